Background: an optimization exercise with open tools, aiming at small area, a short achievable clock period and few clock cycles per item. Do not read the settings as production practice.
At most, simulation tests tie the RTL to the original design; equivalence was not proved.
The runs stand in the order in which they began. Some may have run side by side, so a run need not build on the results above it, and the first need not be the original design.
The series may have gaps, and a smaller design here may also do less where the tests do not look.
Only the layout flow was run in runs 3, 4, 6 to 9, 15 to 17, 19, 21 and 29; the RTL was not checked for function there.

### design/flow/run.sh
#!/bin/bash
# synth_recipe.tcl (not shown) runs the flow's synth.tcl, then flattens the netlist and writes it again
# the make line also repeats each setting of config.mk as NAME=value (left out here)
make -C /OpenROAD-flow-scripts/flow DESIGN_CONFIG=/design/flow/config.mk WORK_HOME=/design/flow/orfs CLKGATE_MAP_FILE= SYNTH_SCRIPT=/design/flow/synth_recipe.tcl finish
### design/flow/config.mk
export PLATFORM = sky130hd
export DESIGN_NAME = xarm_codec_a
export DESIGN_NICKNAME = xarm_codec_a
export VERILOG_FILES = /design/flow/design.v
export SDC_FILE = /design/flow/constraint.sdc
export NUM_CORES = 4
export LEC_CHECK = 0
export CAP_MARGIN = 20
export CORE_MARGIN = 2
export CORE_UTILIZATION = 40
export SLEW_MARGIN = 20
### design/flow/constraint.sdc
create_clock -name core_clock -period 6.5 [get_ports {clk}]
set_input_delay 1.3000 -clock core_clock [delete_from_list [all_inputs] [get_ports {clk}]]
set_output_delay 1.3000 -clock core_clock [all_outputs]
set_load 0.01 [all_outputs]
### design/flow/design.v
module xarm_codec_a (
    input  wire        clk,
    input  wire        rst,
    input  wire        req_valid,
    output wire        req_ready,
    input  wire [7:0]  req_op,
    input  wire [7:0]  req_cmd,
    input  wire [7:0]  req_n,
    input  wire [7:0]  req_rxn,
    input  wire [15:0] req_dur,
    input  wire        in_valid,
    output wire        in_ready,
    input  wire [7:0]  in_data,
    output wire        out_valid,
    input  wire        out_ready,
    output wire [7:0]  out_data,
    output wire        out_last,
    output wire        resp_valid,
    input  wire        resp_ready,
    output wire [7:0]  resp_status,
    output wire [7:0]  resp_reason,
    output wire [15:0] resp_val
);
    localparam [7:0] OP_ENC     = 8'h01;
    localparam [7:0] OP_SETPOS  = 8'h02;
    localparam [7:0] OP_GETPOS  = 8'h03;
    localparam [7:0] OP_STOP    = 8'h04;
    localparam [7:0] OP_BATT    = 8'h05;
    localparam [7:0] OP_DEC     = 8'h08;
    localparam [7:0] OP_DECPOS  = 8'h09;
    localparam [7:0] OP_DECBATT = 8'h0A;
    localparam [7:0] CMD_SETPOS = 8'h03;
    localparam [7:0] CMD_GETPOS = 8'h15;
    localparam [7:0] CMD_STOP   = 8'h14;
    localparam [7:0] CMD_BATT   = 8'h0F;
    localparam [7:0] SIG = 8'h55;
    localparam [7:0] ST_OK      = 8'h00;
    localparam [7:0] ST_NORESP  = 8'h03;
    localparam [7:0] ST_PM      = 8'h04;
    localparam [7:0] ST_BADREQ  = 8'h10;
    localparam [7:0] ST_REFUSED = 8'hFF;
    localparam [7:0] RS_TOOLONG  = 8'd1;
    localparam [7:0] RS_COUNT    = 8'd2;
    localparam [7:0] RS_RXTOOLNG = 8'd11;
    localparam [7:0] RS_ELEN     = 8'd12;
    localparam [3:0] S_IDLE  = 4'd0;
    localparam [3:0] S_DRAIN = 4'd1;    
    localparam [3:0] S_FRAME = 4'd2;    
    localparam [3:0] S_IDS   = 4'd3;    
    localparam [3:0] S_RX    = 4'd4;    
    localparam [3:0] S_FIN   = 4'd5;    
    localparam [3:0] S_POS   = 4'd6;    
    localparam [3:0] S_RESP  = 4'd7;    
    reg [3:0]  state;
    reg [7:0]  op;
    reg [7:0]  cmd;        
    reg [7:0]  n;          
    reg [7:0]  rxn;        
    reg [15:0] dur;
    reg [9:0]  cnt;        
    reg [9:0]  need;       
    reg [5:0]  idx;        
    reg [2:0]  hlen;       
    reg [7:0]  plen;       
    reg        sig_ok;
    reg        cmd_ok;
    reg        ids_ok;
    reg [15:0] val;
    reg [7:0]  id_buf  [0:18];
    reg [15:0] pos_buf [0:18];
    reg [7:0]  r_status;
    reg [7:0]  r_reason;
    wire in_hdr  = ({2'b00, idx} < {5'd0, hlen});
    wire in_pay  = !in_hdr && ({2'b00, idx} < {5'd0, hlen} + {2'b00, plen[5:0]}) && (plen != 8'd0);
    reg [7:0] hdr_byte;
    always @(*) begin
        case (idx[2:0])
            3'd0:    hdr_byte = SIG;
            3'd1:    hdr_byte = SIG;
            3'd2:    hdr_byte = (op == OP_ENC)    ? n + 8'd2 :
                                (op == OP_SETPOS) ? n + n + n + 8'd5 :
                                (op == OP_BATT)   ? 8'd2 :
                                                    n + 8'd3;
            3'd3:    hdr_byte = cmd;
            3'd4:    hdr_byte = n;
            3'd5:    hdr_byte = dur[7:0];
            default: hdr_byte = dur[15:8];
        endcase
    end
    wire [7:0] rx_j = cnt[7:0];
    wire [9:0] elen = (op == OP_DEC)     ? {2'b00, n} :
                      (op == OP_DECPOS)  ? ({2'b00, n} + {1'b0, n, 1'b0} + 10'd1) :
                                           10'd2;
    reg [4:0] tk;
    reg [1:0] tp;
    always @(*) begin
        tk = 5'd0;
        tp = 2'd3;
        if (rx_j >= 8'd5 && rx_j < 8'd62) begin
            tk = (rx_j - 8'd5) / 8'd3;
            tp = (rx_j - 8'd5) % 8'd3;
        end
    end
    reg [7:0] pre_status;
    reg [7:0] pre_reason;
    always @(*) begin
        pre_status = ST_OK;
        pre_reason = 8'd0;
        if (rxn > 8'd64) begin
            pre_status = ST_BADREQ; pre_reason = RS_RXTOOLNG;
        end else if (op == OP_DEC && n > 8'd60) begin
            pre_status = ST_BADREQ; pre_reason = RS_ELEN;
        end else if (op == OP_DECPOS && (n < 8'd1 || n > 8'd19)) begin
            pre_status = ST_BADREQ; pre_reason = RS_COUNT;
        end
    end
    reg [7:0] d_status;
    always @(*) begin
        if (pre_status != ST_OK)
            d_status = pre_status;
        else if (rxn == 8'd0)
            d_status = ST_NORESP;
        else if (rxn < 8'd4 || !sig_ok || !cmd_ok)
            d_status = ST_PM;
        else if ({2'b00, rxn} < 10'd4 + elen)
            d_status = ST_PM;
        else if (op == OP_DECPOS && !ids_ok)
            d_status = ST_PM;
        else
            d_status = ST_OK;
    end
    wire dec_pass = (op == OP_DEC) && (pre_status == ST_OK) && sig_ok && cmd_ok &&
                    ({2'b00, rxn} >= 10'd4 + elen) &&
                    (rx_j >= 8'd4) && ({2'b00, rx_j} < 10'd4 + elen);
    assign req_ready = (state == S_IDLE);
    assign in_ready = (state == S_DRAIN) ? (cnt != need) :
                      (state == S_FRAME) ? (in_pay && out_ready) :
                      (state == S_IDS)   ? (cnt != need) :
                      (state == S_RX)    ? ((cnt != need) && (!dec_pass || out_ready)) :
                      1'b0;
    assign out_valid = (state == S_FRAME) ? (in_pay ? in_valid : 1'b1) :
                       (state == S_RX)    ? ((cnt != need) && dec_pass && in_valid) :
                       (state == S_POS)   ? 1'b1 :
                       1'b0;
    wire [15:0] pos_word = pos_buf[cnt[5:1]];
    assign out_data = (state == S_FRAME) ? (in_hdr ? hdr_byte : in_pay ? in_data : 8'h00) :
                      (state == S_POS)   ? (cnt[0] ? pos_word[15:8] : pos_word[7:0]) :
                      in_data;
    assign out_last = (state == S_FRAME) ? (idx == 6'd63) :
                      (state == S_POS)   ? (cnt == need - 10'd1) :
                      ({2'b00, rx_j} == 10'd3 + elen);
    wire in_fire  = in_valid && in_ready;
    wire out_fire = out_valid && out_ready;
    assign resp_valid  = (state == S_RESP);
    assign resp_status = r_status;
    assign resp_reason = r_reason;
    assign resp_val    = val;
    always @(posedge clk) begin
        if (rst) begin
            state <= S_IDLE;
        end else begin
            case (state)
                S_IDLE: begin
                    if (req_valid) begin
                        op       <= req_op;
                        n        <= req_n;
                        rxn      <= req_rxn;
                        dur      <= req_dur;
                        cnt      <= 10'd0;
                        idx      <= 6'd0;
                        plen     <= 8'd0;
                        r_status <= ST_OK;
                        r_reason <= 8'd0;
                        case (req_op)
                            OP_ENC: begin
                                cmd  <= req_cmd;
                                hlen <= 3'd4;
                                plen <= req_n;
                                need <= {2'b00, req_n};
                                if (req_n > 8'd60) begin
                                    r_status <= ST_BADREQ;
                                    r_reason <= RS_TOOLONG;
                                    state    <= S_DRAIN;
                                end else begin
                                    state <= S_FRAME;
                                end
                            end
                            OP_SETPOS: begin
                                cmd  <= CMD_SETPOS;
                                hlen <= 3'd7;
                                plen <= req_n + req_n + req_n;
                                need <= {2'b00, req_n} + {1'b0, req_n, 1'b0};
                                if (req_n < 8'd1 || req_n > 8'd19) begin
                                    r_status <= ST_BADREQ;
                                    r_reason <= RS_COUNT;
                                    state    <= S_DRAIN;
                                end else begin
                                    state <= S_FRAME;
                                end
                            end
                            OP_GETPOS, OP_STOP: begin
                                cmd  <= (req_op == OP_GETPOS) ? CMD_GETPOS : CMD_STOP;
                                hlen <= 3'd5;
                                plen <= req_n;
                                need <= {2'b00, req_n};
                                if (req_n < 8'd1 || req_n > ((req_op == OP_GETPOS) ? 8'd19 : 8'd59)) begin
                                    r_status <= ST_BADREQ;
                                    r_reason <= RS_COUNT;
                                    state    <= S_DRAIN;
                                end else begin
                                    state <= S_FRAME;
                                end
                            end
                            OP_BATT: begin
                                cmd   <= CMD_BATT;
                                hlen  <= 3'd4;
                                state <= S_FRAME;
                            end
                            OP_DEC, OP_DECPOS, OP_DECBATT: begin
                                cmd    <= (req_op == OP_DEC)    ? req_cmd :
                                          (req_op == OP_DECPOS) ? CMD_GETPOS : CMD_BATT;
                                sig_ok <= 1'b1;
                                cmd_ok <= 1'b1;
                                ids_ok <= 1'b1;
                                if (req_op == OP_DECPOS) begin
                                    need  <= {2'b00, req_n};
                                    state <= S_IDS;
                                end else begin
                                    need  <= {2'b00, req_rxn};
                                    state <= S_RX;
                                end
                            end
                            default: begin
                                r_status <= ST_REFUSED;
                                state    <= S_RESP;
                            end
                        endcase
                    end
                end
                S_DRAIN: begin
                    if (cnt == need)
                        state <= S_RESP;
                    else if (in_fire)
                        cnt <= cnt + 10'd1;
                end
                S_FRAME: begin
                    if (out_fire) begin
                        idx <= idx + 6'd1;
                        if (idx == 6'd63)
                            state <= S_RESP;
                    end
                end
                S_IDS: begin
                    if (cnt == need) begin
                        cnt   <= 10'd0;
                        need  <= {2'b00, rxn};
                        state <= S_RX;
                    end else if (in_fire) begin
                        if (cnt < 10'd19)
                            id_buf[cnt[4:0]] <= in_data;
                        cnt <= cnt + 10'd1;
                    end
                end
                S_RX: begin
                    if (cnt == need) begin
                        state <= S_FIN;
                    end else if (in_fire) begin
                        cnt <= cnt + 10'd1;
                        if ((rx_j == 8'd0 || rx_j == 8'd1) && in_data != SIG)
                            sig_ok <= 1'b0;
                        if (rx_j == 8'd3 && in_data != cmd)
                            cmd_ok <= 1'b0;
                        if (op == OP_DECBATT) begin
                            if (rx_j == 8'd4) val[7:0]  <= in_data;
                            if (rx_j == 8'd5) val[15:8] <= in_data;
                        end
                        if (op == OP_DECPOS && tp != 2'd3 && {3'b000, tk} < {2'b00, n}) begin
                            if (tp == 2'd0 && in_data != id_buf[tk])
                                ids_ok <= 1'b0;
                            if (tp == 2'd1) pos_buf[tk][7:0]  <= in_data;
                            if (tp == 2'd2) pos_buf[tk][15:8] <= in_data;
                        end
                    end
                end
                S_FIN: begin
                    r_status <= d_status;
                    r_reason <= (d_status == ST_BADREQ) ? pre_reason : 8'd0;
                    cnt      <= 10'd0;
                    need     <= {1'b0, n, 1'b0};
                    if (op == OP_DECPOS && d_status == ST_OK)
                        state <= S_POS;
                    else
                        state <= S_RESP;
                end
                S_POS: begin
                    if (out_fire) begin
                        cnt <= cnt + 10'd1;
                        if (cnt == need - 10'd1)
                            state <= S_RESP;
                    end
                end
                S_RESP: begin
                    if (resp_ready)
                        state <= S_IDLE;
                end
                default: state <= S_IDLE;
            endcase
        end
    end
endmodule
==> results of run 1 <==
## placed cells by master (no fill, tap or decap), types with 24 or more instances in the layout
cell	count
mux4_2	88
edfxtp_1	567
nand4_1	30
nor3_1	50
xor2_1	38
nor2_1	149
buf_4	160
clkbuf_16	59
o221ai_1	25
nand2_1	172
a21oi_1	126
clkdlybuf4s50_1	92
xnor2_1	42
mux2i_1	24
nand3_1	44
inv_1	77
o21ai_0	93
ha_1	81
## layer usage
layer	vias up	global-route usage, %	wire length, um
met2	918	38.2	42600
met4	10	7.11	2940
met1	10617	32.6	37900
li1	9429	-	-
met5	-	0	73
met3	176	3.68	6780
## layout make-up
class | instances | share of cell area (%)
Antenna cell | 1 | 0.00716
Clock buffer | 65 | 4.32
Clock inverter | 46 | 1.54
Inverter | 86 | 0.924
Multi-Input combinational cell | 1519 | 34.1
Sequential cell | 575 | 49.2
Tap cell | 959 | 3.43
Timing Repair Buffer | 268 | 6.53
## timing repair
| action | in CTS | in global routing |
|---|---|---|
| setup buffers | 8 | 8 |
| hold endpoints to repair | 0 | 0 |
| pin swaps | 2 | 10 |
| setup endpoints to repair | 4 | 308 |
| gates resized for setup | 9 | 41 |
## registers in the layout, indices dropped and copies added (netlist names), named ones only
| signal | cells |
|---|---|
| state | 3 |
| rxn | 8 |
| hlen | 2 |
| idx | 6 |
| id_buf | 152 |
| dur | 16 |
| cmd | 8 |
| r_status | 4 |
| op | 8 |
| sig_ok | 1 |
| pos_buf | 304 |
| n | 8 |
| ids_ok | 1 |
| cnt | 10 |
| r_reason | 4 |
| val | 16 |
| need | 10 |
| cmd_ok | 1 |
| plen | 8 |
## cells by family after synthesis
family / synth area share [%]
AND/OR/NAND/NOR: 10.7
flip-flops: 58.3
AO/OA/AOI/OAI: 13.2
buffers and inverters: 2.98
multiplexers: 8.04
adder cells (fa/ha/maj): 4.22
XOR/XNOR: 2.56
other: 0.0127
## through the flow
step                      setup TNS [ns]  cell area (um2)  hold WS, ns  util [%]  worst slack (ns)
final                                  0            35000        0.718      47.9             0.225
after global routing              -0.113            34900        0.749      47.9            -0.112
after CTS                              0            34700        0.712      47.6           0.00647
after detailed placement        -0.00380            32600        0.692      44.7          -0.00380
after global placement                 0            32600        0.662      44.7            0.0848
after floorplan                        0            29800        0.582         -           0.00408
## worst reg2reg max path: cells and delay by family, from the launching register on
kind                       cells  cell delay, ns
buffers and inverters          3            0.42
and+or+nand+nor               12            2.86
DFF                            1            0.40
adders and majority gates      3            0.57
xor gates and xnor gates       1            0.15
AOI/OAI and AO/OA              9            1.60
## final timing paths
| check | startpoint | end | cells past startpoint |
|---|---|---|---|
| max | cnt[1] | ids_ok | 28 |
| min | idx[4] | idx[4] | 2 |
| max reg2reg | cnt[1] | ids_ok | 28 |
| min reg2reg | idx[4] | idx[4] | 2 |
==> flow_summary_export.csv, run 1 <==
group,metric,value,unit
setup_path,cp.required,6.87,ns
timing,period_share,96.5,%
synth,synth_top_area_share,57.7,%
setup_path,worst_setup_path_end_kind,"register",
synth,synth_cells,2306,
setup_path,slowest_delay,0.52,ns
timing,fin_crit,6.27,ns
placement,placedCellCount,3391,
timing,worst_slew_pin_slew,1.02,ns
clock_tree,holdBufCountCts,0,
setup_path,worst_path_max_delay_cell,"or4_1",
floorplanning,start_util,40.4,%
clock_tree,cts_buffers,59,
placement,dpl.hpwl,63.4,mm
final_layout,nFillCells,6361,
run_status,status,"timing/DRC/antenna clean",
final_layout,fin_nets,2665,
synth,yosysWarningCount,1,
clock_tree,cts_max_path_buffers,3,
drt,wl_per_cell,25.7,um
run,max-cap-violations,0,
timing,fmax,0.159,GHz
synth,async_flop_share,0,%
timing,skew,0.0472,ns
floorplanning,coreArea,0.0730,mm2
floorplanning,fp.dieH,276,um
grt,grt_pass1_wl,133,mm
final_layout,seq_area,0.0172,mm2
grt,grt_pass1_vias,20545,
setup_path,rrSetupSlack,0.23,ns
synth,synth_edf_count,567,
grt,grtUsageTotal,23.5,%
drt,detail-route-antenna-nets,0,
floorplanning,die_w,276,um
setup_path,criticalPathCategory,"register to register",
synth,synthTopCellsByCount,"edfxtp_1 (567), nor2_1 (188), nand2_1 (182)",
synth,syn-cell-area,0.0295,mm2
drt,vias,21150,
timing,slew_viol_final,0,
floorplanning,fp-row-count,99,
setup_path,crit_family,"simple AND/OR/NAND/NOR gates",
synth,synth_most_common_cell,"edfxtp_1",
clock_tree,cts.sinks,575,
drt,dr.pass1.iters,6,
timing,max-slew-margin-rel,31.9,%
floorplanning,dieArea,0.0759,mm2
synth,synthDistinctLibCells,105,
placement,gp_congestion,0.905,
floorplanning,num_io_pins,107,
synth,synth_ff_type,"edfxtp_1",
synth,avgSynthCellArea,12.8,um2
clock_tree,clockRootBuffer,"clkbuf_16",
grt,antenna_found_initial,7,
clock_tree,clk_pin_slew,0.06,ns
clock_tree,tritoncts,"done",
timing,rsz0062_at_grt,"yes",
drt,drc,0,
synth,synthTopCellsByArea,"edfxtp_1 (58%), mux4_2 (6.7%), ha_1 (3.6%)",
setup_path,crit_arrival,6.64,ns
clock_tree,clk_latency,0.65,ns
min_path,min_path_type,"register to register",
synth,ys_seq_elements,575,
placement,port_buffers,102,
drt,drt-total-wl,90.3,mm
final_layout,fin_cells,3519,
drt,viasPerCell,6.01,
setup_path,crit_fanout,12,
timing,setup_viol,0,
grt,grt_max_degree,65,
setup_path,crit_buf_inv,3,
final_layout,areaGrowthSynthToFinish,18.5,%
synth,ys_seq_area_share,58.3,%
timing,hold_violations,0,
drt,dr.first_iter.drc_count,2431,
setup_path,start_kind,"register",
synth,yosys.area.top_type,"edfxtp_1",
grt,grt-ovfl-total,0,
final_layout,multi_input_area,0.0119,mm2
clock_tree,cts_max_level,2,
final_layout,drive_above_1_share,19.7,%
Testbench counts, summed over its fixed seeds: cycles 190,590, items 3,200.
Power of run 1 is not shown: the default activity estimate is doubtful for this run.
==> run 2: changes to the inputs <==
==> design/flow/design.v (replaced) <==
module xarm_codec_a (
    input  wire        clk,
    input  wire        rst,
    input  wire        req_valid,
    output wire        req_ready,
    input  wire [7:0]  req_op,
    input  wire [7:0]  req_cmd,
    input  wire [7:0]  req_n,
    input  wire [7:0]  req_rxn,
    input  wire [15:0] req_dur,
    input  wire        in_valid,
    output wire        in_ready,
    input  wire [7:0]  in_data,
    output wire        out_valid,
    input  wire        out_ready,
    output wire [7:0]  out_data,
    output wire        out_last,
    output wire        resp_valid,
    input  wire        resp_ready,
    output wire [7:0]  resp_status,
    output wire [7:0]  resp_reason,
    output wire [15:0] resp_val
);
    localparam [7:0] SIG = 8'h55;
    localparam [2:0] C_ENC = 3'd0, C_SETPOS = 3'd1, C_GETPOS = 3'd2, C_STOP = 3'd3,
                     C_BATT = 3'd4, C_DEC = 3'd5, C_DECPOS = 3'd6, C_DECBATT = 3'd7;
    localparam [2:0] R_OK = 3'd0, R_NR = 3'd1, R_PM = 3'd2, R_BR1 = 3'd3,
                     R_BR2 = 3'd4, R_BR11 = 3'd5, R_BR12 = 3'd6, R_FF = 3'd7;
    localparam [2:0] M_IDLE = 3'd0, M_EWAIT = 3'd1, M_ERUN = 3'd2, M_DRAIN = 3'd3,
                     M_RESP = 3'd4, M_IDS = 3'd5, M_RX = 3'd6;
    localparam [1:0] O_IDLE = 2'd0, O_FRAME = 2'd1, O_POS = 2'd2;
    reg [2:0]  mst;
    reg [2:0]  opc;
    reg [7:0]  cmd;        
    reg [7:0]  n;
    reg [7:0]  rxn;
    reg [15:0] dur;
    reg [6:0]  pend;       
    reg [7:0]  j;          
    reg [4:0]  k;          
    reg [1:0]  tp;         
    reg [1:0]  rpt;        
    reg        sig_ok, cmd_ok, ids_ok;
    reg        lbad;       
    reg [2:0]  pre;        
    reg [15:0] val;
    reg        resp_v;
    reg [2:0]  rcode;
    reg [1:0]  osm;
    reg [5:0]  ocnt;
    reg        os_cur;     
    reg        pos_todo;   
    reg [7:0]  lbuf [0:18];
    reg [7:0]  hbuf [0:18];
    reg        q_ok;
    reg [2:0]  q_opc;
    reg [2:0]  q_pre;
    reg        q_lbad;
    reg [6:0]  q_pend;
    reg [7:0]  q_cmd;
    wire [7:0] q_n3 = req_n + req_n + req_n;
    always @(*) begin
        q_ok   = 1'b1;
        q_opc  = C_ENC;
        q_pre  = R_OK;
        q_lbad = 1'b0;
        q_pend = 7'd4 + {1'b0, req_n[5:0]};
        q_cmd  = req_cmd;
        case (req_op)
            8'h01: begin
                if (req_n > 8'd60) q_pre = R_BR1;
            end
            8'h02: begin
                q_opc  = C_SETPOS;
                q_cmd  = 8'h03;
                q_pend = 7'd7 + q_n3[6:0];
                if (req_n == 8'd0 || req_n > 8'd19) q_pre = R_BR2;
            end
            8'h03: begin
                q_opc  = C_GETPOS;
                q_cmd  = 8'h15;
                q_pend = 7'd5 + {1'b0, req_n[5:0]};
                if (req_n == 8'd0 || req_n > 8'd19) q_pre = R_BR2;
            end
            8'h04: begin
                q_opc  = C_STOP;
                q_cmd  = 8'h14;
                q_pend = 7'd5 + {1'b0, req_n[5:0]};
                if (req_n == 8'd0 || req_n > 8'd59) q_pre = R_BR2;
            end
            8'h05: begin
                q_opc  = C_BATT;
                q_cmd  = 8'h0F;
                q_pend = 7'd4;
            end
            8'h08: begin
                q_opc  = C_DEC;
                q_lbad = ({1'b0, req_rxn} < 9'd4 + {1'b0, req_n});
                if (req_rxn > 8'd64)    q_pre = R_BR11;
                else if (req_n > 8'd60) q_pre = R_BR12;
                else if (req_rxn == 8'd0) q_pre = R_NR;
            end
            8'h09: begin
                q_opc  = C_DECPOS;
                q_cmd  = 8'h15;
                q_lbad = (req_rxn < 8'd5 + q_n3);
                if (req_rxn > 8'd64)                     q_pre = R_BR11;
                else if (req_n == 8'd0 || req_n > 8'd19) q_pre = R_BR2;
                else if (req_rxn == 8'd0)                q_pre = R_NR;
            end
            8'h0A: begin
                q_opc  = C_DECBATT;
                q_cmd  = 8'h0F;
                q_lbad = (req_rxn < 8'd6);
                if (req_rxn > 8'd64)      q_pre = R_BR11;
                else if (req_rxn == 8'd0) q_pre = R_NR;
            end
            default: begin
                q_ok  = 1'b0;
                q_pre = R_FF;
            end
        endcase
    end
    wire q_enc  = q_ok && !q_opc[2] || q_opc == C_BATT && q_ok;
    wire q_good = (q_pre == R_OK);
    wire is_dec     = (opc == C_DEC);
    wire is_decpos  = (opc == C_DECPOS);
    wire is_decbatt = (opc == C_DECBATT);
    wire is_decode  = opc[2] && (opc[1] || opc[0]);
    wire [7:0] j1    = j + 8'd1;
    wire [7:0] dtarg = (rpt == 2'd0 && is_decode) ? rxn : n;
    wire       rx_last = (j1 == rxn);
    wire dec_ok   = (pre == R_OK) && !lbad && sig_ok && cmd_ok;
    wire dec_win  = is_dec && dec_ok && (j >= 8'd4) && (j < n + 8'd4);
    wire k_lt_n   = ({3'b000, k} < n);
    wire trip     = is_decpos && (j >= 8'd5) && k_lt_n;
    wire k_last   = ({3'b000, k} == n - 8'd1);
    wire o_idle  = (osm == O_IDLE);
    wire o_frame = (osm == O_FRAME);
    wire o_pos   = (osm == O_POS);
    wire [2:0] hlen = (opc == C_SETPOS) ? 3'd7 :
                      (opc == C_GETPOS || opc == C_STOP) ? 3'd5 : 3'd4;
    wire fr_hdr = os_cur && (ocnt < {3'b000, hlen});
    wire fr_pay = os_cur && !fr_hdr && ({1'b0, ocnt} < pend);
    wire o63    = (ocnt == 6'd63);
    reg [7:0] hdr_byte;
    always @(*) begin
        case (ocnt[2:0])
            3'd0, 3'd1: hdr_byte = SIG;
            3'd2:       hdr_byte = {1'b0, pend} - 8'd2;
            3'd3:       hdr_byte = cmd;
            3'd4:       hdr_byte = n;
            3'd5:       hdr_byte = dur[7:0];
            default:    hdr_byte = dur[15:8];
        endcase
    end
    wire [4:0] ridx = o_pos ? ocnt[5:1] : k;
    wire [7:0] lrd  = lbuf[ridx];
    wire [7:0] hrd  = hbuf[ocnt[5:1]];
    wire       pos_lastb = ocnt[0] && ({3'b000, ocnt[5:1]} == n - 8'd1);
    assign req_ready = (mst == M_IDLE);
    wire frame_gate = !o63 || !resp_v;    
    assign out_valid = o_frame ? ((fr_pay ? in_valid : 1'b1) && frame_gate) :
                       o_pos   ? 1'b1 :
                       (mst == M_RX) && dec_win && in_valid;
    assign out_data  = o_frame ? (fr_hdr ? hdr_byte : fr_pay ? in_data : 8'h00) :
                       o_pos   ? (ocnt[0] ? hrd : lrd) :
                       in_data;
    assign out_last  = o_frame ? o63 :
                       o_pos   ? pos_lastb :
                       (j == n + 8'd3);
    reg in_rdy;
    always @(*) begin
        case (mst)
            M_ERUN:  in_rdy = fr_pay && out_ready && frame_gate;
            M_DRAIN: in_rdy = (j != dtarg);
            M_IDS:   in_rdy = 1'b1;
            M_RX:    in_rdy = dec_win ? (o_idle && out_ready) :
                              (is_decbatt && (j == 8'd4 || j == 8'd5)) ? !resp_v : 1'b1;
            default: in_rdy = 1'b0;
        endcase
    end
    assign in_ready = in_rdy;
    wire in_fire  = in_valid && in_rdy;
    wire out_fire = out_valid && out_ready;
    wire req_fire = req_valid && (mst == M_IDLE);
    wire fend_fire = o_frame && o63 && out_fire;
    wire pend_fire = o_pos && pos_lastb && out_ready;
    wire sig_nx = sig_ok && !(in_fire && (mst == M_RX) && (j < 8'd2) && (in_data != SIG));
    wire cmd_nx = cmd_ok && !(in_fire && (mst == M_RX) && (j == 8'd3) && (in_data != cmd));
    function [2:0] outcome(input s_ok, input c_ok);
        if (pre != R_OK)                                   outcome = pre;
        else if (lbad || !s_ok || !c_ok || (is_decpos && !ids_ok)) outcome = R_PM;
        else                                               outcome = R_OK;
    endfunction
    wire slot_free = !resp_v || resp_ready;
    wire can_post  = slot_free && !pos_todo && (o_idle || pend_fire);
    wire pos_trig  = (mst == M_RX) && in_fire && trip && (tp == 2'd2) && k_last && dec_ok && ids_ok;
    wire acc_enc   = req_fire && q_enc && q_good;
    wire o_free    = o_idle || fend_fire;
    wire frame_start = ((mst == M_EWAIT) || acc_enc) && o_free;
    wire pos_start   = (pos_todo || pos_trig) && o_free;
    wire enc_done  = (mst == M_ERUN) && (({1'b0, ocnt} >= pend) || fend_fire);
    wire rx_end    = (mst == M_RX) && in_fire && rx_last;
    wire post_main = ((mst == M_RESP) || (rx_end && !pos_trig)) && can_post;
    always @(posedge clk) begin
        if (rst) begin
            mst <= M_IDLE;
        end else begin
            case (mst)
                M_IDLE: if (req_valid) begin
                    opc    <= q_opc;
                    cmd    <= q_cmd;
                    n      <= req_n;
                    rxn    <= req_rxn;
                    dur    <= req_dur;
                    pend   <= q_pend;
                    pre    <= q_pre;
                    lbad   <= q_lbad;
                    j      <= 8'd0;
                    k      <= 5'd0;
                    tp     <= 2'd0;
                    sig_ok <= 1'b1;
                    cmd_ok <= 1'b1;
                    ids_ok <= 1'b1;
                    rpt    <= (req_op == 8'h02) ? 2'd2 : (req_op == 8'h09) ? 2'd1 : 2'd0;
                    if (!q_ok)
                        mst <= M_RESP;
                    else if (q_enc)
                        mst <= !q_good ? M_DRAIN : o_free ? M_ERUN : M_EWAIT;
                    else if (q_pre == R_BR11 || q_pre == R_BR12 || q_pre == R_BR2)
                        mst <= M_DRAIN;
                    else if (q_opc == C_DECPOS)
                        mst <= M_IDS;
                    else if (q_pre == R_NR)
                        mst <= M_RESP;
                    else
                        mst <= M_RX;
                end
                M_EWAIT: if (o_free) mst <= M_ERUN;
                M_ERUN: if (enc_done) mst <= M_IDLE;
                M_DRAIN: begin
                    if (j == dtarg) begin
                        j <= 8'd0;
                        if (rpt == 2'd0) mst <= M_RESP;
                        else             rpt <= rpt - 2'd1;
                    end else if (in_fire) begin
                        j <= j1;
                    end
                end
                M_IDS: if (in_fire) begin
                    lbuf[k] <= in_data;
                    k       <= k + 5'd1;
                    if (k_last) begin
                        k   <= 5'd0;
                        mst <= (pre == R_NR) ? M_RESP : M_RX;
                    end
                end
                M_RX: if (in_fire) begin
                    j      <= j1;
                    sig_ok <= sig_nx;
                    cmd_ok <= cmd_nx;
                    if (is_decbatt && j == 8'd4) val[7:0]  <= in_data;
                    if (is_decbatt && j == 8'd5) val[15:8] <= in_data;
                    if (trip) begin
                        case (tp)
                            2'd0: begin
                                if (in_data != lrd) ids_ok <= 1'b0;
                                tp <= 2'd1;
                            end
                            2'd1: begin
                                lbuf[k] <= in_data;
                                tp <= 2'd2;
                            end
                            default: begin
                                hbuf[k] <= in_data;
                                tp <= 2'd0;
                                k  <= k + 5'd1;
                            end
                        endcase
                    end
                    if (rx_last)
                        mst <= post_main ? M_IDLE : M_RESP;
                end
                M_RESP: if (post_main) mst <= M_IDLE;
                default: mst <= M_IDLE;
            endcase
        end
    end
    always @(posedge clk) begin
        if (rst) begin
            osm      <= O_IDLE;
            os_cur   <= 1'b0;
            pos_todo <= 1'b0;
        end else begin
            if (frame_start) begin
                osm    <= O_FRAME;
                ocnt   <= 6'd0;
                os_cur <= 1'b1;
            end else if (pos_start) begin
                osm    <= O_POS;
                ocnt   <= 6'd0;
            end else if (fend_fire || pend_fire) begin
                osm    <= O_IDLE;
            end else if (out_fire && !o_idle) begin
                ocnt   <= ocnt + 6'd1;
            end
            if (enc_done)
                os_cur <= 1'b0;
            if (pos_start)
                pos_todo <= 1'b0;
            else if (pos_trig)
                pos_todo <= 1'b1;
        end
    end
    always @(posedge clk) begin
        if (rst) begin
            resp_v <= 1'b0;
        end else if (fend_fire) begin
            resp_v <= 1'b1;
            rcode  <= R_OK;
        end else if (post_main) begin
            resp_v <= 1'b1;
            rcode  <= (mst == M_RX) ? outcome(sig_nx, cmd_nx) : outcome(sig_ok, cmd_ok);
        end else if (resp_ready) begin
            resp_v <= 1'b0;
        end
    end
    assign resp_valid  = resp_v;
    assign resp_status = (rcode == R_OK) ? 8'h00 :
                         (rcode == R_NR) ? 8'h03 :
                         (rcode == R_PM) ? 8'h04 :
                         (rcode == R_FF) ? 8'hFF : 8'h10;
    assign resp_reason = (rcode == R_BR1)  ? 8'd1 :
                         (rcode == R_BR2)  ? 8'd2 :
                         (rcode == R_BR11) ? 8'd11 :
                         (rcode == R_BR12) ? 8'd12 : 8'd0;
    assign resp_val    = val;
endmodule
==> run 2 against run 1 <==
Compared with the run above:
- still clean
- flip-flop and latch count shrank 159
- fmax is 1.0% higher
- die area shrank 25%
- count of clock-buffer cells in the layout fell by 17
- synthesized cell count fell by 21%
- utilization fell by 2.0 points
- register-to-register slack gained 1.4 ns
- clock skew increased by 0.0017 ns
- highest routed layer is now met4
==> flow_summary_export.csv, run 2 <==
group,metric,value,unit
run_status,status,"timing/DRC/antenna clean",
grt,grt_pass1_wl,96.0,mm
synth,synth_edf_count,403,
timing,worst_slew_pin_slew,1.05,ns
synth,synth_ff_type,"edfxtp_1",
synth,synth_top_area_share,54.9,%
timing,skew,0.0488,ns
floorplanning,dieArea,0.0571,mm2
floorplanning,fp.dieH,239,um
timing,setup_viol,0,
min_path,worst_hold_startpoint,"os_cur",
final_layout,mostFrequentLayoutCell,"edfxtp_1",
synth,synth_most_common_cell,"edfxtp_1",
setup_path,start_kind,"register",
clock_tree,cts.sinks,416,
setup_path,worst_setup_path_end_kind,"primary output",
drt,dr.first_iter.drc_count,1780,
clock_tree,holdBufCountCts,0,
placement,port_buffers,102,
drt,viasPerCell,5.98,
grt,grt_max_degree,47,
final_layout,layout_common_cells,"edfxtp_1 (403), nor2_1 (163), nand2_1 (140), clkdlybuf4s50_1 (94)",
timing,rsz0062_at_grt,"no",
synth,ys_seq_area_share,56.0,%
setup_path,reg2reg_from,"opc[2]",
setup_path,cp.required,5.20,ns
synth,async_flop_share,0,%
drt,dr.pass1.iters,6,
synth,synthTopCellsByArea,"edfxtp_1 (55%), mux4_2 (4.4%), mux2i_1 (4.0%)",
clock_tree,cts_max_path_buffers,3,
grt,grtUsageTotal,22.4,%
floorplanning,fp-row-count,86,
setup_path,critPathLaunch,"osm[1]",
floorplanning,die_w,239,um
synth,synthDistinctLibCells,88,
drt,wl_per_cell,24.3,um
clock_tree,cts_resized,0,
synth,ys_seq_elements,416,
clock_tree,clk_latency,0.61,ns
drt,detail-route-antenna-nets,0,
drt,drt-total-wl,64.1,mm
clock_tree,cts_max_level,2,
placement,dpl.hpwl,44.4,mm
setup_path,criticalPathCategory,"register to primary output",
clock_tree,tritoncts,"done",
drt,drc,0,
final_layout,nFillCells,4909,
timing,max-slew-margin-rel,29.9,%
final_layout,areaGrowthSynthToFinish,14.0,%
grt,grt_pass1_vias,15107,
run,max-cap-violations,0,
clock_tree,clockRootBuffer,"clkbuf_16",
floorplanning,num_io_pins,107,
clock_tree,post_cts_buffers,0,
synth,avgSynthCellArea,12.0,um2
final_layout,fin_nets,2035,
final_layout,n_antenna_cell,0,
clock_tree,cts_buffers,44,
final_layout,fin_cells,2642,
grt,grt-ovfl-total,0,
floorplanning,start_util,40.3,%
drt,vias,15806,
timing,fmax,0.161,GHz
placement,post_dp_cell_area,0.0237,mm2
setup_path,crit_arrival,4.91,ns
clock_tree,clk_pin_slew,0.07,ns
synth,yosysWarningCount,1,
final_layout,drive_above_1_share,9.44,%
timing,fin_setup_tns,0,ns
grt,antenna_found_initial,2,
synth,synthTopCellsByCount,"edfxtp_1 (403), nor2_1 (164), nand2_1 (140)",
synth,syn-cell-area,0.0221,mm2
timing,slew_viol_final,0,
synth,synth_cells,1833,
floorplanning,coreArea,0.0548,mm2
timing,fin_crit,6.21,ns
min_path,min_path_type,"register to register",
synth,yosys.area.top_type,"edfxtp_1",
setup_path,crit_fanout,20,
placement,placedCellCount,2560,
final_layout,final_cell_area,0.0252,mm2
timing,hold_violations,0,
placement,gp_congestion,0.932,
timing,period_share,95.5,%
==> run 2: cell count changes after synthesis, moves of 17 or more <==
cell	before	now
o221ai_1	25	4
a21oi_1	129	89
edfxtp_1	567	403
nor3_1	52	35
o21ai_0	96	65
mux2i_1	25	89
nor2_1	188	164
a211oi_1	18	46
mux4_2	88	43
nand2_1	182	140
==> run 2: cells by family after synthesis <==
group                      count (synthesis)  share of synthesized area, %
AOI/OAI and AO/OA                        392                          12.1
xor gates and xnor gates                  91                          3.61
adders and majority gates                 71                          4.06
buffers and inverters                    191                          3.64
DFF                                      416                          56.0
muxes                                    136                          8.63
other                                      1                        0.0170
and+or+nand+nor                          535                          11.9
==> run 2: worst max-delay path: stages, from the launching register on <==
cell and delay [ns]:
dfxtp_1 0.51, buf_4 0.25, and3b_1 0.17, buf_4 0.23
a21o_2 0.47, buf_4 0.35, mux2i_1 0.24, o22ai_1 0.11
nor4_1 0.78, o21ai_0 0.25, o21ai_0 0.25, a21oi_1 0.16
clkdlybuf4s50_1 0.55
==> run 2: final timing paths <==
| check | end | slack [ns] | depth (start not counted) |
|---|---|---|---|
| setup / recovery | out_data[0] | 0.29 | 12 |
| hold / removal | os_cur | 0.57 | 2 |
| setup reg to reg | hbuf[12][6] | 1.63 | 9 |
| hold reg to reg | os_cur | 0.57 | 2 |
==> run 2: layout make-up <==
class | instances | area (um2) | share of cell area, %
clock buffer | 48 | 1120 | 4.44
multi-input combinational | 1229 | 8930 | 35.5
clock inverter | 34 | 338 | 1.34
inverter | 76 | 285 | 1.13
sequential | 416 | 12400 | 49.2
tap | 704 | 881 | 3.50
timing repair buffer | 135 | 1240 | 4.93
==> run 2: layer usage <==
| metal | track usage (%) | wire [um] |
|---|---|---|
| met5 | 0 | 0 |
| met1 | 33.0 | 28800 |
| met3 | 4.53 | 5570 |
| met4 | 7.52 | 1980 |
| met2 | 33.0 | 27800 |
==> run 2: stage by stage <==
| stage | util (%) | hold slack [ns] | setup slack (ns) |
|---|---|---|---|
| 2_1_floorplan | - | 0.476 | 1.15 |
| 3_3_place_gp | 43.3 | 0.552 | 1.10 |
| 3_5_place_dp | 43.3 | 0.541 | 1.04 |
| 4_1_cts | 45.9 | 0.562 | 0.383 |
| 5_1_grt | 45.9 | 0.594 | 0.0718 |
| 6_report | 45.9 | 0.570 | 0.289 |
Testbench counts for the RTL of run 2, summed over its fixed seeds: cycles 159,669, items 3,200.
Power of run 2 is not shown: the default activity estimate is doubtful for this run.
==> run 3: changes to the inputs <==
--- a/design/flow/design.v
+++ b/design/flow/design.v
@@ -34,7 +34,6 @@
     reg [7:0]  cmd;        
     reg [7:0]  n;
     reg [7:0]  rxn;
-    reg [15:0] dur;
     reg [6:0]  pend;       
     reg [7:0]  j;          
     reg [4:0]  k;          
@@ -43,7 +42,7 @@
     reg        sig_ok, cmd_ok, ids_ok;
     reg        lbad;       
     reg [2:0]  pre;        
-    reg [15:0] val;
+    reg        rv_hold;    
     reg        resp_v;
     reg [2:0]  rcode;
     reg [1:0]  osm;
@@ -150,8 +149,8 @@
             3'd2:       hdr_byte = {1'b0, pend} - 8'd2;
             3'd3:       hdr_byte = cmd;
             3'd4:       hdr_byte = n;
-            3'd5:       hdr_byte = dur[7:0];
-            default:    hdr_byte = dur[15:8];
+            3'd5:       hdr_byte = lbuf[17];
+            default:    hdr_byte = lbuf[18];
         endcase
     end
     wire [4:0] ridx = o_pos ? ocnt[5:1] : k;
@@ -175,8 +174,7 @@
             M_ERUN:  in_rdy = fr_pay && out_ready && frame_gate;
             M_DRAIN: in_rdy = (j != dtarg);
             M_IDS:   in_rdy = 1'b1;
-            M_RX:    in_rdy = dec_win ? (o_idle && out_ready) :
-                              (is_decbatt && (j == 8'd4 || j == 8'd5)) ? !resp_v : 1'b1;
+            M_RX:    in_rdy = !(resp_v && rv_hold) && (!dec_win || (o_idle && out_ready));
             default: in_rdy = 1'b0;
         endcase
     end
@@ -213,7 +211,8 @@
                     cmd    <= q_cmd;
                     n      <= req_n;
                     rxn    <= req_rxn;
-                    dur    <= req_dur;
+                    lbuf[17] <= req_dur[7:0];
+                    lbuf[18] <= req_dur[15:8];
                     pend   <= q_pend;
                     pre    <= q_pre;
                     lbad   <= q_lbad;
@@ -260,8 +259,8 @@
                     j      <= j1;
                     sig_ok <= sig_nx;
                     cmd_ok <= cmd_nx;
-                    if (is_decbatt && j == 8'd4) val[7:0]  <= in_data;
-                    if (is_decbatt && j == 8'd5) val[15:8] <= in_data;
+                    if (is_decbatt && j == 8'd4) hbuf[0] <= in_data;
+                    if (is_decbatt && j == 8'd5) hbuf[1] <= in_data;
                     if (trip) begin
                         case (tp)
                             2'd0: begin
@@ -317,13 +316,15 @@
         if (rst) begin
             resp_v <= 1'b0;
         end else if (fend_fire) begin
-            resp_v <= 1'b1;
-            rcode  <= R_OK;
+            resp_v  <= 1'b1;
+            rv_hold <= 1'b0;
+            rcode   <= R_OK;
         end else if (post_main) begin
-            resp_v <= 1'b1;
-            rcode  <= (mst == M_RX) ? outcome(sig_nx, cmd_nx) : outcome(sig_ok, cmd_ok);
+            resp_v  <= 1'b1;
+            rv_hold <= is_decbatt;
+            rcode   <= (mst == M_RX) ? outcome(sig_nx, cmd_nx) : outcome(sig_ok, cmd_ok);
         end else if (resp_ready) begin
-            resp_v <= 1'b0;
+            resp_v  <= 1'b0;
         end
     end
     assign resp_valid  = resp_v;
@@ -335,5 +336,5 @@
                          (rcode == R_BR2)  ? 8'd2 :
                          (rcode == R_BR11) ? 8'd11 :
                          (rcode == R_BR12) ? 8'd12 : 8'd0;
-    assign resp_val    = val;
+    assign resp_val    = {hbuf[1], hbuf[0]};
 endmodule
--- a/design/flow/config.mk
+++ b/design/flow/config.mk
@@ -8,4 +8,5 @@
 export CAP_MARGIN = 20
 export CORE_MARGIN = 2
 export CORE_UTILIZATION = 40
+export SETUP_SLACK_MARGIN = 2.5
 export SLEW_MARGIN = 20
==> run 3 against run 2 <==
Compared with the run above:
- first-iteration DRC count decreased by 5.2%
- wire length increased by 3.5%
- worst hold slack got worse by 0.019 ns
- clock skew decreased by 0.025 ns
- sequential share of layout area decreased by 4.8 points
- die area decreased by 3.8%
- fmax increased by 34%
- non-clock buffer count increased by 121
- synthesized cell count decreased by 6.7%
- count of clock-buffer cells in the layout increased by 5
- global-route usage increased by 1.6 points
- critical path type unchanged
==> flow_summary_export.csv, run 3 <==
group,metric,value,unit
grt,grt-ovfl-total,0,
floorplanning,fp.dieH,234,um
timing,period_share,71.4,%
drt,drt-total-wl,66.4,mm
drt,drc,0,
synth,yosys.area.top_type,"edfxtp_1",
timing,max-slew-margin-rel,34.1,%
setup_path,start_kind,"register",
final_layout,regMostFlops,"hbuf",
synth,ys_seq_elements,393,
synth,synthTopCellsByCount,"edfxtp_1 (380), nor2_1 (108), nand2_1 (97)",
timing,timing.final.ws_setup,1.86,ns
setup_path,crit_arrival,3.34,ns
clock_tree,cts_buffers,44,
setup_path,criticalPathCategory,"register to primary output",
setup_path,reg2reg_from,"n[3]",
setup_path,worst_path_max_delay_cell,"edfxtp_1",
drt,vias,15736,
setup_path,r2r_end,"lbuf[8][3]",
clock_tree,clk_latency,0.59,ns
final_layout,drive_above_1_share,25.0,%
final_layout,areaGrowthSynthToFinish,24.3,%
clock_tree,cts_max_level,2,
setup_path,worst_setup_path_end_kind,"primary output",
setup_path,crit_buf_inv,3,
clock_tree,cts.sinks,393,
timing,fmax,0.216,GHz
setup_path,cp.depth,11,
grt,grt_pass1_wl,98.1,mm
synth,yosysWarningCount,1,
grt,antenna_found_initial,1,
timing,hold_violations,0,
placement,port_buffers,102,
setup_path,cp-endpoint,"out_valid",
synth,synth_top_area_share,53.8,%
placement,gp_congestion,0.945,
clock_tree,clockRootBuffer,"clkbuf_16",
timing,setup_viol,0,
run_status,status,"timing/DRC/antenna clean",
final_layout,n_antenna_cell,0,
timing,fin_setup_tns,0,ns
synth,avgSynthCellArea,12.4,um2
clock_tree,cts_max_path_buffers,3,
final_layout,fin_nets,2040,
drt,dr.first_iter.drc_count,1687,
floorplanning,coreArea,0.0526,mm2
floorplanning,num_io_pins,107,
setup_path,cp.required,5.20,ns
floorplanning,start_util,40.4,%
synth,synthTopCellsByArea,"edfxtp_1 (54%), mux4_2 (5.7%), ha_1 (4.1%)",
synth,synth_most_common_cell,"edfxtp_1",
setup_path,crit_family,"simple AND/OR/NAND/NOR gates",
setup_path,path_cells,"clkinvlp_4 > nor3_4 > nand3_2 > xor2_1 > ha_2 > nor4bb_1 > o2111a_2 > buf_6 > nand4_1 > a32oi_4 > buf_2",
drt,detail-route-antenna-nets,0,
setup_path,r2r_cells,14,
synth,synth_edf_count,380,
synth,ys_seq_area_share,55.0,%
final_layout,largest_register_ffs,160,
drt,dr.pass1.iters,6,
final_layout,layout_common_cells,"edfxtp_1 (380), buf_4 (120), nand2_1 (93), a21oi_1 (82), clkdlybuf4s50_1 (82)",
placement,dpl.hpwl,45.7,mm
drt,viasPerCell,5.99,
final_layout,nFillCells,4511,
timing,fin_crit,4.64,ns
timing,rsz0062_at_grt,"yes",
synth,async_flop_share,0,%
clock_tree,tritoncts,"done",
synth,synth_cells,1710,
final_layout,mostFrequentLayoutCell,"edfxtp_1",
setup_path,critPathLaunch,"n[3]",
floorplanning,fp-row-count,84,
grt,grt_pass1_vias,15294,
setup_path,rrSetupSlack,2.48,ns
setup_path,slowest_delay,0.48,ns
run,max-cap-violations,0,
synth,syn-cell-area,0.0212,mm2
placement,dpl_worst_slack,1.19,ns
synth,synthDistinctLibCells,96,
grt,grt_max_degree,39,
floorplanning,die_w,234,um
setup_path,crit_fanout,4,
timing,worst_slew_pin_slew,0.982,ns
drt,wl_per_cell,25.3,um
timing,slew_viol_final,0,
grt,grtUsageTotal,24.0,%
clock_tree,clk_pin_slew,0.06,ns
floorplanning,dieArea,0.0549,mm2
min_path,min_path_type,"register to register",
timing,skew,0.0237,ns
synth,synth_ff_type,"edfxtp_1",
[run 3: changes by cell type in the layout (fill, tap and decap cells not counted), moves of 12 or more]
cell and delta:
mux2i_1 -36, nor2_4 +25, clkdlybuf4s50_1 -12, mux2_2 +19
buf_6 +13, nor2_1 -82, o211ai_1 -18, a211oi_1 -19
a21oi_2 +12, buf_4 +88, nand2_1 -47, edfxtp_1 -23
a221oi_1 +13, buf_12 +15
[run 3: worst min path at each step]
stage / from / end / slack (ns) / depth (start not counted)
after floorplan: os_cur / os_cur / 0.48 / 2
after CTS: os_cur / os_cur / 0.55 / 2
after global placement: os_cur / os_cur / 0.52 / 2
after global routing: sig_ok / sig_ok / 0.61 / 1
after detailed placement: os_cur / os_cur / 0.51 / 2
final: os_cur / os_cur / 0.55 / 2
[run 3: repair_timing]
action | in CTS | in global routing
setup buffers | 71 | 35
cloned | 2 | 0
resized for setup | 247 | 64
hold buffers | 0 | 0
pin swaps | 44 | 48
endpoints found under the setup margin | 507 | 289
[run 3: per-layer routing]
layer	wire length [um]	GRT usage, %	share of wire [%]
met1	28300	33.7	43
met2	31000	38.6	47
met3	5080	3.73	7.6
met4	2040	7.11	3.1
met5	17	0	0.026
[run 3: cell families after synthesis]
family / after synthesis / share of synthesized area (%)
XOR/XNOR: 90 / 3.72
other: 1 / 0.0177
AO/OA/AOI/OAI: 390 / 12.6
AND/OR/NAND/NOR: 429 / 10.1
multiplexers: 147 / 10.3
buffers and inverters: 189 / 3.97
adder cells (fa/ha/maj): 71 / 4.22
flip-flops: 393 / 55.0
[run 3: layout make-up]
class                           count  area (um2)  area share, %
Clock buffer                       53        1130           4.31
Clock inverter                     25         206          0.783
Inverter                           81         318           1.21
Multi-Input combinational cell   1131        9720           36.9
Sequential cell                   393       11700           44.3
Tap cell                          688         861           3.27
Timing Repair Buffer              256        2430           9.23
[run 3: stage by stage]
stage | utilization, % | instances | hold WS (ns) | cell area [um2]
2_1_floorplan | - | 1713 | 0.480 | 21200
3_3_place_gp | 43.7 | 2440 | 0.521 | 23000
3_5_place_dp | 43.7 | 2440 | 0.514 | 23000
4_1_cts | 49.0 | 2591 | 0.549 | 25700
5_1_grt | 50.2 | 2627 | 0.608 | 26400
6_report | 50.2 | 2627 | 0.551 | 26400
[run 3: worst register-to-register path: stages, from the launching register on]
cell and delay, ns:
edfxtp_1 0.48, clkinvlp_4 0.19, nor3_4 0.25, nand3_2 0.12, xor2_1 0.19, ha_2 0.36
and4_1 0.23, o21ai_2 0.12, a21oi_4 0.18, buf_4 0.17, o211ai_1 0.16, a21o_4 0.26
buf_4 0.19, buf_4 0.16, nor4_4 0.59
Power of run 3 is not shown: the default activity estimate is doubtful for this run.
==> run 4: changes to the inputs <==
--- a/design/flow/design.v
+++ b/design/flow/design.v
@@ -34,7 +34,7 @@
     reg [7:0]  cmd;        
     reg [7:0]  n;
     reg [7:0]  rxn;
-    reg [6:0]  pend;       
+    reg [5:0]  flen;       
     reg [7:0]  j;          
     reg [4:0]  k;          
     reg [1:0]  tp;         
@@ -42,20 +42,25 @@
     reg        sig_ok, cmd_ok, ids_ok;
     reg        lbad;       
     reg [2:0]  pre;        
-    reg        rv_hold;    
+    reg        dec_win;    
+    reg        dec_last;   
     reg        resp_v;
+    reg        rv_hold;    
     reg [2:0]  rcode;
     reg [1:0]  osm;
     reg [5:0]  ocnt;
     reg        os_cur;     
     reg        pos_todo;   
+    reg        fr_pay;     
+    reg        pos_last;   
+    reg [7:0]  ob;         
     reg [7:0]  lbuf [0:18];
     reg [7:0]  hbuf [0:18];
     reg        q_ok;
     reg [2:0]  q_opc;
     reg [2:0]  q_pre;
     reg        q_lbad;
-    reg [6:0]  q_pend;
+    reg [5:0]  q_flen;
     reg [7:0]  q_cmd;
     wire [7:0] q_n3 = req_n + req_n + req_n;
     always @(*) begin
@@ -63,7 +68,7 @@
         q_opc  = C_ENC;
         q_pre  = R_OK;
         q_lbad = 1'b0;
-        q_pend = 7'd4 + {1'b0, req_n[5:0]};
+        q_flen = 6'd2 + req_n[5:0];
         q_cmd  = req_cmd;
         case (req_op)
             8'h01: begin
@@ -72,25 +77,25 @@
             8'h02: begin
                 q_opc  = C_SETPOS;
                 q_cmd  = 8'h03;
-                q_pend = 7'd7 + q_n3[6:0];
+                q_flen = 6'd5 + q_n3[5:0];
                 if (req_n == 8'd0 || req_n > 8'd19) q_pre = R_BR2;
             end
             8'h03: begin
                 q_opc  = C_GETPOS;
                 q_cmd  = 8'h15;
-                q_pend = 7'd5 + {1'b0, req_n[5:0]};
+                q_flen = 6'd3 + req_n[5:0];
                 if (req_n == 8'd0 || req_n > 8'd19) q_pre = R_BR2;
             end
             8'h04: begin
                 q_opc  = C_STOP;
                 q_cmd  = 8'h14;
-                q_pend = 7'd5 + {1'b0, req_n[5:0]};
+                q_flen = 6'd3 + req_n[5:0];
                 if (req_n == 8'd0 || req_n > 8'd59) q_pre = R_BR2;
             end
             8'h05: begin
                 q_opc  = C_BATT;
                 q_cmd  = 8'h0F;
-                q_pend = 7'd4;
+                q_flen = 6'd2;
             end
             8'h08: begin
                 q_opc  = C_DEC;
@@ -120,59 +125,58 @@
             end
         endcase
     end
-    wire q_enc  = q_ok && !q_opc[2] || q_opc == C_BATT && q_ok;
-    wire q_good = (q_pre == R_OK);
+    wire q_enc   = q_ok && (!q_opc[2] || q_opc == C_BATT);
+    wire q_good  = (q_pre == R_OK);
+    wire q_drain = q_ok && (q_pre == R_BR1 || q_pre == R_BR2 || q_pre == R_BR11 || q_pre == R_BR12);
+    wire [7:0] q_dlen = (req_op == 8'h08 || req_op == 8'h0A) ? req_rxn : req_n;
     wire is_dec     = (opc == C_DEC);
     wire is_decpos  = (opc == C_DECPOS);
     wire is_decbatt = (opc == C_DECBATT);
-    wire is_decode  = opc[2] && (opc[1] || opc[0]);
-    wire [7:0] j1    = j + 8'd1;
-    wire [7:0] dtarg = (rpt == 2'd0 && is_decode) ? rxn : n;
+    wire [7:0] j1      = j + 8'd1;
     wire       rx_last = (j1 == rxn);
-    wire dec_ok   = (pre == R_OK) && !lbad && sig_ok && cmd_ok;
-    wire dec_win  = is_dec && dec_ok && (j >= 8'd4) && (j < n + 8'd4);
+    wire       dec_ok  = (pre == R_OK) && !lbad && sig_ok && cmd_ok;
     wire k_lt_n   = ({3'b000, k} < n);
     wire trip     = is_decpos && (j >= 8'd5) && k_lt_n;
     wire k_last   = ({3'b000, k} == n - 8'd1);
     wire o_idle  = (osm == O_IDLE);
     wire o_frame = (osm == O_FRAME);
     wire o_pos   = (osm == O_POS);
+    wire o63     = (ocnt == 6'd63);
     wire [2:0] hlen = (opc == C_SETPOS) ? 3'd7 :
                       (opc == C_GETPOS || opc == C_STOP) ? 3'd5 : 3'd4;
-    wire fr_hdr = os_cur && (ocnt < {3'b000, hlen});
-    wire fr_pay = os_cur && !fr_hdr && ({1'b0, ocnt} < pend);
-    wire o63    = (ocnt == 6'd63);
+    wire [6:0] pend = {1'b0, flen} + 7'd2;
+    wire [5:0] ocnt_s;
     reg [7:0] hdr_byte;
     always @(*) begin
-        case (ocnt[2:0])
+        case (ocnt_s[2:0])
             3'd0, 3'd1: hdr_byte = SIG;
-            3'd2:       hdr_byte = {1'b0, pend} - 8'd2;
+            3'd2:       hdr_byte = {2'b00, flen};
             3'd3:       hdr_byte = cmd;
             3'd4:       hdr_byte = n;
             3'd5:       hdr_byte = lbuf[17];
             default:    hdr_byte = lbuf[18];
         endcase
     end
-    wire [4:0] ridx = o_pos ? ocnt[5:1] : k;
+    wire [5:0] onx  = ocnt + 6'd1;
+    wire [4:0] ridx = o_pos ? onx[5:1] : k;
     wire [7:0] lrd  = lbuf[ridx];
     wire [7:0] hrd  = hbuf[ocnt[5:1]];
-    wire       pos_lastb = ocnt[0] && ({3'b000, ocnt[5:1]} == n - 8'd1);
     assign req_ready = (mst == M_IDLE);
     wire frame_gate = !o63 || !resp_v;    
-    assign out_valid = o_frame ? ((fr_pay ? in_valid : 1'b1) && frame_gate) :
+    wire m_rx       = (mst == M_RX);
+    wire pass_in    = o_frame ? fr_pay : !o_pos;
+    assign out_valid = o_frame ? ((!fr_pay || in_valid) && frame_gate) :
                        o_pos   ? 1'b1 :
-                       (mst == M_RX) && dec_win && in_valid;
-    assign out_data  = o_frame ? (fr_hdr ? hdr_byte : fr_pay ? in_data : 8'h00) :
-                       o_pos   ? (ocnt[0] ? hrd : lrd) :
-                       in_data;
+                       m_rx && dec_win && in_valid;
+    assign out_data  = pass_in ? in_data : ob;
     assign out_last  = o_frame ? o63 :
-                       o_pos   ? pos_lastb :
-                       (j == n + 8'd3);
+                       o_pos   ? pos_last :
+                       dec_last;
     reg in_rdy;
     always @(*) begin
         case (mst)
             M_ERUN:  in_rdy = fr_pay && out_ready && frame_gate;
-            M_DRAIN: in_rdy = (j != dtarg);
+            M_DRAIN: in_rdy = (j != 8'd0);
             M_IDS:   in_rdy = 1'b1;
             M_RX:    in_rdy = !(resp_v && rv_hold) && (!dec_win || (o_idle && out_ready));
             default: in_rdy = 1'b0;
@@ -181,25 +185,25 @@
     assign in_ready = in_rdy;
     wire in_fire  = in_valid && in_rdy;
     wire out_fire = out_valid && out_ready;
-    wire req_fire = req_valid && (mst == M_IDLE);
     wire fend_fire = o_frame && o63 && out_fire;
-    wire pend_fire = o_pos && pos_lastb && out_ready;
-    wire sig_nx = sig_ok && !(in_fire && (mst == M_RX) && (j < 8'd2) && (in_data != SIG));
-    wire cmd_nx = cmd_ok && !(in_fire && (mst == M_RX) && (j == 8'd3) && (in_data != cmd));
+    wire pend_fire = o_pos && pos_last && out_ready;
+    wire sig_nx = sig_ok && !(in_fire && m_rx && (j < 8'd2) && (in_data != SIG));
+    wire cmd_nx = cmd_ok && !(in_fire && m_rx && (j == 8'd3) && (in_data != cmd));
     function [2:0] outcome(input s_ok, input c_ok);
-        if (pre != R_OK)                                   outcome = pre;
-        else if (lbad || !s_ok || !c_ok || (is_decpos && !ids_ok)) outcome = R_PM;
-        else                                               outcome = R_OK;
+        if (pre != R_OK)                                              outcome = pre;
+        else if (lbad || !s_ok || !c_ok || (is_decpos && !ids_ok))    outcome = R_PM;
+        else                                                          outcome = R_OK;
     endfunction
     wire slot_free = !resp_v || resp_ready;
     wire can_post  = slot_free && !pos_todo && (o_idle || pend_fire);
-    wire pos_trig  = (mst == M_RX) && in_fire && trip && (tp == 2'd2) && k_last && dec_ok && ids_ok;
-    wire acc_enc   = req_fire && q_enc && q_good;
+    wire pos_trig  = m_rx && in_fire && trip && (tp == 2'd2) && k_last && dec_ok && ids_ok;
+    wire acc       = req_valid && (mst == M_IDLE);
+    wire acc_enc   = acc && q_enc && q_good;
     wire o_free    = o_idle || fend_fire;
     wire frame_start = ((mst == M_EWAIT) || acc_enc) && o_free;
     wire pos_start   = (pos_todo || pos_trig) && o_free;
     wire enc_done  = (mst == M_ERUN) && (({1'b0, ocnt} >= pend) || fend_fire);
-    wire rx_end    = (mst == M_RX) && in_fire && rx_last;
+    wire rx_end    = m_rx && in_fire && rx_last;
     wire post_main = ((mst == M_RESP) || (rx_end && !pos_trig)) && can_post;
     always @(posedge clk) begin
         if (rst) begin
@@ -207,28 +211,29 @@
         end else begin
             case (mst)
                 M_IDLE: if (req_valid) begin
-                    opc    <= q_opc;
-                    cmd    <= q_cmd;
-                    n      <= req_n;
-                    rxn    <= req_rxn;
+                    opc      <= q_opc;
+                    cmd      <= q_cmd;
+                    n        <= req_n;
+                    rxn      <= req_rxn;
+                    flen     <= q_flen;
+                    pre      <= q_pre;
+                    lbad     <= q_lbad;
+                    j        <= q_drain ? q_dlen : 8'd0;
+                    k        <= 5'd0;
+                    tp       <= 2'd0;
+                    sig_ok   <= 1'b1;
+                    cmd_ok   <= 1'b1;
+                    ids_ok   <= 1'b1;
+                    dec_win  <= 1'b0;
                     lbuf[17] <= req_dur[7:0];
                     lbuf[18] <= req_dur[15:8];
-                    pend   <= q_pend;
-                    pre    <= q_pre;
-                    lbad   <= q_lbad;
-                    j      <= 8'd0;
-                    k      <= 5'd0;
-                    tp     <= 2'd0;
-                    sig_ok <= 1'b1;
-                    cmd_ok <= 1'b1;
-                    ids_ok <= 1'b1;
-                    rpt    <= (req_op == 8'h02) ? 2'd2 : (req_op == 8'h09) ? 2'd1 : 2'd0;
+                    rpt      <= (req_op == 8'h02) ? 2'd2 : (req_op == 8'h09) ? 2'd1 : 2'd0;
                     if (!q_ok)
                         mst <= M_RESP;
-                    else if (q_enc)
-                        mst <= !q_good ? M_DRAIN : o_free ? M_ERUN : M_EWAIT;
-                    else if (q_pre == R_BR11 || q_pre == R_BR12 || q_pre == R_BR2)
+                    else if (q_drain)
                         mst <= M_DRAIN;
+                    else if (q_enc)
+                        mst <= o_free ? M_ERUN : M_EWAIT;
                     else if (q_opc == C_DECPOS)
                         mst <= M_IDS;
                     else if (q_pre == R_NR)
@@ -239,12 +244,12 @@
                 M_EWAIT: if (o_free) mst <= M_ERUN;
                 M_ERUN: if (enc_done) mst <= M_IDLE;
                 M_DRAIN: begin
-                    if (j == dtarg) begin
-                        j <= 8'd0;
+                    if (j == 8'd0) begin
                         if (rpt == 2'd0) mst <= M_RESP;
-                        else             rpt <= rpt - 2'd1;
+                        rpt <= rpt - 2'd1;
+                        j   <= is_decpos ? rxn : n;
                     end else if (in_fire) begin
-                        j <= j1;
+                        j <= j - 8'd1;
                     end
                 end
                 M_IDS: if (in_fire) begin
@@ -256,9 +261,12 @@
                     end
                 end
                 M_RX: if (in_fire) begin
-                    j      <= j1;
-                    sig_ok <= sig_nx;
-                    cmd_ok <= cmd_nx;
+                    j        <= j1;
+                    sig_ok   <= sig_nx;
+                    cmd_ok   <= cmd_nx;
+                    dec_win  <= is_dec && (pre == R_OK) && !lbad && sig_nx && cmd_nx &&
+                                (j1 >= 8'd4) && (j1 < n + 8'd4);
+                    dec_last <= (j1 == n + 8'd3);
                     if (is_decbatt && j == 8'd4) hbuf[0] <= in_data;
                     if (is_decbatt && j == 8'd5) hbuf[1] <= in_data;
                     if (trip) begin
@@ -286,26 +294,46 @@
             endcase
         end
     end
+    wire       o_step = out_fire && !o_idle;
+    assign     ocnt_s = o_step ? onx : ocnt;         
+    wire       cur_s  = os_cur && !enc_done;
     always @(posedge clk) begin
         if (rst) begin
             osm      <= O_IDLE;
             os_cur   <= 1'b0;
             pos_todo <= 1'b0;
+            fr_pay   <= 1'b0;
         end else begin
             if (frame_start) begin
                 osm    <= O_FRAME;
                 ocnt   <= 6'd0;
                 os_cur <= 1'b1;
+                fr_pay <= 1'b0;
+            end else begin
+                if (pos_start) begin
+                    osm  <= O_POS;
+                    ocnt <= 6'd0;
+                end else begin
+                    if (fend_fire || pend_fire)
+                        osm <= O_IDLE;
+                    ocnt <= ocnt_s;
+                end
+                os_cur <= cur_s;
+                fr_pay <= cur_s && (ocnt_s >= {3'b000, hlen}) && ({1'b0, ocnt_s} < pend);
+            end
+            if (frame_start) begin
+                ob       <= SIG;
             end else if (pos_start) begin
-                osm    <= O_POS;
-                ocnt   <= 6'd0;
-            end else if (fend_fire || pend_fire) begin
-                osm    <= O_IDLE;
-            end else if (out_fire && !o_idle) begin
-                ocnt   <= ocnt + 6'd1;
+                pos_last <= 1'b0;
+                ob       <= lbuf[0];
+            end else if (o_pos) begin
+                if (out_ready) begin
+                    pos_last <= ({onx[5:1], 1'b0} == {n[4:0], 1'b0} - 6'd2) && onx[0];
+                    ob       <= onx[0] ? hrd : lrd;
+                end
+            end else begin
+                ob       <= (cur_s && (ocnt_s < {3'b000, hlen})) ? hdr_byte : 8'h00;
             end
-            if (enc_done)
-                os_cur <= 1'b0;
             if (pos_start)
                 pos_todo <= 1'b0;
             else if (pos_trig)
@@ -322,7 +350,7 @@
         end else if (post_main) begin
             resp_v  <= 1'b1;
             rv_hold <= is_decbatt;
-            rcode   <= (mst == M_RX) ? outcome(sig_nx, cmd_nx) : outcome(sig_ok, cmd_ok);
+            rcode   <= m_rx ? outcome(sig_nx, cmd_nx) : outcome(sig_ok, cmd_ok);
         end else if (resp_ready) begin
             resp_v  <= 1'b0;
         end
--- a/design/flow/config.mk
+++ b/design/flow/config.mk
@@ -8,5 +8,5 @@
 export CAP_MARGIN = 20
 export CORE_MARGIN = 2
 export CORE_UTILIZATION = 40
-export SETUP_SLACK_MARGIN = 2.5
+export SETUP_SLACK_MARGIN = 3.4
 export SLEW_MARGIN = 20
==> run 4 against run 3 <==
Compared with the run above:
- clock skew is 0.011 ns higher
- synthesized area is 3.6% higher
- cell area is 16% higher
- final cell count is 9.1% higher
- count of clock-buffer cells in the layout is 3 higher
- largest cell class unchanged
- critical endpoint is now in_ready
- still clean
==> flow_summary_export.csv, run 4 <==
group,metric,value,unit
min_path,holdPathStages,2,
clock_tree,clockRootBuffer,"clkbuf_16",
setup_path,r2r_cells,11,
run_status,status,"timing/DRC/antenna clean",
timing,period_share,55.8,%
grt,grt_pass1_vias,16517,
floorplanning,fp.dieH,238,um
final_layout,mostFrequentLayoutCell,"edfxtp_1",
setup_path,path_cells,"buf_8 > or3b_4 > a221oi_2 > o21ai_2 > nand3_2 > buf_6",
synth,async_flop_share,0,%
setup_path,worst_setup_path_end_kind,"primary output",
timing,rsz0062_at_grt,"yes",
final_layout,n_antenna_cell,0,
min_path,min_path_type,"register to register",
grt,antenna_found_initial,0,
timing,setup_viol,0,
synth,synthDistinctLibCells,107,
floorplanning,die_w,238,um
drt,detail-route-antenna-nets,0,
drt,viasPerCell,6.07,
final_layout,largest_register_ffs,160,
final_layout,fin_nets,2268,
synth,synth_most_common_cell,"edfxtp_1",
timing,max-slew-margin-rel,31.7,%
synth,synth_ff_type,"edfxtp_1",
synth,synthTopCellsByCount,"edfxtp_1 (390), nand2_1 (144), nor2_1 (128)",
grt,grt-ovfl-total,0,
timing,timing.final.ws_setup,2.87,ns
setup_path,reg2reg_from,"mst[1]",
synth,syn-cell-area,0.0220,mm2
final_layout,final_cell_area,0.0306,mm2
clock_tree,tritoncts,"done",
timing,worst_slew_pin_slew,1.01,ns
run,max-cap-violations,0,
clock_tree,cts.sinks,404,
drt,dr.first_iter.drc_count,2282,
drt,dr.pass1.iters,6,
synth,avgSynthCellArea,12.3,um2
placement,post_dp_cell_area,0.0242,mm2
drt,vias,17399,
floorplanning,dieArea,0.0568,mm2
setup_path,crit_arrival,2.33,ns
placement,dpl_worst_slack,1.10,ns
grt,grtUsageTotal,25.7,%
synth,yosysWarningCount,1,
drt,wl_per_cell,26.2,um
timing,hold_violations,0,
placement,port_buffers,102,
setup_path,worst_path_max_delay_cell,"or3b_4",
synth,synthTopCellsByArea,"edfxtp_1 (53%), mux4_2 (5.0%), ha_1 (4.1%)",
setup_path,cp.depth,6,
placement,gp_congestion,0.922,
final_layout,areaGrowthSynthToFinish,39.2,%
timing,fmax,0.276,GHz
floorplanning,start_util,40.7,%
final_layout,layout_common_cells,"edfxtp_1 (390), buf_4 (172), nand2_1 (129), nor2_1 (92), mux2i_1 (69)",
clock_tree,cts_max_path_buffers,3,
timing,skew,0.0347,ns
min_path,worstHoldEndpoint,"osm[0]",
setup_path,crit_fanout,2,
final_layout,regMostFlops,"hbuf",
timing,fin_setup_tns,0,ns
min_path,worst_hold_startpoint,"osm[0]",
timing,slew_viol_final,0,
floorplanning,fp-row-count,85,
placement,dpl.hpwl,47.3,mm
setup_path,slowest_delay,0.37,ns
floorplanning,num_io_pins,107,
clock_tree,clk_pin_slew,0.07,ns
synth,synth_cells,1787,
final_layout,drive_above_1_share,36.1,%
clock_tree,cts_buffers,44,
setup_path,crit_buf_inv,2,
drt,drc,0,
setup_path,start_kind,"input port",
clock_tree,clk_latency,0.59,ns
floorplanning,coreArea,0.0540,mm2
setup_path,cp.required,5.20,ns
synth,yosys.area.top_type,"edfxtp_1",
setup_path,crit_family,"simple AND/OR/NAND/NOR gates",
synth,ys_seq_elements,404,
drt,drt-total-wl,75.1,mm
timing,fin_crit,3.63,ns
clock_tree,cts_max_level,2,
setup_path,rrSetupSlack,3.05,ns
synth,ys_seq_area_share,54.6,%
setup_path,criticalPathCategory,"input port to primary output",
grt,grt_pass1_wl,108,mm
synth,synth_top_area_share,53.3,%
grt,grt_max_degree,35,
synth,synth_edf_count,390,
final_layout,postLayoutCoreUtil,56.6,%
setup_path,r2r_end,"lbuf[18][5]",
-- run 4: cell types whose count changed in the layout (fill, tap and decap cells not counted), moves of 16 or more --
cell / before / now
buf_4: 120 / 172
buf_12: 16 / 67
buf_6: 13 / 57
clkdlybuf4s50_1: 82 / 45
nand2_1: 93 / 129
a21oi_1: 82 / 53
mux2_2: 23 / 4
mux2i_1: 53 / 69
-- run 4: cell families after synthesis --
kind of cell             after synthesis  synth area share, %
AND/OR/NAND/NOR                      494                 11.2
flip-flops                           404                 54.6
AO/OA/AOI/OAI                        383                 12.4
buffers and inverters                189                 3.85
multiplexers                         156                 10.2
XOR/XNOR                              87                 3.56
adder cells (fa/ha/maj)               73                 4.19
other                                  1               0.0171
-- run 4: cell type report --
class | instances | area [um2]
repair inverters | 1 | 7.51
fillers | 4199 | 23400
clock buffers | 56 | 1210
clock inverters | 26 | 349
flip-flops and latches | 404 | 12000
repair buffers | 402 | 4580
well taps | 696 | 871
inverters | 80 | 322
multi-input cells | 1200 | 11200
-- run 4: through the flow --
step                instances  hold slack, ns
floorplan                1790           0.497
global placement         2511           0.583
detailed placement       2511           0.578
CTS                      2790           0.537
global route             2865           0.566
finish                   2865           0.543
-- run 4: worst min-delay path, stage by stage (launching register included) --
cell and delay [ns]:
dfxtp_4 0.38, nand2_1 0.08, a21oi_2 0.05
-- run 4: repair_timing --
action                     4_1_cts  5_1_grt
hold buffers                     0        0
gates resized for setup        469      168
pin swaps                       99       91
gates cloned                    17        2
setup endpoints to repair      602      583
setup buffers                  180       73
-- run 4: worst max path at each step --
stage          startpoint     endpoint  slack [ns]
2_1_floorplan   out_ready  lbuf[18][0]        2.84
3_3_place_gp    out_ready   lbuf[5][7]        1.36
3_5_place_dp          rst  lbuf[17][0]        1.10
4_1_cts               rst  lbuf[16][5]        2.81
5_1_grt         out_ready     in_ready        2.83
6_report        out_ready     in_ready        2.87
-- run 4: metal layers --
layer	vias up	wire (um)	global-route usage (%)
li1	7541	-	-
met1	8585	30600	36.0
met2	1063	34500	40.3
met3	210	7240	4.65
met4	0	2760	8.56
met5	-	0	0
Power of run 4 is not shown: the default activity estimate is doubtful for this run.
==> run 5: changes to the inputs <==
--- a/design/flow/design.v
+++ b/design/flow/design.v
@@ -51,9 +51,10 @@
     reg [5:0]  ocnt;
     reg        os_cur;     
     reg        pos_todo;   
+    reg        fr_hdr;     
     reg        fr_pay;     
     reg        pos_last;   
-    reg [7:0]  ob;         
+    reg [7:0]  posq;       
     reg [7:0]  lbuf [0:18];
     reg [7:0]  hbuf [0:18];
     reg        q_ok;
@@ -145,10 +146,9 @@
     wire [2:0] hlen = (opc == C_SETPOS) ? 3'd7 :
                       (opc == C_GETPOS || opc == C_STOP) ? 3'd5 : 3'd4;
     wire [6:0] pend = {1'b0, flen} + 7'd2;
-    wire [5:0] ocnt_s;
     reg [7:0] hdr_byte;
     always @(*) begin
-        case (ocnt_s[2:0])
+        case (ocnt[2:0])
             3'd0, 3'd1: hdr_byte = SIG;
             3'd2:       hdr_byte = {2'b00, flen};
             3'd3:       hdr_byte = cmd;
@@ -168,7 +168,9 @@
     assign out_valid = o_frame ? ((!fr_pay || in_valid) && frame_gate) :
                        o_pos   ? 1'b1 :
                        m_rx && dec_win && in_valid;
-    assign out_data  = pass_in ? in_data : ob;
+    assign out_data  = pass_in ? in_data :
+                       o_pos   ? posq :
+                       fr_hdr  ? hdr_byte : 8'h00;
     assign out_last  = o_frame ? o63 :
                        o_pos   ? pos_last :
                        dec_last;
@@ -295,19 +297,21 @@
         end
     end
     wire       o_step = out_fire && !o_idle;
-    assign     ocnt_s = o_step ? onx : ocnt;         
+    wire [5:0] ocnt_s = o_step ? onx : ocnt;         
     wire       cur_s  = os_cur && !enc_done;
     always @(posedge clk) begin
         if (rst) begin
             osm      <= O_IDLE;
             os_cur   <= 1'b0;
             pos_todo <= 1'b0;
+            fr_hdr   <= 1'b0;
             fr_pay   <= 1'b0;
         end else begin
             if (frame_start) begin
                 osm    <= O_FRAME;
                 ocnt   <= 6'd0;
                 os_cur <= 1'b1;
+                fr_hdr <= 1'b1;
                 fr_pay <= 1'b0;
             end else begin
                 if (pos_start) begin
@@ -319,20 +323,15 @@
                     ocnt <= ocnt_s;
                 end
                 os_cur <= cur_s;
+                fr_hdr <= cur_s && (ocnt_s < {3'b000, hlen});
                 fr_pay <= cur_s && (ocnt_s >= {3'b000, hlen}) && ({1'b0, ocnt_s} < pend);
             end
-            if (frame_start) begin
-                ob       <= SIG;
-            end else if (pos_start) begin
+            if (pos_start) begin
                 pos_last <= 1'b0;
-                ob       <= lbuf[0];
-            end else if (o_pos) begin
-                if (out_ready) begin
-                    pos_last <= ({onx[5:1], 1'b0} == {n[4:0], 1'b0} - 6'd2) && onx[0];
-                    ob       <= onx[0] ? hrd : lrd;
-                end
-            end else begin
-                ob       <= (cur_s && (ocnt_s < {3'b000, hlen})) ? hdr_byte : 8'h00;
+                posq     <= lbuf[0];
+            end else if (o_pos && out_ready) begin
+                pos_last <= ({onx[5:1], 1'b0} == {n[4:0], 1'b0} - 6'd2) && onx[0];
+                posq     <= onx[0] ? hrd : lrd;
             end
             if (pos_start)
                 pos_todo <= 1'b0;
--- a/design/flow/config.mk
+++ b/design/flow/config.mk
@@ -8,5 +8,5 @@
 export CAP_MARGIN = 20
 export CORE_MARGIN = 2
 export CORE_UTILIZATION = 40
-export SETUP_SLACK_MARGIN = 3.4
+export SETUP_SLACK_MARGIN = 3.0
 export SLEW_MARGIN = 20
==> run 5 against run 4 <==
Compared with the run above:
- cell area down 12%
- count of clock-buffer cells in the layout decreased by 7
- die area down 1.3%
- setup slack worse by 0.33 ns
- wire length down 8.0%
- worst hold slack got worse by 0.016 ns
- first-iteration DRC count is 18% lower
==> flow_summary_export.csv, run 5 <==
group,metric,value,unit
drt,wl_per_cell,25.7,um
synth,yosys.area.top_type,"edfxtp_1",
run,max-cap-violations,0,
synth,synth_edf_count,390,
floorplanning,dieArea,0.0561,mm2
clock_tree,clk_pin_slew,0.06,ns
synth,avgSynthCellArea,12.4,um2
floorplanning,die_w,237,um
synth,synth_cells,1754,
timing,skew,0.0180,ns
clock_tree,cts.sinks,405,
clock_tree,clockRootBuffer,"clkbuf_16",
drt,drt-total-wl,69.1,mm
synth,ys_seq_elements,405,
synth,synth_top_area_share,54.0,%
clock_tree,cts_buffers,42,
drt,dr.first_iter.drc_count,1880,
placement,gp_congestion,0.910,
timing,period_share,60.8,%
clock_tree,clk_latency,0.59,ns
final_layout,n_antenna_cell,0,
synth,synth_comb_area_leader,"compound AO/OA/AOI/OAI gates",
synth,synthTopCellsByCount,"edfxtp_1 (390), nor2_1 (131), nand2_1 (129)",
synth,synth-simple-area-share,10.3,%
timing,slew_viol_final,0,
grt,grtUsageTotal,23.8,%
timing,fmax,0.253,GHz
synth,synth.mux.area_fraction,8.56,%
clock_tree,holdBufCountCts,0,
clock_tree,cts_max_path_buffers,3,
synth,synthDistinctLibCells,100,
synth,synth_most_common_cell,"edfxtp_1",
floorplanning,fp.dieH,237,um
floorplanning,num_io_pins,107,
final_layout,regMostFlops,"hbuf",
clock_tree,cts_max_level,2,
timing,max-slew-margin-rel,23.0,%
synth,synthTopCellsByArea,"edfxtp_1 (54%), mux4_2 (5.9%), ha_1 (4.4%)",
floorplanning,fp-row-count,85,
grt,antenna_found_initial,1,
timing,worst_slew_pin_slew,1.15,ns
drt,vias,16122,
final_layout,drive_above_1_share,25.7,%
drt,drc,0,
run_status,status,"timing/DRC/antenna clean",
timing,fin_setup_tns,0,ns
drt,detail-route-antenna-nets,0,
final_layout,fin_nets,2099,
timing,setup_viol,0,
synth,ys_seq_area_share,55.4,%
synth,synthAdderAreaFrac,4.48,%
timing,hold_violations,0,
final_layout,largest_register_ffs,160,
synth,syn-cell-area,0.0217,mm2
setup_path,cp.required,5.20,ns
timing,fin_crit,3.95,ns
synth,yosysWarningCount,1,
synth,synth_ff_type,"edfxtp_1",
placement,port_buffers,102,
setup_path,crit_arrival,2.65,ns
timing,hold_ws,0.527,ns
setup_path,crit_fanout,6,
floorplanning,start_util,40.4,%
setup_path,worst_setup_path_end_kind,"primary output",
setup_path,start_kind,"register",
final_layout,mostFrequentLayoutCell,"edfxtp_1",
min_path,min_path_type,"register to register",
final_layout,postLayoutCoreUtil,50.3,%
grt,grt_pass1_vias,15330,
floorplanning,coreArea,0.0537,mm2
synth,synth_compound_area_share,12.9,%
timing,rsz0062_at_grt,"yes",
clock_tree,tritoncts,"done",
placement,dpl.hpwl,46.8,mm
drt,dr.pass1.iters,5,
drt,viasPerCell,6.00,
grt,grt-ovfl-total,0,
synth,async_flop_share,0,%
final_layout,areaGrowthSynthToFinish,24.7,%
grt,grt_pass1_wl,99.4,mm
final_layout,layout_common_cells,"edfxtp_1 (390), buf_4 (130), nand2_1 (121), nor2_1 (92), a21oi_1 (92)",
final_layout,nFillCells,4602,
grt,grt_max_degree,41,
synth,synth-xor-area-share,4.54,%
setup_path,criticalPathCategory,"register to primary output",
==> run 5: cell types whose count changed after synthesis, sizes merged, moves of 11 or more <==
| cell | before | now |
|---|---|---|
| a21oi | 79 | 109 |
| a22oi | 2 | 17 |
| a31oi | 27 | 10 |
| buf | 63 | 45 |
| clkbuf | 46 | 65 |
| mux2 | 30 | 19 |
| mux2i | 77 | 33 |
| nand2 | 145 | 130 |
| nor3 | 33 | 21 |
| o21ai | 66 | 81 |
| xor2 | 24 | 35 |
==> run 5: cells by family after synthesis <==
| group | after synthesis |
|---|---|
| XOR/XNOR | 101 |
| flip-flops | 405 |
| adder cells (fa/ha/maj) | 77 |
| multiplexers | 109 |
| AND/OR/NAND/NOR | 450 |
| AO/OA/AOI/OAI | 421 |
| other | 1 |
| buffers and inverters | 190 |
==> run 5: stage by stage <==
stage               worst slack, ns  area [um2]  std cells
floorplan                      2.86       21900       1757
global placement               1.44       23500       2475
detailed placement             1.43       23500       2475
CTS                            2.59       26000       2621
global route                   2.45       27000       2687
finish                         2.55       27000       2687
==> run 5: worst paths after layout <==
path                 from           to  slack, ns  cells past startpoint
setup / recovery  ocnt[0]  out_data[5]       2.55                     11
hold / removal     os_cur       fr_pay       0.53                      2
setup reg to reg  ocnt[0]       ids_ok       3.05                     14
hold reg to reg    os_cur       fr_pay       0.53                      2
==> run 5: area by class of cell <==
type                    instances  area (um2)  area share (%)
repair buffers                265        2490            9.20
clock inverters                26         275            1.02
clock buffers                  49        1080            3.99
well taps                     696         871            3.22
multi-input cells            1165        9970            36.9
repair inverters                1        7.51          0.0278
flip-flops and latches        405       12000            44.5
inverters                      80         312            1.15
==> run 5: per-layer routing <==
metal / vias to the layer above / part of all wire (%) / global-route usage (%)
met5: - / 0 / 0
li1: 7105 / - / -
met3: 136 / 7.7 / 3.77
met4: 0 / 3.1 / 7.77
met1: 8117 / 42 / 32.9
met2: 764 / 47 / 38.6
==> run 5: worst max-delay path, cell delays in order (launching register included) <==
cell	delay (ns)
edfxtp_1	0.43
clkinvlp_4	0.18
ha_4	0.21
buf_6	0.12
buf_6	0.11
a221oi_2	0.27
a21oi_1	0.11
a21oi_1	0.12
nor2_1	0.07
a21oi_2	0.17
o21ai_4	0.11
buf_2	0.16
==> run 5: timing repair <==
item | 4_1_cts | 5_1_grt
cloned | 3 | 2
setup endpoints to repair | 581 | 395
setup buffers | 68 | 64
pin swaps | 48 | 48
gates resized for setup | 225 | 132
Testbench counts for the RTL of run 5, summed over its fixed seeds: cycles 159,669, items 3,200.
Power of run 5 is not shown: the default activity estimate is doubtful for this run.
==> run 6: changes to the inputs <==
==> design/flow/design.v (replaced) <==
module xarm_codec_a (
    input  wire        clk,
    input  wire        rst,
    input  wire        req_valid,
    output wire        req_ready,
    input  wire [7:0]  req_op,
    input  wire [7:0]  req_cmd,
    input  wire [7:0]  req_n,
    input  wire [7:0]  req_rxn,
    input  wire [15:0] req_dur,
    input  wire        in_valid,
    output wire        in_ready,
    input  wire [7:0]  in_data,
    output wire        out_valid,
    input  wire        out_ready,
    output wire [7:0]  out_data,
    output wire        out_last,
    output wire        resp_valid,
    input  wire        resp_ready,
    output wire [7:0]  resp_status,
    output wire [7:0]  resp_reason,
    output wire [15:0] resp_val
);
    localparam [7:0] SIG = 8'h55;
    localparam [2:0] C_ENC = 3'd0, C_SETPOS = 3'd1, C_GETPOS = 3'd2, C_STOP = 3'd3,
                     C_BATT = 3'd4, C_DEC = 3'd5, C_DECPOS = 3'd6, C_DECBATT = 3'd7;
    localparam [2:0] R_OK = 3'd0, R_NR = 3'd1, R_PM = 3'd2, R_BR1 = 3'd3,
                     R_BR2 = 3'd4, R_BR11 = 3'd5, R_BR12 = 3'd6, R_FF = 3'd7;
    localparam [2:0] M_IDLE = 3'd0, M_EWAIT = 3'd1, M_ERUN = 3'd2, M_DRAIN = 3'd3,
                     M_RESP = 3'd4, M_IDS = 3'd5, M_RX = 3'd6;
    localparam [1:0] O_IDLE = 2'd0, O_FRAME = 2'd1, O_POS = 2'd2, O_PASS = 2'd3;
    reg [2:0]  mst;
    reg [2:0]  opc;
    reg [7:0]  cmd;        
    reg [7:0]  n;
    reg [7:0]  rxn;
    reg [5:0]  flen;       
    reg [7:0]  j;          
    reg [4:0]  k;          
    reg [1:0]  tp;         
    reg [1:0]  rpt;        
    reg        sig_ok, cmd_ok, ids_ok;
    reg        lbad;       
    reg [2:0]  pre;        
    reg        dec_win;    
    reg [1:0]  osm;
    reg [5:0]  fidx;       
    reg        pdone;      
    reg        os_cur;     
    reg        pos_todo;   
    reg        pass_todo;  
    reg        ov, ol;     
    reg [7:0]  od;
    reg        skv;        
    reg [7:0]  skd;
    reg        ir;         
    reg        rr;         
    reg        resp_v;
    reg        rv_hold;    
    reg        st7, st4, st2, st0;    
    reg [3:0]  rsn;        
    reg [7:0]  lbuf [0:18];
    reg [7:0]  hbuf [0:18];
    reg        q_ok;
    reg [2:0]  q_opc;
    reg [2:0]  q_pre;
    reg        q_lbad;
    reg [5:0]  q_flen;
    reg [7:0]  q_cmd;
    wire [7:0] q_n3 = req_n + req_n + req_n;
    always @(*) begin
        q_ok   = 1'b1;
        q_opc  = C_ENC;
        q_pre  = R_OK;
        q_lbad = 1'b0;
        q_flen = 6'd2 + req_n[5:0];
        q_cmd  = req_cmd;
        case (req_op)
            8'h01: begin
                if (req_n > 8'd60) q_pre = R_BR1;
            end
            8'h02: begin
                q_opc  = C_SETPOS;
                q_cmd  = 8'h03;
                q_flen = 6'd5 + q_n3[5:0];
                if (req_n == 8'd0 || req_n > 8'd19) q_pre = R_BR2;
            end
            8'h03: begin
                q_opc  = C_GETPOS;
                q_cmd  = 8'h15;
                q_flen = 6'd3 + req_n[5:0];
                if (req_n == 8'd0 || req_n > 8'd19) q_pre = R_BR2;
            end
            8'h04: begin
                q_opc  = C_STOP;
                q_cmd  = 8'h14;
                q_flen = 6'd3 + req_n[5:0];
                if (req_n == 8'd0 || req_n > 8'd59) q_pre = R_BR2;
            end
            8'h05: begin
                q_opc  = C_BATT;
                q_cmd  = 8'h0F;
                q_flen = 6'd2;
            end
            8'h08: begin
                q_opc  = C_DEC;
                q_lbad = ({1'b0, req_rxn} < 9'd4 + {1'b0, req_n});
                if (req_rxn > 8'd64)    q_pre = R_BR11;
                else if (req_n > 8'd60) q_pre = R_BR12;
                else if (req_rxn == 8'd0) q_pre = R_NR;
            end
            8'h09: begin
                q_opc  = C_DECPOS;
                q_cmd  = 8'h15;
                q_lbad = (req_rxn < 8'd5 + q_n3);
                if (req_rxn > 8'd64)                     q_pre = R_BR11;
                else if (req_n == 8'd0 || req_n > 8'd19) q_pre = R_BR2;
                else if (req_rxn == 8'd0)                q_pre = R_NR;
            end
            8'h0A: begin
                q_opc  = C_DECBATT;
                q_cmd  = 8'h0F;
                q_lbad = (req_rxn < 8'd6);
                if (req_rxn > 8'd64)      q_pre = R_BR11;
                else if (req_rxn == 8'd0) q_pre = R_NR;
            end
            default: begin
                q_ok  = 1'b0;
                q_pre = R_FF;
            end
        endcase
    end
    wire q_enc   = q_ok && (!q_opc[2] || q_opc == C_BATT);
    wire q_good  = (q_pre == R_OK);
    wire q_drain = q_ok && (q_pre == R_BR1 || q_pre == R_BR2 || q_pre == R_BR11 || q_pre == R_BR12);
    wire [7:0] q_dlen = (req_op == 8'h08 || req_op == 8'h0A) ? req_rxn : req_n;
    wire is_dec     = (opc == C_DEC);
    wire is_decpos  = (opc == C_DECPOS);
    wire is_decbatt = (opc == C_DECBATT);
    wire [7:0] j1      = j + 8'd1;
    wire       rx_last = (j1 == rxn);
    wire       pre_ok  = (pre == R_OK);
    wire       dec_ok  = pre_ok && !lbad && sig_ok && cmd_ok;
    wire k_lt_n   = ({3'b000, k} < n);
    wire trip     = is_decpos && (j >= 8'd5) && k_lt_n;
    wire k_last   = ({3'b000, k} == n - 8'd1);
    wire [2:0] hlen = (opc == C_SETPOS) ? 3'd7 :
                      (opc == C_GETPOS || opc == C_STOP) ? 3'd5 : 3'd4;
    wire [6:0] pend = {1'b0, flen} + 7'd2;
    wire o_idle  = (osm == O_IDLE);
    wire o_frame = (osm == O_FRAME);
    wire o_pos   = (osm == O_POS);
    wire o_pass  = (osm == O_PASS);
    wire f_hdr = os_cur && (fidx < {3'b000, hlen});
    wire f_pay = os_cur && !f_hdr && ({1'b0, fidx} < pend);
    reg [7:0] hdr_byte;
    always @(*) begin
        case (fidx[2:0])
            3'd0, 3'd1: hdr_byte = SIG;
            3'd2:       hdr_byte = {2'b00, flen};
            3'd3:       hdr_byte = cmd;
            3'd4:       hdr_byte = n;
            3'd5:       hdr_byte = lbuf[17];
            default:    hdr_byte = lbuf[18];
        endcase
    end
    wire [4:0] ridx = o_pos ? fidx[5:1] : k;
    wire [7:0] lrd  = lbuf[ridx];
    wire [7:0] hrd  = hbuf[fidx[5:1]];
    wire [7:0] pos_byte = fidx[0] ? hrd : lrd;
    wire in_fire    = in_valid && ir;
    wire acc        = req_valid && rr;
    wire ofree      = !ov || out_ready;
    wire olast_fire = ov && out_ready && ol;
    wire m_rx       = (mst == M_RX);
    wire pass_fire  = in_fire && ((mst == M_ERUN) || (m_rx && dec_win));
    wire src_v      = skv || pass_fire;
    wire [7:0] src_d = skv ? skd : in_data;
    wire rx_fire = in_fire && m_rx;
    wire sig_nx  = sig_ok && !(rx_fire && (j < 8'd2) && (in_data != SIG));
    wire cmd_nx  = cmd_ok && !(rx_fire && (j == 8'd3) && (in_data != cmd));
    wire ids_nx  = ids_ok && !(rx_fire && trip && (tp == 2'd0) && (in_data != lrd));
    function [2:0] outcome(input s_ok, input c_ok);
        if (!pre_ok)                                                  outcome = pre;
        else if (lbad || !s_ok || !c_ok || (is_decpos && !ids_ok))    outcome = R_PM;
        else                                                          outcome = R_OK;
    endfunction
    wire os_free   = o_idle || (pdone && olast_fire);
    wire slot_free = !resp_v || resp_ready;
    wire can_post  = slot_free && !pos_todo && !pass_todo &&
                     (o_idle || (pdone && olast_fire && !o_frame));
    wire pos_trig  = rx_fire && trip && (tp == 2'd2) && k_last && dec_ok && ids_ok;
    wire pass_trig = rx_fire && is_dec && (j == 8'd3) && pre_ok && !lbad &&
                     sig_ok && cmd_nx && (n != 8'd0);
    wire acc_enc     = acc && q_enc && q_good;
    wire frame_start = ((mst == M_EWAIT) || acc_enc) && os_free;
    wire pos_start   = (pos_todo || pos_trig) && os_free;
    wire pass_start  = (pass_todo || pass_trig) && os_free;
    wire frame_post  = o_frame && pdone && olast_fire;
    wire enc_done  = (mst == M_ERUN) && (({1'b0, fidx} >= pend) || pdone);
    wire rx_end    = rx_fire && rx_last;
    wire post_main = ((mst == M_RESP) || (rx_end && !pos_trig)) && can_post;
    reg [2:0] mst_n;
    reg [7:0] j_n;
    reg       dec_win_n;
    always @(*) begin
        mst_n     = mst;
        j_n       = j;
        dec_win_n = dec_win;
        case (mst)
            M_IDLE: if (req_valid) begin
                j_n       = q_drain ? q_dlen : 8'd0;
                dec_win_n = 1'b0;
                if (!q_ok)                  mst_n = M_RESP;
                else if (q_drain)           mst_n = M_DRAIN;
                else if (q_enc)             mst_n = os_free ? M_ERUN : M_EWAIT;
                else if (q_opc == C_DECPOS) mst_n = M_IDS;
                else if (q_pre == R_NR)     mst_n = M_RESP;
                else                        mst_n = M_RX;
            end
            M_EWAIT: if (os_free) mst_n = M_ERUN;
            M_ERUN:  if (enc_done) mst_n = M_IDLE;
            M_DRAIN: begin
                if (j == 8'd0) begin
                    if (rpt == 2'd0) mst_n = M_RESP;
                    j_n = is_decpos ? rxn : n;
                end else if (in_fire) begin
                    j_n = j - 8'd1;
                end
            end
            M_IDS: if (in_fire && k_last) mst_n = (pre == R_NR) ? M_RESP : M_RX;
            M_RX: if (in_fire) begin
                j_n       = j1;
                dec_win_n = is_dec && pre_ok && !lbad && sig_nx && cmd_nx &&
                            (j1 >= 8'd4) && (j1 < n + 8'd4);
                if (rx_last) mst_n = post_main ? M_IDLE : M_RESP;
            end
            M_RESP: if (post_main) mst_n = M_IDLE;
            default: mst_n = M_IDLE;
        endcase
    end
    reg [1:0] osm_n;
    reg [5:0] fidx_n;
    reg       pdone_n, os_cur_n;
    reg       ov_n, ol_n;
    reg [7:0] od_n;
    reg       skv_n;
    reg       ld;                       
    reg [7:0] ld_d;
    reg       ld_l;
    always @(*) begin
        osm_n    = osm;
        fidx_n   = fidx;
        pdone_n  = pdone;
        os_cur_n = os_cur && !enc_done;
        ld       = 1'b0;
        ld_d     = 8'h00;
        ld_l     = 1'b0;
        skv_n    = skv;
        if (frame_start) begin
            osm_n    = O_FRAME;
            os_cur_n = 1'b1;
            pdone_n  = 1'b0;
            fidx_n   = 6'd1;
            ld       = 1'b1;
            ld_d     = SIG;
        end else if (pos_start) begin
            osm_n    = O_POS;
            pdone_n  = 1'b0;
            fidx_n   = 6'd1;
            ld       = 1'b1;
            ld_d     = lbuf[0];
        end else if (pass_start) begin
            osm_n    = O_PASS;
            pdone_n  = 1'b0;
            fidx_n   = 6'd0;
        end else if (pdone && olast_fire) begin
            osm_n    = O_IDLE;
        end else if (ofree && !pdone) begin
            case (osm)
                O_FRAME: begin
                    ld_l = (fidx == 6'd63);
                    if (f_hdr) begin
                        ld   = 1'b1;
                        ld_d = hdr_byte;
                    end else if (f_pay) begin
                        ld   = src_v;
                        ld_d = src_d;
                    end else begin
                        ld   = 1'b1;
                    end
                end
                O_POS: begin
                    ld   = 1'b1;
                    ld_d = pos_byte;
                    ld_l = (fidx[5:1] == n[4:0] - 5'd1) && fidx[0];
                end
                O_PASS: begin
                    ld   = src_v;
                    ld_d = src_d;
                    ld_l = ({2'b00, fidx} == n - 8'd1);
                end
                default: ;
            endcase
            if (ld) begin
                fidx_n  = fidx + 6'd1;
                pdone_n = ld_l;
                if (skv) skv_n = 1'b0;
            end
        end
        if (pass_fire && !ofree)
            skv_n = 1'b1;
        ov_n = ld ? 1'b1 : (out_ready ? 1'b0 : ov);
        od_n = ld ? ld_d : od;
        ol_n = ld ? ld_l : ol;
    end
    wire [2:0] c = frame_post ? R_OK : m_rx ? outcome(sig_nx, cmd_nx) : outcome(sig_ok, cmd_ok);
    wire resp_v_n   = frame_post || post_main || (resp_v && !resp_ready);
    wire rv_hold_n  = post_main ? is_decbatt : frame_post ? 1'b0 : rv_hold;
    wire [6:0] fidx_n7 = {1'b0, fidx_n};
    reg ir_n;
    always @(*) begin
        case (mst_n)
            M_ERUN:  ir_n = !skv_n && !pdone_n && (fidx_n7 >= {4'b0000, hlen}) && (fidx_n7 < pend) &&
                            os_cur_n;
            M_DRAIN: ir_n = (j_n != 8'd0);
            M_IDS:   ir_n = 1'b1;
            M_RX:    ir_n = !(resp_v_n && rv_hold_n) &&
                            (!dec_win_n || (osm_n == O_PASS && !skv_n));
            default: ir_n = 1'b0;
        endcase
    end
    always @(posedge clk) begin
        if (rst) begin
            mst       <= M_IDLE;
            osm       <= O_IDLE;
            pdone     <= 1'b0;
            os_cur    <= 1'b0;
            pos_todo  <= 1'b0;
            pass_todo <= 1'b0;
            ov        <= 1'b0;
            skv       <= 1'b0;
            ir        <= 1'b0;
            rr        <= 1'b1;
            resp_v    <= 1'b0;
        end else begin
            mst       <= mst_n;
            osm       <= osm_n;
            pdone     <= pdone_n;
            os_cur    <= os_cur_n;
            ov        <= ov_n;
            skv       <= skv_n;
            ir        <= ir_n;
            rr        <= (mst_n == M_IDLE);
            resp_v    <= resp_v_n;
            pos_todo  <= pos_start ? 1'b0 : (pos_trig  ? 1'b1 : pos_todo);
            pass_todo <= pass_start ? 1'b0 : (pass_trig ? 1'b1 : pass_todo);
        end
    end
    always @(posedge clk) begin
        j       <= j_n;
        dec_win <= dec_win_n;
        fidx    <= fidx_n;
        od      <= od_n;
        ol      <= ol_n;
        rv_hold <= rv_hold_n;
        if (pass_fire && !ofree)
            skd <= in_data;
        if (frame_post || post_main) begin
            st7 <= (c == R_FF);
            st4 <= (c == R_FF) || (c == R_BR1) || (c == R_BR2) || (c == R_BR11) || (c == R_BR12);
            st2 <= (c == R_FF) || (c == R_PM);
            st0 <= (c == R_FF) || (c == R_NR);
            rsn <= (c == R_BR1)  ? 4'd1 :
                   (c == R_BR2)  ? 4'd2 :
                   (c == R_BR11) ? 4'd11 :
                   (c == R_BR12) ? 4'd12 : 4'd0;
        end
        if (acc) begin
            opc      <= q_opc;
            cmd      <= q_cmd;
            n        <= req_n;
            rxn      <= req_rxn;
            flen     <= q_flen;
            pre      <= q_pre;
            lbad     <= q_lbad;
            k        <= 5'd0;
            tp       <= 2'd0;
            sig_ok   <= 1'b1;
            cmd_ok   <= 1'b1;
            ids_ok   <= 1'b1;
            lbuf[17] <= req_dur[7:0];
            lbuf[18] <= req_dur[15:8];
            rpt      <= (req_op == 8'h02) ? 2'd2 : (req_op == 8'h09) ? 2'd1 : 2'd0;
        end
        if (mst == M_DRAIN && j == 8'd0)
            rpt <= rpt - 2'd1;
        if (mst == M_IDS && in_fire) begin
            lbuf[k] <= in_data;
            k       <= k_last ? 5'd0 : k + 5'd1;
        end
        if (rx_fire) begin
            sig_ok <= sig_nx;
            cmd_ok <= cmd_nx;
            ids_ok <= ids_nx;
            if (is_decbatt && j == 8'd4) hbuf[0] <= in_data;
            if (is_decbatt && j == 8'd5) hbuf[1] <= in_data;
            if (trip) begin
                case (tp)
                    2'd0: tp <= 2'd1;
                    2'd1: begin
                        lbuf[k] <= in_data;
                        tp <= 2'd2;
                    end
                    default: begin
                        hbuf[k] <= in_data;
                        tp <= 2'd0;
                        k  <= k + 5'd1;
                    end
                endcase
            end
        end
    end
    assign req_ready   = rr;
    assign in_ready    = ir;
    assign out_valid   = ov;
    assign out_data    = od;
    assign out_last    = ol;
    assign resp_valid  = resp_v;
    assign resp_status = {st7, st7, st7, st4, st7, st2, st0, st0};
    assign resp_reason = {4'h0, rsn};
    assign resp_val    = {hbuf[1], hbuf[0]};
endmodule
--- a/design/flow/config.mk
+++ b/design/flow/config.mk
@@ -8,5 +8,5 @@
 export CAP_MARGIN = 20
 export CORE_MARGIN = 2
 export CORE_UTILIZATION = 40
-export SETUP_SLACK_MARGIN = 3.0
+export SETUP_SLACK_MARGIN = 3.6
 export SLEW_MARGIN = 20
==> run 6 against run 5 <==
Compared with the run above:
- still clean
- synthesized area decreased by 0.35%
- non-clock buffer count grew 19
- fmax down 4.1%
- worst hold slack worse by 0.055 ns
- first-iteration DRC count shrank 16%
- via count decreased by 3.2%
- clock skew grew 0.0065 ns
- critical path depth up 11
- cell area is 3.7% higher
- largest cell class unchanged
- highest routed layer is now met5
==> flow_summary_export.csv, run 6 <==
group,metric,value,unit
run_status,status,"timing/DRC/antenna clean",
timing,max-slew-margin-rel,26.7,%
floorplanning,die_w,236,um
run,max-cap-violations,0,
floorplanning,coreArea,0.0536,mm2
final_layout,nFillCells,4508,
synth,synth_cells,1691,
clock_tree,cts.sinks,416,
final_layout,largest_register_ffs,160,
floorplanning,fp-row-count,85,
final_layout,layout_common_cells,"edfxtp_1 (379), buf_4 (127), nand2_1 (110), nor2_1 (90), mux4_2 (80)",
floorplanning,start_util,40.3,%
final_layout,drive_above_1_share,32.9,%
drt,vias,15604,
final_layout,postLayoutCoreUtil,52.3,%
final_layout,mostFrequentLayoutCell,"edfxtp_1",
timing,setup_viol,0,
setup_path,worst_path_max_delay_cell,"o32a_1",
setup_path,crit_arrival,4.58,ns
grt,grt_max_degree,49,
clock_tree,clk_pin_slew,0.07,ns
placement,dpl.hpwl,44.1,mm
setup_path,cp.required,6.96,ns
timing,hold_violations,0,
synth,ys_seq_area_share,56.1,%
drt,wl_per_cell,25.5,um
floorplanning,dieArea,0.0559,mm2
synth,avgSynthCellArea,12.8,um2
final_layout,regMostFlops,"hbuf",
synth,synthTopCellsByCount,"edfxtp_1 (379), nor2_1 (136), nand2_1 (122)",
grt,grtUsageTotal,23.8,%
final_layout,fin_nets,2058,
grt,antenna_found_initial,2,
synth,synthTopCellsByArea,"edfxtp_1 (53%), mux4_2 (8.3%), ha_1 (4.3%)",
timing,fmax,0.243,GHz
setup_path,criticalPathCategory,"input port to register",
drt,viasPerCell,5.88,
final_layout,areaGrowthSynthToFinish,29.8,%
synth,async_flop_share,0,%
clock_tree,cts_buffers,46,
synth,syn-cell-area,0.0216,mm2
clock_tree,clockRootBuffer,"clkbuf_16",
grt,grt_pass1_vias,15412,
synth,synth_ff_type,"edfxtp_1",
setup_path,start_kind,"input port",
synth,ys_seq_elements,416,
timing,worst_slew_pin_slew,1.10,ns
floorplanning,num_io_pins,107,
placement,gp_congestion,0.876,
synth,synthDistinctLibCells,92,
synth,synth_top_area_share,52.7,%
timing,rsz0062_at_grt,"yes",
synth,synth_edf_count,379,
placement,placedCellCount,2411,
setup_path,cpMostUsedCell,"buf_6",
synth,synth_most_common_cell,"edfxtp_1",
min_path,min_path_type,"register to register",
grt,grt_pass1_wl,98.9,mm
timing,slew_viol_final,0,
grt,grt-ovfl-total,0,
setup_path,worst_setup_path_end_kind,"register",
clock_tree,clk_latency,0.60,ns
timing,skew,0.0245,ns
timing,fin_crit,4.12,ns
timing,period_share,63.4,%
drt,drc,0,
drt,detail-route-antenna-nets,0,
timing,fin_setup_tns,0,ns
setup_path,path_cells,"buf_6 > buf_6 > clkinvlp_4 > ha_4 > and4_1 > a221o_1 > o211ai_1 > nand3_2 > o32a_1 > buf_6 > o21ai_4 > a21o_1 > inv_1 > ha_1 > nand2b_4 > a21oi_4 > o22ai_1 > a21oi_1 > nand3_1 > o21ai_1 > o31a_1 > o22ai_2",
floorplanning,fp.dieH,236,um
setup_path,slowest_delay,0.43,ns
final_layout,fin_cells,2652,
synth,yosysWarningCount,1,
drt,drt-total-wl,67.7,mm
drt,dr.first_iter.drc_count,1585,
clock_tree,tritoncts,"done",
setup_path,crit_fanout,4,
clock_tree,cts_max_level,2,
synth,yosys.area.top_type,"edfxtp_1",
placement,port_buffers,102,
clock_tree,cts_max_path_buffers,3,
drt,dr.pass1.iters,5,
[run 6: layer usage]
layer	share of wire, %	track usage (%)	vias to the layer above
met5	0.077	0.693	-
met4	3.5	9.44	2
met3	8.8	5.28	132
met2	43	34.8	724
met1	44	34.4	7786
li1	-	-	6960
[run 6: critical path: cells and delay by family]
family	cells	cell delay (ns)
fa+ha+maj	2	0.43
simple gates	4	0.58
compound gates	11	1.76
buf+inv	5	0.49
[run 6: final cells by class]
class / count / area [um2] / area share, %
inverters: 47 / 213 / 0.759
flip-flops and latches: 416 / 12200 / 43.4
well taps: 696 / 871 / 3.11
diodes: 1 / 2.50 / 0.00893
repair buffers: 284 / 2920 / 10.4
clock buffers: 59 / 1280 / 4.58
multi-input cells: 1126 / 10400 / 37.0
clock inverters: 23 / 210 / 0.750
[run 6: worst paths after layout]
check / depth (start not counted) / endpoint / startpoint / slack, ns
hold / removal: 2 / rv_hold / rv_hold / 0.47
hold reg to reg: 2 / rv_hold / rv_hold / 0.47
setup / recovery: 22 / ir / req_n[1] / 2.38
setup reg to reg: 17 / ir / flen[2] / 2.53
[run 6: cells by family after synthesis]
group / share of synthesized area [%]
simple gates: 10.8
flops: 56.1
compound gates: 10.5
buf+inv: 3.08
mux: 11.2
xor+xnor: 3.85
fa+ha+maj: 4.43
other cells: 0.0174
[run 6: through the flow]
| stage | instance area, um2 | setup slack (ns) | hold slack, ns |
|---|---|---|---|
| after CTS | 27200 | 2.46 | 0.463 |
| final | 28000 | 2.38 | 0.472 |
| after global routing | 28000 | 2.22 | 0.485 |
| after detailed placement | 23600 | 0.703 | 0.455 |
| after floorplan | 22200 | 2.31 | 0.438 |
| after global placement | 23600 | 0.814 | 0.452 |
[run 6: repair_timing]
action | 4_1_cts | 5_1_grt
gates resized for setup | 324 | 90
cloned | 12 | 1
setup buffers | 100 | 45
hold buffers | 0 | 0
pin swaps | 71 | 60
endpoints found under the setup margin | 408 | 342
Power of run 6 is not shown: the default activity estimate is doubtful for this run.
==> run 7: changes to the inputs <==
--- a/design/flow/config.mk
+++ b/design/flow/config.mk
@@ -8,5 +8,5 @@
 export CAP_MARGIN = 20
 export CORE_MARGIN = 2
 export CORE_UTILIZATION = 40
-export SETUP_SLACK_MARGIN = 3.6
+export SETUP_SLACK_MARGIN = 3.0
 export SLEW_MARGIN = 20
==> run 7 against run 6 <==
Compared with the run above:
- setup slack better by 0.088 ns
- critical path depth is 1 lower
- largest cell class unchanged
- critical endpoint unchanged
- first-iteration DRC count is 4.5% lower
==> flow_summary_export.csv, run 7 <==
group,metric,value,unit
floorplanning,fp-row-count,85,
synth,syn-cell-area,0.0216,mm2
synth,avgSynthCellArea,12.8,um2
timing,hold_violations,0,
synth,async_flop_share,0,%
final_layout,multi_input_area,0.00969,mm2
placement,dpl.hpwl,44.6,mm
drt,detail-route-antenna-nets,0,
clock_tree,cts_max_level,2,
floorplanning,die_w,236,um
final_layout,seq_area,0.0122,mm2
clock_tree,cts.sinks,416,
final_layout,final_cell_area,0.0263,mm2
final_layout,n_antenna_cell,0,
clock_tree,cts_max_path_buffers,3,
drt,drc,0,
synth,synth_comb_area_leader,"multiplexers",
placement,gp_congestion,0.910,
timing,setup_viol,0,
placement,port_buffers,102,
final_layout,drive_above_1_share,25.5,%
timing,rsz0062_at_grt,"yes",
synth,synth_most_common_cell,"edfxtp_1",
setup_path,worst_setup_path_end_kind,"register",
final_layout,regMostFlops,"hbuf",
synth,synthDistinctLibCells,92,
setup_path,path_cells,"buf_12 > buf_4 > ha_4 > nand3_1 > a221o_1 > o211ai_1 > nand3_2 > o32a_1 > buf_6 > o21ai_4 > a21o_1 > inv_1 > ha_1 > nand2b_4 > a21oi_4 > o22ai_2 > a21oi_2 > nand3_1 > o21ai_1 > o31a_1 > o22ai_2",
final_layout,nFillCells,4699,
synth,yosys.area.top_type,"edfxtp_1",
grt,grt_pass1_wl,97.5,mm
grt,grt-ovfl-total,0,
grt,grt_pass1_vias,15109,
synth,synth-xor-area-share,3.85,%
synth,synth_cells,1691,
grt,antenna_found_initial,1,
drt,wl_per_cell,25.3,um
setup_path,crit_arrival,4.49,ns
clock_tree,holdBufCountCts,0,
drt,dr.first_iter.drc_count,1513,
drt,dr.pass1.iters,6,
clock_tree,clockRootBuffer,"clkbuf_16",
grt,grt_max_degree,45,
setup_path,crit_fanout,7,
drt,drt-total-wl,65.4,mm
clock_tree,cts_buffers,45,
timing,slew_viol_final,0,
run_status,status,"timing/DRC/antenna clean",
timing,worst_slew_pin_slew,1.01,ns
synth,synth_ff_type,"edfxtp_1",
setup_path,start_kind,"input port",
synth,yosysWarningCount,1,
synth,synth-simple-area-share,10.8,%
timing,fin_crit,4.04,ns
min_path,min_path_type,"register to register",
clock_tree,clk_pin_slew,0.06,ns
setup_path,slowest_delay,0.43,ns
synth,ys_seq_area_share,56.1,%
floorplanning,dieArea,0.0559,mm2
timing,fin_setup_tns,0,ns
synth,synthTopCellsByCount,"edfxtp_1 (379), nor2_1 (136), nand2_1 (122)",
synth,synth_edf_count,379,
drt,vias,15314,
timing,skew,0.0152,ns
setup_path,criticalPathCategory,"input port to register",
floorplanning,coreArea,0.0536,mm2
timing,max-slew-margin-rel,32.5,%
grt,grtUsageTotal,23.2,%
synth,synthAdderAreaFrac,4.43,%
clock_tree,clk_latency,0.58,ns
floorplanning,fp.dieH,236,um
synth,synth_compound_area_share,10.5,%
synth,ys_seq_elements,416,
timing,period_share,62.1,%
timing,fmax,0.248,GHz
synth,synth.mux.area_fraction,11.2,%
setup_path,cp.required,6.96,ns
final_layout,largest_register_ffs,160,
synth,synthTopCellsByArea,"edfxtp_1 (53%), mux4_2 (8.3%), ha_1 (4.3%)",
final_layout,mostFrequentLayoutCell,"edfxtp_1",
final_layout,fin_nets,1995,
floorplanning,num_io_pins,107,
clock_tree,tritoncts,"done",
run,max-cap-violations,0,
final_layout,layout_common_cells,"edfxtp_1 (379), nand2_1 (116), nor2_1 (109), buf_4 (102)",
setup_path,worst_path_max_delay_cell,"o32a_1",
placement,post_dp_cell_area,0.0233,mm2
final_layout,areaGrowthSynthToFinish,21.9,%
synth,synth_top_area_share,52.7,%
floorplanning,start_util,40.3,%
drt,viasPerCell,5.92,
-- run 7: area by class of cell --
cell class | count | share of cell area [%]
clock inverters | 24 | 0.694
inverters | 47 | 0.803
flip-flops and latches | 416 | 46.2
multi-input cells | 1126 | 36.8
clock buffers | 56 | 4.44
well taps | 696 | 3.31
repair buffers | 222 | 7.76
-- run 7: final timing paths --
kind,startpoint,end,slack (ns),depth (start not counted)
max,req_n[0],ir,2.46,21
min,rv_hold,rv_hold,0.48,2
max reg2reg,flen[2],ir,2.50,17
min reg2reg,rv_hold,rv_hold,0.48,2
-- run 7: what timing repair did --
item,in CTS,in global routing
gates resized for setup,222,87
hold endpoints to repair,0,0
pin swaps,29,45
endpoints found under the setup margin,376,184
cloned,3,0
setup buffers,52,37
-- run 7: kinds of logic after synthesis --
family / count (synthesis)
flops: 416
simple gates: 467
fa+ha+maj: 76
buf+inv: 153
compound gates: 343
xor+xnor: 95
mux: 140
other cells: 1
-- run 7: routing by layer --
layer / track usage, % / up-vias / part of all wire (%)
met2: 36.6 / 584 / 46
met5: 0 / - / 0
li1: - / 6824 / -
met4: 7.13 / 0 / 2.8
met3: 3.28 / 125 / 6.6
met1: 33.4 / 7781 / 44
-- run 7: per-stage QoR --
stage               setup slack [ns]  hold WS (ns)  utilization, %  cells
CTS                             2.41         0.478            47.9   2550
global route                    2.34         0.508            49.1   2587
global placement               0.910         0.458            43.6   2415
detailed placement             0.873         0.467            43.6   2415
floorplan                       2.29         0.438               -   1694
finish                          2.46         0.476            49.1   2587
-- run 7: critical path: cells and delay by family --
| kind | cells | cell delay, ns |
|---|---|---|
| AOI/OAI and AO/OA | 11 | 1.86 |
| adders and majority gates | 2 | 0.44 |
| and+or+nand+nor | 4 | 0.44 |
| buffers and inverters | 4 | 0.45 |
Power of run 7 is not shown: the default activity estimate is doubtful for this run.
==> run 8: changes to the inputs <==
--- a/design/flow/design.v
+++ b/design/flow/design.v
@@ -27,10 +27,11 @@
     localparam [2:0] R_OK = 3'd0, R_NR = 3'd1, R_PM = 3'd2, R_BR1 = 3'd3,
                      R_BR2 = 3'd4, R_BR11 = 3'd5, R_BR12 = 3'd6, R_FF = 3'd7;
     localparam [2:0] M_IDLE = 3'd0, M_EWAIT = 3'd1, M_ERUN = 3'd2, M_DRAIN = 3'd3,
-                     M_RESP = 3'd4, M_IDS = 3'd5, M_RX = 3'd6;
+                     M_RESP = 3'd4, M_IDS = 3'd5, M_RX = 3'd6, M_DEC = 3'd7;
     localparam [1:0] O_IDLE = 2'd0, O_FRAME = 2'd1, O_POS = 2'd2, O_PASS = 2'd3;
     reg [2:0]  mst;
     reg [2:0]  opc;
+    reg        opok;       
     reg [7:0]  cmd;        
     reg [7:0]  n;
     reg [7:0]  rxn;
@@ -43,6 +44,7 @@
     reg        lbad;       
     reg [2:0]  pre;        
     reg        dec_win;    
+    reg [7:0]  eid;        
     reg [1:0]  osm;
     reg [5:0]  fidx;       
     reg        pdone;      
@@ -63,77 +65,74 @@
     reg [7:0]  hbuf [0:18];
     reg        q_ok;
     reg [2:0]  q_opc;
-    reg [2:0]  q_pre;
-    reg        q_lbad;
-    reg [5:0]  q_flen;
     reg [7:0]  q_cmd;
-    wire [7:0] q_n3 = req_n + req_n + req_n;
     always @(*) begin
-        q_ok   = 1'b1;
-        q_opc  = C_ENC;
-        q_pre  = R_OK;
-        q_lbad = 1'b0;
-        q_flen = 6'd2 + req_n[5:0];
-        q_cmd  = req_cmd;
+        q_ok  = 1'b1;
+        q_opc = C_ENC;
+        q_cmd = req_cmd;
         case (req_op)
-            8'h01: begin
-                if (req_n > 8'd60) q_pre = R_BR1;
-            end
-            8'h02: begin
-                q_opc  = C_SETPOS;
-                q_cmd  = 8'h03;
-                q_flen = 6'd5 + q_n3[5:0];
-                if (req_n == 8'd0 || req_n > 8'd19) q_pre = R_BR2;
-            end
-            8'h03: begin
-                q_opc  = C_GETPOS;
-                q_cmd  = 8'h15;
-                q_flen = 6'd3 + req_n[5:0];
-                if (req_n == 8'd0 || req_n > 8'd19) q_pre = R_BR2;
-            end
-            8'h04: begin
-                q_opc  = C_STOP;
-                q_cmd  = 8'h14;
-                q_flen = 6'd3 + req_n[5:0];
-                if (req_n == 8'd0 || req_n > 8'd59) q_pre = R_BR2;
-            end
-            8'h05: begin
-                q_opc  = C_BATT;
-                q_cmd  = 8'h0F;
-                q_flen = 6'd2;
-            end
-            8'h08: begin
-                q_opc  = C_DEC;
-                q_lbad = ({1'b0, req_rxn} < 9'd4 + {1'b0, req_n});
-                if (req_rxn > 8'd64)    q_pre = R_BR11;
-                else if (req_n > 8'd60) q_pre = R_BR12;
-                else if (req_rxn == 8'd0) q_pre = R_NR;
-            end
-            8'h09: begin
-                q_opc  = C_DECPOS;
-                q_cmd  = 8'h15;
-                q_lbad = (req_rxn < 8'd5 + q_n3);
-                if (req_rxn > 8'd64)                     q_pre = R_BR11;
-                else if (req_n == 8'd0 || req_n > 8'd19) q_pre = R_BR2;
-                else if (req_rxn == 8'd0)                q_pre = R_NR;
-            end
-            8'h0A: begin
-                q_opc  = C_DECBATT;
-                q_cmd  = 8'h0F;
-                q_lbad = (req_rxn < 8'd6);
-                if (req_rxn > 8'd64)      q_pre = R_BR11;
-                else if (req_rxn == 8'd0) q_pre = R_NR;
+            8'h01: ;
+            8'h02: begin q_opc = C_SETPOS;  q_cmd = 8'h03; end
+            8'h03: begin q_opc = C_GETPOS;  q_cmd = 8'h15; end
+            8'h04: begin q_opc = C_STOP;    q_cmd = 8'h14; end
+            8'h05: begin q_opc = C_BATT;    q_cmd = 8'h0F; end
+            8'h08: begin q_opc = C_DEC;                    end
+            8'h09: begin q_opc = C_DECPOS;  q_cmd = 8'h15; end
+            8'h0A: begin q_opc = C_DECBATT; q_cmd = 8'h0F; end
+            default: q_ok = 1'b0;
+        endcase
+    end
+    reg [2:0]  c_pre;
+    reg        c_lbad;
+    reg [5:0]  c_flen;
+    wire [7:0] n3 = n + n + n;
+    always @(*) begin
+        c_pre  = R_OK;
+        c_lbad = 1'b0;
+        c_flen = 6'd2 + n[5:0];
+        case (opc)
+            C_ENC: begin
+                if (n > 8'd60) c_pre = R_BR1;
+            end
+            C_SETPOS: begin
+                c_flen = 6'd5 + n3[5:0];
+                if (n == 8'd0 || n > 8'd19) c_pre = R_BR2;
+            end
+            C_GETPOS: begin
+                c_flen = 6'd3 + n[5:0];
+                if (n == 8'd0 || n > 8'd19) c_pre = R_BR2;
+            end
+            C_STOP: begin
+                c_flen = 6'd3 + n[5:0];
+                if (n == 8'd0 || n > 8'd59) c_pre = R_BR2;
+            end
+            C_BATT: begin
+                c_flen = 6'd2;
+            end
+            C_DEC: begin
+                c_lbad = ({1'b0, rxn} < 9'd4 + {1'b0, n});
+                if (rxn > 8'd64)      c_pre = R_BR11;
+                else if (n > 8'd60)   c_pre = R_BR12;
+                else if (rxn == 8'd0) c_pre = R_NR;
+            end
+            C_DECPOS: begin
+                c_lbad = (rxn < 8'd5 + n3);
+                if (rxn > 8'd64)                 c_pre = R_BR11;
+                else if (n == 8'd0 || n > 8'd19) c_pre = R_BR2;
+                else if (rxn == 8'd0)            c_pre = R_NR;
             end
             default: begin
-                q_ok  = 1'b0;
-                q_pre = R_FF;
+                c_lbad = (rxn < 8'd6);
+                if (rxn > 8'd64)      c_pre = R_BR11;
+                else if (rxn == 8'd0) c_pre = R_NR;
             end
         endcase
+        if (!opok) c_pre = R_FF;
     end
-    wire q_enc   = q_ok && (!q_opc[2] || q_opc == C_BATT);
-    wire q_good  = (q_pre == R_OK);
-    wire q_drain = q_ok && (q_pre == R_BR1 || q_pre == R_BR2 || q_pre == R_BR11 || q_pre == R_BR12);
-    wire [7:0] q_dlen = (req_op == 8'h08 || req_op == 8'h0A) ? req_rxn : req_n;
+    wire c_enc   = opok && (!opc[2] || opc == C_BATT);
+    wire c_good  = (c_pre == R_OK);
+    wire c_drain = opok && (c_pre == R_BR1 || c_pre == R_BR2 || c_pre == R_BR11 || c_pre == R_BR12);
+    wire [7:0] c_dlen = (opc == C_DEC || opc == C_DECBATT) ? rxn : n;
     wire is_dec     = (opc == C_DEC);
     wire is_decpos  = (opc == C_DECPOS);
     wire is_decbatt = (opc == C_DECBATT);
@@ -164,8 +163,7 @@
             default:    hdr_byte = lbuf[18];
         endcase
     end
-    wire [4:0] ridx = o_pos ? fidx[5:1] : k;
-    wire [7:0] lrd  = lbuf[ridx];
+    wire [7:0] lrd  = lbuf[fidx[5:1]];
     wire [7:0] hrd  = hbuf[fidx[5:1]];
     wire [7:0] pos_byte = fidx[0] ? hrd : lrd;
     wire in_fire    = in_valid && ir;
@@ -179,7 +177,7 @@
     wire rx_fire = in_fire && m_rx;
     wire sig_nx  = sig_ok && !(rx_fire && (j < 8'd2) && (in_data != SIG));
     wire cmd_nx  = cmd_ok && !(rx_fire && (j == 8'd3) && (in_data != cmd));
-    wire ids_nx  = ids_ok && !(rx_fire && trip && (tp == 2'd0) && (in_data != lrd));
+    wire ids_nx  = ids_ok && !(rx_fire && trip && (tp == 2'd0) && (in_data != eid));
     function [2:0] outcome(input s_ok, input c_ok);
         if (!pre_ok)                                                  outcome = pre;
         else if (lbad || !s_ok || !c_ok || (is_decpos && !ids_ok))    outcome = R_PM;
@@ -192,8 +190,8 @@
     wire pos_trig  = rx_fire && trip && (tp == 2'd2) && k_last && dec_ok && ids_ok;
     wire pass_trig = rx_fire && is_dec && (j == 8'd3) && pre_ok && !lbad &&
                      sig_ok && cmd_nx && (n != 8'd0);
-    wire acc_enc     = acc && q_enc && q_good;
-    wire frame_start = ((mst == M_EWAIT) || acc_enc) && os_free;
+    wire dec_enc     = (mst == M_DEC) && c_enc && c_good;
+    wire frame_start = ((mst == M_EWAIT) || dec_enc) && os_free;
     wire pos_start   = (pos_todo || pos_trig) && os_free;
     wire pass_start  = (pass_todo || pass_trig) && os_free;
     wire frame_post  = o_frame && pdone && olast_fire;
@@ -208,15 +206,16 @@
         j_n       = j;
         dec_win_n = dec_win;
         case (mst)
-            M_IDLE: if (req_valid) begin
-                j_n       = q_drain ? q_dlen : 8'd0;
+            M_IDLE: if (req_valid) mst_n = M_DEC;
+            M_DEC: begin
+                j_n       = c_drain ? c_dlen : 8'd0;
                 dec_win_n = 1'b0;
-                if (!q_ok)                  mst_n = M_RESP;
-                else if (q_drain)           mst_n = M_DRAIN;
-                else if (q_enc)             mst_n = os_free ? M_ERUN : M_EWAIT;
-                else if (q_opc == C_DECPOS) mst_n = M_IDS;
-                else if (q_pre == R_NR)     mst_n = M_RESP;
-                else                        mst_n = M_RX;
+                if (!opok)                mst_n = M_RESP;
+                else if (c_drain)         mst_n = M_DRAIN;
+                else if (c_enc)           mst_n = os_free ? M_ERUN : M_EWAIT;
+                else if (opc == C_DECPOS) mst_n = M_IDS;
+                else if (c_pre == R_NR)   mst_n = M_RESP;
+                else                      mst_n = M_RX;
             end
             M_EWAIT: if (os_free) mst_n = M_ERUN;
             M_ERUN:  if (enc_done) mst_n = M_IDLE;
@@ -236,7 +235,6 @@
                 if (rx_last) mst_n = post_main ? M_IDLE : M_RESP;
             end
             M_RESP: if (post_main) mst_n = M_IDLE;
-            default: mst_n = M_IDLE;
         endcase
     end
     reg [1:0] osm_n;
@@ -378,26 +376,30 @@
         end
         if (acc) begin
             opc      <= q_opc;
+            opok     <= q_ok;
             cmd      <= q_cmd;
             n        <= req_n;
             rxn      <= req_rxn;
-            flen     <= q_flen;
-            pre      <= q_pre;
-            lbad     <= q_lbad;
+            lbuf[17] <= req_dur[7:0];
+            lbuf[18] <= req_dur[15:8];
+        end
+        if (mst == M_DEC) begin
+            flen     <= c_flen;
+            pre      <= c_pre;
+            lbad     <= c_lbad;
             k        <= 5'd0;
             tp       <= 2'd0;
             sig_ok   <= 1'b1;
             cmd_ok   <= 1'b1;
             ids_ok   <= 1'b1;
-            lbuf[17] <= req_dur[7:0];
-            lbuf[18] <= req_dur[15:8];
-            rpt      <= (req_op == 8'h02) ? 2'd2 : (req_op == 8'h09) ? 2'd1 : 2'd0;
+            rpt      <= (opc == C_SETPOS) ? 2'd2 : (opc == C_DECPOS) ? 2'd1 : 2'd0;
         end
         if (mst == M_DRAIN && j == 8'd0)
             rpt <= rpt - 2'd1;
         if (mst == M_IDS && in_fire) begin
             lbuf[k] <= in_data;
             k       <= k_last ? 5'd0 : k + 5'd1;
+            if (k == 5'd0) eid <= in_data;
         end
         if (rx_fire) begin
             sig_ok <= sig_nx;
@@ -414,8 +416,9 @@
                     end
                     default: begin
                         hbuf[k] <= in_data;
-                        tp <= 2'd0;
-                        k  <= k + 5'd1;
+                        tp  <= 2'd0;
+                        k   <= k + 5'd1;
+                        eid <= lbuf[k + 5'd1];
                     end
                 endcase
             end
--- a/design/flow/config.mk
+++ b/design/flow/config.mk
@@ -8,5 +8,5 @@
 export CAP_MARGIN = 20
 export CORE_MARGIN = 2
 export CORE_UTILIZATION = 40
-export SETUP_SLACK_MARGIN = 3.0
+export SETUP_SLACK_MARGIN = 3.5
 export SLEW_MARGIN = 20
==> run 8 against run 7 <==
Compared with the run above:
- still clean
- wire length up 16%
- worst hold slack got worse by 0.011 ns
- final cell count rose by 9.7%
- critical endpoint unchanged
- highest routed layer is now met5
==> flow_summary_export.csv, run 8 <==
group,metric,value,unit
final_layout,mostFrequentLayoutCell,"edfxtp_1",
run,max-cap-violations,0,
setup_path,reg2reg_from,"n[4]",
synth,yosys.area.top_type,"edfxtp_1",
setup_path,crit_family,"simple AND/OR/NAND/NOR gates",
clock_tree,cts_max_level,2,
synth,avgSynthCellArea,12.7,um2
timing,skew,0.0457,ns
synth,synthTopCellsByCount,"edfxtp_1 (380), nor2_1 (159), mux4_2 (115)",
clock_tree,clk_latency,0.62,ns
final_layout,largest_register_ffs,160,
final_layout,areaGrowthSynthToFinish,27.4,%
min_path,holdPathStages,2,
synth,syn-cell-area,0.0232,mm2
min_path,worstHoldEndpoint,"rv_hold",
setup_path,r2r_cells,18,
setup_path,path_cells,"buf_2 > xnor2_1 > nand4_1 > nor2_2 > a31oi_1 > o311a_4 > o21ai_4 > nor2_2 > ha_1 > nand3_2 > o22ai_1 > nor2_1 > o21ai_0 > nor4b_1 > nand4_1 > a311oi_2",
setup_path,crit_buf_inv,1,
final_layout,nFillCells,4871,
floorplanning,fp-row-count,88,
setup_path,worst_setup_path_end_kind,"register",
floorplanning,fp.dieH,245,um
clock_tree,clk_pin_slew,0.06,ns
timing,slew_viol_final,0,
drt,drc,0,
final_layout,layout_common_cells,"edfxtp_1 (380), buf_4 (117), mux4_2 (115), nor2_1 (110), a21oi_1 (100)",
drt,wl_per_cell,26.7,um
timing,setup_viol,0,
grt,grtUsageTotal,24.8,%
clock_tree,cts.sinks,425,
min_path,worst_hold_startpoint,"rv_hold",
final_layout,regMostFlops,"hbuf",
synth,yosysWarningCount,1,
synth,ys_seq_area_share,53.1,%
synth,ys_seq_elements,425,
setup_path,slowest_delay,0.42,ns
grt,grt_pass1_wl,111,mm
drt,dr.first_iter.drc_count,1996,
final_layout,n_antenna_cell,0,
grt,grt-ovfl-total,0,
run_status,status,"timing/DRC/antenna clean",
timing,period_share,61.9,%
synth,synth_ff_type,"edfxtp_1",
placement,dpl.hpwl,49.5,mm
timing,fin_setup_tns,0,ns
drt,drt-total-wl,75.7,mm
drt,vias,17370,
setup_path,cp.required,7.02,ns
synth,synth_top_area_share,49.2,%
synth,async_flop_share,0,%
clock_tree,tritoncts,"done",
floorplanning,coreArea,0.0575,mm2
setup_path,r2r_end,"ir",
setup_path,crit_arrival,4.54,ns
grt,antenna_found_initial,2,
synth,synthTopCellsByArea,"edfxtp_1 (49%), mux4_2 (11%), ha_1 (4.1%)",
floorplanning,dieArea,0.0599,mm2
floorplanning,start_util,40.4,%
grt,grt_max_degree,51,
floorplanning,num_io_pins,107,
floorplanning,die_w,245,um
setup_path,crit_fanout,7,
min_path,min_path_type,"register to register",
timing,worst_slew_pin_slew,1.07,ns
timing,hold_violations,0,
final_layout,drive_above_1_share,29.7,%
setup_path,start_kind,"input port",
drt,dr.pass1.iters,6,
synth,synth_edf_count,380,
synth,synthDistinctLibCells,100,
timing,fmax,0.249,GHz
placement,gp_congestion,0.938,
placement,port_buffers,102,
timing,fin_crit,4.02,ns
drt,detail-route-antenna-nets,0,
setup_path,worst_path_max_delay_cell,"nor2_2",
clock_tree,cts_buffers,47,
clock_tree,holdBufCountCts,0,
drt,viasPerCell,6.12,
grt,grt_pass1_vias,16915,
synth,synth_cells,1829,
synth,synth_most_common_cell,"edfxtp_1",
setup_path,rrSetupSlack,2.51,ns
timing,rsz0062_at_grt,"yes",
timing,max-slew-margin-rel,28.6,%
setup_path,criticalPathCategory,"input port to register",
clock_tree,clockRootBuffer,"clkbuf_16",
final_layout,fin_nets,2173,
clock_tree,cts_max_path_buffers,3,
-- run 8: cell types whose count changed after synthesis, moves of 15 or more --
cell,previous run,this run
nand2_1,122,106
mux2i_1,44,65
nor2_1,136,159
buf_2,15,30
a21oi_1,83,109
mux4_2,80,115
-- run 8: through the flow --
stage / worst slack [ns] / instance area (um2) / util (%) / std cells / hold WS, ns
global placement: 1.30 / 25100 / 43.7 / 2596 / 0.446
CTS: 2.51 / 28500 / 49.6 / 2771 / 0.464
finish: 2.48 / 29600 / 51.4 / 2837 / 0.465
global route: 2.34 / 29600 / 51.4 / 2837 / 0.475
floorplan: 2.56 / 23600 / - / 1832 / 0.430
detailed placement: 1.27 / 25100 / 43.7 / 2596 / 0.457
-- run 8: routing by layer --
| layer | up-vias | wire length [um] | GRT usage [%] |
|---|---|---|---|
| li1 | 7514 | - | - |
| met1 | 8800 | 30300 | 33.4 |
| met2 | 891 | 36000 | 40.1 |
| met3 | 163 | 6630 | 4.14 |
| met4 | 2 | 2760 | 9.67 |
| met5 | - | 13 | 0 |
-- run 8: repair_timing --
action,CTS,global route
resized for setup,203,89
setup buffers,85,65
cloned,3,1
pin swaps,49,44
endpoints found under the setup margin,395,385
-- run 8: how the worst max path moves through the flow --
stage | startpoint | to | slack [ns] | depth (start not counted)
final | in_data[2] | ir | 2.48 | 16
after global routing | n[4] | ir | 2.34 | 18
after CTS | out_ready | ir | 2.51 | 15
after detailed placement | in_valid | ir | 1.27 | 16
after global placement | in_valid | ir | 1.30 | 16
after floorplan | n[2] | ir | 2.56 | 19
-- run 8: tightest hold or removal path: cells and delay by family, from the launching register on --
family	cells	cell delay [ns]
flip-flops	1	0.31
multiplexers	1	0.06
AND/OR/NAND/NOR	1	0.05
-- run 8: area by class of cell --
class	instances	area, um2	area share (%)
sequential	425	12300	41.7
multi-input combinational	1227	11500	39.0
timing repair buffer	284	2960	10.0
clock buffer	58	1260	4.26
tap	765	957	3.24
clock inverter	29	290	0.982
inverter	49	226	0.766
-- run 8: kinds of logic (layout without fill, tap and decap cells) --
kind of cell	after synthesis	in the layout	share of synthesized area, %
simple gates	470	471	9.87
flops	425	425	53.1
compound gates	390	390	11.3
mux	202	202	15.0
buf+inv	182	420	3.39
xor+xnor	82	83	3.19
fa+ha+maj	77	77	4.18
other cells	1	4	0.0162
Power of run 8 is not shown: the default activity estimate is doubtful for this run.
==> run 9: changes to the inputs <==
--- a/design/flow/config.mk
+++ b/design/flow/config.mk
@@ -8,5 +8,5 @@
 export CAP_MARGIN = 20
 export CORE_MARGIN = 2
 export CORE_UTILIZATION = 40
-export SETUP_SLACK_MARGIN = 3.5
+export SETUP_SLACK_MARGIN = 3.9
 export SLEW_MARGIN = 20
==> run 9 against run 8 <==
Compared with the run above:
- synthesized cell count is the same
- register-to-register slack lost 0.07 ns
- first-iteration DRC count shrank 11%
- flip-flop and latch count is the same
- critical path depth grew 6
- clock skew grew 0.0022 ns
- synthesized area is the same
- global-route usage grew 0.22 points
- wire length grew 0.83%
==> flow_summary_export.csv, run 9 <==
group,metric,value,unit
run_status,status,"timing/DRC/antenna clean",
drt,dr.pass1.iters,5,
synth,yosysWarningCount,1,
timing,period_share,62.4,%
setup_path,slowest_delay,0.56,ns
final_layout,fin_nets,2182,
drt,viasPerCell,6.06,
drt,vias,17224,
grt,grt_max_degree,46,
drt,drc,0,
grt,grt_pass1_vias,16907,
floorplanning,dieArea,0.0599,mm2
synth,async_flop_share,0,%
setup_path,criticalPathCategory,"register to register",
clock_tree,cts_max_path_buffers,3,
setup_path,start_kind,"register",
clock_tree,cts_max_level,2,
timing,rsz0062_at_grt,"yes",
run,max-cap-violations,0,
clock_tree,cts_buffers,46,
clock_tree,cts.sinks,425,
synth,synth-simple-area-share,9.87,%
timing,skew,0.0479,ns
synth,synthTopCellsByArea,"edfxtp_1 (49%), mux4_2 (11%), ha_1 (4.1%)",
timing,hold_violations,0,
floorplanning,die_w,245,um
synth,synth_cells,1829,
synth,synth_edf_count,380,
synth,synthDistinctLibCells,100,
synth,synth_most_common_cell,"edfxtp_1",
timing,fmax,0.247,GHz
timing,worst_slew_pin_slew,0.958,ns
synth,synthAdderAreaFrac,4.18,%
timing,setup_viol,0,
setup_path,crit_arrival,4.56,ns
setup_path,worst_setup_path_end_kind,"register",
synth,synth.mux.area_fraction,15.0,%
floorplanning,fp.dieH,245,um
placement,port_buffers,102,
timing,max-slew-margin-rel,35.3,%
clock_tree,clockRootBuffer,"clkbuf_16",
setup_path,cpMostUsedCell,"buf_6",
grt,antenna_found_initial,1,
floorplanning,coreArea,0.0575,mm2
clock_tree,clk_pin_slew,0.06,ns
synth,synthTopCellsByCount,"edfxtp_1 (380), nor2_1 (159), mux4_2 (115)",
drt,drt-total-wl,76.4,mm
synth,synth_comb_area_leader,"multiplexers",
setup_path,worst_path_max_delay_cell,"or4b_4",
synth,ys_seq_elements,425,
grt,grt-ovfl-total,0,
clock_tree,clk_latency,0.62,ns
placement,dpl.hpwl,48.9,mm
final_layout,layout_common_cells,"edfxtp_1 (380), mux4_2 (115), nor2_1 (109), a21oi_1 (98), nand2_1 (91)",
grt,grtUsageTotal,25.0,%
synth,synth_ff_type,"edfxtp_1",
grt,grt_pass1_wl,111,mm
clock_tree,tritoncts,"done",
final_layout,regMostFlops,"hbuf",
floorplanning,num_io_pins,107,
final_layout,n_antenna_cell,0,
final_layout,drive_above_1_share,32.7,%
setup_path,cp.required,7.01,ns
setup_path,path_cells,"clkinv_4 > ha_4 > and3b_1 > nor4b_2 > o211ai_1 > or4b_4 > o311a_4 > o21ai_4 > buf_12 > nor2_4 > buf_6 > buf_6 > buf_6 > buf_6 > buf_6 > buf_6 > buf_6 > buf_6 > buf_6 > buf_6 > buf_6 > buf_6",
synth,syn-cell-area,0.0232,mm2
final_layout,mostFrequentLayoutCell,"edfxtp_1",
timing,slew_viol_final,0,
min_path,min_path_type,"register to register",
floorplanning,fp-row-count,88,
drt,dr.first_iter.drc_count,1772,
placement,gp_congestion,0.945,
synth,ys_seq_area_share,53.1,%
timing,fin_crit,4.06,ns
floorplanning,start_util,40.4,%
synth,synth-xor-area-share,3.19,%
synth,avgSynthCellArea,12.7,um2
drt,wl_per_cell,26.9,um
synth,synth_top_area_share,49.2,%
final_layout,areaGrowthSynthToFinish,29.8,%
timing,fin_setup_tns,0,ns
synth,yosys.area.top_type,"edfxtp_1",
synth,synth_compound_area_share,11.3,%
final_layout,largest_register_ffs,160,
setup_path,crit_fanout,7,
drt,detail-route-antenna-nets,0,
## run 9: cells by family after synthesis
family | after synthesis
DFF | 425
and+or+nand+nor | 470
other | 1
muxes | 202
AOI/OAI and AO/OA | 390
adders and majority gates | 77
buffers and inverters | 182
xor gates and xnor gates | 82
## run 9: layout make-up
| cell class | instances | area [um2] |
|---|---|---|
| well taps | 765 | 957 |
| fillers | 4766 | 27300 |
| repair buffers | 293 | 3270 |
| clock buffers | 56 | 1220 |
| multi-input cells | 1228 | 11900 |
| flip-flops and latches | 425 | 12400 |
| inverters | 49 | 211 |
| clock inverters | 27 | 251 |
## run 9: path summary, 6_finish.rpt
check / startpoint / endpoint / slack (ns) / cells after the start
setup reg to reg: n[2] / fidx[4] / 2.44 / 22
hold reg to reg: rv_hold / rv_hold / 0.47 / 2
setup / recovery: n[2] / fidx[4] / 2.44 / 22
hold / removal: rv_hold / rv_hold / 0.47 / 2
## run 9: worst max-delay path, delay by kind of cell, from the launching register on
family	cells	cell delay [ns]
buffers and inverters	14	1.52
AO/OA/AOI/OAI	3	0.64
flip-flops	1	0.51
AND/OR/NAND/NOR	4	1.08
adder cells (fa/ha/maj)	1	0.19
## run 9: metal layers
| layer | up-vias | global-route usage (%) | wire length [um] |
|---|---|---|---|
| li1 | 7554 | - | - |
| met1 | 8726 | 33.0 | 30800 |
| met2 | 799 | 41.0 | 37300 |
| met3 | 145 | 4.19 | 5470 |
| met4 | 0 | 10.1 | 2820 |
| met5 | - | 0 | 0 |
## run 9: what timing repair did
action                     4_1_cts  5_1_grt
pin swaps                       86       69
resized for setup              333      131
gates cloned                     5        4
setup endpoints to repair      454      413
setup buffers                  121       37
hold buffers                     0        0
## run 9: metrics by stage
stage	worst slack (ns)	hold WS (ns)	utilization, %	cells	area (um2)
finish	2.44	0.469	52.4	2843	30100
global route	2.29	0.500	52.4	2843	30100
global placement	1.25	0.450	43.9	2593	25200
CTS	2.43	0.473	50.7	2802	29200
detailed placement	1.17	0.463	43.9	2593	25200
floorplan	2.56	0.430	-	1832	23800
Power of run 9 is not shown: the default activity estimate is doubtful for this run.
==> run 10: changes to the inputs <==
--- a/design/flow/design.v
+++ b/design/flow/design.v
@@ -44,7 +44,7 @@
     reg        lbad;       
     reg [2:0]  pre;        
     reg        dec_win;    
-    reg [7:0]  eid;        
+    reg [4:0]  kr;         
     reg [1:0]  osm;
     reg [5:0]  fidx;       
     reg        pdone;      
@@ -140,9 +140,9 @@
     wire       rx_last = (j1 == rxn);
     wire       pre_ok  = (pre == R_OK);
     wire       dec_ok  = pre_ok && !lbad && sig_ok && cmd_ok;
-    wire k_lt_n   = ({3'b000, k} < n);
+    wire k_lt_n   = (kr != 5'd0);
     wire trip     = is_decpos && (j >= 8'd5) && k_lt_n;
-    wire k_last   = ({3'b000, k} == n - 8'd1);
+    wire k_last   = (kr == 5'd1);
     wire [2:0] hlen = (opc == C_SETPOS) ? 3'd7 :
                       (opc == C_GETPOS || opc == C_STOP) ? 3'd5 : 3'd4;
     wire [6:0] pend = {1'b0, flen} + 7'd2;
@@ -177,7 +177,7 @@
     wire rx_fire = in_fire && m_rx;
     wire sig_nx  = sig_ok && !(rx_fire && (j < 8'd2) && (in_data != SIG));
     wire cmd_nx  = cmd_ok && !(rx_fire && (j == 8'd3) && (in_data != cmd));
-    wire ids_nx  = ids_ok && !(rx_fire && trip && (tp == 2'd0) && (in_data != eid));
+    wire ids_nx  = ids_ok && !(rx_fire && trip && (tp == 2'd0) && (in_data != lbuf[k]));
     function [2:0] outcome(input s_ok, input c_ok);
         if (!pre_ok)                                                  outcome = pre;
         else if (lbad || !s_ok || !c_ok || (is_decpos && !ids_ok))    outcome = R_PM;
@@ -315,19 +315,25 @@
     wire [2:0] c = frame_post ? R_OK : m_rx ? outcome(sig_nx, cmd_nx) : outcome(sig_ok, cmd_ok);
     wire resp_v_n   = frame_post || post_main || (resp_v && !resp_ready);
     wire rv_hold_n  = post_main ? is_decbatt : frame_post ? 1'b0 : rv_hold;
-    wire [6:0] fidx_n7 = {1'b0, fidx_n};
-    reg ir_n;
-    always @(*) begin
-        case (mst_n)
-            M_ERUN:  ir_n = !skv_n && !pdone_n && (fidx_n7 >= {4'b0000, hlen}) && (fidx_n7 < pend) &&
-                            os_cur_n;
-            M_DRAIN: ir_n = (j_n != 8'd0);
-            M_IDS:   ir_n = 1'b1;
-            M_RX:    ir_n = !(resp_v_n && rv_hold_n) &&
-                            (!dec_win_n || (osm_n == O_PASS && !skv_n));
-            default: ir_n = 1'b0;
-        endcase
-    end
+    wire       guard    = !(resp_v && rv_hold);
+    wire [5:0] fidx1    = fidx + 6'd1;
+    wire       pay_cur  = (fidx >= {3'b000, hlen}) && ({1'b0, fidx} < pend);
+    wire       pay_nxt  = (fidx1 >= {3'b000, hlen}) && ({1'b0, fidx1} < pend) && (fidx != 6'd63);
+    wire       erun_keep = (mst == M_ERUN) && !enc_done;
+    wire       ld_frame = ofree && (f_hdr || !f_pay || src_v);
+    wire       ir_erun  = erun_keep && (ld_frame ? pay_nxt : (pay_cur && !skv && !pass_fire));
+    wire [7:0] reload   = is_decpos ? rxn : n;
+    wire       ir_drain = (mst == M_DRAIN) &&
+                          ((j == 8'd0) ? ((rpt != 2'd0) && (reload != 8'd0)) : (!in_fire || (j != 8'd1)));
+    wire       ir_dec   = (mst == M_DEC) && guard && opok && !c_drain && !c_enc &&
+                          ((opc == C_DECPOS) || (c_pre != R_NR));
+    wire       ir_ids   = (mst == M_IDS) && guard && (!(in_fire && k_last) || (pre != R_NR));
+    wire       dw_a     = is_dec && pre_ok && !lbad && sig_ok && cmd_ok &&
+                          (j1 >= 8'd4) && (j1 < n + 8'd4);
+    wire       dwin_n   = in_fire ? (dw_a && !((j == 8'd3) && (in_data != cmd))) : dec_win;
+    wire       pass_n   = pass_start || (o_pass && !(pdone && olast_fire));
+    wire       ir_rx    = m_rx && guard && !(in_fire && rx_last) && (!dwin_n || (pass_n && !skv_n));
+    wire       ir_n     = ir_erun || ir_drain || ir_dec || ir_ids || ir_rx;
     always @(posedge clk) begin
         if (rst) begin
             mst       <= M_IDLE;
@@ -388,6 +394,7 @@
             pre      <= c_pre;
             lbad     <= c_lbad;
             k        <= 5'd0;
+            kr       <= n[4:0];
             tp       <= 2'd0;
             sig_ok   <= 1'b1;
             cmd_ok   <= 1'b1;
@@ -399,7 +406,7 @@
         if (mst == M_IDS && in_fire) begin
             lbuf[k] <= in_data;
             k       <= k_last ? 5'd0 : k + 5'd1;
-            if (k == 5'd0) eid <= in_data;
+            kr      <= k_last ? n[4:0] : kr - 5'd1;
         end
         if (rx_fire) begin
             sig_ok <= sig_nx;
@@ -418,7 +425,7 @@
                         hbuf[k] <= in_data;
                         tp  <= 2'd0;
                         k   <= k + 5'd1;
-                        eid <= lbuf[k + 5'd1];
+                        kr  <= kr - 5'd1;
                     end
                 endcase
             end
--- a/design/flow/config.mk
+++ b/design/flow/config.mk
@@ -8,5 +8,5 @@
 export CAP_MARGIN = 20
 export CORE_MARGIN = 2
 export CORE_UTILIZATION = 40
-export SETUP_SLACK_MARGIN = 3.9
+export SETUP_SLACK_MARGIN = 3.7
 export SLEW_MARGIN = 20
==> run 10 against run 9 <==
Compared with the run above:
- final cell count shrank 0.53%
- largest cell class unchanged
- synthesized area is 0.22% lower
- synthesized cell count is 2.6% lower
- wire length down 0.56%
- first-iteration DRC count fell by 5.9%
- fmax up 34%
- utilization down 0.11 points
- highest routed layer is now met5
- critical path depth is 14 lower
- die area fell by 0.21%
- register-to-register slack better by 1.0 ns
==> flow_summary_export.csv, run 10 <==
group,metric,value,unit
floorplanning,num_io_pins,107,
placement,gp_congestion,0.930,
drt,vias,17223,
min_path,min_path_type,"register to register",
synth,synthTopCellsByArea,"edfxtp_1 (51%), mux4_2 (8.6%), ha_1 (4.2%)",
grt,grtUsageTotal,24.8,%
grt,grt-ovfl-total,0,
grt,antenna_found_initial,2,
timing,setup_viol,0,
drt,drt-total-wl,75.9,mm
placement,port_buffers,102,
placement,post_dp_cell_area,0.0251,mm2
drt,viasPerCell,6.09,
setup_path,rrSetupSlack,3.47,ns
floorplanning,die_w,245,um
setup_path,crit_family,"multiplexers",
synth,async_flop_share,0,%
final_layout,nFillCells,4781,
synth,synth_cells,1781,
floorplanning,start_util,40.3,%
synth,avgSynthCellArea,13.0,um2
clock_tree,cts_buffers,47,
synth,synth_most_common_cell,"edfxtp_1",
min_path,holdPathStages,2,
floorplanning,coreArea,0.0575,mm2
final_layout,fin_nets,2170,
setup_path,worst_setup_path_end_kind,"register",
setup_path,path_cells,"buf_12 > buf_16 > mux4_4 > mux4_2 > mux4_2 > nand3_2 > o21ai_2 > a211o_1",
setup_path,criticalPathCategory,"register to register",
final_layout,layout_common_cells,"edfxtp_1 (390), buf_4 (128), nand2_1 (108), mux4_2 (99), a21oi_1 (82)",
final_layout,regMostFlops,"hbuf",
clock_tree,cts_max_level,2,
floorplanning,fp-row-count,88,
floorplanning,dieArea,0.0598,mm2
setup_path,cp.required,6.82,ns
grt,use_met1,32.9,%
clock_tree,tritoncts,"done",
drt,wl_per_cell,26.8,um
timing,slew_viol_final,0,
final_layout,mostFrequentLayoutCell,"edfxtp_1",
timing,hold_violations,0,
clock_tree,cts_max_path_buffers,3,
clock_tree,cts.sinks,427,
setup_path,start_kind,"register",
clock_tree,clk_latency,0.61,ns
timing,fmax,0.331,GHz
synth,yosysWarningCount,1,
setup_path,cpMostUsedCell,"mux4_2",
setup_path,crit_arrival,3.35,ns
grt,use_met2,40.7,%
run,max-cap-violations,0,
grt,met3_usage,3.71,%
synth,synth_ff_type,"edfxtp_1",
synth,synth_top_area_share,50.6,%
grt,grt_pass1_wl,111,mm
min_path,worst_hold_startpoint,"kr[4]",
synth,ys_seq_area_share,53.8,%
synth,yosys.area.top_type,"edfxtp_1",
setup_path,r2r_end,"od[2]",
synth,syn-cell-area,0.0232,mm2
floorplanning,fp.dieH,245,um
placement,dpl.hpwl,47.9,mm
clock_tree,clockRootBuffer,"clkbuf_16",
final_layout,drive_above_1_share,32.2,%
run_status,status,"timing/DRC/antenna clean",
final_layout,final_cell_area,0.0301,mm2
synth,synth_edf_count,390,
setup_path,r2r_cells,8,
synth,synthDistinctLibCells,99,
drt,detail-route-antenna-nets,0,
setup_path,slowest_delay,0.63,ns
synth,synthTopCellsByCount,"edfxtp_1 (390), nor2_1 (130), nand2_1 (125)",
grt,grt_pass1_vias,16579,
drt,drc,0,
final_layout,largest_register_ffs,160,
final_layout,areaGrowthSynthToFinish,29.9,%
setup_path,worst_path_max_delay_cell,"mux4_4",
timing,fin_setup_tns,0,ns
timing,fin_crit,3.03,ns
final_layout,n_antenna_cell,0,
timing,skew,0.0274,ns
drt,dr.pass1.iters,5,
clock_tree,clk_pin_slew,0.06,ns
synth,ys_seq_elements,427,
grt,grt-busiest-layer,"met2",
min_path,worstHoldEndpoint,"kr[4]",
timing,period_share,46.5,%
setup_path,crit_fanout,5,
timing,max-slew-margin-rel,23.3,%
timing,worst_slew_pin_slew,1.15,ns
timing,rsz0062_at_grt,"yes",
grt,grt_max_degree,44,
drt,dr.first_iter.drc_count,1667,
setup_path,crit_buf_inv,2,
-- run 10: changes by cell type after synthesis, sizes merged, moves of 7 or more --
cell    delta
nand3     +12
or2        -9
nand2     +19
dfxtp      -8
clkbuf    -12
nor3b      +7
mux4      -10
a21oi     -15
edfxtp    +10
mux2      +18
a22oi      +9
a211oi    -18
nor2      -29
-- run 10: timing repair --
action	in CTS	in global routing
hold buffers	0	0
cloned	11	3
resized for setup	209	164
setup endpoints to repair	468	421
pin swaps	53	102
setup buffers	106	73
-- run 10: kinds of logic (layout without fill, tap and decap cells) --
family          after synthesis  in the layout  synth area share (%)
buf+inv                     162            438                  3.32
simple gates                464            467                  9.87
other cells                   1              4                0.0162
fa+ha+maj                    80             80                  4.35
mux                         204            204                  15.0
xor+xnor                     81             81                  3.19
flops                       427            427                  53.8
compound gates              362            362                  10.5
-- run 10: routing by layer --
| layer | wire (um) | part of all wire, % | vias up |
|---|---|---|---|
| met3 | 5340 | 7.0 | 189 |
| li1 | - | - | 7442 |
| met2 | 36500 | 48 | 754 |
| met4 | 3440 | 4.5 | 4 |
| met5 | 27 | 0.036 | - |
| met1 | 30600 | 40 | 8834 |
-- run 10: worst min-delay path, stage by stage (launching register included) --
cell,delay (ns)
dfxtp_1,0.32
o21ai_0,0.07
nand2_1,0.05
-- run 10: metrics by stage --
stage | setup slack [ns] | util (%) | hold WS, ns | cells
2_1_floorplan | 3.45 | - | 0.437 | 1784
3_3_place_gp | 2.50 | 43.6 | 0.447 | 2552
3_5_place_dp | 2.46 | 43.6 | 0.465 | 2552
4_1_cts | 3.50 | 49.8 | 0.473 | 2752
5_1_grt | 3.41 | 52.3 | 0.531 | 2828
6_report | 3.47 | 52.3 | 0.483 | 2828
-- run 10: final cells by class --
class                   instances  area [um2]  share of cell area, %
clock buffers                  60        1250                   4.15
clock inverters                23         277                  0.920
inverters                      44         215                  0.716
multi-input cells            1198       11500                   38.1
flip-flops and latches        427       12500                   41.5
well taps                     765         957                   3.18
repair buffers                310        3430                   11.4
repair inverters                1        7.51                 0.0250
-- run 10: worst max-delay path by stage --
stage | end | depth (start not counted)
2_1_floorplan | lbuf[17][0] | 9
3_3_place_gp | od[1] | 7
3_5_place_dp | od[7] | 7
4_1_cts | od[4] | 8
5_1_grt | lbad | 17
6_report | od[2] | 8
Testbench counts for the RTL of run 10, summed over its fixed seeds: cycles 160,886, items 3,200.
Power of run 10 is not shown: the default activity estimate is doubtful for this run.
==> run 11: changes to the inputs <==
--- a/design/flow/config.mk
+++ b/design/flow/config.mk
@@ -8,5 +8,5 @@
 export CAP_MARGIN = 20
 export CORE_MARGIN = 2
 export CORE_UTILIZATION = 40
-export SETUP_SLACK_MARGIN = 3.7
+export SETUP_SLACK_MARGIN = 3.3
 export SLEW_MARGIN = 20
==> run 11 against run 10 <==
Compared with the run above:
- fmax down 5.7%
- flip-flop and latch count unchanged
- non-clock buffer count down 110
- via count down 5.0%
- still clean on timing, DRC and antenna
- count of clock-buffer cells in the layout down 2
- highest routed layer unchanged
- utilization down 3.9 points
- sequential share of layout area up 3.3 points
==> flow_summary_export.csv, run 11 <==
group,metric,value,unit
run_status,status,"timing/DRC/antenna clean",
clock_tree,cts.sinks,427,
final_layout,postLayoutCoreUtil,48.4,%
synth,synth_top_area_share,50.6,%
timing,setup_viol,0,
placement,dpl.hpwl,48.5,mm
drt,drc,0,
drt,wl_met2,34.7,mm
floorplanning,num_io_pins,107,
synth,synth_edf_count,390,
drt,top_layer,"met5",
timing,worst_slew_pin_slew,1.01,ns
drt,detail-route-antenna-nets,0,
setup_path,crit_arrival,3.67,ns
drt,dr.pass1.iters,6,
timing,fin_crit,3.21,ns
setup_path,cp.required,6.96,ns
synth,synthTopCellsByCount,"edfxtp_1 (390), nor2_1 (130), nand2_1 (125)",
floorplanning,die_w,245,um
grt,grt-ovfl-total,0,
timing,fmax,0.312,GHz
synth,synth_cells,1781,
min_path,min_path_type,"register to register",
clock_tree,cts_max_level,2,
placement,gp_congestion,0.919,
final_layout,fin_nets,2061,
final_layout,drive_above_1_share,22.5,%
timing,max-slew-margin-rel,32.9,%
grt,grt_pass1_vias,15935,
setup_path,criticalPathCategory,"register to register",
drt,vias,16354,
placement,port_buffers,102,
final_layout,areaGrowthSynthToFinish,20.1,%
floorplanning,start_util,40.3,%
final_layout,largest_register_ffs,160,
clock_tree,tritoncts,"done",
synth,syn-cell-area,0.0232,mm2
drt,m1WireLength,29.6,mm
floorplanning,fp-row-count,88,
grt,antenna_found_initial,3,
clock_tree,clk_pin_slew,0.07,ns
grt,grt_max_degree,45,
drt,wl_per_cell,26.4,um
synth,avgSynthCellArea,13.0,um2
run,max-cap-violations,0,
grt,grt_pass1_wl,106,mm
clock_tree,cts_buffers,48,
synth,synthDistinctLibCells,99,
floorplanning,dieArea,0.0598,mm2
final_layout,regMostFlops,"hbuf",
synth,yosys.area.top_type,"edfxtp_1",
synth,ys_seq_elements,427,
clock_tree,cts_max_path_buffers,3,
setup_path,crit_fanout,6,
timing,slew_viol_final,0,
setup_path,worst_setup_path_end_kind,"register",
timing,skew,0.0426,ns
drt,met3_wirelength,5.58,mm
timing,rsz0062_at_grt,"yes",
synth,synthTopCellsByArea,"edfxtp_1 (51%), mux4_2 (8.6%), ha_1 (4.2%)",
setup_path,start_kind,"register",
synth,synth_ff_type,"edfxtp_1",
drt,dr.first_iter.drc_count,1752,
clock_tree,clockRootBuffer,"clkbuf_16",
timing,hold_violations,0,
final_layout,nFillCells,4972,
grt,grtUsageTotal,23.7,%
final_layout,layout_common_cells,"edfxtp_1 (390), nand2_1 (116), clkdlybuf4s50_1 (94), nor2_1 (91), mux4_2 (89)",
synth,ys_seq_area_share,53.8,%
floorplanning,coreArea,0.0575,mm2
drt,viasPerCell,6.01,
synth,async_flop_share,0,%
final_layout,fin_cells,2721,
floorplanning,fp.dieH,245,um
placement,placedCellCount,2550,
clock_tree,clk_latency,0.61,ns
final_layout,n_antenna_cell,0,
synth,synth_most_common_cell,"edfxtp_1",
final_layout,mostFrequentLayoutCell,"edfxtp_1",
drt,drt-total-wl,71.9,mm
timing,period_share,49.3,%
timing,fin_setup_tns,0,ns
synth,yosysWarningCount,1,
## run 11: layer usage
metal / vias up / GRT usage (%)
met5: - / 0
met4: 2 / 6.89
met3: 133 / 4.10
met2: 753 / 39.3
met1: 8221 / 31.9
li1: 7245 / -
## run 11: timing repair
action / in CTS / in global routing
endpoints found under the setup margin: 404 / 373
hold buffers: 0 / 0
pin swaps: 20 / 26
cloned: 1 / 4
resized for setup: 87 / 51
setup buffers: 57 / 22
## run 11: kinds of logic (layout without fill, tap and decap cells)
logic type               count (synthesis)  count (layout)  share of synthesized area [%]
other                                    1               4                         0.0162
buffers and inverters                  162             330                           3.32
flip-flops                             427             427                           53.8
adder cells (fa/ha/maj)                 80              80                           4.35
multiplexers                           204             204                           15.0
AO/OA/AOI/OAI                          362             362                           10.5
AND/OR/NAND/NOR                        464             468                           9.87
XOR/XNOR                                81              81                           3.19
## run 11: per-stage QoR
step,hold slack [ns],setup WS (ns),area (um2)
floorplan,0.437,3.31,23300
detailed placement,0.464,1.86,24800
global route,0.509,3.17,27800
CTS,0.473,3.28,27300
finish,0.481,3.29,27800
global placement,0.447,1.97,24800
## run 11: worst max-delay path, cell delays in order (launching register included)
cell and delay (ns):
edfxtp_1 0.51, clkinvlp_4 0.30, buf_6 0.19, ha_4 0.21
a21o_1 0.16, a21oi_2 0.20, xnor2_2 0.18, nand2_1 0.13
xor2_2 0.17, ha_1 0.29, o21ai_1 0.07, a21oi_1 0.05
o21a_1 0.20, o21ai_2 0.16, a21oi_2 0.07, a21oi_2 0.14
## run 11: worst paths after layout
check                           cells after the start  start    end  slack, ns
worst min register to register                      2  kr[4]  kr[4]       0.48
worst max-delay path                               15   n[1]   lbad       3.29
worst min-delay path                                2  kr[4]  kr[4]       0.48
worst max register to register                     15   n[1]   lbad       3.29
## run 11: final cells by class
| cell class | count | area, um2 | share of cell area [%] |
|---|---|---|---|
| clock buffer | 58 | 1250 | 4.49 |
| clock inverter | 28 | 305 | 1.10 |
| inverter | 44 | 174 | 0.625 |
| multi-input combinational | 1199 | 10600 | 38.3 |
| sequential | 427 | 12500 | 44.8 |
| tap | 765 | 957 | 3.44 |
| timing repair buffer | 200 | 2020 | 7.26 |
Power of run 11 is not shown: the default activity estimate is doubtful for this run.
==> run 12: changes to the inputs <==
==> design/flow/flow/run.sh (new file) <==
#!/bin/bash
# The standard layout, with plain buf_2 cells as the port buffers instead of
# the delay cells buffer_ports picks on its own.
set -euo pipefail
export BUFFER_PORTS_ARGS="-buffer_cell sky130_fd_sc_hd__buf_2"
bash standard.sh > standard_flow.log 2>&1
==> design/flow/standard.sh (new file) <==
#!/bin/bash
# synth_recipe.tcl (not shown) runs the flow's synth.tcl, then flattens the netlist and writes it again
# the make line also repeats each setting of config.mk as NAME=value (left out here)
make -C /OpenROAD-flow-scripts/flow DESIGN_CONFIG=/design/flow/config.mk WORK_HOME=/design/flow/orfs CLKGATE_MAP_FILE= SYNTH_SCRIPT=/design/flow/synth_recipe.tcl "${@:-finish}"
removed: design/flow/run.sh
==> run 12 against run 11 <==
Compared with the run above:
- critical path depth increased by 2
- register-to-register slack is essentially flat
- cell area shrank 2.9%
- largest cell class unchanged
- highest routed layer unchanged
- first-iteration DRC count decreased by 7.0%
- still clean on timing, DRC and antenna
==> flow_summary_export.csv, run 12 <==
group,metric,value,unit
synth,synth_edf_count,390,
placement,post_dp_cell_area,0.0244,mm2
final_layout,drive_above_1_share,26.1,%
final_layout,areaGrowthSynthToFinish,16.6,%
grt,grt_pass1_vias,16058,
drt,viasPerCell,6.02,
clock_tree,clk_latency,0.62,ns
timing,max-slew-margin-rel,35.0,%
min_path,holdPathStages,2,
drt,dr.pass1.iters,6,
final_layout,layout_common_cells,"edfxtp_1 (390), nand2_1 (116), buf_2 (102), a21oi_1 (91), nor2_1 (90)",
floorplanning,start_util,40.3,%
placement,gp_congestion,0.941,
setup_path,cpMostUsedCell,"a21oi_1",
clock_tree,tritoncts,"done",
timing,skew,0.0403,ns
setup_path,reg2reg_from,"n[1]",
min_path,worst_hold_startpoint,"kr[4]",
placement,placedCellCount,2551,
run_status,status,"timing/DRC/antenna clean",
synth,synthDistinctLibCells,99,
synth,synth_ff_type,"edfxtp_1",
final_layout,mostFrequentLayoutCell,"edfxtp_1",
placement,dpl.hpwl,48.3,mm
setup_path,crit_fanout,3,
clock_tree,holdBufCountCts,0,
drt,drt-total-wl,70.4,mm
grt,grt_pass1_wl,104,mm
timing,hold_violations,0,
timing,setup_viol,0,
setup_path,crit_arrival,3.55,ns
grt,grt-ovfl-total,0,
drt,dr.first_iter.drc_count,1629,
setup_path,slowest_delay,0.43,ns
final_layout,largest_register_ffs,160,
timing,fin_crit,3.20,ns
timing,fin_setup_tns,0,ns
clock_tree,cts_max_path_buffers,3,
synth,ys_seq_elements,427,
drt,detail-route-antenna-nets,0,
grt,grt_max_degree,50,
clock_tree,cts.sinks,427,
final_layout,nFillCells,5118,
setup_path,path_cells,"buf_6 > ha_4 > inv_2 > fa_2 > inv_2 > a21oi_1 > o21bai_1 > xor2_1 > buf_4 > xor2_4 > ha_4 > o21ai_0 > a21oi_1 > o21a_1 > o21ai_1 > a21oi_1 > a21oi_1",
setup_path,cp.required,6.85,ns
final_layout,n_antenna_cell,0,
grt,grtUsageTotal,23.1,%
setup_path,r2r_cells,17,
synth,yosysWarningCount,1,
synth,async_flop_share,0,%
final_layout,fin_cells,2698,
final_layout,final_cell_area,0.0270,mm2
clock_tree,cts_max_level,2,
setup_path,rrSetupSlack,3.30,ns
synth,ys_seq_area_share,53.8,%
min_path,worstHoldEndpoint,"kr[4]",
timing,rsz0062_at_grt,"yes",
drt,vias,16239,
floorplanning,coreArea,0.0575,mm2
placement,dpl_worst_slack,2.30,ns
timing,slew_viol_final,0,
synth,synthTopCellsByCount,"edfxtp_1 (390), nor2_1 (130), nand2_1 (125)",
clock_tree,clk_pin_slew,0.06,ns
synth,syn-cell-area,0.0232,mm2
drt,drc,0,
grt,antenna_found_initial,2,
clock_tree,cts_buffers,47,
run,max-cap-violations,0,
synth,synthTopCellsByArea,"edfxtp_1 (51%), mux4_2 (8.6%), ha_1 (4.2%)",
floorplanning,fp-row-count,88,
synth,synth_most_common_cell,"edfxtp_1",
final_layout,fin_nets,2036,
floorplanning,die_w,245,um
timing,worst_slew_pin_slew,0.973,ns
floorplanning,dieArea,0.0598,mm2
floorplanning,fp.dieH,245,um
drt,wl_per_cell,26.1,um
synth,avgSynthCellArea,13.0,um2
clock_tree,clockRootBuffer,"clkbuf_16",
setup_path,worst_path_max_delay_cell,"edfxtp_1",
setup_path,r2r_end,"lbad",
synth,yosys.area.top_type,"edfxtp_1",
final_layout,regMostFlops,"hbuf",
timing,timing.final.ws_setup,3.30,ns
timing,period_share,49.2,%
placement,port_buffers,102,
timing,fmax,0.313,GHz
synth,synth_cells,1781,
min_path,min_path_type,"register to register",
floorplanning,num_io_pins,107,
setup_path,criticalPathCategory,"register to register",
setup_path,start_kind,"register",
setup_path,worst_setup_path_end_kind,"register",
synth,synth_top_area_share,50.6,%
[run 12: cell count changes in the layout (fill, tap and decap cells not counted), sizes merged]
cell	change
buf	+75
clkbuf	-1
clkdlybuf4s50	-94
clkinv	-1
clkinvlp	+1
nand3	-2
nor2	-1
[run 12: logic make-up (layout without fill, tap and decap cells)]
kind of cell	Yosys count	count (layout)	share of synthesized area [%]
AO/OA/AOI/OAI	362	362	10.5
XOR/XNOR	81	81	3.19
adder cells (fa/ha/maj)	80	80	4.35
buffers and inverters	162	310	3.32
flip-flops	427	427	53.8
multiplexers	204	204	15.0
other	1	4	0.0162
AND/OR/NAND/NOR	464	465	9.87
[run 12: what timing repair did]
item,4_1_cts,5_1_grt
setup endpoints to repair,395,372
gates resized for setup,48,79
pin swaps,5,18
gates cloned,1,2
setup buffers,29,27
[run 12: worst max-delay path, delay by kind of cell (launching register included)]
family | cells | cell delay (ns)
AOI/OAI and AO/OA | 8 | 0.98
adders and majority gates | 3 | 0.81
DFF | 1 | 0.43
buffers and inverters | 4 | 0.42
xor gates and xnor gates | 2 | 0.31
[run 12: per-layer routing]
metal | wire length, um | global-route usage [%] | up-vias
li1 | - | - | 7174
met1 | 28600 | 30.6 | 8193
met4 | 2640 | 8.77 | 2
met3 | 5310 | 3.83 | 132
met5 | 11 | 0 | -
met2 | 33800 | 38.2 | 738
[run 12: final cells by class]
cell class / count / area (um2) / share of cell area [%]
sequential: 427 / 12500 / 46.2
multi-input combinational: 1196 / 10500 / 39.0
timing repair buffer: 179 / 1340 / 4.95
clock buffer: 59 / 1240 / 4.60
tap: 765 / 957 / 3.55
clock inverter: 28 / 292 / 1.08
inverter: 44 / 170 / 0.630
[run 12: metrics by stage]
| step | hold WS [ns] | util, % |
|---|---|---|
| after floorplan | 0.437 | - |
| after global placement | 0.447 | 42.4 |
| after detailed placement | 0.459 | 42.4 |
| after CTS | 0.468 | 45.9 |
| after global routing | 0.513 | 47.0 |
| final | 0.485 | 47.0 |
[run 12: how the worst max path moves through the flow]
stage	from	end	slack, ns	cells after the start
floorplan	in_valid	lbuf[4][0]	3.31	9
global placement	in_valid	hbuf[0][7]	2.35	6
detailed placement	in_valid	hbuf[8][6]	2.30	6
CTS	opc[1]	hbuf[9][2]	3.19	7
global route	n[1]	lbad	3.18	17
finish	n[1]	lbad	3.30	17
Power of run 12 is not shown: the default activity estimate is doubtful for this run.
==> run 13: changes to the inputs <==
--- a/design/flow/design.v
+++ b/design/flow/design.v
@@ -35,7 +35,7 @@
     reg [7:0]  cmd;        
     reg [7:0]  n;
     reg [7:0]  rxn;
-    reg [5:0]  flen;       
+    reg [6:0]  flen;       
     reg [7:0]  j;          
     reg [4:0]  k;          
     reg [1:0]  tp;         
@@ -66,72 +66,76 @@
     reg        q_ok;
     reg [2:0]  q_opc;
     reg [7:0]  q_cmd;
+    reg [2:0]  q_pre;
+    wire       q_n0   = (req_n == 8'd0);
+    wire       q_n19  = (req_n > 8'd19);
+    wire       q_n60  = (req_n > 8'd60);
+    wire       q_n59  = (req_n > 8'd59);
+    wire       q_rx64 = (req_rxn > 8'd64);
+    wire       q_rx0  = (req_rxn == 8'd0);
     always @(*) begin
         q_ok  = 1'b1;
         q_opc = C_ENC;
         q_cmd = req_cmd;
+        q_pre = R_OK;
         case (req_op)
-            8'h01: ;
-            8'h02: begin q_opc = C_SETPOS;  q_cmd = 8'h03; end
-            8'h03: begin q_opc = C_GETPOS;  q_cmd = 8'h15; end
-            8'h04: begin q_opc = C_STOP;    q_cmd = 8'h14; end
-            8'h05: begin q_opc = C_BATT;    q_cmd = 8'h0F; end
-            8'h08: begin q_opc = C_DEC;                    end
-            8'h09: begin q_opc = C_DECPOS;  q_cmd = 8'h15; end
-            8'h0A: begin q_opc = C_DECBATT; q_cmd = 8'h0F; end
-            default: q_ok = 1'b0;
-        endcase
-    end
-    reg [2:0]  c_pre;
-    reg        c_lbad;
-    reg [5:0]  c_flen;
-    wire [7:0] n3 = n + n + n;
-    always @(*) begin
-        c_pre  = R_OK;
-        c_lbad = 1'b0;
-        c_flen = 6'd2 + n[5:0];
-        case (opc)
-            C_ENC: begin
-                if (n > 8'd60) c_pre = R_BR1;
-            end
-            C_SETPOS: begin
-                c_flen = 6'd5 + n3[5:0];
-                if (n == 8'd0 || n > 8'd19) c_pre = R_BR2;
-            end
-            C_GETPOS: begin
-                c_flen = 6'd3 + n[5:0];
-                if (n == 8'd0 || n > 8'd19) c_pre = R_BR2;
-            end
-            C_STOP: begin
-                c_flen = 6'd3 + n[5:0];
-                if (n == 8'd0 || n > 8'd59) c_pre = R_BR2;
-            end
-            C_BATT: begin
-                c_flen = 6'd2;
-            end
-            C_DEC: begin
-                c_lbad = ({1'b0, rxn} < 9'd4 + {1'b0, n});
-                if (rxn > 8'd64)      c_pre = R_BR11;
-                else if (n > 8'd60)   c_pre = R_BR12;
-                else if (rxn == 8'd0) c_pre = R_NR;
-            end
-            C_DECPOS: begin
-                c_lbad = (rxn < 8'd5 + n3);
-                if (rxn > 8'd64)                 c_pre = R_BR11;
-                else if (n == 8'd0 || n > 8'd19) c_pre = R_BR2;
-                else if (rxn == 8'd0)            c_pre = R_NR;
+            8'h01: begin
+                if (q_n60) q_pre = R_BR1;
+            end
+            8'h02: begin
+                q_opc = C_SETPOS;  q_cmd = 8'h03;
+                if (q_n0 || q_n19) q_pre = R_BR2;
+            end
+            8'h03: begin
+                q_opc = C_GETPOS;  q_cmd = 8'h15;
+                if (q_n0 || q_n19) q_pre = R_BR2;
+            end
+            8'h04: begin
+                q_opc = C_STOP;    q_cmd = 8'h14;
+                if (q_n0 || q_n59) q_pre = R_BR2;
+            end
+            8'h05: begin
+                q_opc = C_BATT;    q_cmd = 8'h0F;
+            end
+            8'h08: begin
+                q_opc = C_DEC;
+                if (q_rx64)     q_pre = R_BR11;
+                else if (q_n60) q_pre = R_BR12;
+                else if (q_rx0) q_pre = R_NR;
+            end
+            8'h09: begin
+                q_opc = C_DECPOS;  q_cmd = 8'h15;
+                if (q_rx64)             q_pre = R_BR11;
+                else if (q_n0 || q_n19) q_pre = R_BR2;
+                else if (q_rx0)         q_pre = R_NR;
+            end
+            8'h0A: begin
+                q_opc = C_DECBATT; q_cmd = 8'h0F;
+                if (q_rx64)     q_pre = R_BR11;
+                else if (q_rx0) q_pre = R_NR;
             end
             default: begin
-                c_lbad = (rxn < 8'd6);
-                if (rxn > 8'd64)      c_pre = R_BR11;
-                else if (rxn == 8'd0) c_pre = R_NR;
+                q_ok  = 1'b0;
+                q_pre = R_FF;
             end
         endcase
-        if (!opok) c_pre = R_FF;
+    end
+    wire [7:0] q_n3 = req_n + req_n + req_n;
+    reg  [6:0] q_len;
+    always @(*) begin
+        case (req_op)
+            8'h02:        q_len = 7'd5 + q_n3[6:0];
+            8'h03, 8'h04: q_len = 7'd3 + req_n[6:0];
+            8'h05:        q_len = 7'd2;
+            8'h08:        q_len = 7'd4 + req_n[6:0];
+            8'h09:        q_len = 7'd5 + q_n3[6:0];
+            8'h0A:        q_len = 7'd6;
+            default:      q_len = 7'd2 + req_n[6:0];
+        endcase
     end
     wire c_enc   = opok && (!opc[2] || opc == C_BATT);
-    wire c_good  = (c_pre == R_OK);
-    wire c_drain = opok && (c_pre == R_BR1 || c_pre == R_BR2 || c_pre == R_BR11 || c_pre == R_BR12);
+    wire c_good  = (pre == R_OK);
+    wire c_drain = opok && (pre == R_BR1 || pre == R_BR2 || pre == R_BR11 || pre == R_BR12);
     wire [7:0] c_dlen = (opc == C_DEC || opc == C_DECBATT) ? rxn : n;
     wire is_dec     = (opc == C_DEC);
     wire is_decpos  = (opc == C_DECPOS);
@@ -145,7 +149,7 @@
     wire k_last   = (kr == 5'd1);
     wire [2:0] hlen = (opc == C_SETPOS) ? 3'd7 :
                       (opc == C_GETPOS || opc == C_STOP) ? 3'd5 : 3'd4;
-    wire [6:0] pend = {1'b0, flen} + 7'd2;
+    wire [6:0] pend = flen + 7'd2;
     wire o_idle  = (osm == O_IDLE);
     wire o_frame = (osm == O_FRAME);
     wire o_pos   = (osm == O_POS);
@@ -156,15 +160,16 @@
     always @(*) begin
         case (fidx[2:0])
             3'd0, 3'd1: hdr_byte = SIG;
-            3'd2:       hdr_byte = {2'b00, flen};
+            3'd2:       hdr_byte = {1'b0, flen};
             3'd3:       hdr_byte = cmd;
             3'd4:       hdr_byte = n;
             3'd5:       hdr_byte = lbuf[17];
             default:    hdr_byte = lbuf[18];
         endcase
     end
-    wire [7:0] lrd  = lbuf[fidx[5:1]];
-    wire [7:0] hrd  = hbuf[fidx[5:1]];
+    wire [5:0] fidx1 = fidx + 6'd1;
+    wire [7:0] lrd  = lbuf[k];
+    wire [7:0] hrd  = hbuf[k];
     wire [7:0] pos_byte = fidx[0] ? hrd : lrd;
     wire in_fire    = in_valid && ir;
     wire acc        = req_valid && rr;
@@ -177,7 +182,7 @@
     wire rx_fire = in_fire && m_rx;
     wire sig_nx  = sig_ok && !(rx_fire && (j < 8'd2) && (in_data != SIG));
     wire cmd_nx  = cmd_ok && !(rx_fire && (j == 8'd3) && (in_data != cmd));
-    wire ids_nx  = ids_ok && !(rx_fire && trip && (tp == 2'd0) && (in_data != lbuf[k]));
+    wire ids_nx  = ids_ok && !(rx_fire && trip && (tp == 2'd0) && (in_data != lrd));
     function [2:0] outcome(input s_ok, input c_ok);
         if (!pre_ok)                                                  outcome = pre;
         else if (lbad || !s_ok || !c_ok || (is_decpos && !ids_ok))    outcome = R_PM;
@@ -214,7 +219,7 @@
                 else if (c_drain)         mst_n = M_DRAIN;
                 else if (c_enc)           mst_n = os_free ? M_ERUN : M_EWAIT;
                 else if (opc == C_DECPOS) mst_n = M_IDS;
-                else if (c_pre == R_NR)   mst_n = M_RESP;
+                else if (pre == R_NR)     mst_n = M_RESP;
                 else                      mst_n = M_RX;
             end
             M_EWAIT: if (os_free) mst_n = M_ERUN;
@@ -291,12 +296,12 @@
                 O_POS: begin
                     ld   = 1'b1;
                     ld_d = pos_byte;
-                    ld_l = (fidx[5:1] == n[4:0] - 5'd1) && fidx[0];
+                    ld_l = (fidx1 == {n[4:0], 1'b0});
                 end
                 O_PASS: begin
                     ld   = src_v;
                     ld_d = src_d;
-                    ld_l = ({2'b00, fidx} == n - 8'd1);
+                    ld_l = ({2'b00, fidx1} == n);
                 end
                 default: ;
             endcase
@@ -316,7 +321,6 @@
     wire resp_v_n   = frame_post || post_main || (resp_v && !resp_ready);
     wire rv_hold_n  = post_main ? is_decbatt : frame_post ? 1'b0 : rv_hold;
     wire       guard    = !(resp_v && rv_hold);
-    wire [5:0] fidx1    = fidx + 6'd1;
     wire       pay_cur  = (fidx >= {3'b000, hlen}) && ({1'b0, fidx} < pend);
     wire       pay_nxt  = (fidx1 >= {3'b000, hlen}) && ({1'b0, fidx1} < pend) && (fidx != 6'd63);
     wire       erun_keep = (mst == M_ERUN) && !enc_done;
@@ -326,7 +330,7 @@
     wire       ir_drain = (mst == M_DRAIN) &&
                           ((j == 8'd0) ? ((rpt != 2'd0) && (reload != 8'd0)) : (!in_fire || (j != 8'd1)));
     wire       ir_dec   = (mst == M_DEC) && guard && opok && !c_drain && !c_enc &&
-                          ((opc == C_DECPOS) || (c_pre != R_NR));
+                          ((opc == C_DECPOS) || (pre != R_NR));
     wire       ir_ids   = (mst == M_IDS) && guard && (!(in_fire && k_last) || (pre != R_NR));
     wire       dw_a     = is_dec && pre_ok && !lbad && sig_ok && cmd_ok &&
                           (j1 >= 8'd4) && (j1 < n + 8'd4);
@@ -386,13 +390,13 @@
             cmd      <= q_cmd;
             n        <= req_n;
             rxn      <= req_rxn;
+            pre      <= q_pre;
+            flen     <= q_len;
             lbuf[17] <= req_dur[7:0];
             lbuf[18] <= req_dur[15:8];
         end
         if (mst == M_DEC) begin
-            flen     <= c_flen;
-            pre      <= c_pre;
-            lbad     <= c_lbad;
+            lbad     <= (rxn < {1'b0, flen});
             k        <= 5'd0;
             kr       <= n[4:0];
             tp       <= 2'd0;
@@ -430,6 +434,10 @@
                 endcase
             end
         end
+        if (pos_start)
+            k <= 5'd0;
+        else if (o_pos && ld && fidx[0])
+            k <= k + 5'd1;
     end
     assign req_ready   = rr;
     assign in_ready    = ir;
--- a/design/flow/config.mk
+++ b/design/flow/config.mk
@@ -8,5 +8,5 @@
 export CAP_MARGIN = 20
 export CORE_MARGIN = 2
 export CORE_UTILIZATION = 40
-export SETUP_SLACK_MARGIN = 3.3
+export SETUP_SLACK_MARGIN = 3.9
 export SLEW_MARGIN = 20
==> run 13 against run 12 <==
Compared with the run above:
- critical endpoint is now k[3]
- first-iteration DRC count fell by 1.3%
- flip-flop and latch count down 4
- sequential share of layout area decreased by 1.6 points
- fmax increased by 16%
- die area decreased by 6.3%
- via count down 4.5%
- register-to-register slack gained 0.44 ns
- wire length shrank 6.9%
- global-route usage down 0.20 points
- cell area rose by 3.2%
- critical path depth fell by 7
- count of clock-buffer cells in the layout down 5
==> flow_summary_export.csv, run 13 <==
group,metric,value,unit
run_status,status,"timing/DRC/antenna clean",
setup_path,start_kind,"register",
clock_tree,clk_latency,0.60,ns
min_path,worst_hold_startpoint,"tp[0]",
run,max-cap-violations,0,
synth,synth_cells,1674,
timing,slew_viol_final,0,
drt,drc,0,
floorplanning,dieArea,0.0560,mm2
final_layout,nFillCells,4417,
clock_tree,clockRootBuffer,"clkbuf_16",
synth,async_flop_share,0,%
clock_tree,cts_max_level,2,
setup_path,worst_path_max_delay_cell,"edfxtp_1",
timing,skew,0.0270,ns
synth,synth_top_area_share,54.2,%
synth,yosysWarningCount,1,
setup_path,crit_arrival,3.25,ns
clock_tree,cts_buffers,44,
drt,drt-total-wl,65.5,mm
final_layout,largest_register_ffs,160,
floorplanning,fp-row-count,85,
placement,gp_congestion,0.909,
timing,period_share,42.5,%
min_path,worstHoldEndpoint,"tp[0]",
timing,max-slew-margin-rel,42.2,%
setup_path,crit_buf_inv,1,
synth,synth_most_common_cell,"edfxtp_1",
timing,hold_violations,0,
drt,dr.first_iter.drc_count,1608,
final_layout,multi_input_area,0.0105,mm2
floorplanning,start_util,40.3,%
setup_path,rrSetupSlack,3.74,ns
final_layout,regMostFlops,"hbuf",
min_path,holdPathStages,2,
drt,viasPerCell,5.88,
setup_path,critPathLaunch,"opc[1]",
timing,fin_crit,2.76,ns
final_layout,areaGrowthSynthToFinish,28.6,%
synth,synth_ff_type,"edfxtp_1",
synth,ys_seq_elements,423,
floorplanning,die_w,237,um
final_layout,mostFrequentLayoutCell,"edfxtp_1",
grt,grt_pass1_wl,96.9,mm
synth,ys_seq_area_share,57.2,%
clock_tree,clk_pin_slew,0.06,ns
floorplanning,coreArea,0.0537,mm2
synth,synthTopCellsByArea,"edfxtp_1 (54%), mux4_2 (6.1%), ha_1 (3.9%)",
setup_path,worst_setup_path_end_kind,"register",
placement,dpl.hpwl,43.8,mm
clock_tree,cts.sinks,423,
clock_tree,holdBufCountCts,0,
final_layout,drive_above_1_share,35.1,%
final_layout,seq_area,0.0124,mm2
synth,synthDistinctLibCells,97,
placement,port_buffers,102,
timing,setup_viol,0,
timing,worst_slew_pin_slew,0.864,ns
floorplanning,fp.dieH,237,um
grt,grt_max_degree,45,
setup_path,crit_fanout,7,
timing,rsz0062_at_grt,"yes",
setup_path,r2r_end,"k[3]",
drt,detail-route-antenna-nets,0,
timing,fmax,0.362,GHz
drt,dr.pass1.iters,7,
setup_path,crit_family,"compound AO/OA/AOI/OAI gates",
grt,grtUsageTotal,22.9,%
drt,wl_per_cell,24.9,um
grt,antenna_found_initial,1,
final_layout,fin_nets,2034,
final_layout,layout_common_cells,"edfxtp_1 (391), buf_4 (122), nand2_1 (101), buf_2 (92), nor2_1 (65)",
min_path,min_path_type,"register to register",
timing,fin_setup_tns,0,ns
grt,grt-ovfl-total,0,
setup_path,criticalPathCategory,"register to register",
setup_path,path_cells,"or3b_4 > ha_4 > nor2b_4 > o21ai_4 > a21boi_4 > a21oi_4 > o21ai_4 > buf_12 > a21oi_4 > a221o_1",
drt,vias,15507,
clock_tree,cts_max_path_buffers,3,
grt,grt_pass1_vias,15064,
setup_path,reg2reg_from,"opc[1]",
synth,avgSynthCellArea,12.9,um2
setup_path,slowest_delay,0.47,ns
floorplanning,num_io_pins,107,
synth,synthTopCellsByCount,"edfxtp_1 (391), nand2_1 (120), nor2_1 (118)",
synth,yosys.area.top_type,"edfxtp_1",
synth,synth_edf_count,391,
synth,syn-cell-area,0.0217,mm2
setup_path,cp.required,6.99,ns
clock_tree,tritoncts,"done",
setup_path,r2r_cells,10,
## run 13: worst max-delay path by stage
stage	slack (ns)	depth (start not counted)	to
2_1_floorplan	3.50	7	flen[3]
3_3_place_gp	2.57	8	lbuf[18][0]
3_5_place_dp	2.47	8	lbuf[18][2]
4_1_cts	3.75	13	k[4]
5_1_grt	3.65	13	od[1]
6_report	3.74	10	k[3]
## run 13: cell families (layout without fill, tap and decap cells)
| kind of cell | after synthesis | count (layout) | synth area share [%] |
|---|---|---|---|
| other | 1 | 5 | 0.0173 |
| DFF | 423 | 423 | 57.2 |
| AOI/OAI and AO/OA | 342 | 342 | 11.0 |
| muxes | 144 | 144 | 10.5 |
| xor gates and xnor gates | 69 | 69 | 3.05 |
| and+or+nand+nor | 470 | 474 | 11.1 |
| adders and majority gates | 68 | 68 | 3.96 |
| buffers and inverters | 157 | 415 | 3.23 |
## run 13: per-layer routing
metal,vias up,wire (um),GRT usage [%]
met1,7859,29500,33.8
met3,92,4580,3.53
met4,0,1600,5.77
met2,590,29800,35.6
met5,-,0,0
li1,6966,-,-
## run 13: cell type report
| class | count | area share (%) |
|---|---|---|
| antenna | 1 | 0.00898 |
| clock buffer | 54 | 4.24 |
| clock inverter | 27 | 1.30 |
| inverter | 57 | 0.808 |
| multi-input combinational | 1101 | 37.6 |
| sequential | 423 | 44.5 |
| tap | 696 | 3.13 |
| timing repair buffer | 277 | 8.40 |
## run 13: stage by stage
stage	area (um2)	setup slack (ns)	util, %	instances	hold WS, ns
2_1_floorplan	22500	3.50	-	1677	0.467
3_3_place_gp	23500	2.57	43.7	2395	0.498
3_5_place_dp	23500	2.47	43.7	2395	0.519
4_1_cts	26800	3.75	49.9	2594	0.525
5_1_grt	27900	3.65	51.9	2636	0.555
6_report	27900	3.74	51.9	2636	0.529
## run 13: what timing repair did
item                       4_1_cts  5_1_grt
hold endpoints to repair         0        0
gates resized for setup        158      124
pin swaps                       83       79
setup buffers                  115       39
cloned                           3        2
setup endpoints to repair      401      312
## run 13: tightest hold or removal path, cell delays in order (launching register included)
cell     delay (ns)
dfxtp_1        0.34
nand3_1        0.08
o31ai_1        0.06
Testbench counts for the RTL of run 13, summed over its fixed seeds: cycles 160,886, items 3,200.
Power of run 13 is not shown: the default activity estimate is doubtful for this run.
==> run 14: changes to the inputs <==
--- a/design/flow/config.mk
+++ b/design/flow/config.mk
@@ -8,5 +8,5 @@
 export CAP_MARGIN = 20
 export CORE_MARGIN = 2
 export CORE_UTILIZATION = 40
-export SETUP_SLACK_MARGIN = 3.9
+export SETUP_SLACK_MARGIN = 3.6
 export SLEW_MARGIN = 20
==> run 14 against run 13 <==
Compared with the run above:
- final cell count fell by 3.2%
- register-to-register slack lost 0.22 ns
- fmax decreased by 7.5%
- utilization down 3.8 points
- global-route usage rose by 0.17 points
- die area unchanged
- worst hold slack worse by 0.0050 ns
- highest routed layer unchanged
==> flow_summary_export.csv, run 14 <==
group,metric,value,unit
placement,dpl_worst_slack,2.86,ns
timing,max-slew-margin-rel,31.5,%
timing,worst_slew_pin_slew,1.02,ns
final_layout,regMostFlops,"hbuf",
clock_tree,cts_buffers,46,
final_layout,final_cell_area,0.0258,mm2
grt,grt-ovfl-total,0,
placement,post_dp_cell_area,0.0231,mm2
drt,dr.first_iter.drc_count,1731,
final_layout,fin_nets,1949,
synth,synth_edf_count,391,
setup_path,worst_path_max_delay_cell,"dfxtp_1",
timing,period_share,45.9,%
setup_path,worst_setup_path_end_kind,"register",
drt,dr.pass1.iters,5,
run_status,status,"timing/DRC/antenna clean",
final_layout,drive_above_1_share,26.5,%
setup_path,crit_arrival,3.23,ns
setup_path,critPathLaunch,"mst[1]",
min_path,holdPathStages,2,
floorplanning,start_util,40.3,%
setup_path,r2r_end,"hbuf[15][5]",
placement,dpl.hpwl,44.6,mm
drt,vias,15341,
final_layout,n_antenna_cell,0,
synth,synthTopCellsByCount,"edfxtp_1 (391), nand2_1 (120), nor2_1 (118)",
floorplanning,fp.dieH,237,um
synth,ys_seq_elements,423,
grt,grtUsageTotal,23.1,%
placement,gp_congestion,0.889,
clock_tree,clk_pin_slew,0.06,ns
setup_path,cp.required,6.74,ns
setup_path,r2r_cells,5,
final_layout,largest_register_ffs,160,
timing,skew,0.0321,ns
final_layout,mostFrequentLayoutCell,"edfxtp_1",
setup_path,crit_fanout,14,
clock_tree,cts.sinks,423,
setup_path,criticalPathCategory,"register to register",
synth,yosys.area.top_type,"edfxtp_1",
floorplanning,dieArea,0.0560,mm2
clock_tree,clockRootBuffer,"clkbuf_16",
floorplanning,die_w,237,um
setup_path,reg2reg_from,"mst[1]",
floorplanning,num_io_pins,107,
synth,synth_ff_type,"edfxtp_1",
floorplanning,coreArea,0.0537,mm2
final_layout,nFillCells,4612,
synth,synthTopCellsByArea,"edfxtp_1 (54%), mux4_2 (6.1%), ha_1 (3.9%)",
timing,hold_violations,0,
placement,placedCellCount,2392,
synth,synthDistinctLibCells,97,
grt,grt_pass1_wl,96.7,mm
synth,async_flop_share,0,%
synth,synth_most_common_cell,"edfxtp_1",
grt,grt_max_degree,45,
drt,viasPerCell,6.01,
placement,port_buffers,102,
timing,slew_viol_final,0,
run,max-cap-violations,0,
timing,fin_setup_tns,0,ns
grt,antenna_found_initial,1,
final_layout,multi_input_area,0.00937,mm2
clock_tree,clk_latency,0.61,ns
min_path,worst_hold_startpoint,"tp[0]",
final_layout,fin_cells,2552,
drt,wl_per_cell,25.9,um
clock_tree,tritoncts,"done",
synth,synth_top_area_share,54.2,%
setup_path,rrSetupSlack,3.52,ns
final_layout,layout_common_cells,"edfxtp_1 (391), nand2_1 (107), buf_2 (99), nor2_1 (77), a21oi_1 (67)",
final_layout,seq_area,0.0124,mm2
synth,synth_cells,1674,
setup_path,path_cells,"nand3b_1 > nor4_2 > and2_4 > nand2_1 > nor2_2",
min_path,min_path_type,"register to register",
timing,fin_crit,2.98,ns
timing,fmax,0.335,GHz
synth,syn-cell-area,0.0217,mm2
drt,drc,0,
clock_tree,cts_max_path_buffers,3,
timing,setup_viol,0,
min_path,worstHoldEndpoint,"tp[0]",
final_layout,areaGrowthSynthToFinish,19.1,%
grt,grt_pass1_vias,14656,
synth,ys_seq_area_share,57.2,%
setup_path,slowest_delay,0.62,ns
timing,rsz0062_at_grt,"yes",
setup_path,start_kind,"register",
floorplanning,fp-row-count,85,
drt,detail-route-antenna-nets,0,
clock_tree,cts_max_level,2,
timing,timing.final.ws_setup,3.52,ns
drt,drt-total-wl,66.0,mm
synth,yosysWarningCount,1,
synth,avgSynthCellArea,12.9,um2
==> run 14: cell types whose count changed in the layout (fill, tap and decap cells not counted), moves of 7 or more <==
cell     previous run  this run
nand3_2            11         4
nand2_8            13         1
buf_4             122        66
buf_6              25         9
buf_8              13         2
buf_12             21        13
nor2_4             49        35
buf_2              92        99
o22ai_1            22        29
nor2_1             65        77
nand3_1            37        46
==> run 14: how the worst max path moves through the flow <==
stage	to	slack, ns	cells past startpoint
after floorplan	flen[3]	3.49	7
after global placement	ir	2.86	10
after detailed placement	osm[0]	2.86	8
after CTS	ir	3.48	10
after global routing	hbuf[15][7]	3.41	7
final	hbuf[15][5]	3.52	5
==> run 14: per-stage QoR <==
| step | hold slack (ns) | utilization [%] |
|---|---|---|
| floorplan | 0.458 | - |
| global placement | 0.486 | 43.0 |
| detailed placement | 0.500 | 43.0 |
| CTS | 0.520 | 46.5 |
| global route | 0.551 | 48.0 |
| finish | 0.524 | 48.0 |
==> run 14: critical path: cells and delay by family, from the launching register on <==
kind / cells / cell delay, ns
flip-flops: 1 / 0.62
AND/OR/NAND/NOR: 5 / 2.02
==> run 14: what timing repair did <==
item	in CTS	in global routing
pin swaps	12	33
endpoints found under the setup margin	386	371
setup buffers	24	49
hold buffers	0	0
gates resized for setup	49	66
gates cloned	1	1
==> run 14: cell families after synthesis <==
family                     Yosys count  synth area share, %
AOI/OAI and AO/OA                  342                 11.0
xor gates and xnor gates            69                 3.05
adders and majority gates           68                 3.96
and+or+nand+nor                    470                 11.1
buffers and inverters              157                 3.23
other                                1               0.0173
muxes                              144                 10.5
DFF                                423                 57.2
==> run 14: cell type report <==
type / instances / area share (%)
sequential: 423 / 48.0
multi-input combinational: 1098 / 36.3
timing repair buffer: 193 / 5.70
clock buffer: 57 / 4.82
tap: 696 / 3.37
clock inverter: 28 / 0.873
inverter: 57 / 0.873
==> run 14: layer usage <==
metal	wire, um	part of all wire [%]	vias up	track usage (%)
li1	-	-	6770	-
met1	29000	44	7739	33.8
met2	30400	46	735	36.4
met3	5190	7.9	97	3.18
met4	1430	2.2	0	5.75
met5	0	0	-	0
Power of run 14 is not shown: the default activity estimate is doubtful for this run.
==> run 15: changes to the inputs <==
--- a/design/flow/design.v
+++ b/design/flow/design.v
@@ -59,8 +59,7 @@
     reg        rr;         
     reg        resp_v;
     reg        rv_hold;    
-    reg        st7, st4, st2, st0;    
-    reg [3:0]  rsn;        
+    reg [2:0]  rcode;      
     reg [7:0]  lbuf [0:18];
     reg [7:0]  hbuf [0:18];
     reg        q_ok;
@@ -120,19 +119,19 @@
             end
         endcase
     end
-    wire [7:0] q_n3 = req_n + req_n + req_n;
-    reg  [6:0] q_len;
+    wire [6:0] q_n35 = {req_n[5:0], 1'b0} + req_n[6:0] + 7'd5;
+    reg  [2:0] q_lc;
     always @(*) begin
         case (req_op)
-            8'h02:        q_len = 7'd5 + q_n3[6:0];
-            8'h03, 8'h04: q_len = 7'd3 + req_n[6:0];
-            8'h05:        q_len = 7'd2;
-            8'h08:        q_len = 7'd4 + req_n[6:0];
-            8'h09:        q_len = 7'd5 + q_n3[6:0];
-            8'h0A:        q_len = 7'd6;
-            default:      q_len = 7'd2 + req_n[6:0];
+            8'h03, 8'h04: q_lc = 3'd3;
+            8'h08:        q_lc = 3'd4;
+            default:      q_lc = 3'd2;
         endcase
     end
+    wire [6:0] q_nc  = req_n[6:0] + {4'd0, q_lc};
+    wire [6:0] q_len = (req_op == 8'h02 || req_op == 8'h09) ? q_n35 :
+                       (req_op == 8'h05) ? 7'd2 :
+                       (req_op == 8'h0A) ? 7'd6 : q_nc;
     wire c_enc   = opok && (!opc[2] || opc == C_BATT);
     wire c_good  = (pre == R_OK);
     wire c_drain = opok && (pre == R_BR1 || pre == R_BR2 || pre == R_BR11 || pre == R_BR12);
@@ -375,14 +374,7 @@
         if (pass_fire && !ofree)
             skd <= in_data;
         if (frame_post || post_main) begin
-            st7 <= (c == R_FF);
-            st4 <= (c == R_FF) || (c == R_BR1) || (c == R_BR2) || (c == R_BR11) || (c == R_BR12);
-            st2 <= (c == R_FF) || (c == R_PM);
-            st0 <= (c == R_FF) || (c == R_NR);
-            rsn <= (c == R_BR1)  ? 4'd1 :
-                   (c == R_BR2)  ? 4'd2 :
-                   (c == R_BR11) ? 4'd11 :
-                   (c == R_BR12) ? 4'd12 : 4'd0;
+            rcode <= c;
         end
         if (acc) begin
             opc      <= q_opc;
@@ -445,7 +437,15 @@
     assign out_data    = od;
     assign out_last    = ol;
     assign resp_valid  = resp_v;
+    wire   st7 = (rcode == R_FF);
+    wire   st4 = (rcode == R_FF) || (rcode == R_BR1) || (rcode == R_BR2) ||
+                 (rcode == R_BR11) || (rcode == R_BR12);
+    wire   st2 = (rcode == R_FF) || (rcode == R_PM);
+    wire   st0 = (rcode == R_FF) || (rcode == R_NR);
     assign resp_status = {st7, st7, st7, st4, st7, st2, st0, st0};
-    assign resp_reason = {4'h0, rsn};
+    assign resp_reason = (rcode == R_BR1)  ? 8'd1 :
+                         (rcode == R_BR2)  ? 8'd2 :
+                         (rcode == R_BR11) ? 8'd11 :
+                         (rcode == R_BR12) ? 8'd12 : 8'd0;
     assign resp_val    = {hbuf[1], hbuf[0]};
 endmodule
--- a/design/flow/config.mk
+++ b/design/flow/config.mk
@@ -7,6 +7,6 @@
 export LEC_CHECK = 0
 export CAP_MARGIN = 20
 export CORE_MARGIN = 2
-export CORE_UTILIZATION = 40
-export SETUP_SLACK_MARGIN = 3.6
+export CORE_UTILIZATION = 60
+export SETUP_SLACK_MARGIN = 3.8
 export SLEW_MARGIN = 20
==> run 15 against run 14 <==
Compared with the run above:
- utilization rose by 28 points
- sequential share of layout area down 0.94 points
- first-iteration DRC count down 19%
- die area is 35% lower
- synthesized cell count down 4.2%
- final cell count fell by 9.4%
- register-to-register slack worse by 0.11 ns
- synthesized area is 3.7% lower
==> flow_summary_export.csv, run 15 <==
group,metric,value,unit
clock_tree,clockRootBuffer,"clkbuf_16",
floorplanning,fp.dieH,190,um
setup_path,r2r_end,"k[0]",
timing,fin_crit,3.10,ns
grt,grt_pass1_wl,88.4,mm
placement,port_buffers,102,
placement,gp_congestion,0.985,
synth,ys_seq_area_share,58.7,%
synth,synthTopCellsByCount,"edfxtp_1 (386), nand2_1 (124), nor2_1 (120)",
clock_tree,clk_latency,0.58,ns
drt,dr.first_iter.drc_count,1404,
grt,grt-busiest-layer,"met2",
timing,rsz0062_at_grt,"yes",
timing,fin_setup_tns,0,ns
grt,use_met1,42.1,%
clock_tree,cts_buffers,43,
grt,grtUsageTotal,33.0,%
final_layout,largest_register_ffs,160,
min_path,holdPathStages,2,
synth,synth_cells,1603,
drt,drc,0,
floorplanning,die_w,190,um
drt,dr.pass1.iters,6,
clock_tree,cts_max_path_buffers,3,
clock_tree,clk_pin_slew,0.07,ns
floorplanning,fp-row-count,68,
timing,worst_slew_pin_slew,0.838,ns
timing,period_share,47.7,%
synth,synth_ff_type,"edfxtp_1",
drt,wl_per_cell,26.5,um
synth,yosysWarningCount,1,
setup_path,rrSetupSlack,3.40,ns
clock_tree,tritoncts,"done",
final_layout,areaGrowthSynthToFinish,24.8,%
timing,timing.final.ws_setup,3.40,ns
timing,setup_viol,0,
synth,synth_most_common_cell,"edfxtp_1",
final_layout,layout_common_cells,"edfxtp_1 (386), buf_4 (110), nand2_1 (101), buf_2 (92), nor2_1 (73)",
synth,avgSynthCellArea,13.0,um2
final_layout,nFillCells,2113,
grt,use_met2,55.9,%
drt,vias,15101,
floorplanning,num_io_pins,107,
setup_path,crit_fanout,5,
setup_path,r2r_cells,12,
setup_path,worst_setup_path_end_kind,"register",
setup_path,criticalPathCategory,"register to register",
floorplanning,start_util,60.7,%
setup_path,cp.required,6.98,ns
placement,dpl.hpwl,38.9,mm
grt,grt-ovfl-total,0,
timing,hold_violations,0,
synth,synth_edf_count,386,
drt,viasPerCell,6.53,
final_layout,regMostFlops,"hbuf",
min_path,worstHoldEndpoint,"tp[1]",
synth,synth_top_area_share,55.6,%
timing,fmax,0.323,GHz
placement,dpl_worst_slack,2.70,ns
final_layout,drive_above_1_share,34.1,%
grt,met3_usage,5.39,%
synth,ys_seq_elements,418,
clock_tree,holdBufCountCts,0,
grt,antenna_found_initial,0,
clock_tree,cts.sinks,418,
final_layout,final_cell_area,0.0260,mm2
setup_path,reg2reg_from,"flen[2]",
setup_path,start_kind,"register",
timing,slew_viol_final,0,
synth,async_flop_share,0,%
grt,grt_max_degree,45,
final_layout,fin_nets,1953,
min_path,min_path_type,"register to register",
synth,synthDistinctLibCells,85,
final_layout,postLayoutCoreUtil,75.7,%
grt,grt_pass1_vias,14594,
synth,synthTopCellsByArea,"edfxtp_1 (56%), mux4_2 (6.4%), ha_1 (4.0%)",
placement,post_dp_cell_area,0.0218,mm2
synth,yosys.area.top_type,"edfxtp_1",
synth,syn-cell-area,0.0209,mm2
timing,skew,0.0150,ns
timing,max-slew-margin-rel,43.9,%
run,max-cap-violations,0,
drt,detail-route-antenna-nets,0,
setup_path,crit_arrival,3.58,ns
drt,drt-total-wl,61.4,mm
run_status,status,"timing/DRC/antenna clean",
floorplanning,coreArea,0.0344,mm2
floorplanning,dieArea,0.0363,mm2
final_layout,mostFrequentLayoutCell,"edfxtp_1",
min_path,worst_hold_startpoint,"tp[1]",
clock_tree,cts_max_level,2,
==> run 15: how the worst max path moves through the flow <==
stage	startpoint	endpoint	slack, ns
2_1_floorplan	req_op[5]	flen[5]	2.99
4_1_cts	req_op[6]	flen[6]	3.48
6_report	flen[2]	k[0]	3.40
5_1_grt	flen[2]	k[0]	3.40
3_3_place_gp	in_data[3]	rcode[1]	2.74
3_5_place_dp	in_data[3]	rcode[1]	2.70
==> run 15: layer usage <==
metal  vias to the layer above  part of all wire, %
li1                       6616                    -
met1                      7516                   38
met2                       761                   50
met3                       208                  6.9
met4                         0                  5.3
met5                         -                    0
==> run 15: what timing repair did <==
action,4_1_cts,5_1_grt
resized for setup,162,150
cloned,2,2
pin swaps,54,73
setup buffers,81,58
setup endpoints to repair,397,281
==> run 15: layout make-up <==
cell class              instances  area, um2  share of cell area, %
clock inverters                35        439                   1.69
clock buffers                  45       1080                   4.16
flip-flops and latches        418      12300                   47.1
inverters                      57        229                  0.880
diodes                          1       2.50                0.00961
repair buffers                253       2120                   8.14
well taps                     455        569                   2.19
multi-input cells            1049       9330                   35.8
==> run 15: logic make-up (layout without fill, tap and decap cells) <==
logic type,count (synthesis),in the layout,share of synthesized area [%]
DFF,418,418,58.7
other,1,5,0.0180
xor gates and xnor gates,72,72,3.09
muxes,153,153,11.0
AOI/OAI and AO/OA,319,319,9.93
and+or+nand+nor,430,432,10.0
buffers and inverters,141,390,3.02
adders and majority gates,69,69,4.21
==> run 15: critical path, stage by stage (launching register included) <==
cell and delay, ns:
edfxtp_1 0.52, buf_6 0.15, buf_6 0.09, nand3_4 0.09, xnor2_4 0.23, ha_4 0.24
a21o_1 0.15, a21o_1 0.19, o21ai_4 0.22, or3b_4 0.45, a21boi_4 0.27, o21ai_4 0.16
mux2i_1 0.24
==> run 15: per-stage QoR <==
| step | hold slack [ns] | cells |
|---|---|---|
| floorplan | 0.434 | 1606 |
| global placement | 0.457 | 2089 |
| detailed placement | 0.461 | 2089 |
| CTS | 0.471 | 2252 |
| global route | 0.495 | 2312 |
| finish | 0.473 | 2313 |
Power of run 15 is not shown: the default activity estimate is doubtful for this run.
==> run 16: changes to the inputs <==
--- a/design/flow/config.mk
+++ b/design/flow/config.mk
@@ -7,6 +7,6 @@
 export LEC_CHECK = 0
 export CAP_MARGIN = 20
 export CORE_MARGIN = 2
-export CORE_UTILIZATION = 60
+export CORE_UTILIZATION = 40
 export SETUP_SLACK_MARGIN = 3.8
 export SLEW_MARGIN = 20
==> run 16 against run 15 <==
Compared with the run above:
- register-to-register slack improved by 0.19 ns
- sequential share of layout area decreased by 1.3 points
- flip-flop and latch count unchanged
- global-route usage decreased by 9.7 points
- die area increased by 49%
- via count increased by 1.0%
- wire length increased by 7.7%
==> flow_summary_export.csv, run 16 <==
group,metric,value,unit
run_status,status,"timing/DRC/antenna clean",
timing,fmax,0.338,GHz
drt,dr.first_iter.drc_count,1677,
setup_path,slowest_delay,0.55,ns
setup_path,reg2reg_from,"flen[2]",
synth,syn-cell-area,0.0209,mm2
timing,skew,0.0313,ns
timing,setup_viol,0,
drt,drc,0,
placement,dpl.hpwl,41.5,mm
timing,fin_setup_tns,0,ns
timing,fin_crit,2.96,ns
floorplanning,die_w,232,um
drt,drt-total-wl,66.1,mm
setup_path,path_cells,"buf_6 > or4_4 > nor2_4 > nand2_2 > nor3_4 > inv_2 > fa_2 > a21oi_2 > nor2_2 > nand2_1 > xor2_1 > o22ai_1",
grt,grt-ovfl-total,0,
final_layout,nFillCells,4304,
drt,vias,15259,
setup_path,crit_buf_inv,2,
clock_tree,cts_max_level,2,
synth,ys_seq_elements,418,
setup_path,rrSetupSlack,3.59,ns
final_layout,areaGrowthSynthToFinish,28.1,%
grt,grt_pass1_vias,14710,
floorplanning,start_util,40.6,%
synth,synth_most_common_cell,"edfxtp_1",
grt,antenna_found_initial,2,
timing,rsz0062_at_grt,"yes",
setup_path,critPathLaunch,"req_op[6]",
setup_path,crit_fanout,3,
synth,synth_ff_type,"edfxtp_1",
synth,synthTopCellsByArea,"edfxtp_1 (56%), mux4_2 (6.4%), ha_1 (4.0%)",
floorplanning,coreArea,0.0514,mm2
grt,grt_pass1_wl,94.1,mm
setup_path,r2r_end,"k[4]",
synth,ys_seq_area_share,58.7,%
drt,viasPerCell,5.94,
final_layout,drive_above_1_share,34.3,%
final_layout,seq_area,0.0123,mm2
grt,grtUsageTotal,23.3,%
synth,synth_top_area_share,55.6,%
drt,detail-route-antenna-nets,0,
setup_path,cp.required,6.81,ns
clock_tree,holdBufCountCts,0,
clock_tree,tritoncts,"done",
setup_path,worst_setup_path_end_kind,"register",
setup_path,r2r_cells,12,
final_layout,mostFrequentLayoutCell,"edfxtp_1",
setup_path,start_kind,"input port",
timing,slew_viol_final,0,
run,max-cap-violations,0,
floorplanning,num_io_pins,107,
drt,wl_per_cell,25.7,um
final_layout,fin_cells,2569,
clock_tree,cts.sinks,418,
timing,hold_violations,0,
clock_tree,clk_pin_slew,0.06,ns
synth,async_flop_share,0,%
placement,post_dp_cell_area,0.0222,mm2
floorplanning,fp-row-count,83,
min_path,min_path_type,"register to register",
setup_path,crit_family,"simple AND/OR/NAND/NOR gates",
final_layout,layout_common_cells,"edfxtp_1 (386), buf_4 (126), nand2_1 (100), buf_2 (84), nor2_1 (72)",
placement,port_buffers,102,
clock_tree,cts_buffers,45,
synth,synthTopCellsByCount,"edfxtp_1 (386), nand2_1 (124), nor2_1 (120)",
placement,gp_congestion,0.931,
final_layout,final_cell_area,0.0267,mm2
placement,placedCellCount,2318,
synth,yosys.area.top_type,"edfxtp_1",
setup_path,cp.depth,12,
final_layout,regMostFlops,"hbuf",
clock_tree,clk_latency,0.61,ns
synth,avgSynthCellArea,13.0,um2
setup_path,worst_path_max_delay_cell,"or4_4",
drt,dr.pass1.iters,6,
timing,worst_slew_pin_slew,0.832,ns
final_layout,multi_input_area,0.00943,mm2
floorplanning,fp.dieH,232,um
final_layout,fin_nets,1981,
synth,synth_cells,1603,
clock_tree,clockRootBuffer,"clkbuf_16",
synth,yosysWarningCount,1,
setup_path,criticalPathCategory,"input port to register",
floorplanning,dieArea,0.0540,mm2
grt,grt_max_degree,45,
timing,max-slew-margin-rel,44.4,%
timing,period_share,45.5,%
setup_path,cp-endpoint,"flen[6]",
clock_tree,cts_max_path_buffers,3,
synth,synth_edf_count,386,
setup_path,crit_arrival,3.27,ns
final_layout,largest_register_ffs,160,
synth,synthDistinctLibCells,85,
==> run 16: cell counts after synthesis <==
Identical to the previous run, type by type.
==> run 16: worst min-delay path by stage <==
stage,startpoint,endpoint,slack (ns),cells after the start
6_report,tp[1],tp[1],0.50,2
5_1_grt,tp[1],tp[1],0.53,2
4_1_cts,tp[1],tp[1],0.47,2
3_5_place_dp,tp[1],tp[1],0.46,2
3_3_place_gp,tp[1],tp[1],0.46,2
2_1_floorplan,tp[1],tp[1],0.43,2
==> run 16: through the flow <==
step | hold WS [ns] | utilization [%] | setup WS, ns
after floorplan | 0.434 | - | 2.99
after global placement | 0.456 | 43.1 | 2.60
after detailed placement | 0.459 | 43.1 | 2.68
after CTS | 0.471 | 49.1 | 3.56
after global routing | 0.525 | 52.0 | 3.45
final | 0.496 | 52.0 | 3.54
==> run 16: worst min-delay path, cell delays in order (launching register included) <==
cell and delay [ns]:
dfxtp_1 0.34, nand2_1 0.07, nand2_1 0.05
==> run 16: kinds of logic after synthesis <==
kind of cell    synth area share, %
compound gates                 9.93
simple gates                   10.0
xor+xnor                       3.09
other cells                  0.0180
buf+inv                        3.02
flops                          58.7
fa+ha+maj                      4.21
mux                            11.0
==> run 16: cell type report <==
type	instances	share of cell area, %
Inverter	57	0.843
Antenna cell	2	0.0187
Tap cell	680	3.18
Sequential cell	418	45.8
Multi-Input combinational cell	1049	35.3
Timing Repair Buffer	279	9.34
Clock inverter	19	0.716
Clock buffer	65	4.76
==> run 16: layer usage <==
metal / track usage (%) / vias up / routed length, um
met5: 0 / - / 0
met4: 7.55 / 0 / 2310
met3: 3.39 / 146 / 4590
met2: 37.6 / 702 / 31300
met1: 32.5 / 7729 / 28000
li1: - / 6682 / -
==> run 16: timing repair <==
item / in CTS / in global routing
cloned: 3 / 10
gates resized for setup: 154 / 183
setup buffers: 98 / 54
setup endpoints to repair: 400 / 327
pin swaps: 48 / 80
Power of run 16 is not shown: the default activity estimate is doubtful for this run.
==> run 17: changes to the inputs <==
--- a/design/flow/config.mk
+++ b/design/flow/config.mk
@@ -8,5 +8,6 @@
 export CAP_MARGIN = 20
 export CORE_MARGIN = 2
 export CORE_UTILIZATION = 40
-export SETUP_SLACK_MARGIN = 3.8
+export CTS_BUF_LIST = sky130_fd_sc_hd__clkbuf_4 sky130_fd_sc_hd__clkbuf_8
+export SETUP_SLACK_MARGIN = 3.9
 export SLEW_MARGIN = 20
==> run 17 against run 16 <==
Compared with the run above:
- still clean on timing, DRC and antenna
- worst hold slack worse by 0.030 ns
- non-clock buffer count increased by 4
- global-route usage grew 0.21 points
- synthesized area unchanged
- sequential share of layout area fell by 0.47 points
- setup slack gained 0.022 ns
- fmax rose by 0.76%
- cell area is 1.1% higher
- flip-flop and latch count unchanged
- clock skew is 0.010 ns higher
- highest routed layer unchanged
==> flow_summary_export.csv, run 17 <==
group,metric,value,unit
run_status,status,"timing/DRC/antenna clean",
floorplanning,start_util,40.6,%
synth,ys_seq_elements,418,
drt,viasPerCell,5.84,
setup_path,criticalPathCategory,"input port to register",
grt,use_met1,33.4,%
synth,synth_top_area_share,55.6,%
setup_path,start_kind,"input port",
timing,period_share,45.2,%
setup_path,crit_fanout,3,
timing,slew_viol_final,0,
drt,detail-route-antenna-nets,0,
final_layout,layout_common_cells,"edfxtp_1 (386), buf_4 (115), nand2_1 (100), buf_2 (95), clkbuf_8 (76)",
final_layout,areaGrowthSynthToFinish,29.5,%
drt,dr.pass1.iters,5,
floorplanning,coreArea,0.0514,mm2
final_layout,largest_register_ffs,160,
clock_tree,cts_max_path_buffers,3,
drt,drc,0,
drt,dr.first_iter.drc_count,1518,
timing,skew,0.0418,ns
clock_tree,cts_buffers,74,
placement,port_buffers,102,
final_layout,mostFrequentLayoutCell,"edfxtp_1",
clock_tree,clk_pin_slew,0.06,ns
setup_path,crit_arrival,3.32,ns
setup_path,slowest_delay,0.55,ns
synth,synth_cells,1603,
grt,grt_pass1_vias,14615,
timing,hold_violations,0,
setup_path,cp.required,6.88,ns
floorplanning,fp.dieH,232,um
min_path,min_path_type,"register to register",
timing,fin_setup_tns,0,ns
grt,use_met2,36.9,%
clock_tree,tritoncts,"done",
grt,grt_pass1_wl,94.2,mm
synth,async_flop_share,0,%
placement,gp_congestion,0.909,
drt,wl_per_cell,24.9,um
run,max-cap-violations,0,
drt,vias,15300,
synth,yosysWarningCount,1,
clock_tree,cts_max_level,3,
synth,synth_ff_type,"edfxtp_1",
timing,rsz0062_at_grt,"yes",
synth,synthTopCellsByCount,"edfxtp_1 (386), nand2_1 (124), nor2_1 (120)",
floorplanning,fp-row-count,83,
grt,grt-busiest-layer,"met2",
synth,synthDistinctLibCells,85,
setup_path,path_cells,"buf_6 > or4_4 > nor2_4 > nand2_2 > nor3_4 > inv_2 > fa_2 > a21oi_2 > nor2_2 > nand2_1 > xor2_1 > o22ai_1",
synth,synthTopCellsByArea,"edfxtp_1 (56%), mux4_2 (6.4%), ha_1 (4.0%)",
floorplanning,die_w,232,um
clock_tree,clockRootBuffer,"clkbuf_8",
synth,synth_edf_count,386,
grt,antenna_found_initial,4,
synth,synth_most_common_cell,"edfxtp_1",
timing,max-slew-margin-rel,43.4,%
final_layout,drive_above_1_share,38.1,%
floorplanning,num_io_pins,107,
grt,met3_usage,3.87,%
synth,avgSynthCellArea,13.0,um2
timing,fin_crit,2.94,ns
grt,grtUsageTotal,23.5,%
grt,grt-ovfl-total,0,
clock_tree,clk_latency,0.67,ns
timing,worst_slew_pin_slew,0.847,ns
floorplanning,dieArea,0.0540,mm2
setup_path,crit_buf_inv,2,
synth,ys_seq_area_share,58.7,%
setup_path,worst_setup_path_end_kind,"register",
grt,grt_max_degree,45,
placement,dpl.hpwl,41.6,mm
drt,drt-total-wl,65.3,mm
setup_path,crit_family,"simple AND/OR/NAND/NOR gates",
setup_path,worst_path_max_delay_cell,"or4_4",
synth,syn-cell-area,0.0209,mm2
synth,yosys.area.top_type,"edfxtp_1",
final_layout,regMostFlops,"hbuf",
timing,setup_viol,0,
timing,fmax,0.340,GHz
clock_tree,cts.sinks,418,
final_layout,fin_nets,2014,
==> run 17: path summary, 6_finish.rpt <==
check / slack [ns] / cells after the start / startpoint / to
max: 3.56 / 12 / req_op[6] / flen[6]
min: 0.47 / 2 / tp[1] / tp[1]
max reg2reg: 3.62 / 15 / flen[2] / od[7]
min reg2reg: 0.47 / 2 / tp[1] / tp[1]
==> run 17: kinds of logic (layout without fill, tap and decap cells) <==
family / after synthesis / count (layout) / share of synthesized area [%]
other cells: 1 / 7 / 0.0180
fa+ha+maj: 69 / 69 / 4.21
simple gates: 430 / 432 / 10.0
buf+inv: 141 / 472 / 3.02
mux: 153 / 153 / 11.0
compound gates: 319 / 319 / 9.93
xor+xnor: 72 / 72 / 3.09
flops: 418 / 418 / 58.7
==> run 17: cell type report <==
class	count	area, um2
clock inverter	36	328
antenna	3	7.51
timing repair buffer	283	2540
inverter	57	236
tap	680	851
clock buffer	96	1190
sequential	418	12300
fill	4256	24400
multi-input combinational	1049	9600
==> run 17: routing by layer <==
metal  share of wire (%)  routed length (um)
met1                  43               28100
met2                  47               30400
met3                 7.8                5100
met4                 2.6                1700
met5                   0                   0
==> run 17: metrics by stage <==
stage / util [%] / cell area [um2] / setup WS [ns] / cells / hold WS (ns)
2_1_floorplan: - / 21400 / 2.99 / 1606 / 0.434
3_3_place_gp: 43.7 / 22500 / 2.78 / 2318 / 0.454
3_5_place_dp: 43.7 / 22500 / 2.80 / 2318 / 0.462
4_1_cts: 50.0 / 25700 / 3.57 / 2559 / 0.472
5_1_grt: 52.5 / 27000 / 3.48 / 2622 / 0.516
6_report: 52.5 / 27000 / 3.56 / 2622 / 0.466
==> run 17: tightest hold or removal path, cell delays in order (launching register included) <==
cell and delay [ns]:
dfxtp_1 0.32, nand2_1 0.06, nand2_1 0.04
==> run 17: timing repair <==
item / 4_1_cts / 5_1_grt
cloned: 2 / 7
hold buffers: 0 / 0
pin swaps: 52 / 74
setup buffers: 107 / 53
resized for setup: 165 / 138
endpoints found under the setup margin: 414 / 359
Power of run 17 is not shown: the default activity estimate is doubtful for this run.
==> run 18: changes to the inputs <==
==> design/flow/design.v: back to that of run 13 <==
==> run 18 against run 17 <==
Compared with the run above:
- still clean
- sequential share of layout area increased by 0.21 points
- first-iteration DRC count increased by 2.6%
- count of clock-buffer cells in the layout decreased by 9
- fmax increased by 6.1%
- final cell count increased by 1.6%
- flip-flop and latch count increased by 5
- worst hold slack improved by 0.056 ns
- critical path depth decreased by 3
- synthesized cell count increased by 4.4%
- setup slack improved by 0.17 ns
- largest cell class unchanged
==> flow_summary_export.csv, run 18 <==
group,metric,value,unit
synth,syn-cell-area,0.0217,mm2
synth,synth_edf_count,391,
floorplanning,dieArea,0.0560,mm2
run_status,status,"timing/DRC/antenna clean",
final_layout,largest_register_ffs,160,
setup_path,slowest_delay,0.46,ns
final_layout,areaGrowthSynthToFinish,25.7,%
synth,synthTopCellsByCount,"edfxtp_1 (391), nand2_1 (120), nor2_1 (118)",
clock_tree,holdBufCountCts,0,
drt,drc,0,
floorplanning,start_util,40.3,%
setup_path,cp.required,6.85,ns
timing,fin_crit,2.77,ns
final_layout,fin_nets,2049,
min_path,min_path_type,"register to register",
final_layout,nFillCells,4516,
drt,detail-route-antenna-nets,0,
clock_tree,cts_buffers,70,
synth,synth_compound_area_share,11.0,%
synth,synth-xor-area-share,3.05,%
final_layout,regMostFlops,"hbuf",
grt,grt_pass1_wl,96.5,mm
timing,period_share,42.6,%
timing,slew_viol_final,0,
synth,synth-simple-area-share,11.1,%
timing,skew,0.0313,ns
setup_path,rrSetupSlack,3.73,ns
synth,ys_seq_elements,423,
drt,dr.first_iter.drc_count,1558,
run,max-cap-violations,0,
synth,synthTopCellsByArea,"edfxtp_1 (54%), mux4_2 (6.1%), ha_1 (3.9%)",
placement,placedCellCount,2395,
synth,synth_comb_area_leader,"simple AND/OR/NAND/NOR gates",
synth,synthDistinctLibCells,97,
grt,met3_usage,4.90,%
grt,grtUsageTotal,23.0,%
setup_path,crit_fanout,7,
drt,vias,15556,
drt,viasPerCell,5.84,
floorplanning,die_w,237,um
drt,dr.pass1.iters,6,
synth,synth_most_common_cell,"edfxtp_1",
synth,ys_seq_area_share,57.2,%
timing,worst_slew_pin_slew,0.894,ns
final_layout,fin_cells,2665,
final_layout,drive_above_1_share,35.5,%
grt,grt-ovfl-total,0,
synth,yosysWarningCount,1,
setup_path,start_kind,"register",
floorplanning,fp.dieH,237,um
synth,avgSynthCellArea,12.9,um2
setup_path,worst_setup_path_end_kind,"register",
clock_tree,clk_latency,0.65,ns
clock_tree,clockRootBuffer,"clkbuf_8",
timing,setup_viol,0,
setup_path,worst_path_max_delay_cell,"edfxtp_1",
setup_path,crit_arrival,3.12,ns
timing,max-slew-margin-rel,40.4,%
placement,dpl.hpwl,43.8,mm
clock_tree,clk_pin_slew,0.06,ns
timing,rsz0062_at_grt,"yes",
clock_tree,cts.sinks,423,
grt,grt-busiest-layer,"met2",
grt,grt_pass1_vias,15300,
drt,drt-total-wl,65.1,mm
synth,yosys.area.top_type,"edfxtp_1",
setup_path,crit_family,"compound AO/OA/AOI/OAI gates",
synth,synthAdderAreaFrac,3.96,%
final_layout,mostFrequentLayoutCell,"edfxtp_1",
synth,async_flop_share,0,%
placement,port_buffers,102,
grt,use_met1,32.7,%
synth,synth_cells,1674,
grt,use_met2,35.0,%
placement,gp_congestion,0.909,
floorplanning,fp-row-count,85,
setup_path,path_cells,"buf_4 > buf_4 > o21ai_0 > and2_1 > a21oi_1 > nor2_4 > nor2_4 > a221oi_4 > o21ai_1",
final_layout,layout_common_cells,"edfxtp_1 (391), buf_4 (121), nand2_1 (101), buf_2 (95), clkbuf_8 (72)",
grt,antenna_found_initial,1,
clock_tree,cts_max_level,3,
timing,fmax,0.361,GHz
synth,synth.mux.area_fraction,10.5,%
timing,hold_violations,0,
clock_tree,cts_max_path_buffers,3,
grt,grt_max_degree,45,
setup_path,crit_buf_inv,2,
drt,wl_per_cell,24.4,um
clock_tree,tritoncts,"done",
setup_path,criticalPathCategory,"register to register",
floorplanning,num_io_pins,107,
synth,synth_ff_type,"edfxtp_1",
synth,synth_top_area_share,54.2,%
timing,fin_setup_tns,0,ns
floorplanning,coreArea,0.0537,mm2
-- run 18: worst paths after layout --
check / start / endpoint / cells after the start
setup reg to reg: opc[1] / od[3] / 9
hold / removal: tp[0] / tp[0] / 2
setup / recovery: opc[1] / od[3] / 9
hold reg to reg: tp[0] / tp[0] / 2
-- run 18: kinds of logic (layout without fill, tap and decap cells) --
logic type,after synthesis,in the layout
AO/OA/AOI/OAI,342,342
XOR/XNOR,69,69
adder cells (fa/ha/maj),68,68
buffers and inverters,157,444
flip-flops,423,423
multiplexers,144,144
other,1,5
AND/OR/NAND/NOR,470,474
-- run 18: per-stage QoR --
step | area (um2) | utilization [%] | setup WS (ns) | hold slack (ns)
final | 27200 | 50.7 | 3.73 | 0.522
after global routing | 27200 | 50.7 | 3.63 | 0.542
after CTS | 26200 | 48.9 | 3.74 | 0.523
after detailed placement | 23500 | 43.7 | 2.47 | 0.519
after global placement | 23500 | 43.7 | 2.57 | 0.498
after floorplan | 22500 | - | 3.50 | 0.467
-- run 18: tightest hold or removal path, stage by stage, from the launching register on --
cell and delay, ns:
dfxtp_1 0.34, nand3_1 0.07, o31ai_1 0.06
-- run 18: layout make-up --
type                    instances  area, um2  area share (%)
flip-flops and latches        423      12400            45.6
multi-input cells            1101      10300            37.7
repair buffers                266       2140            7.88
clock buffers                  87       1100            4.05
well taps                     696        871            3.20
inverters                      57        230           0.845
clock inverters                34        210           0.772
diodes                          1       2.50         0.00919
-- run 18: routing by layer --
| layer | up-vias | wire, um |
|---|---|---|
| met5 | - | 0 |
| met4 | 0 | 1590 |
| met3 | 90 | 5220 |
| met2 | 636 | 29400 |
| met1 | 7815 | 28800 |
| li1 | 7015 | - |
-- run 18: what timing repair did --
item / in CTS / in global routing
setup endpoints to repair: 403 / 323
gates resized for setup: 124 / 109
pin swaps: 59 / 83
cloned: 3 / 1
setup buffers: 96 / 48
Testbench counts for the RTL of run 18, summed over its fixed seeds: cycles 160,886, items 3,200.
Power of run 18 is not shown: the default activity estimate is doubtful for this run.
==> run 19: changes to the inputs <==
--- a/design/flow/design.v
+++ b/design/flow/design.v
@@ -154,8 +154,10 @@
     wire o_frame = (osm == O_FRAME);
     wire o_pos   = (osm == O_POS);
     wire o_pass  = (osm == O_PASS);
-    wire f_hdr = os_cur && (fidx < {3'b000, hlen});
-    wire f_pay = os_cur && !f_hdr && ({1'b0, fidx} < pend);
+    reg        f_hdr, f_pay;
+    wire [6:0] fidx1w = {1'b0, fidx} + 7'd1;
+    wire       hdr_nx = os_cur && (fidx1w < {4'b0000, hlen});
+    wire       pay_nx = os_cur && (fidx1w >= {4'b0000, hlen}) && (fidx1w < pend);
     reg [7:0] hdr_byte;
     always @(*) begin
         case (fidx[2:0])
@@ -321,11 +323,9 @@
     wire resp_v_n   = frame_post || post_main || (resp_v && !resp_ready);
     wire rv_hold_n  = post_main ? is_decbatt : frame_post ? 1'b0 : rv_hold;
     wire       guard    = !(resp_v && rv_hold);
-    wire       pay_cur  = (fidx >= {3'b000, hlen}) && ({1'b0, fidx} < pend);
-    wire       pay_nxt  = (fidx1 >= {3'b000, hlen}) && ({1'b0, fidx1} < pend) && (fidx != 6'd63);
     wire       erun_keep = (mst == M_ERUN) && !enc_done;
     wire       ld_frame = ofree && (f_hdr || !f_pay || src_v);
-    wire       ir_erun  = erun_keep && (ld_frame ? pay_nxt : (pay_cur && !skv && !pass_fire));
+    wire       ir_erun  = erun_keep && (ld_frame ? pay_nx : (f_pay && !skv && !pass_fire));
     wire [7:0] reload   = is_decpos ? rxn : n;
     wire       ir_drain = (mst == M_DRAIN) &&
                           ((j == 8'd0) ? ((rpt != 2'd0) && (reload != 8'd0)) : (!in_fire || (j != 8'd1)));
@@ -346,6 +346,8 @@
             os_cur    <= 1'b0;
             pos_todo  <= 1'b0;
             pass_todo <= 1'b0;
+            f_hdr     <= 1'b0;
+            f_pay     <= 1'b0;
             ov        <= 1'b0;
             skv       <= 1'b0;
             ir        <= 1'b0;
@@ -363,6 +365,13 @@
             resp_v    <= resp_v_n;
             pos_todo  <= pos_start ? 1'b0 : (pos_trig  ? 1'b1 : pos_todo);
             pass_todo <= pass_start ? 1'b0 : (pass_trig ? 1'b1 : pass_todo);
+            if (frame_start) begin
+                f_hdr <= 1'b1;
+                f_pay <= 1'b0;
+            end else if (ld && o_frame) begin
+                f_hdr <= hdr_nx;
+                f_pay <= pay_nx;
+            end
         end
     end
     always @(posedge clk) begin
==> run 19 against run 18 <==
Compared with the run above:
- worst hold slack lost 0.030 ns
- register-to-register slack lost 0.09 ns
- count of clock-buffer cells in the layout grew 12
- synthesized area shrank 1.7%
- via count shrank 1.5%
- critical path type is now input port to register
==> flow_summary_export.csv, run 19 <==
group,metric,value,unit
run_status,status,"timing/DRC/antenna clean",
drt,wl_per_cell,25.7,um
setup_path,worst_path_max_delay_cell,"or4_4",
drt,drt-total-wl,66.7,mm
clock_tree,clockRootBuffer,"clkbuf_8",
final_layout,fin_cells,2593,
placement,port_buffers,102,
timing,period_share,44.3,%
final_layout,layout_common_cells,"edfxtp_1 (391), nand2_1 (112), buf_4 (107), buf_2 (98), clkbuf_8 (75)",
setup_path,path_cells,"buf_2 > and2_4 > nand2_4 > or4_4 > o31ai_4 > buf_12 > buf_8 > nand4_4 > mux2_4",
synth,synth_edf_count,391,
timing,fin_setup_tns,0,ns
synth,synth_top_area_share,55.1,%
setup_path,r2r_cells,10,
clock_tree,clk_pin_slew,0.06,ns
synth,ys_seq_area_share,58.3,%
synth,async_flop_share,0,%
setup_path,criticalPathCategory,"input port to register",
synth,yosysWarningCount,1,
synth,avgSynthCellArea,13.2,um2
clock_tree,tritoncts,"done",
clock_tree,cts_max_path_buffers,3,
grt,grt_pass1_wl,97.0,mm
timing,slew_viol_final,0,
run,max-cap-violations,0,
synth,synthDistinctLibCells,85,
drt,dr.pass1.iters,5,
setup_path,crit_fanout,5,
timing,worst_slew_pin_slew,0.827,ns
final_layout,fin_nets,1977,
synth,synth.mux.area_fraction,10.6,%
synth,synth_compound_area_share,10.2,%
timing,fin_crit,2.88,ns
floorplanning,start_util,40.5,%
final_layout,regMostFlops,"hbuf",
clock_tree,clk_latency,0.67,ns
min_path,holdPathStages,2,
drt,dr.first_iter.drc_count,1592,
timing,hold_violations,0,
drt,vias,15324,
synth,synth-xor-area-share,3.55,%
synth,synth_most_common_cell,"edfxtp_1",
setup_path,slowest_delay,0.54,ns
drt,drc,0,
grt,antenna_found_initial,4,
synth,syn-cell-area,0.0213,mm2
final_layout,areaGrowthSynthToFinish,25.7,%
floorplanning,fp.dieH,235,um
synth,yosys.area.top_type,"edfxtp_1",
timing,skew,0.0426,ns
synth,synthTopCellsByCount,"edfxtp_1 (391), nand2_1 (126), nor2_1 (113)",
synth,synth_cells,1609,
clock_tree,holdBufCountCts,0,
setup_path,start_kind,"input port",
timing,fmax,0.347,GHz
grt,grt-ovfl-total,0,
synth,synthAdderAreaFrac,4.03,%
setup_path,crit_arrival,3.28,ns
placement,gp_congestion,0.949,
grt,grtUsageTotal,23.5,%
floorplanning,die_w,235,um
timing,max-slew-margin-rel,44.8,%
grt,grt_pass1_vias,14910,
synth,synth-simple-area-share,10.0,%
drt,viasPerCell,5.91,
synth,synthTopCellsByArea,"edfxtp_1 (55%), mux4_2 (7.3%), ha_1 (3.9%)",
placement,placedCellCount,2321,
final_layout,mostFrequentLayoutCell,"edfxtp_1",
floorplanning,num_io_pins,107,
floorplanning,dieArea,0.0551,mm2
final_layout,drive_above_1_share,35.1,%
grt,grt_max_degree,45,
synth,synth_ff_type,"edfxtp_1",
synth,ys_seq_elements,425,
clock_tree,cts.sinks,425,
min_path,min_path_type,"register to register",
floorplanning,fp-row-count,84,
floorplanning,coreArea,0.0526,mm2
setup_path,worst_setup_path_end_kind,"register",
drt,detail-route-antenna-nets,0,
clock_tree,cts_max_level,3,
final_layout,largest_register_ffs,160,
clock_tree,cts_buffers,74,
placement,dpl.hpwl,43.3,mm
timing,rsz0062_at_grt,"yes",
synth,synth_comb_area_leader,"multiplexers",
setup_path,cp.required,6.90,ns
timing,setup_viol,0,
run 19: cell type report:
cell class | count | area, um2
diodes | 4 | 10.0
clock buffers | 99 | 1210
clock inverters | 31 | 239
fillers | 4459 | 25800
inverters | 61 | 236
multi-input cells | 1032 | 9580
flip-flops and latches | 425 | 12400
well taps | 688 | 861
repair buffers | 253 | 2190
run 19: worst max-delay path, delay by kind of cell:
| kind | cells | cell delay (ns) |
|---|---|---|
| AO/OA/AOI/OAI | 1 | 0.22 |
| multiplexers | 1 | 0.35 |
| buffers and inverters | 3 | 0.41 |
| AND/OR/NAND/NOR | 4 | 0.97 |
run 19: path summary, 6_finish.rpt:
check / from / to / slack (ns)
hold reg to reg: os_cur / os_cur / 0.49
setup / recovery: in_valid / lbuf[17][2] / 3.62
hold / removal: os_cur / os_cur / 0.49
setup reg to reg: j[0] / lbuf[17][2] / 3.64
run 19: cells by family (layout without fill, tap and decap cells):
family / count (synthesis) / count (layout)
simple gates: 430 / 433
flops: 425 / 425
compound gates: 318 / 318
buf+inv: 158 / 444
mux: 137 / 137
xor+xnor: 72 / 72
fa+ha+maj: 68 / 68
other cells: 1 / 8
run 19: timing repair:
action | in CTS | in global routing
setup endpoints to repair | 399 | 385
resized for setup | 129 | 67
setup buffers | 95 | 38
pin swaps | 49 | 65
gates cloned | 3 | 2
run 19: per-stage QoR:
stage               worst slack, ns  utilization, %  hold slack, ns  instance area [um2]
floorplan                      3.09               -           0.443                22000
global placement               2.58            43.6           0.459                22900
detailed placement             2.52            43.6           0.478                22900
CTS                            3.57            49.6           0.489                26100
global route                   3.58            50.9           0.518                26800
finish                         3.62            50.9           0.492                26800
run 19: routing by layer:
metal | track usage, % | wire length (um) | vias up
met5 | 0 | 0 | -
met4 | 8.61 | 2420 | 0
met3 | 4.36 | 5290 | 152
met2 | 36.4 | 30800 | 772
met1 | 33.2 | 28200 | 7675
li1 | - | - | 6725
Power of run 19 is not shown: the default activity estimate is doubtful for this run.
==> run 20: changes to the inputs <==
--- a/design/flow/design.v
+++ b/design/flow/design.v
@@ -154,10 +154,8 @@
     wire o_frame = (osm == O_FRAME);
     wire o_pos   = (osm == O_POS);
     wire o_pass  = (osm == O_PASS);
-    reg        f_hdr, f_pay;
-    wire [6:0] fidx1w = {1'b0, fidx} + 7'd1;
-    wire       hdr_nx = os_cur && (fidx1w < {4'b0000, hlen});
-    wire       pay_nx = os_cur && (fidx1w >= {4'b0000, hlen}) && (fidx1w < pend);
+    wire f_hdr = os_cur && (fidx < {3'b000, hlen});
+    wire f_pay = os_cur && !f_hdr && ({1'b0, fidx} < pend);
     reg [7:0] hdr_byte;
     always @(*) begin
         case (fidx[2:0])
@@ -323,9 +321,11 @@
     wire resp_v_n   = frame_post || post_main || (resp_v && !resp_ready);
     wire rv_hold_n  = post_main ? is_decbatt : frame_post ? 1'b0 : rv_hold;
     wire       guard    = !(resp_v && rv_hold);
+    wire       pay_cur  = (fidx >= {3'b000, hlen}) && ({1'b0, fidx} < pend);
+    wire       pay_nxt  = (fidx1 >= {3'b000, hlen}) && ({1'b0, fidx1} < pend) && (fidx != 6'd63);
     wire       erun_keep = (mst == M_ERUN) && !enc_done;
     wire       ld_frame = ofree && (f_hdr || !f_pay || src_v);
-    wire       ir_erun  = erun_keep && (ld_frame ? pay_nx : (f_pay && !skv && !pass_fire));
+    wire       ir_erun  = erun_keep && (ld_frame ? pay_nxt : (pay_cur && !skv && !pass_fire));
     wire [7:0] reload   = is_decpos ? rxn : n;
     wire       ir_drain = (mst == M_DRAIN) &&
                           ((j == 8'd0) ? ((rpt != 2'd0) && (reload != 8'd0)) : (!in_fire || (j != 8'd1)));
@@ -346,8 +346,6 @@
             os_cur    <= 1'b0;
             pos_todo  <= 1'b0;
             pass_todo <= 1'b0;
-            f_hdr     <= 1'b0;
-            f_pay     <= 1'b0;
             ov        <= 1'b0;
             skv       <= 1'b0;
             ir        <= 1'b0;
@@ -365,13 +363,6 @@
             resp_v    <= resp_v_n;
             pos_todo  <= pos_start ? 1'b0 : (pos_trig  ? 1'b1 : pos_todo);
             pass_todo <= pass_start ? 1'b0 : (pass_trig ? 1'b1 : pass_todo);
-            if (frame_start) begin
-                f_hdr <= 1'b1;
-                f_pay <= 1'b0;
-            end else if (ld && o_frame) begin
-                f_hdr <= hdr_nx;
-                f_pay <= pay_nx;
-            end
         end
     end
     always @(posedge clk) begin
--- a/design/flow/config.mk
+++ b/design/flow/config.mk
@@ -9,5 +9,5 @@
 export CORE_MARGIN = 2
 export CORE_UTILIZATION = 40
 export CTS_BUF_LIST = sky130_fd_sc_hd__clkbuf_4 sky130_fd_sc_hd__clkbuf_8
-export SETUP_SLACK_MARGIN = 3.9
+export SETUP_SLACK_MARGIN = 4.2
 export SLEW_MARGIN = 20
==> run 20 against run 19 <==
Compared with the run above:
- still clean
- register-to-register slack improved by 0.14 ns
- synthesized area rose by 1.7%
- utilization rose by 4.1 points
- sequential share of layout area fell by 4.4 points
- count of clock-buffer cells in the layout rose by 4
- largest cell class unchanged
==> flow_summary_export.csv, run 20 <==
group,metric,value,unit
run_status,status,"timing/DRC/antenna clean",
min_path,worst_hold_startpoint,"kr[0]",
run,max-cap-violations,0,
clock_tree,clk_pin_slew,0.06,ns
drt,wl_per_cell,25.2,um
final_layout,regMostFlops,"hbuf",
synth,synth_cells,1674,
min_path,min_path_type,"register to register",
timing,fin_setup_tns,0,ns
synth,synth_most_common_cell,"edfxtp_1",
final_layout,drive_above_1_share,42.7,%
clock_tree,cts.sinks,423,
clock_tree,tritoncts,"done",
grt,grt_max_degree,41,
setup_path,r2r_cells,11,
synth,synthTopCellsByCount,"edfxtp_1 (391), nand2_1 (120), nor2_1 (118)",
synth,syn-cell-area,0.0217,mm2
setup_path,worst_setup_path_end_kind,"register",
clock_tree,cts_max_path_buffers,3,
placement,port_buffers,102,
timing,max-slew-margin-rel,42.1,%
synth,synthTopCellsByArea,"edfxtp_1 (54%), mux4_2 (6.1%), ha_1 (3.9%)",
timing,slew_viol_final,0,
floorplanning,num_io_pins,107,
timing,period_share,41.9,%
synth,synthDistinctLibCells,97,
grt,grt_pass1_vias,15939,
timing,rsz0062_at_grt,"yes",
floorplanning,start_util,40.3,%
synth,ys_seq_area_share,57.2,%
timing,setup_viol,0,
setup_path,cp.required,7.07,ns
final_layout,mostFrequentLayoutCell,"edfxtp_1",
timing,fin_crit,2.72,ns
synth,ys_seq_elements,423,
synth,avgSynthCellArea,12.9,um2
drt,drt-total-wl,70.2,mm
setup_path,start_kind,"register",
placement,post_dp_cell_area,0.0237,mm2
floorplanning,fp.dieH,237,um
synth,async_flop_share,0,%
floorplanning,coreArea,0.0537,mm2
synth,synth_top_area_share,54.2,%
setup_path,criticalPathCategory,"register to register",
floorplanning,fp-row-count,85,
placement,placedCellCount,2391,
final_layout,largest_register_ffs,160,
floorplanning,die_w,237,um
clock_tree,holdBufCountCts,0,
drt,detail-route-antenna-nets,0,
timing,worst_slew_pin_slew,0.866,ns
min_path,holdPathStages,2,
final_layout,final_cell_area,0.0296,mm2
final_layout,layout_common_cells,"edfxtp_1 (391), buf_4 (171), nand2_1 (91), buf_2 (83), clkbuf_8 (78)",
clock_tree,cts_max_level,3,
clock_tree,cts_buffers,75,
grt,grtUsageTotal,24.2,%
synth,yosysWarningCount,1,
setup_path,crit_arrival,3.29,ns
final_layout,fin_nets,2165,
placement,dpl.hpwl,43.8,mm
grt,grt-ovfl-total,0,
timing,hold_violations,0,
setup_path,reg2reg_from,"flen[2]",
synth,synth_ff_type,"edfxtp_1",
clock_tree,clockRootBuffer,"clkbuf_8",
setup_path,crit_fanout,5,
drt,dr.pass1.iters,6,
synth,synth_edf_count,391,
drt,dr.first_iter.drc_count,1664,
floorplanning,dieArea,0.0560,mm2
final_layout,fin_cells,2789,
drt,vias,16463,
drt,drc,0,
placement,gp_congestion,0.884,
clock_tree,clk_latency,0.67,ns
final_layout,areaGrowthSynthToFinish,36.5,%
timing,fmax,0.367,GHz
timing,skew,0.0425,ns
grt,grt_pass1_wl,102,mm
grt,antenna_found_initial,3,
drt,viasPerCell,5.90,
setup_path,critPathLaunch,"flen[2]",
synth,yosys.area.top_type,"edfxtp_1",
==> run 20: critical path, stage by stage (launching register included) <==
cell and delay (ns):
edfxtp_1 0.46, nand3_2 0.13, xnor2_2 0.22, ha_1 0.28
a21o_1 0.16, a21o_1 0.17, o211ai_1 0.31, nor4b_4 0.28
buf_4 0.17, o2111a_1 0.22, a211oi_4 0.07, o22ai_1 0.18
==> run 20: kinds of logic (layout without fill, tap and decap cells) <==
logic type               count (synthesis)  in the layout  synth area share [%]
AND/OR/NAND/NOR                        470            472                  11.1
XOR/XNOR                                69             69                  3.05
AO/OA/AOI/OAI                          342            342                  11.0
multiplexers                           144            144                  10.5
flip-flops                             423            423                  57.2
buffers and inverters                  157            570                  3.23
other                                    1              5                0.0173
adder cells (fa/ha/maj)                 68             68                  3.96
==> run 20: per-layer routing <==
metal  routed length [um]  track usage (%)  vias up
met5                   21                0        -
met4                 1820             6.44        4
met3                 6320             4.91      136
met2                31700             37.3      818
met1                30300             34.9     8272
li1                     -                -     7233
==> run 20: path summary, 6_finish.rpt <==
check | to | slack (ns)
min reg2reg | kr[0] | 0.52
max | ir | 3.78
min | kr[0] | 0.52
max reg2reg | ir | 3.78
==> run 20: layout make-up <==
cell class,count,area [um2]
diodes,1,2.50
clock inverters,31,280
clock buffers,103,1260
well taps,696,871
repair buffers,379,3720
inverters,57,235
flip-flops and latches,423,12400
fillers,4296,24100
multi-input cells,1099,10800
==> run 20: per-stage QoR <==
step | hold WS [ns] | utilization (%) | setup slack (ns)
after global routing | 0.559 | 55.0 | 3.70
after floorplan | 0.467 | - | 3.50
final | 0.520 | 55.0 | 3.78
after CTS | 0.520 | 52.2 | 3.82
after global placement | 0.494 | 44.1 | 2.94
after detailed placement | 0.510 | 44.1 | 2.90
==> run 20: timing repair <==
item / 4_1_cts / 5_1_grt
pin swaps: 107 / 124
setup buffers: 176 / 77
resized for setup: 210 / 160
setup endpoints to repair: 461 / 452
gates cloned: 5 / 5
Testbench counts for the RTL of run 20, summed over its fixed seeds: cycles 160,886, items 3,200.
Power of run 20 is not shown: the default activity estimate is doubtful for this run.
==> run 21: changes to the inputs <==
--- a/design/flow/design.v
+++ b/design/flow/design.v
@@ -154,8 +154,10 @@
     wire o_frame = (osm == O_FRAME);
     wire o_pos   = (osm == O_POS);
     wire o_pass  = (osm == O_PASS);
-    wire f_hdr = os_cur && (fidx < {3'b000, hlen});
-    wire f_pay = os_cur && !f_hdr && ({1'b0, fidx} < pend);
+    reg        f_hdr, f_pay;
+    wire [6:0] fidx1w = {1'b0, fidx} + 7'd1;
+    wire       hdr_nx = os_cur && (fidx1w < {4'b0000, hlen});
+    wire       pay_nx = os_cur && (fidx1w >= {4'b0000, hlen}) && (fidx1w < pend);
     reg [7:0] hdr_byte;
     always @(*) begin
         case (fidx[2:0])
@@ -321,11 +323,9 @@
     wire resp_v_n   = frame_post || post_main || (resp_v && !resp_ready);
     wire rv_hold_n  = post_main ? is_decbatt : frame_post ? 1'b0 : rv_hold;
     wire       guard    = !(resp_v && rv_hold);
-    wire       pay_cur  = (fidx >= {3'b000, hlen}) && ({1'b0, fidx} < pend);
-    wire       pay_nxt  = (fidx1 >= {3'b000, hlen}) && ({1'b0, fidx1} < pend) && (fidx != 6'd63);
     wire       erun_keep = (mst == M_ERUN) && !enc_done;
     wire       ld_frame = ofree && (f_hdr || !f_pay || src_v);
-    wire       ir_erun  = erun_keep && (ld_frame ? pay_nxt : (pay_cur && !skv && !pass_fire));
+    wire       ir_erun  = erun_keep && (ld_frame ? pay_nx : (f_pay && !skv && !pass_fire));
     wire [7:0] reload   = is_decpos ? rxn : n;
     wire       ir_drain = (mst == M_DRAIN) &&
                           ((j == 8'd0) ? ((rpt != 2'd0) && (reload != 8'd0)) : (!in_fire || (j != 8'd1)));
@@ -346,6 +346,8 @@
             os_cur    <= 1'b0;
             pos_todo  <= 1'b0;
             pass_todo <= 1'b0;
+            f_hdr     <= 1'b0;
+            f_pay     <= 1'b0;
             ov        <= 1'b0;
             skv       <= 1'b0;
             ir        <= 1'b0;
@@ -363,6 +365,13 @@
             resp_v    <= resp_v_n;
             pos_todo  <= pos_start ? 1'b0 : (pos_trig  ? 1'b1 : pos_todo);
             pass_todo <= pass_start ? 1'b0 : (pass_trig ? 1'b1 : pass_todo);
+            if (frame_start) begin
+                f_hdr <= 1'b1;
+                f_pay <= 1'b0;
+            end else if (ld && o_frame) begin
+                f_hdr <= hdr_nx;
+                f_pay <= pay_nx;
+            end
         end
     end
     always @(posedge clk) begin
==> run 21 against run 20 <==
Compared with the run above:
- via count down 4.8%
- non-clock buffer count down 53
- cell area down 4.2%
- critical path depth down 1
- wire length down 1.5%
- synthesized cell count down 3.9%
- fmax down 5.7%
- register-to-register slack worse by 0.16 ns
- flip-flop and latch count up 2
- utilization down 1.2 points
==> flow_summary_export.csv, run 21 <==
group,metric,value,unit
grt,grt_max_degree,47,
synth,avgSynthCellArea,13.2,um2
timing,fmax,0.347,GHz
min_path,min_path_type,"register to register",
timing,slew_viol_final,0,
floorplanning,fp-row-count,84,
timing,fin_crit,2.89,ns
synth,ys_seq_area_share,58.3,%
setup_path,crit_arrival,3.30,ns
grt,grt_pass1_wl,101,mm
grt,grt_pass1_vias,15662,
clock_tree,clockRootBuffer,"clkbuf_8",
synth,synth-xor-area-share,3.55,%
grt,grtUsageTotal,24.5,%
synth,synthTopCellsByArea,"edfxtp_1 (55%), mux4_2 (7.3%), ha_1 (3.9%)",
floorplanning,die_w,235,um
drt,vias,15677,
timing,max-slew-margin-rel,31.5,%
clock_tree,cts_buffers,73,
clock_tree,clk_pin_slew,0.06,ns
final_layout,drive_above_1_share,41.6,%
placement,dpl.hpwl,44.3,mm
setup_path,crit_fanout,6,
synth,synth.mux.area_fraction,10.6,%
synth,ys_seq_elements,425,
final_layout,layout_common_cells,"edfxtp_1 (391), buf_4 (160), nand2_1 (109), clkbuf_8 (78), buf_2 (78)",
final_layout,regMostFlops,"hbuf",
grt,grt-ovfl-total,0,
drt,drt-total-wl,69.1,mm
synth,yosys.area.top_type,"edfxtp_1",
synth,synthTopCellsByCount,"edfxtp_1 (391), nand2_1 (126), nor2_1 (113)",
drt,drc,0,
synth,synth_most_common_cell,"edfxtp_1",
timing,period_share,44.4,%
synth,synth_edf_count,391,
final_layout,fin_nets,2050,
clock_tree,tritoncts,"done",
timing,setup_viol,0,
final_layout,mostFrequentLayoutCell,"edfxtp_1",
drt,wl_per_cell,25.9,um
clock_tree,clk_latency,0.68,ns
floorplanning,coreArea,0.0526,mm2
floorplanning,dieArea,0.0551,mm2
synth,synth_top_area_share,55.1,%
setup_path,cp.required,6.91,ns
clock_tree,cts.sinks,425,
final_layout,largest_register_ffs,160,
final_layout,areaGrowthSynthToFinish,32.9,%
placement,port_buffers,102,
synth,synth_compound_area_share,10.2,%
timing,rsz0062_at_grt,"yes",
timing,fin_setup_tns,0,ns
drt,detail-route-antenna-nets,0,
synth,syn-cell-area,0.0213,mm2
drt,viasPerCell,5.88,
synth,yosysWarningCount,1,
synth,synth_cells,1609,
clock_tree,cts_max_level,3,
floorplanning,num_io_pins,107,
run_status,status,"timing/DRC/antenna clean",
setup_path,worst_setup_path_end_kind,"register",
setup_path,start_kind,"register",
clock_tree,cts_max_path_buffers,3,
timing,worst_slew_pin_slew,1.02,ns
run,max-cap-violations,0,
synth,synthAdderAreaFrac,4.03,%
placement,gp_congestion,0.920,
timing,skew,0.0274,ns
floorplanning,start_util,40.5,%
synth,synthDistinctLibCells,85,
synth,async_flop_share,0,%
grt,antenna_found_initial,1,
drt,dr.first_iter.drc_count,1509,
drt,dr.pass1.iters,5,
synth,synth_ff_type,"edfxtp_1",
timing,hold_violations,0,
synth,synth_comb_area_leader,"multiplexers",
setup_path,criticalPathCategory,"register to register",
floorplanning,fp.dieH,235,um
synth,synth-simple-area-share,10.0,%
## run 21: changes by cell type after synthesis, moves of 7 or more
cell,previous run,this run
mux2_4,16,1
o21ai_0,45,61
nor3_1,20,34
o22ai_1,30,22
mux4_2,59,69
nand2b_1,24,14
nand3_1,52,25
mux2_2,8,17
xnor2_1,44,36
mux2i_1,61,50
o32ai_1,12,1
nand4_1,14,7
## run 21: metal layers
layer | part of all wire [%] | track usage (%) | up-vias
li1 | - | - | 6871
met1 | 43 | 34.1 | 7995
met2 | 47 | 38.9 | 680
met3 | 6.8 | 4.25 | 131
met4 | 2.7 | 7.90 | 0
met5 | 0 | 0 | -
## run 21: through the flow
stage	util (%)	area (um2)	hold slack (ns)	setup WS, ns	cells
2_1_floorplan	-	22200	0.443	3.09	1612
3_3_place_gp	44.0	23100	0.460	2.62	2322
3_5_place_dp	44.0	23100	0.477	2.58	2322
4_1_cts	52.1	27400	0.487	3.57	2623
5_1_grt	53.9	28300	0.534	3.58	2666
6_report	53.9	28300	0.486	3.61	2666
## run 21: worst max-delay path: stages (launching register included)
cell and delay (ns):
edfxtp_1 0.42, inv_2 0.08, ha_4 0.16, nor2b_4 0.11, o211a_1 0.24, or4_4 0.57, o31ai_4 0.22, buf_12 0.17
buf_8 0.12, nand4_4 0.17, mux2_4 0.36
## run 21: logic make-up (layout without fill, tap and decap cells)
| logic type | after synthesis | in the layout |
|---|---|---|
| AND/OR/NAND/NOR | 430 | 434 |
| AO/OA/AOI/OAI | 318 | 318 |
| XOR/XNOR | 72 | 72 |
| adder cells (fa/ha/maj) | 68 | 68 |
| flip-flops | 425 | 425 |
| multiplexers | 137 | 137 |
| other | 1 | 5 |
| buffers and inverters | 158 | 519 |
## run 21: cell type report
cell class,instances,area [um2]
diodes,1,2.50
multi-input cells,1033,10200
clock inverters,30,195
fillers,4294,24200
clock buffers,102,1250
repair buffers,326,3100
inverters,61,246
well taps,688,861
flip-flops and latches,425,12500
## run 21: final timing paths
path | start | end | slack, ns | cells past startpoint
max | j[0] | lbuf[17][6] | 3.61 | 10
min | os_cur | os_cur | 0.49 | 2
max reg2reg | j[0] | lbuf[17][6] | 3.61 | 10
min reg2reg | os_cur | os_cur | 0.49 | 2
## run 21: timing repair
item	in CTS	in global routing
gates cloned	10	1
pin swaps	85	91
hold buffers	0	0
setup buffers	159	41
gates resized for setup	246	123
endpoints found under the setup margin	460	449
Power of run 21 is not shown: the default activity estimate is doubtful for this run.
==> run 22: changes to the inputs <==
--- a/design/flow/design.v
+++ b/design/flow/design.v
@@ -154,10 +154,8 @@
     wire o_frame = (osm == O_FRAME);
     wire o_pos   = (osm == O_POS);
     wire o_pass  = (osm == O_PASS);
-    reg        f_hdr, f_pay;
-    wire [6:0] fidx1w = {1'b0, fidx} + 7'd1;
-    wire       hdr_nx = os_cur && (fidx1w < {4'b0000, hlen});
-    wire       pay_nx = os_cur && (fidx1w >= {4'b0000, hlen}) && (fidx1w < pend);
+    wire f_hdr = os_cur && (fidx < {3'b000, hlen});
+    wire f_pay = os_cur && !f_hdr && ({1'b0, fidx} < pend);
     reg [7:0] hdr_byte;
     always @(*) begin
         case (fidx[2:0])
@@ -323,9 +321,11 @@
     wire resp_v_n   = frame_post || post_main || (resp_v && !resp_ready);
     wire rv_hold_n  = post_main ? is_decbatt : frame_post ? 1'b0 : rv_hold;
     wire       guard    = !(resp_v && rv_hold);
+    wire       pay_cur  = (fidx >= {3'b000, hlen}) && ({1'b0, fidx} < pend);
+    wire       pay_nxt  = (fidx1 >= {3'b000, hlen}) && ({1'b0, fidx1} < pend) && (fidx != 6'd63);
     wire       erun_keep = (mst == M_ERUN) && !enc_done;
     wire       ld_frame = ofree && (f_hdr || !f_pay || src_v);
-    wire       ir_erun  = erun_keep && (ld_frame ? pay_nx : (f_pay && !skv && !pass_fire));
+    wire       ir_erun  = erun_keep && (ld_frame ? pay_nxt : (pay_cur && !skv && !pass_fire));
     wire [7:0] reload   = is_decpos ? rxn : n;
     wire       ir_drain = (mst == M_DRAIN) &&
                           ((j == 8'd0) ? ((rpt != 2'd0) && (reload != 8'd0)) : (!in_fire || (j != 8'd1)));
@@ -346,8 +346,6 @@
             os_cur    <= 1'b0;
             pos_todo  <= 1'b0;
             pass_todo <= 1'b0;
-            f_hdr     <= 1'b0;
-            f_pay     <= 1'b0;
             ov        <= 1'b0;
             skv       <= 1'b0;
             ir        <= 1'b0;
@@ -365,13 +363,6 @@
             resp_v    <= resp_v_n;
             pos_todo  <= pos_start ? 1'b0 : (pos_trig  ? 1'b1 : pos_todo);
             pass_todo <= pass_start ? 1'b0 : (pass_trig ? 1'b1 : pass_todo);
-            if (frame_start) begin
-                f_hdr <= 1'b1;
-                f_pay <= 1'b0;
-            end else if (ld && o_frame) begin
-                f_hdr <= hdr_nx;
-                f_pay <= pay_nx;
-            end
         end
     end
     always @(posedge clk) begin
--- a/design/flow/config.mk
+++ b/design/flow/config.mk
@@ -7,7 +7,7 @@
 export LEC_CHECK = 0
 export CAP_MARGIN = 20
 export CORE_MARGIN = 2
-export CORE_UTILIZATION = 40
+export CORE_UTILIZATION = 50
 export CTS_BUF_LIST = sky130_fd_sc_hd__clkbuf_4 sky130_fd_sc_hd__clkbuf_8
-export SETUP_SLACK_MARGIN = 4.2
+export SETUP_SLACK_MARGIN = 3.9
 export SLEW_MARGIN = 20
==> run 22 against run 21 <==
Compared with the run above:
- worst hold slack better by 0.044 ns
- critical endpoint is now k[2]
- sequential share of layout area up 1.4 points
- first-iteration DRC count up 3.4%
- final cell count down 4.1%
==> flow_summary_export.csv, run 22 <==
group,metric,value,unit
setup_path,start_kind,"register",
setup_path,r2r_end,"k[2]",
setup_path,slowest_delay,0.50,ns
drt,dr.first_iter.drc_count,1560,
run_status,status,"timing/DRC/antenna clean",
floorplanning,num_io_pins,107,
floorplanning,die_w,212,um
synth,synthTopCellsByArea,"edfxtp_1 (54%), mux4_2 (6.1%), ha_1 (3.9%)",
synth,yosysWarningCount,1,
drt,dr.pass1.iters,6,
setup_path,cp.depth,12,
synth,synth_ff_type,"edfxtp_1",
timing,max-slew-margin-rel,38.0,%
setup_path,worst_path_max_delay_cell,"edfxtp_1",
synth,async_flop_share,0,%
final_layout,largest_register_ffs,160,
clock_tree,clk_latency,0.64,ns
setup_path,rrSetupSlack,3.72,ns
synth,synthTopCellsByCount,"edfxtp_1 (391), nand2_1 (120), nor2_1 (118)",
timing,rsz0062_at_grt,"yes",
final_layout,regMostFlops,"hbuf",
synth,synth_edf_count,391,
setup_path,criticalPathCategory,"register to register",
setup_path,crit_family,"compound AO/OA/AOI/OAI gates",
timing,slew_viol_final,0,
setup_path,critPathLaunch,"flen[1]",
grt,antenna_found_initial,1,
setup_path,path_cells,"ha_4 > xnor2_1 > ha_1 > a21o_1 > a21o_1 > o211ai_1 > buf_4 > buf_6 > and4_4 > o21ai_4 > a21oi_4 > a221o_1",
grt,grt_pass1_wl,94.7,mm
timing,setup_viol,0,
clock_tree,cts_max_level,3,
setup_path,crit_buf_inv,2,
drt,drt-total-wl,65.7,mm
synth,synth_top_area_share,54.2,%
setup_path,r2r_cells,12,
drt,viasPerCell,6.16,
timing,worst_slew_pin_slew,0.930,ns
synth,syn-cell-area,0.0217,mm2
grt,grt_max_degree,46,
placement,gp_congestion,0.921,
grt,grt_pass1_vias,14992,
drt,wl_met2,29.2,mm
final_layout,areaGrowthSynthToFinish,26.3,%
setup_path,cpMostUsedCell,"a21o_1",
setup_path,worst_setup_path_end_kind,"register",
run,max-cap-violations,0,
floorplanning,fp-row-count,76,
timing,period_share,42.8,%
clock_tree,clockRootBuffer,"clkbuf_8",
clock_tree,cts_buffers,72,
floorplanning,coreArea,0.0429,mm2
grt,grtUsageTotal,28.8,%
drt,detail-route-antenna-nets,0,
synth,ys_seq_area_share,57.2,%
synth,ys_seq_elements,423,
timing,timing.final.ws_setup,3.72,ns
timing,fin_crit,2.78,ns
setup_path,cp.required,7.02,ns
synth,synthDistinctLibCells,97,
clock_tree,cts_max_path_buffers,3,
drt,top_layer,"met5",
final_layout,nFillCells,3291,
placement,dpl_worst_slack,2.94,ns
floorplanning,start_util,50.5,%
final_layout,n_antenna_cell,0,
clock_tree,cts.sinks,423,
drt,drc,0,
synth,synth_cells,1674,
final_layout,mostFrequentLayoutCell,"edfxtp_1",
drt,met3_wirelength,5.51,mm
synth,avgSynthCellArea,12.9,um2
min_path,holdPathStages,2,
drt,m1WireLength,29.3,mm
floorplanning,dieArea,0.0450,mm2
synth,yosys.area.top_type,"edfxtp_1",
synth,synth_most_common_cell,"edfxtp_1",
timing,skew,0.0375,ns
setup_path,crit_fanout,4,
final_layout,drive_above_1_share,35.4,%
setup_path,crit_arrival,3.30,ns
final_layout,fin_nets,2045,
setup_path,reg2reg_from,"flen[1]",
drt,wl_per_cell,25.7,um
grt,grt-ovfl-total,0,
clock_tree,tritoncts,"done",
timing,fin_setup_tns,0,ns
floorplanning,fp.dieH,212,um
final_layout,layout_common_cells,"edfxtp_1 (391), buf_4 (113), nand2_1 (104), buf_2 (92), clkbuf_8 (72)",
clock_tree,clk_pin_slew,0.06,ns
setup_path,cp-endpoint,"k[2]",
placement,dpl.hpwl,42.4,mm
drt,vias,15755,
timing,hold_violations,0,
timing,fmax,0.360,GHz
placement,port_buffers,102,
min_path,min_path_type,"register to register",
timing,hold_ws,0.529,ns
run 22: routing by layer:
layer | GRT usage [%] | vias up
li1 | - | 7004
met1 | 42.8 | 7929
met2 | 42.5 | 710
met3 | 6.10 | 110
met4 | 8.79 | 2
met5 | 0 | -
run 22: area by class of cell:
cell class                 instances  area [um2]  share of cell area [%]
multi-input combinational       1099       10200                    37.3
timing repair buffer             262        2270                    8.28
tap                              585         732                    2.67
inverter                          57         235                   0.860
clock buffer                      90        1130                    4.11
clock inverter                    41         398                    1.45
sequential                       423       12400                    45.4
run 22: logic make-up (layout without fill, tap and decap cells):
group	count (synthesis)	count (layout)	synth area share [%]
AND/OR/NAND/NOR	470	472	11.1
XOR/XNOR	69	69	3.05
AO/OA/AOI/OAI	342	342	11.0
flip-flops	423	423	57.2
other	1	4	0.0173
adder cells (fa/ha/maj)	68	68	3.96
multiplexers	144	144	10.5
buffers and inverters	157	450	3.23
run 22: timing repair:
action / in CTS / in global routing
gates resized for setup: 124 / 108
cloned: 2 / 5
endpoints found under the hold margin: 0 / 0
pin swaps: 40 / 70
setup endpoints to repair: 403 / 270
hold buffers: 0 / 0
setup buffers: 86 / 51
run 22: metrics by stage:
step / instances / cell area, um2 / utilization, %
final: 2557 / 27400 / 63.8
after global routing: 2557 / 27400 / 63.8
after CTS: 2501 / 26300 / 61.3
after detailed placement: 2282 / 23300 / 54.4
after global placement: 2282 / 23300 / 54.4
after floorplan: 1677 / 22500 / -
run 22: tightest hold or removal path, stage by stage (launching register included):
cell and delay, ns:
dfxtp_1 0.34, nand3_1 0.08, o31ai_1 0.06
run 22: how the worst min path moves through the flow:
| stage | from | end | slack (ns) |
|---|---|---|---|
| CTS | kr[0] | kr[0] | 0.53 |
| global route | tp[0] | tp[0] | 0.55 |
| floorplan | tp[0] | tp[0] | 0.47 |
| global placement | tp[0] | tp[0] | 0.50 |
| finish | tp[0] | tp[0] | 0.53 |
| detailed placement | tp[0] | tp[0] | 0.51 |
Testbench counts for the RTL of run 22, summed over its fixed seeds: cycles 160,886, items 3,200.
Power of run 22 is not shown: the default activity estimate is doubtful for this run.
==> run 23: changes to the inputs <==
==> design/flow/config.mk (replaced) <==
export PLATFORM = sky130hd
export DESIGN_NAME = xarm_codec_a
export DESIGN_NICKNAME = xarm_codec_a
export VERILOG_FILES = /design/flow/design.v
export SDC_FILE = /design/flow/constraint.sdc
export NUM_CORES = 4
export LEC_CHECK = 0
export CAP_MARGIN = 0
export CORE_MARGIN = 2
export CORE_UTILIZATION = 40
export CTS_BUF_LIST = sky130_fd_sc_hd__clkbuf_4 sky130_fd_sc_hd__clkbuf_8
export SETUP_SLACK_MARGIN = 3.9
export SLEW_MARGIN = 0
==> run 23 against run 22 <==
Compared with the run above:
- final cell count rose by 4.2%
- global-route usage is 5.8 points lower
- sequential share of layout area increased by 0.23 points
- wire length down 1.0%
- die area grew 24%
- via count down 1.3%
- count of clock-buffer cells in the layout decreased by 3
- first-iteration DRC count down 0.13%
- worst hold slack worse by 0.0072 ns
- cell area decreased by 0.50%
- clock skew fell by 0.0063 ns
- largest cell class unchanged
==> flow_summary_export.csv, run 23 <==
group,metric,value,unit
timing,slew_viol_final,0,
final_layout,multi_input_area,0.0103,mm2
synth,synthAdderAreaFrac,3.96,%
synth,synth_compound_area_share,11.0,%
floorplanning,coreArea,0.0537,mm2
timing,fmax,0.361,GHz
timing,fin_setup_tns,0,ns
final_layout,areaGrowthSynthToFinish,25.7,%
drt,drt-total-wl,65.1,mm
timing,worst_slew_pin_slew,0.894,ns
drt,viasPerCell,5.84,
final_layout,mostFrequentLayoutCell,"edfxtp_1",
final_layout,fin_nets,2049,
grt,grt_pass1_wl,96.5,mm
placement,dpl_worst_slack,2.47,ns
grt,antenna_found_initial,1,
setup_path,cp.required,6.85,ns
setup_path,criticalPathCategory,"register to register",
timing,skew,0.0313,ns
drt,vias,15556,
clock_tree,holdBufCountCts,0,
synth,synth_top_area_share,54.2,%
run,max-cap-violations,0,
synth,synthTopCellsByCount,"edfxtp_1 (391), nand2_1 (120), nor2_1 (118)",
final_layout,seq_area,0.0124,mm2
timing,period_share,42.6,%
drt,dr.first_iter.drc_count,1558,
synth,synth_comb_area_leader,"simple AND/OR/NAND/NOR gates",
min_path,worst_hold_startpoint,"tp[0]",
grt,grtUsageTotal,23.0,%
synth,synth_edf_count,391,
synth,syn-cell-area,0.0217,mm2
timing,rsz0062_at_grt,"yes",
synth,avgSynthCellArea,12.9,um2
setup_path,reg2reg_from,"opc[1]",
drt,drc,0,
drt,wl_per_cell,24.4,um
grt,grt-ovfl-total,0,
synth,synth.mux.area_fraction,10.5,%
timing,max-slew-margin-rel,40.4,%
placement,port_buffers,102,
clock_tree,clk_pin_slew,0.06,ns
placement,dpl.hpwl,43.8,mm
floorplanning,fp-row-count,85,
setup_path,r2r_cells,9,
synth,async_flop_share,0,%
timing,fin_crit,2.77,ns
placement,placedCellCount,2395,
grt,grt_max_degree,45,
clock_tree,cts_max_level,3,
synth,ys_seq_elements,423,
run_status,status,"timing/DRC/antenna clean",
timing,setup_viol,0,
setup_path,crit_fanout,7,
final_layout,largest_register_ffs,160,
synth,synth-xor-area-share,3.05,%
synth,synth_most_common_cell,"edfxtp_1",
clock_tree,cts_max_path_buffers,3,
synth,synth_cells,1674,
synth,synthDistinctLibCells,97,
drt,dr.pass1.iters,6,
timing,hold_violations,0,
clock_tree,cts_buffers,70,
final_layout,fin_cells,2665,
synth,synth-simple-area-share,11.1,%
min_path,holdPathStages,2,
setup_path,start_kind,"register",
final_layout,layout_common_cells,"edfxtp_1 (391), buf_4 (121), nand2_1 (101), buf_2 (95), clkbuf_8 (72)",
min_path,min_path_type,"register to register",
synth,ys_seq_area_share,57.2,%
setup_path,critPathLaunch,"opc[1]",
setup_path,worst_setup_path_end_kind,"register",
floorplanning,start_util,40.3,%
placement,gp_congestion,0.909,
setup_path,crit_arrival,3.12,ns
floorplanning,die_w,237,um
clock_tree,clockRootBuffer,"clkbuf_8",
grt,grt_pass1_vias,15300,
clock_tree,clk_latency,0.65,ns
floorplanning,dieArea,0.0560,mm2
final_layout,regMostFlops,"hbuf",
floorplanning,fp.dieH,237,um
final_layout,nFillCells,4516,
timing,timing.final.ws_setup,3.73,ns
clock_tree,tritoncts,"done",
synth,synthTopCellsByArea,"edfxtp_1 (54%), mux4_2 (6.1%), ha_1 (3.9%)",
synth,yosysWarningCount,1,
synth,yosys.area.top_type,"edfxtp_1",
floorplanning,num_io_pins,107,
clock_tree,cts.sinks,423,
drt,detail-route-antenna-nets,0,
final_layout,drive_above_1_share,35.5,%
synth,synth_ff_type,"edfxtp_1",
[run 23: through the flow]
stage / hold slack, ns / cell area (um2) / util, %
3_5_place_dp: 0.519 / 23500 / 43.7
2_1_floorplan: 0.467 / 22500 / -
5_1_grt: 0.542 / 27200 / 50.7
6_report: 0.522 / 27200 / 50.7
3_3_place_gp: 0.498 / 23500 / 43.7
4_1_cts: 0.523 / 26200 / 48.9
[run 23: metal layers]
metal  vias to the layer above  GRT usage, %  routed length (um)
met5                         -             0                   0
li1                       7015             -                   -
met3                        90          4.90                5220
met1                      7815          32.7               28800
met2                       636          35.0               29400
met4                         0          7.75                1590
[run 23: kinds of logic (layout without fill, tap and decap cells)]
logic type,Yosys count,in the layout
flops,423,423
compound gates,342,342
simple gates,470,474
other cells,1,5
xor+xnor,69,69
mux,144,144
fa+ha+maj,68,68
buf+inv,157,444
[run 23: cell type report]
| type | instances | area share (%) |
|---|---|---|
| flip-flops and latches | 423 | 45.6 |
| multi-input cells | 1101 | 37.7 |
| repair buffers | 266 | 7.88 |
| clock buffers | 87 | 4.05 |
| well taps | 696 | 3.20 |
| inverters | 57 | 0.845 |
| clock inverters | 34 | 0.772 |
| diodes | 1 | 0.00919 |
[run 23: repair_timing]
item,4_1_cts,5_1_grt
endpoints found under the setup margin,403,323
pin swaps,59,83
setup buffers,96,48
gates resized for setup,124,109
cloned,3,1
[run 23: path summary, 6_finish.rpt]
kind	to	slack (ns)
setup reg to reg	od[3]	3.73
hold reg to reg	tp[0]	0.52
setup / recovery	od[3]	3.73
hold / removal	tp[0]	0.52
[run 23: worst max-delay path, stage by stage (launching register included)]
cell and delay (ns):
edfxtp_1 0.46, buf_4 0.19, buf_4 0.15, o21ai_0 0.28, and2_1 0.28, a21oi_1 0.16, nor2_4 0.35, nor2_4 0.12
a221oi_4 0.35, o21ai_1 0.13
Power of run 23 is not shown: the default activity estimate is doubtful for this run.
==> run 24: changes to the inputs <==
--- a/design/flow/config.mk
+++ b/design/flow/config.mk
@@ -5,9 +5,10 @@
 export SDC_FILE = /design/flow/constraint.sdc
 export NUM_CORES = 4
 export LEC_CHECK = 0
-export CAP_MARGIN = 0
+export CAP_MARGIN = 20
 export CORE_MARGIN = 2
 export CORE_UTILIZATION = 40
 export CTS_BUF_LIST = sky130_fd_sc_hd__clkbuf_4 sky130_fd_sc_hd__clkbuf_8
 export SETUP_SLACK_MARGIN = 3.9
-export SLEW_MARGIN = 0
+export SLEW_MARGIN = 20
+export TNS_END_PERCENT = 10
==> run 24 against run 23 <==
Compared with the run above:
- critical endpoint is now od[1]
- synthesized area unchanged
- final cell count decreased by 1.2%
- die area stayed put
- utilization shrank 0.92 points
- critical path depth increased by 3
- sequential share of layout area rose by 0.84 points
- largest cell class unchanged
- worst hold slack improved by 0.0075 ns
- cell area is 1.8% lower
- via count increased by 0.78%
- flip-flop and latch count unchanged
- highest routed layer unchanged
- wire length rose by 5.4%
- clock skew up 0.010 ns
==> flow_summary_export.csv, run 24 <==
group,metric,value,unit
min_path,min_path_type,"register to register",
synth,synthTopCellsByArea,"edfxtp_1 (54%), mux4_2 (6.1%), ha_1 (3.9%)",
synth,synth_top_area_share,54.2,%
synth,yosys.area.top_type,"edfxtp_1",
setup_path,rrSetupSlack,3.70,ns
grt,antenna_found_initial,0,
final_layout,drive_above_1_share,33.3,%
clock_tree,clk_latency,0.67,ns
timing,skew,0.0417,ns
drt,viasPerCell,5.95,
setup_path,r2r_cells,12,
clock_tree,tritoncts,"done",
drt,drt-total-wl,68.6,mm
setup_path,path_cells,"ha_4 > xnor2_2 > ha_2 > nand3_2 > a21oi_2 > o211ai_1 > buf_4 > buf_6 > nand2_8 > o32ai_1 > and3_1 > a221o_1",
floorplanning,die_w,237,um
drt,detail-route-antenna-nets,0,
clock_tree,clockRootBuffer,"clkbuf_8",
synth,ys_seq_elements,423,
timing,fin_setup_tns,0,ns
clock_tree,cts_buffers,72,
timing,slew_viol_final,0,
timing,hold_violations,0,
drt,dr.pass1.iters,8,
floorplanning,num_io_pins,107,
timing,rsz0062_at_grt,"yes",
timing,fin_crit,2.80,ns
setup_path,cp.required,6.89,ns
final_layout,areaGrowthSynthToFinish,23.4,%
final_layout,final_cell_area,0.0267,mm2
clock_tree,cts_max_path_buffers,3,
final_layout,layout_common_cells,"edfxtp_1 (391), nand2_1 (104), buf_4 (100), buf_2 (98), clkbuf_8 (76)",
grt,grt_pass1_wl,100,mm
grt,grt_max_degree,55,
setup_path,crit_fanout,6,
setup_path,crit_arrival,3.19,ns
timing,period_share,43.1,%
synth,synthTopCellsByCount,"edfxtp_1 (391), nand2_1 (120), nor2_1 (118)",
setup_path,criticalPathCategory,"register to register",
drt,drc,0,
placement,post_dp_cell_area,0.0231,mm2
synth,synth_edf_count,391,
grt,grt_pass1_vias,15297,
floorplanning,dieArea,0.0560,mm2
setup_path,reg2reg_from,"flen[1]",
synth,syn-cell-area,0.0217,mm2
timing,fmax,0.357,GHz
setup_path,crit_buf_inv,2,
placement,gp_congestion,0.898,
synth,ys_seq_area_share,57.2,%
final_layout,multi_input_area,0.00986,mm2
final_layout,seq_area,0.0124,mm2
synth,synth_cells,1674,
final_layout,mostFrequentLayoutCell,"edfxtp_1",
placement,port_buffers,102,
placement,dpl.hpwl,45.4,mm
setup_path,cp-endpoint,"od[1]",
setup_path,worst_path_max_delay_cell,"edfxtp_1",
drt,dr.first_iter.drc_count,1660,
synth,avgSynthCellArea,12.9,um2
clock_tree,clk_pin_slew,0.06,ns
floorplanning,fp.dieH,237,um
floorplanning,fp-row-count,85,
floorplanning,start_util,40.3,%
final_layout,largest_register_ffs,160,
drt,vias,15678,
floorplanning,coreArea,0.0537,mm2
clock_tree,holdBufCountCts,0,
clock_tree,cts.sinks,423,
clock_tree,cts_max_level,3,
grt,grtUsageTotal,24.1,%
setup_path,crit_family,"compound AO/OA/AOI/OAI gates",
run_status,status,"timing/DRC/antenna clean",
final_layout,nFillCells,4644,
drt,wl_per_cell,26.0,um
synth,yosysWarningCount,1,
grt,grt-ovfl-total,0,
setup_path,worst_setup_path_end_kind,"register",
setup_path,slowest_delay,0.49,ns
final_layout,regMostFlops,"hbuf",
timing,worst_slew_pin_slew,0.872,ns
final_layout,n_antenna_cell,0,
synth,async_flop_share,0,%
synth,synth_most_common_cell,"edfxtp_1",
timing,setup_viol,0,
setup_path,r2r_end,"od[1]",
setup_path,cp.depth,12,
timing,max-slew-margin-rel,41.6,%
final_layout,fin_nets,2015,
run,max-cap-violations,0,
setup_path,start_kind,"register",
setup_path,critPathLaunch,"flen[1]",
synth,synthDistinctLibCells,97,
synth,synth_ff_type,"edfxtp_1",
==> run 24: cell counts after synthesis <==
No cell type changed its count.
==> run 24: layout make-up <==
class	count	area share, %
Sequential cell	423	46.4
Multi-Input combinational cell	1100	36.9
Timing Repair Buffer	231	6.91
Clock buffer	98	4.51
Tap cell	696	3.26
Clock inverter	29	1.15
Inverter	57	0.861
==> run 24: cells by family after synthesis <==
kind of cell / after synthesis / synth area share (%)
AO/OA/AOI/OAI: 342 / 11.0
XOR/XNOR: 69 / 3.05
adder cells (fa/ha/maj): 68 / 3.96
buffers and inverters: 157 / 3.23
flip-flops: 423 / 57.2
multiplexers: 144 / 10.5
other: 1 / 0.0173
AND/OR/NAND/NOR: 470 / 11.1
==> run 24: worst min-delay path by stage <==
stage / slack, ns / depth (start not counted) / end / from
6_report: 0.53 / 2 / tp[0] / tp[0]
5_1_grt: 0.57 / 2 / tp[0] / tp[0]
4_1_cts: 0.54 / 2 / tp[0] / tp[0]
3_5_place_dp: 0.51 / 2 / os_cur / os_cur
3_3_place_gp: 0.50 / 2 / tp[0] / tp[0]
2_1_floorplan: 0.46 / 2 / os_cur / os_cur
==> run 24: through the flow <==
| stage | util, % | instances | hold WS [ns] | setup slack [ns] |
|---|---|---|---|---|
| 6_report | 49.8 | 2634 | 0.530 | 3.70 |
| 5_1_grt | 49.8 | 2634 | 0.566 | 3.64 |
| 4_1_cts | 48.2 | 2590 | 0.541 | 3.76 |
| 3_5_place_dp | 43.0 | 2393 | 0.514 | 2.58 |
| 3_3_place_gp | 43.0 | 2393 | 0.504 | 2.70 |
| 2_1_floorplan | - | 1677 | 0.458 | 3.50 |
==> run 24: metal layers <==
metal	wire length, um	vias up	global-route usage, %
li1	-	6918	-
met1	29800	7929	34.1
met2	31600	718	37.5
met3	5430	113	4.77
met4	1690	0	7.77
met5	0	-	0
==> run 24: repair_timing <==
item / CTS / global route
cloned: 7 / 1
setup buffers: 63 / 43
setup endpoints to repair: 403 / 402
resized for setup: 132 / 93
pin swaps: 31 / 59
==> run 24: worst reg2reg max path, stage by stage, from the launching register on <==
cell and delay, ns:
edfxtp_1 0.49, ha_4 0.23, xnor2_2 0.14, ha_2 0.35
nand3_2 0.10, a21oi_2 0.11, o211ai_1 0.09, buf_4 0.20
buf_6 0.13, nand2_8 0.09, o32ai_1 0.08, and3_1 0.21
a221o_1 0.31
Power of run 24 is not shown: the default activity estimate is doubtful for this run.
==> run 25: changes to the inputs <==
--- a/design/flow/config.mk
+++ b/design/flow/config.mk
@@ -11,4 +11,4 @@
 export CTS_BUF_LIST = sky130_fd_sc_hd__clkbuf_4 sky130_fd_sc_hd__clkbuf_8
 export SETUP_SLACK_MARGIN = 3.9
 export SLEW_MARGIN = 20
-export TNS_END_PERCENT = 10
+export TNS_END_PERCENT = 30
==> run 25 against run 24 <==
Compared with the run above:
- synthesized cell count unchanged
- count of clock-buffer cells in the layout up 1
- fmax up 0.79%
- first-iteration DRC count down 13%
- non-clock buffer count up 28
- via count up 0.22%
- sequential share of layout area down 0.60 points
- cell area up 1.3%
- critical path type unchanged
- setup slack better by 0.022 ns
- wire length down 1.9%
- utilization up 0.67 points
- synthesized area unchanged
==> flow_summary_export.csv, run 25 <==
group,metric,value,unit
synth,synth-xor-area-share,3.05,%
synth,syn-cell-area,0.0217,mm2
setup_path,crit_fanout,38,
synth,synthDistinctLibCells,97,
timing,setup_viol,0,
timing,fin_setup_tns,0,ns
synth,synth.mux.area_fraction,10.5,%
placement,post_dp_cell_area,0.0231,mm2
floorplanning,fp-row-count,85,
timing,hold_violations,0,
floorplanning,dieArea,0.0560,mm2
timing,skew,0.0563,ns
drt,dr.first_iter.drc_count,1448,
synth,ys_seq_elements,423,
clock_tree,cts_max_path_buffers,3,
final_layout,mostFrequentLayoutCell,"edfxtp_1",
final_layout,largest_register_ffs,160,
grt,grt_max_degree,45,
clock_tree,cts_buffers,74,
timing,rsz0062_at_grt,"yes",
grt,antenna_found_initial,2,
clock_tree,clockRootBuffer,"clkbuf_8",
placement,gp_congestion,0.919,
synth,synth-simple-area-share,11.1,%
final_layout,regMostFlops,"hbuf",
drt,viasPerCell,5.88,
run_status,status,"timing/DRC/antenna clean",
min_path,worst_hold_startpoint,"kr[0]",
timing,fmax,0.360,GHz
synth,synth_most_common_cell,"edfxtp_1",
drt,vias,15712,
setup_path,reg2reg_from,"k[4]",
grt,grt_pass1_wl,99.1,mm
synth,synth_comb_area_leader,"simple AND/OR/NAND/NOR gates",
timing,period_share,42.8,%
final_layout,drive_above_1_share,33.7,%
final_layout,areaGrowthSynthToFinish,25.1,%
placement,dpl.hpwl,44.5,mm
synth,synth_ff_type,"edfxtp_1",
synth,avgSynthCellArea,12.9,um2
setup_path,criticalPathCategory,"register to register",
timing,worst_slew_pin_slew,0.819,ns
synth,synth_compound_area_share,11.0,%
clock_tree,cts.sinks,423,
floorplanning,num_io_pins,107,
placement,port_buffers,102,
timing,fin_crit,2.78,ns
synth,yosysWarningCount,1,
drt,detail-route-antenna-nets,0,
grt,grt_pass1_vias,15294,
timing,slew_viol_final,0,
drt,drc,0,
clock_tree,cts_max_level,3,
synth,ys_seq_area_share,57.2,%
final_layout,final_cell_area,0.0271,mm2
synth,synth_cells,1674,
setup_path,start_kind,"register",
grt,grtUsageTotal,23.7,%
timing,max-slew-margin-rel,45.2,%
setup_path,crit_arrival,3.22,ns
setup_path,worst_setup_path_end_kind,"register",
floorplanning,die_w,237,um
synth,yosys.area.top_type,"edfxtp_1",
synth,async_flop_share,0,%
drt,drt-total-wl,67.3,mm
run,max-cap-violations,0,
final_layout,fin_nets,2046,
min_path,min_path_type,"register to register",
clock_tree,tritoncts,"done",
synth,synthTopCellsByCount,"edfxtp_1 (391), nand2_1 (120), nor2_1 (118)",
synth,synth_edf_count,391,
floorplanning,start_util,40.3,%
clock_tree,clk_latency,0.67,ns
grt,grt-ovfl-total,0,
final_layout,layout_common_cells,"edfxtp_1 (391), buf_4 (119), nand2_1 (104), buf_2 (97), clkbuf_8 (81)",
clock_tree,clk_pin_slew,0.07,ns
synth,synthAdderAreaFrac,3.96,%
synth,synth_top_area_share,54.2,%
floorplanning,coreArea,0.0537,mm2
drt,wl_per_cell,25.2,um
synth,synthTopCellsByArea,"edfxtp_1 (54%), mux4_2 (6.1%), ha_1 (3.9%)",
floorplanning,fp.dieH,237,um
drt,dr.pass1.iters,6,
setup_path,cp.required,6.94,ns
setup_path,critPathLaunch,"k[4]",
clock_tree,holdBufCountCts,0,
-- run 25: cell counts after synthesis --
No cell type changed its count.
-- run 25: area by class of cell --
| class | count | area [um2] |
|---|---|---|
| fillers | 4568 | 26600 |
| flip-flops and latches | 423 | 12400 |
| multi-input cells | 1101 | 9870 |
| repair buffers | 259 | 2190 |
| clock buffers | 99 | 1250 |
| well taps | 696 | 871 |
| clock inverters | 35 | 267 |
| inverters | 57 | 228 |
| diodes | 2 | 5.00 |
-- run 25: final timing paths --
check / to / slack [ns] / cells after the start
worst max-delay path: od[5] / 3.72 / 8
worst min-delay path: kr[0] / 0.54 / 2
worst max register to register: od[5] / 3.72 / 8
worst min register to register: kr[0] / 0.54 / 2
-- run 25: metal layers --
metal  share of wire (%)  vias up  track usage [%]
met5                   0        -                0
met4                 2.6        0             6.60
met3                 7.8      122             4.87
met2                  46      682             37.3
met1                  43     7915             33.5
li1                    -     6993                -
-- run 25: cells by family (layout without fill, tap and decap cells) --
group	after synthesis	count (layout)
buffers and inverters	157	450
DFF	423	423
xor gates and xnor gates	69	69
adders and majority gates	68	68
and+or+nand+nor	470	474
AOI/OAI and AO/OA	342	342
muxes	144	144
other	1	6
-- run 25: per-stage QoR --
| stage | hold slack, ns | utilization (%) | cells | setup slack [ns] |
|---|---|---|---|---|
| 6_report | 0.540 | 50.4 | 2672 | 3.72 |
| 5_1_grt | 0.576 | 50.4 | 2672 | 3.70 |
| 4_1_cts | 0.514 | 48.7 | 2609 | 3.77 |
| 3_5_place_dp | 0.501 | 43.1 | 2395 | 2.41 |
| 3_3_place_gp | 0.499 | 43.1 | 2395 | 2.49 |
| 2_1_floorplan | 0.458 | - | 1677 | 3.50 |
-- run 25: timing repair --
action | CTS | global route
endpoints found under the setup margin | 405 | 409
resized for setup | 147 | 73
setup buffers | 74 | 59
gates cloned | 6 | 2
pin swaps | 39 | 47
-- run 25: critical path, stage by stage, from the launching register on --
cell      delay [ns]
dfxtp_1         0.31
buf_8           0.19
or2_2           0.48
o32ai_1         0.41
a211oi_1        0.11
o21ai_1         0.26
o22ai_1         0.17
mux2_2          0.28
o21ai_0         0.29
Power of run 25 is not shown: the default activity estimate is doubtful for this run.
==> run 26: changes to the inputs <==
--- a/design/flow/config.mk
+++ b/design/flow/config.mk
@@ -9,6 +9,6 @@
 export CORE_MARGIN = 2
 export CORE_UTILIZATION = 40
 export CTS_BUF_LIST = sky130_fd_sc_hd__clkbuf_4 sky130_fd_sc_hd__clkbuf_8
-export SETUP_SLACK_MARGIN = 3.9
+export SETUP_SLACK_MARGIN = 4.2
 export SLEW_MARGIN = 20
-export TNS_END_PERCENT = 30
+export TNS_END_PERCENT = 5
==> run 26 against run 25 <==
Compared with the run above:
- final cell count down 2.0%
- still clean on timing, DRC and antenna
- flip-flop and latch count unchanged
- non-clock buffer count down 44
==> flow_summary_export.csv, run 26 <==
group,metric,value,unit
placement,port_buffers,102,
synth,syn-cell-area,0.0217,mm2
timing,setup_viol,0,
timing,max-slew-margin-rel,41.7,%
grt,grt-ovfl-total,0,
run,max-cap-violations,0,
synth,synth_ff_type,"edfxtp_1",
drt,detail-route-antenna-nets,0,
clock_tree,tritoncts,"done",
synth,synth_top_area_share,54.2,%
floorplanning,start_util,40.3,%
synth,synthTopCellsByArea,"edfxtp_1 (54%), mux4_2 (6.1%), ha_1 (3.9%)",
drt,dr.pass1.iters,5,
setup_path,worst_setup_path_end_kind,"register",
clock_tree,cts_max_level,3,
final_layout,regMostFlops,"hbuf",
synth,synth_most_common_cell,"edfxtp_1",
clock_tree,cts.sinks,423,
final_layout,fin_nets,1997,
floorplanning,die_w,237,um
setup_path,cp.required,6.97,ns
drt,vias,15559,
synth,synth_edf_count,391,
synth,synth_cells,1674,
synth,avgSynthCellArea,12.9,um2
clock_tree,cts_buffers,72,
timing,worst_slew_pin_slew,0.872,ns
timing,slew_viol_final,0,
timing,skew,0.0398,ns
clock_tree,cts_max_path_buffers,3,
drt,dr.first_iter.drc_count,1645,
setup_path,start_kind,"input port",
timing,rsz0062_at_grt,"yes",
clock_tree,clk_latency,0.68,ns
final_layout,mostFrequentLayoutCell,"edfxtp_1",
final_layout,areaGrowthSynthToFinish,20.6,%
floorplanning,dieArea,0.0560,mm2
timing,fin_setup_tns,0,ns
clock_tree,clk_pin_slew,0.06,ns
grt,grt_max_degree,45,
grt,grtUsageTotal,23.5,%
floorplanning,fp.dieH,237,um
grt,grt_pass1_wl,97.6,mm
synth,yosys.area.top_type,"edfxtp_1",
floorplanning,coreArea,0.0537,mm2
floorplanning,fp-row-count,85,
drt,drc,0,
final_layout,largest_register_ffs,160,
timing,fin_crit,2.84,ns
grt,antenna_found_initial,3,
timing,hold_violations,0,
synth,yosysWarningCount,1,
final_layout,drive_above_1_share,30.2,%
setup_path,criticalPathCategory,"input port to register",
drt,wl_per_cell,25.7,um
synth,synthTopCellsByCount,"edfxtp_1 (391), nand2_1 (120), nor2_1 (118)",
floorplanning,num_io_pins,107,
setup_path,rrSetupSlack,3.66,ns
synth,async_flop_share,0,%
synth,ys_seq_area_share,57.2,%
timing,period_share,43.7,%
placement,gp_congestion,0.911,
setup_path,crit_arrival,3.31,ns
drt,viasPerCell,5.94,
clock_tree,clockRootBuffer,"clkbuf_8",
run_status,status,"timing/DRC/antenna clean",
timing,fmax,0.352,GHz
setup_path,crit_fanout,9,
drt,drt-total-wl,67.2,mm
placement,dpl.hpwl,44.8,mm
synth,synthDistinctLibCells,97,
final_layout,layout_common_cells,"edfxtp_1 (391), nand2_1 (105), buf_2 (94), buf_4 (88), nor2_1 (75)",
grt,grt_pass1_vias,15099,
min_path,min_path_type,"register to register",
synth,ys_seq_elements,423,
[run 26: final cells by class]
cell class	count	area, um2
timing repair buffer	215	1690
antenna	2	5.00
clock inverter	35	289
fill	4676	27600
tap	696	871
inverter	57	225
sequential	423	12400
multi-input combinational	1098	9480
clock buffer	92	1150
[run 26: path summary, 6_finish.rpt]
kind                                end      start  depth (start not counted)
worst min-delay path             os_cur     os_cur                          2
worst max-delay path            flen[1]  req_op[5]                          8
worst min register to register   os_cur     os_cur                          2
worst max register to register     k[4]    flen[1]                         12
[run 26: cells by family (layout without fill, tap and decap cells)]
group / count (synthesis) / in the layout / share of synthesized area, %
AO/OA/AOI/OAI: 342 / 342 / 11.0
XOR/XNOR: 69 / 69 / 3.05
adder cells (fa/ha/maj): 68 / 68 / 3.96
buffers and inverters: 157 / 399 / 3.23
flip-flops: 423 / 423 / 57.2
multiplexers: 144 / 144 / 10.5
other: 1 / 6 / 0.0173
AND/OR/NAND/NOR: 470 / 471 / 11.1
[run 26: repair_timing]
| action | CTS | global route |
|---|---|---|
| cloned | 1 | 5 |
| pin swaps | 27 | 20 |
| hold buffers | 0 | 0 |
| setup buffers | 63 | 26 |
| setup endpoints to repair | 460 | 470 |
| resized for setup | 115 | 61 |
[run 26: metal layers]
metal	global-route usage [%]	up-vias	wire length, um
li1	-	6892	-
met1	33.0	7758	28600
met2	36.5	782	30900
met3	5.01	125	5860
met4	7.36	2	1840
met5	0	-	13
[run 26: critical path, stage by stage]
cell and delay [ns]:
buf_2 0.10, or4_4 0.61, nor2_4 0.24, and2_1 0.37, a21oi_1 0.12, o221ai_1 0.28
nor2_1 0.07, a21oi_1 0.21
[run 26: metrics by stage]
| step | setup slack [ns] | utilization (%) | cells | hold WS (ns) | cell area [um2] |
|---|---|---|---|---|---|
| after floorplan | 3.50 | - | 1677 | 0.458 | 22000 |
| after global placement | 2.70 | 42.9 | 2394 | 0.489 | 23000 |
| after detailed placement | 2.62 | 42.9 | 2394 | 0.490 | 23000 |
| after CTS | 3.74 | 47.5 | 2585 | 0.511 | 25500 |
| after global routing | 3.57 | 48.6 | 2617 | 0.531 | 26100 |
| final | 3.66 | 48.6 | 2618 | 0.518 | 26100 |
Power of run 26 is not shown: the default activity estimate is doubtful for this run.
==> run 27: changes to the inputs <==
--- a/design/flow/config.mk
+++ b/design/flow/config.mk
@@ -9,6 +9,6 @@
 export CORE_MARGIN = 2
 export CORE_UTILIZATION = 40
 export CTS_BUF_LIST = sky130_fd_sc_hd__clkbuf_4 sky130_fd_sc_hd__clkbuf_8
-export SETUP_SLACK_MARGIN = 4.2
+export SETUP_SLACK_MARGIN = 3.9
 export SLEW_MARGIN = 20
-export TNS_END_PERCENT = 5
+export TNS_END_PERCENT = 2
==> run 27 against run 26 <==
Compared with the run above:
- still clean
- global-route usage is 0.33 points lower
- first-iteration DRC count is 8.1% higher
- critical path depth up 1
- wire length down 2.2%
- highest routed layer is now met4
==> flow_summary_export.csv, run 27 <==
group,metric,value,unit
run_status,status,"timing/DRC/antenna clean",
drt,drc,0,
final_layout,fin_nets,1965,
floorplanning,fp-row-count,85,
clock_tree,clk_latency,0.68,ns
synth,avgSynthCellArea,12.9,um2
setup_path,rrSetupSlack,3.65,ns
setup_path,criticalPathCategory,"register to register",
setup_path,crit_fanout,7,
final_layout,largest_register_ffs,160,
floorplanning,fp.dieH,237,um
floorplanning,num_io_pins,107,
setup_path,worst_path_max_delay_cell,"edfxtp_1",
timing,hold_ws,0.532,ns
clock_tree,cts_buffers,72,
drt,detail-route-antenna-nets,0,
min_path,min_path_type,"register to register",
floorplanning,dieArea,0.0560,mm2
setup_path,worst_setup_path_end_kind,"register",
timing,timing.final.ws_setup,3.65,ns
placement,gp_congestion,0.885,
drt,wl_per_cell,25.4,um
synth,synth_cells,1674,
timing,fmax,0.351,GHz
drt,vias,15315,
clock_tree,cts.sinks,423,
timing,rsz0062_at_grt,"yes",
timing,period_share,43.9,%
synth,yosys.area.top_type,"edfxtp_1",
placement,dpl_worst_slack,2.66,ns
grt,grtUsageTotal,23.1,%
synth,synth_edf_count,391,
setup_path,reg2reg_from,"j[0]",
timing,worst_slew_pin_slew,0.880,ns
clock_tree,clockRootBuffer,"clkbuf_8",
clock_tree,cts_max_path_buffers,3,
timing,fin_crit,2.85,ns
drt,drt-total-wl,65.7,mm
synth,synthDistinctLibCells,97,
clock_tree,cts_max_level,3,
drt,dr.pass1.iters,7,
setup_path,crit_arrival,3.24,ns
synth,async_flop_share,0,%
synth,synth_ff_type,"edfxtp_1",
floorplanning,die_w,237,um
timing,max-slew-margin-rel,41.3,%
synth,synth_top_area_share,54.2,%
synth,syn-cell-area,0.0217,mm2
min_path,worst_hold_startpoint,"os_cur",
run,max-cap-violations,0,
grt,antenna_found_initial,3,
grt,grt_pass1_wl,96.9,mm
floorplanning,coreArea,0.0537,mm2
grt,grt-ovfl-total,0,
setup_path,path_cells,"buf_4 > ha_1 > nand2b_1 > a211o_4 > nand3_2 > nor3b_2 > or2_4 > nand4_2 > mux2_4",
setup_path,start_kind,"register",
timing,skew,0.0500,ns
floorplanning,start_util,40.3,%
synth,synthTopCellsByArea,"edfxtp_1 (54%), mux4_2 (6.1%), ha_1 (3.9%)",
setup_path,r2r_end,"lbuf[17][2]",
final_layout,mostFrequentLayoutCell,"edfxtp_1",
grt,grt_max_degree,45,
min_path,worstHoldEndpoint,"os_cur",
setup_path,cp.required,6.88,ns
timing,setup_viol,0,
timing,hold_violations,0,
final_layout,layout_common_cells,"edfxtp_1 (391), nand2_1 (106), buf_2 (99), nor2_1 (75), clkbuf_8 (74)",
final_layout,postLayoutCoreUtil,47.8,%
clock_tree,holdBufCountCts,0,
drt,viasPerCell,5.91,
setup_path,slowest_delay,0.50,ns
clock_tree,tritoncts,"done",
placement,dpl.hpwl,45.2,mm
setup_path,r2r_cells,9,
synth,ys_seq_area_share,57.2,%
min_path,holdPathStages,2,
clock_tree,clk_pin_slew,0.06,ns
timing,fin_setup_tns,0,ns
synth,synthTopCellsByCount,"edfxtp_1 (391), nand2_1 (120), nor2_1 (118)",
synth,synth_most_common_cell,"edfxtp_1",
timing,slew_viol_final,0,
drt,dr.first_iter.drc_count,1779,
placement,port_buffers,102,
synth,yosysWarningCount,1,
final_layout,drive_above_1_share,28.6,%
final_layout,areaGrowthSynthToFinish,18.5,%
final_layout,regMostFlops,"hbuf",
synth,ys_seq_elements,423,
grt,grt_pass1_vias,14939,
## run 27: changes by cell type in the layout (fill, tap and decap cells not counted), sizes merged
cell / delta
clkbuf: -2
bufinv: +3
nand4: +1
diode: +1
clkinv: -5
buf: -26
## run 27: worst max path at each step
stage,cells after the start,to,from,slack (ns)
after floorplan,7,flen[3],req_op[5],3.50
after global placement,8,lbuf[9][6],in_valid,2.75
after detailed placement,8,lbuf[9][6],in_valid,2.66
after CTS,9,k[2],opc[2],3.55
after global routing,12,od[1],flen[2],3.57
final,9,lbuf[17][2],j[0],3.65
## run 27: critical path, delay by kind of cell (launching register included)
| family | cells | cell delay (ns) |
|---|---|---|
| compound gates | 1 | 0.38 |
| buf+inv | 1 | 0.20 |
| simple gates | 5 | 0.94 |
| flops | 1 | 0.50 |
| mux | 1 | 0.32 |
| fa+ha+maj | 1 | 0.23 |
## run 27: stage by stage
stage / instance area (um2) / std cells
3_5_place_dp: 23000 / 2395
5_1_grt: 25700 / 2589
3_3_place_gp: 23000 / 2395
4_1_cts: 25100 / 2558
6_report: 25700 / 2590
2_1_floorplan: 21900 / 1677
## run 27: final cells by class
type | count | area (um2)
clock buffers | 97 | 1190
inverters | 57 | 225
clock inverters | 33 | 345
well taps | 696 | 871
multi-input cells | 1099 | 9380
fillers | 4724 | 28000
repair buffers | 182 | 1250
diodes | 3 | 7.51
flip-flops and latches | 423 | 12400
## run 27: cell families (layout without fill, tap and decap cells)
| kind of cell | count (synthesis) | in the layout | share of synthesized area (%) |
|---|---|---|---|
| and+or+nand+nor | 470 | 472 | 11.1 |
| DFF | 423 | 423 | 57.2 |
| AOI/OAI and AO/OA | 342 | 342 | 11.0 |
| buffers and inverters | 157 | 369 | 3.23 |
| muxes | 144 | 144 | 10.5 |
| xor gates and xnor gates | 69 | 69 | 3.05 |
| adders and majority gates | 68 | 68 | 3.96 |
| other | 1 | 7 | 0.0173 |
## run 27: repair_timing
action                                  in CTS  in global routing
endpoints found under the hold margin        0                  0
gates resized for setup                     74                 60
endpoints found under the setup margin     413                416
setup buffers                               33                 26
pin swaps                                    9                 12
gates cloned                                 0                  3
## run 27: routing by layer
metal / vias to the layer above / global-route usage (%) / routed length (um)
met4: 0 / 7.36 / 1790
met3: 99 / 4.02 / 4760
met1: 7719 / 32.8 / 29000
met5: - / 0 / 0
li1: 6831 / - / -
met2: 666 / 36.3 / 30200
Power of run 27 is not shown: the default activity estimate is doubtful for this run.
==> run 28: changes to the inputs <==
--- a/design/flow/config.mk
+++ b/design/flow/config.mk
@@ -11,4 +11,4 @@
 export CTS_BUF_LIST = sky130_fd_sc_hd__clkbuf_4 sky130_fd_sc_hd__clkbuf_8
 export SETUP_SLACK_MARGIN = 3.9
 export SLEW_MARGIN = 20
-export TNS_END_PERCENT = 2
+export TNS_END_PERCENT = 0
==> run 28 against run 27 <==
Compared with the run above:
- setup slack gained 0.039 ns
- final cell count is 0.85% higher
- die area unchanged
- non-clock buffer count increased by 33
- synthesized area unchanged
- clock skew fell by 0.020 ns
- synthesized cell count unchanged
- first-iteration DRC count up 2.8%
- critical path depth is 1 higher
- critical endpoint is now flen[5]
- largest cell class unchanged
==> flow_summary_export.csv, run 28 <==
group,metric,value,unit
drt,dr.pass1.iters,5,
final_layout,largest_register_ffs,160,
drt,drt-total-wl,65.9,mm
drt,drc,0,
timing,skew,0.0300,ns
synth,yosys.area.top_type,"edfxtp_1",
run_status,status,"timing/DRC/antenna clean",
floorplanning,fp.dieH,237,um
setup_path,crit_arrival,3.20,ns
grt,met3_usage,4.58,%
grt,grt_pass1_wl,96.4,mm
clock_tree,holdBufCountCts,0,
synth,synthTopCellsByArea,"edfxtp_1 (54%), mux4_2 (6.1%), ha_1 (3.9%)",
clock_tree,tritoncts,"done",
clock_tree,cts_max_path_buffers,3,
synth,synth_top_area_share,54.2,%
floorplanning,start_util,40.3,%
synth,synth_most_common_cell,"edfxtp_1",
synth,synthDistinctLibCells,97,
grt,grt-busiest-layer,"met2",
drt,viasPerCell,5.93,
final_layout,seq_area,0.0124,mm2
grt,grt_max_degree,45,
synth,syn-cell-area,0.0217,mm2
synth,synth_ff_type,"edfxtp_1",
clock_tree,cts_max_level,3,
run,max-cap-violations,0,
clock_tree,clk_latency,0.67,ns
grt,grt_pass1_vias,14852,
setup_path,worst_setup_path_end_kind,"register",
synth,yosysWarningCount,1,
setup_path,start_kind,"input port",
synth,ys_seq_area_share,57.2,%
clock_tree,clk_pin_slew,0.06,ns
floorplanning,die_w,237,um
min_path,min_path_type,"register to register",
grt,grtUsageTotal,23.2,%
timing,fmax,0.356,GHz
placement,dpl_worst_slack,2.56,ns
grt,use_met1,32.9,%
timing,hold_ws,0.522,ns
clock_tree,cts.sinks,423,
setup_path,crit_fanout,8,
timing,period_share,43.3,%
setup_path,criticalPathCategory,"input port to register",
final_layout,regMostFlops,"hbuf",
clock_tree,clockRootBuffer,"clkbuf_8",
final_layout,nFillCells,4676,
synth,async_flop_share,0,%
floorplanning,fp-row-count,85,
final_layout,fin_cells,2612,
grt,use_met2,35.1,%
timing,slew_viol_final,0,
final_layout,areaGrowthSynthToFinish,20.6,%
timing,fin_crit,2.81,ns
placement,port_buffers,102,
timing,hold_violations,0,
placement,dpl.hpwl,44.9,mm
floorplanning,num_io_pins,107,
final_layout,multi_input_area,0.00962,mm2
placement,placedCellCount,2393,
timing,setup_viol,0,
synth,synth_edf_count,391,
final_layout,drive_above_1_share,30.5,%
grt,antenna_found_initial,1,
grt,grt-ovfl-total,0,
timing,rsz0062_at_grt,"yes",
floorplanning,dieArea,0.0560,mm2
clock_tree,cts_buffers,70,
drt,dr.first_iter.drc_count,1829,
timing,fin_setup_tns,0,ns
setup_path,rrSetupSlack,3.70,ns
floorplanning,coreArea,0.0537,mm2
setup_path,cp.required,6.88,ns
drt,wl_per_cell,25.2,um
synth,avgSynthCellArea,12.9,um2
timing,max-slew-margin-rel,40.8,%
synth,synthTopCellsByCount,"edfxtp_1 (391), nand2_1 (120), nor2_1 (118)",
synth,ys_seq_elements,423,
timing,timing.final.ws_setup,3.69,ns
timing,worst_slew_pin_slew,0.886,ns
drt,vias,15500,
final_layout,layout_common_cells,"edfxtp_1 (391), nand2_1 (105), buf_2 (100), buf_4 (89), nor2_1 (76)",
placement,gp_congestion,0.889,
final_layout,fin_nets,1996,
synth,synth_cells,1674,
drt,detail-route-antenna-nets,0,
final_layout,mostFrequentLayoutCell,"edfxtp_1",
-- run 28: kinds of logic (layout without fill, tap and decap cells) --
family                   Yosys count  count (layout)  share of synthesized area (%)
AO/OA/AOI/OAI                    342             342                           11.0
XOR/XNOR                          69              69                           3.05
adder cells (fa/ha/maj)           68              68                           3.96
buffers and inverters            157             392                           3.23
flip-flops                       423             423                           57.2
multiplexers                     144             144                           10.5
other                              1               6                         0.0173
AND/OR/NAND/NOR                  470             472                           11.1
-- run 28: layer usage --
metal,share of wire (%),routed length [um]
met1,43,28600
met2,45,29700
met3,8.0,5290
met4,3.5,2310
met5,0,0
-- run 28: worst max-delay path: stages --
cell	delay, ns
clkbuf_4	0.20
clkinvlp_4	0.18
ha_1	0.39
ha_4	0.27
a21o_1	0.15
a21oi_1	0.17
xnor2_1	0.11
a22o_1	0.18
a31oi_1	0.13
nand2_1	0.12
-- run 28: final timing paths --
path	from	to	depth (start not counted)
min	tp[0]	tp[0]	1
min reg2reg	tp[0]	tp[0]	1
max reg2reg	j[6]	lbuf[17][5]	8
max	req_n[2]	flen[5]	10
-- run 28: repair_timing --
item	4_1_cts	5_1_grt
gates resized for setup	108	69
setup endpoints to repair	409	412
gates cloned	2	0
pin swaps	22	37
setup buffers	33	62
-- run 28: cell type report --
| cell class | instances | share of cell area (%) |
|---|---|---|
| Clock buffer | 93 | 4.42 |
| Timing Repair Buffer | 215 | 6.07 |
| Multi-Input combinational cell | 1099 | 36.8 |
| Tap cell | 696 | 3.33 |
| Clock inverter | 27 | 1.03 |
| Inverter | 57 | 0.862 |
| Sequential cell | 423 | 47.5 |
| Antenna cell | 2 | 0.0192 |
-- run 28: metrics by stage --
step / cell area (um2) / util, %
floorplan: 21900 / -
global placement: 22900 / 42.7
detailed placement: 22900 / 42.7
CTS: 25200 / 47.0
global route: 26100 / 48.7
finish: 26100 / 48.7
Power of run 28 is not shown: the default activity estimate is doubtful for this run.
==> run 29: changes to the inputs <==
--- a/design/flow/design.v
+++ b/design/flow/design.v
@@ -154,8 +154,10 @@
     wire o_frame = (osm == O_FRAME);
     wire o_pos   = (osm == O_POS);
     wire o_pass  = (osm == O_PASS);
-    wire f_hdr = os_cur && (fidx < {3'b000, hlen});
-    wire f_pay = os_cur && !f_hdr && ({1'b0, fidx} < pend);
+    reg        f_hdr, f_pay;
+    wire [6:0] fidx1w = {1'b0, fidx} + 7'd1;
+    wire       hdr_nx = os_cur && (fidx1w < {4'b0000, hlen});
+    wire       pay_nx = os_cur && (fidx1w >= {4'b0000, hlen}) && (fidx1w < pend);
     reg [7:0] hdr_byte;
     always @(*) begin
         case (fidx[2:0])
@@ -321,11 +323,9 @@
     wire resp_v_n   = frame_post || post_main || (resp_v && !resp_ready);
     wire rv_hold_n  = post_main ? is_decbatt : frame_post ? 1'b0 : rv_hold;
     wire       guard    = !(resp_v && rv_hold);
-    wire       pay_cur  = (fidx >= {3'b000, hlen}) && ({1'b0, fidx} < pend);
-    wire       pay_nxt  = (fidx1 >= {3'b000, hlen}) && ({1'b0, fidx1} < pend) && (fidx != 6'd63);
     wire       erun_keep = (mst == M_ERUN) && !enc_done;
     wire       ld_frame = ofree && (f_hdr || !f_pay || src_v);
-    wire       ir_erun  = erun_keep && (ld_frame ? pay_nxt : (pay_cur && !skv && !pass_fire));
+    wire       ir_erun  = erun_keep && (ld_frame ? pay_nx : (f_pay && !skv && !pass_fire));
     wire [7:0] reload   = is_decpos ? rxn : n;
     wire       ir_drain = (mst == M_DRAIN) &&
                           ((j == 8'd0) ? ((rpt != 2'd0) && (reload != 8'd0)) : (!in_fire || (j != 8'd1)));
@@ -346,6 +346,8 @@
             os_cur    <= 1'b0;
             pos_todo  <= 1'b0;
             pass_todo <= 1'b0;
+            f_hdr     <= 1'b0;
+            f_pay     <= 1'b0;
             ov        <= 1'b0;
             skv       <= 1'b0;
             ir        <= 1'b0;
@@ -363,6 +365,13 @@
             resp_v    <= resp_v_n;
             pos_todo  <= pos_start ? 1'b0 : (pos_trig  ? 1'b1 : pos_todo);
             pass_todo <= pass_start ? 1'b0 : (pass_trig ? 1'b1 : pass_todo);
+            if (frame_start) begin
+                f_hdr <= 1'b1;
+                f_pay <= 1'b0;
+            end else if (ld && o_frame) begin
+                f_hdr <= hdr_nx;
+                f_pay <= pay_nx;
+            end
         end
     end
     always @(posedge clk) begin
--- a/design/flow/config.mk
+++ b/design/flow/config.mk
@@ -11,4 +11,4 @@
 export CTS_BUF_LIST = sky130_fd_sc_hd__clkbuf_4 sky130_fd_sc_hd__clkbuf_8
 export SETUP_SLACK_MARGIN = 3.9
 export SLEW_MARGIN = 20
-export TNS_END_PERCENT = 0
+export TNS_END_PERCENT = 2
==> run 29 against run 28 <==
Compared with the run above:
- still clean on timing, DRC and antenna
- register-to-register slack lost 0.16 ns
- first-iteration DRC count grew 1.1%
- utilization shrank 0.45 points
- setup slack lost 0.15 ns
- critical path depth shrank 2
- fmax shrank 4.9%
- count of clock-buffer cells in the layout shrank 1
- flip-flop and latch count grew 2
- critical path type is now register to register
- largest cell class unchanged
==> flow_summary_export.csv, run 29 <==
group,metric,value,unit
clock_tree,cts_buffers,71,
setup_path,path_cells,"inv_2 > ha_4 > nor2b_4 > o211a_1 > or4_4 > nor2_4 > nand2_4 > o21ai_4",
setup_path,slowest_delay,0.60,ns
synth,ys_seq_area_share,58.3,%
placement,dpl.hpwl,41.1,mm
placement,port_buffers,102,
drt,viasPerCell,5.89,
setup_path,crit_arrival,3.28,ns
synth,synth_most_common_cell,"edfxtp_1",
grt,grtUsageTotal,21.7,%
setup_path,worst_setup_path_end_kind,"register",
drt,drt-total-wl,62.2,mm
floorplanning,fp-row-count,84,
synth,synthDistinctLibCells,85,
final_layout,fin_nets,1915,
clock_tree,tritoncts,"done",
floorplanning,fp.dieH,235,um
drt,dr.first_iter.drc_count,1850,
timing,setup_viol,0,
clock_tree,clk_pin_slew,0.06,ns
grt,grt_pass1_vias,14337,
timing,worst_slew_pin_slew,0.957,ns
synth,synth_top_area_share,55.1,%
final_layout,regMostFlops,"hbuf",
grt,grt_pass1_wl,90.9,mm
final_layout,layout_common_cells,"edfxtp_1 (391), nand2_1 (114), buf_2 (96), nor2_1 (75), clkbuf_8 (74)",
run,max-cap-violations,0,
timing,period_share,45.5,%
timing,slew_viol_final,0,
drt,vias,14888,
placement,post_dp_cell_area,0.0225,mm2
synth,synth_cells,1609,
timing,hold_violations,0,
floorplanning,num_io_pins,107,
synth,synthTopCellsByCount,"edfxtp_1 (391), nand2_1 (126), nor2_1 (113)",
final_layout,areaGrowthSynthToFinish,19.0,%
timing,fmax,0.338,GHz
synth,yosysWarningCount,1,
synth,synth_edf_count,391,
final_layout,final_cell_area,0.0253,mm2
timing,max-slew-margin-rel,36.2,%
grt,grt_max_degree,45,
setup_path,start_kind,"register",
timing,rsz0062_at_grt,"yes",
synth,synth_ff_type,"edfxtp_1",
floorplanning,start_util,40.5,%
clock_tree,clk_latency,0.68,ns
clock_tree,cts_max_path_buffers,3,
drt,detail-route-antenna-nets,0,
drt,wl_per_cell,24.6,um
clock_tree,cts.sinks,425,
final_layout,drive_above_1_share,27.7,%
grt,grt-ovfl-total,0,
floorplanning,coreArea,0.0526,mm2
floorplanning,die_w,235,um
setup_path,worst_path_max_delay_cell,"or4_4",
grt,antenna_found_initial,1,
timing,skew,0.0628,ns
setup_path,crit_fanout,8,
synth,ys_seq_elements,425,
drt,drc,0,
final_layout,mostFrequentLayoutCell,"edfxtp_1",
clock_tree,holdBufCountCts,0,
run_status,status,"timing/DRC/antenna clean",
setup_path,crit_buf_inv,1,
final_layout,largest_register_ffs,160,
floorplanning,dieArea,0.0551,mm2
drt,dr.pass1.iters,7,
timing,hold_ws,0.495,ns
timing,fin_crit,2.96,ns
synth,async_flop_share,0,%
placement,gp_congestion,0.922,
synth,yosys.area.top_type,"edfxtp_1",
setup_path,crit_family,"simple AND/OR/NAND/NOR gates",
synth,avgSynthCellArea,13.2,um2
timing,fin_setup_tns,0,ns
synth,synthTopCellsByArea,"edfxtp_1 (55%), mux4_2 (7.3%), ha_1 (3.9%)",
clock_tree,clockRootBuffer,"clkbuf_8",
min_path,min_path_type,"register to register",
setup_path,cp.required,6.83,ns
clock_tree,cts_max_level,3,
synth,syn-cell-area,0.0213,mm2
setup_path,criticalPathCategory,"register to register",
final_layout,nFillCells,4552,
[run 29: changes by cell type after synthesis, moves of 8 or more]
cell / delta
mux2_2: +9
mux2_4: -15
mux2i_1: -11
mux4_2: +10
nand2b_1: -10
nand3_1: -27
nor3_1: +14
o21ai_0: +16
o22ai_1: -8
o32ai_1: -11
xnor2_1: -8
[run 29: kinds of logic (layout without fill, tap and decap cells)]
family | after synthesis | after routing | synth area share, %
other cells | 1 | 5 | 0.0176
fa+ha+maj | 68 | 68 | 4.03
compound gates | 318 | 318 | 10.2
simple gates | 430 | 432 | 10.0
flops | 425 | 425 | 58.3
xor+xnor | 72 | 72 | 3.55
buf+inv | 158 | 384 | 3.24
mux | 137 | 137 | 10.6
[run 29: cell type report]
class	count	area, um2	area share (%)
flip-flops and latches	425	12400	49.1
well taps	688	861	3.40
clock inverters	36	308	1.21
clock buffers	92	1150	4.55
diodes	1	2.50	0.00988
repair buffers	195	1540	6.06
multi-input cells	1031	8810	34.8
inverters	61	229	0.904
[run 29: per-layer routing]
layer / vias up / global-route usage (%) / wire, um
li1: 6591 / - / -
met1: 7501 / 31.5 / 27100
met2: 693 / 32.5 / 28200
met3: 103 / 4.72 / 5480
met4: 0 / 6.66 / 1370
met5: - / 0 / 0
[run 29: metrics by stage]
step	utilization (%)	setup slack [ns]	instances
floorplan	-	3.09	1612
global placement	42.9	2.53	2325
CTS	46.8	3.48	2480
finish	48.2	3.54	2529
global route	48.2	3.49	2529
detailed placement	42.9	2.49	2325
[run 29: repair_timing]
item,in CTS,in global routing
cloned,2,4
pin swaps,13,22
gates resized for setup,71,74
endpoints found under the setup margin,410,407
setup buffers,25,44
[run 29: tightest hold or removal path: stages, from the launching register on]
cell,delay [ns]
dfxtp_1,0.33
nand2_1,0.06
a211oi_1,0.06
[run 29: worst paths after layout]
check	cells past startpoint	from	end	slack (ns)
max	8	j[1]	hbuf[0][0]	3.54
min	2	f_pay	f_pay	0.49
max reg2reg	8	j[1]	hbuf[0][0]	3.54
min reg2reg	2	f_pay	f_pay	0.49
Power of run 29 is not shown: the default activity estimate is doubtful for this run.
==> run 30: changes to the inputs <==
--- a/design/flow/design.v
+++ b/design/flow/design.v
@@ -154,10 +154,8 @@
     wire o_frame = (osm == O_FRAME);
     wire o_pos   = (osm == O_POS);
     wire o_pass  = (osm == O_PASS);
-    reg        f_hdr, f_pay;
-    wire [6:0] fidx1w = {1'b0, fidx} + 7'd1;
-    wire       hdr_nx = os_cur && (fidx1w < {4'b0000, hlen});
-    wire       pay_nx = os_cur && (fidx1w >= {4'b0000, hlen}) && (fidx1w < pend);
+    wire f_hdr = os_cur && (fidx < {3'b000, hlen});
+    wire f_pay = os_cur && !f_hdr && ({1'b0, fidx} < pend);
     reg [7:0] hdr_byte;
     always @(*) begin
         case (fidx[2:0])
@@ -323,9 +321,11 @@
     wire resp_v_n   = frame_post || post_main || (resp_v && !resp_ready);
     wire rv_hold_n  = post_main ? is_decbatt : frame_post ? 1'b0 : rv_hold;
     wire       guard    = !(resp_v && rv_hold);
+    wire       pay_cur  = (fidx >= {3'b000, hlen}) && ({1'b0, fidx} < pend);
+    wire       pay_nxt  = (fidx1 >= {3'b000, hlen}) && ({1'b0, fidx1} < pend) && (fidx != 6'd63);
     wire       erun_keep = (mst == M_ERUN) && !enc_done;
     wire       ld_frame = ofree && (f_hdr || !f_pay || src_v);
-    wire       ir_erun  = erun_keep && (ld_frame ? pay_nx : (f_pay && !skv && !pass_fire));
+    wire       ir_erun  = erun_keep && (ld_frame ? pay_nxt : (pay_cur && !skv && !pass_fire));
     wire [7:0] reload   = is_decpos ? rxn : n;
     wire       ir_drain = (mst == M_DRAIN) &&
                           ((j == 8'd0) ? ((rpt != 2'd0) && (reload != 8'd0)) : (!in_fire || (j != 8'd1)));
@@ -346,8 +346,6 @@
             os_cur    <= 1'b0;
             pos_todo  <= 1'b0;
             pass_todo <= 1'b0;
-            f_hdr     <= 1'b0;
-            f_pay     <= 1'b0;
             ov        <= 1'b0;
             skv       <= 1'b0;
             ir        <= 1'b0;
@@ -365,13 +363,6 @@
             resp_v    <= resp_v_n;
             pos_todo  <= pos_start ? 1'b0 : (pos_trig  ? 1'b1 : pos_todo);
             pass_todo <= pass_start ? 1'b0 : (pass_trig ? 1'b1 : pass_todo);
-            if (frame_start) begin
-                f_hdr <= 1'b1;
-                f_pay <= 1'b0;
-            end else if (ld && o_frame) begin
-                f_hdr <= hdr_nx;
-                f_pay <= pay_nx;
-            end
         end
     end
     always @(posedge clk) begin
--- a/design/flow/config.mk
+++ b/design/flow/config.mk
@@ -9,6 +9,6 @@
 export CORE_MARGIN = 2
 export CORE_UTILIZATION = 40
 export CTS_BUF_LIST = sky130_fd_sc_hd__clkbuf_4 sky130_fd_sc_hd__clkbuf_8
-export SETUP_SLACK_MARGIN = 3.9
+export SETUP_SLACK_MARGIN = 3.6
 export SLEW_MARGIN = 20
 export TNS_END_PERCENT = 2
==> run 30 against run 29 <==
Compared with the run above:
- sequential share of layout area up 0.62 points
- still clean on timing, DRC and antenna
- synthesized cell count up 4.0%
- fmax is 3.2% lower
- largest cell class unchanged
- flip-flop and latch count shrank 2
- critical path type unchanged
- setup slack got worse by 0.099 ns
- wire length increased by 3.5%
- critical endpoint is now od[6]
==> flow_summary_export.csv, run 30 <==
group,metric,value,unit
run_status,status,"timing/DRC/antenna clean",
timing,slew_viol_final,0,
synth,yosysWarningCount,1,
synth,synthTopCellsByArea,"edfxtp_1 (54%), mux4_2 (6.1%), ha_1 (3.9%)",
setup_path,path_cells,"ha_1 > nand3_1 > xnor2_2 > ha_1 > nand3_1 > a21oi_1 > o211ai_1 > buf_4 > nand2_1 > o22ai_1 > a221oi_1 > o21ai_0",
timing,fin_setup_tns,0,ns
floorplanning,num_io_pins,107,
setup_path,worst_path_max_delay_cell,"edfxtp_1",
final_layout,layout_common_cells,"edfxtp_1 (391), nand2_1 (110), buf_2 (102), nor2_1 (80), clkbuf_8 (77)",
final_layout,nFillCells,4762,
setup_path,slowest_delay,0.43,ns
setup_path,criticalPathCategory,"register to register",
clock_tree,cts_buffers,73,
setup_path,crit_arrival,3.43,ns
final_layout,largest_register_ffs,160,
timing,skew,0.0376,ns
run,max-cap-violations,0,
final_layout,postLayoutCoreUtil,46.4,%
synth,synth_edf_count,391,
placement,port_buffers,102,
drt,met3_wirelength,4.68,mm
floorplanning,coreArea,0.0537,mm2
synth,synth_top_area_share,54.2,%
floorplanning,dieArea,0.0560,mm2
clock_tree,cts.sinks,423,
grt,antenna_found_initial,1,
final_layout,seq_area,0.0124,mm2
drt,dr.pass1.iters,5,
synth,syn-cell-area,0.0217,mm2
floorplanning,start_util,40.3,%
placement,dpl.hpwl,44.3,mm
timing,fin_crit,3.06,ns
grt,grt_pass1_vias,14818,
drt,vias,15133,
drt,wl_per_cell,25.3,um
timing,fmax,0.327,GHz
clock_tree,clockRootBuffer,"clkbuf_8",
clock_tree,clk_latency,0.66,ns
grt,grt_max_degree,45,
final_layout,multi_input_area,0.00908,mm2
drt,detail-route-antenna-nets,0,
synth,ys_seq_area_share,57.2,%
min_path,min_path_type,"register to register",
drt,drt-total-wl,64.3,mm
synth,avgSynthCellArea,12.9,um2
floorplanning,fp-row-count,85,
grt,grt-ovfl-total,0,
final_layout,fin_nets,1924,
setup_path,cp.required,6.87,ns
synth,synth_ff_type,"edfxtp_1",
synth,ys_seq_elements,423,
setup_path,start_kind,"register",
grt,grt_pass1_wl,96.1,mm
timing,hold_violations,0,
synth,synthTopCellsByCount,"edfxtp_1 (391), nand2_1 (120), nor2_1 (118)",
synth,synth_cells,1674,
drt,top_layer,"met4",
synth,yosys.area.top_type,"edfxtp_1",
final_layout,areaGrowthSynthToFinish,15.1,%
drt,drc,0,
final_layout,mostFrequentLayoutCell,"edfxtp_1",
drt,dr.first_iter.drc_count,1892,
final_layout,drive_above_1_share,24.9,%
clock_tree,clk_pin_slew,0.06,ns
timing,worst_slew_pin_slew,0.858,ns
synth,synthDistinctLibCells,97,
drt,wl_met2,29.8,mm
synth,async_flop_share,0,%
timing,period_share,47.0,%
grt,grtUsageTotal,23.0,%
placement,gp_congestion,0.926,
floorplanning,die_w,237,um
clock_tree,tritoncts,"done",
clock_tree,cts_max_level,3,
timing,max-slew-margin-rel,42.8,%
setup_path,crit_fanout,6,
drt,m1WireLength,28.7,mm
timing,setup_viol,0,
setup_path,worst_setup_path_end_kind,"register",
synth,synth_most_common_cell,"edfxtp_1",
clock_tree,cts_max_path_buffers,3,
floorplanning,fp.dieH,237,um
timing,rsz0062_at_grt,"yes",
drt,viasPerCell,5.94,
final_layout,regMostFlops,"hbuf",
-- run 30: changes by cell type after synthesis, sizes merged, moves of 10 or more --
| cell | before | now |
|---|---|---|
| nor3 | 35 | 20 |
| mux4 | 69 | 59 |
| nand3 | 25 | 53 |
| o32ai | 1 | 12 |
| mux2i | 50 | 61 |
| nand2b | 14 | 24 |
-- run 30: path summary, 6_finish.rpt --
check	from	endpoint	slack, ns	cells past startpoint
max	flen[2]	od[6]	3.44	12
min	os_cur	os_cur	0.53	2
max reg2reg	flen[2]	od[6]	3.44	12
min reg2reg	os_cur	os_cur	0.53	2
-- run 30: cells by family after synthesis --
logic type,synth area share [%]
and+or+nand+nor,11.1
other,0.0173
DFF,57.2
buffers and inverters,3.23
xor gates and xnor gates,3.05
muxes,10.5
adders and majority gates,3.96
AOI/OAI and AO/OA,11.0
-- run 30: through the flow --
stage / hold slack [ns] / std cells / area (um2) / setup slack (ns)
final: 0.532 / 2548 / 24900 / 3.44
after global routing: 0.556 / 2548 / 24900 / 3.32
after floorplan: 0.458 / 1677 / 21900 / 3.47
after global placement: 0.489 / 2395 / 22900 / 2.70
after detailed placement: 0.487 / 2395 / 22900 / 2.66
after CTS: 0.518 / 2541 / 24800 / 3.47
-- run 30: what timing repair did --
item / CTS / global route
setup buffers: 14 / 6
hold buffers: 0 / 0
setup endpoints to repair: 381 / 305
hold endpoints to repair: 0 / 0
pin swaps: 2 / 5
resized for setup: 54 / 22
-- run 30: layer usage --
layer | GRT usage, % | vias up
li1 | - | 6742
met1 | 33.2 | 7645
met2 | 36.4 | 661
met3 | 3.40 | 85
met4 | 5.73 | 0
met5 | 0 | -
-- run 30: worst max-delay path: cells and delay by family, from the launching register on --
kind,cells,cell delay (ns)
xor+xnor,1,0.18
buf+inv,1,0.23
flops,1,0.43
simple gates,3,0.42
fa+ha+maj,2,0.51
compound gates,5,0.98
-- run 30: area by class of cell --
cell class              instances  share of cell area [%]
clock buffers                 101                    4.97
inverters                      57                   0.903
flip-flops and latches        423                    49.7
repair buffers                142                    3.56
clock inverters                31                   0.923
multi-input cells            1097                    36.4
well taps                     696                    3.49
diodes                          1                  0.0100
Testbench counts for the RTL of run 30, summed over its fixed seeds: cycles 160,886, items 3,200.
Power of run 30 is not shown: the default activity estimate is doubtful for this run.
==> run 31: changes to the inputs <==
--- a/design/flow/config.mk
+++ b/design/flow/config.mk
@@ -9,6 +9,6 @@
 export CORE_MARGIN = 2
 export CORE_UTILIZATION = 40
 export CTS_BUF_LIST = sky130_fd_sc_hd__clkbuf_4 sky130_fd_sc_hd__clkbuf_8
-export SETUP_SLACK_MARGIN = 3.6
+export SETUP_SLACK_MARGIN = 4.0
 export SLEW_MARGIN = 20
 export TNS_END_PERCENT = 2
==> run 31 against run 30 <==
Compared with the run above:
- still clean on timing, DRC and antenna
- worst hold slack lost 0.00074 ns
- non-clock buffer count grew 66
- cell area grew 4.2%
- wire length grew 4.4%
- largest cell class unchanged
==> flow_summary_export.csv, run 31 <==
group,metric,value,unit
run_status,status,"timing/DRC/antenna clean",
floorplanning,fp-row-count,85,
grt,grt-ovfl-total,0,
synth,synth_comb_area_leader,"simple AND/OR/NAND/NOR gates",
drt,detail-route-antenna-nets,0,
grt,grtUsageTotal,24.1,%
synth,yosys.area.top_type,"edfxtp_1",
synth,synthAdderAreaFrac,3.96,%
clock_tree,holdBufCountCts,0,
grt,antenna_found_initial,3,
clock_tree,cts_buffers,74,
synth,synth_most_common_cell,"edfxtp_1",
timing,fmax,0.361,GHz
synth,ys_seq_area_share,57.2,%
synth,avgSynthCellArea,12.9,um2
timing,fin_setup_tns,0,ns
grt,grt_pass1_vias,15807,
drt,vias,15606,
setup_path,crit_fanout,8,
setup_path,worst_setup_path_end_kind,"register",
synth,synth_compound_area_share,11.0,%
synth,synthDistinctLibCells,97,
grt,grt_pass1_wl,101,mm
synth,synth.mux.area_fraction,10.5,%
final_layout,areaGrowthSynthToFinish,19.9,%
drt,dr.pass1.iters,5,
final_layout,drive_above_1_share,30.3,%
placement,dpl.hpwl,44.7,mm
drt,wl_per_cell,25.7,um
timing,max-slew-margin-rel,40.0,%
timing,rsz0062_at_grt,"yes",
final_layout,mostFrequentLayoutCell,"edfxtp_1",
synth,synth_cells,1674,
final_layout,postLayoutCoreUtil,48.4,%
grt,grt_max_degree,45,
setup_path,criticalPathCategory,"input port to register",
min_path,min_path_type,"register to register",
timing,setup_viol,0,
drt,dr.first_iter.drc_count,1663,
synth,syn-cell-area,0.0217,mm2
synth,synth_ff_type,"edfxtp_1",
drt,viasPerCell,5.96,
synth,async_flop_share,0,%
timing,slew_viol_final,0,
floorplanning,fp.dieH,237,um
floorplanning,num_io_pins,107,
clock_tree,clockRootBuffer,"clkbuf_8",
floorplanning,start_util,40.3,%
drt,drt-total-wl,67.2,mm
synth,synth-xor-area-share,3.05,%
timing,period_share,42.6,%
timing,skew,0.0392,ns
clock_tree,tritoncts,"done",
placement,port_buffers,102,
floorplanning,dieArea,0.0560,mm2
final_layout,fin_nets,1994,
clock_tree,cts_max_path_buffers,3,
clock_tree,cts_max_level,3,
setup_path,start_kind,"input port",
clock_tree,clk_pin_slew,0.06,ns
clock_tree,clk_latency,0.69,ns
synth,synthTopCellsByArea,"edfxtp_1 (54%), mux4_2 (6.1%), ha_1 (3.9%)",
floorplanning,die_w,237,um
synth,ys_seq_elements,423,
final_layout,largest_register_ffs,160,
timing,worst_slew_pin_slew,0.900,ns
floorplanning,coreArea,0.0537,mm2
synth,synth_edf_count,391,
placement,gp_congestion,0.916,
clock_tree,cts.sinks,423,
timing,hold_violations,0,
run,max-cap-violations,0,
drt,drc,0,
setup_path,cp.required,6.88,ns
synth,synthTopCellsByCount,"edfxtp_1 (391), nand2_1 (120), nor2_1 (118)",
synth,yosysWarningCount,1,
final_layout,regMostFlops,"hbuf",
synth,synth-simple-area-share,11.1,%
setup_path,crit_arrival,3.15,ns
final_layout,layout_common_cells,"edfxtp_1 (391), nand2_1 (104), buf_2 (102), buf_4 (81), clkbuf_8 (80)",
timing,fin_crit,2.77,ns
synth,synth_top_area_share,54.2,%
[run 31: stage by stage]
stage               setup WS (ns)  hold slack (ns)  cell area (um2)  std cells
floorplan                    3.50            0.458            22000       1677
global placement             2.75            0.501            23000       2394
detailed placement           2.68            0.499            23000       2394
CTS                          3.79            0.519            25900       2609
global route                 3.64            0.550            26000       2617
finish                       3.73            0.532            26000       2618
[run 31: layer usage]
metal	vias to the layer above	wire length, um	global-route usage (%)
met5	-	0	0
met4	0	1900	8.11
met3	130	5510	4.87
met2	782	30400	37.1
met1	7810	29400	34.1
li1	6884	-	-
[run 31: logic make-up after synthesis]
group / after synthesis
DFF: 423
other: 1
adders and majority gates: 68
xor gates and xnor gates: 69
muxes: 144
buffers and inverters: 157
AOI/OAI and AO/OA: 342
and+or+nand+nor: 470
[run 31: final cells by class]
| cell class | instances | area [um2] |
|---|---|---|
| flip-flops and latches | 423 | 12400 |
| multi-input cells | 1100 | 9480 |
| fillers | 4683 | 27700 |
| repair buffers | 208 | 1540 |
| well taps | 696 | 871 |
| clock inverters | 23 | 144 |
| inverters | 57 | 225 |
| diodes | 4 | 10.0 |
| clock buffers | 107 | 1300 |
[run 31: path summary, 6_finish.rpt]
path                            startpoint  cells past startpoint  endpoint  slack [ns]
worst max-delay path              req_n[2]                     10   flen[5]        3.73
worst min register to register       tp[0]                      2     tp[0]        0.53
worst max register to register      opc[1]                      9     od[1]        3.75
worst min-delay path                 tp[0]                      2     tp[0]        0.53
[run 31: what timing repair did]
item / 4_1_cts / 5_1_grt
pin swaps: 34 / 5
setup buffers: 82 / 4
endpoints found under the setup margin: 444 / 443
gates cloned: 3 / 1
resized for setup: 144 / 11
[run 31: worst max-delay path: stages]
cell        delay (ns)
buf_2             0.21
clkinvlp_4        0.17
ha_1              0.36
ha_4              0.26
a21o_1            0.15
a21oi_1           0.17
xnor2_1           0.08
a22o_1            0.18
a31oi_1           0.14
nand2_1           0.13
Power of run 31 is not shown: the default activity estimate is doubtful for this run.

-- separate check: timing with driven ports --
Ports are ideal in the flow. The routed layouts listed here were re-timed in OpenROAD. Step 1: set_driving_cell puts a clkbuf_16 on clk and a buf_2 on each other input, an assumption about the parent block. Step 2 adds t to the input delays and takes it off the output delays; t is the mean of the earliest and latest rising clock arrival at the registers after step 1. Input paths then give back, and output paths get back, about the clock's delay inside the block. Slacks: ideal ports / drivers / drivers and shift; pairs: ideal ports / drivers.
| run | t, ns | setup WS [ns] | worst register clock-pin slew, ns | worst data-port slew with drivers (ns) |
|---|---|---|---|---|
| run 1 | 0.692 | 0.225 / 0.186 / 0.225 | 0.07 / 0.07 | 0.17 |
| run 2 | 0.641 | 0.289 / 0.231 / 0.872 | 0.07 / 0.07 | 0.09 |
| run 3 | 0.635 | 1.862 / 1.803 / 1.935 | 0.07 / 0.07 | 0.04 |
| run 4 | 0.631 | 2.873 / 2.770 / 2.256 | 0.07 / 0.07 | 0.10 |
| run 5 | 0.644 | 2.546 / 2.487 / 2.388 | 0.06 / 0.06 | 0.06 |
| run 6 | 0.647 | 2.377 / 2.396 / 1.749 | 0.07 / 0.07 | 0.07 |
| run 7 | 0.629 | 2.464 / 2.448 / 1.818 | 0.06 / 0.06 | 0.10 |
| run 8 | 0.657 | 2.479 / 2.507 / 1.857 | 0.07 / 0.07 | 0.07 |
| run 9 | 0.660 | 2.444 / 2.444 / 2.044 | 0.07 / 0.07 | 0.09 |
| run 10 | 0.656 | 3.475 / 3.475 / 3.008 | 0.06 / 0.06 | 0.05 |
| run 11 | 0.653 | 3.292 / 3.292 / 2.694 | 0.07 / 0.07 | 0.06 |
| run 12 | 0.656 | 3.301 / 3.301 / 2.764 | 0.07 / 0.07 | 0.07 |
| run 13 | 0.643 | 3.738 / 3.738 / 3.244 | 0.07 / 0.07 | 0.08 |
| run 14 | 0.645 | 3.515 / 3.515 / 2.959 | 0.06 / 0.06 | 0.08 |
| run 15 | 0.627 | 3.402 / 3.402 / 2.892 | 0.07 / 0.07 | 0.10 |
| run 16 | 0.647 | 3.540 / 3.564 / 2.917 | 0.06 / 0.06 | 0.09 |
| run 17 | 0.711 | 3.563 / 3.526 / 2.878 | 0.07 / 0.07 | 0.08 |
| run 18 | 0.690 | 3.732 / 3.732 / 3.218 | 0.07 / 0.07 | 0.07 |
| run 19 | 0.707 | 3.622 / 3.637 / 2.948 | 0.07 / 0.07 | 0.10 |
| run 20 | 0.698 | 3.778 / 3.778 / 3.169 | 0.07 / 0.07 | 0.06 |
| run 21 | 0.716 | 3.614 / 3.614 / 2.934 | 0.07 / 0.07 | 0.08 |
| run 22 | 0.669 | 3.720 / 3.720 / 3.202 | 0.07 / 0.07 | 0.06 |
| run 23 | 0.690 | 3.732 / 3.732 / 3.218 | 0.07 / 0.07 | 0.07 |
| run 24 | 0.700 | 3.699 / 3.699 / 3.056 | 0.07 / 0.07 | 0.07 |
| run 25 | 0.702 | 3.721 / 3.721 / 3.065 | 0.07 / 0.07 | 0.07 |
| run 26 | 0.720 | 3.662 / 3.663 / 2.974 | 0.06 / 0.06 | 0.07 |
| run 27 | 0.710 | 3.649 / 3.649 / 3.025 | 0.07 / 0.07 | 0.07 |
| run 28 | 0.716 | 3.688 / 3.699 / 3.010 | 0.06 / 0.06 | 0.06 |
| run 29 | 0.712 | 3.543 / 3.543 / 2.901 | 0.07 / 0.07 | 0.06 |
| run 30 | 0.705 | 3.444 / 3.444 / 2.863 | 0.07 / 0.07 | 0.07 |
| run 31 | 0.720 | 3.731 / 3.748 / 3.040 | 0.07 / 0.07 | 0.09 |
After both steps every run listed still meets setup and hold. The setup slack of run 31, which loses most, moves by +0.017 ns with the drivers and by -0.691 ns with both steps.
